This is an optimization exercise on Yosys and OpenROAD, whose aim is small area, a short achievable clock period and few clock cycles, not a production implementation. RTL that was checked went through simulation tests only; none was proved equivalent to the original. Runs are listed by start time; runs that overlapped did not see each other's results, and the first one shown may already differ from the original design. Not every run is shown, and edits may drop behaviour that the tests do not exercise. Only the layout flow was run in runs 1, 3, 4, 6, 10, 11 and 18 to 20; the RTL was not checked for function there.

**config.mk**
```make
export PLATFORM = sky130hd
export DESIGN_NAME = rrf_enc
export DESIGN_NICKNAME = rrf_enc
export VERILOG_FILES = /design/flow/design.v
export SDC_FILE = /design/flow/constraint.sdc
export NUM_CORES = 4
export LEC_CHECK = 0
export CAP_MARGIN = 20
export CORE_MARGIN = 2
export CORE_UTILIZATION = 40
export SLEW_MARGIN = 20
```
**constraint.sdc**
```tcl
create_clock -name core_clock -period 10.0 [get_ports {clk}]
set_input_delay 2.0000 -clock core_clock [delete_from_list [all_inputs] [get_ports {clk}]]
set_output_delay 2.0000 -clock core_clock [all_outputs]
set_load 0.01 [all_outputs]
```
**design.v**
```verilog
module rrf_put (
    input  wire [31:0] acc,
    input  wire [5:0]  fill,       
    input  wire [31:0] v,
    input  wire [5:0]  n,          
    output wire        spill,      
    output wire [31:0] spill_word,
    output wire [31:0] acc_next,
    output wire [5:0]  fill_next
);
    wire [31:0] mask  = (n == 6'd0) ? 32'd0 :
                        (n >= 6'd32) ? 32'hFFFFFFFF : ((32'd1 << n) - 32'd1);
    wire [31:0] c     = v & mask;
    wire [31:0] c_top = (n == 6'd0) ? 32'd0 : (c << (6'd32 - n));
    wire [63:0] joined = {acc, 32'd0} | ({c_top, 32'd0} >> fill);
    wire [6:0]  total  = {1'b0, fill} + {1'b0, n};
    assign spill      = (total > 7'd32);
    assign spill_word = joined[63:32];
    assign acc_next   = spill ? joined[31:0] : joined[63:32];
    assign fill_next  = spill ? (total[5:0] - 6'd32) : total[5:0];
endmodule
module rrf_enc #(
    parameter integer MTU       = 1024,
    parameter integer HDR_BYTES = 16
) (
    input  wire        clk,
    input  wire        rst,           
    input  wire        cmd_valid,
    input  wire [31:0] cmd_data,
    output wire        cmd_ready,
    output reg         ev_valid,
    output reg  [1:0]  ev_type,
    output reg  [31:0] ev_data,
    input  wire        ev_ready,
    input  wire [7:0]  csr_addr,
    output reg  [31:0] csr_rdata,
    output wire        idle
);
    localparam integer L = (MTU - HDR_BYTES) * 8;
    localparam [1:0] EV_RESULT = 2'd0;
    localparam [1:0] EV_WORD   = 2'd1;
    localparam [1:0] EV_END    = 2'd2;
    localparam [1:0] EV_ABORT  = 2'd3;
    localparam [7:0] OP_NOP    = 8'h00;
    localparam [7:0] OP_SRST   = 8'h01;
    localparam [7:0] OP_PUT    = 8'h10;
    localparam [7:0] OP_FLUSH  = 8'h11;
    localparam [7:0] OP_BEGIN  = 8'h12;
    localparam [7:0] OP_GOB    = 8'h13;
    localparam [7:0] OP_MB     = 8'h14;
    localparam [7:0] R_OK        = 8'h00;
    localparam [7:0] R_PKT_SENT  = 8'h09;
    localparam [7:0] R_MB_OK     = 8'h0A;
    localparam [7:0] R_MB_RETRY  = 8'h0B;
    localparam [7:0] R_MB_BIG    = 8'h0C;
    localparam [7:0] R_GOB_OK    = 8'h0D;
    localparam [7:0] R_GOB_SPLIT = 8'h0E;
    localparam [7:0] R_FAULT     = 8'hFF;
    localparam [7:0] F_ILLEGAL  = 8'h01;
    localparam [7:0] F_RESERVED = 8'h02;
    localparam [7:0] F_NBITS    = 8'h03;
    localparam [7:0] F_OVERFLOW = 8'h05;
    localparam [2:0] S_IDLE  = 3'd0;
    localparam [2:0] S_DEC   = 3'd1;
    localparam [2:0] S_PUT   = 3'd2;
    localparam [2:0] S_TAIL  = 3'd3;
    localparam [2:0] S_END   = 3'd4;
    localparam [2:0] S_ABORT = 3'd5;
    localparam [2:0] S_RES   = 3'd6;
    localparam [1:0] AS_FLUSH = 2'd0;
    localparam [1:0] AS_GOB   = 2'd1;
    localparam [1:0] AS_MB    = 2'd2;
    localparam [1:0] MB_FIT   = 2'd0;
    localparam [1:0] MB_BIG   = 2'd1;
    localparam [1:0] MB_RETRY = 2'd2;
    reg [2:0]  state;
    reg [31:0] cp;
    reg [31:0] w;            
    reg [31:0] w_cp;         
    reg        pend;         
    reg [31:0] hdr;
    reg [31:0] hdr_cp;
    reg        fault;
    reg [7:0]  fault_code;
    reg [31:0] fault_cmd;
    reg [31:0] fault_cp;
    reg [31:0] acc;
    reg [5:0]  fill;         
    reg [15:0] cw;           
    reg        gob_valid;
    reg [3:0]  gob_gn;
    reg [4:0]  gob_gq;
    reg [31:0] enc_pkt_cnt;
    reg [15:0] last_bytes;
    reg [2:0]  last_ebit;
    reg        last_m;
    reg [1:0]  mb_mode;
    reg [15:0] mb_bits_left;
    reg [31:0] put_v;
    reg [5:0]  put_n;
    reg [1:0]  after_send;
    reg        send_m;
    reg        abort_srst;   
    reg [7:0]  res_code;
    reg [23:0] res_val;
    reg        res_bc;       
    wire [19:0] bitcount = {cw[14:0], 5'd0} + {14'd0, fill};
    wire [2:0]  fill_rem  = fill[2:0];
    wire [15:0] nb_now    = {cw[13:0], 2'b00} + {13'd0, fill[5:3]} + {15'd0, (fill_rem != 3'd0)};
    wire [2:0]  ebit_now  = (fill_rem == 3'd0) ? 3'd0 : (3'd0 - fill_rem);
    wire        p_spill;
    wire [31:0] p_word;
    wire [31:0] p_acc;
    wire [5:0]  p_fill;
    rrf_put u_put (
        .acc(acc), .fill(fill), .v(put_v), .n(put_n),
        .spill(p_spill), .spill_word(p_word),
        .acc_next(p_acc), .fill_next(p_fill)
    );
    wire out_free = !ev_valid || ev_ready;
    assign cmd_ready = (state == S_IDLE);
    assign idle      = (state == S_IDLE) && !ev_valid;
    wire [7:0]  opc       = w[31:24];
    wire        opc_known = (opc == OP_NOP) || (opc == OP_SRST) || (opc == OP_PUT) ||
                            (opc == OP_FLUSH) || (opc == OP_BEGIN) || (opc == OP_GOB) ||
                            (opc == OP_MB);
    reg         rsv_bad;
    always @(*) begin
        case (opc)
            OP_PUT:   rsv_bad = (w[23:6] != 18'd0);
            OP_FLUSH: rsv_bad = (w[22:0] != 23'd0);
            OP_GOB:   rsv_bad = (w[23:9] != 15'd0);
            OP_MB:    rsv_bad = (w[23:16] != 8'd0);
            default:  rsv_bad = (w[23:0] != 24'd0);
        endcase
    end
    wire [15:0] nbits     = w[15:0];
    wire [19:0] mb_end    = bitcount + {4'd0, nbits};
    wire [19:0] g_bits    = gob_valid ? 20'd26 : 20'd0;
    wire [19:0] mb_fresh  = g_bits + {4'd0, nbits};
    wire [5:0]  put_hdr_n = hdr[5:0];
    wire [19:0] put_end   = bitcount + {14'd0, put_hdr_n};
    wire [15:0] mb_r      = (mb_bits_left > 16'd32) ? 16'd32 : mb_bits_left;
    wire [25:0] gob_bits_cur = {16'h0001, gob_gn, gob_gq, 1'b0};
    always @(posedge clk) begin
        if (rst) begin
            state       <= S_IDLE;
            cp          <= 32'd0;
            w           <= 32'd0;
            w_cp        <= 32'd0;
            pend        <= 1'b0;
            hdr         <= 32'd0;
            hdr_cp      <= 32'd0;
            fault       <= 1'b0;
            fault_code  <= 8'd0;
            fault_cmd   <= 32'd0;
            fault_cp    <= 32'd0;
            acc         <= 32'd0;
            fill        <= 6'd0;
            cw          <= 16'd0;
            gob_valid   <= 1'b0;
            gob_gn      <= 4'd0;
            gob_gq      <= 5'd0;
            enc_pkt_cnt <= 32'd0;
            last_bytes  <= 16'd0;
            last_ebit   <= 3'd0;
            last_m      <= 1'b0;
            mb_mode     <= MB_FIT;
            mb_bits_left<= 16'd0;
            put_v       <= 32'd0;
            put_n       <= 6'd0;
            after_send  <= AS_FLUSH;
            send_m      <= 1'b0;
            abort_srst  <= 1'b0;
            res_code    <= 8'd0;
            res_val     <= 24'd0;
            res_bc      <= 1'b0;
            ev_valid    <= 1'b0;
            ev_type     <= 2'd0;
            ev_data     <= 32'd0;
        end else begin
            if (ev_valid && ev_ready)
                ev_valid <= 1'b0;
            case (state)
            S_IDLE: begin
                if (cmd_valid) begin
                    w     <= cmd_data;
                    w_cp  <= cp;
                    cp    <= cp + 32'd1;
                    state <= S_DEC;
                end
            end
            S_DEC: begin
                if (fault) begin
                    if (w == 32'h01000000) begin
                        abort_srst <= 1'b1;
                        state      <= S_ABORT;
                    end else begin
                        state <= S_IDLE;
                    end
                end else if (!pend) begin
                    if (!opc_known || rsv_bad || (opc == OP_PUT && w[5:0] > 6'd32)) begin
                        fault      <= 1'b1;
                        fault_code <= !opc_known ? F_ILLEGAL : (rsv_bad ? F_RESERVED : F_NBITS);
                        fault_cmd  <= w;
                        fault_cp   <= w_cp;
                        res_code   <= R_FAULT;
                        res_val    <= {16'd0, (!opc_known ? F_ILLEGAL : (rsv_bad ? F_RESERVED : F_NBITS))};
                        res_bc     <= 1'b0;
                        state      <= S_RES;
                    end else begin
                        case (opc)
                        OP_NOP: begin
                            res_code <= R_OK;
                            res_val  <= 24'd0;
                            res_bc   <= 1'b0;
                            state    <= S_RES;
                        end
                        OP_SRST: begin
                            abort_srst <= 1'b1;
                            state      <= S_ABORT;
                        end
                        OP_PUT: begin
                            pend   <= 1'b1;
                            hdr    <= w;
                            hdr_cp <= w_cp;
                            state  <= S_IDLE;
                        end
                        OP_FLUSH: begin
                            send_m     <= w[23];
                            after_send <= AS_FLUSH;
                            state      <= S_TAIL;
                        end
                        OP_BEGIN: begin
                            abort_srst <= 1'b0;
                            state      <= S_ABORT;
                        end
                        OP_GOB: begin
                            gob_gn    <= w[3:0];
                            gob_gq    <= w[8:4];
                            gob_valid <= 1'b1;
                            put_v     <= {6'd0, 16'h0001, w[3:0], w[8:4], 1'b0};
                            put_n     <= 6'd26;
                            if (bitcount + 20'd26 > L) begin
                                send_m     <= 1'b0;
                                after_send <= AS_GOB;
                                res_code   <= R_GOB_SPLIT;
                                res_bc     <= 1'b0;
                                state      <= S_TAIL;
                            end else begin
                                res_code <= R_GOB_OK;
                                res_bc   <= 1'b1;
                                state    <= S_PUT;
                            end
                        end
                        default: begin  
                            if (mb_end <= L)
                                mb_mode <= MB_FIT;
                            else if (mb_fresh > L)
                                mb_mode <= MB_BIG;
                            else
                                mb_mode <= MB_RETRY;
                            mb_bits_left <= nbits;
                            if (nbits == 16'd0) begin
                                res_code <= R_MB_OK;
                                res_bc   <= 1'b1;
                                state    <= S_RES;
                            end else begin
                                pend   <= 1'b1;
                                hdr    <= w;
                                hdr_cp <= w_cp;
                                state  <= S_IDLE;
                            end
                        end
                        endcase
                    end
                end else if (hdr[31:24] == OP_PUT) begin
                    pend <= 1'b0;
                    if (put_end > L) begin
                        fault      <= 1'b1;
                        fault_code <= F_OVERFLOW;
                        fault_cmd  <= hdr;
                        fault_cp   <= hdr_cp;
                        res_code   <= R_FAULT;
                        res_val    <= {16'd0, F_OVERFLOW};
                        res_bc     <= 1'b0;
                        state      <= S_RES;
                    end else begin
                        put_v    <= w;
                        put_n    <= put_hdr_n;
                        res_code <= R_OK;
                        res_bc   <= 1'b1;
                        state    <= S_PUT;
                    end
                end else begin
                    mb_bits_left <= mb_bits_left - mb_r;
                    if (mb_bits_left <= 16'd32)
                        pend <= 1'b0;
                    case (mb_mode)
                    MB_FIT: begin
                        put_v    <= w >> (6'd32 - mb_r[5:0]);
                        put_n    <= mb_r[5:0];
                        res_code <= R_MB_OK;
                        res_bc   <= 1'b1;
                        state    <= S_PUT;
                    end
                    MB_BIG: begin
                        if (mb_bits_left <= 16'd32) begin
                            res_code <= R_MB_BIG;
                            res_val  <= {8'd0, hdr[15:0]};
                            res_bc   <= 1'b0;
                            state    <= S_RES;
                        end else begin
                            state <= S_IDLE;
                        end
                    end
                    default: begin  
                        if (mb_bits_left <= 16'd32) begin
                            send_m     <= 1'b0;
                            after_send <= AS_MB;
                            res_code   <= R_MB_RETRY;
                            res_bc     <= 1'b0;
                            state      <= S_TAIL;
                        end else begin
                            state <= S_IDLE;
                        end
                    end
                    endcase
                end
            end
            S_PUT: begin
                if (!p_spill || out_free) begin
                    if (p_spill) begin
                        ev_valid <= 1'b1;
                        ev_type  <= EV_WORD;
                        ev_data  <= p_word;
                        cw       <= cw + 16'd1;
                    end
                    acc  <= p_acc;
                    fill <= p_fill;
                    if (pend)
                        state <= S_IDLE;
                    else
                        state <= S_RES;
                end
            end
            S_TAIL: begin
                if (fill == 6'd0) begin
                    state <= S_END;
                end else if (out_free) begin
                    ev_valid <= 1'b1;
                    ev_type  <= EV_WORD;
                    ev_data  <= acc;
                    state    <= S_END;
                end
            end
            S_END: begin
                if (out_free) begin
                    ev_valid    <= 1'b1;
                    ev_type     <= EV_END;
                    ev_data     <= {12'd0, send_m, ebit_now, nb_now};
                    last_bytes  <= nb_now;
                    last_ebit   <= ebit_now;
                    last_m      <= send_m;
                    enc_pkt_cnt <= enc_pkt_cnt + 32'd1;
                    acc         <= 32'd0;
                    fill        <= 6'd0;
                    cw          <= 16'd0;
                    res_val     <= {8'd0, nb_now};
                    case (after_send)
                    AS_FLUSH: begin
                        if (send_m)
                            gob_valid <= 1'b0;
                        res_code <= R_PKT_SENT;
                        res_bc   <= 1'b0;
                        state    <= S_RES;
                    end
                    AS_GOB: begin
                        state <= S_PUT;    
                    end
                    default: begin  
                        if (gob_valid) begin
                            put_v <= {6'd0, gob_bits_cur};
                            put_n <= 6'd26;
                            state <= S_PUT;
                        end else begin
                            state <= S_RES;
                        end
                    end
                    endcase
                end
            end
            S_ABORT: begin
                if (cw == 16'd0 || out_free) begin
                    if (cw != 16'd0) begin
                        ev_valid <= 1'b1;
                        ev_type  <= EV_ABORT;
                        ev_data  <= 32'd0;
                    end
                    acc       <= 32'd0;
                    fill      <= 6'd0;
                    cw        <= 16'd0;
                    gob_valid <= 1'b0;
                    gob_gn    <= 4'd0;
                    gob_gq    <= 5'd0;
                    if (abort_srst) begin
                        cp          <= 32'd1;
                        pend        <= 1'b0;
                        fault       <= 1'b0;
                        fault_code  <= 8'd0;
                        fault_cmd   <= 32'd0;
                        fault_cp    <= 32'd0;
                        enc_pkt_cnt <= 32'd0;
                        last_bytes  <= 16'd0;
                        last_ebit   <= 3'd0;
                        last_m      <= 1'b0;
                    end
                    res_code <= R_OK;
                    res_val  <= 24'd0;
                    res_bc   <= 1'b0;
                    state    <= S_RES;
                end
            end
            S_RES: begin
                if (out_free) begin
                    ev_valid <= 1'b1;
                    ev_type  <= EV_RESULT;
                    ev_data  <= {res_code, (res_bc ? {4'd0, bitcount} : res_val)};
                    state    <= S_IDLE;
                end
            end
            default: state <= S_IDLE;
            endcase
        end
    end
    always @(*) begin
        case (csr_addr)
            8'h00: csr_rdata = {11'd0, pend, gob_valid, 3'b000, fault_code, 7'd0, fault};
            8'h01: csr_rdata = fault_cmd;
            8'h02: csr_rdata = fault_cp;
            8'h03: csr_rdata = cp;
            8'h08: csr_rdata = {12'd0, bitcount};
            8'h09: csr_rdata = {23'd0, gob_gq, gob_gn};
            8'h0A: csr_rdata = {12'd0, last_m, last_ebit, last_bytes};
            8'h0B: csr_rdata = enc_pkt_cnt;
            8'h10: csr_rdata = 32'hFFFFFFFF;      
            8'h23: csr_rdata = 32'd1024;          
            8'h30: csr_rdata = 32'd32;            
            8'h31: csr_rdata = MTU;
            8'h32: csr_rdata = HDR_BYTES;
            8'h33: csr_rdata = 32'd5;             
            8'h34: csr_rdata = 32'd1024;          
            8'h35: csr_rdata = 32'd256000;        
            8'h36: csr_rdata = 32'd1024;          
            8'h37: csr_rdata = 32'd0;             
            8'h38: csr_rdata = 32'd2048;          
            default: csr_rdata = 32'd0;
        endcase
    end
endmodule
```
**run.sh**
```bash
#!/bin/bash
# synth_recipe.tcl (not shown) runs the flow's synth.tcl, then flattens the netlist and writes it again
# the make line also repeats each setting of config.mk as NAME=value (left out here)
make -C /OpenROAD-flow-scripts/flow DESIGN_CONFIG=/design/flow/config.mk WORK_HOME=/design/flow/orfs CLKGATE_MAP_FILE= SYNTH_SCRIPT=/design/flow/synth_recipe.tcl finish
```
==> results of run 1 <==
==> metal layers <==
metal	GRT usage, %	vias up	wire length, um
li1	-	16581	-
met1	42.7	17145	57300
met2	50.4	2157	62300
met3	4.73	451	13500
met4	15.9	6	8000
met5	0	-	44
==> worst max-delay path by stage <==
stage	endpoint	cells after the start
2_1_floorplan	ev_data[17]	23
3_3_place_gp	csr_rdata[17]	7
3_5_place_dp	csr_rdata[18]	8
4_1_cts	csr_rdata[18]	8
5_1_grt	csr_rdata[16]	8
6_report	csr_rdata[18]	8
==> sequential cells by signal, indices dropped and copies added (netlist names), 3 cells and up <==
name and cells:
acc 32, cp 32, enc_pkt_cnt 32, ev_data 32
fault_cmd 32, fault_cp 32, hdr 32, hdr_cp 32
put_v 32, w 32, w_cp 32, cw 16
last_bytes 16, mb_bits_left 16, res_val 16, fill 6
put_n 6, gob_gq 5, res_code 5, gob_gn 4
fault_code 3, last_ebit 3, state 3
==> cells by family after synthesis <==
kind of cell	count (synthesis)	share of synthesized area [%]
mux	209	6.88
buf+inv	437	5.17
fa+ha+maj	56	2.19
simple gates	1815	25.2
compound gates	1446	29.0
xor+xnor	124	3.30
other cells	1	0.0114
flops	465	28.3
==> worst reg2reg max path: stages (launching register included) <==
cell                        delay (ns)
sky130_fd_sc_hd__dfxtp_1          0.33
sky130_fd_sc_hd__clkinv_1         0.47
sky130_fd_sc_hd__ha_1             0.59
sky130_fd_sc_hd__ha_1             0.46
sky130_fd_sc_hd__o21ai_0          0.82
sky130_fd_sc_hd__nand4_1          0.41
sky130_fd_sc_hd__or4_1            0.63
sky130_fd_sc_hd__nand3_1          0.25
sky130_fd_sc_hd__o221ai_1         0.21
sky130_fd_sc_hd__o21ai_0          0.18
sky130_fd_sc_hd__o221ai_1         0.38
sky130_fd_sc_hd__o32ai_1          0.56
sky130_fd_sc_hd__o22ai_1          0.19
sky130_fd_sc_hd__a211oi_1         0.83
sky130_fd_sc_hd__a21oi_1          0.22
sky130_fd_sc_hd__o2111ai_1        0.25
sky130_fd_sc_hd__a22oi_1          0.09
==> metrics by stage <==
stage	setup slack (ns)	hold slack, ns	cell area, um2	instances	util [%]
floorplan	4.34	0.429	32900	4553	-
global placement	2.59	0.440	34900	5482	42.6
detailed placement	2.64	0.445	34900	5484	42.7
CTS	2.63	0.451	36900	5586	45.1
global route	2.40	0.470	36900	5586	45.1
finish	2.59	0.448	36900	5586	45.1
==> final cells by class <==
cell class | instances | area, um2
well taps | 1070 | 1340
repair buffers | 224 | 1980
fillers | 8440 | 44900
clock buffers | 78 | 1610
flip-flops and latches | 465 | 9320
multi-input cells | 3651 | 22000
clock inverters | 24 | 374
inverters | 74 | 278
==> cell usage in the layout (no fill, tap or decap), drive strengths merged, types with 15 or more instances in the layout <==
master,instances
a22o,32
inv,74
nor2,508
a221o,16
nand3,152
nand2,634
clkinv,15
a22oi,105
mux2i,169
a211oi,62
nand2b,26
o221ai,19
a21oi,483
a21o,34
a31oi,59
clkdlybuf4s50,110
dfxtp,465
o211ai,64
o21a,25
and2,31
nor4,32
nor3,170
and3,59
clkbuf,78
xor2,70
mux2,29
buf,114
xnor2,54
or3,44
nand4,35
a221oi,37
or2,21
o31ai,22
nor2b,27
o21ai,233
ha,53
o22ai,32
a2111oi,15
==> qor_table.md, run 1 <==
| Parameter | Value |
|:---|:---|
| Post-synthesis cell area | 0.0329 mm2 |
| Sequential element share of the synthesized area | 28.3% |
| Clock Pin Slew Worst Setup and Hold Paths | 0.05 ns |
| Finish-stage setup viols | 0 |
| Number of cells on the worst hold path | 2 |
| Post-cts sizing count | 0 |
| Required time worst endpoint | 8.00 ns |
| Number of enable flip-flop cells after synthesis | 0 |
| Overall routed net length | 141 mm |
| Average size of a mapped cell | 7.24 um2 |
| Io pins | 113 |
| Final Hold Violating Endpoints | 0 |
| Number of buffers between clock root and the deepest sink | 3 |
| Synth warnings | 1 |
| Detailed router's first-iteration violation count | 4,844 |
| Via count | 36,340 |
| RSZ-0062 raised after global routing | no |
| Element type at the critical path start | input pin |
| Worst-margin pin slew | 1.14 ns |
| Cell types with the largest area share after synthesis | sky130_fd_sc_hd__dfxtp_1 (28%), sky130_fd_sc_hd__a21oi_1 (7.3%), sky130_fd_sc_hd__nand2_1 (7.2%) |
| Fraction of layout cells with a size suffix above 1 | 7.31% |
| Setup slack, reg-to-reg | 3.06 ns |
| # rows | 105 |
| Starting Density | 40.3% |
| Upper clock frequency limit | 0.135 GHz |
| Fraction of registers with async set or reset after synthesis | 0% |
| Slowest-stage cell, CP | sky130_fd_sc_hd__nor2_1 |
| GRT Util Overall | 32.0% |
| Number of antenna-violating nets in the routed design | 0 |
| Buffers inserted during post-CTS setup optimization | 0 |
| Clock insertion delay at the later pin of the skew report | 0.65 ns |
| CP peak stage delay | 0.89 ns |
| Setup CP Type | input pin to output pin |
| Critical path buffers and inverters | 2 |
| Beginning of the worst hold path | ev_data[30] |
| Predominant post-synthesis flop cell | sky130_fd_sc_hd__dfxtp_1 |
| Outcome | no timing/DRC/antenna violations |
| End of the worst register-to-register path | acc[6] |
| Ant diodes | 0 |
| Via count of the first global-routing pass | 33,161 |
| Placed wire-length estimate after detailed placement | 101 mm |
| Start point of the critical path | csr_addr[5] |
| Reg-to-reg critical path startpoint | put_n[0] |
| Total number of clock tree sinks | 465 |
| Critical path fanouts, max | 16 |
| Average wire per standard cell | 25.3 um |
| Largest net degree at the start of global routing | 164 |
| Share of the clock period used by the worst path after layout | 74.1% |
| Final critical-path required period | 7.41 ns |
| TritonCTS clock tree | done |
| Library cells used by synthesis | 112 |
| Most common library cells after synthesis | sky130_fd_sc_hd__nand2_1 (634), sky130_fd_sc_hd__nor2_1 (508), sky130_fd_sc_hd__a21oi_1 (481), sky130_fd_sc_hd__dfxtp_1 (465), sky130_fd_sc_hd__clkbuf_1 (304) |
| Area growth, synth to finish | 12.0% |
| Hold-fix buffer count after cts | 0 |
| DR vias/cell | 6.51 |
| Type of element capturing the critical path | output pin |
| Gp weighted congestion | 1.01 |
| Root buffer cell | sky130_fd_sc_hd__clkbuf_16 |
| Port-buffer cells | 112 |
| Synthesized netlist cell count | 4,553 |
| Number of iterations in the first detailed-routing pass | 9 |
| Worst reg-to-reg path cell count | 16 |
| Worst Hold End | ev_data[30] |
| Most frequent cell on the critical path | sky130_fd_sc_hd__clkdlybuf4s50_1 |
| CP top delay family | simple AND/OR/NAND/NOR gates |
| Die height | 291 um |
| Number of antenna violations at the first check in global routing | 3 |
| Wire length of the first global-routing pass | 212 mm |
| Max cap viols | 0 |
| Standard cell core area | 0.0818 mm2 |
| Cell type with the largest total area after synthesis | sky130_fd_sc_hd__dfxtp_1 |
| Setup clock skew after layout | 0.0611 ns |
| Worst path arrival time | 5.41 ns |
| Area share of the largest cell type after synthesis | 28.3% |
| Worst min path class | flop to flop |
| Final layout net count | 4,571 |
| Number of pins exceeding their max-slew limit in the final report | 0 |
| Most instantiated library cell after synthesis | sky130_fd_sc_hd__nand2_1 |
| Cell Chain, Critical Path | clkdlybuf4s50_1, nor4_1, nand2_1, nor2_1, a22o_1, a221oi_1, nand3_1, clkdlybuf4s50_1 |
| Number of buffers created by CTS | 55 |
| Level count of the clock H-tree | 2 |
| Total Die Area | 0.0847 mm2 |
| #FFs+latches synth | 465 |
| Slew Limit Headroom | 23.7% |
| Total negative setup slack | 0 ns |
| Congestion Overflow GR | 0 |
| Floorplan die width | 291 um |
| Number of DRC violations after detailed routing | 0 |
Power of run 1 is not shown: the default activity estimate is doubtful for this run.
==> inputs of run 2 (changes only) <==
==> design.v (replaced) <==
module rrf_enc #(
    parameter integer MTU       = 1024,
    parameter integer HDR_BYTES = 16
) (
    input  wire        clk,
    input  wire        rst,           
    input  wire        cmd_valid,
    input  wire [31:0] cmd_data,
    output wire        cmd_ready,
    output reg         ev_valid,
    output reg  [1:0]  ev_type,
    output reg  [31:0] ev_data,
    input  wire        ev_ready,
    input  wire [7:0]  csr_addr,
    output reg  [31:0] csr_rdata,
    output wire        idle
);
    localparam integer L = (MTU - HDR_BYTES) * 8;
    localparam [2:0] Q_NORM = 3'd0;    
    localparam [2:0] Q_ABRT = 3'd1;    
    localparam [2:0] Q_TAIL = 3'd2;    
    localparam [2:0] Q_END  = 3'd3;    
    localparam [2:0] Q_GOBA = 3'd4;    
    localparam [1:0] AS_FLUSH = 2'd0;
    localparam [1:0] AS_GOB   = 2'd1;
    localparam [1:0] AS_MB    = 2'd2;
    localparam [1:0] MB_FIT   = 2'd0;
    localparam [1:0] MB_BIG   = 2'd1;
    localparam [1:0] MB_RETRY = 2'd2;
    localparam [3:0] RK_OK0    = 4'h0;
    localparam [3:0] RK_OKBC   = 4'h1;
    localparam [3:0] RK_SENT   = 4'h9;
    localparam [3:0] RK_MBOK   = 4'hA;
    localparam [3:0] RK_RETRY  = 4'hB;
    localparam [3:0] RK_BIG    = 4'hC;
    localparam [3:0] RK_GOBOK  = 4'hD;
    localparam [3:0] RK_SPLIT  = 4'hE;
    localparam [3:0] RK_FAULT  = 4'hF;
    reg [2:0]  sq;
    reg [31:0] cp;
    reg        fault;
    reg [1:0]  fcode;        
    reg [31:0] fault_cmd;
    reg [31:0] fault_cp;
    reg [31:0] acc;
    reg [5:0]  fill;         
    reg [7:0]  cw;           
    reg        gob_valid;
    reg [3:0]  gob_gn;
    reg [4:0]  gob_gq;
    reg [31:0] enc_pkt_cnt;
    reg [9:0]  last_bytes;
    reg [2:0]  last_ebit;
    reg        last_m;
    reg        pend;         
    reg        pk_put;       
    reg [1:0]  mb_mode;
    reg [10:0] mbl;          
    reg        send_m;
    reg [1:0]  as_kind;
    reg        abort_need;
    reg        res_pend;
    reg [3:0]  rk;
    wire [12:0] bitcount = {cw, 5'd0} + {7'd0, fill};
    wire [9:0]  nb_now   = {cw, 2'b00} + {7'd0, fill[5:3]} + {9'd0, (fill[2:0] != 3'd0)};
    wire [2:0]  ebit_now = 3'd0 - fill[2:0];
    wire out_free = !ev_valid || ev_ready;
    wire q_norm   = (sq == Q_NORM);
    assign cmd_ready = q_norm && out_free;
    assign idle      = q_norm && !ev_valid && !res_pend;
    wire acc_w = cmd_valid && cmd_ready;
    wire [31:0] d   = cmd_data;
    wire [7:0]  opc = d[31:24];
    wire op_nop   = (opc == 8'h00);
    wire op_srst  = (opc == 8'h01);
    wire op_put   = (opc == 8'h10);
    wire op_flush = (opc == 8'h11);
    wire op_begin = (opc == 8'h12);
    wire op_gob   = (opc == 8'h13);
    wire op_mb    = (opc == 8'h14);
    wire opc_known = op_nop | op_srst | op_put | op_flush | op_begin | op_gob | op_mb;
    wire rsv_bad = op_put   ? (d[23:6]  != 18'd0) :
                   op_flush ? (d[22:0]  != 23'd0) :
                   op_gob   ? (d[23:9]  != 15'd0) :
                   op_mb    ? (d[23:16] != 8'd0)  :
                              (d[23:0]  != 24'd0);
    wire n_bad   = op_put && d[5] && (d[4:0] != 5'd0);
    wire hdr_bad = !opc_known || rsv_bad || n_bad;
    wire [1:0] hdr_fcode = !opc_known ? 2'b01 : (rsv_bad ? 2'b10 : 2'b11);
    wire [15:0] nbits   = d[15:0];
    wire [12:0] room    = L - bitcount;
    wire        mb_fit  = ({3'd0, room} >= nbits);
    wire        mb_big  = gob_valid ? (nbits > L - 26) : (nbits > L);
    wire        mb_last  = (mbl == 11'd0);
    wire [5:0]  put_n    = fault_cmd[5:0];
    wire [5:0]  mb_n     = mb_last ? {(fault_cmd[4:0] == 5'd0), fault_cmd[4:0]} : 6'd32;
    wire        put_ovf  = ({1'b0, bitcount} + {8'd0, put_n}) > L;
    wire w_put  = acc_w && !fault && pend && pk_put;
    wire w_mbd  = acc_w && !fault && pend && !pk_put;
    wire w_hdr  = acc_w && !fault && !pend;
    wire w_srst = acc_w && (fault ? (d == 32'h01000000) : (!pend && !hdr_bad && op_srst));
    wire q_goba = (sq == Q_GOBA);
    wire q_tail = (sq == Q_TAIL);
    wire ap_left = !q_goba && !q_tail && !(pend && pk_put);    
    wire [5:0] ap_n = q_goba ? 6'd26 : q_tail ? 6'd0 : (pend && pk_put) ? put_n : mb_n;
    wire [31:0] gob_word = {6'd0, 16'h0001, gob_gn, gob_gq, 1'b0};
    wire [31:0] din = q_goba ? gob_word : (q_tail ? 32'd0 : d);
    wire [4:0]  rot_r = ap_left ? fill[4:0] : (fill[4:0] + ap_n[4:0]);
    wire [63:0] din2  = {din, din} >> rot_r;
    wire [31:0] rot   = din2[31:0];
    wire [31:0] keep    = ~(32'hFFFFFFFF >> fill);    
    wire [31:0] cur_new = (acc & keep) | (rot & ~keep);
    wire [6:0]  ap_end  = {1'b0, fill} + {1'b0, ap_n};
    wire        spill   = (ap_end > 7'd32);
    wire [31:0] acc_nx  = spill ? rot : cur_new;
    wire [5:0]  fill_nx = spill ? (ap_end[5:0] - 6'd32) : ap_end[5:0];
    wire do_ap = (w_put && !put_ovf) || (w_mbd && (mb_mode == MB_FIT)) ||
                 (q_goba && out_free);
    wire [2:0]  fcode8 = {(fcode == 2'b00), (fcode == 2'b00) ? 2'b01 : fcode};
    reg  [23:0] res_val;
    always @(*) begin
        case (rk)
            RK_OKBC, RK_MBOK, RK_GOBOK: res_val = {11'd0, bitcount};
            RK_SENT, RK_RETRY, RK_SPLIT: res_val = {14'd0, last_bytes};
            RK_BIG:   res_val = {8'd0, fault_cmd[15:0]};
            RK_FAULT: res_val = {21'd0, fcode8};
            default:  res_val = 24'd0;
        endcase
    end
    wire [7:0] res_code = (rk == RK_FAULT) ? 8'hFF : (rk == RK_OKBC) ? 8'h00 : {4'd0, rk};
    always @(posedge clk) begin
        if (rst) begin
            sq         <= Q_NORM;
            cp         <= 32'd0;
            fault      <= 1'b0;
            fill       <= 6'd0;
            cw         <= 8'd0;
            gob_valid  <= 1'b0;
            gob_gn     <= 4'd0;
            gob_gq     <= 5'd0;
            enc_pkt_cnt<= 32'd0;
            last_bytes <= 10'd0;
            last_ebit  <= 3'd0;
            last_m     <= 1'b0;
            pend       <= 1'b0;
            res_pend   <= 1'b0;
            ev_valid   <= 1'b0;
        end else begin
            if (ev_valid && ev_ready)
                ev_valid <= 1'b0;
            if (res_pend && out_free) begin
                res_pend <= 1'b0;
                ev_valid <= 1'b1;
                ev_type  <= 2'd0;
                ev_data  <= {res_code, res_val};
            end
            if (do_ap) begin
                acc  <= acc_nx;
                fill <= fill_nx;
                if (spill) begin
                    cw       <= cw + 8'd1;
                    ev_valid <= 1'b1;
                    ev_type  <= 2'd1;
                    ev_data  <= cur_new;
                end
            end
            if (acc_w)
                cp <= cp + 32'd1;
            if (w_hdr) begin
                fault_cmd <= d;
                fault_cp  <= cp;
                if (hdr_bad) begin
                    fault    <= 1'b1;
                    fcode    <= hdr_fcode;
                    rk       <= RK_FAULT;
                    res_pend <= 1'b1;
                end else begin
                    if (op_nop) begin
                        rk       <= RK_OK0;
                        res_pend <= 1'b1;
                    end
                    if (op_put) begin
                        pend   <= 1'b1;
                        pk_put <= 1'b1;
                    end
                    if (op_flush) begin
                        send_m  <= d[23];
                        as_kind <= AS_FLUSH;
                        sq      <= Q_TAIL;
                    end
                    if (op_begin) begin
                        abort_need <= (cw != 8'd0);
                        fill       <= 6'd0;
                        cw         <= 8'd0;
                        gob_valid  <= 1'b0;
                        gob_gn     <= 4'd0;
                        gob_gq     <= 5'd0;
                        sq         <= Q_ABRT;
                    end
                    if (op_gob) begin
                        gob_gn    <= d[3:0];
                        gob_gq    <= d[8:4];
                        gob_valid <= 1'b1;
                        if (bitcount > L - 26) begin
                            send_m  <= 1'b0;
                            as_kind <= AS_GOB;
                            rk      <= RK_SPLIT;
                            sq      <= Q_TAIL;
                        end else begin
                            rk <= RK_GOBOK;
                            sq <= Q_GOBA;
                        end
                    end
                    if (op_mb) begin
                        mb_mode <= mb_fit ? MB_FIT : (mb_big ? MB_BIG : MB_RETRY);
                        mbl     <= nbits[15:5] - {10'd0, (nbits[4:0] == 5'd0)};
                        if (nbits == 16'd0) begin
                            rk       <= RK_MBOK;
                            res_pend <= 1'b1;
                        end else begin
                            pend   <= 1'b1;
                            pk_put <= 1'b0;
                        end
                    end
                end
            end
            if (w_put) begin
                pend     <= 1'b0;
                res_pend <= 1'b1;
                if (put_ovf) begin
                    fault <= 1'b1;
                    fcode <= 2'b00;
                    rk    <= RK_FAULT;
                end else begin
                    rk    <= RK_OKBC;
                end
            end
            if (w_mbd) begin
                mbl <= mbl - 11'd1;
                if (mb_last) begin
                    pend <= 1'b0;
                    case (mb_mode)
                    MB_FIT: begin
                        rk       <= RK_MBOK;
                        res_pend <= 1'b1;
                    end
                    MB_BIG: begin
                        rk       <= RK_BIG;
                        res_pend <= 1'b1;
                    end
                    default: begin
                        send_m  <= 1'b0;
                        as_kind <= AS_MB;
                        rk      <= RK_RETRY;
                        sq      <= Q_TAIL;
                    end
                    endcase
                end
            end
            if (w_srst) begin
                cp          <= 32'd1;
                fault       <= 1'b0;
                pend        <= 1'b0;
                abort_need  <= (cw != 8'd0);
                fill        <= 6'd0;
                cw          <= 8'd0;
                gob_valid   <= 1'b0;
                gob_gn      <= 4'd0;
                gob_gq      <= 5'd0;
                enc_pkt_cnt <= 32'd0;
                last_bytes  <= 10'd0;
                last_ebit   <= 3'd0;
                last_m      <= 1'b0;
                sq          <= Q_ABRT;
            end
            case (sq)
            Q_ABRT: begin
                if (out_free) begin
                    if (abort_need) begin
                        ev_valid <= 1'b1;
                        ev_type  <= 2'd3;
                        ev_data  <= 32'd0;
                    end
                    rk       <= RK_OK0;
                    res_pend <= 1'b1;
                    sq       <= Q_NORM;
                end
            end
            Q_TAIL: begin
                if (out_free) begin
                    if (fill != 6'd0) begin
                        ev_valid <= 1'b1;
                        ev_type  <= 2'd1;
                        ev_data  <= cur_new;
                    end
                    sq <= Q_END;
                end
            end
            Q_END: begin
                if (out_free) begin
                    ev_valid    <= 1'b1;
                    ev_type     <= 2'd2;
                    ev_data     <= {12'd0, send_m, ebit_now, 6'd0, nb_now};
                    last_bytes  <= nb_now;
                    last_ebit   <= ebit_now;
                    last_m      <= send_m;
                    enc_pkt_cnt <= enc_pkt_cnt + 32'd1;
                    fill        <= 6'd0;
                    cw          <= 8'd0;
                    case (as_kind)
                    AS_FLUSH: begin
                        if (send_m)
                            gob_valid <= 1'b0;
                        rk       <= RK_SENT;
                        res_pend <= 1'b1;
                        sq       <= Q_NORM;
                    end
                    AS_GOB: begin
                        sq <= Q_GOBA;
                    end
                    default: begin
                        if (gob_valid) begin
                            sq <= Q_GOBA;
                        end else begin
                            res_pend <= 1'b1;
                            sq       <= Q_NORM;
                        end
                    end
                    endcase
                end
            end
            Q_GOBA: begin
                if (out_free) begin
                    res_pend <= 1'b1;
                    sq       <= Q_NORM;
                end
            end
            default: ;
            endcase
        end
    end
    always @(*) begin
        case (csr_addr)
            8'h00: csr_rdata = {11'd0, pend, gob_valid, 3'b000, 5'd0, fcode8 & {3{fault}}, 7'd0, fault};
            8'h01: csr_rdata = fault_cmd & {32{fault}};
            8'h02: csr_rdata = fault_cp & {32{fault}};
            8'h03: csr_rdata = cp;
            8'h08: csr_rdata = {19'd0, bitcount};
            8'h09: csr_rdata = {23'd0, gob_gq, gob_gn};
            8'h0A: csr_rdata = {12'd0, last_m, last_ebit, 6'd0, last_bytes};
            8'h0B: csr_rdata = enc_pkt_cnt;
            8'h10: csr_rdata = 32'hFFFFFFFF;      
            8'h23: csr_rdata = 32'd1024;          
            8'h30: csr_rdata = 32'd32;            
            8'h31: csr_rdata = MTU;
            8'h32: csr_rdata = HDR_BYTES;
            8'h33: csr_rdata = 32'd5;             
            8'h34: csr_rdata = 32'd1024;          
            8'h35: csr_rdata = 32'd256000;        
            8'h36: csr_rdata = 32'd1024;          
            8'h37: csr_rdata = 32'd0;             
            8'h38: csr_rdata = 32'd2048;          
            default: csr_rdata = 32'd0;
        endcase
    end
endmodule
==> run 2 against run 1 <==
Still clean on timing, DRC and antenna. Cell count fell by 49%. Critical path type unchanged. Core utilization increased by 1.3 points. Wire length is 47% lower. Sequential share of layout area is 6.4 points higher. Clock skew decreased by 0.042 ns. Design area decreased by 42%. First-iteration DRC count shrank 48%. Count of clock-buffer cells in the layout down 28. Non-clock buffer count decreased by 71.
==> qor_table.md, run 2 <==
| Parameter | Value | Change |
|:---|:---|:---|
| Setup CP Type | input pin to output pin | unchanged |
| Io pins | 113 | unchanged |
| Worst-margin pin slew | 1.13 ns | was 1.14 ns |
| Total Die Area | 0.0486 mm2 | was 0.0847 mm2 |
| Most common library cells after synthesis | sky130_fd_sc_hd__nor2_1 (209), sky130_fd_sc_hd__nand2_1 (206), sky130_fd_sc_hd__edfxtp_1 (154), sky130_fd_sc_hd__o21ai_0 (150), sky130_fd_sc_hd__a21oi_1 (138) | was sky130_fd_sc_hd__nand2_1 (634), sky130_fd_sc_hd__nor2_1 (508), sky130_fd_sc_hd__a21oi_1 (481), sky130_fd_sc_hd__dfxtp_1 (465), sky130_fd_sc_hd__clkbuf_1 (304) |
| Fraction of registers with async set or reset after synthesis | 0% | unchanged |
| Slowest-stage cell, CP | sky130_fd_sc_hd__and2_1 | was sky130_fd_sc_hd__nor2_1 |
| Cell types with the largest area share after synthesis | sky130_fd_sc_hd__edfxtp_1 (25%), sky130_fd_sc_hd__dfxtp_1 (12%), sky130_fd_sc_hd__mux2i_1 (4.7%) | was sky130_fd_sc_hd__dfxtp_1 (28%), sky130_fd_sc_hd__a21oi_1 (7.3%), sky130_fd_sc_hd__nand2_1 (7.2%) |
| Root buffer cell | sky130_fd_sc_hd__clkbuf_16 | unchanged |
| Via count of the first global-routing pass | 17,241 | was 33,161 |
| GRT Util Overall | 30.4% | was 32.0% |
| Required time worst endpoint | 8.00 ns | about the same |
| CP top delay family | simple AND/OR/NAND/NOR gates | unchanged |
| Average wire per standard cell | 26.3 um | was 25.3 um |
| Wire length of the first global-routing pass | 110 mm | was 212 mm |
| Placed wire-length estimate after detailed placement | 54.6 mm | was 101 mm |
| Synthesized netlist cell count | 2,172 | was 4,553 |
| Setup clock skew after layout | 0.0195 ns | was 0.0611 ns |
| Upper clock frequency limit | 0.136 GHz | was 0.135 GHz |
| Post-synthesis cell area | 0.0187 mm2 | was 0.0329 mm2 |
| Number of placed cells counting well taps | 2,783 | was 5,484 |
| Port-buffer cells | 112 | unchanged |
| TritonCTS clock tree | done | unchanged |
| Critical path buffers and inverters | 3 | was 2 |
| Outcome | no timing/DRC/antenna violations | unchanged |
| Share of the clock period used by the worst path after layout | 73.5% | was 74.1% |
| Worst min path class | flop to flop | unchanged |
| Library cells used by synthesis | 101 | was 112 |
| Number of buffers created by CTS | 34 | was 55 |
| Finish-stage setup viols | 0 | unchanged |
| Starting Density | 40.4% | was 40.3% |
| Detailed router's first-iteration violation count | 2,499 | was 4,844 |
| Synth warnings | 1 | unchanged |
| Final layout net count | 2,302 | was 4,571 |
| Average size of a mapped cell | 8.63 um2 | was 7.24 um2 |
| Cell Chain, Critical Path | clkdlybuf4s50_1, or3_1, nor2b_1, buf_4, and2_1, a21oi_1, o21ai_0, a21oi_1, o21ai_0, clkdlybuf4s50_1 | was clkdlybuf4s50_1, nor4_1, nand2_1, nor2_1, a22o_1, a221oi_1, nand3_1, clkdlybuf4s50_1 |
| Number of DRC violations after detailed routing | 0 | unchanged |
| Critical path fanouts, max | 28 | was 16 |
| Number of filler cells placed in the layout | 4,432 | was 8,440 |
| Element type at the critical path start | input pin | unchanged |
| Number of pins exceeding their max-slew limit in the final report | 0 | unchanged |
| Cell type with the largest total area after synthesis | sky130_fd_sc_hd__edfxtp_1 | was sky130_fd_sc_hd__dfxtp_1 |
| #FFs+latches synth | 263 | was 465 |
| Area share of the largest cell type after synthesis | 24.7% | was 28.3% |
| Type of element capturing the critical path | output pin | unchanged |
| Max cap viols | 0 | unchanged |
| Sequential element share of the synthesized area | 36.3% | was 28.3% |
| Number of buffers between clock root and the deepest sink | 3 | unchanged |
| Die height | 220 um | was 291 um |
| Level count of the clock H-tree | 2 | unchanged |
| Congestion Overflow GR | 0 | unchanged |
| Most instantiated library cell after synthesis | sky130_fd_sc_hd__nor2_1 | was sky130_fd_sc_hd__nand2_1 |
| Final critical-path required period | 7.35 ns | was 7.41 ns |
| RSZ-0062 raised after global routing | no | unchanged |
| CP peak stage delay | 0.90 ns | was 0.89 ns |
| Ant diodes | 0 | unchanged |
| Gp weighted congestion | 0.911 | was 1.01 |
| Clock insertion delay at the later pin of the skew report | 0.56 ns | was 0.65 ns |
| Hold-fix buffer count after cts | 0 | unchanged |
| Standard cell core area | 0.0464 mm2 | was 0.0818 mm2 |
| Total negative setup slack | 0 ns | unchanged |
| Clock Pin Slew Worst Setup and Hold Paths | 0.05 ns | about the same |
| Post-layout util | 46.4% | was 45.1% |
| Buffers inserted during post-CTS setup optimization | 0 | unchanged |
| Largest net degree at the start of global routing | 51 | was 164 |
| Area growth, synth to finish | 14.6% | was 12.0% |
| # rows | 79 | was 105 |
| Number of antenna-violating nets in the routed design | 0 | unchanged |
| Layout Cells excl Fill | 2,846 | was 5,586 |
| Via count | 18,288 | was 36,340 |
| Worst path arrival time | 5.35 ns | was 5.41 ns |
| Fraction of layout cells with a size suffix above 1 | 9.07% | was 7.31% |
| Floorplan die width | 220 um | was 291 um |
| Total number of clock tree sinks | 263 | was 465 |
| DR vias/cell | 6.43 | was 6.51 |
| Number of iterations in the first detailed-routing pass | 6 | was 9 |
| Worst setup slack after placement | 2.50 ns | was 2.64 ns |
| Slew Limit Headroom | 24.9% | was 23.7% |
| Overall routed net length | 74.7 mm | was 141 mm |
| Predominant post-synthesis flop cell | sky130_fd_sc_hd__edfxtp_1 | was sky130_fd_sc_hd__dfxtp_1 |
| Number of antenna violations at the first check in global routing | 1 | was 3 |
| Number of enable flip-flop cells after synthesis | 154 | was 0 |
| Most common library cell in the layout ignoring fill and taps | sky130_fd_sc_hd__nor2_1 | was sky130_fd_sc_hd__nand2_1 |
| Commonest cells after routing, fill and taps aside | sky130_fd_sc_hd__nor2_1 (207), sky130_fd_sc_hd__nand2_1 (206), sky130_fd_sc_hd__edfxtp_1 (154) | was sky130_fd_sc_hd__nand2_1 (632), sky130_fd_sc_hd__nor2_1 (504), sky130_fd_sc_hd__a21oi_1 (480) |
| Final Hold Violating Endpoints | 0 | unchanged |
| Slack of the critical path | 2.65 ns | was 2.59 ns |
| Post-cts sizing count | 0 | unchanged |
## run 2: worst paths after layout
check                                  start            end  slack [ns]  depth (start not counted)
worst min register to register  last_ebit[0]   last_ebit[0]        0.47                          2
worst max-delay path             csr_addr[3]  csr_rdata[10]        2.65                         10
worst min-delay path            last_ebit[0]   last_ebit[0]        0.47                          2
worst max register to register        mbl[0]     ev_data[4]        3.42                         19
## run 2: metrics by stage
step	instance area, um2	hold WS [ns]
after global placement	20300	0.460
after floorplan	18700	0.434
after global routing	21500	0.504
after CTS	21500	0.473
final	21500	0.468
after detailed placement	20300	0.465
## run 2: logic make-up (layout without fill, tap and decap cells)
logic type      count (synthesis)  count (layout)  synth area share [%]
simple gates                  828             828                  21.5
compound gates                617             617                  22.2
flops                         263             263                  36.3
buf+inv                       197             264                  4.46
mux                           133             133                  8.30
xor+xnor                       89              89                  4.20
fa+ha+maj                      45              45                  3.08
## run 2: area by class of cell
cell class              count  area [um2]  share of cell area [%]
flip-flops and latches    263        6810                    31.7
well taps                 607         759                    3.53
inverters                  49         184                   0.856
clock inverters            12         105                   0.489
multi-input cells        1712       11200                    51.9
repair buffers            153        1440                    6.72
clock buffers              50        1030                    4.78
## run 2: tightest hold or removal path, stage by stage, from the launching register on
cell and delay (ns):
sky130_fd_sc_hd__dfxtp_1 0.31, sky130_fd_sc_hd__nand2_1 0.05, sky130_fd_sc_hd__a21oi_1 0.05
## run 2: metal layers
layer / track usage, % / part of all wire, % / up-vias
li1: - / - / 8258
met1: 41.8 / 42 / 8912
met2: 45.8 / 43 / 935
met3: 6.32 / 9.6 / 183
met4: 14.2 / 5.2 / 0
met5: 0 / 0 / -
Testbench counts for the RTL of run 2, summed over its fixed seeds: cycles 90,432.
Power of run 2 is not shown: the default activity estimate is doubtful for this run.
==> inputs of run 3 (changes only) <==
--- a/design.v
+++ b/design.v
@@ -44,7 +44,7 @@
     reg [31:0] fault_cp;
     reg [31:0] acc;
     reg [5:0]  fill;         
-    reg [7:0]  cw;           
+    reg [12:0] room;         
     reg        gob_valid;
     reg [3:0]  gob_gn;
     reg [4:0]  gob_gq;
@@ -61,9 +61,10 @@
     reg        abort_need;
     reg        res_pend;
     reg [3:0]  rk;
-    wire [12:0] bitcount = {cw, 5'd0} + {7'd0, fill};
-    wire [9:0]  nb_now   = {cw, 2'b00} + {7'd0, fill[5:3]} + {9'd0, (fill[2:0] != 3'd0)};
-    wire [2:0]  ebit_now = 3'd0 - fill[2:0];
+    wire [12:0] bitcount = L - room;
+    wire [9:0]  nb_now   = (L / 8) - room[12:3];
+    wire [2:0]  ebit_now = room[2:0];
+    wire        streamed = (room < L - 32);    
     wire out_free = !ev_valid || ev_ready;
     wire q_norm   = (sq == Q_NORM);
     assign cmd_ready = q_norm && out_free;
@@ -88,13 +89,12 @@
     wire hdr_bad = !opc_known || rsv_bad || n_bad;
     wire [1:0] hdr_fcode = !opc_known ? 2'b01 : (rsv_bad ? 2'b10 : 2'b11);
     wire [15:0] nbits   = d[15:0];
-    wire [12:0] room    = L - bitcount;
     wire        mb_fit  = ({3'd0, room} >= nbits);
     wire        mb_big  = gob_valid ? (nbits > L - 26) : (nbits > L);
     wire        mb_last  = (mbl == 11'd0);
     wire [5:0]  put_n    = fault_cmd[5:0];
     wire [5:0]  mb_n     = mb_last ? {(fault_cmd[4:0] == 5'd0), fault_cmd[4:0]} : 6'd32;
-    wire        put_ovf  = ({1'b0, bitcount} + {8'd0, put_n}) > L;
+    wire        put_ovf  = ({7'd0, put_n} > room);
     wire w_put  = acc_w && !fault && pend && pk_put;
     wire w_mbd  = acc_w && !fault && pend && !pk_put;
     wire w_hdr  = acc_w && !fault && !pend;
@@ -112,10 +112,11 @@
     wire [31:0] cur_new = (acc & keep) | (rot & ~keep);
     wire [6:0]  ap_end  = {1'b0, fill} + {1'b0, ap_n};
     wire        spill   = (ap_end > 7'd32);
-    wire [31:0] acc_nx  = spill ? rot : cur_new;
     wire [5:0]  fill_nx = spill ? (ap_end[5:0] - 6'd32) : ap_end[5:0];
     wire do_ap = (w_put && !put_ovf) || (w_mbd && (mb_mode == MB_FIT)) ||
                  (q_goba && out_free);
+    wire spill_eff = do_ap && spill;
+    wire end_go    = (sq == Q_END) && out_free;
     wire [2:0]  fcode8 = {(fcode == 2'b00), (fcode == 2'b00) ? 2'b01 : fcode};
     reg  [23:0] res_val;
     always @(*) begin
@@ -134,7 +135,7 @@
             cp         <= 32'd0;
             fault      <= 1'b0;
             fill       <= 6'd0;
-            cw         <= 8'd0;
+            room         <= L;
             gob_valid  <= 1'b0;
             gob_gn     <= 4'd0;
             gob_gq     <= 5'd0;
@@ -154,18 +155,16 @@
                 ev_type  <= 2'd0;
                 ev_data  <= {res_code, res_val};
             end
-            if (do_ap) begin
-                acc  <= acc_nx;
-                fill <= fill_nx;
-                if (spill) begin
-                    cw       <= cw + 8'd1;
-                    ev_valid <= 1'b1;
-                    ev_type  <= 2'd1;
-                    ev_data  <= cur_new;
-                end
+            acc  <= spill_eff ? rot : cur_new;
+            fill <= do_ap ? fill_nx : fill;
+            room <= do_ap ? (room - {7'd0, ap_n}) : room;
+            if (spill_eff) begin
+                ev_valid <= 1'b1;
+                ev_type  <= 2'd1;
+                ev_data  <= cur_new;
             end
-            if (acc_w)
-                cp <= cp + 32'd1;
+            cp          <= cp + {31'd0, acc_w};
+            enc_pkt_cnt <= enc_pkt_cnt + {31'd0, end_go};
             if (w_hdr) begin
                 fault_cmd <= d;
                 fault_cp  <= cp;
@@ -189,9 +188,9 @@
                         sq      <= Q_TAIL;
                     end
                     if (op_begin) begin
-                        abort_need <= (cw != 8'd0);
+                        abort_need <= streamed;
                         fill       <= 6'd0;
-                        cw         <= 8'd0;
+                        room         <= L;
                         gob_valid  <= 1'b0;
                         gob_gn     <= 4'd0;
                         gob_gq     <= 5'd0;
@@ -201,7 +200,7 @@
                         gob_gn    <= d[3:0];
                         gob_gq    <= d[8:4];
                         gob_valid <= 1'b1;
-                        if (bitcount > L - 26) begin
+                        if (room < 26) begin
                             send_m  <= 1'b0;
                             as_kind <= AS_GOB;
                             rk      <= RK_SPLIT;
@@ -261,9 +260,9 @@
                 cp          <= 32'd1;
                 fault       <= 1'b0;
                 pend        <= 1'b0;
-                abort_need  <= (cw != 8'd0);
+                abort_need  <= streamed;
                 fill        <= 6'd0;
-                cw          <= 8'd0;
+                room          <= L;
                 gob_valid   <= 1'b0;
                 gob_gn      <= 4'd0;
                 gob_gq      <= 5'd0;
@@ -304,9 +303,8 @@
                     last_bytes  <= nb_now;
                     last_ebit   <= ebit_now;
                     last_m      <= send_m;
-                    enc_pkt_cnt <= enc_pkt_cnt + 32'd1;
                     fill        <= 6'd0;
-                    cw          <= 8'd0;
+                    room          <= L;
                     case (as_kind)
                     AS_FLUSH: begin
                         if (send_m)
--- a/config.mk
+++ b/config.mk
@@ -8,4 +8,5 @@
 export CAP_MARGIN = 20
 export CORE_MARGIN = 2
 export CORE_UTILIZATION = 40
+export SETUP_SLACK_MARGIN = 4.8
 export SLEW_MARGIN = 20
==> run 3 against run 2 <==
Design area up 9.3%. Global-route usage up 0.60 points. Critical endpoint is now csr_rdata[0]. Count of clock-buffer cells in the layout fell by 8. Critical path type unchanged. Flip-flop and latch count is 5 higher.
==> qor_table.md, run 3 <==
| Parameter | Value | Change |
|:---|:---|:---|
| Outcome | no timing/DRC/antenna violations | unchanged |
| Average size of a mapped cell | 8.57 um2 | was 8.63 um2 |
| Worst min path class | flop to flop | unchanged |
| Number of buffers created by CTS | 30 | was 34 |
| Cell Chain, Critical Path | buf_12, nor2_4, nand2_2, nor3_4, buf_6, o211ai_1, buf_4, buf_6, buf_12, buf_6, o211ai_1, buf_2 | was clkdlybuf4s50_1, or3_1, nor2b_1, buf_4, and2_1, a21oi_1, o21ai_0, a21oi_1, o21ai_0, clkdlybuf4s50_1 |
| Area share of the largest cell type after synthesis | 25.0% | was 24.7% |
| RSZ-0062 raised after global routing | yes | was no |
| Number of DRC violations after detailed routing | 0 | unchanged |
| TritonCTS clock tree | done | unchanged |
| Cell type with the largest total area after synthesis | sky130_fd_sc_hd__edfxtp_1 | unchanged |
| Average wire per standard cell | 26.5 um | was 26.3 um |
| Type of element capturing the critical path | output pin | unchanged |
| Standard cell core area | 0.0455 mm2 | was 0.0464 mm2 |
| Library cells used by synthesis | 83 | was 101 |
| Port-buffer cells | 112 | unchanged |
| Critical path fanouts, max | 4 | was 28 |
| Wire length of the first global-routing pass | 112 mm | was 110 mm |
| Setup CP Type | input pin to output pin | unchanged |
| Most instantiated library cell after synthesis | sky130_fd_sc_hd__nor2_1 | unchanged |
| Most common library cells after synthesis | sky130_fd_sc_hd__nor2_1 (248), sky130_fd_sc_hd__nand2_1 (209), sky130_fd_sc_hd__a21oi_1 (160), sky130_fd_sc_hd__edfxtp_1 (154), sky130_fd_sc_hd__dfxtp_1 (114) | was sky130_fd_sc_hd__nor2_1 (209), sky130_fd_sc_hd__nand2_1 (206), sky130_fd_sc_hd__edfxtp_1 (154), sky130_fd_sc_hd__o21ai_0 (150), sky130_fd_sc_hd__a21oi_1 (138) |
| Final critical-path required period | 5.71 ns | was 7.35 ns |
| Number of pins exceeding their max-slew limit in the final report | 0 | unchanged |
| Total number of clock tree sinks | 268 | was 263 |
| Io pins | 113 | unchanged |
| Final worst hold slack | 0.497 ns | was 0.468 ns |
| Fraction of registers with async set or reset after synthesis | 0% | unchanged |
| Number of enable flip-flop cells after synthesis | 154 | unchanged |
| Overall routed net length | 77.8 mm | was 74.7 mm |
| Final Hold Violating Endpoints | 0 | unchanged |
| Synthesized netlist cell count | 2,155 | was 2,172 |
| Commonest cells after routing, fill and taps aside | sky130_fd_sc_hd__nor2_1 (229), sky130_fd_sc_hd__nand2_1 (198), sky130_fd_sc_hd__edfxtp_1 (154) | was sky130_fd_sc_hd__nor2_1 (207), sky130_fd_sc_hd__nand2_1 (206), sky130_fd_sc_hd__edfxtp_1 (154) |
| Via count of the first global-routing pass | 17,204 | was 17,241 |
| Hold-fix buffer count after cts | 0 | unchanged |
| Worst-margin pin slew | 1.15 ns | was 1.13 ns |
| #FFs+latches synth | 268 | was 263 |
| Layout Cells excl Fill | 2,932 | was 2,846 |
| Share of the clock period used by the worst path after layout | 57.1% | was 73.5% |
| Sequential element share of the synthesized area | 37.4% | was 36.3% |
| Number of antenna-violating nets in the routed design | 0 | unchanged |
| Synth warnings | 1 | unchanged |
| DR vias/cell | 6.42 | was 6.43 |
| Number of iterations in the first detailed-routing pass | 6 | unchanged |
| CP peak stage delay | 0.27 ns | was 0.90 ns |
| Most common library cell in the layout ignoring fill and taps | sky130_fd_sc_hd__nor2_1 | unchanged |
| Starting Density | 40.6% | was 40.4% |
| Number of filler cells placed in the layout | 4,271 | was 4,432 |
| Total negative setup slack | 0 ns | unchanged |
| Most frequent cell on the critical path | sky130_fd_sc_hd__buf_6 |  |
| GRT Util Overall | 31.0% | was 30.4% |
| Clock insertion delay at the later pin of the skew report | 0.59 ns | was 0.56 ns |
| Gp weighted congestion | 0.975 | was 0.911 |
| Post-synthesis cell area | 0.0185 mm2 | was 0.0187 mm2 |
| Finish-stage setup viols | 0 | unchanged |
| Floorplan die width | 219 um | was 220 um |
| Cell types with the largest area share after synthesis | sky130_fd_sc_hd__edfxtp_1 (25%), sky130_fd_sc_hd__dfxtp_1 (12%), sky130_fd_sc_hd__mux2i_1 (5.3%) | was sky130_fd_sc_hd__edfxtp_1 (25%), sky130_fd_sc_hd__dfxtp_1 (12%), sky130_fd_sc_hd__mux2i_1 (4.7%) |
| Clock Pin Slew Worst Setup and Hold Paths | 0.06 ns | was 0.05 ns |
| Number of antenna violations at the first check in global routing | 3 | was 1 |
| Detailed router's first-iteration violation count | 2,187 | was 2,499 |
| Largest net degree at the start of global routing | 76 | was 51 |
| Area growth, synth to finish | 27.2% | was 14.6% |
| Slew Limit Headroom | 23.2% | was 24.9% |
| Root buffer cell | sky130_fd_sc_hd__clkbuf_16 | unchanged |
| Setup clock skew after layout | 0.0132 ns | was 0.0195 ns |
| Worst path arrival time | 3.71 ns | was 5.35 ns |
| Area of the multi-input gates | 0.0122 mm2 | was 0.0112 mm2 |
| Placed wire-length estimate after detailed placement | 54.2 mm | was 54.6 mm |
| Via count | 18,834 | was 18,288 |
| # rows | 78 | was 79 |
| Total Die Area | 0.0479 mm2 | was 0.0486 mm2 |
| Die height | 219 um | was 220 um |
| Fraction of layout cells with a size suffix above 1 | 21.1% | was 9.07% |
| Element type at the critical path start | input pin | unchanged |
| Final layout net count | 2,394 | was 2,302 |
| Max cap viols | 0 | unchanged |
| Number of placed cells counting well taps | 2,754 | was 2,783 |
| Number of buffers between clock root and the deepest sink | 3 | unchanged |
| Required time worst endpoint | 8.00 ns | about the same |
| Level count of the clock H-tree | 1 | was 2 |
| Predominant post-synthesis flop cell | sky130_fd_sc_hd__edfxtp_1 | unchanged |
| Congestion Overflow GR | 0 | unchanged |
| Upper clock frequency limit | 0.175 GHz | was 0.136 GHz |
| Register area | 0.00691 mm2 | was 0.00681 mm2 |
| Slowest-stage cell, CP | sky130_fd_sc_hd__o211ai_1 | was sky130_fd_sc_hd__and2_1 |
run 3: cell types whose count changed in the layout (fill, tap and decap cells not counted), sizes merged, moves of 13 or more:
cell	delta
buf	+140
clkdlybuf4s50	-49
o21ai	-41
nand3	-39
nor2	+39
o22ai	+21
or3	-20
xnor2	+18
a21oi	+14
mux4	-13
run 3: final timing paths:
kind                     start      endpoint  slack, ns  cells past startpoint
setup / recovery   csr_addr[6]  csr_rdata[0]       4.29                     12
hold / removal    last_ebit[2]  last_ebit[2]       0.50                      2
setup reg to reg        mbl[0]   ev_data[10]       4.89                     21
hold reg to reg   last_ebit[2]  last_ebit[2]       0.50                      2
run 3: routing by layer:
metal | global-route usage, % | share of wire (%)
met5 | 0 | 0.023
met4 | 11.6 | 4.8
met3 | 3.37 | 8.5
met2 | 50.6 | 46
met1 | 42.4 | 41
run 3: final cells by class:
| class | count | area share, % |
|---|---|---|
| diodes | 1 | 0.0107 |
| clock buffers | 42 | 3.63 |
| clock inverters | 14 | 0.357 |
| inverters | 52 | 0.831 |
| multi-input cells | 1696 | 51.9 |
| flip-flops and latches | 268 | 29.4 |
| well taps | 600 | 3.20 |
| repair buffers | 259 | 10.6 |
run 3: worst max-delay path, delay by kind of cell:
| kind | cells | cell delay [ns] |
|---|---|---|
| AO/OA/AOI/OAI | 2 | 0.36 |
| buffers and inverters | 7 | 1.00 |
| AND/OR/NAND/NOR | 3 | 0.34 |
run 3: per-stage QoR:
step	cell area (um2)	setup WS [ns]	util, %
floorplan	18600	4.79	-
global placement	20100	2.59	44.1
detailed placement	20100	2.45	44.1
CTS	22300	4.20	49.1
global route	23500	4.28	51.7
finish	23500	4.29	51.7
run 3: repair_timing:
action | CTS | global route
gates cloned | 8 | 5
pin swaps | 34 | 47
gates resized for setup | 388 | 159
setup endpoints to repair | 183 | 126
setup buffers | 61 | 47
run 3: cell families after synthesis:
logic type	Yosys count	share of synthesized area (%)
AO/OA/AOI/OAI	626	22.6
XOR/XNOR	111	5.30
adder cells (fa/ha/maj)	43	2.99
buffers and inverters	198	4.23
flip-flops	268	37.4
multiplexers	138	7.88
AND/OR/NAND/NOR	771	19.6
Power of run 3 is not shown: the default activity estimate is doubtful for this run.
==> inputs of run 4 (changes only) <==
--- a/config.mk
+++ b/config.mk
@@ -8,5 +8,5 @@
 export CAP_MARGIN = 20
 export CORE_MARGIN = 2
 export CORE_UTILIZATION = 40
-export SETUP_SLACK_MARGIN = 4.8
+export SETUP_SLACK_MARGIN = 3
 export SLEW_MARGIN = 20
==> run 4 against run 3 <==
Clock skew increased by 0.0021 ns. Register-to-register slack got worse by 1.6 ns. Global-route usage decreased by 1.5 points. Area after synthesis unchanged. Via count decreased by 5.7%. First-iteration DRC count increased by 4.6%. Wire length decreased by 7.2%. Cell count decreased by 3.9%. Still clean. Critical path depth decreased by 3. Largest cell class unchanged. Flip-flop and latch count unchanged.
==> qor_table.md, run 4 <==
| Parameter | Value | Change |
|:---|:---|:---|
| Slack of the critical path | 3.03 ns | was 4.29 ns |
| Type of element capturing the critical path | output pin | unchanged |
| Number of pins exceeding their max-slew limit in the final report | 0 | unchanged |
| Floorplan die width | 219 um | unchanged |
| Total negative setup slack | 0 ns | unchanged |
| Most common library cells after synthesis | sky130_fd_sc_hd__nor2_1 (248), sky130_fd_sc_hd__nand2_1 (209), sky130_fd_sc_hd__a21oi_1 (160), sky130_fd_sc_hd__edfxtp_1 (154), sky130_fd_sc_hd__dfxtp_1 (114) | unchanged |
| Starting Density | 40.6% | unchanged |
| Wire length of the first global-routing pass | 106 mm | was 112 mm |
| DR vias/cell | 6.31 | was 6.42 |
| Commonest cells after routing, fill and taps aside | sky130_fd_sc_hd__nor2_1 (241), sky130_fd_sc_hd__nand2_1 (208), sky130_fd_sc_hd__a21oi_1 (160) | was sky130_fd_sc_hd__nor2_1 (229), sky130_fd_sc_hd__nand2_1 (198), sky130_fd_sc_hd__edfxtp_1 (154) |
| Upper clock frequency limit | 0.143 GHz | was 0.175 GHz |
| Level count of the clock H-tree | 1 | unchanged |
| Area growth, synth to finish | 14.4% | was 27.2% |
| Number of iterations in the first detailed-routing pass | 6 | unchanged |
| Most instantiated library cell after synthesis | sky130_fd_sc_hd__nor2_1 | unchanged |
| Predominant post-synthesis flop cell | sky130_fd_sc_hd__edfxtp_1 | unchanged |
| Share of the clock period used by the worst path after layout | 69.7% | was 57.1% |
| Worst setup slack after placement | 2.45 ns | about the same |
| Synthesized netlist cell count | 2,155 | unchanged |
| Area share of the largest cell type after synthesis | 25.0% | unchanged |
| Root buffer cell | sky130_fd_sc_hd__clkbuf_16 | unchanged |
| Congestion Overflow GR | 0 | unchanged |
| Average size of a mapped cell | 8.57 um2 | unchanged |
| Number of enable flip-flop cells after synthesis | 154 | unchanged |
| Setup clock skew after layout | 0.0153 ns | was 0.0132 ns |
| Largest net degree at the start of global routing | 76 | unchanged |
| Die height | 219 um | unchanged |
| Final layout net count | 2,279 | was 2,394 |
| CP top delay family | buffers and inverters | unchanged |
| Sequential element share of the synthesized area | 37.4% | unchanged |
| Number of buffers created by CTS | 31 | was 30 |
| Worst path arrival time | 4.97 ns | was 3.71 ns |
| #FFs+latches synth | 268 | unchanged |
| Io pins | 113 | unchanged |
| Synth warnings | 1 | unchanged |
| Fraction of registers with async set or reset after synthesis | 0% | unchanged |
| Max cap viols | 0 | unchanged |
| Critical path fanouts, max | 18 | was 4 |
| Number of DRC violations after detailed routing | 0 | unchanged |
| Total Die Area | 0.0479 mm2 | unchanged |
| Cell Chain, Critical Path | clkdlybuf4s50_1, nor4_1, nand3_1, nor2_2, buf_4, a31oi_1, and3_1, o21ai_0, clkdlybuf4s50_1 | was buf_12, nor2_4, nand2_2, nor3_4, buf_6, o211ai_1, buf_4, buf_6, buf_12, buf_6, o211ai_1, buf_2 |
| Worst reg-to-reg path cell count | 18 | was 21 |
| Setup CP Type | input pin to output pin | unchanged |
| Gr busiest metal | met2 | unchanged |
| Most frequent cell on the critical path | sky130_fd_sc_hd__clkdlybuf4s50_1 | was sky130_fd_sc_hd__buf_6 |
| Outcome | no timing/DRC/antenna violations | unchanged |
| Slowest-stage cell, CP | sky130_fd_sc_hd__clkdlybuf4s50_1 | was sky130_fd_sc_hd__o211ai_1 |
| Ant diodes | 0 | was 1 |
| Worst Hold End | last_bytes[5] | was last_ebit[2] |
| Most common library cell in the layout ignoring fill and taps | sky130_fd_sc_hd__nor2_1 | unchanged |
| Final Hold Violating Endpoints | 0 | unchanged |
| Critical path buffers and inverters | 3 | was 7 |
| Placed wire-length estimate after detailed placement | 54.2 mm | about the same |
| Setup slack, reg-to-reg | 3.25 ns | was 4.89 ns |
| End of the worst register-to-register path | ev_data[6] | was ev_data[10] |
| Number of antenna-violating nets in the routed design | 0 | unchanged |
| Post-synthesis cell area | 0.0185 mm2 | unchanged |
| Via count of the first global-routing pass | 16,331 | was 17,204 |
| # rows | 78 | unchanged |
| Beginning of the worst hold path | last_bytes[5] | was last_ebit[2] |
| Clock Pin Slew Worst Setup and Hold Paths | 0.05 ns | was 0.06 ns |
| Fraction of layout cells with a size suffix above 1 | 7.62% | was 21.1% |
| TritonCTS clock tree | done | unchanged |
| RSZ-0062 raised after global routing | yes | unchanged |
| Average wire per standard cell | 25.6 um | was 26.5 um |
| Element type at the critical path start | input pin | unchanged |
| Number of cells on the worst hold path | 2 | unchanged |
| Library cells used by synthesis | 83 | unchanged |
| Global Route met3 Usage | 3.99% | was 3.37% |
| Number of antenna violations at the first check in global routing | 1 | was 3 |
| Worst min path class | flop to flop | unchanged |
| Number of buffers between clock root and the deepest sink | 3 | unchanged |
| Met1 demand-to-capacity share in global routing | 41.8% | was 42.4% |
| Port-buffer cells | 112 | unchanged |
| Start point of the critical path | csr_addr[2] | was csr_addr[6] |
| Hold-fix buffer count after cts | 0 | unchanged |
| Worst-margin pin slew | 1.12 ns | was 1.15 ns |
| Cell types with the largest area share after synthesis | sky130_fd_sc_hd__edfxtp_1 (25%), sky130_fd_sc_hd__dfxtp_1 (12%), sky130_fd_sc_hd__mux2i_1 (5.3%) | unchanged |
| Via count | 17,762 | was 18,834 |
| Detailed router's first-iteration violation count | 2,288 | was 2,187 |
| CP peak stage delay | 0.57 ns | was 0.27 ns |
| Fraction of met2 tracks used by global routing | 46.7% | was 50.6% |
| Slew Limit Headroom | 24.8% | was 23.2% |
| Final critical-path required period | 6.97 ns | was 5.71 ns |
| Post-layout util | 46.5% | was 51.7% |
| GRT Util Overall | 29.5% | was 31.0% |
| Gp weighted congestion | 0.968 | was 0.975 |
| Overall routed net length | 72.2 mm | was 77.8 mm |
| Cell type with the largest total area after synthesis | sky130_fd_sc_hd__edfxtp_1 | unchanged |
| Total number of clock tree sinks | 268 | unchanged |
| Reg-to-reg critical path startpoint | mbl[0] | unchanged |
| Required time worst endpoint | 8.00 ns | about the same |
| Clock insertion delay at the later pin of the skew report | 0.58 ns | was 0.59 ns |
| Finish-stage setup viols | 0 | unchanged |
| Standard cell core area | 0.0455 mm2 | unchanged |
## run 4: area by class of cell
type                       count  area, um2
clock inverter                13        100
clock buffer                  45        921
timing repair buffer         150       1430
sequential                   268       6910
inverter                      52        195
tap                          600        751
multi-input combinational   1689      10800
fill                        4449      24400
## run 4: stage by stage
step	hold slack (ns)	std cells	cell area (um2)
finish	0.492	2817	21100
CTS	0.491	2816	21100
global placement	0.482	2758	20100
detailed placement	0.483	2758	20100
global route	0.525	2817	21100
floorplan	0.436	2155	18500
## run 4: timing repair
item	CTS	global route
endpoints found under the setup margin	32	15
setup buffers	0	0
gates resized for setup	5	2
## run 4: kinds of logic after synthesis
logic type / count (synthesis) / synth area share [%]
buffers and inverters: 198 / 4.23
muxes: 138 / 7.88
adders and majority gates: 43 / 2.99
and+or+nand+nor: 771 / 19.6
xor gates and xnor gates: 111 / 5.30
AOI/OAI and AO/OA: 626 / 22.6
DFF: 268 / 37.4
## run 4: worst min-delay path: stages (launching register included)
cell and delay, ns:
sky130_fd_sc_hd__dfxtp_1 0.33, sky130_fd_sc_hd__nand2_1 0.06, sky130_fd_sc_hd__a21oi_1 0.05
## run 4: how the worst max path moves through the flow
| stage | end | slack [ns] | cells after the start |
|---|---|---|---|
| 2_1_floorplan | fault_cmd[0] | 3.93 | 6 |
| 3_3_place_gp | csr_rdata[10] | 2.60 | 8 |
| 3_5_place_dp | csr_rdata[10] | 2.45 | 8 |
| 4_1_cts | csr_rdata[16] | 3.01 | 9 |
| 5_1_grt | csr_rdata[16] | 2.90 | 9 |
| 6_report | csr_rdata[16] | 3.03 | 9 |
## run 4: layer usage
| metal | vias to the layer above | wire length, um |
|---|---|---|
| li1 | 8129 | - |
| met4 | 0 | 2190 |
| met1 | 8675 | 31700 |
| met5 | - | 0 |
| met3 | 118 | 5760 |
| met2 | 840 | 32500 |
Power of run 4 is not shown: the default activity estimate is doubtful for this run.
==> inputs of run 5 (changes only) <==
--- a/design.v
+++ b/design.v
@@ -337,28 +337,31 @@
             endcase
         end
     end
+    wire        a_z74  = (csr_addr[7:4] == 4'h0);
+    wire        a_g0   = a_z74 && (csr_addr[3:2] == 2'b00);    
+    wire        a_g2   = a_z74 && (csr_addr[3:2] == 2'b10);    
+    wire        a_10   = (csr_addr[7:2] == 6'b000100);         
+    wire        a_20   = (csr_addr[7:2] == 6'b001000);         
+    wire        a_30   = (csr_addr[7:2] == 6'b001100);         
+    wire        a_34   = (csr_addr[7:2] == 6'b001101);         
+    wire        a_38   = (csr_addr[7:2] == 6'b001110);         
+    wire [31:0] c_st   = {11'd0, pend, gob_valid, 3'b000, 5'd0, fcode8 & {3{fault}}, 7'd0, fault};
+    wire [31:0] c_lst  = {12'd0, last_m, last_ebit, 6'd0, last_bytes};
+    wire [31:0] c_x0 = ({32{a_g0}} & c_st) | ({32{a_g2}} & {19'd0, bitcount}) |
+                       {32{a_10}} | ({32{a_30}} & 32'd32) | ({32{a_34}} & 32'd1024) |
+                       ({32{a_38}} & 32'd2048);
+    wire [31:0] c_x1 = ({32{a_g0 && fault}} & fault_cmd) | ({32{a_g2}} & {23'd0, gob_gq, gob_gn}) |
+                       ({32{a_30}} & MTU) | ({32{a_34}} & 32'd256000);
+    wire [31:0] c_x2 = ({32{a_g0 && fault}} & fault_cp) | ({32{a_g2}} & c_lst) |
+                       ({32{a_30}} & HDR_BYTES) | ({32{a_34}} & 32'd1024);
+    wire [31:0] c_x3 = ({32{a_g0}} & cp) | ({32{a_g2}} & enc_pkt_cnt) |
+                       ({32{a_20}} & 32'd1024) | ({32{a_30}} & 32'd5);
     always @(*) begin
-        case (csr_addr)
-            8'h00: csr_rdata = {11'd0, pend, gob_valid, 3'b000, 5'd0, fcode8 & {3{fault}}, 7'd0, fault};
-            8'h01: csr_rdata = fault_cmd & {32{fault}};
-            8'h02: csr_rdata = fault_cp & {32{fault}};
-            8'h03: csr_rdata = cp;
-            8'h08: csr_rdata = {19'd0, bitcount};
-            8'h09: csr_rdata = {23'd0, gob_gq, gob_gn};
-            8'h0A: csr_rdata = {12'd0, last_m, last_ebit, 6'd0, last_bytes};
-            8'h0B: csr_rdata = enc_pkt_cnt;
-            8'h10: csr_rdata = 32'hFFFFFFFF;      
-            8'h23: csr_rdata = 32'd1024;          
-            8'h30: csr_rdata = 32'd32;            
-            8'h31: csr_rdata = MTU;
-            8'h32: csr_rdata = HDR_BYTES;
-            8'h33: csr_rdata = 32'd5;             
-            8'h34: csr_rdata = 32'd1024;          
-            8'h35: csr_rdata = 32'd256000;        
-            8'h36: csr_rdata = 32'd1024;          
-            8'h37: csr_rdata = 32'd0;             
-            8'h38: csr_rdata = 32'd2048;          
-            default: csr_rdata = 32'd0;
+        case (csr_addr[1:0])
+            2'd0: csr_rdata = c_x0;
+            2'd1: csr_rdata = c_x1;
+            2'd2: csr_rdata = c_x2;
+            default: csr_rdata = c_x3;
         endcase
     end
 endmodule
--- a/config.mk
+++ b/config.mk
@@ -8,5 +8,5 @@
 export CAP_MARGIN = 20
 export CORE_MARGIN = 2
 export CORE_UTILIZATION = 40
-export SETUP_SLACK_MARGIN = 3
+export SETUP_SLACK_MARGIN = 4.8
 export SLEW_MARGIN = 20
==> run 5 against run 4 <==
Critical path depth rose by 3. Clock skew down 0.0057 ns. Core utilization up 2.5 points. Global-route usage is 1.1 points higher. Cell count rose by 2.6%. Count of clock-buffer cells in the layout is 2 lower. Critical path type unchanged. Critical endpoint is now csr_rdata[12]. Largest cell class unchanged.
==> qor_table.md, run 5 <==
| Parameter | Value | Change |
|:---|:---|:---|
| Outcome | no timing/DRC/antenna violations | unchanged |
| Io pins | 113 | unchanged |
| Beginning of the worst hold path | last_m | was last_bytes[5] |
| Level count of the clock H-tree | 1 | unchanged |
| Finish-stage setup viols | 0 | unchanged |
| # rows | 78 | unchanged |
| Total Die Area | 0.0480 mm2 | was 0.0479 mm2 |
| Type of element capturing the critical path | output pin | unchanged |
| Gp weighted congestion | 0.979 | was 0.968 |
| Number of cells on the worst hold path | 2 | unchanged |
| Root buffer cell | sky130_fd_sc_hd__clkbuf_16 | unchanged |
| Starting Density | 40.6% | about the same |
| Predominant post-synthesis flop cell | sky130_fd_sc_hd__edfxtp_1 | unchanged |
| Wire length of the first global-routing pass | 111 mm | was 106 mm |
| Via count | 18,516 | was 17,762 |
| Clock Pin Slew Worst Setup and Hold Paths | 0.06 ns | was 0.05 ns |
| Final layout net count | 2,353 | was 2,279 |
| Most instantiated library cell after synthesis | sky130_fd_sc_hd__nand2_1 | was sky130_fd_sc_hd__nor2_1 |
| Worst-margin pin slew | 1.04 ns | was 1.12 ns |
| Worst Hold End | last_m | was last_bytes[5] |
| Worst reg-to-reg path cell count | 16 | was 18 |
| Standard cell core area | 0.0456 mm2 | was 0.0455 mm2 |
| Setup slack, reg-to-reg | 4.99 ns | was 3.25 ns |
| Max cap viols | 0 | unchanged |
| Total negative setup slack | 0 ns | unchanged |
| Average wire per standard cell | 26.0 um | was 25.6 um |
| Die height | 219 um | about the same |
| Number of DRC violations after detailed routing | 0 | unchanged |
| Fraction of registers with async set or reset after synthesis | 0% | unchanged |
| Synth warnings | 1 | unchanged |
| Number of enable flip-flop cells after synthesis | 154 | unchanged |
| Final Hold Violating Endpoints | 0 | unchanged |
| Number of iterations in the first detailed-routing pass | 7 | was 6 |
| Hold-fix buffer count after cts | 0 | unchanged |
| Area growth, synth to finish | 20.4% | was 14.4% |
| TritonCTS clock tree | done | unchanged |
| Placed wire-length estimate after detailed placement | 53.8 mm | was 54.2 mm |
| Library cells used by synthesis | 95 | was 83 |
| Reg-to-reg critical path startpoint | mbl[0] | unchanged |
| Most common library cell in the layout ignoring fill and taps | sky130_fd_sc_hd__nand2_1 | was sky130_fd_sc_hd__nor2_1 |
| Slew Limit Headroom | 30.0% | was 24.8% |
| Detailed router's first-iteration violation count | 2,338 | was 2,288 |
| Commonest cells after routing, fill and taps aside | sky130_fd_sc_hd__nand2_1 (236), sky130_fd_sc_hd__nor2_1 (221), sky130_fd_sc_hd__edfxtp_1 (154) | was sky130_fd_sc_hd__nor2_1 (241), sky130_fd_sc_hd__nand2_1 (208), sky130_fd_sc_hd__a21oi_1 (160) |
| Synthesized netlist cell count | 2,163 | was 2,155 |
| Cell type with the largest total area after synthesis | sky130_fd_sc_hd__edfxtp_1 | unchanged |
| RSZ-0062 raised after global routing | yes | unchanged |
| Worst path arrival time | 3.78 ns | was 4.97 ns |
| Critical path fanouts, max | 6 | was 18 |
| Ant diodes | 0 | unchanged |
| Required time worst endpoint | 8.00 ns | about the same |
| Sequential element share of the synthesized area | 37.3% | was 37.4% |
| DR vias/cell | 6.40 | was 6.31 |
| Floorplan die width | 219 um | about the same |
| #FFs+latches synth | 268 | unchanged |
| Number of antenna-violating nets in the routed design | 0 | unchanged |
| Area share of the largest cell type after synthesis | 25.0% | about the same |
| Worst min path class | flop to flop | unchanged |
| Number of buffers between clock root and the deepest sink | 3 | unchanged |
| End of the worst register-to-register path | acc[27] | was ev_data[6] |
| Number of buffers created by CTS | 31 | unchanged |
| Cell types with the largest area share after synthesis | sky130_fd_sc_hd__edfxtp_1 (25%), sky130_fd_sc_hd__dfxtp_1 (12%), sky130_fd_sc_hd__nand2_1 (4.9%) | was sky130_fd_sc_hd__edfxtp_1 (25%), sky130_fd_sc_hd__dfxtp_1 (12%), sky130_fd_sc_hd__mux2i_1 (5.3%) |
| Number of antenna violations at the first check in global routing | 1 | unchanged |
| Upper clock frequency limit | 0.173 GHz | was 0.143 GHz |
| Fraction of layout cells with a size suffix above 1 | 16.8% | was 7.62% |
| Clock insertion delay at the later pin of the skew report | 0.59 ns | was 0.58 ns |
| Port-buffer cells | 112 | unchanged |
| Number of pins exceeding their max-slew limit in the final report | 0 | unchanged |
| Total number of clock tree sinks | 268 | unchanged |
| Average size of a mapped cell | 8.56 um2 | was 8.57 um2 |
| Element type at the critical path start | input pin | unchanged |
| Share of the clock period used by the worst path after layout | 57.8% | was 69.7% |
| Overall routed net length | 75.1 mm | was 72.2 mm |
| GRT Util Overall | 30.6% | was 29.5% |
| Final critical-path required period | 5.78 ns | was 6.97 ns |
| Largest net degree at the start of global routing | 73 | was 76 |
| Most common library cells after synthesis | sky130_fd_sc_hd__nand2_1 (244), sky130_fd_sc_hd__nor2_1 (230), sky130_fd_sc_hd__edfxtp_1 (154), sky130_fd_sc_hd__a21oi_1 (152), sky130_fd_sc_hd__o21ai_0 (118) | was sky130_fd_sc_hd__nor2_1 (248), sky130_fd_sc_hd__nand2_1 (209), sky130_fd_sc_hd__a21oi_1 (160), sky130_fd_sc_hd__edfxtp_1 (154), sky130_fd_sc_hd__dfxtp_1 (114) |
| Setup CP Type | input pin to output pin | unchanged |
| Setup clock skew after layout | 0.00958 ns | was 0.0153 ns |
| Post-synthesis cell area | 0.0185 mm2 | about the same |
| Via count of the first global-routing pass | 17,074 | was 16,331 |
| Congestion Overflow GR | 0 | unchanged |
| Final worst hold slack | 0.486 ns | was 0.492 ns |
-- run 5: changes by cell type in the layout (fill, tap and decap cells not counted), moves of 23 or more --
cell,previous run,this run
sky130_fd_sc_hd__a21oi_1,160,137
sky130_fd_sc_hd__nand2_1,208,236
sky130_fd_sc_hd__o22ai_1,33,8
sky130_fd_sc_hd__buf_2,0,35
sky130_fd_sc_hd__buf_4,37,71
sky130_fd_sc_hd__mux2i_1,93,44
sky130_fd_sc_hd__buf_6,0,23
sky130_fd_sc_hd__clkdlybuf4s50_1,110,69
-- run 5: worst max-delay path by stage --
stage                           start            end  slack [ns]  cells past startpoint
final                     csr_addr[6]  csr_rdata[12]        4.22                     12
after global placement    csr_addr[2]  csr_rdata[12]        2.11                     11
after detailed placement  csr_addr[2]  csr_rdata[12]        2.06                     11
after floorplan           csr_addr[2]   csr_rdata[3]        4.44                      9
after CTS                 csr_addr[7]  csr_rdata[12]        4.25                     12
after global routing      csr_addr[6]  csr_rdata[12]        4.15                     12
-- run 5: timing repair --
item | 4_1_cts | 5_1_grt
setup endpoints to repair | 184 | 158
setup buffers | 46 | 14
cloned | 10 | 0
gates resized for setup | 268 | 56
pin swaps | 47 | 37
-- run 5: final cells by class --
| class | count | area, um2 |
|---|---|---|
| well taps | 600 | 751 |
| fillers | 4260 | 23300 |
| multi-input cells | 1695 | 11400 |
| inverters | 58 | 226 |
| clock buffers | 43 | 913 |
| flip-flops and latches | 268 | 6910 |
| repair buffers | 212 | 1930 |
| clock inverters | 15 | 118 |
-- run 5: kinds of logic after synthesis --
kind of cell             Yosys count  synth area share, %
AO/OA/AOI/OAI                    632                 23.3
adder cells (fa/ha/maj)           43                 2.99
flip-flops                       268                 37.3
XOR/XNOR                         105                 5.11
buffers and inverters            208                 4.58
AND/OR/NAND/NOR                  817                 20.8
multiplexers                      90                 5.83
-- run 5: worst max-delay path: stages --
cell	delay, ns
sky130_fd_sc_hd__buf_6	0.10
sky130_fd_sc_hd__nor3_4	0.22
sky130_fd_sc_hd__nand3_4	0.11
sky130_fd_sc_hd__nor2_4	0.15
sky130_fd_sc_hd__buf_12	0.12
sky130_fd_sc_hd__and2_4	0.19
sky130_fd_sc_hd__and3_4	0.21
sky130_fd_sc_hd__buf_6	0.09
sky130_fd_sc_hd__a221o_1	0.18
sky130_fd_sc_hd__a21oi_2	0.05
sky130_fd_sc_hd__nor3_2	0.19
sky130_fd_sc_hd__buf_2	0.16
-- run 5: stage by stage --
step | setup WS, ns | instances | instance area (um2) | utilization [%]
CTS | 4.25 | 2876 | 21900 | 48.1
finish | 4.22 | 2891 | 22300 | 48.9
detailed placement | 2.06 | 2762 | 20200 | 44.2
global route | 4.15 | 2891 | 22300 | 48.9
floorplan | 4.44 | 2163 | 18700 | -
global placement | 2.11 | 2762 | 20200 | 44.2
-- run 5: per-layer routing --
layer	GRT usage, %	vias to the layer above	share of wire (%)
met1	42.9	9033	43
met3	5.43	164	8.9
met5	0	-	0
met4	12.1	0	4.3
met2	46.7	986	44
li1	-	8333	-
Testbench counts for the RTL of run 5, summed over its fixed seeds: cycles 90,432.
Power of run 5 is not shown: the default activity estimate is doubtful for this run.
==> inputs of run 6 (changes only) <==
--- a/design.v
+++ b/design.v
@@ -56,6 +56,7 @@
     reg        pk_put;       
     reg [1:0]  mb_mode;
     reg [10:0] mbl;          
+    reg        mb_last;      
     reg        send_m;
     reg [1:0]  as_kind;
     reg        abort_need;
@@ -91,9 +92,9 @@
     wire [15:0] nbits   = d[15:0];
     wire        mb_fit  = ({3'd0, room} >= nbits);
     wire        mb_big  = gob_valid ? (nbits > L - 26) : (nbits > L);
-    wire        mb_last  = (mbl == 11'd0);
     wire [5:0]  put_n    = fault_cmd[5:0];
-    wire [5:0]  mb_n     = mb_last ? {(fault_cmd[4:0] == 5'd0), fault_cmd[4:0]} : 6'd32;
+    wire [5:0]  mb_r     = {(fault_cmd[4:0] == 5'd0), fault_cmd[4:0]};    
+    wire [5:0]  mb_n     = mb_last ? mb_r : 6'd32;
     wire        put_ovf  = ({7'd0, put_n} > room);
     wire w_put  = acc_w && !fault && pend && pk_put;
     wire w_mbd  = acc_w && !fault && pend && !pk_put;
@@ -105,13 +106,18 @@
     wire [5:0] ap_n = q_goba ? 6'd26 : q_tail ? 6'd0 : (pend && pk_put) ? put_n : mb_n;
     wire [31:0] gob_word = {6'd0, 16'h0001, gob_gn, gob_gq, 1'b0};
     wire [31:0] din = q_goba ? gob_word : (q_tail ? 32'd0 : d);
-    wire [4:0]  rot_r = ap_left ? fill[4:0] : (fill[4:0] + ap_n[4:0]);
+    wire [4:0]  rot_rj = fill[4:0] + (q_goba ? 5'd26 : put_n[4:0]);
+    wire [4:0]  rot_r  = ap_left ? fill[4:0] : rot_rj;
     wire [63:0] din2  = {din, din} >> rot_r;
     wire [31:0] rot   = din2[31:0];
     wire [31:0] keep    = ~(32'hFFFFFFFF >> fill);    
     wire [31:0] cur_new = (acc & keep) | (rot & ~keep);
     wire [6:0]  ap_end  = {1'b0, fill} + {1'b0, ap_n};
-    wire        spill   = (ap_end > 7'd32);
+    wire        sp_put  = ({1'b0, fill} + {1'b0, put_n}) > 7'd32;
+    wire        sp_last = ({1'b0, fill} + {1'b0, mb_r}) > 7'd32;
+    wire        sp_goba = (fill > 6'd6);
+    wire        sp_mb   = mb_last ? sp_last : (fill != 6'd0);
+    wire        spill   = q_goba ? sp_goba : (pend && pk_put) ? sp_put : sp_mb;
     wire [5:0]  fill_nx = spill ? (ap_end[5:0] - 6'd32) : ap_end[5:0];
     wire do_ap = (w_put && !put_ovf) || (w_mbd && (mb_mode == MB_FIT)) ||
                  (q_goba && out_free);
@@ -213,6 +219,7 @@
                     if (op_mb) begin
                         mb_mode <= mb_fit ? MB_FIT : (mb_big ? MB_BIG : MB_RETRY);
                         mbl     <= nbits[15:5] - {10'd0, (nbits[4:0] == 5'd0)};
+                        mb_last <= (nbits[15:5] == 11'd0) || (nbits[15:0] == 16'd32);
                         if (nbits == 16'd0) begin
                             rk       <= RK_MBOK;
                             res_pend <= 1'b1;
@@ -235,7 +242,8 @@
                 end
             end
             if (w_mbd) begin
-                mbl <= mbl - 11'd1;
+                mbl     <= mbl - 11'd1;
+                mb_last <= (mbl == 11'd1);
                 if (mb_last) begin
                     pend <= 1'b0;
                     case (mb_mode)
==> run 6 against run 5 <==
Global-route usage increased by 0.45 points. Setup slack got worse by 0.21 ns. Synthesized cell count increased by 5.5%. Cell count increased by 4.7%. Critical path depth decreased by 2. Core utilization decreased by 0.79 points. First-iteration DRC count increased by 0.26%. Non-clock buffer count decreased by 8. Count of clock-buffer cells in the layout increased by 9. Critical path type unchanged.
==> qor_table.md, run 6 <==
| Parameter | Value | Change |
|:---|:---|:---|
| Setup clock skew after layout | 0.0320 ns | was 0.00958 ns |
| Worst-margin pin slew | 1.15 ns | was 1.04 ns |
| Congestion Overflow GR | 0 | unchanged |
| Post-synthesis adder-cell area fraction | 3.82% | was 2.99% |
| Start point of the critical path | csr_addr[1] | was csr_addr[6] |
| Parity-gate share of the synthesized area counting xor and xnor cells | 5.22% | was 5.11% |
| GRT Util Overall | 31.1% | was 30.6% |
| Wire length of the first global-routing pass | 117 mm | was 111 mm |
| Average wire per standard cell | 26.2 um | was 26.0 um |
| Clock Pin Slew Worst Setup and Hold Paths | 0.05 ns | was 0.06 ns |
| Number of antenna-violating nets in the routed design | 0 | unchanged |
| Clock insertion delay at the later pin of the skew report | 0.58 ns | was 0.59 ns |
| Required time worst endpoint | 8.00 ns | about the same |
| Port-buffer cells | 112 | unchanged |
| Detailed router's first-iteration violation count | 2,344 | was 2,338 |
| Fraction of registers with async set or reset after synthesis | 0% | unchanged |
| Setup slack, reg-to-reg | 5.05 ns | was 4.99 ns |
| Max cap viols | 0 | unchanged |
| Area growth, synth to finish | 19.4% | was 20.4% |
| Sequential element share of the synthesized area | 36.3% | was 37.3% |
| Number of pins exceeding their max-slew limit in the final report | 0 | unchanged |
| Cell types with the largest area share after synthesis | sky130_fd_sc_hd__edfxtp_1 (24%), sky130_fd_sc_hd__dfxtp_1 (12%), sky130_fd_sc_hd__nor2_1 (5.6%) | was sky130_fd_sc_hd__edfxtp_1 (25%), sky130_fd_sc_hd__dfxtp_1 (12%), sky130_fd_sc_hd__nand2_1 (4.9%) |
| Share of the clock period used by the worst path after layout | 59.9% | was 57.8% |
| Root buffer cell | sky130_fd_sc_hd__clkbuf_16 | unchanged |
| TritonCTS clock tree | done | unchanged |
| Upper clock frequency limit | 0.167 GHz | was 0.173 GHz |
| Commonest cells after routing, fill and taps aside | sky130_fd_sc_hd__nor2_1 (274), sky130_fd_sc_hd__nand2_1 (225), sky130_fd_sc_hd__a21oi_1 (172) | was sky130_fd_sc_hd__nand2_1 (236), sky130_fd_sc_hd__nor2_1 (221), sky130_fd_sc_hd__edfxtp_1 (154) |
| Number of enable flip-flop cells after synthesis | 155 | was 154 |
| Number of antenna violations at the first check in global routing | 2 | was 1 |
| Io pins | 113 | unchanged |
| Finish-stage setup viols | 0 | unchanged |
| Via count | 19,337 | was 18,516 |
| Hold-fix buffer count after cts | 0 | unchanged |
| Most common library cells after synthesis | sky130_fd_sc_hd__nor2_1 (283), sky130_fd_sc_hd__nand2_1 (233), sky130_fd_sc_hd__a21oi_1 (180), sky130_fd_sc_hd__edfxtp_1 (155), sky130_fd_sc_hd__dfxtp_1 (114) | was sky130_fd_sc_hd__nand2_1 (244), sky130_fd_sc_hd__nor2_1 (230), sky130_fd_sc_hd__edfxtp_1 (154), sky130_fd_sc_hd__a21oi_1 (152), sky130_fd_sc_hd__o21ai_0 (118) |
| CP top delay family | buffers and inverters | was simple AND/OR/NAND/NOR gates |
| Largest net degree at the start of global routing | 75 | was 73 |
| Number of buffers between clock root and the deepest sink | 3 | unchanged |
| Number of DRC violations after detailed routing | 0 | unchanged |
| Worst min path class | flop to flop | unchanged |
| End of the worst register-to-register path | acc[6] | was acc[27] |
| Post-layout util | 48.1% | was 48.9% |
| DR vias/cell | 6.39 | was 6.40 |
| Portion of netlist area occupied by mux cells | 4.34% | was 5.83% |
| Post-synthesis cell area | 0.0191 mm2 | was 0.0185 mm2 |
| Cell Chain, Critical Path | clkdlybuf4s50_1, buf_12, nor2_2, nand2_4, nand2_8, a31o_2, a221oi_2, o21ai_0, and3_1, buf_2 | was buf_6, nor3_4, nand3_4, nor2_4, buf_12, and2_4, and3_4, buf_6, a221o_1, a21oi_2, nor3_2, buf_2 |
| Worst path arrival time | 3.99 ns | was 3.78 ns |
| Number of iterations in the first detailed-routing pass | 7 | unchanged |
| Worst path depth | 10 | was 12 |
| Synthesized netlist cell count | 2,283 | was 2,163 |
| Setup CP Type | input pin to output pin | unchanged |
| Critical path fanouts, max | 27 | was 6 |
| Predominant post-synthesis flop cell | sky130_fd_sc_hd__edfxtp_1 | unchanged |
| Total number of clock tree sinks | 269 | was 268 |
| Worst reg-to-reg path cell count | 14 | was 16 |
| Via count of the first global-routing pass | 18,311 | was 17,074 |
| Die height | 223 um | was 219 um |
| Timing endpoint of the critical path | csr_rdata[3] | was csr_rdata[12] |
| Element type at the critical path start | input pin | unchanged |
| CP peak stage delay | 0.52 ns | was 0.22 ns |
| Outcome | no timing/DRC/antenna violations | unchanged |
| Slew Limit Headroom | 22.7% | was 30.0% |
| Cell type with the largest total area after synthesis | sky130_fd_sc_hd__edfxtp_1 | unchanged |
| Starting Density | 40.3% | was 40.6% |
| RSZ-0062 raised after global routing | yes | unchanged |
| Fraction of layout cells with a size suffix above 1 | 13.2% | was 16.8% |
| Gp weighted congestion | 0.940 | was 0.979 |
| Most instantiated library cell after synthesis | sky130_fd_sc_hd__nor2_1 | was sky130_fd_sc_hd__nand2_1 |
| Number of buffers created by CTS | 35 | was 31 |
| # rows | 80 | was 78 |
| Final Hold Violating Endpoints | 0 | unchanged |
| Library cells used by synthesis | 88 | was 95 |
| Final critical-path required period | 5.99 ns | was 5.78 ns |
| Total Die Area | 0.0496 mm2 | was 0.0480 mm2 |
| Type of element capturing the critical path | output pin | unchanged |
| Area share of and/or/nand/nor cells after synthesis | 21.6% | was 20.8% |
| Standard cell core area | 0.0474 mm2 | was 0.0456 mm2 |
| Total negative setup slack | 0 ns | unchanged |
| Main combinational cell family by area after synthesis | compound AO/OA/AOI/OAI gates | unchanged |
| Final layout net count | 2,482 | was 2,353 |
| Compound-cell area share of the yosys netlist | 24.2% | was 23.3% |
| Placed wire-length estimate after detailed placement | 56.7 mm | was 53.8 mm |
| Floorplan die width | 223 um | was 219 um |
| #FFs+latches synth | 269 | was 268 |
| Most common library cell in the layout ignoring fill and taps | sky130_fd_sc_hd__nor2_1 | was sky130_fd_sc_hd__nand2_1 |
| Reg-to-reg critical path startpoint | sq[2] | was mbl[0] |
| Average size of a mapped cell | 8.38 um2 | was 8.56 um2 |
| Level count of the clock H-tree | 2 | was 1 |
| Synth warnings | 1 | unchanged |
| Overall routed net length | 79.4 mm | was 75.1 mm |
| Critical path buffers and inverters | 3 | was 4 |
| Area share of the largest cell type after synthesis | 24.3% | was 25.0% |
| Slowest-stage cell, CP | sky130_fd_sc_hd__clkdlybuf4s50_1 | was sky130_fd_sc_hd__nor3_4 |
[run 6: cell types whose count changed after synthesis, sizes merged, moves of 14 or more]
cell | before | now
a211oi | 20 | 44
nor2 | 231 | 284
a21oi | 153 | 181
o21ai | 134 | 104
nand2 | 247 | 233
[run 6: cells by family after synthesis]
logic type                 Yosys count
xor gates and xnor gates           111
adders and majority gates           56
buffers and inverters              208
DFF                                269
AOI/OAI and AO/OA                  681
muxes                               80
and+or+nand+nor                    878
[run 6: timing repair]
item,in CTS,in global routing
gates resized for setup,217,45
gates cloned,6,4
pin swaps,37,23
setup buffers,39,8
endpoints found under the setup margin,155,157
[run 6: metrics by stage]
step / cell area (um2) / hold WS (ns) / setup WS [ns] / cells
2_1_floorplan: 19300 / 0.437 / 4.24 / 2283
3_3_place_gp: 20800 / 0.476 / 2.13 / 2903
3_5_place_dp: 20800 / 0.477 / 2.12 / 2903
4_1_cts: 22600 / 0.485 / 3.88 / 3012
5_1_grt: 22800 / 0.504 / 3.88 / 3024
6_report: 22800 / 0.486 / 4.01 / 3026
[run 6: worst min path at each step]
stage,end,cells past startpoint,from
after CTS,last_bytes[3],2,last_bytes[3]
final,last_bytes[2],2,last_bytes[2]
after floorplan,fault_cp[0],0,cp[0]
after detailed placement,last_bytes[3],2,last_bytes[3]
after global placement,last_bytes[3],2,last_bytes[3]
after global routing,last_bytes[2],2,last_bytes[2]
[run 6: cell type report]
type,count,area (um2)
well taps,615,769
diodes,2,5.00
clock inverters,12,161
flip-flops and latches,269,6940
clock buffers,52,991
repair buffers,204,1900
inverters,60,235
multi-input cells,1812,11800
fillers,4614,24600
[run 6: tightest hold or removal path, cell delays in order (launching register included)]
cell and delay (ns):
sky130_fd_sc_hd__dfxtp_1 0.33, sky130_fd_sc_hd__nand2_1 0.06, sky130_fd_sc_hd__a21oi_1 0.05
[run 6: per-layer routing]
layer,routed length [um],vias to the layer above,global-route usage [%]
met5,13,-,0
met4,4200,2,15.0
met3,6330,215,5.26
met2,36500,971,50.5
met1,32400,9379,40.1
li1,-,8770,-
Power of run 6 is not shown: the default activity estimate is doubtful for this run.
==> inputs of run 7 (changes only) <==
==> design.v: back to that of run 5 <==
--- a/config.mk
+++ b/config.mk
@@ -5,6 +5,7 @@
 export SDC_FILE = /design/flow/constraint.sdc
 export NUM_CORES = 4
 export LEC_CHECK = 0
+export ABC_CLOCK_PERIOD_IN_PS = 4000
 export CAP_MARGIN = 20
 export CORE_MARGIN = 2
 export CORE_UTILIZATION = 40
==> run 7 against run 6 <==
Global-route usage shrank 0.45 points. Area after synthesis shrank 3.2%. First-iteration DRC count shrank 0.26%. Critical path type unchanged. Clock skew shrank 0.022 ns. Still clean on timing, DRC and antenna. Largest cell class unchanged.
==> qor_table.md, run 7 <==
| Parameter | Value | Change |
|:---|:---|:---|
| Synthesized netlist cell count | 2,163 | was 2,283 |
| Most common library cells after synthesis | sky130_fd_sc_hd__nand2_1 (244), sky130_fd_sc_hd__nor2_1 (230), sky130_fd_sc_hd__edfxtp_1 (154), sky130_fd_sc_hd__a21oi_1 (152), sky130_fd_sc_hd__o21ai_0 (118) | was sky130_fd_sc_hd__nor2_1 (283), sky130_fd_sc_hd__nand2_1 (233), sky130_fd_sc_hd__a21oi_1 (180), sky130_fd_sc_hd__edfxtp_1 (155), sky130_fd_sc_hd__dfxtp_1 (114) |
| Type of element capturing the critical path | output pin | unchanged |
| Worst Hold End | last_m | was last_bytes[2] |
| Average size of a mapped cell | 8.56 um2 | was 8.38 um2 |
| #FFs+latches synth | 268 | was 269 |
| Post-route cell area | 0.0223 mm2 | was 0.0228 mm2 |
| Outcome | no timing/DRC/antenna violations | unchanged |
| Area growth, synth to finish | 20.4% | was 19.4% |
| Finish-stage setup viols | 0 | unchanged |
| Beginning of the worst hold path | last_m | was last_bytes[2] |
| CP top delay family | simple AND/OR/NAND/NOR gates | was buffers and inverters |
| Worst-margin pin slew | 1.04 ns | was 1.15 ns |
| Post-synthesis cell area | 0.0185 mm2 | was 0.0191 mm2 |
| Overall routed net length | 75.1 mm | was 79.4 mm |
| Cell area after placement | 0.0202 mm2 | was 0.0208 mm2 |
| Synth warnings | 1 | unchanged |
| Number of antenna-violating nets in the routed design | 0 | unchanged |
| Level count of the clock H-tree | 1 | was 2 |
| Number of buffers created by CTS | 31 | was 35 |
| Cell Chain, Critical Path | buf_6, nor3_4, nand3_4, nor2_4, buf_12, and2_4, and3_4, buf_6, a221o_1, a21oi_2, nor3_2, buf_2 | was clkdlybuf4s50_1, buf_12, nor2_2, nand2_4, nand2_8, a31o_2, a221oi_2, o21ai_0, and3_1, buf_2 |
| Setup CP Type | input pin to output pin | unchanged |
| # rows | 78 | was 80 |
| Worst min path class | flop to flop | unchanged |
| Total number of clock tree sinks | 268 | was 269 |
| Library cells used by synthesis | 95 | was 88 |
| Upper clock frequency limit | 0.173 GHz | was 0.167 GHz |
| Die height | 219 um | was 223 um |
| Commonest cells after routing, fill and taps aside | sky130_fd_sc_hd__nand2_1 (236), sky130_fd_sc_hd__nor2_1 (221), sky130_fd_sc_hd__edfxtp_1 (154) | was sky130_fd_sc_hd__nor2_1 (274), sky130_fd_sc_hd__nand2_1 (225), sky130_fd_sc_hd__a21oi_1 (172) |
| Predominant post-synthesis flop cell | sky130_fd_sc_hd__edfxtp_1 | unchanged |
| Io pins | 113 | unchanged |
| Final layout net count | 2,353 | was 2,482 |
| DR vias/cell | 6.40 | was 6.39 |
| Floorplan die width | 219 um | was 223 um |
| Largest net degree at the start of global routing | 73 | was 75 |
| Clock Pin Slew Worst Setup and Hold Paths | 0.06 ns | was 0.05 ns |
| Root buffer cell | sky130_fd_sc_hd__clkbuf_16 | unchanged |
| Required time worst endpoint | 8.00 ns | about the same |
| Sequential element share of the synthesized area | 37.3% | was 36.3% |
| Most common library cell in the layout ignoring fill and taps | sky130_fd_sc_hd__nand2_1 | was sky130_fd_sc_hd__nor2_1 |
| Worst path arrival time | 3.78 ns | was 3.99 ns |
| Number of iterations in the first detailed-routing pass | 7 | unchanged |
| CP peak stage delay | 0.22 ns | was 0.52 ns |
| Detailed router's first-iteration violation count | 2,338 | was 2,344 |
| Via count of the first global-routing pass | 17,074 | was 18,311 |
| TritonCTS clock tree | done | unchanged |
| Standard cell core area | 0.0456 mm2 | was 0.0474 mm2 |
| GRT Util Overall | 30.6% | was 31.1% |
| Fraction of registers with async set or reset after synthesis | 0% | unchanged |
| Cell types with the largest area share after synthesis | sky130_fd_sc_hd__edfxtp_1 (25%), sky130_fd_sc_hd__dfxtp_1 (12%), sky130_fd_sc_hd__nand2_1 (4.9%) | was sky130_fd_sc_hd__edfxtp_1 (24%), sky130_fd_sc_hd__dfxtp_1 (12%), sky130_fd_sc_hd__nor2_1 (5.6%) |
| Setup slack, reg-to-reg | 4.99 ns | was 5.05 ns |
| Worst reg-to-reg path cell count | 16 | was 14 |
| Hold-fix buffer count after cts | 0 | unchanged |
| Cell type with the largest total area after synthesis | sky130_fd_sc_hd__edfxtp_1 | unchanged |
| Most frequent cell on the critical path | sky130_fd_sc_hd__buf_6 |  |
| Average wire per standard cell | 26.0 um | was 26.2 um |
| Starting Density | 40.6% | was 40.3% |
| Slew Limit Headroom | 30.0% | was 22.7% |
| Element type at the critical path start | input pin | unchanged |
| Fraction of layout cells with a size suffix above 1 | 16.8% | was 13.2% |
| Number of antenna violations at the first check in global routing | 1 | was 2 |
| Most instantiated library cell after synthesis | sky130_fd_sc_hd__nand2_1 | was sky130_fd_sc_hd__nor2_1 |
| Wire length of the first global-routing pass | 111 mm | was 117 mm |
| End of the worst register-to-register path | acc[27] | was acc[6] |
| Number of pins exceeding their max-slew limit in the final report | 0 | unchanged |
| Share of the clock period used by the worst path after layout | 57.8% | was 59.9% |
| Slowest-stage cell, CP | sky130_fd_sc_hd__nor3_4 | was sky130_fd_sc_hd__clkdlybuf4s50_1 |
| Port-buffer cells | 112 | unchanged |
| Number of DRC violations after detailed routing | 0 | unchanged |
| Reg-to-reg critical path startpoint | mbl[0] | was sq[2] |
| Placed wire-length estimate after detailed placement | 53.8 mm | was 56.7 mm |
| Ant diodes | 0 | was 2 |
| Critical path buffers and inverters | 4 | was 3 |
| Number of cells on the worst hold path | 2 | unchanged |
| Total negative setup slack | 0 ns | unchanged |
| Final critical-path required period | 5.78 ns | was 5.99 ns |
| Total Die Area | 0.0480 mm2 | was 0.0496 mm2 |
| Gp weighted congestion | 0.979 | was 0.940 |
| Congestion Overflow GR | 0 | unchanged |
| Number of enable flip-flop cells after synthesis | 154 | was 155 |
| Via count | 18,516 | was 19,337 |
| Critical path fanouts, max | 6 | was 27 |
| Max cap viols | 0 | unchanged |
| Clock insertion delay at the later pin of the skew report | 0.59 ns | was 0.58 ns |
| Number of buffers between clock root and the deepest sink | 3 | unchanged |
| Start point of the critical path | csr_addr[6] | was csr_addr[1] |
| Setup clock skew after layout | 0.00958 ns | was 0.0320 ns |
| RSZ-0062 raised after global routing | yes | unchanged |
| Area share of the largest cell type after synthesis | 25.0% | was 24.3% |
| Final Hold Violating Endpoints | 0 | unchanged |
==> run 7: changes by cell type after synthesis, moves of 12 or more <==
cell                       delta
sky130_fd_sc_hd__a21oi_1     -28
sky130_fd_sc_hd__o22ai_1     -12
sky130_fd_sc_hd__nor2_1      -53
sky130_fd_sc_hd__o21ai_1     +12
sky130_fd_sc_hd__a211oi_1    -25
sky130_fd_sc_hd__nor3_1      -13
sky130_fd_sc_hd__nand3_1     +12
sky130_fd_sc_hd__o21ai_0     +17
==> run 7: final cells by class <==
cell class | count | area [um2]
Clock buffer | 43 | 913
Clock inverter | 15 | 118
Fill cell | 4260 | 23300
Inverter | 58 | 226
Multi-Input combinational cell | 1695 | 11400
Sequential cell | 268 | 6910
Tap cell | 600 | 751
Timing Repair Buffer | 212 | 1930
==> run 7: worst max-delay path by stage <==
| stage | end | cells past startpoint | slack [ns] |
|---|---|---|---|
| final | csr_rdata[12] | 12 | 4.22 |
| after detailed placement | csr_rdata[12] | 11 | 2.06 |
| after CTS | csr_rdata[12] | 12 | 4.25 |
| after global routing | csr_rdata[12] | 12 | 4.15 |
| after global placement | csr_rdata[12] | 11 | 2.11 |
| after floorplan | csr_rdata[3] | 9 | 4.44 |
==> run 7: per-layer routing <==
metal | up-vias | share of wire, % | global-route usage (%)
li1 | 8333 | - | -
met1 | 9033 | 43 | 42.9
met2 | 986 | 44 | 46.7
met3 | 164 | 8.9 | 5.43
met4 | 0 | 4.3 | 12.1
met5 | - | 0 | 0
==> run 7: metrics by stage <==
| step | instances | utilization [%] | hold WS, ns | setup WS, ns |
|---|---|---|---|---|
| detailed placement | 2762 | 44.2 | 0.477 | 2.06 |
| global route | 2891 | 48.9 | 0.509 | 4.15 |
| CTS | 2876 | 48.1 | 0.485 | 4.25 |
| finish | 2891 | 48.9 | 0.486 | 4.22 |
| floorplan | 2163 | - | 0.436 | 4.44 |
| global placement | 2762 | 44.2 | 0.459 | 2.11 |
==> run 7: cell families (layout without fill, tap and decap cells) <==
| logic type | Yosys count | in the layout | synth area share [%] |
|---|---|---|---|
| adder cells (fa/ha/maj) | 43 | 43 | 2.99 |
| buffers and inverters | 208 | 328 | 4.58 |
| AND/OR/NAND/NOR | 817 | 825 | 20.8 |
| XOR/XNOR | 105 | 105 | 5.11 |
| flip-flops | 268 | 268 | 37.3 |
| AO/OA/AOI/OAI | 632 | 632 | 23.3 |
| multiplexers | 90 | 90 | 5.83 |
==> run 7: worst min-delay path: stages, from the launching register on <==
cell and delay (ns):
sky130_fd_sc_hd__dfxtp_1 0.33, sky130_fd_sc_hd__nand2_1 0.06, sky130_fd_sc_hd__a21oi_1 0.05
==> run 7: timing repair <==
action | CTS | global route
cloned | 10 | 0
setup endpoints to repair | 184 | 158
hold endpoints to repair | 0 | 0
setup buffers | 46 | 14
resized for setup | 268 | 56
pin swaps | 47 | 37
Testbench counts for the RTL of run 7, summed over its fixed seeds: cycles 90,432.
Power of run 7 is not shown: the default activity estimate is doubtful for this run.
==> inputs of run 8 (changes only) <==
--- a/config.mk
+++ b/config.mk
@@ -5,9 +5,8 @@
 export SDC_FILE = /design/flow/constraint.sdc
 export NUM_CORES = 4
 export LEC_CHECK = 0
-export ABC_CLOCK_PERIOD_IN_PS = 4000
 export CAP_MARGIN = 20
 export CORE_MARGIN = 2
 export CORE_UTILIZATION = 40
-export SETUP_SLACK_MARGIN = 4.8
+export SETUP_SLACK_MARGIN = 5.0
 export SLEW_MARGIN = 20
==> run 8 against run 7 <==
Flip-flop and latch count unchanged. Wire length increased by 0.42%. Critical path type unchanged. Critical path depth unchanged. Non-clock buffer count increased by 6. Still clean. Register-to-register slack improved by 0.15 ns. Sequential share of layout area decreased by 0.21 points. Setup slack improved by 0.018 ns. Critical endpoint unchanged. Area after synthesis unchanged. Clock skew decreased by 0.00078 ns. Count of clock-buffer cells in the layout unchanged. Via count increased by 0.52%. Worst hold slack got worse by 0.0013 ns.
==> qor_table.md, run 8 <==
| Parameter | Value | Change |
|:---|:---|:---|
| Critical path fanouts, max | 6 | unchanged |
| Total number of clock tree sinks | 268 | unchanged |
| Most common library cells after synthesis | sky130_fd_sc_hd__nand2_1 (244), sky130_fd_sc_hd__nor2_1 (230), sky130_fd_sc_hd__edfxtp_1 (154), sky130_fd_sc_hd__a21oi_1 (152), sky130_fd_sc_hd__o21ai_0 (118) | unchanged |
| Synth warnings | 1 | unchanged |
| Detailed router's first-iteration violation count | 2,283 | was 2,338 |
| Worst-margin pin slew | 1.04 ns | about the same |
| Area growth, synth to finish | 21.3% | was 20.4% |
| Via count of the first global-routing pass | 17,195 | was 17,074 |
| Congestion Overflow GR | 0 | unchanged |
| Reg-to-reg critical path startpoint | mbl[2] | was mbl[0] |
| DR vias/cell | 6.42 | was 6.40 |
| Sequential element share of the synthesized area | 37.3% | unchanged |
| Number of iterations in the first detailed-routing pass | 7 | unchanged |
| Via count | 18,613 | was 18,516 |
| Hold-fix buffer count after cts | 0 | unchanged |
| Starting Density | 40.6% | unchanged |
| Number of buffers created by CTS | 31 | unchanged |
| Cell types with the largest area share after synthesis | sky130_fd_sc_hd__edfxtp_1 (25%), sky130_fd_sc_hd__dfxtp_1 (12%), sky130_fd_sc_hd__nand2_1 (4.9%) | unchanged |
| Worst min path class | flop to flop | unchanged |
| Area share of the largest cell type after synthesis | 25.0% | unchanged |
| Number of antenna violations at the first check in global routing | 1 | unchanged |
| Worst reg-to-reg path cell count | 16 | unchanged |
| Library cells used by synthesis | 95 | unchanged |
| Average wire per standard cell | 26.0 um | about the same |
| Ant diodes | 0 | unchanged |
| Setup slack, reg-to-reg | 5.14 ns | was 4.99 ns |
| Placed wire-length estimate after detailed placement | 53.8 mm | unchanged |
| Setup clock skew after layout | 0.00880 ns | was 0.00958 ns |
| Most common library cell in the layout ignoring fill and taps | sky130_fd_sc_hd__nand2_1 | unchanged |
| Root buffer cell | sky130_fd_sc_hd__clkbuf_16 | unchanged |
| #FFs+latches synth | 268 | unchanged |
| Max cap viols | 0 | unchanged |
| Die height | 219 um | unchanged |
| CP peak stage delay | 0.23 ns | was 0.22 ns |
| Setup CP Type | input pin to output pin | unchanged |
| Number of DRC violations after detailed routing | 0 | unchanged |
| # rows | 78 | unchanged |
| Cell Chain, Critical Path | buf_6, nor3_4, nand3_4, nor2_4, buf_12, and2_4, and3_4, buf_6, a221o_1, a21oi_2, nor3_2, buf_2 | unchanged |
| Element type at the critical path start | input pin | unchanged |
| Worst path depth | 12 | unchanged |
| Predominant post-synthesis flop cell | sky130_fd_sc_hd__edfxtp_1 | unchanged |
| Number of enable flip-flop cells after synthesis | 154 | unchanged |
| Critical path buffers and inverters | 4 | unchanged |
| Total negative setup slack | 0 ns | unchanged |
| Slew Limit Headroom | 30.1% | was 30.0% |
| Level count of the clock H-tree | 1 | unchanged |
| Slowest-stage cell, CP | sky130_fd_sc_hd__nor3_4 | unchanged |
| Cell type with the largest total area after synthesis | sky130_fd_sc_hd__edfxtp_1 | unchanged |
| CP top delay family | simple AND/OR/NAND/NOR gates | unchanged |
| Commonest cells after routing, fill and taps aside | sky130_fd_sc_hd__nand2_1 (236), sky130_fd_sc_hd__nor2_1 (221), sky130_fd_sc_hd__edfxtp_1 (154) | unchanged |
| End of the worst register-to-register path | ev_data[3] | was acc[27] |
| Worst path arrival time | 3.76 ns | was 3.78 ns |
| Floorplan die width | 219 um | unchanged |
| Number of buffers between clock root and the deepest sink | 3 | unchanged |
| Required time worst endpoint | 8.00 ns | about the same |
| Upper clock frequency limit | 0.174 GHz | was 0.173 GHz |
| Io pins | 113 | unchanged |
| Final Hold Violating Endpoints | 0 | unchanged |
| Most instantiated library cell after synthesis | sky130_fd_sc_hd__nand2_1 | unchanged |
| Fraction of layout cells with a size suffix above 1 | 17.6% | was 16.8% |
| Wire length of the first global-routing pass | 111 mm | about the same |
| Register area | 0.00691 mm2 | unchanged |
| RSZ-0062 raised after global routing | yes | unchanged |
| Number of pins exceeding their max-slew limit in the final report | 0 | unchanged |
| Synthesized netlist cell count | 2,163 | unchanged |
| Overall routed net length | 75.4 mm | was 75.1 mm |
| Share of the clock period used by the worst path after layout | 57.6% | was 57.8% |
| Port-buffer cells | 112 | unchanged |
| Most frequent cell on the critical path | sky130_fd_sc_hd__buf_6 | unchanged |
| Fraction of registers with async set or reset after synthesis | 0% | unchanged |
| GRT Util Overall | 30.8% | was 30.6% |
| Area of the multi-input gates | 0.0116 mm2 | was 0.0114 mm2 |
| Finish-stage setup viols | 0 | unchanged |
| Number of filler cells placed in the layout | 4,239 | was 4,260 |
| Largest net degree at the start of global routing | 73 | unchanged |
| Average size of a mapped cell | 8.56 um2 | unchanged |
| Final layout net count | 2,359 | was 2,353 |
| TritonCTS clock tree | done | unchanged |
| Start point of the critical path | csr_addr[6] | unchanged |
| Number of antenna-violating nets in the routed design | 0 | unchanged |
| Clock Pin Slew Worst Setup and Hold Paths | 0.06 ns | about the same |
| Outcome | no timing/DRC/antenna violations | unchanged |
| Type of element capturing the critical path | output pin | unchanged |
| Total Die Area | 0.0480 mm2 | unchanged |
| Timing endpoint of the critical path | csr_rdata[12] | unchanged |
| Post-synthesis cell area | 0.0185 mm2 | unchanged |
| Final critical-path required period | 5.76 ns | was 5.78 ns |
| Standard cell core area | 0.0456 mm2 | unchanged |
| Clock insertion delay at the later pin of the skew report | 0.59 ns | about the same |
| Gp weighted congestion | 0.979 | unchanged |
==> run 8: cell counts after synthesis <==
No cell type changed its count.
==> run 8: worst min path at each step <==
stage                             start             to  slack [ns]  depth (start not counted)
after floorplan            last_ebit[0]   last_ebit[0]        0.44                          2
after global placement     last_ebit[0]   last_ebit[0]        0.46                          2
after detailed placement  last_bytes[2]  last_bytes[2]        0.48                          2
after CTS                 last_bytes[2]  last_bytes[2]        0.49                          2
after global routing       last_ebit[0]   last_ebit[0]        0.51                          2
final                            last_m         last_m        0.48                          2
==> run 8: stage by stage <==
step / hold slack, ns / cells / util, % / worst slack (ns) / cell area [um2]
final: 0.484 / 2897 / 49.3 / 4.24 / 22400
after global routing: 0.509 / 2897 / 49.3 / 4.15 / 22400
after CTS: 0.485 / 2879 / 48.3 / 4.25 / 22000
after detailed placement: 0.477 / 2762 / 44.2 / 2.06 / 20200
after global placement: 0.459 / 2762 / 44.2 / 2.11 / 20200
after floorplan: 0.436 / 2163 / - / 4.44 / 18700
==> run 8: metal layers <==
layer | global-route usage [%] | wire length, um | share of wire (%) | vias up
li1 | - | - | - | 8356
met2 | 46.7 | 33100 | 44 | 998
met1 | 43.1 | 32000 | 42 | 9086
met3 | 5.28 | 6900 | 9.1 | 173
met5 | 0 | 0 | 0 | -
met4 | 13.0 | 3420 | 4.5 | 0
==> run 8: final cells by class <==
class | count | area share, %
Clock buffer | 43 | 4.07
Clock inverter | 15 | 0.524
Inverter | 58 | 1.01
Multi-Input combinational cell | 1695 | 51.5
Sequential cell | 268 | 30.8
Tap cell | 600 | 3.34
Timing Repair Buffer | 218 | 8.78
==> run 8: timing repair <==
action                     in CTS  in global routing
pin swaps                      47                 39
gates cloned                   10                  0
resized for setup             291                 59
setup buffers                  49                 17
setup endpoints to repair     193                 98
==> run 8: logic make-up after synthesis <==
logic type | count (synthesis) | share of synthesized area (%)
AOI/OAI and AO/OA | 632 | 23.3
xor gates and xnor gates | 105 | 5.11
adders and majority gates | 43 | 2.99
buffers and inverters | 208 | 4.58
DFF | 268 | 37.3
muxes | 90 | 5.83
and+or+nand+nor | 817 | 20.8
==> run 8: worst min-delay path, cell delays in order (launching register included) <==
cell and delay, ns:
sky130_fd_sc_hd__dfxtp_1 0.33, sky130_fd_sc_hd__nand2_1 0.06, sky130_fd_sc_hd__a21oi_1 0.05
Power of run 8 is not shown: the default activity estimate is doubtful for this run.
==> inputs of run 9 (changes only) <==
--- a/config.mk
+++ b/config.mk
@@ -8,5 +8,7 @@
 export CAP_MARGIN = 20
 export CORE_MARGIN = 2
 export CORE_UTILIZATION = 40
+export CTS_BUF_LIST = sky130_fd_sc_hd__clkbuf_4
+export CTS_CLUSTER_SIZE = 30
 export SETUP_SLACK_MARGIN = 5.0
 export SLEW_MARGIN = 20
==> run 9 against run 8 <==
Critical path depth stayed put. Largest cell class unchanged. Core utilization rose by 0.055 points. First-iteration DRC count increased by 12%. Worst hold slack is essentially flat. Setup slack gained 0.015 ns. Count of clock-buffer cells in the layout grew 83. Design area is 0.11% higher. Still clean. Synthesized cell count stayed put. Global-route usage increased by 0.48 points. Sequential share of layout area is essentially flat. Non-clock buffer count up 3. Cell count rose by 3.2%.
==> qor_table.md, run 9 <==
| Parameter | Value | Change |
|:---|:---|:---|
| Predominant post-synthesis flop cell | sky130_fd_sc_hd__edfxtp_1 | unchanged |
| Port-buffer cells | 112 | unchanged |
| Number of pins exceeding their max-slew limit in the final report | 0 | unchanged |
| GRT Util Overall | 31.3% | was 30.8% |
| Critical path buffers and inverters | 4 | unchanged |
| End of the worst register-to-register path | ev_data[5] | was ev_data[3] |
| Cell types with the largest area share after synthesis | sky130_fd_sc_hd__edfxtp_1 (25%), sky130_fd_sc_hd__dfxtp_1 (12%), sky130_fd_sc_hd__nand2_1 (4.9%) | unchanged |
| Number of placed cells counting well taps | 2,762 | unchanged |
| Io pins | 113 | unchanged |
| Layout Cells excl Fill | 2,990 | was 2,897 |
| Starting Density | 40.6% | unchanged |
| Critical path fanouts, max | 6 | unchanged |
| Largest net degree at the start of global routing | 73 | unchanged |
| Cell Chain, Critical Path | buf_6, nor3_4, nand3_4, nor2_4, buf_12, and2_4, and3_4, buf_6, a221o_1, a21oi_2, nor3_2, buf_2 | unchanged |
| Floorplan die width | 219 um | unchanged |
| Number of antenna violations at the first check in global routing | 3 | was 1 |
| Synthesized netlist cell count | 2,163 | unchanged |
| Commonest cells after routing, fill and taps aside | sky130_fd_sc_hd__nand2_1 (236), sky130_fd_sc_hd__nor2_1 (221), sky130_fd_sc_hd__edfxtp_1 (154) | unchanged |
| Slew Limit Headroom | 32.0% | was 30.1% |
| Via count | 18,972 | was 18,613 |
| Number of antenna-violating nets in the routed design | 0 | unchanged |
| Sequential element share of the synthesized area | 37.3% | unchanged |
| Placed wire-length estimate after detailed placement | 53.8 mm | unchanged |
| Element type at the critical path start | input pin | unchanged |
| Number of buffers created by CTS | 78 | was 31 |
| Number of buffers between clock root and the deepest sink | 3 | unchanged |
| Setup clock skew after layout | 0.0707 ns | was 0.00880 ns |
| #FFs+latches synth | 268 | unchanged |
| Total Die Area | 0.0480 mm2 | unchanged |
| Average size of a mapped cell | 8.56 um2 | unchanged |
| Library cells used by synthesis | 95 | unchanged |
| Setup CP Type | input pin to output pin | unchanged |
| Total number of clock tree sinks | 268 | unchanged |
| Upper clock frequency limit | 0.174 GHz | about the same |
| Overall routed net length | 76.5 mm | was 75.4 mm |
| Total negative setup slack | 0 ns | unchanged |
| Number of iterations in the first detailed-routing pass | 7 | unchanged |
| Post-layout util | 49.3% | about the same |
| CP top delay family | simple AND/OR/NAND/NOR gates | unchanged |
| Gp weighted congestion | 0.979 | unchanged |
| DR vias/cell | 6.35 | was 6.42 |
| TritonCTS clock tree | done | unchanged |
| Worst Hold End | last_m | unchanged |
| Fraction of layout cells with a size suffix above 1 | 20.1% | was 17.6% |
| Worst path arrival time | 3.75 ns | was 3.76 ns |
| Worst min path class | flop to flop | unchanged |
| Clock insertion delay at the later pin of the skew report | 0.82 ns | was 0.59 ns |
| Worst reg-to-reg path cell count | 14 | was 16 |
| Type of element capturing the critical path | output pin | unchanged |
| Most frequent cell on the critical path | sky130_fd_sc_hd__buf_6 | unchanged |
| Worst-margin pin slew | 1.01 ns | was 1.04 ns |
| Finish-stage setup viols | 0 | unchanged |
| RSZ-0062 raised after global routing | yes | unchanged |
| CP peak stage delay | 0.23 ns | about the same |
| Share of the clock period used by the worst path after layout | 57.5% | was 57.6% |
| Congestion Overflow GR | 0 | unchanged |
| Final critical-path required period | 5.75 ns | was 5.76 ns |
| Number of cells on the worst hold path | 2 | unchanged |
| Post-synthesis cell area | 0.0185 mm2 | unchanged |
| Area growth, synth to finish | 21.4% | was 21.3% |
| # rows | 78 | unchanged |
| Synth warnings | 1 | unchanged |
| Reg-to-reg critical path startpoint | mbl[4] | was mbl[2] |
| Hold-fix buffer count after cts | 0 | unchanged |
| Detailed router's first-iteration violation count | 2,564 | was 2,283 |
| Cell type with the largest total area after synthesis | sky130_fd_sc_hd__edfxtp_1 | unchanged |
| Most common library cell in the layout ignoring fill and taps | sky130_fd_sc_hd__nand2_1 | unchanged |
| Number of enable flip-flop cells after synthesis | 154 | unchanged |
| Max cap viols | 0 | unchanged |
| Area share of the largest cell type after synthesis | 25.0% | unchanged |
| Via count of the first global-routing pass | 17,555 | was 17,195 |
| Final Hold Violating Endpoints | 0 | unchanged |
| Clock Pin Slew Worst Setup and Hold Paths | 0.07 ns | was 0.06 ns |
| Average wire per standard cell | 25.6 um | was 26.0 um |
| Most instantiated library cell after synthesis | sky130_fd_sc_hd__nand2_1 | unchanged |
| Slowest-stage cell, CP | sky130_fd_sc_hd__nor3_4 | unchanged |
| Final layout net count | 2,410 | was 2,359 |
| Wire length of the first global-routing pass | 112 mm | was 111 mm |
| Number of DRC violations after detailed routing | 0 | unchanged |
| Level count of the clock H-tree | 3 | was 1 |
| Outcome | no timing/DRC/antenna violations | unchanged |
| Required time worst endpoint | 8.00 ns | about the same |
| Cell area after placement | 0.0202 mm2 | unchanged |
| Standard cell core area | 0.0456 mm2 | unchanged |
| Beginning of the worst hold path | last_m | unchanged |
| Die height | 219 um | unchanged |
| Setup slack, reg-to-reg | 5.15 ns | was 5.14 ns |
| Most common library cells after synthesis | sky130_fd_sc_hd__nand2_1 (244), sky130_fd_sc_hd__nor2_1 (230), sky130_fd_sc_hd__edfxtp_1 (154), sky130_fd_sc_hd__a21oi_1 (152), sky130_fd_sc_hd__o21ai_0 (118) | unchanged |
| Root buffer cell | sky130_fd_sc_hd__clkbuf_4 | was sky130_fd_sc_hd__clkbuf_16 |
| Post-route cell area | 0.0225 mm2 | was 0.0224 mm2 |
| Fraction of registers with async set or reset after synthesis | 0% | unchanged |
run 9: cell counts after synthesis:
Identical to the previous run, type by type.
run 9: worst max path at each step:
stage | startpoint | to | slack (ns) | cells past startpoint
final | csr_addr[6] | csr_rdata[12] | 4.25 | 12
after CTS | csr_addr[7] | csr_rdata[12] | 4.28 | 12
after detailed placement | csr_addr[2] | csr_rdata[12] | 2.06 | 11
after global placement | csr_addr[2] | csr_rdata[12] | 2.11 | 11
after floorplan | csr_addr[2] | csr_rdata[3] | 4.44 | 9
after global routing | csr_addr[6] | csr_rdata[12] | 4.17 | 12
run 9: what timing repair did:
item / 4_1_cts / 5_1_grt
setup buffers: 48 / 21
gates resized for setup: 273 / 72
pin swaps: 44 / 37
endpoints found under the setup margin: 192 / 162
cloned: 10 / 1
run 9: tightest hold or removal path, cell delays in order (launching register included):
cell,delay [ns]
sky130_fd_sc_hd__dfxtp_1,0.33
sky130_fd_sc_hd__nand2_1,0.06
sky130_fd_sc_hd__a21oi_1,0.05
run 9: cell type report:
cell class                      instances  area, um2
Fill cell                            4315      23100
Multi-Input combinational cell       1696      11500
Sequential cell                       268       6910
Timing Repair Buffer                  221       2000
Clock buffer                          126        946
Tap cell                              600        751
Inverter                               58        226
Clock inverter                         20        114
Antenna cell                            1       2.50
run 9: kinds of logic after synthesis:
family / after synthesis / synth area share, %
flip-flops: 268 / 37.3
AO/OA/AOI/OAI: 632 / 23.3
adder cells (fa/ha/maj): 43 / 2.99
multiplexers: 90 / 5.83
AND/OR/NAND/NOR: 817 / 20.8
buffers and inverters: 208 / 4.58
XOR/XNOR: 105 / 5.11
run 9: per-layer routing:
| layer | GRT usage [%] | vias up | share of wire, % |
|---|---|---|---|
| met2 | 46.7 | 1097 | 44 |
| met5 | 0 | - | 0 |
| met3 | 6.15 | 203 | 9.8 |
| met1 | 42.9 | 9178 | 42 |
| li1 | - | 8494 | - |
| met4 | 15.6 | 0 | 4.9 |
run 9: metrics by stage:
| step | setup slack (ns) | hold WS [ns] |
|---|---|---|
| after floorplan | 4.44 | 0.436 |
| after global placement | 2.11 | 0.459 |
| after detailed placement | 2.06 | 0.477 |
| after CTS | 4.28 | 0.486 |
| after global routing | 4.17 | 0.510 |
| final | 4.25 | 0.484 |
Power of run 9 is not shown: the default activity estimate is doubtful for this run.
==> inputs of run 10 (changes only) <==
--- a/design.v
+++ b/design.v
@@ -53,14 +53,7 @@
     reg [2:0]  last_ebit;
     reg        last_m;
     reg        pend;         
-    reg        pk_put;       
-    reg [1:0]  mb_mode;
-    reg [10:0] mbl;          
-    reg        send_m;
-    reg [1:0]  as_kind;
-    reg        abort_need;
     reg        res_pend;
-    reg [3:0]  rk;
     wire [12:0] bitcount = L - room;
     wire [9:0]  nb_now   = (L / 8) - room[12:3];
     wire [2:0]  ebit_now = room[2:0];
@@ -91,7 +84,11 @@
     wire [15:0] nbits   = d[15:0];
     wire        mb_fit  = ({3'd0, room} >= nbits);
     wire        mb_big  = gob_valid ? (nbits > L - 26) : (nbits > L);
-    wire        mb_last  = (mbl == 11'd0);
+    wire        mb_last  = (fault_cp[10:0] == 11'd0);
+    wire [1:0]  mb_mode  = fault_cp[12:11];
+    wire        pk_put   = !fault_cmd[26];
+    wire [1:0]  as_kind  = fault_cmd[26:25];
+    wire        send_m   = fault_cmd[23];
     wire [5:0]  put_n    = fault_cmd[5:0];
     wire [5:0]  mb_n     = mb_last ? {(fault_cmd[4:0] == 5'd0), fault_cmd[4:0]} : 6'd32;
     wire        put_ovf  = ({7'd0, put_n} > room);
@@ -117,6 +114,21 @@
                  (q_goba && out_free);
     wire spill_eff = do_ap && spill;
     wire end_go    = (sq == Q_END) && out_free;
+    reg [3:0] rk;
+    always @(*) begin
+        if (fault)
+            rk = RK_FAULT;
+        else if (!fault_cmd[28])
+            rk = RK_OK0;                                   
+        else case (fault_cmd[26:24])
+            3'd0: rk = RK_OKBC;                            
+            3'd1: rk = RK_SENT;                            
+            3'd3: rk = fault_cp[11] ? RK_SPLIT : RK_GOBOK;  
+            3'd4: rk = (fault_cp[12:11] == MB_FIT) ? RK_MBOK :
+                       (fault_cp[12:11] == MB_BIG) ? RK_BIG : RK_RETRY;
+            default: rk = RK_OK0;                          
+        endcase
+    end
     wire [2:0]  fcode8 = {(fcode == 2'b00), (fcode == 2'b00) ? 2'b01 : fcode};
     reg  [23:0] res_val;
     always @(*) begin
@@ -167,30 +179,28 @@
             enc_pkt_cnt <= enc_pkt_cnt + {31'd0, end_go};
             if (w_hdr) begin
                 fault_cmd <= d;
-                fault_cp  <= cp;
+                if (op_mb && (d[23:16] == 8'd0))
+                    fault_cp <= {cp[31:13], (mb_fit ? MB_FIT : (mb_big ? MB_BIG : MB_RETRY)),
+                                 nbits[15:5] - {10'd0, (nbits[4:0] == 5'd0)}};
+                else if (op_gob && (d[23:9] == 15'd0))
+                    fault_cp <= {cp[31:12], (room < 26), cp[10:0]};
+                else
+                    fault_cp <= cp;
                 if (hdr_bad) begin
                     fault    <= 1'b1;
                     fcode    <= hdr_fcode;
-                    rk       <= RK_FAULT;
                     res_pend <= 1'b1;
                 end else begin
                     if (op_nop) begin
-                        rk       <= RK_OK0;
                         res_pend <= 1'b1;
                     end
                     if (op_put) begin
                         pend   <= 1'b1;
-                        pk_put <= 1'b1;
                     end
                     if (op_flush) begin
-                        send_m  <= d[23];
-                        as_kind <= AS_FLUSH;
                         sq      <= Q_TAIL;
                     end
                     if (op_begin) begin
-                        abort_need <= streamed;
-                        fill       <= 6'd0;
-                        room         <= L;
                         gob_valid  <= 1'b0;
                         gob_gn     <= 4'd0;
                         gob_gq     <= 5'd0;
@@ -201,24 +211,16 @@
                         gob_gq    <= d[8:4];
                         gob_valid <= 1'b1;
                         if (room < 26) begin
-                            send_m  <= 1'b0;
-                            as_kind <= AS_GOB;
-                            rk      <= RK_SPLIT;
                             sq      <= Q_TAIL;
                         end else begin
-                            rk <= RK_GOBOK;
                             sq <= Q_GOBA;
                         end
                     end
                     if (op_mb) begin
-                        mb_mode <= mb_fit ? MB_FIT : (mb_big ? MB_BIG : MB_RETRY);
-                        mbl     <= nbits[15:5] - {10'd0, (nbits[4:0] == 5'd0)};
                         if (nbits == 16'd0) begin
-                            rk       <= RK_MBOK;
                             res_pend <= 1'b1;
                         end else begin
                             pend   <= 1'b1;
-                            pk_put <= 1'b0;
                         end
                     end
                 end
@@ -229,40 +231,31 @@
                 if (put_ovf) begin
                     fault <= 1'b1;
                     fcode <= 2'b00;
-                    rk    <= RK_FAULT;
                 end else begin
-                    rk    <= RK_OKBC;
                 end
             end
             if (w_mbd) begin
-                mbl <= mbl - 11'd1;
+                fault_cp[10:0] <= fault_cp[10:0] - 11'd1;
                 if (mb_last) begin
                     pend <= 1'b0;
                     case (mb_mode)
                     MB_FIT: begin
-                        rk       <= RK_MBOK;
                         res_pend <= 1'b1;
                     end
                     MB_BIG: begin
-                        rk       <= RK_BIG;
                         res_pend <= 1'b1;
                     end
                     default: begin
-                        send_m  <= 1'b0;
-                        as_kind <= AS_MB;
-                        rk      <= RK_RETRY;
                         sq      <= Q_TAIL;
                     end
                     endcase
                 end
             end
             if (w_srst) begin
+                fault_cmd   <= d;
                 cp          <= 32'd1;
                 fault       <= 1'b0;
                 pend        <= 1'b0;
-                abort_need  <= streamed;
-                fill        <= 6'd0;
-                room          <= L;
                 gob_valid   <= 1'b0;
                 gob_gn      <= 4'd0;
                 gob_gq      <= 5'd0;
@@ -275,12 +268,13 @@
             case (sq)
             Q_ABRT: begin
                 if (out_free) begin
-                    if (abort_need) begin
+                    fill <= 6'd0;
+                    room <= L;
+                    if (streamed) begin
                         ev_valid <= 1'b1;
                         ev_type  <= 2'd3;
                         ev_data  <= 32'd0;
                     end
-                    rk       <= RK_OK0;
                     res_pend <= 1'b1;
                     sq       <= Q_NORM;
                 end
@@ -309,7 +303,6 @@
                     AS_FLUSH: begin
                         if (send_m)
                             gob_valid <= 1'b0;
-                        rk       <= RK_SENT;
                         res_pend <= 1'b1;
                         sq       <= Q_NORM;
                     end
==> flow/run.sh (new file) <==
#!/bin/bash
set -euo pipefail
export BUFFER_PORTS_ARGS="-buffer_cell sky130_fd_sc_hd__buf_1"
bash standard.sh > standard_flow.log 2>&1
==> standard.sh (new file) <==
#!/bin/bash
# synth_recipe.tcl (not shown) runs the flow's synth.tcl, then flattens the netlist and writes it again
# the make line also repeats each setting of config.mk as NAME=value (left out here)
make -C /OpenROAD-flow-scripts/flow DESIGN_CONFIG=/design/flow/config.mk WORK_HOME=/design/flow/orfs CLKGATE_MAP_FILE= SYNTH_SCRIPT=/design/flow/synth_recipe.tcl "${@:-finish}"
--- a/config.mk
+++ b/config.mk
@@ -8,7 +8,5 @@
 export CAP_MARGIN = 20
 export CORE_MARGIN = 2
 export CORE_UTILIZATION = 40
-export CTS_BUF_LIST = sky130_fd_sc_hd__clkbuf_4
-export CTS_CLUSTER_SIZE = 30
 export SETUP_SLACK_MARGIN = 5.0
 export SLEW_MARGIN = 20
removed: run.sh
==> run 10 against run 9 <==
Critical path depth shrank 2. First-iteration DRC count down 13%. Design area fell by 5.8%. Wire length increased by 1.7%. Worst hold slack improved by 0.012 ns. Still clean on timing, DRC and antenna. Register-to-register slack got worse by 0.06 ns. Sequential share of layout area is 1.2 points lower. Setup slack worse by 0.12 ns. Flip-flop and latch count is 22 lower.
==> qor_table.md, run 10 <==
| Parameter | Value | Change |
|:---|:---|:---|
| DR vias/cell | 6.56 | was 6.35 |
| Number of iterations in the first detailed-routing pass | 9 | was 7 |
| Via count of the first global-routing pass | 17,315 | was 17,555 |
| Cell type with the largest total area after synthesis | sky130_fd_sc_hd__edfxtp_1 | unchanged |
| Number of DRC violations after detailed routing | 0 | unchanged |
| Via count | 18,652 | was 18,972 |
| Element type at the critical path start | input pin | unchanged |
| Fraction of layout cells with a size suffix above 1 | 18.0% | was 20.1% |
| Total negative setup slack | 0 ns | unchanged |
| Placed wire-length estimate after detailed placement | 55.7 mm | was 53.8 mm |
| Outcome | no timing/DRC/antenna violations | unchanged |
| Synthesized netlist cell count | 2,110 | was 2,163 |
| Most instantiated library cell after synthesis | sky130_fd_sc_hd__nor2_1 | was sky130_fd_sc_hd__nand2_1 |
| Port-buffer cells | 112 | unchanged |
| Upper clock frequency limit | 0.170 GHz | was 0.174 GHz |
| Level count of the clock H-tree | 1 | was 3 |
| Post-synthesis cell area | 0.0178 mm2 | was 0.0185 mm2 |
| Finish-stage setup viols | 0 | unchanged |
| Slew Limit Headroom | 28.8% | was 32.0% |
| Number of pins exceeding their max-slew limit in the final report | 0 | unchanged |
| Ant diodes | 0 | was 1 |
| # rows | 77 | was 78 |
| Required time worst endpoint | 8.00 ns | about the same |
| Final layout net count | 2,315 | was 2,410 |
| Overall routed net length | 77.7 mm | was 76.5 mm |
| Commonest cells after routing, fill and taps aside | sky130_fd_sc_hd__nor2_1 (244), sky130_fd_sc_hd__nand2_1 (181), sky130_fd_sc_hd__edfxtp_1 (132) | was sky130_fd_sc_hd__nand2_1 (236), sky130_fd_sc_hd__nor2_1 (221), sky130_fd_sc_hd__edfxtp_1 (154) |
| Die height | 215 um | was 219 um |
| Floorplan die width | 215 um | was 219 um |
| Setup clock skew after layout | 0.0241 ns | was 0.0707 ns |
| Layout Cells excl Fill | 2,843 | was 2,990 |
| Average size of a mapped cell | 8.43 um2 | was 8.56 um2 |
| Number of placed cells counting well taps | 2,711 | was 2,762 |
| Number of buffers created by CTS | 29 | was 78 |
| Number of antenna-violating nets in the routed design | 0 | unchanged |
| Number of antenna violations at the first check in global routing | 4 | was 3 |
| Type of element capturing the critical path | output pin | unchanged |
| Most common library cells after synthesis | sky130_fd_sc_hd__nor2_1 (255), sky130_fd_sc_hd__nand2_1 (188), sky130_fd_sc_hd__a21oi_1 (136), sky130_fd_sc_hd__edfxtp_1 (132), sky130_fd_sc_hd__dfxtp_1 (114) | was sky130_fd_sc_hd__nand2_1 (244), sky130_fd_sc_hd__nor2_1 (230), sky130_fd_sc_hd__edfxtp_1 (154), sky130_fd_sc_hd__a21oi_1 (152), sky130_fd_sc_hd__o21ai_0 (118) |
| Hold-fix buffer count after cts | 0 | unchanged |
| Max cap viols | 0 | unchanged |
| Detailed router's first-iteration violation count | 2,236 | was 2,564 |
| Wire length of the first global-routing pass | 114 mm | was 112 mm |
| Final Hold Violating Endpoints | 0 | unchanged |
| GRT Util Overall | 32.3% | was 31.3% |
| Sequential element share of the synthesized area | 35.1% | was 37.3% |
| Number of enable flip-flop cells after synthesis | 132 | was 154 |
| Synth warnings | 1 | unchanged |
| Average wire per standard cell | 27.3 um | was 25.6 um |
| Library cells used by synthesis | 95 | unchanged |
| TritonCTS clock tree | done | unchanged |
| #FFs+latches synth | 246 | was 268 |
| Largest net degree at the start of global routing | 72 | was 73 |
| Congestion Overflow GR | 0 | unchanged |
| Worst path arrival time | 3.87 ns | was 3.75 ns |
| Io pins | 113 | unchanged |
| Share of the clock period used by the worst path after layout | 58.7% | was 57.5% |
| Worst-margin pin slew | 1.07 ns | was 1.01 ns |
| Worst min path class | flop to flop | unchanged |
| Number of filler cells placed in the layout | 4,283 | was 4,315 |
| Fraction of registers with async set or reset after synthesis | 0% | unchanged |
| Total Die Area | 0.0462 mm2 | was 0.0480 mm2 |
| Cell types with the largest area share after synthesis | sky130_fd_sc_hd__edfxtp_1 (22%), sky130_fd_sc_hd__dfxtp_1 (13%), sky130_fd_sc_hd__nor2_1 (5.4%) | was sky130_fd_sc_hd__edfxtp_1 (25%), sky130_fd_sc_hd__dfxtp_1 (12%), sky130_fd_sc_hd__nand2_1 (4.9%) |
| Standard cell core area | 0.0440 mm2 | was 0.0456 mm2 |
| Root buffer cell | sky130_fd_sc_hd__clkbuf_16 | was sky130_fd_sc_hd__clkbuf_4 |
| Critical path fanouts, max | 7 | was 6 |
| Clock insertion delay at the later pin of the skew report | 0.58 ns | was 0.82 ns |
| Most common library cell in the layout ignoring fill and taps | sky130_fd_sc_hd__nor2_1 | was sky130_fd_sc_hd__nand2_1 |
| Starting Density | 40.4% | was 40.6% |
| Area growth, synth to finish | 19.0% | was 21.4% |
| RSZ-0062 raised after global routing | yes | unchanged |
| Predominant post-synthesis flop cell | sky130_fd_sc_hd__edfxtp_1 | unchanged |
| Final critical-path required period | 5.87 ns | was 5.75 ns |
| Number of buffers between clock root and the deepest sink | 3 | unchanged |
| Area share of the largest cell type after synthesis | 22.3% | was 25.0% |
| Total number of clock tree sinks | 246 | was 268 |
| Setup CP Type | input pin to output pin | unchanged |
| Clock Pin Slew Worst Setup and Hold Paths | 0.06 ns | was 0.07 ns |
| Gp weighted congestion | 1.01 | was 0.979 |
==> run 10: changes by cell type after synthesis, moves of 12 or more <==
| cell | change |
|---|---|
| sky130_fd_sc_hd__nor2_1 | +25 |
| sky130_fd_sc_hd__o2111ai_1 | +12 |
| sky130_fd_sc_hd__nand4_1 | -15 |
| sky130_fd_sc_hd__nand3_1 | -22 |
| sky130_fd_sc_hd__a21oi_1 | -16 |
| sky130_fd_sc_hd__o211ai_1 | +32 |
| sky130_fd_sc_hd__edfxtp_1 | -22 |
| sky130_fd_sc_hd__a22oi_1 | +13 |
| sky130_fd_sc_hd__nand2_1 | -56 |
| sky130_fd_sc_hd__xor2_1 | -15 |
| sky130_fd_sc_hd__o21ai_0 | -16 |
| sky130_fd_sc_hd__xnor2_1 | +16 |
| sky130_fd_sc_hd__buf_2 | -13 |
==> run 10: final cells by class <==
cell class | count | area [um2] | area share, %
timing repair buffer | 223 | 1430 | 6.77
clock inverter | 11 | 62.6 | 0.295
sequential | 246 | 6250 | 29.5
tap | 592 | 741 | 3.50
inverter | 58 | 218 | 1.03
clock buffer | 43 | 860 | 4.06
multi-input combinational | 1670 | 11600 | 54.8
==> run 10: critical path, cell delays in order <==
cell and delay [ns]:
sky130_fd_sc_hd__buf_8 0.10, sky130_fd_sc_hd__or3_4 0.40, sky130_fd_sc_hd__nor4_4 0.27, sky130_fd_sc_hd__buf_12 0.18, sky130_fd_sc_hd__nand2_8 0.09, sky130_fd_sc_hd__nor2_4 0.23
sky130_fd_sc_hd__buf_12 0.16, sky130_fd_sc_hd__a221oi_4 0.06, sky130_fd_sc_hd__a21oi_1 0.20, sky130_fd_sc_hd__buf_2 0.17
==> run 10: cells by family (layout without fill, tap and decap cells) <==
kind of cell,count (synthesis),after routing,share of synthesized area [%]
AO/OA/AOI/OAI,675,676,26.6
adder cells (fa/ha/maj),43,43,3.11
AND/OR/NAND/NOR,747,752,19.8
flip-flops,246,246,35.1
XOR/XNOR,104,104,5.12
buffers and inverters,203,335,4.84
multiplexers,92,95,5.48
==> run 10: timing repair <==
action,CTS,global route
gates resized for setup,122,84
pin swaps,22,29
endpoints found under the setup margin,165,160
gates cloned,8,3
setup buffers,27,40
==> run 10: worst paths after layout <==
| kind | start | end | depth (start not counted) | slack, ns |
|---|---|---|---|---|
| worst max-delay path | csr_addr[7] | csr_rdata[7] | 10 | 4.13 |
| worst min-delay path | last_ebit[0] | last_ebit[0] | 2 | 0.50 |
| worst max register to register | fault_cp[0] | acc[27] | 16 | 5.09 |
| worst min register to register | last_ebit[0] | last_ebit[0] | 2 | 0.50 |
==> run 10: per-stage QoR <==
step / hold WS (ns) / instance area, um2 / setup slack [ns] / utilization [%]
6_report: 0.497 / 21200 / 4.13 / 48.1
5_1_grt: 0.509 / 21200 / 4.06 / 48.1
4_1_cts: 0.495 / 20500 / 4.12 / 46.6
3_5_place_dp: 0.489 / 18900 / 3.31 / 42.9
3_3_place_gp: 0.479 / 18900 / 3.45 / 42.9
2_1_floorplan: 0.441 / 18000 / 4.36 / -
==> run 10: layer usage <==
layer  wire length (um)  GRT usage (%)  vias up  share of wire, %
met1              31600           43.1     9070                41
li1                   -              -     8252                 -
met5                 12              0        -             0.015
met3               7710           6.48      229               9.9
met4               4120           14.4        2               5.3
met2              34200           50.6     1099                44
Power of run 10 is not shown: the default activity estimate is doubtful for this run.
==> inputs of run 11 (changes only) <==
--- a/design.v
+++ b/design.v
@@ -330,31 +330,31 @@
             endcase
         end
     end
-    wire        a_z74  = (csr_addr[7:4] == 4'h0);
-    wire        a_g0   = a_z74 && (csr_addr[3:2] == 2'b00);    
-    wire        a_g2   = a_z74 && (csr_addr[3:2] == 2'b10);    
-    wire        a_10   = (csr_addr[7:2] == 6'b000100);         
-    wire        a_20   = (csr_addr[7:2] == 6'b001000);         
-    wire        a_30   = (csr_addr[7:2] == 6'b001100);         
-    wire        a_34   = (csr_addr[7:2] == 6'b001101);         
-    wire        a_38   = (csr_addr[7:2] == 6'b001110);         
-    wire [31:0] c_st   = {11'd0, pend, gob_valid, 3'b000, 5'd0, fcode8 & {3{fault}}, 7'd0, fault};
-    wire [31:0] c_lst  = {12'd0, last_m, last_ebit, 6'd0, last_bytes};
-    wire [31:0] c_x0 = ({32{a_g0}} & c_st) | ({32{a_g2}} & {19'd0, bitcount}) |
-                       {32{a_10}} | ({32{a_30}} & 32'd32) | ({32{a_34}} & 32'd1024) |
-                       ({32{a_38}} & 32'd2048);
-    wire [31:0] c_x1 = ({32{a_g0 && fault}} & fault_cmd) | ({32{a_g2}} & {23'd0, gob_gq, gob_gn}) |
-                       ({32{a_30}} & MTU) | ({32{a_34}} & 32'd256000);
-    wire [31:0] c_x2 = ({32{a_g0 && fault}} & fault_cp) | ({32{a_g2}} & c_lst) |
-                       ({32{a_30}} & HDR_BYTES) | ({32{a_34}} & 32'd1024);
-    wire [31:0] c_x3 = ({32{a_g0}} & cp) | ({32{a_g2}} & enc_pkt_cnt) |
-                       ({32{a_20}} & 32'd1024) | ({32{a_30}} & 32'd5);
+    wire hz = (csr_addr[7:4] == 4'h0);
+    wire s00 = hz && (csr_addr[3:0] == 4'h0);
+    wire s01 = hz && (csr_addr[3:0] == 4'h1) && fault;
+    wire s02 = hz && (csr_addr[3:0] == 4'h2) && fault;
+    wire s03 = hz && (csr_addr[3:0] == 4'h3);
+    wire s08 = hz && (csr_addr[3:0] == 4'h8);
+    wire s09 = hz && (csr_addr[3:0] == 4'h9);
+    wire s0a = hz && (csr_addr[3:0] == 4'hA);
+    wire s0b = hz && (csr_addr[3:0] == 4'hB);
+    wire s10 = (csr_addr == 8'h10);
+    wire s23 = (csr_addr == 8'h23);
+    wire h3  = (csr_addr[7:4] == 4'h3);
+    wire s30 = h3 && (csr_addr[3:0] == 4'h0);
+    wire s31 = h3 && (csr_addr[3:0] == 4'h1);
+    wire s32 = h3 && (csr_addr[3:0] == 4'h2);
+    wire s33 = h3 && (csr_addr[3:0] == 4'h3);
+    wire s35 = h3 && (csr_addr[3:0] == 4'h5);
+    wire s38 = h3 && (csr_addr[3:0] == 4'h8);
+    wire s1k = s23 || s31 || (h3 && (csr_addr[3:0] == 4'h4)) || (h3 && (csr_addr[3:0] == 4'h6));
     always @(*) begin
-        case (csr_addr[1:0])
-            2'd0: csr_rdata = c_x0;
-            2'd1: csr_rdata = c_x1;
-            2'd2: csr_rdata = c_x2;
-            default: csr_rdata = c_x3;
-        endcase
+        csr_rdata = ({32{s00}} & {11'd0, pend, gob_valid, 3'b000, 5'd0, fcode8 & {3{fault}}, 7'd0, fault}) |
+                    ({32{s01}} & fault_cmd) | ({32{s02}} & fault_cp) | ({32{s03}} & cp) |
+                    ({32{s08}} & {19'd0, bitcount}) | ({32{s09}} & {23'd0, gob_gq, gob_gn}) |
+                    ({32{s0a}} & {12'd0, last_m, last_ebit, 6'd0, last_bytes}) | ({32{s0b}} & enc_pkt_cnt) |
+                    {32{s10}} | ({32{s1k}} & 32'd1024) | ({32{s30}} & 32'd32) | ({32{s32}} & 32'd16) |
+                    ({32{s33}} & 32'd5) | ({32{s35}} & 32'd256000) | ({32{s38}} & 32'd2048);
     end
 endmodule
==> run.sh (new file) <==
#!/bin/bash
# synth_recipe.tcl (not shown) runs the flow's synth.tcl, then flattens the netlist and writes it again
# the make line also repeats each setting of config.mk as NAME=value (left out here)
make -C /OpenROAD-flow-scripts/flow DESIGN_CONFIG=/design/flow/config.mk WORK_HOME=/design/flow/orfs CLKGATE_MAP_FILE= SYNTH_SCRIPT=/design/flow/synth_recipe.tcl finish
removed: flow/run.sh
removed: standard.sh
==> run 11 against run 10 <==
Still clean on timing, DRC and antenna. Sequential share of layout area shrank 1.9 points. First-iteration DRC count grew 7.1%. Via count grew 1.7%. Critical path type unchanged.
==> qor_table.md, run 11 <==
| Parameter | Value | Change |
|:---|:---|:---|
| Overall routed net length | 79.2 mm | was 77.7 mm |
| Type of element capturing the critical path | output pin | unchanged |
| Upper clock frequency limit | 0.174 GHz | was 0.170 GHz |
| Area of the multi-input gates | 0.0120 mm2 | was 0.0116 mm2 |
| Setup CP Type | input pin to output pin | unchanged |
| Setup clock skew after layout | 0.0147 ns | was 0.0241 ns |
| Clock insertion delay at the later pin of the skew report | 0.58 ns | about the same |
| TritonCTS clock tree | done | unchanged |
| Post-synthesis cell area | 0.0180 mm2 | was 0.0178 mm2 |
| Standard cell core area | 0.0443 mm2 | was 0.0440 mm2 |
| Outcome | no timing/DRC/antenna violations | unchanged |
| Critical path fanouts, max | 6 | was 7 |
| Final layout net count | 2,379 | was 2,315 |
| Main combinational cell family by area after synthesis | compound AO/OA/AOI/OAI gates | unchanged |
| Global Route met3 Usage | 5.13% | was 6.48% |
| Area share of and/or/nand/nor cells after synthesis | 22.5% | was 19.8% |
| Via count of the first global-routing pass | 17,716 | was 17,315 |
| Wire length of the first global-routing pass | 115 mm | was 114 mm |
| Number of filler cells placed in the layout | 4,172 | was 4,283 |
| Reg-to-reg critical path startpoint | fault_cp[1] | was fault_cp[0] |
| Gr busiest metal | met2 | unchanged |
| Parity-gate share of the synthesized area counting xor and xnor cells | 5.41% | was 5.12% |
| Worst-margin pin slew | 1.35 ns | was 1.07 ns |
| Compound-cell area share of the yosys netlist | 24.0% | was 26.6% |
| Worst path arrival time | 3.76 ns | was 3.87 ns |
| Setup slack, reg-to-reg | 5.04 ns | was 5.09 ns |
| Beginning of the worst hold path | last_ebit[1] | was last_ebit[0] |
| Clock Pin Slew Worst Setup and Hold Paths | 0.06 ns | about the same |
| Number of buffers created by CTS | 30 | was 29 |
| Floorplan die width | 216 um | was 215 um |
| Portion of netlist area occupied by mux cells | 5.64% | was 5.48% |
| Hold-fix buffer count after cts | 0 | unchanged |
| Largest net degree at the start of global routing | 68 | was 72 |
| Port-buffer cells | 112 | unchanged |
| Area share of the largest cell type after synthesis | 22.1% | was 22.3% |
| GRT Util Overall | 32.4% | was 32.3% |
| Synth warnings | 1 | unchanged |
| RSZ-0062 raised after global routing | yes | unchanged |
| Via count | 18,962 | was 18,652 |
| Share of the clock period used by the worst path after layout | 57.6% | was 58.7% |
| Finish-stage setup viols | 0 | unchanged |
| Total Die Area | 0.0466 mm2 | was 0.0462 mm2 |
| Root buffer cell | sky130_fd_sc_hd__clkbuf_16 | unchanged |
| Post-synthesis adder-cell area fraction | 3.08% | was 3.11% |
| Synthesized netlist cell count | 2,158 | was 2,110 |
| Number of DRC violations after detailed routing | 0 | unchanged |
| Final Hold Violating Endpoints | 0 | unchanged |
| Io pins | 113 | unchanged |
| Worst Hold End | last_ebit[1] | was last_ebit[0] |
| Die height | 216 um | was 215 um |
| Fraction of layout cells with a size suffix above 1 | 19.9% | was 18.0% |
| Starting Density | 40.5% | was 40.4% |
| Average size of a mapped cell | 8.32 um2 | was 8.43 um2 |
| Predominant post-synthesis flop cell | sky130_fd_sc_hd__edfxtp_1 | unchanged |
| Most common library cell in the layout ignoring fill and taps | sky130_fd_sc_hd__nor2_1 | unchanged |
| Number of antenna violations at the first check in global routing | 1 | was 4 |
| Number of pins exceeding their max-slew limit in the final report | 0 | unchanged |
| Cell type with the largest total area after synthesis | sky130_fd_sc_hd__edfxtp_1 | unchanged |
| Detailed router's first-iteration violation count | 2,394 | was 2,236 |
| Most common library cells after synthesis | sky130_fd_sc_hd__nor2_1 (246), sky130_fd_sc_hd__nand2_1 (228), sky130_fd_sc_hd__a21oi_1 (147), sky130_fd_sc_hd__edfxtp_1 (132), sky130_fd_sc_hd__dfxtp_1 (114) | was sky130_fd_sc_hd__nor2_1 (255), sky130_fd_sc_hd__nand2_1 (188), sky130_fd_sc_hd__a21oi_1 (136), sky130_fd_sc_hd__edfxtp_1 (132), sky130_fd_sc_hd__dfxtp_1 (114) |
| Worst reg-to-reg path cell count | 21 | was 16 |
| Level count of the clock H-tree | 1 | unchanged |
| Element type at the critical path start | input pin | unchanged |
| Fraction of registers with async set or reset after synthesis | 0% | unchanged |
| Sequential element share of the synthesized area | 34.8% | was 35.1% |
| Number of antenna-violating nets in the routed design | 0 | unchanged |
| Required time worst endpoint | 8.00 ns | about the same |
| Final critical-path required period | 5.76 ns | was 5.87 ns |
| End of the worst register-to-register path | ev_data[9] | was acc[27] |
| Commonest cells after routing, fill and taps aside | sky130_fd_sc_hd__nor2_1 (232), sky130_fd_sc_hd__nand2_1 (212), sky130_fd_sc_hd__a21oi_1 (136) | was sky130_fd_sc_hd__nor2_1 (244), sky130_fd_sc_hd__nand2_1 (181), sky130_fd_sc_hd__edfxtp_1 (132) |
| Fraction of met2 tracks used by global routing | 50.5% | was 50.6% |
| DR vias/cell | 6.52 | was 6.56 |
| Most instantiated library cell after synthesis | sky130_fd_sc_hd__nor2_1 | unchanged |
| Congestion Overflow GR | 0 | unchanged |
| Number of enable flip-flop cells after synthesis | 132 | unchanged |
| Average wire per standard cell | 27.2 um | was 27.3 um |
| #FFs+latches synth | 246 | unchanged |
| Worst min path class | flop to flop | unchanged |
| Gp weighted congestion | 0.997 | was 1.01 |
| Placed wire-length estimate after detailed placement | 55.8 mm | was 55.7 mm |
| Number of cells on the worst hold path | 2 | unchanged |
| Slew Limit Headroom | 9.69% | was 28.8% |
| Library cells used by synthesis | 95 | unchanged |
| Area growth, synth to finish | 26.0% | was 19.0% |
| Number of iterations in the first detailed-routing pass | 6 | was 9 |
| Number of placed cells counting well taps | 2,756 | was 2,711 |
| Layout Cells excl Fill | 2,909 | was 2,843 |
| Met1 demand-to-capacity share in global routing | 42.5% | was 43.1% |
| Number of buffers between clock root and the deepest sink | 3 | unchanged |
| Total number of clock tree sinks | 246 | unchanged |
| Register area | 0.00625 mm2 | about the same |
| Max cap viols | 0 | unchanged |
| Total negative setup slack | 0 ns | unchanged |
| Cell types with the largest area share after synthesis | sky130_fd_sc_hd__edfxtp_1 (22%), sky130_fd_sc_hd__dfxtp_1 (13%), sky130_fd_sc_hd__nor2_1 (5.1%) | was sky130_fd_sc_hd__edfxtp_1 (22%), sky130_fd_sc_hd__dfxtp_1 (13%), sky130_fd_sc_hd__nor2_1 (5.4%) |
| # rows | 77 | unchanged |
==> run 11: per-layer routing <==
metal | routed length [um] | part of all wire, % | up-vias
met2 | 35200 | 44 | 1128
met1 | 31100 | 39 | 9188
met4 | 5190 | 6.6 | 0
met5 | 0 | 0 | -
li1 | - | - | 8376
met3 | 7650 | 9.7 | 270
==> run 11: critical path: stages <==
cell and delay (ns):
sky130_fd_sc_hd__buf_8 0.10, sky130_fd_sc_hd__nor4_4 0.26, sky130_fd_sc_hd__buf_4 0.17, sky130_fd_sc_hd__nand3b_1 0.21, sky130_fd_sc_hd__nor2_4 0.26, sky130_fd_sc_hd__buf_6 0.15, sky130_fd_sc_hd__buf_16 0.12, sky130_fd_sc_hd__a221o_1 0.16
sky130_fd_sc_hd__a221oi_2 0.04, sky130_fd_sc_hd__o21ai_1 0.12, sky130_fd_sc_hd__buf_2 0.16
==> run 11: layout make-up <==
type	count	area share, %
inverters	54	0.912
multi-input cells	1719	53.0
flip-flops and latches	246	27.6
clock inverters	14	0.481
diodes	1	0.0111
repair buffers	241	10.7
clock buffers	42	4.01
well taps	592	3.27
==> run 11: what timing repair did <==
action                                  CTS  global route
pin swaps                                48            38
gates resized for setup                 334            91
endpoints found under the setup margin  203           183
gates cloned                             11             4
setup buffers                            57            24
==> run 11: worst max path at each step <==
stage,startpoint,to,slack (ns),cells after the start
2_1_floorplan,csr_addr[2],csr_rdata[21],4.69,8
3_3_place_gp,csr_addr[5],csr_rdata[10],3.01,10
3_5_place_dp,csr_addr[5],csr_rdata[10],2.90,10
4_1_cts,csr_addr[6],csr_rdata[12],4.26,11
5_1_grt,csr_addr[6],csr_rdata[12],4.16,11
6_report,csr_addr[6],csr_rdata[12],4.24,11
==> run 11: cell families (layout without fill, tap and decap cells) <==
logic type | Yosys count | count (layout)
and+or+nand+nor | 844 | 845
AOI/OAI and AO/OA | 622 | 625
DFF | 246 | 246
buffers and inverters | 198 | 351
xor gates and xnor gates | 110 | 110
muxes | 95 | 96
adders and majority gates | 43 | 43
other | 0 | 1
==> run 11: through the flow <==
stage / hold slack, ns / cell area, um2 / utilization, % / setup WS (ns)
6_report: 0.491 / 22600 / 51.1 / 4.24
5_1_grt: 0.513 / 22600 / 51.0 / 4.16
4_1_cts: 0.492 / 21900 / 49.5 / 4.26
3_5_place_dp: 0.483 / 19700 / 44.4 / 2.90
3_3_place_gp: 0.484 / 19700 / 44.4 / 3.01
2_1_floorplan: 0.444 / 18200 / - / 4.69
Power of run 11 is not shown: the default activity estimate is doubtful for this run.
==> inputs of run 12 (changes only) <==
--- a/design.v
+++ b/design.v
@@ -330,6 +330,33 @@
             endcase
         end
     end
+    wire [31:0] csr_w;
+    always @(*) csr_rdata = csr_w;
+    rrf_csr u_csr (
+        .csr_addr(csr_addr), .pend(pend), .gob_valid(gob_valid), .fault(fault), .fcode8(fcode8),
+        .fault_cmd(fault_cmd), .fault_cp(fault_cp), .cp(cp), .bitcount(bitcount),
+        .gob_gq(gob_gq), .gob_gn(gob_gn), .last_m(last_m), .last_ebit(last_ebit),
+        .last_bytes(last_bytes), .enc_pkt_cnt(enc_pkt_cnt), .csr_rdata(csr_w)
+    );
+endmodule
+module rrf_csr (
+    input  wire [7:0]  csr_addr,
+    input  wire        pend,
+    input  wire        gob_valid,
+    input  wire        fault,
+    input  wire [2:0]  fcode8,
+    input  wire [31:0] fault_cmd,
+    input  wire [31:0] fault_cp,
+    input  wire [31:0] cp,
+    input  wire [12:0] bitcount,
+    input  wire [4:0]  gob_gq,
+    input  wire [3:0]  gob_gn,
+    input  wire        last_m,
+    input  wire [2:0]  last_ebit,
+    input  wire [9:0]  last_bytes,
+    input  wire [31:0] enc_pkt_cnt,
+    output reg  [31:0] csr_rdata
+);
     wire hz = (csr_addr[7:4] == 4'h0);
     wire s00 = hz && (csr_addr[3:0] == 4'h0);
     wire s01 = hz && (csr_addr[3:0] == 4'h1) && fault;
==> flow/run.sh (new file) <==
#!/bin/bash
set -euo pipefail
export BUFFER_PORTS_ARGS="-buffer_cell sky130_fd_sc_hd__buf_1"
bash standard.sh > standard_flow.log 2>&1
==> standard.sh (new file) <==
#!/bin/bash
# synth_recipe.tcl (not shown) runs the flow's synth.tcl, then flattens the netlist and writes it again
# the make line also repeats each setting of config.mk as NAME=value (left out here)
make -C /OpenROAD-flow-scripts/flow DESIGN_CONFIG=/design/flow/config.mk WORK_HOME=/design/flow/orfs CLKGATE_MAP_FILE= SYNTH_SCRIPT=/design/flow/synth_recipe.tcl "${@:-finish}"
--- a/config.mk
+++ b/config.mk
@@ -10,3 +10,4 @@
 export CORE_UTILIZATION = 40
 export SETUP_SLACK_MARGIN = 5.0
 export SLEW_MARGIN = 20
+export SYNTH_HIERARCHICAL = 1
removed: run.sh
==> run 12 against run 11 <==
Still clean on timing, DRC and antenna. Via count fell by 1.7%. Core utilization down 1.7 points. Clock skew is 0.015 ns higher. Die area fell by 1.2%. Critical path depth shrank 3. Setup slack improved by 0.16 ns. Sequential share of layout area rose by 1.1 points. Design area decreased by 3.9%. Largest cell class unchanged.
==> qor_table.md, run 12 <==
| Parameter | Value | Change |
|:---|:---|:---|
| Total Die Area | 0.0461 mm2 | was 0.0466 mm2 |
| Cell types with the largest area share after synthesis | sky130_fd_sc_hd__edfxtp_1 (22%), sky130_fd_sc_hd__dfxtp_1 (13%), sky130_fd_sc_hd__nand2_1 (4.8%) | was sky130_fd_sc_hd__edfxtp_1 (22%), sky130_fd_sc_hd__dfxtp_1 (13%), sky130_fd_sc_hd__nor2_1 (5.1%) |
| Sequential element share of the synthesized area | 35.2% | was 34.8% |
| Hold-fix buffer count after cts | 0 | unchanged |
| Most common library cells after synthesis | sky130_fd_sc_hd__nand2_1 (228), sky130_fd_sc_hd__nor2_1 (228), sky130_fd_sc_hd__a21oi_1 (144), sky130_fd_sc_hd__edfxtp_1 (132), sky130_fd_sc_hd__dfxtp_1 (114) | was sky130_fd_sc_hd__nor2_1 (246), sky130_fd_sc_hd__nand2_1 (228), sky130_fd_sc_hd__a21oi_1 (147), sky130_fd_sc_hd__edfxtp_1 (132), sky130_fd_sc_hd__dfxtp_1 (114) |
| Cell area after placement | 0.0189 mm2 | was 0.0197 mm2 |
| Slew Limit Headroom | 24.9% | was 9.69% |
| End of the worst register-to-register path | ev_data[8] | was ev_data[9] |
| Final Hold Violating Endpoints | 0 | unchanged |
| Port-buffer cells | 112 | unchanged |
| Clock Pin Slew Worst Setup and Hold Paths | 0.06 ns | about the same |
| Finish-stage setup viols | 0 | unchanged |
| Setup CP Type | input pin to output pin | unchanged |
| DR vias/cell | 6.52 | about the same |
| Setup slack, reg-to-reg | 5.05 ns | was 5.04 ns |
| Fraction of registers with async set or reset after synthesis | 0% | unchanged |
| Largest net degree at the start of global routing | 74 | was 68 |
| Type of element capturing the critical path | output pin | unchanged |
| Area of the multi-input gates | 0.0118 mm2 | was 0.0120 mm2 |
| Most frequent cell on the critical path | sky130_fd_sc_hd__buf_6 |  |
| Number of DRC violations after detailed routing | 0 | unchanged |
| Via count of the first global-routing pass | 16,965 | was 17,716 |
| Starting Density | 40.3% | was 40.5% |
| Post-route cell area | 0.0217 mm2 | was 0.0226 mm2 |
| CP peak stage delay | 0.56 ns | was 0.26 ns |
| Max cap viols | 0 | unchanged |
| Number of filler cells placed in the layout | 4,203 | was 4,172 |
| Register area | 0.00625 mm2 | unchanged |
| Synthesized netlist cell count | 2,101 | was 2,158 |
| Root buffer cell | sky130_fd_sc_hd__clkbuf_16 | unchanged |
| Final layout net count | 2,329 | was 2,379 |
| Overall routed net length | 79.3 mm | was 79.2 mm |
| Standard cell core area | 0.0440 mm2 | was 0.0443 mm2 |
| Critical path fanouts, max | 6 | unchanged |
| Area growth, synth to finish | 22.5% | was 26.0% |
| Layout Cells excl Fill | 2,859 | was 2,909 |
| Beginning of the worst hold path | last_ebit[1] | unchanged |
| Cell type with the largest total area after synthesis | sky130_fd_sc_hd__edfxtp_1 | unchanged |
| Final worst hold slack | 0.472 ns | was 0.491 ns |
| RSZ-0062 raised after global routing | yes | unchanged |
| Required time worst endpoint | 8.00 ns | about the same |
| Commonest cells after routing, fill and taps aside | sky130_fd_sc_hd__nor2_1 (217), sky130_fd_sc_hd__nand2_1 (211), sky130_fd_sc_hd__edfxtp_1 (132) | was sky130_fd_sc_hd__nor2_1 (232), sky130_fd_sc_hd__nand2_1 (212), sky130_fd_sc_hd__a21oi_1 (136) |
| #FFs+latches synth | 246 | unchanged |
| Start point of the critical path | csr_addr[5] | was csr_addr[6] |
| Critical path buffers and inverters | 4 | was 5 |
| TritonCTS clock tree | done | unchanged |
| Upper clock frequency limit | 0.178 GHz | was 0.174 GHz |
| Worst min path class | flop to flop | unchanged |
| Synth warnings | 8 | was 1 |
| Total negative setup slack | 0 ns | unchanged |
| Via count | 18,644 | was 18,962 |
| Level count of the clock H-tree | 1 | unchanged |
| GRT Util Overall | 32.8% | was 32.4% |
| Average size of a mapped cell | 8.45 um2 | was 8.32 um2 |
| # rows | 77 | unchanged |
| Cell Chain, Critical Path | buf_12, or4_4, buf_6, nor3_4, buf_6, nand2_2, o211ai_1, buf_2 | was buf_8, nor4_4, buf_4, nand3b_1, nor2_4, buf_6, buf_16, a221o_1, a221oi_2, o21ai_1, buf_2 |
| Element type at the critical path start | input pin | unchanged |
| Area share of the largest cell type after synthesis | 22.3% | was 22.1% |
| Slowest-stage cell, CP | sky130_fd_sc_hd__or4_4 | was sky130_fd_sc_hd__nor4_4 |
| Share of the clock period used by the worst path after layout | 56.0% | was 57.6% |
| Worst reg-to-reg path cell count | 16 | was 21 |
| Library cells used by synthesis | 81 | was 95 |
| Worst path arrival time | 3.60 ns | was 3.76 ns |
| Worst-margin pin slew | 1.13 ns | was 1.35 ns |
| Number of enable flip-flop cells after synthesis | 132 | unchanged |
| Setup clock skew after layout | 0.0296 ns | was 0.0147 ns |
| Average wire per standard cell | 27.7 um | was 27.2 um |
| Congestion Overflow GR | 0 | unchanged |
| Clock insertion delay at the later pin of the skew report | 0.60 ns | was 0.58 ns |
| Predominant post-synthesis flop cell | sky130_fd_sc_hd__edfxtp_1 | unchanged |
| Total number of clock tree sinks | 246 | unchanged |
| Most common library cell in the layout ignoring fill and taps | sky130_fd_sc_hd__nor2_1 | unchanged |
| Number of buffers between clock root and the deepest sink | 3 | unchanged |
| Placed wire-length estimate after detailed placement | 55.7 mm | was 55.8 mm |
| Number of placed cells counting well taps | 2,710 | was 2,756 |
| Io pins | 113 | unchanged |
| Gp weighted congestion | 0.962 | was 0.997 |
| Post-synthesis cell area | 0.0177 mm2 | was 0.0180 mm2 |
| Die height | 215 um | was 216 um |
| Number of antenna-violating nets in the routed design | 0 | unchanged |
| Outcome | no timing/DRC/antenna violations | unchanged |
| Final critical-path required period | 5.60 ns | was 5.76 ns |
| Reg-to-reg critical path startpoint | sq[1] | was fault_cp[1] |
| Number of cells on the worst hold path | 2 | unchanged |
| CP top delay family | simple AND/OR/NAND/NOR gates | unchanged |
| Number of antenna violations at the first check in global routing | 7 | was 1 |
| Detailed router's first-iteration violation count | 2,683 | was 2,394 |
| Number of buffers created by CTS | 29 | was 30 |
| Number of iterations in the first detailed-routing pass | 6 | unchanged |
| Floorplan die width | 215 um | was 216 um |
| Fraction of layout cells with a size suffix above 1 | 19.4% | was 19.9% |
| Number of pins exceeding their max-slew limit in the final report | 0 | unchanged |
| Worst Hold End | last_ebit[1] | unchanged |
| Wire length of the first global-routing pass | 114 mm | was 115 mm |
[run 12: timing repair]
action,CTS,global route
hold endpoints to repair,0,0
endpoints found under the setup margin,196,189
setup buffers,42,34
pin swaps,37,37
cloned,15,2
resized for setup,178,78
[run 12: metal layers]
layer  track usage, %  vias to the layer above  part of all wire (%)
met4             16.0                        6                   5.8
met3             6.40                      243                    10
met1             42.7                     9070                    39
met2             52.1                     1159                    45
met5                0                        -                 0.050
li1                 -                     8166                     -
[run 12: layout make-up]
cell class | count | area share, %
multi-input combinational | 1685 | 54.2
antenna | 2 | 0.0230
clock buffer | 37 | 3.86
timing repair buffer | 233 | 8.27
sequential | 246 | 28.7
tap | 592 | 3.41
clock inverter | 17 | 0.644
inverter | 47 | 0.828
[run 12: how the worst max path moves through the flow]
| stage | end | cells past startpoint | slack (ns) |
|---|---|---|---|
| floorplan | csr_rdata[27] | 6 | 4.57 |
| global placement | csr_rdata[5] | 5 | 3.58 |
| detailed placement | csr_rdata[5] | 5 | 3.49 |
| CTS | csr_rdata[15] | 8 | 4.45 |
| global route | csr_rdata[21] | 8 | 4.37 |
| finish | csr_rdata[2] | 8 | 4.40 |
[run 12: worst register-to-register path: cells and delay by family (launching register included)]
kind            cells  cell delay [ns]
flops               1             0.37
simple gates        4             1.64
compound gates      7             1.65
xor+xnor            1             0.31
fa+ha+maj           1             0.34
buf+inv             3             0.54
[run 12: cell families after synthesis]
group	Yosys count	share of synthesized area (%)
AOI/OAI and AO/OA	587	22.3
xor gates and xnor gates	106	5.23
buffers and inverters	181	4.05
DFF	246	35.2
adders and majority gates	43	3.12
muxes	120	7.78
and+or+nand+nor	818	22.4
[run 12: through the flow]
step	util (%)	setup slack, ns
CTS	47.9	4.45
global route	49.4	4.37
detailed placement	42.9	3.49
global placement	42.9	3.58
floorplan	-	4.57
finish	49.4	4.40
[run 12: modules after synthesis (local to each module, per instance)]
| module | area, um2 | cells | flops+latches |
|---|---|---|---|
| rrf_csr | 1620 | 229 | 0 |
| rrf_enc | 16100 | 1872 | 246 |
Testbench counts for the RTL of run 12, summed over its fixed seeds: cycles 90,432.
Power of run 12 is not shown: the default activity estimate is doubtful for this run.
==> inputs of run 13 (changes only) <==
--- a/config.mk
+++ b/config.mk
@@ -7,7 +7,8 @@
 export LEC_CHECK = 0
 export CAP_MARGIN = 20
 export CORE_MARGIN = 2
-export CORE_UTILIZATION = 40
+export CORE_UTILIZATION = 60
+export CTS_BUF_LIST = sky130_fd_sc_hd__clkbuf_8
 export SETUP_SLACK_MARGIN = 5.0
 export SLEW_MARGIN = 20
 export SYNTH_HIERARCHICAL = 1
==> run 13 against run 12 <==
Critical path depth is 1 lower. Register-to-register slack better by 0.04 ns. Clock skew is 0.0053 ns higher. Design area is 2.8% lower. Worst hold slack better by 0.013 ns. Setup slack worse by 0.28 ns. Cell count is 7.4% lower.
==> qor_table.md, run 13 <==
| Parameter | Value | Change |
|:---|:---|:---|
| Largest net degree at the start of global routing | 74 | unchanged |
| Post-synthesis cell area | 0.0177 mm2 | unchanged |
| Synth warnings | 8 | unchanged |
| Finish-stage setup viols | 0 | unchanged |
| Total Die Area | 0.0310 mm2 | was 0.0461 mm2 |
| Fraction of registers with async set or reset after synthesis | 0% | unchanged |
| Wire length of the first global-routing pass | 108 mm | was 114 mm |
| Share of the clock period used by the worst path after layout | 58.8% | was 56.0% |
| Final layout net count | 2,312 | was 2,329 |
| Cell type with the largest total area after synthesis | sky130_fd_sc_hd__edfxtp_1 | unchanged |
| Total negative setup slack | 0 ns | unchanged |
| Hold-fix buffer count after cts | 0 | unchanged |
| DR vias/cell | 7.23 | was 6.52 |
| Number of enable flip-flop cells after synthesis | 132 | unchanged |
| Standard cell core area | 0.0289 mm2 | was 0.0440 mm2 |
| Library cells used by synthesis | 81 | unchanged |
| Detailed router's first-iteration violation count | 2,753 | was 2,683 |
| Number of iterations in the first detailed-routing pass | 6 | unchanged |
| Final Hold Violating Endpoints | 0 | unchanged |
| Worst-margin pin slew | 1.16 ns | was 1.13 ns |
| Root buffer cell | sky130_fd_sc_hd__clkbuf_8 | was sky130_fd_sc_hd__clkbuf_16 |
| Number of filler cells placed in the layout | 2,139 | was 4,203 |
| Via count of the first global-routing pass | 17,676 | was 16,965 |
| Predominant post-synthesis flop cell | sky130_fd_sc_hd__edfxtp_1 | unchanged |
| Critical path fanouts, max | 4 | was 6 |
| Setup clock skew after layout | 0.0349 ns | was 0.0296 ns |
| Number of antenna-violating nets in the routed design | 0 | unchanged |
| Placed wire-length estimate after detailed placement | 50.6 mm | was 55.7 mm |
| Overall routed net length | 75.2 mm | was 79.3 mm |
| Setup CP Type | input pin to output pin | unchanged |
| Level count of the clock H-tree | 2 | was 1 |
| Sequential element share of the synthesized area | 35.2% | unchanged |
| Number of pins exceeding their max-slew limit in the final report | 0 | unchanged |
| Fraction of layout cells with a size suffix above 1 | 18.6% | was 19.4% |
| Start point of the critical path | csr_addr[7] | was csr_addr[5] |
| # rows | 62 | was 77 |
| Area share of the largest cell type after synthesis | 22.3% | unchanged |
| Floorplan die width | 176 um | was 215 um |
| Total number of clock tree sinks | 246 | unchanged |
| Gp weighted congestion | 1.00 | was 0.962 |
| #FFs+latches synth | 246 | unchanged |
| Upper clock frequency limit | 0.170 GHz | was 0.178 GHz |
| Element type at the critical path start | input pin | unchanged |
| Port-buffer cells | 112 | unchanged |
| Area growth, synth to finish | 19.2% | was 22.5% |
| Number of buffers created by CTS | 44 | was 29 |
| Starting Density | 61.3% | was 40.3% |
| Slew Limit Headroom | 22.3% | was 24.9% |
| Number of antenna violations at the first check in global routing | 2 | was 7 |
| TritonCTS clock tree | done | unchanged |
| Commonest cells after routing, fill and taps aside | sky130_fd_sc_hd__nor2_1 (217), sky130_fd_sc_hd__nand2_1 (206), sky130_fd_sc_hd__a21oi_1 (135) | was sky130_fd_sc_hd__nor2_1 (217), sky130_fd_sc_hd__nand2_1 (211), sky130_fd_sc_hd__edfxtp_1 (132) |
| Reg-to-reg critical path startpoint | fault_cp[1] | was sq[1] |
| Congestion Overflow GR | 0 | unchanged |
| Io pins | 113 | unchanged |
| Clock Pin Slew Worst Setup and Hold Paths | 0.06 ns | about the same |
| Max cap viols | 0 | unchanged |
| Die height | 176 um | was 215 um |
| Beginning of the worst hold path | last_ebit[0] | was last_ebit[1] |
| GRT Util Overall | 46.0% | was 32.8% |
| RSZ-0062 raised after global routing | yes | unchanged |
| Outcome | no timing/DRC/antenna violations | unchanged |
| Synthesized netlist cell count | 2,101 | unchanged |
| Clock insertion delay at the later pin of the skew report | 0.59 ns | was 0.60 ns |
| Worst path arrival time | 3.88 ns | was 3.60 ns |
| Worst min path class | flop to flop | unchanged |
| Average wire per standard cell | 28.4 um | was 27.7 um |
| Number of DRC violations after detailed routing | 0 | unchanged |
| Final critical-path required period | 5.88 ns | was 5.60 ns |
| Most common library cell in the layout ignoring fill and taps | sky130_fd_sc_hd__nor2_1 | unchanged |
| Cell types with the largest area share after synthesis | sky130_fd_sc_hd__edfxtp_1 (22%), sky130_fd_sc_hd__dfxtp_1 (13%), sky130_fd_sc_hd__nand2_1 (4.8%) | unchanged |
| Average size of a mapped cell | 8.45 um2 | unchanged |
| Most common library cells after synthesis | sky130_fd_sc_hd__nand2_1 (228), sky130_fd_sc_hd__nor2_1 (228), sky130_fd_sc_hd__a21oi_1 (144), sky130_fd_sc_hd__edfxtp_1 (132), sky130_fd_sc_hd__dfxtp_1 (114) | unchanged |
| Type of element capturing the critical path | output pin | unchanged |
| Via count | 19,135 | was 18,644 |
| Required time worst endpoint | 8.00 ns | about the same |
| Number of buffers between clock root and the deepest sink | 3 | unchanged |
-- run 13: modules after synthesis, one instance, submodules excluded --
module   cells inside  cell area (um2)  copies in the design
rrf_csr           229             1620                     1
rrf_enc          1872            16100                     1
-- run 13: worst paths after layout --
check                                     end  slack [ns]  cells past startpoint
worst min-delay path             last_ebit[0]        0.48                      2
worst min register to register   last_ebit[0]        0.48                      2
worst max register to register    ev_data[28]        5.09                     19
worst max-delay path            csr_rdata[15]        4.12                      7
-- run 13: worst max-delay path: stages --
cell                       delay, ns
sky130_fd_sc_hd__buf_8          0.10
sky130_fd_sc_hd__or4_4          0.59
sky130_fd_sc_hd__buf_4          0.19
sky130_fd_sc_hd__nor3_4         0.45
sky130_fd_sc_hd__nand2_1        0.17
sky130_fd_sc_hd__o211ai_1       0.18
sky130_fd_sc_hd__buf_2          0.19
-- run 13: timing repair --
action,CTS,global route
setup endpoints to repair,198,190
gates resized for setup,151,86
pin swaps,21,25
setup buffers,23,26
gates cloned,10,4
-- run 13: layout make-up --
cell class	instances	area, um2	area share (%)
multi-input combinational	1682	11800	55.7
sequential	246	6250	29.5
timing repair buffer	204	1540	7.29
clock buffer	53	729	3.45
tap	384	480	2.27
clock inverter	29	191	0.905
inverter	47	180	0.852
antenna	2	5.00	0.0237
-- run 13: logic make-up (layout without fill, tap and decap cells) --
group | count (synthesis) | after routing | share of synthesized area [%]
AOI/OAI and AO/OA | 587 | 587 | 22.3
xor gates and xnor gates | 106 | 106 | 5.23
adders and majority gates | 43 | 43 | 3.12
buffers and inverters | 181 | 333 | 4.05
DFF | 246 | 246 | 35.2
muxes | 120 | 123 | 7.78
other | 0 | 2 | 0
and+or+nand+nor | 818 | 823 | 22.4
-- run 13: per-stage QoR --
step | setup WS (ns) | hold slack, ns | cells | instance area, um2 | utilization (%)
2_1_floorplan | 4.57 | 0.434 | 2101 | 18000 | -
3_3_place_gp | 3.58 | 0.444 | 2500 | 18600 | 64.3
3_5_place_dp | 3.62 | 0.452 | 2500 | 18600 | 64.3
4_1_cts | 4.41 | 0.477 | 2615 | 20500 | 70.8
5_1_grt | 4.05 | 0.487 | 2645 | 21100 | 73.1
6_report | 4.12 | 0.485 | 2647 | 21200 | 73.1
-- run 13: per-layer routing --
| metal | vias to the layer above | global-route usage (%) | wire length, um |
|---|---|---|---|
| met2 | 1654 | 72.9 | 33100 |
| met5 | - | 0 | 0 |
| met1 | 8932 | 56.8 | 25800 |
| li1 | 8131 | - | - |
| met3 | 418 | 11.0 | 10300 |
| met4 | 0 | 28.2 | 6080 |
Power of run 13 is not shown: the default activity estimate is doubtful for this run.
==> inputs of run 14 (changes only) <==
--- a/config.mk
+++ b/config.mk
@@ -7,8 +7,7 @@
 export LEC_CHECK = 0
 export CAP_MARGIN = 20
 export CORE_MARGIN = 2
-export CORE_UTILIZATION = 60
-export CTS_BUF_LIST = sky130_fd_sc_hd__clkbuf_8
-export SETUP_SLACK_MARGIN = 5.0
+export CORE_UTILIZATION = 40
+export SETUP_SLACK_MARGIN = 4.4
 export SLEW_MARGIN = 20
 export SYNTH_HIERARCHICAL = 1
==> run 14 against run 13 <==
Highest routed layer unchanged. Critical path depth up 1. Still clean. Wire length down 0.27%. Sequential share of layout area up 0.94 points. Design area down 3.1%. First-iteration DRC count down 27%. Critical path type unchanged. Count of clock-buffer cells in the layout down 17. Synthesized cell count unchanged.
==> qor_table.md, run 14 <==
| Parameter | Value | Change |
|:---|:---|:---|
| GRT Util Overall | 31.4% | was 46.0% |
| Post-synthesis cell area | 0.0177 mm2 | unchanged |
| Type of element capturing the critical path | output pin | unchanged |
| Cell area after placement | 0.0188 mm2 | was 0.0186 mm2 |
| Average size of a mapped cell | 8.45 um2 | unchanged |
| Clock insertion delay at the later pin of the skew report | 0.62 ns | was 0.59 ns |
| Total negative setup slack | 0 ns | unchanged |
| Reg-to-reg critical path startpoint | sq[1] | was fault_cp[1] |
| Final critical-path required period | 5.60 ns | was 5.88 ns |
| Area growth, synth to finish | 15.5% | was 19.2% |
| Commonest cells after routing, fill and taps aside | sky130_fd_sc_hd__nor2_1 (224), sky130_fd_sc_hd__nand2_1 (222), sky130_fd_sc_hd__a21oi_1 (138) | was sky130_fd_sc_hd__nor2_1 (217), sky130_fd_sc_hd__nand2_1 (206), sky130_fd_sc_hd__a21oi_1 (135) |
| Cell types with the largest area share after synthesis | sky130_fd_sc_hd__edfxtp_1 (22%), sky130_fd_sc_hd__dfxtp_1 (13%), sky130_fd_sc_hd__nand2_1 (4.8%) | unchanged |
| Fraction of layout cells with a size suffix above 1 | 13.1% | was 18.6% |
| DR vias/cell | 6.35 | was 7.23 |
| Element type at the critical path start | input pin | unchanged |
| Synth warnings | 8 | unchanged |
| Critical path fanouts, max | 6 | was 4 |
| Slew Limit Headroom | 27.9% | was 22.3% |
| # rows | 77 | was 62 |
| Number of buffers between clock root and the deepest sink | 3 | unchanged |
| Number of antenna-violating nets in the routed design | 0 | unchanged |
| Die height | 215 um | was 176 um |
| Hold-fix buffer count after cts | 0 | unchanged |
| Outcome | no timing/DRC/antenna violations | unchanged |
| Detailed router's first-iteration violation count | 2,005 | was 2,753 |
| Worst-margin pin slew | 1.08 ns | was 1.16 ns |
| Number of cells on the worst hold path | 2 | unchanged |
| Most common library cells after synthesis | sky130_fd_sc_hd__nand2_1 (228), sky130_fd_sc_hd__nor2_1 (228), sky130_fd_sc_hd__a21oi_1 (144), sky130_fd_sc_hd__edfxtp_1 (132), sky130_fd_sc_hd__dfxtp_1 (114) | unchanged |
| Required time worst endpoint | 8.00 ns | about the same |
| Worst Hold End | last_m | was last_ebit[0] |
| Number of antenna violations at the first check in global routing | 3 | was 2 |
| Upper clock frequency limit | 0.179 GHz | was 0.170 GHz |
| Setup CP Type | input pin to output pin | unchanged |
| Port-buffer cells | 112 | unchanged |
| Io pins | 113 | unchanged |
| Average wire per standard cell | 26.8 um | was 28.4 um |
| Final layout net count | 2,266 | was 2,312 |
| Max cap viols | 0 | unchanged |
| Finish-stage setup viols | 0 | unchanged |
| Predominant post-synthesis flop cell | sky130_fd_sc_hd__edfxtp_1 | unchanged |
| TritonCTS clock tree | done | unchanged |
| Root buffer cell | sky130_fd_sc_hd__clkbuf_16 | was sky130_fd_sc_hd__clkbuf_8 |
| Beginning of the worst hold path | last_m | was last_ebit[0] |
| Cell type with the largest total area after synthesis | sky130_fd_sc_hd__edfxtp_1 | unchanged |
| Number of enable flip-flop cells after synthesis | 132 | unchanged |
| Worst path arrival time | 3.60 ns | was 3.88 ns |
| Overall routed net length | 75.0 mm | was 75.2 mm |
| Number of DRC violations after detailed routing | 0 | unchanged |
| Clock Pin Slew Worst Setup and Hold Paths | 0.06 ns | about the same |
| Largest net degree at the start of global routing | 72 | was 74 |
| Congestion Overflow GR | 0 | unchanged |
| Area share of the largest cell type after synthesis | 22.3% | unchanged |
| Starting Density | 40.3% | was 61.3% |
| Total Die Area | 0.0461 mm2 | was 0.0310 mm2 |
| Worst min path class | flop to flop | unchanged |
| Number of buffers created by CTS | 29 | was 44 |
| End of the worst register-to-register path | ev_data[20] | was ev_data[28] |
| Level count of the clock H-tree | 1 | was 2 |
| Number of iterations in the first detailed-routing pass | 6 | unchanged |
| #FFs+latches synth | 246 | unchanged |
| Via count | 17,758 | was 19,135 |
| Synthesized netlist cell count | 2,101 | unchanged |
| Wire length of the first global-routing pass | 110 mm | was 108 mm |
| Most common library cell in the layout ignoring fill and taps | sky130_fd_sc_hd__nor2_1 | unchanged |
| Gp weighted congestion | 0.955 | was 1.00 |
| Fraction of registers with async set or reset after synthesis | 0% | unchanged |
| Placed wire-length estimate after detailed placement | 54.6 mm | was 50.6 mm |
| Setup slack, reg-to-reg | 4.63 ns | was 5.09 ns |
| Library cells used by synthesis | 81 | unchanged |
| Via count of the first global-routing pass | 16,532 | was 17,676 |
| Floorplan die width | 215 um | was 176 um |
| Worst reg-to-reg path cell count | 15 | was 19 |
| Setup clock skew after layout | 0.0475 ns | was 0.0349 ns |
| Sequential element share of the synthesized area | 35.2% | unchanged |
| RSZ-0062 raised after global routing | yes | unchanged |
| Number of pins exceeding their max-slew limit in the final report | 0 | unchanged |
| Total number of clock tree sinks | 246 | unchanged |
| Final Hold Violating Endpoints | 0 | unchanged |
| Share of the clock period used by the worst path after layout | 56.0% | was 58.8% |
| Post-route cell area | 0.0205 mm2 | was 0.0212 mm2 |
| Standard cell core area | 0.0440 mm2 | was 0.0289 mm2 |
run 14: kinds of logic after synthesis:
kind of cell    synth area share [%]
simple gates                    22.4
flops                           35.2
xor+xnor                        5.23
mux                             7.78
fa+ha+maj                       3.12
buf+inv                         4.05
compound gates                  22.3
run 14: per-module statistics from Yosys (local to each module, per instance):
module	copies in the design	area [um2]
rrf_csr	1	1620
rrf_enc	1	16100
run 14: repair_timing:
item,4_1_cts,5_1_grt
gates cloned,4,4
pin swaps,8,10
resized for setup,43,84
endpoints found under the hold margin,0,0
setup buffers,11,5
setup endpoints to repair,65,128
run 14: area by class of cell:
type / count / area [um2]
multi-input combinational: 1677 / 11200
fill: 4353 / 23500
clock inverter: 18 / 183
tap: 592 / 741
sequential: 246 / 6250
timing repair buffer: 178 / 1160
clock buffer: 36 / 825
antenna: 3 / 7.51
inverter: 47 / 176
run 14: how the worst max path moves through the flow:
stage / from / end / slack (ns) / cells past startpoint
after CTS: csr_addr[0] / csr_rdata[15] / 4.36 / 6
final: csr_addr[7] / csr_rdata[23] / 4.40 / 8
after detailed placement: csr_addr[5] / csr_rdata[6] / 3.25 / 5
after global placement: csr_addr[5] / csr_rdata[6] / 3.46 / 5
after floorplan: cmd_data[9] / fault_cmd[0] / 4.50 / 8
after global routing: csr_addr[1] / csr_rdata[9] / 4.34 / 7
run 14: critical path, cell delays in order:
cell,delay (ns)
sky130_fd_sc_hd__buf_8,0.10
sky130_fd_sc_hd__or4_4,0.59
sky130_fd_sc_hd__nor4_4,0.25
sky130_fd_sc_hd__buf_6,0.18
sky130_fd_sc_hd__clkbuf_16,0.17
sky130_fd_sc_hd__a21oi_1,0.05
sky130_fd_sc_hd__o211ai_1,0.10
sky130_fd_sc_hd__buf_2,0.16
run 14: metal layers:
layer	part of all wire, %	vias up	GRT usage (%)
met5	0	-	0
met4	6.0	0	16.4
met3	8.4	220	4.18
met2	45	913	50.8
met1	40	8607	41.0
li1	-	8018	-
run 14: metrics by stage:
step | instances | hold slack [ns] | utilization [%] | setup slack [ns]
finish | 2797 | 0.463 | 46.6 | 4.40
global route | 2794 | 0.493 | 46.5 | 4.34
CTS | 2783 | 0.466 | 45.7 | 4.36
detailed placement | 2714 | 0.457 | 42.6 | 3.25
global placement | 2714 | 0.444 | 42.6 | 3.46
floorplan | 2101 | 0.434 | - | 4.50
Power of run 14 is not shown: the default activity estimate is doubtful for this run.
==> inputs of run 15 (changes only) <==
--- a/config.mk
+++ b/config.mk
@@ -8,6 +8,6 @@
 export CAP_MARGIN = 20
 export CORE_MARGIN = 2
 export CORE_UTILIZATION = 40
-export SETUP_SLACK_MARGIN = 4.4
+export SETUP_SLACK_MARGIN = 4.1
 export SLEW_MARGIN = 20
 export SYNTH_HIERARCHICAL = 1
==> run 15 against run 14 <==
Still clean. Non-clock buffer count fell by 18. Core utilization shrank 1.1 points. Flip-flop and latch count did not move. Critical path depth shrank 1. Cell count is 0.75% lower. First-iteration DRC count down 3.4%. Sequential share of layout area grew 0.76 points. Register-to-register slack worse by 0.27 ns. Worst hold slack worse by 0.00068 ns. Design area fell by 2.4%. Largest cell class unchanged.
==> qor_table.md, run 15 <==
| Parameter | Value | Change |
|:---|:---|:---|
| Outcome | no timing/DRC/antenna violations | unchanged |
| DR vias/cell | 6.37 | was 6.35 |
| Layout Cells excl Fill | 2,776 | was 2,797 |
| Required time worst endpoint | 8.00 ns | about the same |
| Final critical-path required period | 5.78 ns | was 5.60 ns |
| Io pins | 113 | unchanged |
| Placed wire-length estimate after detailed placement | 54.6 mm | unchanged |
| Average wire per standard cell | 26.6 um | was 26.8 um |
| Slack of the critical path | 4.22 ns | was 4.40 ns |
| Cell type with the largest total area after synthesis | sky130_fd_sc_hd__edfxtp_1 | unchanged |
| Number of filler cells placed in the layout | 4,408 | was 4,353 |
| Level count of the clock H-tree | 1 | unchanged |
| Area of the multi-input gates | 0.0110 mm2 | was 0.0112 mm2 |
| Number of buffers created by CTS | 29 | unchanged |
| Share of the clock period used by the worst path after layout | 57.8% | was 56.0% |
| Critical path fanouts, max | 15 | was 6 |
| Worst setup slack after placement | 3.25 ns | unchanged |
| Sequential element share of the synthesized area | 35.2% | unchanged |
| Number of enable flip-flop cells after synthesis | 132 | unchanged |
| CP peak stage delay | 0.63 ns | was 0.59 ns |
| Cell types with the largest area share after synthesis | sky130_fd_sc_hd__edfxtp_1 (22%), sky130_fd_sc_hd__dfxtp_1 (13%), sky130_fd_sc_hd__nand2_1 (4.8%) | unchanged |
| Number of buffers between clock root and the deepest sink | 3 | unchanged |
| Overall routed net length | 73.8 mm | was 75.0 mm |
| Largest net degree at the start of global routing | 72 | unchanged |
| Via count of the first global-routing pass | 16,412 | was 16,532 |
| Standard cell core area | 0.0440 mm2 | unchanged |
| Area growth, synth to finish | 12.7% | was 15.5% |
| GRT Util Overall | 30.9% | was 31.4% |
| Total Die Area | 0.0461 mm2 | unchanged |
| Cell area after placement | 0.0188 mm2 | unchanged |
| Synth warnings | 8 | unchanged |
| Port-buffer cells | 112 | unchanged |
| #FFs+latches synth | 246 | unchanged |
| Number of DRC violations after detailed routing | 0 | unchanged |
| Starting Density | 40.3% | unchanged |
| Root buffer cell | sky130_fd_sc_hd__clkbuf_16 | unchanged |
| Upper clock frequency limit | 0.173 GHz | was 0.179 GHz |
| Fraction of layout cells with a size suffix above 1 | 10.4% | was 13.1% |
| Worst path arrival time | 3.78 ns | was 3.60 ns |
| TritonCTS clock tree | done | unchanged |
| Number of antenna violations at the first check in global routing | 3 | unchanged |
| Finish-stage setup viols | 0 | unchanged |
| Clock insertion delay at the later pin of the skew report | 0.63 ns | was 0.62 ns |
| Setup CP Type | input pin to output pin | unchanged |
| Predominant post-synthesis flop cell | sky130_fd_sc_hd__edfxtp_1 | unchanged |
| Congestion Overflow GR | 0 | unchanged |
| RSZ-0062 raised after global routing | no | was yes |
| Floorplan die width | 215 um | unchanged |
| Number of antenna-violating nets in the routed design | 0 | unchanged |
| Worst-margin pin slew | 1.11 ns | was 1.08 ns |
| Wire length of the first global-routing pass | 109 mm | was 110 mm |
| Element type at the critical path start | input pin | unchanged |
| Most common library cells after synthesis | sky130_fd_sc_hd__nand2_1 (228), sky130_fd_sc_hd__nor2_1 (228), sky130_fd_sc_hd__a21oi_1 (144), sky130_fd_sc_hd__edfxtp_1 (132), sky130_fd_sc_hd__dfxtp_1 (114) | unchanged |
| Library cells used by synthesis | 81 | unchanged |
| Post-route cell area | 0.0200 mm2 | was 0.0205 mm2 |
| Final layout net count | 2,248 | was 2,266 |
| Die height | 215 um | unchanged |
| Gp weighted congestion | 0.955 | unchanged |
| Commonest cells after routing, fill and taps aside | sky130_fd_sc_hd__nor2_1 (226), sky130_fd_sc_hd__nand2_1 (223), sky130_fd_sc_hd__a21oi_1 (140) | was sky130_fd_sc_hd__nor2_1 (224), sky130_fd_sc_hd__nand2_1 (222), sky130_fd_sc_hd__a21oi_1 (138) |
| Number of placed cells counting well taps | 2,714 | unchanged |
| Detailed router's first-iteration violation count | 1,937 | was 2,005 |
| Worst min path class | flop to flop | unchanged |
| Fraction of registers with async set or reset after synthesis | 0% | unchanged |
| # rows | 77 | unchanged |
| Post-synthesis cell area | 0.0177 mm2 | unchanged |
| Synthesized netlist cell count | 2,101 | unchanged |
| Ant diodes | 0 | was 3 |
| Final Hold Violating Endpoints | 0 | unchanged |
| Hold-fix buffer count after cts | 0 | unchanged |
| Total negative setup slack | 0 ns | unchanged |
| Register area | 0.00625 mm2 | unchanged |
| Max cap viols | 0 | unchanged |
| Number of iterations in the first detailed-routing pass | 6 | unchanged |
| Via count | 17,677 | was 17,758 |
| Average size of a mapped cell | 8.45 um2 | unchanged |
| Cell Chain, Critical Path | clkbuf_2, or4_4, nor4_2, buf_4, nand2_1, nand3_1, buf_1 | was buf_8, or4_4, nor4_4, buf_6, clkbuf_16, a21oi_1, o211ai_1, buf_2 |
| Setup clock skew after layout | 0.0504 ns | was 0.0475 ns |
| Most common library cell in the layout ignoring fill and taps | sky130_fd_sc_hd__nor2_1 | unchanged |
| Type of element capturing the critical path | output pin | unchanged |
| Slew Limit Headroom | 25.5% | was 27.9% |
| Area share of the largest cell type after synthesis | 22.3% | unchanged |
| Total number of clock tree sinks | 246 | unchanged |
| Number of pins exceeding their max-slew limit in the final report | 0 | unchanged |
| Clock Pin Slew Worst Setup and Hold Paths | 0.06 ns | about the same |
| Slowest-stage cell, CP | sky130_fd_sc_hd__or4_4 | unchanged |
run 15: cell counts after synthesis:
Identical to the previous run, type by type.
run 15: cell type report:
cell class / instances / area share [%]
multi-input cells: 1677 / 55.0
clock inverters: 18 / 0.913
inverters: 47 / 0.882
well taps: 592 / 3.70
repair buffers: 160 / 4.10
flip-flops and latches: 246 / 31.2
clock buffers: 36 / 4.12
run 15: metal layers:
metal	GRT usage, %	routed length (um)
met5	0	28
met3	4.30	5800
met1	40.7	30200
met4	15.2	4440
met2	50.0	33400
run 15: kinds of logic after synthesis:
| kind of cell | Yosys count | synth area share [%] |
|---|---|---|
| DFF | 246 | 35.2 |
| xor gates and xnor gates | 106 | 5.23 |
| adders and majority gates | 43 | 3.12 |
| buffers and inverters | 181 | 4.05 |
| and+or+nand+nor | 818 | 22.4 |
| AOI/OAI and AO/OA | 587 | 22.3 |
| muxes | 120 | 7.78 |
run 15: timing repair:
item	4_1_cts	5_1_grt
setup endpoints to repair	31	84
gates cloned	1	2
pin swaps	1	2
gates resized for setup	9	22
setup buffers	1	3
run 15: worst paths after layout:
kind | from | endpoint | slack (ns) | cells past startpoint
max | csr_addr[5] | csr_rdata[10] | 4.22 | 7
min | last_m | last_m | 0.46 | 2
max reg2reg | fault_cp[0] | acc[14] | 4.36 | 18
min reg2reg | last_m | last_m | 0.46 | 2
run 15: metrics by stage:
stage               utilization [%]  hold slack, ns
finish                         45.4           0.462
global route                   45.4           0.493
CTS                            45.1           0.466
detailed placement             42.6           0.457
global placement               42.6           0.444
floorplan                         -           0.434
run 15: per-module statistics from Yosys, one instance, submodules excluded:
| module | cells inside | flops+latches |
|---|---|---|
| rrf_csr | 229 | 0 |
| rrf_enc | 1872 | 246 |
run 15: worst max-delay path, delay by kind of cell:
family                 cells  cell delay [ns]
buffers and inverters      3             0.66
AND/OR/NAND/NOR            4             1.10
Power of run 15 is not shown: the default activity estimate is doubtful for this run.
==> inputs of run 16 (changes only) <==
--- a/design.v
+++ b/design.v
@@ -43,7 +43,6 @@
     reg [31:0] fault_cmd;
     reg [31:0] fault_cp;
     reg [31:0] acc;
-    reg [5:0]  fill;         
     reg [12:0] room;         
     reg        gob_valid;
     reg [3:0]  gob_gn;
@@ -102,14 +101,14 @@
     wire [5:0] ap_n = q_goba ? 6'd26 : q_tail ? 6'd0 : (pend && pk_put) ? put_n : mb_n;
     wire [31:0] gob_word = {6'd0, 16'h0001, gob_gn, gob_gq, 1'b0};
     wire [31:0] din = q_goba ? gob_word : (q_tail ? 32'd0 : d);
-    wire [4:0]  rot_r = ap_left ? fill[4:0] : (fill[4:0] + ap_n[4:0]);
-    wire [63:0] din2  = {din, din} >> rot_r;
-    wire [31:0] rot   = din2[31:0];
-    wire [31:0] keep    = ~(32'hFFFFFFFF >> fill);    
+    wire        empty = (room == L);
+    wire [4:0]  nf    = room[4:0];           
+    wire [4:0]  rot_r = ap_left ? nf : (nf - ap_n[4:0]);
+    wire [63:0] din2  = {din, din} << rot_r;
+    wire [31:0] rot   = din2[63:32];
+    wire [31:0] keep    = empty ? 32'd0 : (32'hFFFFFFFF << nf);    
     wire [31:0] cur_new = (acc & keep) | (rot & ~keep);
-    wire [6:0]  ap_end  = {1'b0, fill} + {1'b0, ap_n};
-    wire        spill   = (ap_end > 7'd32);
-    wire [5:0]  fill_nx = spill ? (ap_end[5:0] - 6'd32) : ap_end[5:0];
+    wire        spill   = !empty && (ap_n > {1'b0, nf});
     wire do_ap = (w_put && !put_ovf) || (w_mbd && (mb_mode == MB_FIT)) ||
                  (q_goba && out_free);
     wire spill_eff = do_ap && spill;
@@ -146,7 +145,6 @@
             sq         <= Q_NORM;
             cp         <= 32'd0;
             fault      <= 1'b0;
-            fill       <= 6'd0;
             room         <= L;
             gob_valid  <= 1'b0;
             gob_gn     <= 4'd0;
@@ -168,7 +166,6 @@
                 ev_data  <= {res_code, res_val};
             end
             acc  <= spill_eff ? rot : cur_new;
-            fill <= do_ap ? fill_nx : fill;
             room <= do_ap ? (room - {7'd0, ap_n}) : room;
             if (spill_eff) begin
                 ev_valid <= 1'b1;
@@ -268,7 +265,6 @@
             case (sq)
             Q_ABRT: begin
                 if (out_free) begin
-                    fill <= 6'd0;
                     room <= L;
                     if (streamed) begin
                         ev_valid <= 1'b1;
@@ -281,7 +277,7 @@
             end
             Q_TAIL: begin
                 if (out_free) begin
-                    if (fill != 6'd0) begin
+                    if (!empty) begin
                         ev_valid <= 1'b1;
                         ev_type  <= 2'd1;
                         ev_data  <= cur_new;
@@ -297,7 +293,6 @@
                     last_bytes  <= nb_now;
                     last_ebit   <= ebit_now;
                     last_m      <= send_m;
-                    fill        <= 6'd0;
                     room          <= L;
                     case (as_kind)
                     AS_FLUSH: begin
==> flow/run.sh (replaced) <==
#!/bin/bash
set -euo pipefail
export BUFFER_PORTS_ARGS="-buffer_cell sky130_fd_sc_hd__buf_1"
export CTS_ARGS="-sink_clustering_enable -repair_clock_nets -dont_use_dummy_load -buf_list sky130_fd_sc_hd__clkbuf_8 -sink_clustering_size 12 -sink_clustering_max_diameter 60"
bash standard.sh > standard_flow.log 2>&1
--- a/config.mk
+++ b/config.mk
@@ -5,9 +5,10 @@
 export SDC_FILE = /design/flow/constraint.sdc
 export NUM_CORES = 4
 export LEC_CHECK = 0
+export ABC_AREA = 1
 export CAP_MARGIN = 20
 export CORE_MARGIN = 2
 export CORE_UTILIZATION = 40
-export SETUP_SLACK_MARGIN = 4.1
+export SETUP_SLACK_MARGIN = 4.8
 export SLEW_MARGIN = 20
 export SYNTH_HIERARCHICAL = 1
==> run 16 against run 15 <==
Non-clock buffer count rose by 22. Sequential share of layout area fell by 3.0 points. Area after synthesis rose by 9.1%. Count of clock-buffer cells in the layout fell by 5. Wire length rose by 16%. Via count rose by 23%. Flip-flop and latch count fell by 6. Synthesized cell count rose by 42%. Fmax rose by 8.9%. Critical path depth rose by 4. Design area rose by 8.7%. Highest routed layer unchanged.
==> qor_table.md, run 16 <==
| Parameter | Value | Change |
|:---|:---|:---|
| Number of pins exceeding their max-slew limit in the final report | 0 | unchanged |
| Largest net degree at the start of global routing | 75 | was 72 |
| Starting Density | 40.6% | was 40.3% |
| Predominant post-synthesis flop cell | sky130_fd_sc_hd__edfxtp_1 | unchanged |
| Die height | 224 um | was 215 um |
| Cell type with the largest total area after synthesis | sky130_fd_sc_hd__edfxtp_1 | unchanged |
| Number of antenna-violating nets in the routed design | 0 | unchanged |
| Number of buffers created by CTS | 31 | was 29 |
| Most common library cells after synthesis | sky130_fd_sc_hd__nand2_1 (816), sky130_fd_sc_hd__nand3_1 (562), sky130_fd_sc_hd__inv_1 (317), sky130_fd_sc_hd__nor2_1 (275), sky130_fd_sc_hd__edfxtp_1 (132) | was sky130_fd_sc_hd__nand2_1 (228), sky130_fd_sc_hd__nor2_1 (228), sky130_fd_sc_hd__a21oi_1 (144), sky130_fd_sc_hd__edfxtp_1 (132), sky130_fd_sc_hd__dfxtp_1 (114) |
| Library cells used by synthesis | 62 | was 81 |
| Number of buffers between clock root and the deepest sink | 3 | unchanged |
| Congestion Overflow GR | 0 | unchanged |
| Slew Limit Headroom | 21.5% | was 25.5% |
| Final Hold Violating Endpoints | 0 | unchanged |
| Average size of a mapped cell | 6.50 um2 | was 8.45 um2 |
| Share of the clock period used by the worst path after layout | 53.1% | was 57.8% |
| Final critical-path required period | 5.31 ns | was 5.78 ns |
| RSZ-0062 raised after global routing | yes | was no |
| Reg-to-reg critical path startpoint | fault_cp[0] | unchanged |
| Cell types with the largest area share after synthesis | sky130_fd_sc_hd__edfxtp_1 (20%), sky130_fd_sc_hd__nand2_1 (16%), sky130_fd_sc_hd__nand3_1 (15%) | was sky130_fd_sc_hd__edfxtp_1 (22%), sky130_fd_sc_hd__dfxtp_1 (13%), sky130_fd_sc_hd__nand2_1 (4.8%) |
| Post-synthesis cell area | 0.0194 mm2 | was 0.0177 mm2 |
| Worst path arrival time | 3.31 ns | was 3.78 ns |
| DR vias/cell | 5.88 | was 6.37 |
| Worst Hold End | last_m | unchanged |
| Slowest-stage cell, CP | sky130_fd_sc_hd__nor2_4 | was sky130_fd_sc_hd__or4_4 |
| Outcome | no timing/DRC/antenna violations | unchanged |
| Root buffer cell | sky130_fd_sc_hd__clkbuf_8 | was sky130_fd_sc_hd__clkbuf_16 |
| Max cap viols | 0 | unchanged |
| Area share of the largest cell type after synthesis | 20.5% | was 22.3% |
| GRT Util Overall | 33.4% | was 30.9% |
| Average wire per standard cell | 23.2 um | was 26.6 um |
| Fraction of registers with async set or reset after synthesis | 0% | unchanged |
| Most instantiated library cell after synthesis | sky130_fd_sc_hd__nand2_1 |  |
| Overall routed net length | 85.7 mm | was 73.8 mm |
| Port-buffer cells | 112 | unchanged |
| Total number of clock tree sinks | 240 | was 246 |
| Type of element capturing the critical path | output pin | unchanged |
| Synthesized netlist cell count | 2,978 | was 2,101 |
| Wire length of the first global-routing pass | 126 mm | was 109 mm |
| Number of cells on the worst hold path | 2 | unchanged |
| End of the worst register-to-register path | acc[12] | was acc[14] |
| Worst min path class | flop to flop | unchanged |
| Clock Pin Slew Worst Setup and Hold Paths | 0.09 ns | was 0.06 ns |
| Area growth, synth to finish | 12.2% | was 12.7% |
| Final layout net count | 3,174 | was 2,248 |
| Worst-margin pin slew | 1.18 ns | was 1.11 ns |
| Upper clock frequency limit | 0.188 GHz | was 0.173 GHz |
| Io pins | 113 | unchanged |
| Synth warnings | 8 | unchanged |
| Required time worst endpoint | 8.00 ns | about the same |
| Floorplan die width | 224 um | was 215 um |
| Number of DRC violations after detailed routing | 0 | unchanged |
| Detailed router's first-iteration violation count | 2,754 | was 1,937 |
| Beginning of the worst hold path | last_m | unchanged |
| # rows | 80 | was 77 |
| Standard cell core area | 0.0477 mm2 | was 0.0440 mm2 |
| Setup CP Type | input pin to output pin | unchanged |
| Element type at the critical path start | input pin | unchanged |
| Commonest cells after routing, fill and taps aside | sky130_fd_sc_hd__nand2_1 (768), sky130_fd_sc_hd__nand3_1 (557), sky130_fd_sc_hd__inv_1 (302) | was sky130_fd_sc_hd__nor2_1 (226), sky130_fd_sc_hd__nand2_1 (223), sky130_fd_sc_hd__a21oi_1 (140) |
| Placed wire-length estimate after detailed placement | 64.8 mm | was 54.6 mm |
| Gp weighted congestion | 0.998 | was 0.955 |
| Number of antenna violations at the first check in global routing | 6 | was 3 |
| Total Die Area | 0.0502 mm2 | was 0.0461 mm2 |
| CP peak stage delay | 0.18 ns | was 0.63 ns |
| Finish-stage setup viols | 0 | unchanged |
| Level count of the clock H-tree | 1 | unchanged |
| Setup clock skew after layout | 0.0868 ns | was 0.0504 ns |
| Number of iterations in the first detailed-routing pass | 6 | unchanged |
| Setup slack, reg-to-reg | 5.02 ns | was 4.36 ns |
| Via count of the first global-routing pass | 19,515 | was 16,412 |
| Total negative setup slack | 0 ns | unchanged |
| Most common library cell in the layout ignoring fill and taps | sky130_fd_sc_hd__nand2_1 | was sky130_fd_sc_hd__nor2_1 |
| Fraction of layout cells with a size suffix above 1 | 11.9% | was 10.4% |
| Worst reg-to-reg path cell count | 22 | was 18 |
| Via count | 21,773 | was 17,677 |
| Most frequent cell on the critical path | sky130_fd_sc_hd__nand2_1 |  |
| Cell Chain, Critical Path | buf_6, nor2_4, buf_12, nand2_8, nor2_4, buf_12, nand2_1, nand2_1, nor2_1, nand2_1, buf_2 | was clkbuf_2, or4_4, nor4_2, buf_4, nand2_1, nand3_1, buf_1 |
| Clock insertion delay at the later pin of the skew report | 0.68 ns | was 0.63 ns |
| TritonCTS clock tree | done | unchanged |
| #FFs+latches synth | 240 | was 246 |
| Critical path fanouts, max | 13 | was 15 |
| Number of enable flip-flop cells after synthesis | 132 | unchanged |
| Sequential element share of the synthesized area | 31.6% | was 35.2% |
| Start point of the critical path | csr_addr[7] | was csr_addr[5] |
run 16: changes by cell type after synthesis, sizes merged, moves of 35 or more:
cell	delta
a22oi	-39
and3	-43
buf	+56
clkbuf	-74
inv	+288
mux2	-44
mux2i	-66
nand2	+610
nand3	+483
nor2	+77
xnor2	-35
run 16: routing by layer:
metal | share of wire, % | track usage [%]
met1 | 43 | 48.5
met2 | 41 | 48.4
met3 | 11 | 6.55
met4 | 4.2 | 12.8
met5 | 0.025 | 0
run 16: worst max path at each step:
stage | to | slack, ns | cells past startpoint
2_1_floorplan | csr_rdata[6] | 5.13 | 8
3_3_place_gp | csr_rdata[8] | 4.20 | 9
3_5_place_dp | csr_rdata[6] | 4.15 | 9
4_1_cts | csr_rdata[10] | 4.72 | 13
5_1_grt | csr_rdata[5] | 4.64 | 11
6_report | csr_rdata[5] | 4.69 | 11
run 16: per-module statistics from Yosys, one instance, submodules excluded:
module / cell area, um2 / copies in the design / cells inside
rrf_csr: 1950 / 1 / 430
rrf_enc: 17400 / 1 / 2548
run 16: critical path, delay by kind of cell:
family / cells / cell delay, ns
and+or+nand+nor: 7 / 0.77
buffers and inverters: 4 / 0.52
run 16: cells by family (layout without fill, tap and decap cells):
group | count (synthesis) | in the layout | synth area share, %
other cells | 0 | 3 | 0
compound gates | 310 | 310 | 9.17
flops | 240 | 240 | 31.6
simple gates | 1885 | 1892 | 44.0
fa+ha+maj | 45 | 45 | 2.95
xor+xnor | 44 | 44 | 1.99
buf+inv | 454 | 552 | 10.3
run 16: cell type report:
class                           count  area, um2
Fill cell                        5011      26000
Multi-Input combinational cell   2291      11700
Sequential cell                   240       6130
Timing Repair Buffer              182       1350
Inverter                          338       1300
Tap cell                          615        769
Clock buffer                       31        427
Timing Repair inverter              1       11.3
Antenna cell                        3       7.51
run 16: through the flow:
| step | setup WS, ns | utilization, % | hold slack, ns | cell area, um2 | cells |
|---|---|---|---|---|---|
| final | 4.69 | 45.5 | 0.487 | 21700 | 3701 |
| after global routing | 4.64 | 45.5 | 0.520 | 21700 | 3700 |
| after CTS | 4.72 | 45.0 | 0.491 | 21500 | 3690 |
| after detailed placement | 4.15 | 42.0 | 0.479 | 20100 | 3614 |
| after global placement | 4.20 | 42.0 | 0.473 | 20000 | 3613 |
| after floorplan | 5.13 | - | 0.445 | 19400 | 2978 |
run 16: timing repair:
item	in CTS	in global routing
hold buffers	0	0
setup endpoints to repair	40	69
gates cloned	11	0
endpoints found under the hold margin	0	0
resized for setup	158	61
pin swaps	32	23
setup buffers	34	8
Testbench counts for the RTL of run 16, summed over its fixed seeds: cycles 90,432.
Power of run 16 is not shown: the default activity estimate is doubtful for this run.
==> inputs of run 17 (changes only) <==
--- a/config.mk
+++ b/config.mk
@@ -5,10 +5,9 @@
 export SDC_FILE = /design/flow/constraint.sdc
 export NUM_CORES = 4
 export LEC_CHECK = 0
-export ABC_AREA = 1
 export CAP_MARGIN = 20
 export CORE_MARGIN = 2
 export CORE_UTILIZATION = 40
-export SETUP_SLACK_MARGIN = 4.8
+export SETUP_SLACK_MARGIN = 4.4
 export SLEW_MARGIN = 20
 export SYNTH_HIERARCHICAL = 1
==> run 17 against run 16 <==
Register-to-register slack worse by 0.45 ns. Largest cell class unchanged. Still clean. Die area shrank 9.4%. Count of clock-buffer cells in the layout decreased by 2. Fmax is 5.7% lower. Design area shrank 10%.
==> qor_table.md, run 17 <==
| Parameter | Value | Change |
|:---|:---|:---|
| Critical path buffers and inverters | 4 | unchanged |
| # rows | 76 | was 80 |
| Final layout net count | 2,191 | was 3,174 |
| Cell type with the largest total area after synthesis | sky130_fd_sc_hd__edfxtp_1 | unchanged |
| Post-synthesis cell area | 0.0175 mm2 | was 0.0194 mm2 |
| Overall routed net length | 72.7 mm | was 85.7 mm |
| Average wire per standard cell | 27.1 um | was 23.2 um |
| Element type at the critical path start | input pin | unchanged |
| Slew Limit Headroom | 29.7% | was 21.5% |
| Clock Pin Slew Worst Setup and Hold Paths | 0.07 ns | was 0.09 ns |
| Number of antenna-violating nets in the routed design | 0 | unchanged |
| Starting Density | 40.6% | about the same |
| End of the worst register-to-register path | ev_data[5] | was acc[12] |
| Port-buffer cells | 112 | unchanged |
| Slack of the critical path | 4.36 ns | was 4.69 ns |
| Setup slack, reg-to-reg | 4.57 ns | was 5.02 ns |
| Total Die Area | 0.0455 mm2 | was 0.0502 mm2 |
| Worst min path class | flop to flop | unchanged |
| RSZ-0062 raised after global routing | yes | unchanged |
| Sequential element share of the synthesized area | 35.0% | was 31.6% |
| GRT Util Overall | 31.4% | was 33.4% |
| Via count of the first global-routing pass | 16,318 | was 19,515 |
| Final critical-path required period | 5.64 ns | was 5.31 ns |
| Max cap viols | 0 | unchanged |
| Number of cells on the worst hold path | 2 | unchanged |
| Number of buffers between clock root and the deepest sink | 3 | unchanged |
| Wire length of the first global-routing pass | 106 mm | was 126 mm |
| Number of iterations in the first detailed-routing pass | 7 | was 6 |
| Number of filler cells placed in the layout | 4,339 | was 5,011 |
| Commonest cells after routing, fill and taps aside | sky130_fd_sc_hd__nor2_1 (200), sky130_fd_sc_hd__nand2_1 (193), sky130_fd_sc_hd__edfxtp_1 (132) | was sky130_fd_sc_hd__nand2_1 (768), sky130_fd_sc_hd__nand3_1 (557), sky130_fd_sc_hd__inv_1 (302) |
| Finish-stage setup viols | 0 | unchanged |
| DR vias/cell | 6.47 | was 5.88 |
| Critical path fanouts, max | 5 | was 13 |
| Level count of the clock H-tree | 1 | unchanged |
| Most common library cell in the layout ignoring fill and taps | sky130_fd_sc_hd__nor2_1 | was sky130_fd_sc_hd__nand2_1 |
| TritonCTS clock tree | done | unchanged |
| Floorplan die width | 213 um | was 224 um |
| Hold-fix buffer count after cts | 0 | unchanged |
| Via count | 17,370 | was 21,773 |
| Area of the multi-input gates | 0.0110 mm2 | was 0.0117 mm2 |
| Type of element capturing the critical path | output pin | unchanged |
| Number of buffers created by CTS | 29 | was 31 |
| Outcome | no timing/DRC/antenna violations | unchanged |
| Most common library cells after synthesis | sky130_fd_sc_hd__nor2_1 (207), sky130_fd_sc_hd__nand2_1 (201), sky130_fd_sc_hd__a21oi_1 (146), sky130_fd_sc_hd__edfxtp_1 (132), sky130_fd_sc_hd__dfxtp_1 (108) | was sky130_fd_sc_hd__nand2_1 (816), sky130_fd_sc_hd__nand3_1 (562), sky130_fd_sc_hd__inv_1 (317), sky130_fd_sc_hd__nor2_1 (275), sky130_fd_sc_hd__edfxtp_1 (132) |
| Number of pins exceeding their max-slew limit in the final report | 0 | unchanged |
| Number of enable flip-flop cells after synthesis | 132 | unchanged |
| Share of the clock period used by the worst path after layout | 56.4% | was 53.1% |
| Fraction of layout cells with a size suffix above 1 | 14.7% | was 11.9% |
| Root buffer cell | sky130_fd_sc_hd__clkbuf_8 | unchanged |
| Worst Hold End | last_m | unchanged |
| Setup CP Type | input pin to output pin | unchanged |
| Most instantiated library cell after synthesis | sky130_fd_sc_hd__nor2_1 | was sky130_fd_sc_hd__nand2_1 |
| Register area | 0.00613 mm2 | about the same |
| Upper clock frequency limit | 0.177 GHz | was 0.188 GHz |
| Library cells used by synthesis | 103 | was 62 |
| Required time worst endpoint | 8.00 ns | about the same |
| Congestion Overflow GR | 0 | unchanged |
| Average size of a mapped cell | 8.63 um2 | was 6.50 um2 |
| Final Hold Violating Endpoints | 0 | unchanged |
| #FFs+latches synth | 240 | unchanged |
| Synthesized netlist cell count | 2,030 | was 2,978 |
| Worst-margin pin slew | 1.05 ns | was 1.18 ns |
| Gp weighted congestion | 0.961 | was 0.998 |
| CP peak stage delay | 0.59 ns | was 0.18 ns |
| Predominant post-synthesis flop cell | sky130_fd_sc_hd__edfxtp_1 | unchanged |
| Standard cell core area | 0.0432 mm2 | was 0.0477 mm2 |
| Worst path arrival time | 3.64 ns | was 3.31 ns |
| Detailed router's first-iteration violation count | 2,097 | was 2,754 |
| Number of DRC violations after detailed routing | 0 | unchanged |
| Clock insertion delay at the later pin of the skew report | 0.64 ns | was 0.68 ns |
| Total negative setup slack | 0 ns | unchanged |
| Worst setup slack after placement | 3.06 ns | was 4.15 ns |
| CP top delay family | simple AND/OR/NAND/NOR gates | unchanged |
| Area growth, synth to finish | 11.6% | was 12.2% |
| Slowest-stage cell, CP | sky130_fd_sc_hd__or4_4 | was sky130_fd_sc_hd__nor2_4 |
| Post-layout util | 45.3% | was 45.5% |
| Number of antenna violations at the first check in global routing | 4 | was 6 |
| Setup clock skew after layout | 0.0520 ns | was 0.0868 ns |
| Placed wire-length estimate after detailed placement | 53.1 mm | was 64.8 mm |
| Worst reg-to-reg path cell count | 16 | was 22 |
| Die height | 213 um | was 224 um |
| Reg-to-reg critical path startpoint | fault_cp[0] | unchanged |
| Io pins | 113 | unchanged |
| Total number of clock tree sinks | 240 | unchanged |
| Synth warnings | 8 | unchanged |
| Fraction of registers with async set or reset after synthesis | 0% | unchanged |
| Cell Chain, Critical Path | buf_8, or4_4, nor4_4, buf_4, clkbuf_16, a21oi_1, o211ai_1, buf_2 | was buf_6, nor2_4, buf_12, nand2_8, nor2_4, buf_12, nand2_1, nand2_1, nor2_1, nand2_1, buf_2 |
| Area share of the largest cell type after synthesis | 22.6% | was 20.5% |
| Cell types with the largest area share after synthesis | sky130_fd_sc_hd__edfxtp_1 (23%), sky130_fd_sc_hd__dfxtp_1 (12%), sky130_fd_sc_hd__nor2_1 (4.4%) | was sky130_fd_sc_hd__edfxtp_1 (20%), sky130_fd_sc_hd__nand2_1 (16%), sky130_fd_sc_hd__nand3_1 (15%) |
| Beginning of the worst hold path | last_m | unchanged |
| Largest net degree at the start of global routing | 73 | was 75 |
-- run 17: cell count changes in the layout (fill, tap and decap cells not counted), sizes merged, moves of 27 or more --
| cell | before | now |
|---|---|---|
| nand2 | 838 | 203 |
| mux2 | 0 | 54 |
| o211ai | 20 | 50 |
| nand3 | 571 | 100 |
| nand4 | 45 | 18 |
| nor2 | 313 | 208 |
| xnor2 | 16 | 54 |
| inv | 335 | 49 |
| a21oi | 122 | 150 |
| mux2i | 0 | 58 |
| and3 | 0 | 42 |
| a22oi | 2 | 42 |
-- run 17: layer usage --
metal,track usage [%],up-vias,routed length [um]
met4,14.2,4,3970
met1,41.7,8489,29700
met5,0,-,24
met2,49.4,968,32200
li1,-,7717,-
met3,6.05,192,6780
-- run 17: modules after synthesis, one instance, submodules excluded --
module | cell area, um2 | flip-flops and latches | times used
rrf_enc | 15900 | 240 | 1
rrf_csr | 1620 | 0 | 1
-- run 17: area by class of cell --
type,instances,area share (%)
antenna,1,0.0128
clock buffer,29,2.04
inverter,53,1.07
multi-input combinational,1602,56.1
sequential,240,31.3
tap,585,3.74
timing repair buffer,176,5.71
-- run 17: cells by family (layout without fill, tap and decap cells) --
family | Yosys count | in the layout | synth area share (%)
DFF | 240 | 240 | 35.0
xor gates and xnor gates | 96 | 96 | 4.80
buffers and inverters | 193 | 258 | 4.84
and+or+nand+nor | 746 | 750 | 20.6
AOI/OAI and AO/OA | 583 | 584 | 22.8
muxes | 127 | 127 | 8.74
adders and majority gates | 45 | 45 | 3.26
other | 0 | 1 | 0
-- run 17: worst min-delay path, cell delays in order, from the launching register on --
cell	delay, ns
sky130_fd_sc_hd__dfxtp_1	0.32
sky130_fd_sc_hd__nand3_1	0.06
sky130_fd_sc_hd__a21oi_1	0.06
-- run 17: how the worst max path moves through the flow --
stage                            from             to  slack [ns]  cells after the start
after global placement    csr_addr[5]   csr_rdata[4]        3.20                      5
after CTS                 csr_addr[5]   csr_rdata[4]        4.34                      7
final                     csr_addr[7]  csr_rdata[25]        4.36                      8
after global routing      csr_addr[7]  csr_rdata[25]        4.32                      8
after floorplan           csr_addr[7]  csr_rdata[23]        4.55                      6
after detailed placement  csr_addr[5]   csr_rdata[4]        3.06                      5
-- run 17: per-stage QoR --
stage	instances	instance area [um2]	hold WS, ns
after floorplan	2030	17500	0.445
after global placement	2624	18300	0.472
after detailed placement	2624	18300	0.480
after CTS	2668	19100	0.490
after global routing	2685	19600	0.507
final	2686	19600	0.484
-- run 17: timing repair --
item / 4_1_cts / 5_1_grt
setup endpoints to repair: 46 / 102
cloned: 3 / 6
pin swaps: 8 / 21
setup buffers: 12 / 11
resized for setup: 69 / 89
Power of run 17 is not shown: the default activity estimate is doubtful for this run.
==> inputs of run 18 (changes only) <==
--- a/design.v
+++ b/design.v
@@ -352,25 +352,11 @@
     input  wire [31:0] enc_pkt_cnt,
     output reg  [31:0] csr_rdata
 );
-    wire hz = (csr_addr[7:4] == 4'h0);
-    wire s00 = hz && (csr_addr[3:0] == 4'h0);
-    wire s01 = hz && (csr_addr[3:0] == 4'h1) && fault;
-    wire s02 = hz && (csr_addr[3:0] == 4'h2) && fault;
-    wire s03 = hz && (csr_addr[3:0] == 4'h3);
-    wire s08 = hz && (csr_addr[3:0] == 4'h8);
-    wire s09 = hz && (csr_addr[3:0] == 4'h9);
-    wire s0a = hz && (csr_addr[3:0] == 4'hA);
-    wire s0b = hz && (csr_addr[3:0] == 4'hB);
-    wire s10 = (csr_addr == 8'h10);
-    wire s23 = (csr_addr == 8'h23);
-    wire h3  = (csr_addr[7:4] == 4'h3);
-    wire s30 = h3 && (csr_addr[3:0] == 4'h0);
-    wire s31 = h3 && (csr_addr[3:0] == 4'h1);
-    wire s32 = h3 && (csr_addr[3:0] == 4'h2);
-    wire s33 = h3 && (csr_addr[3:0] == 4'h3);
-    wire s35 = h3 && (csr_addr[3:0] == 4'h5);
-    wire s38 = h3 && (csr_addr[3:0] == 4'h8);
-    wire s1k = s23 || s31 || (h3 && (csr_addr[3:0] == 4'h4)) || (h3 && (csr_addr[3:0] == 4'h6));
+    wire [15:0] s;
+    rrf_csr_dec u_dec (.a(csr_addr), .s(s));
+    wire s00 = s[0], s01 = s[1] & fault, s02 = s[2] & fault, s03 = s[3];
+    wire s08 = s[4], s09 = s[5], s0a = s[6], s0b = s[7];
+    wire s10 = s[8], s1k = s[9], s30 = s[10], s32 = s[11], s33 = s[12], s35 = s[13], s38 = s[14];
     always @(*) begin
         csr_rdata = ({32{s00}} & {11'd0, pend, gob_valid, 3'b000, 5'd0, fcode8 & {3{fault}}, 7'd0, fault}) |
                     ({32{s01}} & fault_cmd) | ({32{s02}} & fault_cp) | ({32{s03}} & cp) |
@@ -380,3 +366,26 @@
                     ({32{s33}} & 32'd5) | ({32{s35}} & 32'd256000) | ({32{s38}} & 32'd2048);
     end
 endmodule
+module rrf_csr_dec (
+    input  wire [7:0]  a,
+    output wire [15:0] s
+);
+    wire hz = (a[7:4] == 4'h0);
+    wire h3 = (a[7:4] == 4'h3);
+    assign s[0]  = hz && (a[3:0] == 4'h0);
+    assign s[1]  = hz && (a[3:0] == 4'h1);
+    assign s[2]  = hz && (a[3:0] == 4'h2);
+    assign s[3]  = hz && (a[3:0] == 4'h3);
+    assign s[4]  = hz && (a[3:0] == 4'h8);
+    assign s[5]  = hz && (a[3:0] == 4'h9);
+    assign s[6]  = hz && (a[3:0] == 4'hA);
+    assign s[7]  = hz && (a[3:0] == 4'hB);
+    assign s[8]  = (a == 8'h10);
+    assign s[9]  = (a == 8'h23) || (h3 && ((a[3:0] == 4'h1) || (a[3:0] == 4'h4) || (a[3:0] == 4'h6)));
+    assign s[10] = h3 && (a[3:0] == 4'h0);
+    assign s[11] = h3 && (a[3:0] == 4'h2);
+    assign s[12] = h3 && (a[3:0] == 4'h3);
+    assign s[13] = h3 && (a[3:0] == 4'h5);
+    assign s[14] = h3 && (a[3:0] == 4'h8);
+    assign s[15] = 1'b0;
+endmodule
==> run 18 against run 17 <==
Non-clock buffer count grew 19. Clock skew grew 0.027 ns. Flip-flop and latch count is the same. Core utilization grew 1.2 points.
==> qor_table.md, run 18 <==
| Parameter | Value | Change |
|:---|:---|:---|
| Area of the multi-input gates | 0.0103 mm2 | was 0.0110 mm2 |
| Standard cell core area | 0.0411 mm2 | was 0.0432 mm2 |
| Post-layout util | 46.5% | was 45.3% |
| Congestion Overflow GR | 0 | unchanged |
| Setup CP Type | input pin to output pin | unchanged |
| Hold-fix buffer count after cts | 0 | unchanged |
| Number of DRC violations after detailed routing | 0 | unchanged |
| Final Hold Violating Endpoints | 0 | unchanged |
| Total Die Area | 0.0435 mm2 | was 0.0455 mm2 |
| Setup clock skew after layout | 0.0794 ns | was 0.0520 ns |
| Clock insertion delay at the later pin of the skew report | 0.64 ns | about the same |
| Root buffer cell | sky130_fd_sc_hd__clkbuf_8 | unchanged |
| Finish-stage setup viols | 0 | unchanged |
| Number of buffers between clock root and the deepest sink | 3 | unchanged |
| Wire length of the first global-routing pass | 98.7 mm | was 106 mm |
| Synth warnings | 8 | unchanged |
| Synthesized netlist cell count | 1,942 | was 2,030 |
| Average wire per standard cell | 26.3 um | was 27.1 um |
| Level count of the clock H-tree | 2 | was 1 |
| Via count | 16,506 | was 17,370 |
| Critical path buffers and inverters | 5 | was 4 |
| Max cap viols | 0 | unchanged |
| Number of iterations in the first detailed-routing pass | 6 | was 7 |
| Slew Limit Headroom | 23.9% | was 29.7% |
| Layout Cells excl Fill | 2,588 | was 2,686 |
| Die height | 209 um | was 213 um |
| GRT Util Overall | 30.1% | was 31.4% |
| Area growth, synth to finish | 14.0% | was 11.6% |
| Overall routed net length | 68.0 mm | was 72.7 mm |
| Register area | 0.00613 mm2 | about the same |
| Port-buffer cells | 112 | unchanged |
| CP top delay family | simple AND/OR/NAND/NOR gates | unchanged |
| Number of filler cells placed in the layout | 3,957 | was 4,339 |
| Largest net degree at the start of global routing | 73 | unchanged |
| TritonCTS clock tree | done | unchanged |
| Share of the clock period used by the worst path after layout | 58.9% | was 56.4% |
| Placed wire-length estimate after detailed placement | 48.9 mm | was 53.1 mm |
| Number of buffers created by CTS | 34 | was 29 |
| Average size of a mapped cell | 8.63 um2 | about the same |
| Post-synthesis cell area | 0.0168 mm2 | was 0.0175 mm2 |
| Fraction of layout cells with a size suffix above 1 | 13.6% | was 14.7% |
| Number of placed cells counting well taps | 2,497 | was 2,624 |
| Commonest cells after routing, fill and taps aside | sky130_fd_sc_hd__nand2_1 (223), sky130_fd_sc_hd__nor2_1 (206), sky130_fd_sc_hd__a21oi_1 (149) | was sky130_fd_sc_hd__nor2_1 (200), sky130_fd_sc_hd__nand2_1 (193), sky130_fd_sc_hd__edfxtp_1 (132) |
| Number of pins exceeding their max-slew limit in the final report | 0 | unchanged |
| Clock Pin Slew Worst Setup and Hold Paths | 0.08 ns | was 0.07 ns |
| Upper clock frequency limit | 0.170 GHz | was 0.177 GHz |
| Number of antenna violations at the first check in global routing | 0 | was 4 |
| Setup slack, reg-to-reg | 4.74 ns | was 4.57 ns |
| Slowest-stage cell, CP | sky130_fd_sc_hd__or4_4 | unchanged |
| Cell Chain, Critical Path | buf_6, or4_4, buf_6, buf_6, nor3_4, buf_8, a22o_1, a2111oi_2, o21ai_1, buf_2 | was buf_8, or4_4, nor4_4, buf_4, clkbuf_16, a21oi_1, o211ai_1, buf_2 |
| Detailed router's first-iteration violation count | 2,231 | was 2,097 |
| Starting Density | 40.8% | was 40.6% |
| Final critical-path required period | 5.89 ns | was 5.64 ns |
| Most frequent cell on the critical path | sky130_fd_sc_hd__buf_6 |  |
| Io pins | 113 | unchanged |
| Critical path fanouts, max | 7 | was 5 |
| CP peak stage delay | 0.58 ns | was 0.59 ns |
| Floorplan die width | 209 um | was 213 um |
| Gp weighted congestion | 0.952 | was 0.961 |
| Total number of clock tree sinks | 240 | unchanged |
| Type of element capturing the critical path | output pin | unchanged |
| Worst setup slack after placement | 3.20 ns | was 3.06 ns |
| Element type at the critical path start | input pin | unchanged |
| Worst min path class | flop to flop | unchanged |
| Via count of the first global-routing pass | 15,382 | was 16,318 |
| Most common library cell in the layout ignoring fill and taps | sky130_fd_sc_hd__nand2_1 | was sky130_fd_sc_hd__nor2_1 |
| Final layout net count | 2,146 | was 2,191 |
| # rows | 74 | was 76 |
| Slack of the critical path | 4.11 ns | was 4.36 ns |
| Number of antenna-violating nets in the routed design | 0 | unchanged |
| Worst-margin pin slew | 1.14 ns | was 1.05 ns |
| DR vias/cell | 6.38 | was 6.47 |
| Worst path arrival time | 3.89 ns | was 3.64 ns |
| Total negative setup slack | 0 ns | unchanged |
| Outcome | no timing/DRC/antenna violations | unchanged |
| RSZ-0062 raised after global routing | yes | unchanged |
| Required time worst endpoint | 8.00 ns | about the same |
## run 18: tightest hold or removal path: cells and delay by family (launching register included)
family | cells | cell delay [ns]
and+or+nand+nor | 1 | 0.06
DFF | 1 | 0.33
AOI/OAI and AO/OA | 1 | 0.05
## run 18: path summary, 6_finish.rpt
check                                  from             to  cells after the start
worst max-delay path            csr_addr[6]  csr_rdata[10]                     10
worst min-delay path                 last_m         last_m                      2
worst max register to register  fault_cp[0]     ev_data[8]                     16
worst min register to register       last_m         last_m                      2
## run 18: cell type report
class,instances,area share [%]
Antenna cell,1,0.0131
Sequential cell,240,32.1
Clock buffer,34,2.45
Multi-Input combinational cell,1538,53.7
Tap cell,532,3.48
Timing Repair Buffer,195,7.36
Inverter,48,0.956
## run 18: repair_timing
item | 4_1_cts | 5_1_grt
gates cloned | 7 | 3
setup endpoints to repair | 33 | 60
setup buffers | 25 | 20
pin swaps | 32 | 23
gates resized for setup | 82 | 37
## run 18: metrics by stage
| stage | instance area, um2 | hold WS [ns] |
|---|---|---|
| after floorplan | 16800 | 0.436 |
| after global placement | 17600 | 0.462 |
| after detailed placement | 17600 | 0.466 |
| after CTS | 18700 | 0.477 |
| after global routing | 19100 | 0.506 |
| final | 19100 | 0.480 |
## run 18: layer usage
metal | part of all wire [%] | up-vias | wire length, um | global-route usage (%)
li1 | - | 7381 | - | -
met1 | 39 | 7973 | 26800 | 38.6
met2 | 45 | 942 | 30600 | 47.9
met3 | 9.9 | 210 | 6700 | 5.94
met4 | 5.7 | 0 | 3890 | 16.1
met5 | 0 | - | 0 | 0
Power of run 18 is not shown: the default activity estimate is doubtful for this run.
==> inputs of run 19 (changes only) <==
--- a/design.v
+++ b/design.v
@@ -97,10 +97,14 @@
     wire w_srst = acc_w && (fault ? (d == 32'h01000000) : (!pend && !hdr_bad && op_srst));
     wire q_goba = (sq == Q_GOBA);
     wire q_tail = (sq == Q_TAIL);
-    wire ap_left = !q_goba && !q_tail && !(pend && pk_put);    
-    wire [5:0] ap_n = q_goba ? 6'd26 : q_tail ? 6'd0 : (pend && pk_put) ? put_n : mb_n;
+    wire q_end  = (sq == Q_END);
+    wire end_gob = (as_kind == AS_GOB) || ((as_kind == AS_MB) && gob_valid);
+    wire gob_ld  = q_goba || (q_end && end_gob);
+    wire ap_left = !gob_ld && !q_tail && !(pend && pk_put);    
+    wire [5:0] ap_n = gob_ld ? 6'd26 : q_tail ? 6'd0 : (pend && pk_put) ? put_n : mb_n;
     wire [31:0] gob_word = {6'd0, 16'h0001, gob_gn, gob_gq, 1'b0};
-    wire [31:0] din = q_goba ? gob_word : (q_tail ? 32'd0 : d);
+    wire mb_drop = pend && !pk_put && (mb_mode == MB_RETRY);
+    wire [31:0] din = gob_ld ? gob_word : ((q_tail || mb_drop) ? 32'd0 : d);
     wire        empty = (room == L);
     wire [4:0]  nf    = room[4:0];           
     wire [4:0]  rot_r = ap_left ? nf : (nf - ap_n[4:0]);
@@ -110,9 +114,9 @@
     wire [31:0] cur_new = (acc & keep) | (rot & ~keep);
     wire        spill   = !empty && (ap_n > {1'b0, nf});
     wire do_ap = (w_put && !put_ovf) || (w_mbd && (mb_mode == MB_FIT)) ||
-                 (q_goba && out_free);
+                 (gob_ld && out_free);
     wire spill_eff = do_ap && spill;
-    wire end_go    = (sq == Q_END) && out_free;
+    wire end_go    = q_end && out_free;
     reg [3:0] rk;
     always @(*) begin
         if (fault)
@@ -243,7 +247,16 @@
                         res_pend <= 1'b1;
                     end
                     default: begin
-                        sq      <= Q_TAIL;
+                        if (!empty) begin
+                            ev_valid <= 1'b1;
+                            ev_type  <= 2'd1;
+                            ev_data  <= cur_new;
+                        end
+                        last_bytes <= nb_now;
+                        last_ebit  <= ebit_now;
+                        last_m     <= 1'b0;
+                        room       <= L;
+                        sq         <= Q_END;
                     end
                     endcase
                 end
@@ -282,37 +295,22 @@
                         ev_type  <= 2'd1;
                         ev_data  <= cur_new;
                     end
-                    sq <= Q_END;
+                    last_bytes <= nb_now;
+                    last_ebit  <= ebit_now;
+                    last_m     <= send_m;
+                    room       <= L;
+                    sq         <= Q_END;
                 end
             end
             Q_END: begin
                 if (out_free) begin
                     ev_valid    <= 1'b1;
                     ev_type     <= 2'd2;
-                    ev_data     <= {12'd0, send_m, ebit_now, 6'd0, nb_now};
-                    last_bytes  <= nb_now;
-                    last_ebit   <= ebit_now;
-                    last_m      <= send_m;
-                    room          <= L;
-                    case (as_kind)
-                    AS_FLUSH: begin
-                        if (send_m)
-                            gob_valid <= 1'b0;
-                        res_pend <= 1'b1;
-                        sq       <= Q_NORM;
-                    end
-                    AS_GOB: begin
-                        sq <= Q_GOBA;
-                    end
-                    default: begin
-                        if (gob_valid) begin
-                            sq <= Q_GOBA;
-                        end else begin
-                            res_pend <= 1'b1;
-                            sq       <= Q_NORM;
-                        end
-                    end
-                    endcase
+                    ev_data     <= {12'd0, last_m, last_ebit, 6'd0, last_bytes};
+                    if ((as_kind == AS_FLUSH) && send_m)
+                        gob_valid <= 1'b0;
+                    res_pend    <= 1'b1;
+                    sq          <= Q_NORM;
                 end
             end
             Q_GOBA: begin
@@ -352,11 +350,25 @@
     input  wire [31:0] enc_pkt_cnt,
     output reg  [31:0] csr_rdata
 );
-    wire [15:0] s;
-    rrf_csr_dec u_dec (.a(csr_addr), .s(s));
-    wire s00 = s[0], s01 = s[1] & fault, s02 = s[2] & fault, s03 = s[3];
-    wire s08 = s[4], s09 = s[5], s0a = s[6], s0b = s[7];
-    wire s10 = s[8], s1k = s[9], s30 = s[10], s32 = s[11], s33 = s[12], s35 = s[13], s38 = s[14];
+    wire hz = (csr_addr[7:4] == 4'h0);
+    wire s00 = hz && (csr_addr[3:0] == 4'h0);
+    wire s01 = hz && (csr_addr[3:0] == 4'h1) && fault;
+    wire s02 = hz && (csr_addr[3:0] == 4'h2) && fault;
+    wire s03 = hz && (csr_addr[3:0] == 4'h3);
+    wire s08 = hz && (csr_addr[3:0] == 4'h8);
+    wire s09 = hz && (csr_addr[3:0] == 4'h9);
+    wire s0a = hz && (csr_addr[3:0] == 4'hA);
+    wire s0b = hz && (csr_addr[3:0] == 4'hB);
+    wire s10 = (csr_addr == 8'h10);
+    wire s23 = (csr_addr == 8'h23);
+    wire h3  = (csr_addr[7:4] == 4'h3);
+    wire s30 = h3 && (csr_addr[3:0] == 4'h0);
+    wire s31 = h3 && (csr_addr[3:0] == 4'h1);
+    wire s32 = h3 && (csr_addr[3:0] == 4'h2);
+    wire s33 = h3 && (csr_addr[3:0] == 4'h3);
+    wire s35 = h3 && (csr_addr[3:0] == 4'h5);
+    wire s38 = h3 && (csr_addr[3:0] == 4'h8);
+    wire s1k = s23 || s31 || (h3 && (csr_addr[3:0] == 4'h4)) || (h3 && (csr_addr[3:0] == 4'h6));
     always @(*) begin
         csr_rdata = ({32{s00}} & {11'd0, pend, gob_valid, 3'b000, 5'd0, fcode8 & {3{fault}}, 7'd0, fault}) |
                     ({32{s01}} & fault_cmd) | ({32{s02}} & fault_cp) | ({32{s03}} & cp) |
@@ -366,26 +378,3 @@
                     ({32{s33}} & 32'd5) | ({32{s35}} & 32'd256000) | ({32{s38}} & 32'd2048);
     end
 endmodule
-module rrf_csr_dec (
-    input  wire [7:0]  a,
-    output wire [15:0] s
-);
-    wire hz = (a[7:4] == 4'h0);
-    wire h3 = (a[7:4] == 4'h3);
-    assign s[0]  = hz && (a[3:0] == 4'h0);
-    assign s[1]  = hz && (a[3:0] == 4'h1);
-    assign s[2]  = hz && (a[3:0] == 4'h2);
-    assign s[3]  = hz && (a[3:0] == 4'h3);
-    assign s[4]  = hz && (a[3:0] == 4'h8);
-    assign s[5]  = hz && (a[3:0] == 4'h9);
-    assign s[6]  = hz && (a[3:0] == 4'hA);
-    assign s[7]  = hz && (a[3:0] == 4'hB);
-    assign s[8]  = (a == 8'h10);
-    assign s[9]  = (a == 8'h23) || (h3 && ((a[3:0] == 4'h1) || (a[3:0] == 4'h4) || (a[3:0] == 4'h6)));
-    assign s[10] = h3 && (a[3:0] == 4'h0);
-    assign s[11] = h3 && (a[3:0] == 4'h2);
-    assign s[12] = h3 && (a[3:0] == 4'h3);
-    assign s[13] = h3 && (a[3:0] == 4'h5);
-    assign s[14] = h3 && (a[3:0] == 4'h8);
-    assign s[15] = 1'b0;
-endmodule
==> run 19 against run 18 <==
Still clean. Worst hold slack gained 0.051 ns. Design area grew 5.7%. Register-to-register slack lost 0.20 ns. Critical path type unchanged. Largest cell class unchanged.
==> qor_table.md, run 19 <==
| Parameter | Value | Change |
|:---|:---|:---|
| Outcome | no timing/DRC/antenna violations | unchanged |
| Number of DRC violations after detailed routing | 0 | unchanged |
| Number of buffers between clock root and the deepest sink | 3 | unchanged |
| Largest net degree at the start of global routing | 73 | unchanged |
| Sequential element share of the synthesized area | 33.9% |  |
| Worst path arrival time | 3.71 ns | was 3.89 ns |
| Total Die Area | 0.0469 mm2 | was 0.0435 mm2 |
| Area share of the largest cell type after synthesis | 21.9% |  |
| Clock Pin Slew Worst Setup and Hold Paths | 0.09 ns | was 0.08 ns |
| Worst reg-to-reg path cell count | 17 | was 16 |
| Worst-margin pin slew | 1.22 ns | was 1.14 ns |
| Hold-fix buffer count after cts | 0 | unchanged |
| Cell types with the largest area share after synthesis | sky130_fd_sc_hd__edfxtp_1 (22%), sky130_fd_sc_hd__dfxtp_1 (12%), sky130_fd_sc_hd__nand2_1 (5.1%) |  |
| Number of antenna-violating nets in the routed design | 0 | unchanged |
| Number of filler cells placed in the layout | 4,414 | was 3,957 |
| Most common library cells after synthesis | sky130_fd_sc_hd__nand2_1 (245), sky130_fd_sc_hd__nor2_1 (229), sky130_fd_sc_hd__a21oi_1 (139), sky130_fd_sc_hd__edfxtp_1 (132), sky130_fd_sc_hd__dfxtp_1 (108) |  |
| #FFs+latches synth | 240 |  |
| Synth warnings | 8 | unchanged |
| Most common library cell in the layout ignoring fill and taps | sky130_fd_sc_hd__nand2_1 | unchanged |
| Register area | 0.00613 mm2 | about the same |
| Share of the clock period used by the worst path after layout | 57.1% | was 58.9% |
| Final layout net count | 2,302 | was 2,146 |
| Number of iterations in the first detailed-routing pass | 7 | was 6 |
| Gp weighted congestion | 0.963 | was 0.952 |
| Total number of clock tree sinks | 240 | unchanged |
| Type of element capturing the critical path | output pin | unchanged |
| Io pins | 113 | unchanged |
| Area growth, synth to finish | 11.7% | was 14.0% |
| Setup CP Type | input pin to output pin | unchanged |
| Port-buffer cells | 112 | unchanged |
| Post-synthesis cell area | 0.0181 mm2 | was 0.0168 mm2 |
| Required time worst endpoint | 8.00 ns | about the same |
| Cell type with the largest total area after synthesis | sky130_fd_sc_hd__edfxtp_1 |  |
| GRT Util Overall | 31.9% | was 30.1% |
| Average wire per standard cell | 27.6 um | was 26.3 um |
| Fraction of layout cells with a size suffix above 1 | 13.5% | was 13.6% |
| Slew Limit Headroom | 18.4% | was 23.9% |
| Overall routed net length | 77.6 mm | was 68.0 mm |
| Number of pins exceeding their max-slew limit in the final report | 0 | unchanged |
| Number of antenna violations at the first check in global routing | 1 | was 0 |
| Final critical-path required period | 5.71 ns | was 5.89 ns |
| Via count | 18,524 | was 16,506 |
| Level count of the clock H-tree | 1 | was 2 |
| Worst min path class | flop to flop | unchanged |
| Critical path fanouts, max | 5 | was 7 |
| Upper clock frequency limit | 0.175 GHz | was 0.170 GHz |
| Final Hold Violating Endpoints | 0 | unchanged |
| Number of placed cells counting well taps | 2,733 | was 2,497 |
| DR vias/cell | 6.60 | was 6.38 |
| Number of enable flip-flop cells after synthesis | 132 |  |
| Detailed router's first-iteration violation count | 2,687 | was 2,231 |
| TritonCTS clock tree | done | unchanged |
| Setup clock skew after layout | 0.0770 ns | was 0.0794 ns |
| Fraction of registers with async set or reset after synthesis | 0% |  |
| Area of the multi-input gates | 0.0115 mm2 | was 0.0103 mm2 |
| Die height | 217 um | was 209 um |
| Number of buffers created by CTS | 30 | was 34 |
| Wire length of the first global-routing pass | 112 mm | was 98.7 mm |
| Finish-stage setup viols | 0 | unchanged |
| Standard cell core area | 0.0444 mm2 | was 0.0411 mm2 |
| Layout Cells excl Fill | 2,807 | was 2,588 |
| Starting Density | 40.7% | was 40.8% |
| Predominant post-synthesis flop cell | sky130_fd_sc_hd__edfxtp_1 |  |
| Most instantiated library cell after synthesis | sky130_fd_sc_hd__nand2_1 |  |
| # rows | 77 | was 74 |
| Placed wire-length estimate after detailed placement | 56.9 mm | was 48.9 mm |
| Beginning of the worst hold path | cp[29] | was last_m |
| Total negative setup slack | 0 ns | unchanged |
| Commonest cells after routing, fill and taps aside | sky130_fd_sc_hd__nand2_1 (234), sky130_fd_sc_hd__nor2_1 (225), sky130_fd_sc_hd__a21oi_1 (133) | was sky130_fd_sc_hd__nand2_1 (223), sky130_fd_sc_hd__nor2_1 (206), sky130_fd_sc_hd__a21oi_1 (149) |
| Root buffer cell | sky130_fd_sc_hd__clkbuf_8 | unchanged |
| Start point of the critical path | csr_addr[7] | was csr_addr[6] |
| Floorplan die width | 217 um | was 209 um |
| Synthesized netlist cell count | 2,132 | was 1,942 |
| Reg-to-reg critical path startpoint | sq[0] | was fault_cp[0] |
| Average size of a mapped cell | 8.48 um2 | was 8.63 um2 |
| Number of cells on the worst hold path | 0 | was 2 |
| Library cells used by synthesis | 91 |  |
| Congestion Overflow GR | 0 | unchanged |
| Element type at the critical path start | input pin | unchanged |
| Via count of the first global-routing pass | 16,642 | was 15,382 |
| RSZ-0062 raised after global routing | yes | unchanged |
| Clock insertion delay at the later pin of the skew report | 0.65 ns | was 0.64 ns |
| Max cap viols | 0 | unchanged |
run 19: worst max-delay path, cell delays in order:
cell and delay [ns]:
sky130_fd_sc_hd__buf_8 0.10, sky130_fd_sc_hd__or4_4 0.56, sky130_fd_sc_hd__nor4_4 0.30, sky130_fd_sc_hd__buf_4 0.16
sky130_fd_sc_hd__buf_6 0.12, sky130_fd_sc_hd__buf_12 0.11, sky130_fd_sc_hd__a21oi_1 0.04, sky130_fd_sc_hd__o211ai_1 0.13
sky130_fd_sc_hd__buf_2 0.18
run 19: kinds of logic after synthesis:
| family | after synthesis | synth area share [%] |
|---|---|---|
| XOR/XNOR | 106 | 5.13 |
| adder cells (fa/ha/maj) | 45 | 3.16 |
| AO/OA/AOI/OAI | 585 | 22.2 |
| AND/OR/NAND/NOR | 825 | 21.8 |
| buffers and inverters | 198 | 4.63 |
| multiplexers | 133 | 9.16 |
| flip-flops | 240 | 33.9 |
run 19: cell type report:
type,count,share of cell area (%)
antenna,4,0.0496
clock buffer,30,2.04
inverter,58,1.08
multi-input combinational,1698,56.8
sequential,240,30.4
tap,592,3.67
timing repair buffer,185,5.97
run 19: metal layers:
metal  vias up  GRT usage [%]  wire, um  share of wire, %
met3       219           4.44      8250                11
met2      1241           49.1     33800                44
li1       8134              -         -                 -
met1      8930           43.6     30600                39
met5         -              0         0                 0
met4         0           16.6      4930               6.3
run 19: through the flow:
stage	instance area [um2]	util, %	setup WS, ns	hold WS (ns)
after floorplan	18100	-	4.55	0.438
after global placement	19000	42.7	3.35	0.514
after detailed placement	19000	42.7	3.32	0.515
after CTS	19900	44.7	4.30	0.524
after global routing	20200	45.5	4.27	0.534
final	20200	45.5	4.29	0.531
run 19: modules after synthesis (local to each module, per instance):
module,flip-flops and latches,copies in the design,cell area (um2)
rrf_csr,0,1,1620
rrf_enc,240,1,16500
run 19: path summary, 6_finish.rpt:
check	slack [ns]	to
setup / recovery	4.29	csr_rdata[22]
hold / removal	0.53	fault_cp[29]
setup reg to reg	4.54	ev_data[16]
hold reg to reg	0.53	fault_cp[29]
run 19: repair_timing:
| action | in CTS | in global routing |
|---|---|---|
| setup endpoints to repair | 82 | 91 |
| pin swaps | 13 | 14 |
| resized for setup | 76 | 54 |
| setup buffers | 17 | 14 |
| gates cloned | 6 | 2 |
Power of run 19 is not shown: the default activity estimate is doubtful for this run.
==> inputs of run 20 (changes only) <==
--- a/design.v
+++ b/design.v
@@ -97,14 +97,10 @@
     wire w_srst = acc_w && (fault ? (d == 32'h01000000) : (!pend && !hdr_bad && op_srst));
     wire q_goba = (sq == Q_GOBA);
     wire q_tail = (sq == Q_TAIL);
-    wire q_end  = (sq == Q_END);
-    wire end_gob = (as_kind == AS_GOB) || ((as_kind == AS_MB) && gob_valid);
-    wire gob_ld  = q_goba || (q_end && end_gob);
-    wire ap_left = !gob_ld && !q_tail && !(pend && pk_put);    
-    wire [5:0] ap_n = gob_ld ? 6'd26 : q_tail ? 6'd0 : (pend && pk_put) ? put_n : mb_n;
+    wire ap_left = !q_goba && !q_tail && !(pend && pk_put);    
+    wire [5:0] ap_n = q_goba ? 6'd26 : q_tail ? 6'd0 : (pend && pk_put) ? put_n : mb_n;
     wire [31:0] gob_word = {6'd0, 16'h0001, gob_gn, gob_gq, 1'b0};
-    wire mb_drop = pend && !pk_put && (mb_mode == MB_RETRY);
-    wire [31:0] din = gob_ld ? gob_word : ((q_tail || mb_drop) ? 32'd0 : d);
+    wire [31:0] din = q_goba ? gob_word : (q_tail ? 32'd0 : d);
     wire        empty = (room == L);
     wire [4:0]  nf    = room[4:0];           
     wire [4:0]  rot_r = ap_left ? nf : (nf - ap_n[4:0]);
@@ -114,9 +110,9 @@
     wire [31:0] cur_new = (acc & keep) | (rot & ~keep);
     wire        spill   = !empty && (ap_n > {1'b0, nf});
     wire do_ap = (w_put && !put_ovf) || (w_mbd && (mb_mode == MB_FIT)) ||
-                 (gob_ld && out_free);
+                 (q_goba && out_free);
     wire spill_eff = do_ap && spill;
-    wire end_go    = q_end && out_free;
+    wire end_go    = (sq == Q_END) && out_free;
     reg [3:0] rk;
     always @(*) begin
         if (fault)
@@ -247,16 +243,7 @@
                         res_pend <= 1'b1;
                     end
                     default: begin
-                        if (!empty) begin
-                            ev_valid <= 1'b1;
-                            ev_type  <= 2'd1;
-                            ev_data  <= cur_new;
-                        end
-                        last_bytes <= nb_now;
-                        last_ebit  <= ebit_now;
-                        last_m     <= 1'b0;
-                        room       <= L;
-                        sq         <= Q_END;
+                        sq      <= Q_TAIL;
                     end
                     endcase
                 end
@@ -295,22 +282,37 @@
                         ev_type  <= 2'd1;
                         ev_data  <= cur_new;
                     end
-                    last_bytes <= nb_now;
-                    last_ebit  <= ebit_now;
-                    last_m     <= send_m;
-                    room       <= L;
-                    sq         <= Q_END;
+                    sq <= Q_END;
                 end
             end
             Q_END: begin
                 if (out_free) begin
                     ev_valid    <= 1'b1;
                     ev_type     <= 2'd2;
-                    ev_data     <= {12'd0, last_m, last_ebit, 6'd0, last_bytes};
-                    if ((as_kind == AS_FLUSH) && send_m)
-                        gob_valid <= 1'b0;
-                    res_pend    <= 1'b1;
-                    sq          <= Q_NORM;
+                    ev_data     <= {12'd0, send_m, ebit_now, 6'd0, nb_now};
+                    last_bytes  <= nb_now;
+                    last_ebit   <= ebit_now;
+                    last_m      <= send_m;
+                    room          <= L;
+                    case (as_kind)
+                    AS_FLUSH: begin
+                        if (send_m)
+                            gob_valid <= 1'b0;
+                        res_pend <= 1'b1;
+                        sq       <= Q_NORM;
+                    end
+                    AS_GOB: begin
+                        sq <= Q_GOBA;
+                    end
+                    default: begin
+                        if (gob_valid) begin
+                            sq <= Q_GOBA;
+                        end else begin
+                            res_pend <= 1'b1;
+                            sq       <= Q_NORM;
+                        end
+                    end
+                    endcase
                 end
             end
             Q_GOBA: begin
@@ -348,33 +350,81 @@
     input  wire [2:0]  last_ebit,
     input  wire [9:0]  last_bytes,
     input  wire [31:0] enc_pkt_cnt,
-    output reg  [31:0] csr_rdata
+    output wire [31:0] csr_rdata
+);
+    wire [7:0]  sel;
+    wire        hz;
+    wire [31:0] x, c;
+    rrf_csr_lo_dec u_lo (.a(csr_addr[3:0]), .sel(sel));
+    rrf_csr_hz     u_hz (.a(csr_addr[7:4]), .hz(hz));
+    rrf_csr_const  u_c  (.a(csr_addr), .c(c));
+    rrf_csr_andor  u_ao (
+        .sel(sel),
+        .d0({11'd0, pend, gob_valid, 3'b000, 5'd0, fcode8 & {3{fault}}, 7'd0, fault}),
+        .d1(fault_cmd & {32{fault}}),
+        .d2(fault_cp & {32{fault}}),
+        .d3(cp),
+        .d8({19'd0, bitcount}),
+        .d9({23'd0, gob_gq, gob_gn}),
+        .da({12'd0, last_m, last_ebit, 6'd0, last_bytes}),
+        .db(enc_pkt_cnt),
+        .x(x)
+    );
+    rrf_csr_out    u_o  (.hz(hz), .x(x), .c(c), .y(csr_rdata));
+endmodule
+module rrf_csr_lo_dec (
+    input  wire [3:0] a,
+    output wire [7:0] sel
+);
+    assign sel[0] = (a == 4'h0);
+    assign sel[1] = (a == 4'h1);
+    assign sel[2] = (a == 4'h2);
+    assign sel[3] = (a == 4'h3);
+    assign sel[4] = (a == 4'h8);
+    assign sel[5] = (a == 4'h9);
+    assign sel[6] = (a == 4'hA);
+    assign sel[7] = (a == 4'hB);
+endmodule
+module rrf_csr_hz (
+    input  wire [3:0] a,
+    output wire       hz
+);
+    assign hz = (a == 4'h0);
+endmodule
+module rrf_csr_andor (
+    input  wire [7:0]  sel,
+    input  wire [31:0] d0, d1, d2, d3, d8, d9, da, db,
+    output wire [31:0] x
+);
+    assign x = ({32{sel[0]}} & d0) | ({32{sel[1]}} & d1) | ({32{sel[2]}} & d2) | ({32{sel[3]}} & d3) |
+               ({32{sel[4]}} & d8) | ({32{sel[5]}} & d9) | ({32{sel[6]}} & da) | ({32{sel[7]}} & db);
+endmodule
+module rrf_csr_const (
+    input  wire [7:0]  a,
+    output reg  [31:0] c
 );
-    wire hz = (csr_addr[7:4] == 4'h0);
-    wire s00 = hz && (csr_addr[3:0] == 4'h0);
-    wire s01 = hz && (csr_addr[3:0] == 4'h1) && fault;
-    wire s02 = hz && (csr_addr[3:0] == 4'h2) && fault;
-    wire s03 = hz && (csr_addr[3:0] == 4'h3);
-    wire s08 = hz && (csr_addr[3:0] == 4'h8);
-    wire s09 = hz && (csr_addr[3:0] == 4'h9);
-    wire s0a = hz && (csr_addr[3:0] == 4'hA);
-    wire s0b = hz && (csr_addr[3:0] == 4'hB);
-    wire s10 = (csr_addr == 8'h10);
-    wire s23 = (csr_addr == 8'h23);
-    wire h3  = (csr_addr[7:4] == 4'h3);
-    wire s30 = h3 && (csr_addr[3:0] == 4'h0);
-    wire s31 = h3 && (csr_addr[3:0] == 4'h1);
-    wire s32 = h3 && (csr_addr[3:0] == 4'h2);
-    wire s33 = h3 && (csr_addr[3:0] == 4'h3);
-    wire s35 = h3 && (csr_addr[3:0] == 4'h5);
-    wire s38 = h3 && (csr_addr[3:0] == 4'h8);
-    wire s1k = s23 || s31 || (h3 && (csr_addr[3:0] == 4'h4)) || (h3 && (csr_addr[3:0] == 4'h6));
     always @(*) begin
-        csr_rdata = ({32{s00}} & {11'd0, pend, gob_valid, 3'b000, 5'd0, fcode8 & {3{fault}}, 7'd0, fault}) |
-                    ({32{s01}} & fault_cmd) | ({32{s02}} & fault_cp) | ({32{s03}} & cp) |
-                    ({32{s08}} & {19'd0, bitcount}) | ({32{s09}} & {23'd0, gob_gq, gob_gn}) |
-                    ({32{s0a}} & {12'd0, last_m, last_ebit, 6'd0, last_bytes}) | ({32{s0b}} & enc_pkt_cnt) |
-                    {32{s10}} | ({32{s1k}} & 32'd1024) | ({32{s30}} & 32'd32) | ({32{s32}} & 32'd16) |
-                    ({32{s33}} & 32'd5) | ({32{s35}} & 32'd256000) | ({32{s38}} & 32'd2048);
+        case (a)
+            8'h10: c = 32'hFFFFFFFF;      
+            8'h23: c = 32'd1024;          
+            8'h30: c = 32'd32;            
+            8'h31: c = 32'd1024;          
+            8'h32: c = 32'd16;            
+            8'h33: c = 32'd5;             
+            8'h34: c = 32'd1024;          
+            8'h35: c = 32'd256000;        
+            8'h36: c = 32'd1024;          
+            8'h37: c = 32'd0;             
+            8'h38: c = 32'd2048;          
+            default: c = 32'd0;
+        endcase
     end
 endmodule
+module rrf_csr_out (
+    input  wire        hz,
+    input  wire [31:0] x,
+    input  wire [31:0] c,
+    output wire [31:0] y
+);
+    assign y = ({32{hz}} & x) | c;
+endmodule
==> run 20 against run 19 <==
Die area up 3.7%. Critical path type unchanged. First-iteration DRC count down 11%. Synthesized cell count up 3.7%. Register-to-register slack about the same. Design area up 2.1%. Still clean on timing, DRC and antenna.
==> qor_table.md, run 20 <==
| Parameter | Value | Change |
|:---|:---|:---|
| # rows | 79 | was 77 |
| Wire length of the first global-routing pass | 113 mm | was 112 mm |
| Cell type with the largest total area after synthesis | sky130_fd_sc_hd__edfxtp_1 | unchanged |
| Commonest cells after routing, fill and taps aside | sky130_fd_sc_hd__nor2_1 (178), sky130_fd_sc_hd__nand2_1 (171), sky130_fd_sc_hd__edfxtp_1 (132) | was sky130_fd_sc_hd__nand2_1 (234), sky130_fd_sc_hd__nor2_1 (225), sky130_fd_sc_hd__a21oi_1 (133) |
| Standard cell core area | 0.0465 mm2 | was 0.0444 mm2 |
| Placed wire-length estimate after detailed placement | 57.6 mm | was 56.9 mm |
| Port-buffer cells | 112 | unchanged |
| Finish-stage setup viols | 0 | unchanged |
| Most common library cells after synthesis | sky130_fd_sc_hd__nor2_1 (181), sky130_fd_sc_hd__nand2_1 (174), sky130_fd_sc_hd__a22oi_1 (132), sky130_fd_sc_hd__edfxtp_1 (132), sky130_fd_sc_hd__a21oi_1 (110) | was sky130_fd_sc_hd__nand2_1 (245), sky130_fd_sc_hd__nor2_1 (229), sky130_fd_sc_hd__a21oi_1 (139), sky130_fd_sc_hd__edfxtp_1 (132), sky130_fd_sc_hd__dfxtp_1 (108) |
| Overall routed net length | 78.6 mm | was 77.6 mm |
| Outcome | no timing/DRC/antenna violations | unchanged |
| Via count | 19,075 | was 18,524 |
| Io pins | 113 | unchanged |
| Critical path buffers and inverters | 3 | was 5 |
| Area growth, synth to finish | 9.98% | was 11.7% |
| Clock Pin Slew Worst Setup and Hold Paths | 0.07 ns | was 0.09 ns |
| Root buffer cell | sky130_fd_sc_hd__clkbuf_8 | unchanged |
| Predominant post-synthesis flop cell | sky130_fd_sc_hd__edfxtp_1 | unchanged |
| Required time worst endpoint | 8.00 ns | about the same |
| Most common library cell in the layout ignoring fill and taps | sky130_fd_sc_hd__nor2_1 | was sky130_fd_sc_hd__nand2_1 |
| CP peak stage delay | 0.50 ns | was 0.56 ns |
| Fraction of layout cells with a size suffix above 1 | 9.86% | was 13.5% |
| DR vias/cell | 6.51 | was 6.60 |
| Largest net degree at the start of global routing | 76 | was 73 |
| Element type at the critical path start | input pin | unchanged |
| Number of pins exceeding their max-slew limit in the final report | 0 | unchanged |
| Number of filler cells placed in the layout | 4,710 | was 4,414 |
| Slowest-stage cell, CP | sky130_fd_sc_hd__a22oi_1 | was sky130_fd_sc_hd__or4_4 |
| Setup CP Type | input pin to output pin | unchanged |
| Upper clock frequency limit | 0.178 GHz | was 0.175 GHz |
| CP top delay family | compound AO/OA/AOI/OAI gates | was simple AND/OR/NAND/NOR gates |
| Total number of clock tree sinks | 240 | unchanged |
| Number of buffers created by CTS | 29 | was 30 |
| Post-synthesis cell area | 0.0188 mm2 | was 0.0181 mm2 |
| Type of element capturing the critical path | output pin | unchanged |
| Average size of a mapped cell | 8.48 um2 | about the same |
| Via count of the first global-routing pass | 17,243 | was 16,642 |
| Slew Limit Headroom | 24.5% | was 18.4% |
| Number of iterations in the first detailed-routing pass | 8 | was 7 |
| Share of the clock period used by the worst path after layout | 56.1% | was 57.1% |
| Level count of the clock H-tree | 1 | unchanged |
| Worst path arrival time | 3.61 ns | was 3.71 ns |
| Floorplan die width | 221 um | was 217 um |
| Synthesized netlist cell count | 2,211 | was 2,132 |
| Number of antenna violations at the first check in global routing | 1 | unchanged |
| Final Hold Violating Endpoints | 0 | unchanged |
| Critical path fanouts, max | 20 | was 5 |
| TritonCTS clock tree | done | unchanged |
| GRT Util Overall | 31.1% | was 31.9% |
| Max cap viols | 0 | unchanged |
| Detailed router's first-iteration violation count | 2,384 | was 2,687 |
| Fraction of registers with async set or reset after synthesis | 0% | unchanged |
| #FFs+latches synth | 240 | unchanged |
| Clock insertion delay at the later pin of the skew report | 0.63 ns | was 0.65 ns |
| Number of enable flip-flop cells after synthesis | 132 | unchanged |
| Final critical-path required period | 5.61 ns | was 5.71 ns |
| Worst min path class | flop to flop | unchanged |
| Starting Density | 40.4% | was 40.7% |
| Number of DRC violations after detailed routing | 0 | unchanged |
| Setup clock skew after layout | 0.0504 ns | was 0.0770 ns |
| Synth warnings | 8 | unchanged |
| Area share of the largest cell type after synthesis | 21.1% | was 21.9% |
| Gp weighted congestion | 0.979 | was 0.963 |
| Number of buffers between clock root and the deepest sink | 3 | unchanged |
| Total negative setup slack | 0 ns | unchanged |
| Number of antenna-violating nets in the routed design | 0 | unchanged |
| Total Die Area | 0.0486 mm2 | was 0.0469 mm2 |
| Average wire per standard cell | 26.8 um | was 27.6 um |
| Ant diodes | 0 | was 4 |
| Most instantiated library cell after synthesis | sky130_fd_sc_hd__nor2_1 | was sky130_fd_sc_hd__nand2_1 |
| Worst-margin pin slew | 1.13 ns | was 1.22 ns |
| Cell area after placement | 0.0197 mm2 | was 0.0190 mm2 |
| Final layout net count | 2,413 | was 2,302 |
| Sequential element share of the synthesized area | 32.7% | was 33.9% |
| RSZ-0062 raised after global routing | yes | unchanged |
| Congestion Overflow GR | 0 | unchanged |
| Cell types with the largest area share after synthesis | sky130_fd_sc_hd__edfxtp_1 (21%), sky130_fd_sc_hd__dfxtp_1 (12%), sky130_fd_sc_hd__a22oi_1 (5.3%) | was sky130_fd_sc_hd__edfxtp_1 (22%), sky130_fd_sc_hd__dfxtp_1 (12%), sky130_fd_sc_hd__nand2_1 (5.1%) |
| Cell Chain, Critical Path | clkbuf_4, nor4_4, clkbuf_8, a22oi_1, nand4_1, a21o_1, buf_1 | was buf_8, or4_4, nor4_4, buf_4, buf_6, buf_12, a21oi_1, o211ai_1, buf_2 |
| Library cells used by synthesis | 100 | was 91 |
| Post-route cell area | 0.0206 mm2 | was 0.0202 mm2 |
| Die height | 221 um | was 217 um |
| Hold-fix buffer count after cts | 0 | unchanged |
## run 20: per-module statistics from Yosys (local to each module, per instance)
module,copies in the design,cells
rrf_csr_hz,1,1
rrf_csr_lo_dec,1,8
rrf_csr,1,75
rrf_csr_andor,1,184
rrf_csr_const,1,54
rrf_csr_out,1,35
rrf_enc,1,1854
## run 20: layout make-up
type                            count  area [um2]  share of cell area (%)
Timing Repair Buffer              171         920                    4.46
Multi-Input combinational cell   1822       12200                    59.1
Inverter                           60         236                    1.15
Clock buffer                       29         399                    1.93
Tap cell                          607         759                    3.68
Sequential cell                   240        6130                    29.7
## run 20: worst register-to-register path: stages (launching register included)
cell and delay (ns):
sky130_fd_sc_hd__edfxtp_1 0.46, sky130_fd_sc_hd__inv_1 0.11, sky130_fd_sc_hd__ha_1 0.21, sky130_fd_sc_hd__nand3_1 0.20, sky130_fd_sc_hd__or4_4 0.61, sky130_fd_sc_hd__nand2_1 0.21
sky130_fd_sc_hd__and2_1 0.22, sky130_fd_sc_hd__a21oi_1 0.09, sky130_fd_sc_hd__nor2_2 0.19, sky130_fd_sc_hd__fa_1 0.55, sky130_fd_sc_hd__nor3b_4 0.28, sky130_fd_sc_hd__buf_4 0.18
sky130_fd_sc_hd__a21oi_4 0.08, sky130_fd_sc_hd__buf_4 0.21, sky130_fd_sc_hd__mux4_2 0.35, sky130_fd_sc_hd__a31o_2 0.30, sky130_fd_sc_hd__a211oi_2 0.42, sky130_fd_sc_hd__a2111oi_0 0.16
sky130_fd_sc_hd__a311o_1 0.37
## run 20: final timing paths
kind | from | endpoint | slack (ns) | cells after the start
worst max-delay path | csr_addr[2] | csr_rdata[20] | 4.39 | 7
worst min-delay path | last_ebit[0] | last_ebit[0] | 0.49 | 2
worst max register to register | fault_cp[0] | ev_data[2] | 4.55 | 18
worst min register to register | last_ebit[0] | last_ebit[0] | 0.49 | 2
## run 20: layer usage
| layer | part of all wire, % | global-route usage [%] | up-vias |
|---|---|---|---|
| met2 | 45 | 49.9 | 1079 |
| met3 | 9.8 | 5.47 | 187 |
| met5 | 0 | 0 | - |
| met4 | 4.0 | 11.5 | 0 |
| met1 | 41 | 42.0 | 9271 |
| li1 | - | - | 8538 |
## run 20: what timing repair did
action | CTS | global route
gates cloned | 2 | 7
pin swaps | 1 | 2
setup endpoints to repair | 93 | 95
setup buffers | 3 | 14
gates resized for setup | 30 | 57
## run 20: per-stage QoR
step	util [%]	std cells	worst slack, ns	hold slack [ns]
2_1_floorplan	-	2296	4.55	0.448
3_3_place_gp	42.3	2874	3.62	0.469
3_5_place_dp	42.4	2874	3.58	0.476
4_1_cts	43.5	2908	4.40	0.486
5_1_grt	44.4	2929	4.33	0.521
6_report	44.4	2929	4.39	0.491
## run 20: cells by family (layout without fill, tap and decap cells)
kind of cell               after synthesis  in the layout  share of synthesized area [%]
muxes                                   56             56                           3.45
AOI/OAI and AO/OA                      726            727                           28.0
buffers and inverters                  240            260                           6.42
DFF                                    240            240                           32.7
adders and majority gates               45             45                           3.04
other                                    1             86                         0.0200
xor gates and xnor gates               100            100                           4.71
and+or+nand+nor                        803            808                           21.7
Power of run 20 is not shown: the default activity estimate is doubtful for this run.
==> inputs of run 21 (changes only) <==
--- a/design.v
+++ b/design.v
@@ -83,7 +83,7 @@
     wire [15:0] nbits   = d[15:0];
     wire        mb_fit  = ({3'd0, room} >= nbits);
     wire        mb_big  = gob_valid ? (nbits > L - 26) : (nbits > L);
-    wire        mb_last  = (fault_cp[10:0] == 11'd0);
+    wire        mb_last  = (fault_cp[10:0] == {10'd0, (fault_cmd[4:0] == 5'd0)});
     wire [1:0]  mb_mode  = fault_cp[12:11];
     wire        pk_put   = !fault_cmd[26];
     wire [1:0]  as_kind  = fault_cmd[26:25];
@@ -178,7 +178,7 @@
                 fault_cmd <= d;
                 if (op_mb && (d[23:16] == 8'd0))
                     fault_cp <= {cp[31:13], (mb_fit ? MB_FIT : (mb_big ? MB_BIG : MB_RETRY)),
-                                 nbits[15:5] - {10'd0, (nbits[4:0] == 5'd0)}};
+                                 nbits[15:5]};
                 else if (op_gob && (d[23:9] == 15'd0))
                     fault_cp <= {cp[31:12], (room < 26), cp[10:0]};
                 else
@@ -350,81 +350,33 @@
     input  wire [2:0]  last_ebit,
     input  wire [9:0]  last_bytes,
     input  wire [31:0] enc_pkt_cnt,
-    output wire [31:0] csr_rdata
-);
-    wire [7:0]  sel;
-    wire        hz;
-    wire [31:0] x, c;
-    rrf_csr_lo_dec u_lo (.a(csr_addr[3:0]), .sel(sel));
-    rrf_csr_hz     u_hz (.a(csr_addr[7:4]), .hz(hz));
-    rrf_csr_const  u_c  (.a(csr_addr), .c(c));
-    rrf_csr_andor  u_ao (
-        .sel(sel),
-        .d0({11'd0, pend, gob_valid, 3'b000, 5'd0, fcode8 & {3{fault}}, 7'd0, fault}),
-        .d1(fault_cmd & {32{fault}}),
-        .d2(fault_cp & {32{fault}}),
-        .d3(cp),
-        .d8({19'd0, bitcount}),
-        .d9({23'd0, gob_gq, gob_gn}),
-        .da({12'd0, last_m, last_ebit, 6'd0, last_bytes}),
-        .db(enc_pkt_cnt),
-        .x(x)
-    );
-    rrf_csr_out    u_o  (.hz(hz), .x(x), .c(c), .y(csr_rdata));
-endmodule
-module rrf_csr_lo_dec (
-    input  wire [3:0] a,
-    output wire [7:0] sel
-);
-    assign sel[0] = (a == 4'h0);
-    assign sel[1] = (a == 4'h1);
-    assign sel[2] = (a == 4'h2);
-    assign sel[3] = (a == 4'h3);
-    assign sel[4] = (a == 4'h8);
-    assign sel[5] = (a == 4'h9);
-    assign sel[6] = (a == 4'hA);
-    assign sel[7] = (a == 4'hB);
-endmodule
-module rrf_csr_hz (
-    input  wire [3:0] a,
-    output wire       hz
-);
-    assign hz = (a == 4'h0);
-endmodule
-module rrf_csr_andor (
-    input  wire [7:0]  sel,
-    input  wire [31:0] d0, d1, d2, d3, d8, d9, da, db,
-    output wire [31:0] x
-);
-    assign x = ({32{sel[0]}} & d0) | ({32{sel[1]}} & d1) | ({32{sel[2]}} & d2) | ({32{sel[3]}} & d3) |
-               ({32{sel[4]}} & d8) | ({32{sel[5]}} & d9) | ({32{sel[6]}} & da) | ({32{sel[7]}} & db);
-endmodule
-module rrf_csr_const (
-    input  wire [7:0]  a,
-    output reg  [31:0] c
+    output reg  [31:0] csr_rdata
 );
+    wire hz = (csr_addr[7:4] == 4'h0);
+    wire s00 = hz && (csr_addr[3:0] == 4'h0);
+    wire s01 = hz && (csr_addr[3:0] == 4'h1) && fault;
+    wire s02 = hz && (csr_addr[3:0] == 4'h2) && fault;
+    wire s03 = hz && (csr_addr[3:0] == 4'h3);
+    wire s08 = hz && (csr_addr[3:0] == 4'h8);
+    wire s09 = hz && (csr_addr[3:0] == 4'h9);
+    wire s0a = hz && (csr_addr[3:0] == 4'hA);
+    wire s0b = hz && (csr_addr[3:0] == 4'hB);
+    wire s10 = (csr_addr == 8'h10);
+    wire s23 = (csr_addr == 8'h23);
+    wire h3  = (csr_addr[7:4] == 4'h3);
+    wire s30 = h3 && (csr_addr[3:0] == 4'h0);
+    wire s31 = h3 && (csr_addr[3:0] == 4'h1);
+    wire s32 = h3 && (csr_addr[3:0] == 4'h2);
+    wire s33 = h3 && (csr_addr[3:0] == 4'h3);
+    wire s35 = h3 && (csr_addr[3:0] == 4'h5);
+    wire s38 = h3 && (csr_addr[3:0] == 4'h8);
+    wire s1k = s23 || s31 || (h3 && (csr_addr[3:0] == 4'h4)) || (h3 && (csr_addr[3:0] == 4'h6));
     always @(*) begin
-        case (a)
-            8'h10: c = 32'hFFFFFFFF;      
-            8'h23: c = 32'd1024;          
-            8'h30: c = 32'd32;            
-            8'h31: c = 32'd1024;          
-            8'h32: c = 32'd16;            
-            8'h33: c = 32'd5;             
-            8'h34: c = 32'd1024;          
-            8'h35: c = 32'd256000;        
-            8'h36: c = 32'd1024;          
-            8'h37: c = 32'd0;             
-            8'h38: c = 32'd2048;          
-            default: c = 32'd0;
-        endcase
+        csr_rdata = ({32{s00}} & {11'd0, pend, gob_valid, 3'b000, 5'd0, fcode8 & {3{fault}}, 7'd0, fault}) |
+                    ({32{s01}} & fault_cmd) | ({32{s02}} & fault_cp) | ({32{s03}} & cp) |
+                    ({32{s08}} & {19'd0, bitcount}) | ({32{s09}} & {23'd0, gob_gq, gob_gn}) |
+                    ({32{s0a}} & {12'd0, last_m, last_ebit, 6'd0, last_bytes}) | ({32{s0b}} & enc_pkt_cnt) |
+                    {32{s10}} | ({32{s1k}} & 32'd1024) | ({32{s30}} & 32'd32) | ({32{s32}} & 32'd16) |
+                    ({32{s33}} & 32'd5) | ({32{s35}} & 32'd256000) | ({32{s38}} & 32'd2048);
     end
 endmodule
-module rrf_csr_out (
-    input  wire        hz,
-    input  wire [31:0] x,
-    input  wire [31:0] c,
-    output wire [31:0] y
-);
-    assign y = ({32{hz}} & x) | c;
-endmodule
==> run 21 against run 20 <==
Non-clock buffer count decreased by 13. First-iteration DRC count shrank 5.5%. Count of clock-buffer cells in the layout stayed put. Via count shrank 15%. Design area is 7.7% lower. Clock skew rose by 0.034 ns. Area after synthesis shrank 8.2%. Global-route usage decreased by 1.9 points. Flip-flop and latch count unchanged.
==> qor_table.md, run 21 <==
| Parameter | Value | Change |
|:---|:---|:---|
| Total Die Area | 0.0447 mm2 | was 0.0486 mm2 |
| Required time worst endpoint | 8.00 ns | about the same |
| Post-synthesis cell area | 0.0172 mm2 | was 0.0188 mm2 |
| Number of pins exceeding their max-slew limit in the final report | 0 | unchanged |
| Io pins | 113 | unchanged |
| Via count | 16,270 | was 19,075 |
| Gp weighted congestion | 0.994 | was 0.979 |
| Root buffer cell | sky130_fd_sc_hd__clkbuf_8 | unchanged |
| Final Hold Violating Endpoints | 0 | unchanged |
| Final layout net count | 2,073 | was 2,413 |
| Largest net degree at the start of global routing | 74 | was 76 |
| Clock insertion delay at the later pin of the skew report | 0.67 ns | was 0.63 ns |
| Slowest-stage cell, CP | sky130_fd_sc_hd__or4_4 | was sky130_fd_sc_hd__a22oi_1 |
| Most common library cell in the layout ignoring fill and taps | sky130_fd_sc_hd__nor2_1 | unchanged |
| End of the worst register-to-register path | acc[14] | was ev_data[2] |
| Cell Chain, Critical Path | buf_8, or4_4, nor4_4, buf_6, buf_12, a21oi_2, o211ai_1, buf_2 | was clkbuf_4, nor4_4, clkbuf_8, a22oi_1, nand4_1, a21o_1, buf_1 |
| Sequential element share of the synthesized area | 35.6% | was 32.7% |
| # rows | 76 | was 79 |
| Upper clock frequency limit | 0.176 GHz | was 0.178 GHz |
| Setup slack, reg-to-reg | 4.54 ns | was 4.55 ns |
| Number of buffers created by CTS | 29 | unchanged |
| Worst min path class | flop to flop | unchanged |
| Clock Pin Slew Worst Setup and Hold Paths | 0.06 ns | was 0.07 ns |
| Number of enable flip-flop cells after synthesis | 132 | unchanged |
| Area growth, synth to finish | 10.6% | was 9.98% |
| Number of DRC violations after detailed routing | 0 | unchanged |
| Synthesized netlist cell count | 1,916 | was 2,211 |
| Total number of clock tree sinks | 240 | unchanged |
| Congestion Overflow GR | 0 | unchanged |
| Fraction of layout cells with a size suffix above 1 | 13.5% | was 9.86% |
| Worst path arrival time | 3.67 ns | was 3.61 ns |
| Critical path fanouts, max | 5 | was 20 |
| Commonest cells after routing, fill and taps aside | sky130_fd_sc_hd__nor2_1 (206), sky130_fd_sc_hd__nand2_1 (184), sky130_fd_sc_hd__edfxtp_1 (132) | was sky130_fd_sc_hd__nor2_1 (178), sky130_fd_sc_hd__nand2_1 (171), sky130_fd_sc_hd__edfxtp_1 (132) |
| Overall routed net length | 67.3 mm | was 78.6 mm |
| Setup clock skew after layout | 0.0841 ns | was 0.0504 ns |
| Port-buffer cells | 112 | unchanged |
| TritonCTS clock tree | done | unchanged |
| Detailed router's first-iteration violation count | 2,254 | was 2,384 |
| Number of antenna-violating nets in the routed design | 0 | unchanged |
| Type of element capturing the critical path | output pin | unchanged |
| Standard cell core area | 0.0428 mm2 | was 0.0465 mm2 |
| Reg-to-reg critical path startpoint | fault_cmd[4] | was fault_cp[0] |
| Average size of a mapped cell | 8.98 um2 | was 8.48 um2 |
| Predominant post-synthesis flop cell | sky130_fd_sc_hd__edfxtp_1 | unchanged |
| Level count of the clock H-tree | 1 | unchanged |
| Timing endpoint of the critical path | csr_rdata[3] | was csr_rdata[20] |
| Cell types with the largest area share after synthesis | sky130_fd_sc_hd__edfxtp_1 (23%), sky130_fd_sc_hd__dfxtp_1 (13%), sky130_fd_sc_hd__mux2i_1 (4.9%) | was sky130_fd_sc_hd__edfxtp_1 (21%), sky130_fd_sc_hd__dfxtp_1 (12%), sky130_fd_sc_hd__a22oi_1 (5.3%) |
| RSZ-0062 raised after global routing | yes | unchanged |
| CP peak stage delay | 0.57 ns | was 0.50 ns |
| Die height | 211 um | was 221 um |
| Post-layout util | 44.5% | was 44.4% |
| Total negative setup slack | 0 ns | unchanged |
| Share of the clock period used by the worst path after layout | 56.7% | was 56.1% |
| Outcome | no timing/DRC/antenna violations | unchanged |
| Element type at the critical path start | input pin | unchanged |
| Number of buffers between clock root and the deepest sink | 3 | unchanged |
| Placed wire-length estimate after detailed placement | 49.8 mm | was 57.6 mm |
| #FFs+latches synth | 240 | unchanged |
| DR vias/cell | 6.42 | was 6.51 |
| Synth warnings | 8 | unchanged |
| Most common library cells after synthesis | sky130_fd_sc_hd__nor2_1 (210), sky130_fd_sc_hd__nand2_1 (194), sky130_fd_sc_hd__edfxtp_1 (132), sky130_fd_sc_hd__a21oi_1 (112), sky130_fd_sc_hd__dfxtp_1 (108) | was sky130_fd_sc_hd__nor2_1 (181), sky130_fd_sc_hd__nand2_1 (174), sky130_fd_sc_hd__a22oi_1 (132), sky130_fd_sc_hd__edfxtp_1 (132), sky130_fd_sc_hd__a21oi_1 (110) |
| Most instantiated library cell after synthesis | sky130_fd_sc_hd__nor2_1 | unchanged |
| Worst-margin pin slew | 1.06 ns | was 1.13 ns |
| Max cap viols | 0 | unchanged |
| Area share of the largest cell type after synthesis | 23.0% | was 21.1% |
| Via count of the first global-routing pass | 14,530 | was 17,243 |
| Library cells used by synthesis | 103 | was 100 |
| Fraction of registers with async set or reset after synthesis | 0% | unchanged |
| Start point of the critical path | csr_addr[7] | was csr_addr[2] |
| Wire length of the first global-routing pass | 97.5 mm | was 113 mm |
| Floorplan die width | 211 um | was 221 um |
| Finish-stage setup viols | 0 | unchanged |
| Number of iterations in the first detailed-routing pass | 6 | was 8 |
| Average wire per standard cell | 26.6 um | was 26.8 um |
| Number of antenna violations at the first check in global routing | 3 | was 1 |
| Starting Density | 40.2% | was 40.4% |
| Cell type with the largest total area after synthesis | sky130_fd_sc_hd__edfxtp_1 | unchanged |
| Slew Limit Headroom | 29.6% | was 24.5% |
| Worst reg-to-reg path cell count | 14 | was 18 |
| Final critical-path required period | 5.67 ns | was 5.61 ns |
| Setup CP Type | input pin to output pin | unchanged |
| Hold-fix buffer count after cts | 0 | unchanged |
| Beginning of the worst hold path | last_m | was last_ebit[0] |
| GRT Util Overall | 29.3% | was 31.1% |
## run 21: cell count changes after synthesis, moves of 21 or more
cell,change
sky130_fd_sc_hd__a211oi_1,-32
sky130_fd_sc_hd__a22oi_1,-81
sky130_fd_sc_hd__nor2_1,+29
sky130_fd_sc_hd__nand4_1,-39
sky130_fd_sc_hd__mux2i_1,+52
sky130_fd_sc_hd__and2_1,-73
sky130_fd_sc_hd__and3_1,+21
sky130_fd_sc_hd__nor3_1,-29
sky130_fd_sc_hd__a21o_1,-39
sky130_fd_sc_hd__o21ai_0,-26
sky130_fd_sc_hd__mux4_2,+29
## run 21: cells by family (layout without fill, tap and decap cells)
kind of cell,Yosys count,count (layout),synth area share (%)
AOI/OAI and AO/OA,467,467,18.5
xor gates and xnor gates,96,96,4.99
adders and majority gates,43,43,3.17
buffers and inverters,179,243,4.62
DFF,240,240,35.6
muxes,165,165,12.6
other,0,3,0
and+or+nand+nor,726,730,20.5
## run 21: worst min path at each step
stage | end | cells after the start
floorplan | last_ebit[0] | 2
global placement | last_m | 2
detailed placement | last_m | 2
CTS | last_m | 2
global route | last_m | 2
finish | last_m | 2
## run 21: final cells by class
type / instances / area [um2]
well taps: 546 / 683
multi-input cells: 1501 / 10600
diodes: 3 / 7.51
fillers: 4229 / 23700
clock buffers: 29 / 399
flip-flops and latches: 240 / 6130
inverters: 56 / 216
repair buffers: 158 / 975
## run 21: repair_timing
item                                    4_1_cts  5_1_grt
pin swaps                                     5       19
resized for setup                            40       94
setup buffers                                 9        8
cloned                                        4        4
endpoints found under the setup margin       35       71
## run 21: per-layer routing
metal	vias to the layer above	track usage [%]	share of wire, %
met5	-	0	0
met4	0	13.6	5.2
met3	143	4.39	10
met2	972	42.1	42
met1	7882	42.8	43
li1	7273	-	-
## run 21: worst max-delay path, delay by kind of cell
kind / cells / cell delay, ns
AO/OA/AOI/OAI: 2 / 0.17
buffers and inverters: 4 / 0.62
AND/OR/NAND/NOR: 2 / 0.86
## run 21: stage by stage
stage | worst slack [ns] | hold slack, ns | instance area (um2) | cells
after global placement | 3.40 | 0.452 | 17900 | 2476
final | 4.33 | 0.473 | 19000 | 2533
after global routing | 4.27 | 0.505 | 19000 | 2533
after detailed placement | 3.25 | 0.461 | 17900 | 2476
after floorplan | 4.48 | 0.445 | 17200 | 1916
after CTS | 4.36 | 0.471 | 18600 | 2518
## run 21: per-module statistics from Yosys (local to each module, per instance)
module   copies in the design  cells inside  flip-flops and latches  cell area (um2)
rrf_csr                     1           229                       0             1620
rrf_enc                     1          1687                     240            15600
Testbench counts for the RTL of run 21, summed over its fixed seeds: cycles 90,432.
Power of run 21 is not shown: the default activity estimate is doubtful for this run.
==> inputs of run 22 (changes only) <==
--- a/design.v
+++ b/design.v
@@ -97,10 +97,14 @@
     wire w_srst = acc_w && (fault ? (d == 32'h01000000) : (!pend && !hdr_bad && op_srst));
     wire q_goba = (sq == Q_GOBA);
     wire q_tail = (sq == Q_TAIL);
-    wire ap_left = !q_goba && !q_tail && !(pend && pk_put);    
-    wire [5:0] ap_n = q_goba ? 6'd26 : q_tail ? 6'd0 : (pend && pk_put) ? put_n : mb_n;
+    wire q_end  = (sq == Q_END);
+    wire end_gob = (as_kind == AS_GOB) || ((as_kind == AS_MB) && gob_valid);
+    wire gob_ld  = q_goba || (q_end && end_gob);
+    wire ap_left = !gob_ld && !q_tail && !(pend && pk_put);    
+    wire [5:0] ap_n = gob_ld ? 6'd26 : q_tail ? 6'd0 : (pend && pk_put) ? put_n : mb_n;
     wire [31:0] gob_word = {6'd0, 16'h0001, gob_gn, gob_gq, 1'b0};
-    wire [31:0] din = q_goba ? gob_word : (q_tail ? 32'd0 : d);
+    wire mb_drop = pend && !pk_put && (mb_mode == MB_RETRY);
+    wire [31:0] din = gob_ld ? gob_word : ((q_tail || mb_drop) ? 32'd0 : d);
     wire        empty = (room == L);
     wire [4:0]  nf    = room[4:0];           
     wire [4:0]  rot_r = ap_left ? nf : (nf - ap_n[4:0]);
@@ -110,9 +114,9 @@
     wire [31:0] cur_new = (acc & keep) | (rot & ~keep);
     wire        spill   = !empty && (ap_n > {1'b0, nf});
     wire do_ap = (w_put && !put_ovf) || (w_mbd && (mb_mode == MB_FIT)) ||
-                 (q_goba && out_free);
+                 (gob_ld && out_free);
     wire spill_eff = do_ap && spill;
-    wire end_go    = (sq == Q_END) && out_free;
+    wire end_go    = q_end && out_free;
     reg [3:0] rk;
     always @(*) begin
         if (fault)
@@ -243,7 +247,16 @@
                         res_pend <= 1'b1;
                     end
                     default: begin
-                        sq      <= Q_TAIL;
+                        if (!empty) begin
+                            ev_valid <= 1'b1;
+                            ev_type  <= 2'd1;
+                            ev_data  <= cur_new;
+                        end
+                        last_bytes <= nb_now;
+                        last_ebit  <= ebit_now;
+                        last_m     <= 1'b0;
+                        room       <= L;
+                        sq         <= Q_END;
                     end
                     endcase
                 end
@@ -282,37 +295,22 @@
                         ev_type  <= 2'd1;
                         ev_data  <= cur_new;
                     end
-                    sq <= Q_END;
+                    last_bytes <= nb_now;
+                    last_ebit  <= ebit_now;
+                    last_m     <= send_m;
+                    room       <= L;
+                    sq         <= Q_END;
                 end
             end
             Q_END: begin
                 if (out_free) begin
                     ev_valid    <= 1'b1;
                     ev_type     <= 2'd2;
-                    ev_data     <= {12'd0, send_m, ebit_now, 6'd0, nb_now};
-                    last_bytes  <= nb_now;
-                    last_ebit   <= ebit_now;
-                    last_m      <= send_m;
-                    room          <= L;
-                    case (as_kind)
-                    AS_FLUSH: begin
-                        if (send_m)
-                            gob_valid <= 1'b0;
-                        res_pend <= 1'b1;
-                        sq       <= Q_NORM;
-                    end
-                    AS_GOB: begin
-                        sq <= Q_GOBA;
-                    end
-                    default: begin
-                        if (gob_valid) begin
-                            sq <= Q_GOBA;
-                        end else begin
-                            res_pend <= 1'b1;
-                            sq       <= Q_NORM;
-                        end
-                    end
-                    endcase
+                    ev_data     <= {12'd0, last_m, last_ebit, 6'd0, last_bytes};
+                    if ((as_kind == AS_FLUSH) && send_m)
+                        gob_valid <= 1'b0;
+                    res_pend    <= 1'b1;
+                    sq          <= Q_NORM;
                 end
             end
             Q_GOBA: begin
==> run 22 against run 21 <==
Synthesized cell count grew 13%. Wire length grew 16%. Non-clock buffer count grew 40. Area after synthesis grew 5.3%. Clock skew grew 0.042 ns. Count of clock-buffer cells in the layout is the same. Global-route usage grew 2.7 points. Fmax grew 0.73%. Critical path type unchanged. Largest cell class unchanged. Highest routed layer is now met5.
==> qor_table.md, run 22 <==
| Parameter | Value | Change |
|:---|:---|:---|
| Final critical-path required period | 5.63 ns | was 5.67 ns |
| Area share of the largest cell type after synthesis | 21.9% | was 23.0% |
| Type of element capturing the critical path | output pin | unchanged |
| Number of buffers created by CTS | 29 | unchanged |
| Number of pins exceeding their max-slew limit in the final report | 0 | unchanged |
| Predominant post-synthesis flop cell | sky130_fd_sc_hd__edfxtp_1 | unchanged |
| Number of DRC violations after detailed routing | 0 | unchanged |
| Port-buffer cells | 112 | unchanged |
| Number of antenna violations at the first check in global routing | 5 | was 3 |
| DR vias/cell | 6.60 | was 6.42 |
| Fraction of registers with async set or reset after synthesis | 0% | unchanged |
| Synth warnings | 8 | unchanged |
| Upper clock frequency limit | 0.178 GHz | was 0.176 GHz |
| Floorplan die width | 217 um | was 211 um |
| GRT Util Overall | 32.0% | was 29.3% |
| Clock Pin Slew Worst Setup and Hold Paths | 0.09 ns | was 0.06 ns |
| Wire length of the first global-routing pass | 113 mm | was 97.5 mm |
| TritonCTS clock tree | done | unchanged |
| Congestion Overflow GR | 0 | unchanged |
| Required time worst endpoint | 8.00 ns | about the same |
| Hold-fix buffer count after cts | 0 | unchanged |
| Worst min path class | flop to flop | unchanged |
| Sequential element share of the synthesized area | 33.8% | was 35.6% |
| Setup clock skew after layout | 0.126 ns | was 0.0841 ns |
| Critical path fanouts, max | 8 | was 5 |
| Average wire per standard cell | 27.4 um | was 26.6 um |
| Element type at the critical path start | input pin | unchanged |
| Most common library cell in the layout ignoring fill and taps | sky130_fd_sc_hd__nand2_1 | was sky130_fd_sc_hd__nor2_1 |
| Post-synthesis cell area | 0.0181 mm2 | was 0.0172 mm2 |
| Placed wire-length estimate after detailed placement | 57.1 mm | was 49.8 mm |
| Number of antenna-violating nets in the routed design | 0 | unchanged |
| Clock insertion delay at the later pin of the skew report | 0.67 ns | about the same |
| Average size of a mapped cell | 8.38 um2 | was 8.98 um2 |
| Setup CP Type | input pin to output pin | unchanged |
| Share of the clock period used by the worst path after layout | 56.3% | was 56.7% |
| Starting Density | 40.7% | was 40.2% |
| Max cap viols | 0 | unchanged |
| Die height | 217 um | was 211 um |
| Cell types with the largest area share after synthesis | sky130_fd_sc_hd__edfxtp_1 (22%), sky130_fd_sc_hd__dfxtp_1 (12%), sky130_fd_sc_hd__nand2_1 (5.2%) | was sky130_fd_sc_hd__edfxtp_1 (23%), sky130_fd_sc_hd__dfxtp_1 (13%), sky130_fd_sc_hd__mux2i_1 (4.9%) |
| Total number of clock tree sinks | 240 | unchanged |
| Worst setup slack after placement | 3.35 ns | was 3.25 ns |
| Number of enable flip-flop cells after synthesis | 132 | unchanged |
| Largest net degree at the start of global routing | 75 | was 74 |
| Via count of the first global-routing pass | 16,965 | was 14,530 |
| Level count of the clock H-tree | 1 | unchanged |
| Number of cells on the worst hold path | 0 | was 2 |
| Worst-margin pin slew | 1.10 ns | was 1.06 ns |
| Gp weighted congestion | 0.985 | was 0.994 |
| Slew Limit Headroom | 26.8% | was 29.6% |
| Total Die Area | 0.0470 mm2 | was 0.0447 mm2 |
| Area growth, synth to finish | 12.1% | was 10.6% |
| Library cells used by synthesis | 118 | was 103 |
| Number of buffers between clock root and the deepest sink | 3 | unchanged |
| Cell type with the largest total area after synthesis | sky130_fd_sc_hd__edfxtp_1 | unchanged |
| Root buffer cell | sky130_fd_sc_hd__clkbuf_8 | unchanged |
| Worst path arrival time | 3.63 ns | was 3.67 ns |
| Total negative setup slack | 0 ns | unchanged |
| Overall routed net length | 78.0 mm | was 67.3 mm |
| Final layout net count | 2,341 | was 2,073 |
| Most common library cells after synthesis | sky130_fd_sc_hd__nand2_1 (250), sky130_fd_sc_hd__nor2_1 (243), sky130_fd_sc_hd__a21oi_1 (137), sky130_fd_sc_hd__edfxtp_1 (132), sky130_fd_sc_hd__nand3_1 (119) | was sky130_fd_sc_hd__nor2_1 (210), sky130_fd_sc_hd__nand2_1 (194), sky130_fd_sc_hd__edfxtp_1 (132), sky130_fd_sc_hd__a21oi_1 (112), sky130_fd_sc_hd__dfxtp_1 (108) |
| #FFs+latches synth | 240 | unchanged |
| Most instantiated library cell after synthesis | sky130_fd_sc_hd__nand2_1 | was sky130_fd_sc_hd__nor2_1 |
| Finish-stage setup viols | 0 | unchanged |
| Slack of the critical path | 4.37 ns | was 4.33 ns |
| Standard cell core area | 0.0445 mm2 | was 0.0428 mm2 |
| # rows | 77 | was 76 |
| Detailed router's first-iteration violation count | 2,646 | was 2,254 |
| RSZ-0062 raised after global routing | yes | unchanged |
| Io pins | 113 | unchanged |
| Via count | 18,775 | was 16,270 |
| Final Hold Violating Endpoints | 0 | unchanged |
| Worst reg-to-reg path cell count | 19 | was 14 |
| Outcome | no timing/DRC/antenna violations | unchanged |
| Synthesized netlist cell count | 2,163 | was 1,916 |
| Number of iterations in the first detailed-routing pass | 8 | was 6 |
| Fraction of layout cells with a size suffix above 1 | 14.5% | was 13.5% |
| Commonest cells after routing, fill and taps aside | sky130_fd_sc_hd__nand2_1 (242), sky130_fd_sc_hd__nor2_1 (239), sky130_fd_sc_hd__edfxtp_1 (132) | was sky130_fd_sc_hd__nor2_1 (206), sky130_fd_sc_hd__nand2_1 (184), sky130_fd_sc_hd__edfxtp_1 (132) |
## run 22: cell count changes after synthesis, moves of 24 or more
cell,before,now
sky130_fd_sc_hd__nand2_1,194,250
sky130_fd_sc_hd__mux2i_1,84,56
sky130_fd_sc_hd__nor2_1,210,243
sky130_fd_sc_hd__nand3_1,95,119
sky130_fd_sc_hd__mux4_2,34,10
sky130_fd_sc_hd__a21oi_1,112,137
sky130_fd_sc_hd__nor3_1,32,58
## run 22: kinds of logic (layout without fill, tap and decap cells)
logic type / Yosys count / in the layout / share of synthesized area [%]
compound gates: 609 / 611 / 23.8
buf+inv: 186 / 271 / 4.48
xor+xnor: 100 / 100 / 4.87
other cells: 0 / 2 / 0
flops: 240 / 240 / 33.8
fa+ha+maj: 43 / 43 / 3.01
simple gates: 882 / 884 / 23.4
mux: 103 / 103 / 6.63
## run 22: final cells by class
cell class,count,area (um2)
clock buffers,29,399
flip-flops and latches,240,6130
repair buffers,198,1270
diodes,2,5.00
multi-input cells,1741,11600
inverters,44,166
fillers,4439,24200
well taps,592,741
## run 22: repair_timing
action	4_1_cts	5_1_grt
cloned	2	6
resized for setup	44	115
pin swaps	8	17
endpoints found under the hold margin	0	0
setup buffers	8	34
endpoints found under the setup margin	89	94
## run 22: path summary, 6_finish.rpt
check	startpoint	slack, ns	to
max	csr_addr[7]	4.37	csr_rdata[11]
min	cp[31]	0.51	fault_cp[31]
min reg2reg	cp[31]	0.51	fault_cp[31]
max reg2reg	fault_cmd[3]	4.53	ev_data[9]
## run 22: per-module statistics from Yosys, one instance, submodules excluded
module   flops+latches  copies in the design
rrf_enc            240                     1
rrf_csr              0                     1
## run 22: per-stage QoR
step           instances  instance area [um2]  hold WS [ns]  utilization [%]
6_report            2846                20300         0.512             45.6
2_1_floorplan       2163                18100         0.451                -
3_3_place_gp        2765                19000         0.506             42.6
5_1_grt             2845                20300         0.527             45.6
4_1_cts             2804                19700         0.510             44.2
3_5_place_dp        2765                19000         0.499             42.7
## run 22: worst max-delay path, stage by stage
cell and delay (ns):
sky130_fd_sc_hd__buf_8 0.10, sky130_fd_sc_hd__or4_4 0.59, sky130_fd_sc_hd__buf_4 0.17, sky130_fd_sc_hd__nor3_4 0.15
sky130_fd_sc_hd__buf_12 0.16, sky130_fd_sc_hd__a22oi_1 0.08, sky130_fd_sc_hd__o211ai_1 0.18, sky130_fd_sc_hd__buf_2 0.19
## run 22: routing by layer
metal	up-vias	routed length, um	global-route usage [%]
met5	-	32	0
met4	4	3370	12.0
met3	186	8820	5.88
met2	1204	33800	48.8
met1	9118	32000	44.9
li1	8263	-	-
Testbench counts for the RTL of run 22, summed over its fixed seeds: cycles 89,860.
Power of run 22 is not shown: the default activity estimate is doubtful for this run.
==> inputs of run 23 (changes only) <==
==> design.v: back to that of run 21 <==
--- a/config.mk
+++ b/config.mk
@@ -7,7 +7,7 @@
 export LEC_CHECK = 0
 export CAP_MARGIN = 20
 export CORE_MARGIN = 2
-export CORE_UTILIZATION = 40
+export CORE_UTILIZATION = 55
 export SETUP_SLACK_MARGIN = 4.4
 export SLEW_MARGIN = 20
 export SYNTH_HIERARCHICAL = 1
==> run 23 against run 22 <==
Still clean. Via count decreased by 12%. Sequential share of layout area is 2.4 points higher. Synthesized cell count is 11% lower. Global-route usage up 6.9 points. Core utilization rose by 16 points. First-iteration DRC count fell by 3.1%. Flip-flop and latch count unchanged. Wire length is 15% lower. Worst hold slack got worse by 0.044 ns. Non-clock buffer count down 29. Die area down 30%. Fmax grew 0.14%. Critical path type unchanged.
==> qor_table.md, run 23 <==
| Parameter | Value | Change |
|:---|:---|:---|
| Wire length of the first global-routing pass | 96.6 mm | was 113 mm |
| Via count of the first global-routing pass | 14,922 | was 16,965 |
| Synthesized netlist cell count | 1,916 | was 2,163 |
| Upper clock frequency limit | 0.178 GHz | about the same |
| Largest net degree at the start of global routing | 74 | was 75 |
| Area share of the largest cell type after synthesis | 23.0% | was 21.9% |
| Cell type with the largest total area after synthesis | sky130_fd_sc_hd__edfxtp_1 | unchanged |
| Placed wire-length estimate after detailed placement | 49.1 mm | was 57.1 mm |
| Number of antenna-violating nets in the routed design | 0 | unchanged |
| CP peak stage delay | 0.58 ns | was 0.59 ns |
| Clock insertion delay at the later pin of the skew report | 0.61 ns | was 0.67 ns |
| #FFs+latches synth | 240 | unchanged |
| Worst setup slack after placement | 3.36 ns | was 3.35 ns |
| Number of buffers created by CTS | 28 | was 29 |
| Element type at the critical path start | input pin | unchanged |
| Post-synthesis cell area | 0.0172 mm2 | was 0.0181 mm2 |
| Number of antenna violations at the first check in global routing | 3 | was 5 |
| Final layout net count | 2,082 | was 2,341 |
| Die height | 181 um | was 217 um |
| Port-buffer cells | 112 | unchanged |
| Synth warnings | 8 | unchanged |
| CP top delay family | simple AND/OR/NAND/NOR gates | unchanged |
| Floorplan die width | 181 um | was 217 um |
| GRT Util Overall | 38.8% | was 32.0% |
| RSZ-0062 raised after global routing | yes | unchanged |
| Setup CP Type | input pin to output pin | unchanged |
| Library cells used by synthesis | 103 | was 118 |
| Type of element capturing the critical path | output pin | unchanged |
| Average size of a mapped cell | 8.98 um2 | was 8.38 um2 |
| Finish-stage setup viols | 0 | unchanged |
| Gp weighted congestion | 1.01 | was 0.985 |
| Area growth, synth to finish | 9.09% | was 12.1% |
| Worst min path class | flop to flop | unchanged |
| Sequential element share of the synthesized area | 35.6% | was 33.8% |
| Ant diodes | 0 | was 2 |
| Slew Limit Headroom | 25.5% | was 26.8% |
| TritonCTS clock tree | done | unchanged |
| Number of DRC violations after detailed routing | 0 | unchanged |
| # rows | 64 | was 77 |
| Final Hold Violating Endpoints | 0 | unchanged |
| Fraction of registers with async set or reset after synthesis | 0% | unchanged |
| Total number of clock tree sinks | 240 | unchanged |
| Setup clock skew after layout | 0.0599 ns | was 0.126 ns |
| Overall routed net length | 66.0 mm | was 78.0 mm |
| Cell types with the largest area share after synthesis | sky130_fd_sc_hd__edfxtp_1 (23%), sky130_fd_sc_hd__dfxtp_1 (13%), sky130_fd_sc_hd__mux2i_1 (4.9%) | was sky130_fd_sc_hd__edfxtp_1 (22%), sky130_fd_sc_hd__dfxtp_1 (12%), sky130_fd_sc_hd__nand2_1 (5.2%) |
| Starting Density | 56.1% | was 40.7% |
| Clock Pin Slew Worst Setup and Hold Paths | 0.07 ns | was 0.09 ns |
| Most common library cells after synthesis | sky130_fd_sc_hd__nor2_1 (210), sky130_fd_sc_hd__nand2_1 (194), sky130_fd_sc_hd__edfxtp_1 (132), sky130_fd_sc_hd__a21oi_1 (112), sky130_fd_sc_hd__dfxtp_1 (108) | was sky130_fd_sc_hd__nand2_1 (250), sky130_fd_sc_hd__nor2_1 (243), sky130_fd_sc_hd__a21oi_1 (137), sky130_fd_sc_hd__edfxtp_1 (132), sky130_fd_sc_hd__nand3_1 (119) |
| Cell Chain, Critical Path | buf_12, or4_4, buf_4, nor4_2, a21oi_2, o211ai_1, buf_1 | was buf_8, or4_4, buf_4, nor3_4, buf_12, a22oi_1, o211ai_1, buf_2 |
| Slack of the critical path | 4.38 ns | was 4.37 ns |
| Slowest-stage cell, CP | sky130_fd_sc_hd__or4_4 | unchanged |
| Required time worst endpoint | 8.00 ns | about the same |
| Detailed router's first-iteration violation count | 2,565 | was 2,646 |
| Standard cell core area | 0.0307 mm2 | was 0.0445 mm2 |
| Hold-fix buffer count after cts | 0 | unchanged |
| Root buffer cell | sky130_fd_sc_hd__clkbuf_8 | unchanged |
| Fraction of layout cells with a size suffix above 1 | 12.3% | was 14.5% |
| Predominant post-synthesis flop cell | sky130_fd_sc_hd__edfxtp_1 | unchanged |
| Total Die Area | 0.0327 mm2 | was 0.0470 mm2 |
| Average wire per standard cell | 27.6 um | was 27.4 um |
| Io pins | 113 | unchanged |
| Level count of the clock H-tree | 1 | unchanged |
| Congestion Overflow GR | 0 | unchanged |
| Number of enable flip-flop cells after synthesis | 132 | unchanged |
| DR vias/cell | 6.90 | was 6.60 |
| Number of pins exceeding their max-slew limit in the final report | 0 | unchanged |
| Worst path arrival time | 3.62 ns | was 3.63 ns |
| Max cap viols | 0 | unchanged |
| Critical path fanouts, max | 5 | was 8 |
| Critical path buffers and inverters | 3 | was 4 |
| Final critical-path required period | 5.62 ns | was 5.63 ns |
| Most instantiated library cell after synthesis | sky130_fd_sc_hd__nor2_1 | was sky130_fd_sc_hd__nand2_1 |
| Number of buffers between clock root and the deepest sink | 3 | unchanged |
| Most common library cell in the layout ignoring fill and taps | sky130_fd_sc_hd__nor2_1 | was sky130_fd_sc_hd__nand2_1 |
| Commonest cells after routing, fill and taps aside | sky130_fd_sc_hd__nor2_1 (207), sky130_fd_sc_hd__nand2_1 (194), sky130_fd_sc_hd__edfxtp_1 (132) | was sky130_fd_sc_hd__nand2_1 (242), sky130_fd_sc_hd__nor2_1 (239), sky130_fd_sc_hd__edfxtp_1 (132) |
| Number of iterations in the first detailed-routing pass | 6 | was 8 |
| Outcome | no timing/DRC/antenna violations | unchanged |
| Via count | 16,489 | was 18,775 |
| Share of the clock period used by the worst path after layout | 56.2% | was 56.3% |
| Worst-margin pin slew | 1.11 ns | was 1.10 ns |
| Total negative setup slack | 0 ns | unchanged |
run 23: changes by cell type in the layout (fill, tap and decap cells not counted), sizes merged, moves of 17 or more:
cell / previous run / this run
nand2: 252 / 194
a21oi: 140 / 117
nor3: 63 / 33
nand3: 120 / 96
a211oi: 26 / 9
mux2i: 56 / 89
nor2: 249 / 210
buf: 193 / 157
mux4: 10 / 34
o21ai: 108 / 78
run 23: kinds of logic after synthesis:
| kind of cell | share of synthesized area [%] |
|---|---|
| simple gates | 20.5 |
| buf+inv | 4.62 |
| fa+ha+maj | 3.17 |
| compound gates | 18.5 |
| xor+xnor | 4.99 |
| mux | 12.6 |
| flops | 35.6 |
run 23: worst reg2reg max path, stage by stage (launching register included):
cell	delay (ns)
sky130_fd_sc_hd__edfxtp_1	0.52
sky130_fd_sc_hd__nor4_1	0.57
sky130_fd_sc_hd__and3_1	0.32
sky130_fd_sc_hd__nand2_1	0.16
sky130_fd_sc_hd__a21oi_1	0.22
sky130_fd_sc_hd__nand2_1	0.10
sky130_fd_sc_hd__inv_1	0.11
sky130_fd_sc_hd__ha_1	0.26
sky130_fd_sc_hd__inv_2	0.16
sky130_fd_sc_hd__mux2i_2	0.83
sky130_fd_sc_hd__mux4_2	0.68
sky130_fd_sc_hd__nand2_1	0.12
sky130_fd_sc_hd__o21ai_0	0.15
sky130_fd_sc_hd__mux2i_1	0.26
sky130_fd_sc_hd__mux2i_1	0.25
sky130_fd_sc_hd__a311o_1	0.44
run 23: timing repair:
item / in CTS / in global routing
resized for setup: 27 / 54
setup endpoints to repair: 34 / 68
gates cloned: 3 / 4
endpoints found under the hold margin: 0 / 0
pin swaps: 2 / 7
setup buffers: 4 / 18
run 23: routing by layer:
| layer | routed length (um) | GRT usage, % | part of all wire [%] |
|---|---|---|---|
| met3 | 8580 | 10.3 | 13 |
| met4 | 2240 | 11.4 | 3.4 |
| met2 | 28100 | 57.6 | 43 |
| met5 | 13 | 0 | 0.020 |
| met1 | 27100 | 55.7 | 41 |
run 23: area by class of cell:
class                      count  area [um2]
tap                          396         495
timing repair buffer         169        1020
inverter                      56         218
clock buffer                  28         385
sequential                   240        6130
fill                        2739       11900
multi-input combinational   1500       10500
run 23: worst paths after layout:
kind,cells after the start,endpoint,slack [ns],startpoint
max reg2reg,15,ev_data[30],4.64,fault_cp[2]
max,7,csr_rdata[4],4.38,csr_addr[2]
min reg2reg,2,last_m,0.47,last_m
min,2,last_m,0.47,last_m
run 23: Yosys stat by module (local to each module, per instance):
| module | cells | times used | area (um2) | flip-flops and latches |
|---|---|---|---|---|
| rrf_enc | 1687 | 1 | 15600 | 240 |
| rrf_csr | 229 | 1 | 1620 | 0 |
run 23: stage by stage:
stage / util (%) / area [um2] / hold WS, ns / std cells
4_1_cts: 59.9 / 18400 / 0.470 / 2367
3_3_place_gp: 58.0 / 17800 / 0.452 / 2332
6_report: 61.2 / 18800 / 0.468 / 2389
2_1_floorplan: - / 17200 / 0.445 / 1916
5_1_grt: 61.2 / 18800 / 0.503 / 2389
3_5_place_dp: 58.0 / 17800 / 0.460 / 2332
Testbench counts for the RTL of run 23, summed over its fixed seeds: cycles 90,432.
Power of run 23 is not shown: the default activity estimate is doubtful for this run.
==> inputs of run 24 (changes only) <==
--- a/config.mk
+++ b/config.mk
@@ -7,7 +7,7 @@
 export LEC_CHECK = 0
 export CAP_MARGIN = 20
 export CORE_MARGIN = 2
-export CORE_UTILIZATION = 55
-export SETUP_SLACK_MARGIN = 4.4
+export CORE_UTILIZATION = 40
+export SETUP_SLACK_MARGIN = 4.6
 export SLEW_MARGIN = 20
 export SYNTH_HIERARCHICAL = 1
==> run 24 against run 23 <==
First-iteration DRC count down 10%. Synthesized cell count stayed put. Clock skew rose by 0.0046 ns. Register-to-register slack gained 0.12 ns. Core utilization fell by 15 points. Still clean. Cell count increased by 7.7%. Count of clock-buffer cells in the layout rose by 2. Wire length up 4.2%.
==> qor_table.md, run 24 <==
| Parameter | Value | Change |
|:---|:---|:---|
| Register area | 0.00613 mm2 | about the same |
| Hold-fix buffer count after cts | 0 | unchanged |
| Worst path arrival time | 3.61 ns | was 3.62 ns |
| Sequential element share of the synthesized area | 35.6% | unchanged |
| Clock Pin Slew Worst Setup and Hold Paths | 0.08 ns | was 0.07 ns |
| Element type at the critical path start | input pin | unchanged |
| Average wire per standard cell | 26.7 um | was 27.6 um |
| Die height | 211 um | was 181 um |
| Synth warnings | 8 | unchanged |
| Total negative setup slack | 0 ns | unchanged |
| Standard cell core area | 0.0428 mm2 | was 0.0307 mm2 |
| Cell types with the largest area share after synthesis | sky130_fd_sc_hd__edfxtp_1 (23%), sky130_fd_sc_hd__dfxtp_1 (13%), sky130_fd_sc_hd__mux2i_1 (4.9%) | unchanged |
| Average size of a mapped cell | 8.98 um2 | unchanged |
| Number of pins exceeding their max-slew limit in the final report | 0 | unchanged |
| Placed wire-length estimate after detailed placement | 50.5 mm | was 49.1 mm |
| Number of DRC violations after detailed routing | 0 | unchanged |
| Area of the multi-input gates | 0.0108 mm2 | was 0.0105 mm2 |
| Number of iterations in the first detailed-routing pass | 7 | was 6 |
| RSZ-0062 raised after global routing | yes | unchanged |
| Port-buffer cells | 112 | unchanged |
| Synthesized netlist cell count | 1,916 | unchanged |
| DR vias/cell | 6.39 | was 6.90 |
| GRT Util Overall | 29.9% | was 38.8% |
| Final critical-path required period | 5.61 ns | was 5.62 ns |
| Number of filler cells placed in the layout | 4,200 | was 2,739 |
| Cell type with the largest total area after synthesis | sky130_fd_sc_hd__edfxtp_1 | unchanged |
| Root buffer cell | sky130_fd_sc_hd__clkbuf_8 | unchanged |
| Fraction of layout cells with a size suffix above 1 | 16.1% | was 12.3% |
| Final layout net count | 2,112 | was 2,082 |
| Outcome | no timing/DRC/antenna violations | unchanged |
| Required time worst endpoint | 8.00 ns | about the same |
| Worst-margin pin slew | 1.12 ns | was 1.11 ns |
| Most instantiated library cell after synthesis | sky130_fd_sc_hd__nor2_1 | unchanged |
| Finish-stage setup viols | 0 | unchanged |
| Via count of the first global-routing pass | 15,044 | was 14,922 |
| #FFs+latches synth | 240 | unchanged |
| Max cap viols | 0 | unchanged |
| Wire length of the first global-routing pass | 99.8 mm | was 96.6 mm |
| Overall routed net length | 68.8 mm | was 66.0 mm |
| Final Hold Violating Endpoints | 0 | unchanged |
| Number of buffers between clock root and the deepest sink | 3 | unchanged |
| Total Die Area | 0.0447 mm2 | was 0.0327 mm2 |
| Io pins | 113 | unchanged |
| Number of antenna violations at the first check in global routing | 4 | was 3 |
| Commonest cells after routing, fill and taps aside | sky130_fd_sc_hd__nor2_1 (205), sky130_fd_sc_hd__nand2_1 (191), sky130_fd_sc_hd__edfxtp_1 (132) | was sky130_fd_sc_hd__nor2_1 (207), sky130_fd_sc_hd__nand2_1 (194), sky130_fd_sc_hd__edfxtp_1 (132) |
| Number of antenna-violating nets in the routed design | 0 | unchanged |
| Starting Density | 40.2% | was 56.1% |
| Fraction of registers with async set or reset after synthesis | 0% | unchanged |
| Type of element capturing the critical path | output pin | unchanged |
| Setup clock skew after layout | 0.0645 ns | was 0.0599 ns |
| Setup CP Type | input pin to output pin | unchanged |
| Library cells used by synthesis | 103 | unchanged |
| Worst min path class | flop to flop | unchanged |
| Clock insertion delay at the later pin of the skew report | 0.66 ns | was 0.61 ns |
| Number of buffers created by CTS | 30 | was 28 |
| Gp weighted congestion | 0.975 | was 1.01 |
| Most common library cell in the layout ignoring fill and taps | sky130_fd_sc_hd__nor2_1 | unchanged |
| Congestion Overflow GR | 0 | unchanged |
| Via count | 16,454 | was 16,489 |
| Detailed router's first-iteration violation count | 2,303 | was 2,565 |
| Post-synthesis cell area | 0.0172 mm2 | unchanged |
| Total number of clock tree sinks | 240 | unchanged |
| Most common library cells after synthesis | sky130_fd_sc_hd__nor2_1 (210), sky130_fd_sc_hd__nand2_1 (194), sky130_fd_sc_hd__edfxtp_1 (132), sky130_fd_sc_hd__a21oi_1 (112), sky130_fd_sc_hd__dfxtp_1 (108) | unchanged |
| Floorplan die width | 211 um | was 181 um |
| Area share of the largest cell type after synthesis | 23.0% | unchanged |
| Area growth, synth to finish | 13.7% | was 9.09% |
| Upper clock frequency limit | 0.178 GHz | about the same |
| Predominant post-synthesis flop cell | sky130_fd_sc_hd__edfxtp_1 | unchanged |
| Number of enable flip-flop cells after synthesis | 132 | unchanged |
| Critical path fanouts, max | 5 | unchanged |
| TritonCTS clock tree | done | unchanged |
| Level count of the clock H-tree | 1 | unchanged |
| # rows | 76 | was 64 |
| Largest net degree at the start of global routing | 68 | was 74 |
| Share of the clock period used by the worst path after layout | 56.1% | was 56.2% |
| Slew Limit Headroom | 25.4% | was 25.5% |
[run 24: cell types whose count changed in the layout (fill, tap and decap cells not counted), sizes merged]
| cell | change |
|---|---|
| buf | +35 |
| clkinv | -1 |
| diode | +5 |
| and3 | +2 |
| clkinvlp | +1 |
| clkbuf | -7 |
[run 24: cells by family (layout without fill, tap and decap cells)]
logic type | after synthesis | after routing | share of synthesized area [%]
AO/OA/AOI/OAI | 467 | 467 | 18.5
XOR/XNOR | 96 | 96 | 4.99
adder cells (fa/ha/maj) | 43 | 43 | 3.17
buffers and inverters | 179 | 281 | 4.62
flip-flops | 240 | 240 | 35.6
multiplexers | 165 | 166 | 12.6
other | 0 | 5 | 0
AND/OR/NAND/NOR | 726 | 730 | 20.5
[run 24: path summary, 6_finish.rpt]
| path | end | slack [ns] | depth (start not counted) | from |
|---|---|---|---|---|
| setup / recovery | csr_rdata[7] | 4.39 | 9 | csr_addr[2] |
| setup reg to reg | ev_data[12] | 4.76 | 17 | fault_cmd[2] |
| hold reg to reg | last_m | 0.48 | 2 | last_m |
| hold / removal | last_m | 0.48 | 2 | last_m |
[run 24: repair_timing]
item                                    4_1_cts  5_1_grt
setup buffers                                20       26
resized for setup                           101       60
pin swaps                                    25       16
gates cloned                                  5        4
hold endpoints to repair                      0        0
endpoints found under the setup margin       64      154
[run 24: per-module statistics from Yosys (local to each module, per instance)]
module   cells  copies in the design  flip-flops and latches
rrf_csr    229                     1                       0
rrf_enc   1687                     1                     240
[run 24: routing by layer]
metal | part of all wire (%) | GRT usage, % | vias to the layer above
met5 | 0 | 0 | -
met1 | 43 | 43.7 | 8012
met3 | 9.8 | 4.51 | 163
met4 | 5.8 | 16.4 | 0
met2 | 42 | 42.2 | 936
li1 | - | - | 7343
[run 24: through the flow]
step                setup slack (ns)  instances  instance area [um2]  util, %  hold WS, ns
global placement                3.42       2484                18000     42.1        0.461
finish                          4.39       2574                19600     45.7        0.481
floorplan                       4.56       1916                17200        -        0.445
detailed placement              3.43       2484                18000     42.1        0.472
CTS                             4.46       2539                19100     44.5        0.483
global route                    4.36       2573                19600     45.7        0.522
[run 24: final cells by class]
cell class | instances | share of cell area, %
multi-input combinational | 1502 | 55.0
clock buffer | 30 | 2.11
inverter | 56 | 1.13
tap | 546 | 3.49
antenna | 5 | 0.0639
timing repair buffer | 195 | 6.94
sequential | 240 | 31.3
[run 24: worst max-delay path: stages]
cell and delay, ns:
sky130_fd_sc_hd__buf_12 0.10, sky130_fd_sc_hd__or4_4 0.56, sky130_fd_sc_hd__nor4_4 0.17, sky130_fd_sc_hd__buf_4 0.19
sky130_fd_sc_hd__buf_12 0.11, sky130_fd_sc_hd__buf_16 0.12, sky130_fd_sc_hd__a21oi_4 0.03, sky130_fd_sc_hd__o211ai_1 0.13
sky130_fd_sc_hd__buf_2 0.18
Power of run 24 is not shown: the default activity estimate is doubtful for this run.
==> inputs of run 25 (changes only) <==
--- a/config.mk
+++ b/config.mk
@@ -7,7 +7,7 @@
 export LEC_CHECK = 0
 export CAP_MARGIN = 20
 export CORE_MARGIN = 2
-export CORE_UTILIZATION = 40
-export SETUP_SLACK_MARGIN = 4.6
+export CORE_UTILIZATION = 65
+export SETUP_SLACK_MARGIN = 4.4
 export SLEW_MARGIN = 20
 export SYNTH_HIERARCHICAL = 1
==> run 25 against run 24 <==
Still clean. Design area is 4.0% lower. Area after synthesis unchanged. Count of clock-buffer cells in the layout decreased by 3. Highest routed layer unchanged.
==> qor_table.md, run 25 <==
| Parameter | Value | Change |
|:---|:---|:---|
| Outcome | no timing/DRC/antenna violations | unchanged |
| Number of pins exceeding their max-slew limit in the final report | 0 | unchanged |
| Number of buffers between clock root and the deepest sink | 3 | unchanged |
| Io pins | 113 | unchanged |
| RSZ-0062 raised after global routing | yes | unchanged |
| Cell types with the largest area share after synthesis | sky130_fd_sc_hd__edfxtp_1 (23%), sky130_fd_sc_hd__dfxtp_1 (13%), sky130_fd_sc_hd__mux2i_1 (4.9%) | unchanged |
| Final layout net count | 2,082 | was 2,112 |
| Worst min path class | flop to flop | unchanged |
| Largest net degree at the start of global routing | 64 | was 68 |
| Via count | 17,157 | was 16,454 |
| Slack of the critical path | 4.36 ns | was 4.39 ns |
| Placed wire-length estimate after detailed placement | 47.4 mm | was 50.5 mm |
| Die height | 167 um | was 211 um |
| Starting Density | 66.1% | was 40.2% |
| DR vias/cell | 7.36 | was 6.39 |
| Finish-stage setup viols | 0 | unchanged |
| Number of enable flip-flop cells after synthesis | 132 | unchanged |
| Setup clock skew after layout | 0.0527 ns | was 0.0645 ns |
| #FFs+latches synth | 240 | unchanged |
| Total negative setup slack | 0 ns | unchanged |
| Clock insertion delay at the later pin of the skew report | 0.59 ns | was 0.66 ns |
| Overall routed net length | 64.2 mm | was 68.8 mm |
| Fraction of layout cells with a size suffix above 1 | 13.2% | was 16.1% |
| Routed length on met2 | 27.2 mm | was 28.6 mm |
| Routed length on met1 | 24.1 mm | was 29.4 mm |
| Element type at the critical path start | input pin | unchanged |
| Worst setup slack after placement | 3.65 ns | was 3.43 ns |
| Post-synthesis cell area | 0.0172 mm2 | unchanged |
| Worst reg-to-reg path cell count | 18 | was 17 |
| Library cells used by synthesis | 103 | unchanged |
| Number of antenna violations at the first check in global routing | 0 | was 4 |
| Fraction of registers with async set or reset after synthesis | 0% | unchanged |
| Commonest cells after routing, fill and taps aside | sky130_fd_sc_hd__nor2_1 (205), sky130_fd_sc_hd__nand2_1 (192), sky130_fd_sc_hd__edfxtp_1 (132) | was sky130_fd_sc_hd__nor2_1 (205), sky130_fd_sc_hd__nand2_1 (191), sky130_fd_sc_hd__edfxtp_1 (132) |
| Port-buffer cells | 112 | unchanged |
| Setup CP Type | input pin to output pin | unchanged |
| Standard cell core area | 0.0261 mm2 | was 0.0428 mm2 |
| Number of buffers created by CTS | 27 | was 30 |
| Worst path arrival time | 3.64 ns | was 3.61 ns |
| Beginning of the worst hold path | last_m | unchanged |
| Floorplan die width | 167 um | was 211 um |
| Number of cells on the worst hold path | 2 | unchanged |
| Average size of a mapped cell | 8.98 um2 | unchanged |
| Upper clock frequency limit | 0.177 GHz | was 0.178 GHz |
| End of the worst register-to-register path | ev_data[7] | was ev_data[12] |
| Most common library cells after synthesis | sky130_fd_sc_hd__nor2_1 (210), sky130_fd_sc_hd__nand2_1 (194), sky130_fd_sc_hd__edfxtp_1 (132), sky130_fd_sc_hd__a21oi_1 (112), sky130_fd_sc_hd__dfxtp_1 (108) | unchanged |
| Uppermost layer routed | met4 | unchanged |
| Average wire per standard cell | 27.5 um | was 26.7 um |
| Final Hold Violating Endpoints | 0 | unchanged |
| Synthesized netlist cell count | 1,916 | unchanged |
| TritonCTS clock tree | done | unchanged |
| Most common library cell in the layout ignoring fill and taps | sky130_fd_sc_hd__nor2_1 | unchanged |
| Number of filler cells placed in the layout | 2,052 | was 4,200 |
| Number of antenna-violating nets in the routed design | 0 | unchanged |
| Most instantiated library cell after synthesis | sky130_fd_sc_hd__nor2_1 | unchanged |
| Worst Hold End | last_m | unchanged |
| Setup slack, reg-to-reg | 4.57 ns | was 4.76 ns |
| Required time worst endpoint | 8.00 ns | about the same |
| # rows | 59 | was 76 |
| Sequential element share of the synthesized area | 35.6% | unchanged |
| Share of the clock period used by the worst path after layout | 56.4% | was 56.1% |
| Worst-margin pin slew | 1.09 ns | was 1.12 ns |
| Critical path fanouts, max | 7 | was 5 |
| Slew Limit Headroom | 27.6% | was 25.4% |
| Congestion Overflow GR | 0 | unchanged |
| Number of DRC violations after detailed routing | 0 | unchanged |
| Total Die Area | 0.0278 mm2 | was 0.0447 mm2 |
| Cell type with the largest total area after synthesis | sky130_fd_sc_hd__edfxtp_1 | unchanged |
| Wire length of the first global-routing pass | 93.3 mm | was 99.8 mm |
| Reg-to-reg critical path startpoint | fault_cmd[2] | unchanged |
| Root buffer cell | sky130_fd_sc_hd__clkbuf_8 | unchanged |
| Area growth, synth to finish | 9.14% | was 13.7% |
| Clock Pin Slew Worst Setup and Hold Paths | 0.08 ns | about the same |
| Final critical-path required period | 5.64 ns | was 5.61 ns |
| Area share of the largest cell type after synthesis | 23.0% | unchanged |
| Total number of clock tree sinks | 240 | unchanged |
| GRT Util Overall | 43.7% | was 29.9% |
| Max cap viols | 0 | unchanged |
| Via count of the first global-routing pass | 15,239 | was 15,044 |
| Number of iterations in the first detailed-routing pass | 7 | unchanged |
| Level count of the clock H-tree | 1 | unchanged |
| Type of element capturing the critical path | output pin | unchanged |
| Detailed router's first-iteration violation count | 3,041 | was 2,303 |
| Predominant post-synthesis flop cell | sky130_fd_sc_hd__edfxtp_1 | unchanged |
| Met3 Wirelength | 10.0 mm | was 6.76 mm |
| Gp weighted congestion | 1.03 | was 0.975 |
| Synth warnings | 8 | unchanged |
-- run 25: area by class of cell --
type | count | area, um2 | area share (%)
Multi-Input combinational cell | 1500 | 10600 | 56.4
Sequential cell | 240 | 6130 | 32.6
Timing Repair Buffer | 170 | 1050 | 5.57
Tap cell | 335 | 419 | 2.23
Clock buffer | 27 | 372 | 1.98
Inverter | 56 | 218 | 1.16
Antenna cell | 2 | 5.00 | 0.0266
-- run 25: cells by family after synthesis --
family          share of synthesized area [%]
simple gates                             20.5
compound gates                           18.5
flops                                    35.6
buf+inv                                  4.62
mux                                      12.6
xor+xnor                                 4.99
fa+ha+maj                                3.17
-- run 25: stage by stage --
step	hold slack, ns	std cells	cell area (um2)	util, %
after CTS	0.476	2299	18200	70.0
after detailed placement	0.465	2269	17700	67.9
after global placement	0.452	2269	17700	67.9
after floorplan	0.445	1916	17200	-
final	0.473	2330	18800	72.1
after global routing	0.509	2328	18800	72.1
-- run 25: modules after synthesis (local to each module, per instance) --
module | flops+latches | copies in the design
rrf_enc | 240 | 1
rrf_csr | 0 | 1
-- run 25: worst max-delay path by stage --
stage	depth (start not counted)	end	startpoint	slack, ns
after floorplan	9	fault_cmd[0]	cmd_data[19]	4.48
after global placement	6	csr_rdata[7]	csr_addr[2]	3.69
after detailed placement	6	csr_rdata[7]	csr_addr[2]	3.65
after CTS	7	csr_rdata[0]	csr_addr[0]	4.36
after global routing	7	csr_rdata[0]	csr_addr[0]	4.34
final	8	csr_rdata[27]	csr_addr[7]	4.36
-- run 25: what timing repair did --
item	4_1_cts	5_1_grt
setup buffers	3	22
gates resized for setup	30	79
pin swaps	2	12
cloned	0	7
setup endpoints to repair	32	69
hold buffers	0	0
-- run 25: layer usage --
layer  GRT usage (%)  vias up
li1                -     7273
met1            62.5     8202
met2            64.5     1465
met5               0        -
met3            11.6      217
met4            14.6        0
-- run 25: critical path, cell delays in order --
cell,delay (ns)
sky130_fd_sc_hd__buf_8,0.10
sky130_fd_sc_hd__or4_4,0.60
sky130_fd_sc_hd__nor4_4,0.26
sky130_fd_sc_hd__buf_4,0.20
sky130_fd_sc_hd__clkbuf_16,0.17
sky130_fd_sc_hd__a21oi_4,0.03
sky130_fd_sc_hd__o211ai_1,0.11
sky130_fd_sc_hd__buf_2,0.17
Power of run 25 is not shown: the default activity estimate is doubtful for this run.
==> inputs of run 26 (changes only) <==
--- a/config.mk
+++ b/config.mk
@@ -7,7 +7,7 @@
 export LEC_CHECK = 0
 export CAP_MARGIN = 20
 export CORE_MARGIN = 2
-export CORE_UTILIZATION = 65
-export SETUP_SLACK_MARGIN = 4.4
+export CORE_UTILIZATION = 55
+export SETUP_SLACK_MARGIN = 4.2
 export SLEW_MARGIN = 20
 export SYNTH_HIERARCHICAL = 1
==> run 26 against run 25 <==
First-iteration DRC count fell by 18%. Worst hold slack got worse by 0.0053 ns. Area after synthesis did not move. Critical path depth fell by 1. Core utilization fell by 12 points. Critical endpoint is now csr_rdata[17].
==> qor_table.md, run 26 <==
| Parameter | Value | Change |
|:---|:---|:---|
| CP top delay family | simple AND/OR/NAND/NOR gates | unchanged |
| Most instantiated library cell after synthesis | sky130_fd_sc_hd__nor2_1 | unchanged |
| Worst path depth | 7 | was 8 |
| Final layout net count | 2,057 | was 2,082 |
| Number of iterations in the first detailed-routing pass | 7 | unchanged |
| Register area | 0.00613 mm2 | unchanged |
| Share of the clock period used by the worst path after layout | 57.3% | was 56.4% |
| Number of buffers between clock root and the deepest sink | 3 | unchanged |
| Number of DRC violations after detailed routing | 0 | unchanged |
| Worst reg-to-reg path cell count | 18 | unchanged |
| Worst-margin pin slew | 1.09 ns | about the same |
| Via count | 16,289 | was 17,157 |
| Final Hold Violating Endpoints | 0 | unchanged |
| Layout Cells excl Fill | 2,364 | was 2,330 |
| Total Die Area | 0.0327 mm2 | was 0.0278 mm2 |
| GRT Util Overall | 38.7% | was 43.7% |
| Clock Pin Slew Worst Setup and Hold Paths | 0.07 ns | was 0.08 ns |
| # rows | 64 | was 59 |
| Max cap viols | 0 | unchanged |
| Cell Chain, Critical Path | clkbuf_2, buf_8, nor2b_4, a22o_1, nand4_1, nand3_1, buf_1 | was buf_8, or4_4, nor4_4, buf_4, clkbuf_16, a21oi_4, o211ai_1, buf_2 |
| Type of element capturing the critical path | output pin | unchanged |
| Most common library cells after synthesis | sky130_fd_sc_hd__nor2_1 (210), sky130_fd_sc_hd__nand2_1 (194), sky130_fd_sc_hd__edfxtp_1 (132), sky130_fd_sc_hd__a21oi_1 (112), sky130_fd_sc_hd__dfxtp_1 (108) | unchanged |
| Sequential element share of the synthesized area | 35.6% | unchanged |
| RSZ-0062 raised after global routing | yes | unchanged |
| Fraction of registers with async set or reset after synthesis | 0% | unchanged |
| Floorplan die width | 181 um | was 167 um |
| Critical path buffers and inverters | 3 | was 4 |
| Level count of the clock H-tree | 1 | unchanged |
| Die height | 181 um | was 167 um |
| CP peak stage delay | 0.67 ns | was 0.60 ns |
| Cell types with the largest area share after synthesis | sky130_fd_sc_hd__edfxtp_1 (23%), sky130_fd_sc_hd__dfxtp_1 (13%), sky130_fd_sc_hd__mux2i_1 (4.9%) | unchanged |
| Number of buffers created by CTS | 28 | was 27 |
| Total negative setup slack | 0 ns | unchanged |
| TritonCTS clock tree | done | unchanged |
| Area of the multi-input gates | 0.0104 mm2 | was 0.0106 mm2 |
| Root buffer cell | sky130_fd_sc_hd__clkbuf_8 | unchanged |
| Clock insertion delay at the later pin of the skew report | 0.60 ns | was 0.59 ns |
| Average wire per standard cell | 27.5 um | about the same |
| Total number of clock tree sinks | 240 | unchanged |
| Fraction of layout cells with a size suffix above 1 | 9.86% | was 13.2% |
| Commonest cells after routing, fill and taps aside | sky130_fd_sc_hd__nor2_1 (208), sky130_fd_sc_hd__nand2_1 (194), sky130_fd_sc_hd__edfxtp_1 (132) | was sky130_fd_sc_hd__nor2_1 (205), sky130_fd_sc_hd__nand2_1 (192), sky130_fd_sc_hd__edfxtp_1 (132) |
| Congestion Overflow GR | 0 | unchanged |
| Number of enable flip-flop cells after synthesis | 132 | unchanged |
| Area share of the largest cell type after synthesis | 23.0% | unchanged |
| Synthesized netlist cell count | 1,916 | unchanged |
| #FFs+latches synth | 240 | unchanged |
| Post-synthesis cell area | 0.0172 mm2 | unchanged |
| Cell type with the largest total area after synthesis | sky130_fd_sc_hd__edfxtp_1 | unchanged |
| Number of cells on the worst hold path | 2 | unchanged |
| Detailed router's first-iteration violation count | 2,506 | was 3,041 |
| Port-buffer cells | 112 | unchanged |
| Number of filler cells placed in the layout | 2,764 | was 2,052 |
| Setup clock skew after layout | 0.0549 ns | was 0.0527 ns |
| Predominant post-synthesis flop cell | sky130_fd_sc_hd__edfxtp_1 | unchanged |
| Number of antenna violations at the first check in global routing | 2 | was 0 |
| Placed wire-length estimate after detailed placement | 49.1 mm | was 47.4 mm |
| Worst path arrival time | 3.73 ns | was 3.64 ns |
| Via count of the first global-routing pass | 14,901 | was 15,239 |
| Number of antenna-violating nets in the routed design | 0 | unchanged |
| Library cells used by synthesis | 103 | unchanged |
| Worst min path class | flop to flop | unchanged |
| Most common library cell in the layout ignoring fill and taps | sky130_fd_sc_hd__nor2_1 | unchanged |
| Overall routed net length | 65.0 mm | was 64.2 mm |
| Slowest-stage cell, CP | sky130_fd_sc_hd__nor2b_4 | was sky130_fd_sc_hd__or4_4 |
| Average size of a mapped cell | 8.98 um2 | unchanged |
| Outcome | no timing/DRC/antenna violations | unchanged |
| Finish-stage setup viols | 0 | unchanged |
| Ant diodes | 0 | was 2 |
| DR vias/cell | 6.89 | was 7.36 |
| Slew Limit Headroom | 27.0% | was 27.6% |
| Required time worst endpoint | 8.00 ns | about the same |
| Largest net degree at the start of global routing | 74 | was 64 |
| Element type at the critical path start | input pin | unchanged |
| Starting Density | 56.1% | was 66.1% |
| Number of placed cells counting well taps | 2,332 | was 2,269 |
| Area growth, synth to finish | 6.62% | was 9.14% |
| Standard cell core area | 0.0307 mm2 | was 0.0261 mm2 |
| Critical path fanouts, max | 34 | was 7 |
| Io pins | 113 | unchanged |
| Wire length of the first global-routing pass | 96.2 mm | was 93.3 mm |
| Number of pins exceeding their max-slew limit in the final report | 0 | unchanged |
| Gp weighted congestion | 1.01 | was 1.03 |
| Upper clock frequency limit | 0.174 GHz | was 0.177 GHz |
| Setup CP Type | input pin to output pin | unchanged |
| Final critical-path required period | 5.73 ns | was 5.64 ns |
| Synth warnings | 8 | unchanged |
==> run 26: cell type report <==
class	instances	share of cell area, %
flip-flops and latches	240	33.4
inverters	56	1.19
multi-input cells	1498	56.7
clock buffers	28	2.10
repair buffers	146	3.89
well taps	396	2.70
==> run 26: path summary, 6_finish.rpt <==
path	slack, ns	to	start
max reg2reg	4.40	ev_data[7]	fault_cmd[4]
min	0.47	last_m	last_m
max	4.27	csr_rdata[17]	csr_addr[0]
min reg2reg	0.47	last_m	last_m
==> run 26: layer usage <==
metal | global-route usage, % | wire (um) | up-vias
li1 | - | - | 7225
met1 | 55.8 | 27000 | 7896
met2 | 57.4 | 27800 | 1008
met3 | 9.47 | 7870 | 158
met4 | 11.4 | 2300 | 2
met5 | 0 | 13 | -
==> run 26: tightest hold or removal path, stage by stage, from the launching register on <==
cell and delay [ns]:
sky130_fd_sc_hd__dfxtp_1 0.31, sky130_fd_sc_hd__nand3_1 0.06, sky130_fd_sc_hd__a21oi_1 0.05
==> run 26: stage by stage <==
stage	utilization [%]	hold WS (ns)	setup slack [ns]	instance area [um2]
after CTS	59.7	0.470	4.20	18300
after floorplan	-	0.445	4.48	17200
after global placement	58.0	0.452	3.34	17800
after detailed placement	58.0	0.460	3.36	17800
after global routing	59.8	0.503	4.18	18400
final	59.8	0.468	4.27	18400
==> run 26: Yosys stat by module, one instance, submodules excluded <==
module   cells  times used  cell area, um2
rrf_csr    229           1            1620
rrf_enc   1687           1           15600
==> run 26: logic make-up (layout without fill, tap and decap cells) <==
group / Yosys count / after routing / share of synthesized area (%)
DFF: 240 / 240 / 35.6
adders and majority gates: 43 / 43 / 3.17
AOI/OAI and AO/OA: 467 / 467 / 18.5
buffers and inverters: 179 / 230 / 4.62
muxes: 165 / 166 / 12.6
xor gates and xnor gates: 96 / 96 / 4.99
and+or+nand+nor: 726 / 726 / 20.5
==> run 26: timing repair <==
action                     CTS  global route
setup endpoints to repair   33            13
resized for setup           16            10
setup buffers                3             0
gates cloned                 1             0
hold buffers                 0             0
pin swaps                    3             0
Power of run 26 is not shown: the default activity estimate is doubtful for this run.

## port drivers added, routing unchanged
No port has a modelled driver above. Below, the same layouts with a new extraction and two added sets of constraints. Step 1 (the two cells are an assumption about what drives the block):
set clk [get_ports {clk}]
set_driving_cell -lib_cell sky130_fd_sc_hd__clkbuf_16 $clk
set_driving_cell -lib_cell sky130_fd_sc_hd__buf_2 [delete_from_list [all_inputs] $clk]
Step 2 moves the port delays by t, midway between the first and last clock arrival at a register: inputs arrive t later, outputs are due t later. That takes back most of the time a late clock gives input paths. Three values: ideal ports, drivers, drivers and shift; two values: the first two.
run	shift t [ns]	setup WS [ns]	hold WS [ns]	slew at the worst register clock pin (ns)
run 1	0.679	2.593 / 2.573 / 2.573	0.448 / 0.448 / 0.448	0.07 / 0.07
run 2	0.603	2.650 / 2.626 / 2.626	0.468 / 0.468 / 0.468	0.06 / 0.06
run 3	0.643	4.287 / 4.236 / 4.236	0.497 / 0.497 / 0.497	0.07 / 0.07
run 4	0.625	3.029 / 2.997 / 2.997	0.492 / 0.492 / 0.492	0.06 / 0.06
run 5	0.651	4.220 / 4.186 / 4.186	0.486 / 0.486 / 0.486	0.06 / 0.06
run 6	0.621	4.006 / 3.968 / 3.968	0.486 / 0.486 / 0.486	0.07 / 0.07
run 7	0.651	4.220 / 4.186 / 4.186	0.486 / 0.486 / 0.486	0.06 / 0.06
run 8	0.648	4.237 / 4.204 / 4.204	0.484 / 0.484 / 0.484	0.07 / 0.07
run 9	0.840	4.252 / 4.218 / 4.218	0.484 / 0.484 / 0.484	0.08 / 0.08
run 10	0.630	4.132 / 4.085 / 4.085	0.497 / 0.497 / 0.497	0.06 / 0.06
run 11	0.629	4.240 / 4.188 / 4.188	0.491 / 0.491 / 0.491	0.07 / 0.07
run 12	0.646	4.397 / 4.345 / 4.345	0.472 / 0.472 / 0.472	0.07 / 0.07
run 13	0.629	4.118 / 4.078 / 4.078	0.485 / 0.485 / 0.485	0.07 / 0.07
run 14	0.650	4.403 / 4.357 / 4.100	0.463 / 0.463 / 0.463	0.08 / 0.08
run 15	0.657	4.215 / 4.192 / 3.879	0.462 / 0.462 / 0.462	0.08 / 0.08
run 16	0.692	4.687 / 4.653 / 4.636	0.487 / 0.487 / 0.487	0.09 / 0.09
run 17	0.673	4.364 / 4.318 / 4.179	0.484 / 0.484 / 0.484	0.10 / 0.10
run 18	0.641	4.108 / 4.071 / 4.071	0.480 / 0.480 / 0.480	0.09 / 0.09
run 19	0.667	4.294 / 4.250 / 3.889	0.531 / 0.531 / 0.531	0.09 / 0.09
run 20	0.661	4.386 / 4.359 / 4.279	0.491 / 0.491 / 0.491	0.09 / 0.09
run 21	0.677	4.328 / 4.288 / 3.788	0.473 / 0.473 / 0.473	0.10 / 0.10
run 22	0.664	4.369 / 4.329 / 3.970	0.512 / 0.512 / 0.512	0.09 / 0.09
run 23	0.627	4.377 / 4.319 / 4.093	0.468 / 0.468 / 0.468	0.09 / 0.09
run 24	0.679	4.395 / 4.346 / 4.190	0.481 / 0.481 / 0.481	0.09 / 0.09
run 25	0.616	4.355 / 4.309 / 4.126	0.473 / 0.473 / 0.473	0.09 / 0.09
run 26	0.628	4.267 / 4.245 / 4.099	0.468 / 0.468 / 0.468	0.09 / 0.09
After both steps setup and hold are still met in every run listed. For run 21, which loses most, drivers alone change the setup slack by -0.040 ns; drivers and shift together by -0.540 ns.
